What follows belongs to an exercise in optimizing a design on an open flow for a short achievable clock period and few clock cycles per item; a production flow would make more cautious choices.
Where RTL was checked, it was by simulation tests only, not by an equivalence proof against the original.
Runs are listed by start time; runs that overlapped did not see each other's results, and the first one shown may already differ from the original design.
Some runs may be left out. An edit can pass the tests and still lose a function that they never use.
For runs 5, 6, 14, 15, 17 and 18, only the layout was checked, not whether the RTL still works.
In runs 20, 21, 24 and 25 the design's own scripts or RTL, not TritonCTS, make the clock network.
The flow treats the clock pin as an ideal source. Dropping or thinning the clock tree relies on that and would not hold on a real chip.

===== config.mk =====
export PLATFORM = sky130hd
export DESIGN_NAME = ksih
export DESIGN_NICKNAME = ksih
export VERILOG_FILES = /design/flow/design.v
export SDC_FILE = /design/flow/constraint.sdc
export NUM_CORES = 4
export LEC_CHECK = 0
export CAP_MARGIN = 20
export CORE_MARGIN = 2
export CORE_UTILIZATION = 40
export SLEW_MARGIN = 20

===== constraint.sdc =====
create_clock -name core_clock -period 5.0 [get_ports {clk}]
set_input_delay 1.0000 -clock core_clock [delete_from_list [all_inputs] [get_ports {clk}]]
set_output_delay 1.0000 -clock core_clock [all_outputs]
set_load 0.01 [all_outputs]

===== design.v =====
module ksih_keydec (
    input  wire [7:0] addr,
    output reg  [4:0] data
);
    always @(*) begin
        case (addr)
            8'hE7: data = 5'h00;
            8'h77: data = 5'h01;
            8'h7B: data = 5'h02;
            8'h7D: data = 5'h03;
            8'hB7: data = 5'h04;
            8'hBB: data = 5'h05;
            8'hBD: data = 5'h06;
            8'hD7: data = 5'h07;
            8'hDB: data = 5'h08;
            8'hDD: data = 5'h09;
            8'h7E: data = 5'h0A;
            8'hBE: data = 5'h0B;
            8'hDE: data = 5'h0C;
            8'hEE: data = 5'h0D;
            8'hED: data = 5'h0E;
            8'hEB: data = 5'h0F;
            default: data = 5'h10;
        endcase
    end
endmodule
module ksih (
    input  wire        clk,
    input  wire        rst,           
    output wire [3:0]  col_o,         
    input  wire [3:0]  row_i,         
    output wire [4:0]  out_o,         
    output wire        out_we_o,      
    input  wire        edge_i,        
    output wire        irq_o,         
    input  wire        invoke_i,      
    output wire        ret_o,         
    output wire        busy_o,        
    input  wire        hcmd_valid_i,  
    input  wire [10:0] hcmd_i,        
    output wire [7:0]  hrdata_o       
);
    localparam [2:0] OP_WRCOL = 3'd0, OP_RDCMB = 3'd1, OP_WROUT = 3'd2,
                     OP_ISTAT = 3'd3, OP_IDIS  = 3'd4, OP_ICLR  = 3'd5,
                     OP_IEN   = 3'd6;
    localparam [2:0] S_IDLE = 3'd0, S_DIS = 3'd1, S_CHK = 3'd2, S_COL = 3'd3,
                     S_RD   = 3'd4, S_OUT = 3'd5, S_CLR = 3'd6, S_EN  = 3'd7;
    localparam [7:0] CH_MASK   = 8'h01;
    localparam [4:0] NOKEY_OUT = 5'h10;
    reg [3:0] col_q;
    reg [4:0] out_q;
    reg       outv_q;
    reg       ier_q;
    reg       isr_q;
    reg [2:0] hs_q;
    reg [1:0] k_q;
    reg [3:0] p_q;
    reg [4:0] res_q;
    reg [7:0] hrdata_q;
    reg       out_we_q;
    reg       ret_q;
    reg  [10:0] seq_cmd;
    wire [4:0]  out_word = res_q[4] ? NOKEY_OUT : res_q;
    always @(*) begin
        case (hs_q)
            S_DIS:   seq_cmd = {OP_IDIS,  CH_MASK};
            S_CHK:   seq_cmd = {OP_ISTAT, 8'h00};
            S_COL:   seq_cmd = {OP_WRCOL, 4'h0, p_q};
            S_RD:    seq_cmd = {OP_RDCMB, 8'h00};
            S_OUT:   seq_cmd = {OP_WROUT, 3'b000, out_word};
            S_CLR:   seq_cmd = {OP_ICLR,  CH_MASK};
            S_EN:    seq_cmd = {OP_IEN,   CH_MASK};
            default: seq_cmd = 11'h000;
        endcase
    end
    wire        seq_valid  = (hs_q != S_IDLE);
    wire        host_valid = (hs_q == S_IDLE) && hcmd_valid_i && !invoke_i;
    wire        cmd_valid  = seq_valid || host_valid;
    wire [10:0] cmd        = seq_valid ? seq_cmd : hcmd_i;
    wire [2:0]  op         = cmd[10:8];
    wire [7:0]  arg        = cmd[7:0];
    reg [7:0] rd_data;
    always @(*) begin
        case (op)
            OP_RDCMB: rd_data = {row_i, col_q};
            OP_ISTAT: rd_data = {7'b0, isr_q};
            default:  rd_data = 8'h00;
        endcase
    end
    wire [4:0] dec;
    ksih_keydec u_keydec (
        .addr ({rd_data[7:4], p_q}),
        .data (dec)
    );
    wire [3:0] p_rot = {p_q[2:0], p_q[3]};
    always @(posedge clk) begin
        if (rst) begin
            col_q    <= 4'b1111;
            outv_q   <= 1'b0;
            ier_q    <= 1'b0;
            isr_q    <= 1'b0;
            hrdata_q <= 8'h00;
            out_we_q <= 1'b0;
        end else begin
            out_we_q <= 1'b0;
            if (cmd_valid) begin
                case (op)
                    OP_WRCOL: col_q <= arg[3:0];
                    OP_WROUT: begin
                        out_q    <= arg[4:0];
                        outv_q   <= 1'b1;
                        out_we_q <= 1'b1;
                    end
                    OP_IDIS:  ier_q <= ier_q & ~arg[0];
                    OP_IEN:   ier_q <= ier_q | arg[0];
                    default:  ;
                endcase
            end
            if (cmd_valid && op == OP_ICLR)
                isr_q <= (isr_q & ~arg[0]) | edge_i;
            else
                isr_q <= isr_q | edge_i;
            if (host_valid && (op == OP_RDCMB || op == OP_ISTAT))
                hrdata_q <= rd_data;
        end
    end
    always @(posedge clk) begin
        if (rst) begin
            hs_q  <= S_IDLE;
            k_q   <= 2'd0;
            p_q   <= 4'b1110;
            res_q <= 5'h10;
            ret_q <= 1'b0;
        end else begin
            ret_q <= 1'b0;
            case (hs_q)
                S_IDLE: if (invoke_i) hs_q <= S_DIS;
                S_DIS:  hs_q <= S_CHK;
                S_CHK: begin
                    if (rd_data[0]) begin         
                        p_q   <= 4'b1110;
                        k_q   <= 2'd0;
                        res_q <= 5'h10;
                        hs_q  <= S_COL;
                    end else begin                
                        hs_q  <= S_IDLE;
                        ret_q <= 1'b1;
                    end
                end
                S_COL:  hs_q <= S_RD;
                S_RD: begin
                    res_q <= dec;
                    if (!dec[4] || k_q == 2'd3) begin
                        hs_q <= S_OUT;
                    end else begin
                        k_q  <= k_q + 2'd1;
                        p_q  <= p_rot;
                        hs_q <= S_COL;
                    end
                end
                S_OUT:  hs_q <= S_CLR;
                S_CLR:  hs_q <= S_EN;
                S_EN: begin
                    hs_q  <= S_IDLE;
                    ret_q <= 1'b1;
                end
                default: hs_q <= S_IDLE;
            endcase
        end
    end
    assign col_o    = col_q;
    assign out_o    = out_q;
    assign out_we_o = out_we_q;
    assign irq_o    = ier_q & isr_q;
    assign ret_o    = ret_q;
    assign busy_o   = (hs_q != S_IDLE);
    assign hrdata_o = hrdata_q;
endmodule

===== run.sh =====
#!/bin/bash
# synth_recipe.tcl (not shown) runs the flow's synth.tcl, then flattens the netlist and writes it again
# the make line also repeats each setting of config.mk as NAME=value (left out here)
make -C /OpenROAD-flow-scripts/flow DESIGN_CONFIG=/design/flow/config.mk WORK_HOME=/design/flow/orfs CLKGATE_MAP_FILE= SYNTH_SCRIPT=/design/flow/synth_recipe.tcl finish

==> results by group, run 1 <==
Floorplanning
  – Die Height: 74.4 um
  – Area of the core: 4750 um2
  – # IOs: 41
  – Die area: 5530 um2
  – Die Span X: 74.4 um
  – Initial Util: 41.7%
  – Site Rows: 25

Timing
  – # setup viols final: 0
  – Tcrit/Tclk final: 64.9%
  – Final Hold Fails: 0
  – Fin crit period: 3.24 ns
  – Fmax: 0.308 GHz
  – Slew Viols, Final: 0
  – Least-Margin Pin Slew: 0.605 ns
  – Unrepaired setup endpoints after global routing: false
  – Setup TNS: 0 ns
  – Max_slew headroom: 59.6%
  – Clock Skew: 0.00647 ns

Worst setup path
  – CP bufs+invs: 1
  – Critical path required time: 5.19 ns
  – Crit. End Element: flop
  – Worst r2r src: p_q[0]$_SDFFE_PP0P_
  – RR Endpoint: p_q[0]$_SDFFE_PP0P_
  – Stages on worst setup path: 7
  – CP Data Arrival Time: 3.43 ns
  – Cell chain of the critical path: clkdlybuf4s50_1, xnor2_1, nand3b_1, a211oi_1, or3_4, o31a_1, a32o_1
  – Flop2flop setup slack: 2.56 ns
  – Cell family with most CP delay: compound AO/OA/AOI/OAI gates
  – Crit-path max cell delay: 0.69 ns
  – CP max stage cell: clkdlybuf4s50_1
  – Worst-path fanout max: 15
  – Setup CP Type: in2reg
  – Worst Reg2Reg Path Length in Cells: 6
  – Worst setup SP type: input port

Hold path
  – Hold endpoint: res_q[1]$_SDFFE_PP0P_
  – Hold crit path type: reg2reg
  – Hold wc startpoint: res_q[1]$_SDFFE_PP0P_
  – Hold path cells: 2

Job
  – Max-cap violation count: 0

Drt
  – Initial DRC count: 115
  – Remaining DRCs: 0
  – WL final: 5.03 mm
  – Vias: 1,855
  – DRT Pass-1 Iters: 4
  – Antenna viol nets, final: 0
  – Vias per std cell: 5.47
  – Avg WL per Cell: 14.8 um

Finish
  – Fin nets: 292
  – Final Cell Area: 2470 um2
  – Fraction of layout cells with a size suffix above 1: 5.51%
  – Area Overhead vs Synth: 24.9%
  – Post-Layout Cell Count: 339
  – Total inserted antenna cells: 0

Place
  – Dpl hpwl: 3.59 mm
  – PortBufs: 37
  – Placed cell count: 331
  – Placed Instance Area: 2370 um2
  – Global placer's final weighted congestion: 0.913

CTS
  – Hold buffer count at cts: 0
  – Post_cts resized: 0
  – Number of post-CTS setup repair buffers: 0
  – H-tree depth: 2
  – Latest clock arrival within the worst-skew pair: 0.29 ns
  – CTS tree: done
  – Max Root-Sink Buffers: 2
  – CTS buffer count: 5
  – CTS clk-pin slew, worst paths: 0.07 ns
  – Clock sink total: 35
  – Root Driver: clkbuf_8

GRT
  – Congestion Overflow GR: 0
  – GRT Total Usage: 18.7%
  – First-pass GRT wire length: 7.88 mm
  – Vias in the first global route: 1,653
  – Antenna violations before repair: 0
  – Largest net degree at the start of global routing: 30

Synthesis
  – Synth async-reset ratio: 0%
  – Register area share after synthesis: 37.9%
  – Yosys warnings: 2
  – Syn avg cell area: 8.16 um2
  – Number of synthesized flops with an enable pin: 5
  – Yosys reg bits: 35
  – Synth Instances: 243
  – Top_reg_cell synth: dfxtp_1
  – Post-synth cell types: 48
  – Syn Std Cell Area: 1980 um2

Run status
  – Outcome: timing/DRC/antenna clean
[cells by family after synthesis]
kind of cell | count (synthesis) | synth area share [%]
and+or+nand+nor | 106 | 27.9
buffers and inverters | 27 | 5.93
xor gates and xnor gates | 6 | 2.65
muxes | 5 | 2.53
adders and majority gates | 1 | 0.631
DFF | 35 | 37.9
AOI/OAI and AO/OA | 63 | 22.5
[layout make-up]
class | count | area (um2)
clock inverter | 2 | 13.8
multi-input combinational | 181 | 1110
tap | 67 | 83.8
clock buffer | 6 | 93.8
timing repair buffer | 39 | 385
fill | 478 | 2280
inverter | 9 | 33.8
sequential | 35 | 751
[registers in the layout (all words and copies together) (netlist names), named ones only]
name / cells
hrdata_q: 8
out_q: 5
res_q: 5
col_q: 4
p_q: 4
hs_q: 3
k_q: 2
isr_q: 1
out_we_q: 1
ret_q: 1
[worst register-to-register path: stages (launching register included)]
cell,delay (ns)
dfxtp_1,0.66
xnor2_1,0.20
a2111oi_0,0.12
o2111a_1,0.28
or3_4,0.40
o31a_1,0.38
a32o_1,0.28
[routing by layer]
layer	up-vias	share of wire [%]	GRT usage, %
met5	-	0	0
met4	0	1.2	6.55
met1	849	48	25.0
met2	54	46	29.7
met3	7	4.9	4.20
li1	945	-	-
[cells in the final DEF (no fill, tap or decap), drive strengths merged, types with 2 or more instances in the layout]
| cell type | n |
|---|---|
| nand3b | 3 |
| o41ai | 2 |
| nor4b | 4 |
| nor4 | 3 |
| nand4b | 2 |
| edfxtp | 5 |
| nor2b | 6 |
| xor2 | 2 |
| nor4bb | 2 |
| dfxtp | 30 |
| a21o | 2 |
| o21ai | 7 |
| nand2 | 27 |
| a211oi | 4 |
| xnor2 | 4 |
| a31oi | 2 |
| or4 | 2 |
| nor3 | 11 |
| clkinv | 3 |
| clkdlybuf4s50 | 37 |
| o211ai | 2 |
| a32o | 2 |
| o2111a | 2 |
| and2 | 3 |
| clkbuf | 6 |
| nand3 | 5 |
| nand2b | 4 |
| o21a | 2 |
| o32ai | 3 |
| a22oi | 14 |
| mux2i | 5 |
| nor3b | 2 |
| a211o | 2 |
| buf | 2 |
| inv | 8 |
| or2 | 2 |
| nor2 | 27 |
| a21oi | 14 |
[worst max path at each step]
| stage | from | slack (ns) | end |
|---|---|---|---|
| floorplan | row_i[1] | 2.31 | k_q[1]$_SDFFE_PP0P_ |
| global placement | row_i[0] | 1.47 | k_q[1]$_SDFFE_PP0P_ |
| detailed placement | row_i[0] | 1.46 | p_q[0]$_SDFFE_PP0P_ |
| CTS | row_i[0] | 1.77 | p_q[0]$_SDFFE_PP0P_ |
| global route | row_i[0] | 1.59 | k_q[1]$_SDFFE_PP0P_ |
| finish | row_i[0] | 1.76 | p_q[0]$_SDFFE_PP0P_ |
[through the flow]
step	utilization (%)	hold WS, ns	setup WS (ns)
2_1_floorplan	-	0.436	2.31
3_3_place_gp	49.8	0.448	1.47
3_5_place_dp	49.8	0.454	1.46
4_1_cts	52.1	0.465	1.77
5_1_grt	52.1	0.508	1.59
6_report	52.1	0.463	1.76
[cells in the mapped netlist, types with 2 or more instances]
master	instances	area (um2)
dfxtp_1	30	601
nand2_1	27	101
nor2_1	27	101
a21oi_1	14	70.1
a22oi_1	14	105
clkbuf_1	10	37.5
nor3_1	10	50.1
inv_1	8	30.0
buf_2	7	35.0
o21ai_0	7	35.0
nor2b_1	6	37.5
edfxtp_1	5	150
mux2i_1	5	50.1
nand3_1	5	25.0
a211oi_1	4	30.0
nand2b_1	4	25.0
nor4b_1	4	35.0
xnor2_1	4	35.0
and2_1	3	18.8
nand3b_1	3	22.5
nor4_1	3	18.8
o32ai_1	3	26.3
a211o_1	2	17.5
a21o_1	2	15.0
a31oi_1	2	12.5
a32o_1	2	20.0
nand4b_1	2	17.5
nor3b_1	2	15.0
nor4bb_1	2	20.0
o2111a_1	2	22.5
o211ai_1	2	15.0
o21a_1	2	15.0
o41ai_1	2	17.5
or2_2	2	12.5
or4_1	2	15.0
xor2_1	2	17.5
Power of run 1 is not shown: the default activity estimate is doubtful for this run.
==> run 2: changes to the inputs <==
==> design.v (replaced) <==
module ksih_keydec (
    input  wire [7:0] addr,
    output reg  [4:0] data
);
    always @(*) begin
        case (addr)
            8'hE7: data = 5'h00;
            8'h77: data = 5'h01;
            8'h7B: data = 5'h02;
            8'h7D: data = 5'h03;
            8'hB7: data = 5'h04;
            8'hBB: data = 5'h05;
            8'hBD: data = 5'h06;
            8'hD7: data = 5'h07;
            8'hDB: data = 5'h08;
            8'hDD: data = 5'h09;
            8'h7E: data = 5'h0A;
            8'hBE: data = 5'h0B;
            8'hDE: data = 5'h0C;
            8'hEE: data = 5'h0D;
            8'hED: data = 5'h0E;
            8'hEB: data = 5'h0F;
            default: data = 5'h10;
        endcase
    end
endmodule
module ksih (
    input  wire        clk,
    input  wire        rst,           
    output wire [3:0]  col_o,         
    input  wire [3:0]  row_i,         
    output wire [4:0]  out_o,         
    output wire        out_we_o,      
    input  wire        edge_i,        
    output wire        irq_o,         
    input  wire        invoke_i,      
    output wire        ret_o,         
    output wire        busy_o,        
    input  wire        hcmd_valid_i,  
    input  wire [10:0] hcmd_i,        
    output wire [7:0]  hrdata_o       
);
    localparam [2:0] OP_WRCOL = 3'd0, OP_RDCMB = 3'd1, OP_WROUT = 3'd2,
                     OP_ISTAT = 3'd3, OP_IDIS  = 3'd4, OP_ICLR  = 3'd5,
                     OP_IEN   = 3'd6;
    localparam [3:0] PAT0 = 4'b1110, PAT1 = 4'b1101, PAT3 = 4'b0111;
    localparam [4:0] NOKEY_OUT = 5'h10;
    reg [3:0] col_q;
    reg [4:0] out_q;
    reg       ier_q;
    reg       isr_q;
    reg       busy_q;      
    reg       fin_q;       
    reg [3:0] pre_col_q;   
    reg [4:0] pre_res_q;   
    reg [7:0] hrdata_q;
    reg       out_we_q;
    reg       ret_q;
    wire [2:0] op  = hcmd_i[10:8];
    wire [7:0] arg = hcmd_i[7:0];
    wire host_valid = !busy_q && hcmd_valid_i && !invoke_i;
    wire start      = !busy_q && invoke_i;
    wire full       = isr_q | edge_i;
    wire [4:0] dec;
    ksih_keydec u_keydec (
        .addr ({row_i, col_q}),
        .data (dec)
    );
    wire       hit   = !dec[4];
    wire [3:0] rot   = {col_q[2:0], col_q[3]};
    wire       last  = (col_q == PAT3);
    wire       end_pre  = (rot == pre_col_q);
    wire       miss_end = last | end_pre;
    always @(posedge clk) begin
        if (rst) begin
            col_q    <= 4'b1111;
            ier_q    <= 1'b0;
            isr_q    <= 1'b0;
            hrdata_q <= 8'h00;
            out_we_q <= 1'b0;
            ret_q    <= 1'b0;
            busy_q   <= 1'b0;
            fin_q    <= 1'b0;
        end else begin
            out_we_q <= 1'b0;
            ret_q    <= 1'b0;
            isr_q    <= isr_q | edge_i;
            if (start) begin
                busy_q    <= 1'b1;
                pre_col_q <= (hit || last) ? col_q : 4'b1111;
                pre_res_q <= dec;
                if (!full) begin
                    ier_q <= 1'b0;
                    fin_q <= 1'b1;
                end else begin
                    ier_q <= 1'b1;
                    isr_q <= 1'b0;
                    if (col_q == PAT0) begin
                        if (hit) begin
                            out_q    <= dec;
                            out_we_q <= 1'b1;
                            fin_q    <= 1'b1;
                        end else begin
                            col_q <= PAT1;
                            fin_q <= 1'b0;
                        end
                    end else begin
                        col_q <= PAT0;
                        fin_q <= 1'b0;
                    end
                end
            end else if (busy_q) begin
                if (fin_q || hit || miss_end) begin
                    busy_q <= 1'b0;
                    ret_q  <= 1'b1;
                end
                if (!fin_q) begin
                    if (hit) begin
                        out_q    <= dec;
                        out_we_q <= 1'b1;
                    end else if (miss_end) begin
                        out_q    <= end_pre ? pre_res_q : NOKEY_OUT;
                        out_we_q <= 1'b1;
                        if (!last) col_q <= rot;
                    end else begin
                        col_q <= rot;
                    end
                end
            end else if (host_valid) begin
                case (op)
                    OP_WRCOL: col_q <= arg[3:0];
                    OP_RDCMB: hrdata_q <= {row_i, col_q};
                    OP_WROUT: begin
                        out_q    <= arg[4:0];
                        out_we_q <= 1'b1;
                    end
                    OP_ISTAT: hrdata_q <= {7'b0, isr_q};
                    OP_IDIS:  if (arg[0]) ier_q <= 1'b0;
                    OP_ICLR:  if (arg[0]) isr_q <= edge_i;
                    OP_IEN:   if (arg[0]) ier_q <= 1'b1;
                    default:  ;
                endcase
            end
        end
    end
    assign col_o    = col_q;
    assign out_o    = out_q;
    assign out_we_o = out_we_q;
    assign irq_o    = ier_q & isr_q;
    assign ret_o    = ret_q;
    assign busy_o   = busy_q;
    assign hrdata_o = hrdata_q;
endmodule
==> run 2 against run 1 <==
- global-route usage up 0.68 points
- non-clock buffer count down 2
- clock-buffer cell count down 1
- sequential share of layout area up 0.42 points
- register-to-register slack worse by 0.38 ns
- cell count down 1.8%
- critical path depth unchanged
- worst setup slack worse by 0.17 ns
- fmax down 5.1%
- synthesized cell count down 2.5%
- final area up 2.6%
- critical path type unchanged
- highest routed layer unchanged
==> results by group, run 2 <==
Drt
  – Vias: 1,853 (was 1,855)
  – Vias per std cell: 5.56 (was 5.47)
  – Avg WL per Cell: 15.8 um (was 14.8 um)
  – DRT Pass-1 Iters: 4 (unchanged)
  – Initial DRC count: 159 (was 115)
  – Antenna viol nets, final: 0 (unchanged)
  – Remaining DRCs: 0 (unchanged)
  – WL final: 5.25 mm (was 5.03 mm)

Timing
  – Clock Skew: 0.00373 ns (was 0.00647 ns)
  – # setup viols final: 0 (unchanged)
  – Setup TNS: 0 ns (unchanged)
  – Least-Margin Pin Slew: 0.835 ns (was 0.605 ns)
  – Fmax: 0.293 GHz (was 0.308 GHz)
  – Final Hold Fails: 0 (unchanged)
  – Slew Viols, Final: 0 (unchanged)
  – Tcrit/Tclk final: 68.3% (was 64.9%)
  – Max_slew headroom: 44.1% (was 59.6%)
  – Fin crit period: 3.42 ns (was 3.24 ns)
  – Unrepaired setup endpoints after global routing: false (unchanged)

CTS
  – Clock sink total: 32 (was 35)
  – Max Root-Sink Buffers: 2 (unchanged)
  – Root Driver: clkbuf_8 (unchanged)
  – Post_cts resized: 0 (unchanged)
  – Latest clock arrival within the worst-skew pair: 0.29 ns (about the same)
  – Number of post-CTS setup repair buffers: 0 (unchanged)
  – H-tree depth: 2 (unchanged)
  – CTS buffer count: 5 (unchanged)
  – CTS tree: done (unchanged)
  – Hold buffer count at cts: 0 (unchanged)
  – CTS clk-pin slew, worst paths: 0.07 ns (about the same)

GRT
  – Met2 GRT Util: 28.3% (was 29.7%)
  – Met1 GRT Util: 28.9% (was 25.0%)
  – Vias in the first global route: 1,748 (was 1,653)
  – Antenna violations before repair: 0 (unchanged)
  – Grt peak-use layer: met1 (was met2)
  – Largest net degree at the start of global routing: 22 (was 30)
  – Congestion Overflow GR: 0 (unchanged)
  – GRT Total Usage: 19.3% (was 18.7%)
  – First-pass GRT wire length: 9.22 mm (was 7.88 mm)
  – Global routing usage on met3: 3.41% (was 4.20%)

Finish
  – Most frequent cells in the layout: 37 x clkdlybuf4s50_1, 23 x nand2_1, 19 x a21oi_1 (was 37 x clkdlybuf4s50_1, 30 x dfxtp_1, 27 x nand2_1, 27 x nor2_1)
  – Max FFs per register: 8 (unchanged)
  – Largest regs: hrdata_q x8, out_q x5, pre_res_q x5 (was hrdata_q x8, out_q x5, res_q x5)
  – Leading cell type in the layout, fill and taps excluded: clkdlybuf4s50_1 (unchanged)
  – Fin nets: 282 (was 292)
  – Area Overhead vs Synth: 19.4% (was 24.9%)
  – Total inserted antenna cells: 0 (unchanged)
  – # fillers: 520 (was 478)
  – Fraction of layout cells with a size suffix above 1: 13.3% (was 5.51%)
  – Biggest register: hrdata_q (unchanged)

Synthesis
  – Simple-Gate Fraction of Synth Area: 27.4% (was 27.9%)
  – Top-count cell post-synth: nand2_1 (was dfxtp_1)
  – Synth async-reset ratio: 0% (unchanged)
  – Syn avg cell area: 8.97 um2 (was 8.16 um2)
  – Yosys warnings: 2 (unchanged)
  – XOR/XNOR Fraction of Synth Area: 4.47% (was 2.65%)
  – Post-synth cell types: 68 (was 48)
  – Post-synth top cells: 23 x nand2_1, 19 x a21oi_1, 18 x dfxtp_1, 18 x nor2_1 (was 30 x dfxtp_1, 27 x nand2_1, 27 x nor2_1)
  – Yosys reg bits: 32 (was 35)
  – Largest family of logic cells by synthesized area: simple AND/OR/NAND/NOR gates (unchanged)
  – Synth Instances: 237 (was 243)
  – Adder-cell share of the synthesized area: 0% (was 0.631%)
  – Largest area contributor in the netlist: edfxtp_1 (was dfxtp_1)
  – Multiplexer share of the synthesized area: 1.06% (was 2.53%)
  – Number of synthesized flops with an enable pin: 14 (was 5)
  – Share of the synthesized area in the top cell type: 19.8% (was 30.3%)
  – Top post-synthesis cells by area: edfxtp_1 20%, dfxtp_1 17%, a21oi_1 4.5% (was dfxtp_1 30%, edfxtp_1 7.6%, a22oi_1 5.3%)
  – Fraction of the mapped netlist area in compound gates: 22.0% (was 22.5%)
  – Syn Std Cell Area: 2130 um2 (was 1980 um2)
  – Register area share after synthesis: 36.7% (was 37.9%)
  – Top_reg_cell synth: dfxtp_1 (unchanged)

Worst setup path
  – CP max stage cell: clkdlybuf4s50_1 (unchanged)
  – Setup CP Type: in2reg (unchanged)
  – Crit-path max cell delay: 0.78 ns (was 0.69 ns)
  – Worst-path fanout max: 13 (was 15)
  – Critical path required time: 4.93 ns (was 5.19 ns)
  – CP Data Arrival Time: 3.35 ns (was 3.43 ns)
  – Cell chain of the critical path: clkdlybuf4s50_1, nand4_1, or4_1, and2_4, inv_4, o22ai_1, a21oi_1 (was clkdlybuf4s50_1, xnor2_1, nand3b_1, a211oi_1, or3_4, o31a_1, a32o_1)
  – CP bufs+invs: 2 (was 1)
  – Cell family with most CP delay: simple AND/OR/NAND/NOR gates (was compound AO/OA/AOI/OAI gates)
  – Crit. End Element: flop (unchanged)
  – Worst setup SP type: input port (unchanged)

Floorplanning
  – Die Height: 76.9 um (was 74.4 um)
  – Site Rows: 26 (was 25)
  – Area of the core: 5110 um2 (was 4750 um2)
  – Initial Util: 41.6% (was 41.7%)
  – Die area: 5920 um2 (was 5530 um2)
  – # IOs: 41 (unchanged)
  – Die Span X: 76.9 um (was 74.4 um)

Place
  – PortBufs: 37 (unchanged)
  – Dpl hpwl: 3.71 mm (was 3.59 mm)
  – Global placer's final weighted congestion: 0.804 (was 0.913)

Hold path
  – Hold crit path type: reg2reg (unchanged)

Run status
  – Outcome: timing/DRC/antenna clean (unchanged)

Job
  – Max-cap violation count: 0 (unchanged)
-- run 2: cell types whose count changed in the layout (fill, tap and decap cells not counted), sizes merged, moves of 3 or more --
cell	previous run	this run
a21oi	14	19
dfxtp	30	18
nor2	27	18
nand4	0	3
mux2i	5	0
edfxtp	5	14
nor3	11	7
a22oi	14	2
nand3	5	14
-- run 2: path summary, 6_finish.rpt --
kind	from	end	slack, ns	depth (start not counted)
hold reg to reg	hrdata_q[7]$_SDFFE_PP0P_	hrdata_q[7]$_SDFFE_PP0P_	0.45	2
setup / recovery	row_i[2]	out_q[1]$_DFFE_PP_	1.58	7
hold / removal	hrdata_q[7]$_SDFFE_PP0P_	hrdata_q[7]$_SDFFE_PP0P_	0.45	2
setup reg to reg	col_q[2]$_SDFFE_PP1P_	out_q[1]$_DFFE_PP_	2.18	6
-- run 2: layout make-up --
class | count | area [um2] | area share [%]
clock buffers | 5 | 68.8 | 2.71
clock inverters | 3 | 18.8 | 0.739
inverters | 11 | 43.8 | 1.72
multi-input cells | 175 | 1170 | 46.0
flip-flops and latches | 32 | 781 | 30.8
well taps | 70 | 87.6 | 3.45
repair buffers | 37 | 370 | 14.6
-- run 2: stage by stage --
stage                     instance area [um2]  std cells  hold WS (ns)  util (%)  setup slack [ns]
after detailed placement                 2450        325         0.446      48.0              1.30
after CTS                                2540        333         0.459      49.7              1.60
after floorplan                          2130        237         0.476         -              2.30
after global placement                   2450        325         0.445      48.0              1.29
after global routing                     2540        333         0.487      49.7              1.45
final                                    2540        333         0.455      49.7              1.58
-- run 2: logic make-up after synthesis --
logic type      count (synthesis)
simple gates                  103
flops                          32
buf+inv                        30
mux                             2
xor+xnor                       10
compound gates                 60
-- run 2: tightest hold or removal path: stages (launching register included) --
cell and delay, ns:
dfxtp_1 0.31, nand2_1 0.05, a21oi_1 0.05
-- run 2: per-layer routing --
layer / vias to the layer above / wire length [um]
met5: - / 0
met4: 0 / 71
met3: 6 / 272
met2: 54 / 2340
met1: 868 / 2560
li1: 925 / -
Testbench counts for the RTL of run 2, summed over its fixed seeds: cycles 10,537, runs 3,200.
Power of run 2 is not shown: the default activity estimate is doubtful for this run.
==> run 3: changes to the inputs <==
--- a/config.mk
+++ b/config.mk
@@ -5,7 +5,9 @@
 export SDC_FILE = /design/flow/constraint.sdc
 export NUM_CORES = 4
 export LEC_CHECK = 0
+export ABC_CLOCK_PERIOD_IN_PS = 1400
 export CAP_MARGIN = 20
 export CORE_MARGIN = 2
 export CORE_UTILIZATION = 40
+export SETUP_SLACK_MARGIN = 3.6
 export SLEW_MARGIN = 20
==> run 3 against run 2 <==
- wire length up 24%
- register-to-register slack gained 0.65 ns
- via count rose by 15%
- clock skew is essentially flat
- cell count is 15% higher
- global-route usage up 2.8 points
- critical path type unchanged
- sequential cell count stayed put
==> results by group, run 3 <==
Run status
  – Outcome: timing/DRC/antenna clean (unchanged)

Worst setup path
  – Crit. End Element: flop (unchanged)
  – Critical path required time: 4.97 ns (was 4.93 ns)
  – Worst setup path startpoint: row_i[3] (was row_i[2])
  – Worst setup SP type: input port (unchanged)
  – Setup CP Type: in2reg (unchanged)
  – Worst Reg2Reg Path Length in Cells: 5 (was 6)
  – Worst r2r src: col_q[2]$_SDFFE_PP1P_ (unchanged)
  – Worst-path fanout max: 8 (was 13)
  – CP Data Arrival Time: 2.35 ns (was 3.35 ns)

Floorplanning
  – Area of the core: 5110 um2 (unchanged)
  – Die area: 5920 um2 (unchanged)
  – Initial Util: 41.6% (unchanged)
  – Site Rows: 26 (unchanged)
  – Die Height: 76.9 um (unchanged)
  – Die Span X: 76.9 um (unchanged)
  – # IOs: 41 (unchanged)

Finish
  – Total inserted antenna cells: 0 (unchanged)
  – Max FFs per register: 8 (unchanged)
  – Most frequent cells in the layout: 40 x buf_4, 25 x buf_6, 15 x nand2_1 (was 37 x clkdlybuf4s50_1, 23 x nand2_1, 19 x a21oi_1)
  – Leading cell type in the layout, fill and taps excluded: buf_4 (was clkdlybuf4s50_1)
  – Biggest register: hrdata_q (unchanged)
  – Area Overhead vs Synth: 56.0% (was 19.4%)
  – Final core occ: 65.0% (was 49.7%)
  – Largest regs: hrdata_q x8, out_q x5, pre_res_q x5 (unchanged)
  – Fin nets: 333 (was 282)
  – Fraction of layout cells with a size suffix above 1: 55.1% (was 13.3%)

CTS
  – CTS tree: done (unchanged)
  – Hold buffer count at cts: 0 (unchanged)
  – Clock sink total: 32 (unchanged)
  – H-tree depth: 2 (unchanged)
  – CTS clk-pin slew, worst paths: 0.07 ns (about the same)
  – Latest clock arrival within the worst-skew pair: 0.28 ns (was 0.29 ns)
  – Max Root-Sink Buffers: 2 (unchanged)
  – Root Driver: clkbuf_8 (unchanged)
  – CTS buffer count: 5 (unchanged)

GRT
  – Vias in the first global route: 2,089 (was 1,748)
  – First-pass GRT wire length: 10.4 mm (was 9.22 mm)
  – Congestion Overflow GR: 0 (unchanged)
  – Largest net degree at the start of global routing: 22 (unchanged)
  – Antenna violations before repair: 0 (unchanged)
  – GRT Total Usage: 22.1% (was 19.3%)

Synthesis
  – Top_reg_cell synth: dfxtp_1 (unchanged)
  – Syn Std Cell Area: 2130 um2 (unchanged)
  – Top post-synthesis cells by area: edfxtp_1 20%, dfxtp_1 17%, a21oi_1 4.5% (unchanged)
  – Synth Instances: 237 (unchanged)
  – Syn avg cell area: 8.97 um2 (unchanged)
  – Yosys warnings: 2 (unchanged)
  – Number of synthesized flops with an enable pin: 14 (unchanged)
  – Register area share after synthesis: 36.7% (unchanged)
  – Post-synth top cells: 23 x nand2_1, 19 x a21oi_1, 18 x dfxtp_1, 18 x nor2_1 (unchanged)
  – Post-synth cell types: 68 (unchanged)
  – Share of the synthesized area in the top cell type: 19.8% (unchanged)
  – Yosys reg bits: 32 (unchanged)
  – Top-count cell post-synth: nand2_1 (unchanged)
  – Synth async-reset ratio: 0% (unchanged)
  – Largest area contributor in the netlist: edfxtp_1 (unchanged)

Timing
  – Fin crit period: 2.38 ns (was 3.42 ns)
  – Max_slew headroom: 56.0% (was 44.1%)
  – Setup TNS: 0 ns (unchanged)
  – Final Hold Fails: 0 (unchanged)
  – Tcrit/Tclk final: 47.6% (was 68.3%)
  – Clock Skew: 0.00371 ns (was 0.00373 ns)
  – Slew Viols, Final: 0 (unchanged)
  – Unrepaired setup endpoints after global routing: true (was false)
  – Fmax: 0.420 GHz (was 0.293 GHz)
  – # setup viols final: 0 (unchanged)
  – Least-Margin Pin Slew: 0.654 ns (was 0.835 ns)

Hold path
  – Hold crit path type: reg2reg (unchanged)
  – Hold wc startpoint: hrdata_q[2]$_SDFFE_PP0P_ (was hrdata_q[7]$_SDFFE_PP0P_)
  – Hold path cells: 2 (unchanged)

Drt
  – Vias: 2,126 (was 1,853)
  – DRT Pass-1 Iters: 4 (unchanged)
  – WL final: 6.51 mm (was 5.25 mm)
  – Remaining DRCs: 0 (unchanged)
  – Initial DRC count: 151 (was 159)
  – Antenna viol nets, final: 0 (unchanged)
  – Avg WL per Cell: 16.9 um (was 15.8 um)
  – Vias per std cell: 5.54 (was 5.56)

Place
  – PortBufs: 37 (unchanged)
  – Dpl hpwl: 3.85 mm (was 3.71 mm)
  – Global placer's final weighted congestion: 0.843 (was 0.804)

Job
  – Max-cap violation count: 0 (unchanged)
[run 3: cell count changes in the layout (fill, tap and decap cells not counted), moves of 6 or more]
cell / previous run / this run
nand2_2: 0 / 6
nand2_1: 23 / 15
clkdlybuf4s50_1: 37 / 4
buf_2: 0 / 8
buf_6: 0 / 25
buf_4: 0 / 40
a21oi_1: 19 / 13
dfxtp_1: 18 / 3
dfxtp_2: 0 / 10
[run 3: critical path: stages]
cell	delay (ns)
buf_12	0.10
nand4_1	0.12
or4_4	0.51
and2_4	0.22
inv_6	0.08
o22ai_4	0.08
a21oi_4	0.25
[run 3: kinds of logic after synthesis]
| logic type | count (synthesis) | synth area share [%] |
|---|---|---|
| and+or+nand+nor | 103 | 27.4 |
| AOI/OAI and AO/OA | 60 | 22.0 |
| DFF | 32 | 36.7 |
| buffers and inverters | 30 | 8.35 |
| xor gates and xnor gates | 10 | 4.47 |
| muxes | 2 | 1.06 |
[run 3: final timing paths]
kind                         endpoint  slack, ns
max reg2reg        out_q[3]$_DFFE_PP_       2.83
max                out_q[3]$_DFFE_PP_       2.62
min          hrdata_q[2]$_SDFFE_PP0P_       0.47
min reg2reg  hrdata_q[2]$_SDFFE_PP0P_       0.47
[run 3: metrics by stage]
stage                     instances  worst slack (ns)  area, um2  hold slack, ns
final                           384              2.62       3320           0.474
after global routing            384              2.57       3320           0.498
after CTS                       379              2.69       3190           0.477
after detailed placement        325              1.45       2560           0.449
after global placement          325              1.45       2560           0.446
after floorplan                 237              2.43       2280           0.476
[run 3: timing repair]
| action | 4_1_cts | 5_1_grt |
|---|---|---|
| gates cloned | 1 | 0 |
| pin swaps | 39 | 25 |
| endpoints found under the setup margin | 67 | 66 |
| setup buffers | 45 | 5 |
| resized for setup | 232 | 26 |
| endpoints found under the hold margin | 0 | 0 |
[run 3: final cells by class]
class                           count  area [um2]
Sequential cell                    32         812
Clock inverter                      3        18.8
Fill cell                         447        1790
Multi-Input combinational cell    176        1450
Timing Repair Buffer               87         827
Inverter                           11        50.0
Clock buffer                        5        68.8
Tap cell                           70        87.6
[run 3: per-layer routing]
metal	wire length (um)	up-vias	GRT usage, %
met2	3170	78	36.2
met3	335	13	4.24
met4	117	0	6.18
met5	0	-	0
li1	-	1028	-
met1	2890	1007	29.7
Power of run 3 is not shown: the default activity estimate is doubtful for this run.
==> run 4: changes to the inputs <==
==> design.v (replaced) <==
module ksih_keydec (
    input  wire [7:0] addr,
    output reg  [4:0] data
);
    always @(*) begin
        case (addr)
            8'hE7: data = 5'h00;
            8'h77: data = 5'h01;
            8'h7B: data = 5'h02;
            8'h7D: data = 5'h03;
            8'hB7: data = 5'h04;
            8'hBB: data = 5'h05;
            8'hBD: data = 5'h06;
            8'hD7: data = 5'h07;
            8'hDB: data = 5'h08;
            8'hDD: data = 5'h09;
            8'h7E: data = 5'h0A;
            8'hBE: data = 5'h0B;
            8'hDE: data = 5'h0C;
            8'hEE: data = 5'h0D;
            8'hED: data = 5'h0E;
            8'hEB: data = 5'h0F;
            default: data = 5'h10;
        endcase
    end
endmodule
module ksih (
    input  wire        clk,
    input  wire        rst,           
    output wire [3:0]  col_o,         
    input  wire [3:0]  row_i,         
    output wire [4:0]  out_o,         
    output wire        out_we_o,      
    input  wire        edge_i,        
    output wire        irq_o,         
    input  wire        invoke_i,      
    output wire        ret_o,         
    output wire        busy_o,        
    input  wire        hcmd_valid_i,  
    input  wire [10:0] hcmd_i,        
    output wire [7:0]  hrdata_o       
);
    localparam [2:0] OP_WRCOL = 3'd0, OP_RDCMB = 3'd1, OP_WROUT = 3'd2,
                     OP_ISTAT = 3'd3, OP_IDIS  = 3'd4, OP_ICLR  = 3'd5,
                     OP_IEN   = 3'd6;
    localparam [3:0] PAT0 = 4'b1110, PAT1 = 4'b1101, PAT3 = 4'b0111;
    localparam [4:0] NOKEY_OUT = 5'h10;
    reg [3:0] col_q;
    reg [4:0] out_q;
    reg       ier_q;
    reg       isr_q;
    reg       irq_q;       
    reg       busy_q;
    reg       scan_q;
    reg       fin_we_q;
    reg [3:0] pre_col_q;   
    reg       pre_ok_q;    
    reg [4:0] pre_res_q;   
    reg [7:0] hrdata_q;
    reg       out_we_q;
    reg       ret_q;
    wire [2:0] op  = hcmd_i[10:8];
    wire [7:0] arg = hcmd_i[7:0];
    wire host  = !busy_q && hcmd_valid_i && !invoke_i;
    wire start = !busy_q && invoke_i;
    wire full  = isr_q | edge_i;
    wire [4:0] dec;
    ksih_keydec u_keydec (
        .addr ({row_i, col_q}),
        .data (dec)
    );
    wire       hit     = !dec[4];
    wire       is_pat0 = (col_q == PAT0);
    wire       last    = (col_q == PAT3);
    wire [3:0] rot     = {col_q[2:0], col_q[3]};
    wire       end_pre  = pre_ok_q && (rot == pre_col_q);
    wire       miss_end = last || end_pre;
    wire [4:0] miss_res = end_pre ? pre_res_q : NOKEY_OUT;
    wire [3:0] miss_col = last ? col_q : rot;
    wire       done     = hit || miss_end;    
    reg       ier_d, isr_d;
    always @(*) begin
        ier_d = ier_q;
        isr_d = isr_q | edge_i;
        if (start) begin
            ier_d = full;
            isr_d = 1'b0;
        end else if (host) begin
            case (op)
                OP_IDIS: if (arg[0]) ier_d = 1'b0;
                OP_ICLR: if (arg[0]) isr_d = edge_i;
                OP_IEN:  if (arg[0]) ier_d = 1'b1;
                default: ;
            endcase
        end
    end
    always @(posedge clk) begin
        if (!busy_q) begin
            pre_col_q <= col_q;
            pre_ok_q  <= hit || last;
            pre_res_q <= dec;
        end
        if (rst) begin
            col_q    <= 4'b1111;
            ier_q    <= 1'b0;
            isr_q    <= 1'b0;
            irq_q    <= 1'b0;
            hrdata_q <= 8'h00;
            out_we_q <= 1'b0;
            ret_q    <= 1'b0;
            busy_q   <= 1'b0;
            scan_q   <= 1'b0;
            fin_we_q <= 1'b0;
        end else begin
            ier_q    <= ier_d;
            isr_q    <= isr_d;
            irq_q    <= ier_d & isr_d;
            out_we_q <= 1'b0;
            ret_q    <= 1'b0;
            if (start) begin
                busy_q   <= 1'b1;
                scan_q   <= full && !(is_pat0 && hit);
                fin_we_q <= full && is_pat0 && hit;
                if (full)
                    col_q <= (is_pat0 && !hit) ? PAT1 : PAT0;
            end else if (scan_q) begin
                if (done) begin
                    busy_q   <= 1'b0;
                    scan_q   <= 1'b0;
                    ret_q    <= 1'b1;
                    out_we_q <= 1'b1;
                end
                if (!hit)
                    col_q <= miss_col;
                out_q <= hit ? dec : miss_res;
            end else if (busy_q) begin
                busy_q <= 1'b0;
                ret_q  <= 1'b1;
                if (fin_we_q) begin
                    out_q    <= pre_res_q;
                    out_we_q <= 1'b1;
                end
            end else if (host) begin
                case (op)
                    OP_WRCOL: col_q <= arg[3:0];
                    OP_RDCMB: hrdata_q <= {row_i, col_q};
                    OP_WROUT: begin
                        out_q    <= arg[4:0];
                        out_we_q <= 1'b1;
                    end
                    OP_ISTAT: hrdata_q <= {7'b0, isr_q};
                    default:  ;
                endcase
            end
        end
    end
    assign col_o    = col_q;
    assign out_o    = out_q;
    assign out_we_o = out_we_q;
    assign irq_o    = irq_q;
    assign ret_o    = ret_q;
    assign busy_o   = busy_q;
    assign hrdata_o = hrdata_q;
endmodule
--- a/config.mk
+++ b/config.mk
@@ -9,5 +9,5 @@
 export CAP_MARGIN = 20
 export CORE_MARGIN = 2
 export CORE_UTILIZATION = 40
-export SETUP_SLACK_MARGIN = 3.6
+export SETUP_SLACK_MARGIN = 3.5
 export SLEW_MARGIN = 20
==> run 4 against run 3 <==
- sequential share of layout area grew 1.7 points
- wire length shrank 5.5%
- register-to-register slack gained 0.14 ns
- synthesized area shrank 4.3%
- global-route usage grew 1.2 points
==> results by group, run 4 <==
Place
  – Placed cell count: 304 (was 325)
  – Dpl hpwl: 3.56 mm (was 3.85 mm)
  – Global placer's final weighted congestion: 0.791 (was 0.843)
  – Placed Instance Area: 2520 um2 (was 2560 um2)
  – PortBufs: 37 (unchanged)

Synthesis
  – Top_reg_cell synth: dfxtp_1 (unchanged)
  – Post-synth cell types: 51 (was 68)
  – Syn Std Cell Area: 2040 um2 (was 2130 um2)
  – Yosys warnings: 2 (unchanged)
  – Post-synth top cells: 20 x dfxtp_1, 20 x nor2_1, 19 x a21oi_1 (was 23 x nand2_1, 19 x a21oi_1, 18 x dfxtp_1, 18 x nor2_1)
  – Synth Instances: 218 (was 237)
  – Share of the synthesized area in the top cell type: 22.1% (was 19.8%)
  – Top post-synthesis cells by area: edfxtp_1 22%, dfxtp_1 20%, a21oi_1 4.7% (was edfxtp_1 20%, dfxtp_1 17%, a21oi_1 4.5%)
  – Syn avg cell area: 9.34 um2 (was 8.97 um2)
  – Number of synthesized flops with an enable pin: 15 (was 14)
  – Register area share after synthesis: 41.8% (was 36.7%)
  – Synth async-reset ratio: 0% (unchanged)
  – Largest area contributor in the netlist: edfxtp_1 (unchanged)
  – Yosys reg bits: 35 (was 32)

Floorplanning
  – Die Span X: 75.3 um (was 76.9 um)
  – Die area: 5680 um2 (was 5920 um2)
  – Die Height: 75.3 um (was 76.9 um)
  – Site Rows: 25 (was 26)
  – # IOs: 41 (unchanged)
  – Area of the core: 4820 um2 (was 5110 um2)
  – Initial Util: 42.3% (was 41.6%)

Finish
  – Most frequent cells in the layout: 38 x buf_4, 21 x buf_6, 18 x nor2_1 (was 40 x buf_4, 25 x buf_6, 15 x nand2_1)
  – Fraction of layout cells with a size suffix above 1: 56.1% (was 55.1%)
  – Final Cell Area: 3360 um2 (was 3320 um2)
  – Largest regs: hrdata_q x8, out_q x5, pre_res_q x5 (unchanged)
  – Max FFs per register: 8 (unchanged)
  – Biggest register: hrdata_q (unchanged)
  – Area Overhead vs Synth: 65.0% (was 56.0%)
  – Post-Layout Cell Count: 361 (was 384)
  – Fin nets: 313 (was 333)
  – Leading cell type in the layout, fill and taps excluded: buf_4 (unchanged)
  – Total inserted antenna cells: 0 (unchanged)

Worst setup path
  – CP Data Arrival Time: 2.14 ns (was 2.35 ns)
  – CP bufs+invs: 1 (was 2)
  – Worst setup SP type: input port (unchanged)
  – Worst-path fanout max: 7 (was 8)
  – Setup CP Type: in2reg (unchanged)
  – Critical path required time: 4.99 ns (was 4.97 ns)
  – Cell family with most CP delay: compound AO/OA/AOI/OAI gates (was simple AND/OR/NAND/NOR gates)
  – Crit-path max cell delay: 0.36 ns (was 0.51 ns)
  – CP max stage cell: o41a_1 (was or4_4)
  – Crit. End Element: flop (unchanged)
  – Cell chain of the critical path: buf_12, nand2_2, o41a_1, o31a_1, o311a_1, nand3_1, a31oi_1 (was buf_12, nand4_1, or4_4, and2_4, inv_6, o22ai_4, a21oi_4)

CTS
  – Root Driver: clkbuf_8 (unchanged)
  – Latest clock arrival within the worst-skew pair: 0.29 ns (was 0.28 ns)
  – H-tree depth: 2 (unchanged)
  – CTS tree: done (unchanged)
  – Max Root-Sink Buffers: 2 (unchanged)
  – Clock sink total: 35 (was 32)
  – CTS buffer count: 5 (unchanged)
  – CTS clk-pin slew, worst paths: 0.07 ns (about the same)

GRT
  – First-pass GRT wire length: 9.95 mm (was 10.4 mm)
  – Antenna violations before repair: 0 (unchanged)
  – Vias in the first global route: 1,962 (was 2,089)
  – Largest net degree at the start of global routing: 22 (unchanged)
  – Congestion Overflow GR: 0 (unchanged)
  – GRT Total Usage: 23.3% (was 22.1%)

Drt
  – Initial DRC count: 107 (was 151)
  – Vias: 1,966 (was 2,126)
  – Vias per std cell: 5.45 (was 5.54)
  – WL met2: 3.09 mm (was 3.17 mm)
  – Top Metal Used: met4 (unchanged)
  – WL met1: 2.70 mm (was 2.89 mm)
  – Remaining DRCs: 0 (unchanged)
  – Met3 WL: 242 um (was 335 um)
  – Avg WL per Cell: 17.0 um (was 16.9 um)
  – DRT Pass-1 Iters: 4 (unchanged)
  – WL final: 6.15 mm (was 6.51 mm)
  – Antenna viol nets, final: 0 (unchanged)

Hold path
  – Hold crit path type: reg2reg (unchanged)

Timing
  – Tcrit/Tclk final: 43.0% (was 47.6%)
  – Max_slew headroom: 44.0% (was 56.0%)
  – Slew Viols, Final: 0 (unchanged)
  – Least-Margin Pin Slew: 0.838 ns (was 0.654 ns)
  – Fmax: 0.465 GHz (was 0.420 GHz)
  – Fin crit period: 2.15 ns (was 2.38 ns)
  – Setup TNS: 0 ns (unchanged)
  – Clock Skew: 0.00710 ns (was 0.00371 ns)
  – Hold Slack: 0.505 ns (was 0.474 ns)
  – # setup viols final: 0 (unchanged)
  – Unrepaired setup endpoints after global routing: true (unchanged)
  – Final Hold Fails: 0 (unchanged)

Run status
  – Outcome: timing/DRC/antenna clean (unchanged)

Job
  – Max-cap violation count: 0 (unchanged)
## run 4: cell types whose count changed in the layout (fill, tap and decap cells not counted), moves of 5 or more
| cell | change |
|---|---|
| a21oi_2 | +5 |
| nand3_1 | -9 |
| mux2i_1 | +5 |
| nand2_1 | -9 |
| a21oi_1 | -6 |
## run 4: per-layer routing
layer | up-vias | global-route usage, %
met5 | - | 0
met4 | 0 | 7.60
met3 | 9 | 4.10
met2 | 48 | 39.7
met1 | 954 | 30.2
li1 | 955 | -
## run 4: metrics by stage
stage | util, % | setup WS, ns
2_1_floorplan | - | 2.70
6_report | 69.7 | 2.85
3_5_place_dp | 52.4 | 1.78
4_1_cts | 66.4 | 2.87
3_3_place_gp | 52.4 | 1.83
5_1_grt | 69.7 | 2.82
## run 4: timing repair
item / CTS / global route
pin swaps: 30 / 17
setup buffers: 41 / 6
setup endpoints to repair: 67 / 57
gates cloned: 2 / 0
resized for setup: 219 / 21
hold buffers: 0 / 0
## run 4: cells by family after synthesis
group                  Yosys count  share of synthesized area [%]
buffers and inverters           24                           6.27
multiplexers                     5                           2.46
AND/OR/NAND/NOR                 92                           27.0
XOR/XNOR                         9                           3.87
AO/OA/AOI/OAI                   53                           18.6
flip-flops                      35                           41.8
## run 4: cell type report
type / instances / area (um2)
well taps: 67 / 83.8
flip-flops and latches: 35 / 880
clock buffers: 8 / 101
inverters: 6 / 22.5
fillers: 390 / 1460
repair buffers: 85 / 798
multi-input cells: 160 / 1470
## run 4: tightest hold or removal path, delay by kind of cell, from the launching register on
kind	cells	cell delay (ns)
and+or+nand+nor	1	0.06
AOI/OAI and AO/OA	1	0.07
DFF	1	0.34
## run 4: worst paths after layout
check / slack (ns) / end / start / cells past startpoint
max: 2.85 / out_q[0]$_DFFE_PP_ / row_i[1] / 7
min: 0.50 / hrdata_q[7]$_SDFFE_PP0P_ / hrdata_q[7]$_SDFFE_PP0P_ / 2
max reg2reg: 2.97 / out_q[0]$_DFFE_PP_ / col_q[3]$_SDFFE_PP1P_ / 8
min reg2reg: 0.50 / hrdata_q[7]$_SDFFE_PP0P_ / hrdata_q[7]$_SDFFE_PP0P_ / 2
Testbench counts for the RTL of run 4, summed over its fixed seeds: cycles 10,537, runs 3,200.
Power of run 4 is not shown: the default activity estimate is doubtful for this run.
==> run 5: changes to the inputs <==
==> design.v (replaced) <==
module ksih_keydec (
    input  wire [7:0] addr,
    output reg  [4:0] data
);
    always @(*) begin
        case (addr)
            8'hE7: data = 5'h00;
            8'h77: data = 5'h01;
            8'h7B: data = 5'h02;
            8'h7D: data = 5'h03;
            8'hB7: data = 5'h04;
            8'hBB: data = 5'h05;
            8'hBD: data = 5'h06;
            8'hD7: data = 5'h07;
            8'hDB: data = 5'h08;
            8'hDD: data = 5'h09;
            8'h7E: data = 5'h0A;
            8'hBE: data = 5'h0B;
            8'hDE: data = 5'h0C;
            8'hEE: data = 5'h0D;
            8'hED: data = 5'h0E;
            8'hEB: data = 5'h0F;
            default: data = 5'h10;
        endcase
    end
endmodule
module ksih (
    input  wire        clk,
    input  wire        rst,           
    output wire [3:0]  col_o,         
    input  wire [3:0]  row_i,         
    output wire [4:0]  out_o,         
    output wire        out_we_o,      
    input  wire        edge_i,        
    output wire        irq_o,         
    input  wire        invoke_i,      
    output wire        ret_o,         
    output wire        busy_o,        
    input  wire        hcmd_valid_i,  
    input  wire [10:0] hcmd_i,        
    output wire [7:0]  hrdata_o       
);
    localparam [2:0] OP_WRCOL = 3'd0, OP_RDCMB = 3'd1, OP_WROUT = 3'd2,
                     OP_ISTAT = 3'd3, OP_IDIS  = 3'd4, OP_ICLR  = 3'd5,
                     OP_IEN   = 3'd6;
    localparam [3:0] PAT0 = 4'b1110, PAT1 = 4'b1101, PAT2 = 4'b1011,
                     PAT3 = 4'b0111;
    localparam [4:0] NOKEY_OUT = 5'h10;
    function [15:0] codes(input [3:0] c);
        case (c)
            PAT0:    codes = 16'hABCD;
            PAT1:    codes = 16'h369E;
            PAT2:    codes = 16'h258F;
            PAT3:    codes = 16'h1470;
            default: codes = 16'h0000;
        endcase
    endfunction
    function [3:0] rot(input [3:0] c);
        rot = {c[2:0], c[3]};
    endfunction
    reg [3:0] col_q;
    reg [4:0] out_q;
    reg       ier_q;
    reg       isr_q;
    reg       irq_q;       
    reg       busy_q;
    reg       scan_q;
    reg       fin_we_q;
    reg [3:0] pre_row_q;
    reg [3:0] pre_col_q;
    reg        me_q;       
    reg [4:0]  mres_q;     
    reg [3:0]  mcol_q;     
    reg [15:0] cr_q;       
    reg [7:0] hrdata_q;
    reg       out_we_q;
    reg       ret_q;
    wire [3:0] m;                        
    assign m[0] = (row_i == 4'b1110);
    assign m[1] = (row_i == 4'b1101);
    assign m[2] = (row_i == 4'b1011);
    assign m[3] = (row_i == 4'b0111);
    wire       hit  = |m;
    wire [3:0] code = ({4{m[0]}} & cr_q[3:0])  | ({4{m[1]}} & cr_q[7:4]) |
                      ({4{m[2]}} & cr_q[11:8]) | ({4{m[3]}} & cr_q[15:12]);
    wire [4:0] pre_res;
    ksih_keydec u_keydec (
        .addr ({pre_row_q, pre_col_q}),
        .data (pre_res)
    );
    wire       pre_ok = !pre_res[4] || (pre_col_q == PAT3);
    wire [2:0] op    = hcmd_i[10:8];
    wire [7:0] arg   = hcmd_i[7:0];
    wire host  = !busy_q && hcmd_valid_i && !invoke_i;
    wire start = !busy_q && invoke_i;
    wire full  = isr_q | edge_i;
    wire is_pat0 = (col_q == PAT0);
    wire is_pat1 = (col_q == PAT1);
    reg ier_d, isr_d;
    always @(*) begin
        ier_d = ier_q;
        isr_d = isr_q | edge_i;
        if (start) begin
            ier_d = full;
            isr_d = 1'b0;
        end else if (host) begin
            case (op)
                OP_IDIS: if (arg[0]) ier_d = 1'b0;
                OP_ICLR: if (arg[0]) isr_d = edge_i;
                OP_IEN:  if (arg[0]) ier_d = 1'b1;
                default: ;
            endcase
        end
    end
    wire [4:0] out_keep = (busy_q && fin_we_q) ? pre_res : out_q;
    wire [3:0] ncol     = busy_q ? mcol_q : ((is_pat0 && !hit) ? PAT1 : PAT0);
    wire       nlast    = (mcol_q == PAT3);
    wire       nend_pre = pre_ok && (rot(mcol_q) == pre_col_q);
    wire [4:0] pre_now  = hit ? {1'b0, m[0] ? 4'hE : m[1] ? 4'h9 : m[2] ? 4'h6 : 4'h3}
                              : NOKEY_OUT;    
    always @(posedge clk) begin
        if (!busy_q) begin
            pre_row_q <= row_i;
            pre_col_q <= col_q;
        end
        fin_we_q <= full;
        cr_q     <= codes(ncol);
        if (busy_q) begin
            me_q   <= nlast || nend_pre;
            mres_q <= nend_pre ? pre_res : NOKEY_OUT;
            mcol_q <= nlast ? mcol_q : rot(mcol_q);
        end else begin
            me_q   <= is_pat1 && hit;
            mres_q <= is_pat1 ? pre_now : NOKEY_OUT;
            mcol_q <= (is_pat0 && !hit) ? PAT2 : PAT1;
        end
        if (scan_q)
            out_q <= hit ? {1'b0, code} : mres_q;
        else if (host && op == OP_WROUT)
            out_q <= arg[4:0];
        else
            out_q <= out_keep;
        if (rst) begin
            col_q    <= 4'b1111;
            ier_q    <= 1'b0;
            isr_q    <= 1'b0;
            irq_q    <= 1'b0;
            hrdata_q <= 8'h00;
            out_we_q <= 1'b0;
            ret_q    <= 1'b0;
            busy_q   <= 1'b0;
            scan_q   <= 1'b0;
        end else begin
            ier_q <= ier_d;
            isr_q <= isr_d;
            irq_q <= ier_d & isr_d;
            if (busy_q) begin
                busy_q   <= scan_q && !hit && !me_q;
                scan_q   <= scan_q && !hit && !me_q;
                ret_q    <= !scan_q || hit || me_q;
                out_we_q <= scan_q ? (hit || me_q) : fin_we_q;
                if (scan_q && !hit)
                    col_q <= mcol_q;
            end else begin
                busy_q   <= invoke_i;
                scan_q   <= start && full && !(is_pat0 && hit);
                ret_q    <= 1'b0;
                out_we_q <= host && op == OP_WROUT;
                if (start && full)
                    col_q <= (is_pat0 && !hit) ? PAT1 : PAT0;
                else if (host && op == OP_WRCOL)
                    col_q <= arg[3:0];
                if (host && op == OP_RDCMB)
                    hrdata_q <= {row_i, col_q};
                else if (host && op == OP_ISTAT)
                    hrdata_q <= {7'b0, isr_q};
            end
        end
    end
    assign col_o    = col_q;
    assign out_o    = out_q;
    assign out_we_o = out_we_q;
    assign irq_o    = irq_q;
    assign ret_o    = ret_q;
    assign busy_o   = busy_q;
    assign hrdata_o = hrdata_q;
endmodule
--- a/config.mk
+++ b/config.mk
@@ -5,7 +5,7 @@
 export SDC_FILE = /design/flow/constraint.sdc
 export NUM_CORES = 4
 export LEC_CHECK = 0
-export ABC_CLOCK_PERIOD_IN_PS = 1400
+export ABC_CLOCK_PERIOD_IN_PS = 1000
 export CAP_MARGIN = 20
 export CORE_MARGIN = 2
 export CORE_UTILIZATION = 40
==> run 5 against run 4 <==
- register-to-register slack better by 0.02 ns
- utilization is 9.6 points lower
- non-clock buffer count is 6 higher
- global-route usage is 1.2 points lower
- via count is 35% higher
- sequential cell count is 17 higher
- cell count is 26% higher
- wire length is 35% higher
- largest cell class unchanged
- die area is 33% higher
==> results by group, run 5 <==
Timing
  – Clock Skew: 0.00722 ns (was 0.00710 ns)
  – Fin crit period: 2.24 ns (was 2.15 ns)
  – Unrepaired setup endpoints after global routing: true (unchanged)
  – Max_slew headroom: 47.5% (was 44.0%)
  – # setup viols final: 0 (unchanged)
  – Least-Margin Pin Slew: 0.787 ns (was 0.838 ns)
  – Setup TNS: 0 ns (unchanged)
  – Final Hold Fails: 0 (unchanged)
  – Fmax: 0.446 GHz (was 0.465 GHz)
  – Slew Viols, Final: 0 (unchanged)
  – Tcrit/Tclk final: 44.9% (was 43.0%)

Synthesis
  – Top_reg_cell synth: dfxtp_1 (unchanged)
  – Post-synth top cells: 35 x dfxtp_1, 28 x nand2_1, 25 x nor2_1 (was 20 x dfxtp_1, 20 x nor2_1, 19 x a21oi_1)
  – Yosys warnings: 2 (unchanged)
  – Yosys reg bits: 52 (was 35)
  – Syn avg cell area: 9.20 um2 (was 9.34 um2)
  – Register area share after synthesis: 44.0% (was 41.8%)
  – Synth async-reset ratio: 0% (unchanged)
  – Top-count cell post-synth: dfxtp_1
  – Post-synth cell types: 60 (was 51)
  – Synth Instances: 299 (was 218)
  – Syn Std Cell Area: 2750 um2 (was 2040 um2)
  – Share of the synthesized area in the top cell type: 25.5% (was 22.1%)
  – Top post-synthesis cells by area: dfxtp_1 25%, edfxtp_1 19%, nand2_1 3.8% (was edfxtp_1 22%, dfxtp_1 20%, a21oi_1 4.7%)
  – Largest area contributor in the netlist: dfxtp_1 (was edfxtp_1)
  – Number of synthesized flops with an enable pin: 17 (was 15)

GRT
  – Congestion Overflow GR: 0 (unchanged)
  – Largest net degree at the start of global routing: 20 (was 22)
  – Vias in the first global route: 2,438 (was 1,962)
  – Antenna violations before repair: 0 (unchanged)
  – First-pass GRT wire length: 12.8 mm (was 9.95 mm)
  – GRT Total Usage: 22.2% (was 23.3%)

Hold path
  – Hold crit path type: reg2reg (unchanged)

Place
  – PortBufs: 37 (unchanged)
  – Dpl hpwl: 5.17 mm (was 3.56 mm)
  – Global placer's final weighted congestion: 0.850 (was 0.791)

Floorplanning
  – Area of the core: 6720 um2 (was 4820 um2)
  – Die area: 7550 um2 (was 5680 um2)
  – Site Rows: 30 (was 25)
  – Die Height: 86.9 um (was 75.3 um)
  – Die Span X: 86.9 um (was 75.3 um)
  – # IOs: 41 (unchanged)
  – Initial Util: 40.9% (was 42.3%)

Job
  – Max-cap violation count: 0 (unchanged)

Worst setup path
  – CP Data Arrival Time: 2.39 ns (was 2.14 ns)
  – Crit. End Element: flop (unchanged)
  – Setup CP Type: in2reg (unchanged)
  – Flop2flop setup slack: 2.99 ns (was 2.97 ns)
  – Worst-path fanout max: 5 (was 7)
  – Worst setup SP type: input port (unchanged)
  – Critical path required time: 5.15 ns (was 4.99 ns)

CTS
  – Max Root-Sink Buffers: 2 (unchanged)
  – Hold buffer count at cts: 0 (unchanged)
  – Latest clock arrival within the worst-skew pair: 0.31 ns (was 0.29 ns)
  – CTS clk-pin slew, worst paths: 0.09 ns (was 0.07 ns)
  – CTS tree: done (unchanged)
  – CTS buffer count: 5 (unchanged)
  – H-tree depth: 2 (unchanged)
  – Root Driver: clkbuf_8 (unchanged)
  – Clock sink total: 52 (was 35)

Finish
  – Largest regs: cr_q x9, hrdata_q x8 (was hrdata_q x8, out_q x5, pre_res_q x5)
  – # fillers: 592 (was 390)
  – Biggest register: cr_q (was hrdata_q)
  – Most frequent cells in the layout: 43 x buf_4, 28 x buf_6, 24 x nand2_1 (was 38 x buf_4, 21 x buf_6, 18 x nor2_1)
  – Fin nets: 395 (was 313)
  – Total inserted antenna cells: 0 (unchanged)
  – Leading cell type in the layout, fill and taps excluded: buf_4 (unchanged)
  – Max FFs per register: 9 (was 8)
  – Fraction of layout cells with a size suffix above 1: 42.6% (was 56.1%)
  – Area Overhead vs Synth: 46.8% (was 65.0%)

Drt
  – Antenna viol nets, final: 0 (unchanged)
  – Vias per std cell: 5.84 (was 5.45)
  – DRT Pass-1 Iters: 5 (was 4)
  – Remaining DRCs: 0 (unchanged)
  – Initial DRC count: 227 (was 107)
  – WL final: 8.31 mm (was 6.15 mm)
  – Avg WL per Cell: 18.2 um (was 17.0 um)
  – Vias: 2,661 (was 1,966)

Run status
  – Outcome: timing/DRC/antenna clean (unchanged)
==> run 5: cell count changes after synthesis, sizes merged, moves of 6 or more <==
cell,previous run,this run
nand2,10,28
nor2b,8,2
o21ai,5,16
a21oi,20,8
a22oi,0,7
dfxtp,20,35
inv,6,13
clkbuf,5,11
nor3b,10,4
==> run 5: worst paths after layout <==
kind | startpoint | depth (start not counted) | endpoint
worst max register to register | busy_q$_SDFF_PP0_ | 6 | out_q[1]$_DFFE_PP_
worst min register to register | hrdata_q[1]$_SDFFE_PP0P_ | 2 | hrdata_q[1]$_SDFFE_PP0P_
worst max-delay path | hcmd_i[10] | 6 | out_q[1]$_DFFE_PP_
worst min-delay path | hrdata_q[1]$_SDFFE_PP0P_ | 2 | hrdata_q[1]$_SDFFE_PP0P_
==> run 5: area by class of cell <==
class	count	area, um2	share of cell area [%]
flip-flops and latches	52	1240	30.8
clock buffers	7	97.6	2.42
clock inverters	1	5.00	0.124
inverters	13	48.8	1.21
well taps	80	100	2.48
repair buffers	91	846	21.0
multi-input cells	212	1700	42.1
==> run 5: per-layer routing <==
| metal | vias up | part of all wire (%) | track usage (%) |
|---|---|---|---|
| met2 | 126 | 47 | 34.6 |
| met1 | 1261 | 43 | 30.7 |
| met3 | 20 | 8.0 | 4.55 |
| li1 | 1254 | - | - |
| met4 | 0 | 2.0 | 7.39 |
| met5 | - | 0 | 0 |
==> run 5: what timing repair did <==
item / CTS / global route
setup buffers: 41 / 12
gates resized for setup: 212 / 25
setup endpoints to repair: 74 / 64
endpoints found under the hold margin: 0 / 0
pin swaps: 30 / 16
cloned: 0 / 0
==> run 5: critical path: stages <==
cell      delay, ns
buf_6          0.09
or4b_4         0.56
nor3b_4        0.34
or2_4          0.20
o221ai_2       0.09
o21ai_1        0.11
==> run 5: logic make-up after synthesis <==
group,count (synthesis),synth area share [%]
XOR/XNOR,18,6.01
AO/OA/AOI/OAI,76,20.0
buffers and inverters,35,5.64
AND/OR/NAND/NOR,116,23.6
multiplexers,2,0.728
flip-flops,52,44.0
==> run 5: through the flow <==
| step | cells | hold slack, ns | cell area (um2) | setup slack (ns) | utilization (%) |
|---|---|---|---|---|---|
| 3_3_place_gp | 395 | 0.475 | 3210 | 1.77 | 47.8 |
| 6_report | 456 | 0.518 | 4040 | 2.76 | 60.1 |
| 3_5_place_dp | 395 | 0.504 | 3210 | 1.71 | 47.8 |
| 5_1_grt | 456 | 0.542 | 4040 | 2.70 | 60.1 |
| 2_1_floorplan | 299 | 0.478 | 2890 | 2.69 | - |
| 4_1_cts | 444 | 0.523 | 3830 | 2.77 | 57.1 |
Power of run 5 is not shown: the default activity estimate is doubtful for this run.
==> run 6: changes to the inputs <==
--- a/config.mk
+++ b/config.mk
@@ -5,7 +5,7 @@
 export SDC_FILE = /design/flow/constraint.sdc
 export NUM_CORES = 4
 export LEC_CHECK = 0
-export ABC_CLOCK_PERIOD_IN_PS = 1000
+export ABC_CLOCK_PERIOD_IN_PS = 10
 export CAP_MARGIN = 20
 export CORE_MARGIN = 2
 export CORE_UTILIZATION = 40
==> run 6 against run 5 <==
- non-clock buffer count stayed put
- critical endpoint unchanged
- clock skew is the same
- synthesized area did not move
- highest routed layer unchanged
- via count is the same
- critical path type unchanged
- cell count unchanged
- still clean on timing, DRC and antenna
- wire length unchanged
- fmax unchanged
- clock-buffer cell count unchanged
- utilization did not move
- largest cell class unchanged
- critical path depth did not move
- register-to-register slack about the same
==> results by group, run 6 <==
Finish
  – Leading cell type in the layout, fill and taps excluded: buf_4 (unchanged)
  – Fraction of layout cells with a size suffix above 1: 42.6% (unchanged)
  – Fin nets: 395 (unchanged)
  – Most frequent cells in the layout: 43 x buf_4, 28 x buf_6, 24 x nand2_1 (unchanged)
  – Total inserted antenna cells: 0 (unchanged)
  – Max FFs per register: 9 (unchanged)
  – # fillers: 592 (unchanged)
  – Largest regs: cr_q x9, hrdata_q x8 (unchanged)
  – Area Overhead vs Synth: 46.8% (unchanged)
  – Biggest register: cr_q (unchanged)

Timing
  – Max_slew headroom: 47.5% (unchanged)
  – Final Hold Fails: 0 (unchanged)
  – # setup viols final: 0 (unchanged)
  – Fmax: 0.446 GHz (unchanged)
  – Setup TNS: 0 ns (unchanged)
  – Clock Skew: 0.00722 ns (unchanged)
  – Least-Margin Pin Slew: 0.787 ns (unchanged)
  – Slew Viols, Final: 0 (unchanged)
  – Tcrit/Tclk final: 44.9% (unchanged)
  – Fin crit period: 2.24 ns (unchanged)
  – Unrepaired setup endpoints after global routing: true (unchanged)

CTS
  – CTS tree: done (unchanged)
  – Hold buffer count at cts: 0 (unchanged)
  – Clock sink total: 52 (unchanged)
  – Max Root-Sink Buffers: 2 (unchanged)
  – CTS clk-pin slew, worst paths: 0.09 ns (about the same)
  – Latest clock arrival within the worst-skew pair: 0.31 ns (about the same)
  – CTS buffer count: 5 (unchanged)
  – H-tree depth: 2 (unchanged)
  – Root Driver: clkbuf_8 (unchanged)

Synthesis
  – Syn avg cell area: 9.20 um2 (unchanged)
  – Post-synth top cells: 35 x dfxtp_1, 28 x nand2_1, 25 x nor2_1 (unchanged)
  – Share of the synthesized area in the top cell type: 25.5% (unchanged)
  – Number of synthesized flops with an enable pin: 17 (unchanged)
  – Syn Std Cell Area: 2750 um2 (unchanged)
  – Synth async-reset ratio: 0% (unchanged)
  – Yosys warnings: 2 (unchanged)
  – Largest area contributor in the netlist: dfxtp_1 (unchanged)
  – Synth Instances: 299 (unchanged)
  – Top-count cell post-synth: dfxtp_1 (unchanged)
  – Register area share after synthesis: 44.0% (unchanged)
  – Yosys reg bits: 52 (unchanged)
  – Top post-synthesis cells by area: dfxtp_1 25%, edfxtp_1 19%, nand2_1 3.8% (unchanged)
  – Post-synth cell types: 60 (unchanged)
  – Top_reg_cell synth: dfxtp_1 (unchanged)

Floorplanning
  – Die Height: 86.9 um (unchanged)
  – Initial Util: 40.9% (unchanged)
  – Site Rows: 30 (unchanged)
  – Die area: 7550 um2 (unchanged)
  – Area of the core: 6720 um2 (unchanged)
  – Die Span X: 86.9 um (unchanged)
  – # IOs: 41 (unchanged)

Worst setup path
  – Worst setup SP type: input port (unchanged)
  – Worst-path fanout max: 5 (unchanged)
  – Setup CP Type: in2reg (unchanged)
  – CP Data Arrival Time: 2.39 ns (about the same)
  – Critical path required time: 5.15 ns (about the same)
  – Crit. End Element: flop (unchanged)

GRT
  – Vias in the first global route: 2,438 (unchanged)
  – Largest net degree at the start of global routing: 20 (unchanged)
  – Congestion Overflow GR: 0 (unchanged)
  – First-pass GRT wire length: 12.8 mm (unchanged)
  – Antenna violations before repair: 0 (unchanged)
  – GRT Total Usage: 22.2% (unchanged)

Drt
  – Vias: 2,661 (unchanged)
  – WL met2: 3.90 mm (unchanged)
  – Met3 WL: 663 um (unchanged)
  – Avg WL per Cell: 18.2 um (unchanged)
  – Remaining DRCs: 0 (unchanged)
  – WL met1: 3.58 mm (unchanged)
  – WL final: 8.31 mm (unchanged)
  – DRT Pass-1 Iters: 5 (unchanged)
  – Vias per std cell: 5.84 (unchanged)
  – Top Metal Used: met4 (unchanged)
  – Antenna viol nets, final: 0 (unchanged)
  – Initial DRC count: 227 (unchanged)

Place
  – Dpl hpwl: 5.17 mm (unchanged)
  – PortBufs: 37 (unchanged)
  – Global placer's final weighted congestion: 0.850 (unchanged)

Hold path
  – Hold crit path type: reg2reg (unchanged)

Job
  – Max-cap violation count: 0 (unchanged)

Run status
  – Outcome: timing/DRC/antenna clean (unchanged)
-- run 6: cell counts after synthesis --
No cell type changed its count.
-- run 6: repair_timing --
| action | CTS | global route |
|---|---|---|
| setup endpoints to repair | 74 | 64 |
| pin swaps | 30 | 16 |
| gates resized for setup | 212 | 25 |
| setup buffers | 41 | 12 |
| endpoints found under the hold margin | 0 | 0 |
-- run 6: layer usage --
metal	global-route usage, %	vias up
met2	34.6	126
met4	7.39	0
li1	-	1254
met3	4.55	20
met1	30.7	1261
met5	0	-
-- run 6: final timing paths --
| check | start | end | slack, ns | cells after the start |
|---|---|---|---|---|
| worst max-delay path | hcmd_i[10] | out_q[1]$_DFFE_PP_ | 2.76 | 6 |
| worst min-delay path | hrdata_q[1]$_SDFFE_PP0P_ | hrdata_q[1]$_SDFFE_PP0P_ | 0.52 | 2 |
| worst max register to register | busy_q$_SDFF_PP0_ | out_q[1]$_DFFE_PP_ | 2.99 | 6 |
| worst min register to register | hrdata_q[1]$_SDFFE_PP0P_ | hrdata_q[1]$_SDFFE_PP0P_ | 0.52 | 2 |
-- run 6: worst max-delay path, cell delays in order --
cell      delay (ns)
buf_6           0.09
or4b_4          0.56
nor3b_4         0.34
or2_4           0.20
o221ai_2        0.09
o21ai_1         0.11
-- run 6: stage by stage --
stage	instance area, um2	setup WS (ns)	util (%)	std cells	hold slack (ns)
final	4040	2.76	60.1	456	0.518
after global routing	4040	2.70	60.1	456	0.542
after CTS	3830	2.77	57.1	444	0.523
after detailed placement	3210	1.71	47.8	395	0.504
after global placement	3210	1.77	47.8	395	0.475
after floorplan	2890	2.69	-	299	0.478
-- run 6: kinds of logic (layout without fill, tap and decap cells) --
kind of cell / after synthesis / after routing / share of synthesized area, %
simple gates: 116 / 116 / 23.6
buf+inv: 35 / 112 / 5.64
mux: 2 / 2 / 0.728
compound gates: 76 / 76 / 20.0
xor+xnor: 18 / 18 / 6.01
flops: 52 / 52 / 44.0
-- run 6: cell type report --
type	instances	area (um2)	share of cell area, %
repair buffers	91	846	21.0
well taps	80	100	2.48
flip-flops and latches	52	1240	30.8
clock inverters	1	5.00	0.124
multi-input cells	212	1700	42.1
clock buffers	7	97.6	2.42
inverters	13	48.8	1.21
Power of run 6 is not shown: the default activity estimate is doubtful for this run.
==> run 7: changes to the inputs <==
==> design.v: back to that of run 4 <==
==> run 7 against run 6 <==
- worst hold slack worse by 0.014 ns
- non-clock buffer count down 6
- critical path depth up 1
- final area down 17%
- clock skew about the same
- sequential cell count down 17
- register-to-register slack worse by 0.02 ns
- clock-buffer cell count up 1
- via count down 26%
- critical path type unchanged
- highest routed layer unchanged
==> results by group, run 7 <==
Worst setup path
  – Cell family with most CP delay: compound AO/OA/AOI/OAI gates (was simple AND/OR/NAND/NOR gates)
  – Worst-path fanout max: 7 (was 5)
  – Worst setup SP type: input port (unchanged)
  – Worst Reg2Reg Path Length in Cells: 8 (was 6)
  – CP bufs+invs: 1 (unchanged)
  – Stages on worst setup path: 7 (was 6)
  – Setup CP Type: in2reg (unchanged)
  – Crit-path max cell delay: 0.36 ns (was 0.56 ns)
  – Cell chain of the critical path: buf_12, nand2_2, o41a_1, o31a_1, o311a_1, nand3_1, a31oi_1 (was buf_6, or4b_4, nor3b_4, or2_4, o221ai_2, o21ai_1)
  – Crit. End Element: flop (unchanged)
  – CP max stage cell: o41a_1 (was or4b_4)
  – CP Data Arrival Time: 2.14 ns (was 2.39 ns)
  – Critical path required time: 4.99 ns (was 5.15 ns)

Floorplanning
  – Site Rows: 25 (was 30)
  – Area of the core: 4820 um2 (was 6720 um2)
  – # IOs: 41 (unchanged)
  – Die area: 5680 um2 (was 7550 um2)
  – Die Height: 75.3 um (was 86.9 um)
  – Die Span X: 75.3 um (was 86.9 um)
  – Initial Util: 42.3% (was 40.9%)

Synthesis
  – Yosys reg bits: 35 (was 52)
  – Synth Instances: 218 (was 299)
  – Number of synthesized flops with an enable pin: 15 (was 17)
  – Yosys warnings: 2 (unchanged)
  – Share of the synthesized area in the top cell type: 22.1% (was 25.5%)
  – Largest area contributor in the netlist: edfxtp_1 (was dfxtp_1)
  – Top post-synthesis cells by area: edfxtp_1 22%, dfxtp_1 20%, a21oi_1 4.7% (was dfxtp_1 25%, edfxtp_1 19%, nand2_1 3.8%)
  – Synth async-reset ratio: 0% (unchanged)
  – Top_reg_cell synth: dfxtp_1 (unchanged)
  – Syn avg cell area: 9.34 um2 (was 9.20 um2)
  – Syn Std Cell Area: 2040 um2 (was 2750 um2)
  – Post-synth top cells: 20 x dfxtp_1, 20 x nor2_1, 19 x a21oi_1 (was 35 x dfxtp_1, 28 x nand2_1, 25 x nor2_1)
  – Post-synth cell types: 51 (was 60)
  – Register area share after synthesis: 41.8% (was 44.0%)

Drt
  – Top Metal Used: met4 (unchanged)
  – Vias per std cell: 5.45 (was 5.84)
  – WL met1: 2.70 mm (was 3.58 mm)
  – Vias: 1,966 (was 2,661)
  – Avg WL per Cell: 17.0 um (was 18.2 um)
  – DRT Pass-1 Iters: 4 (was 5)
  – WL final: 6.15 mm (was 8.31 mm)
  – WL met2: 3.09 mm (was 3.90 mm)
  – Remaining DRCs: 0 (unchanged)
  – Initial DRC count: 107 (was 227)
  – Antenna viol nets, final: 0 (unchanged)
  – Met3 WL: 242 um (was 663 um)

Finish
  – Max FFs per register: 8 (was 9)
  – Area of the multi-input gates: 1470 um2 (was 1700 um2)
  – Fraction of layout cells with a size suffix above 1: 56.1% (was 42.6%)
  – Register area: 880 um2 (was 1240 um2)
  – Most frequent cells in the layout: 38 x buf_4, 21 x buf_6, 18 x nor2_1 (was 43 x buf_4, 28 x buf_6, 24 x nand2_1)
  – Final core occ: 69.7% (was 60.1%)
  – Leading cell type in the layout, fill and taps excluded: buf_4 (unchanged)
  – Biggest register: hrdata_q (was cr_q)
  – # fillers: 390 (was 592)
  – Final Cell Area: 3360 um2 (was 4040 um2)
  – Fin nets: 313 (was 395)
  – Largest regs: hrdata_q x8, out_q x5, pre_res_q x5 (was cr_q x9, hrdata_q x8)
  – Total inserted antenna cells: 0 (unchanged)
  – Area Overhead vs Synth: 65.0% (was 46.8%)

Place
  – PortBufs: 37 (unchanged)
  – Dpl hpwl: 3.56 mm (was 5.17 mm)
  – Global placer's final weighted congestion: 0.791 (was 0.850)
  – Placed Instance Area: 2520 um2 (was 3210 um2)

Timing
  – Max_slew headroom: 44.0% (was 47.5%)
  – # setup viols final: 0 (unchanged)
  – Fin crit period: 2.15 ns (was 2.24 ns)
  – Fmax: 0.465 GHz (was 0.446 GHz)
  – Final Hold Fails: 0 (unchanged)
  – Setup TNS: 0 ns (unchanged)
  – Least-Margin Pin Slew: 0.838 ns (was 0.787 ns)
  – Clock Skew: 0.00710 ns (was 0.00722 ns)
  – Tcrit/Tclk final: 43.0% (was 44.9%)
  – Slew Viols, Final: 0 (unchanged)
  – Unrepaired setup endpoints after global routing: true (unchanged)

CTS
  – CTS tree: done (unchanged)
  – Max Root-Sink Buffers: 2 (unchanged)
  – H-tree depth: 2 (unchanged)
  – Latest clock arrival within the worst-skew pair: 0.29 ns (was 0.31 ns)
  – Hold buffer count at cts: 0 (unchanged)
  – CTS clk-pin slew, worst paths: 0.07 ns (was 0.09 ns)
  – Root Driver: clkbuf_8 (unchanged)
  – Clock sink total: 35 (was 52)
  – CTS buffer count: 5 (unchanged)

GRT
  – Largest net degree at the start of global routing: 22 (was 20)
  – Antenna violations before repair: 0 (unchanged)
  – Congestion Overflow GR: 0 (unchanged)
  – First-pass GRT wire length: 9.95 mm (was 12.8 mm)
  – Vias in the first global route: 1,962 (was 2,438)
  – GRT Total Usage: 23.3% (was 22.2%)

Hold path
  – Hold crit path type: reg2reg (unchanged)
  – Hold path cells: 2 (unchanged)

Job
  – Max-cap violation count: 0 (unchanged)

Run status
  – Outcome: timing/DRC/antenna clean (unchanged)
[run 7: cell types whose count changed after synthesis, sizes merged, moves of 7 or more]
cell	change
nand2	-18
a22oi	-7
o21ai	-11
inv	-7
a21oi	+12
dfxtp	-15
[run 7: final cells by class]
| cell class | count | share of cell area, % |
|---|---|---|
| Clock buffer | 8 | 3.02 |
| Sequential cell | 35 | 26.2 |
| Tap cell | 67 | 2.50 |
| Inverter | 6 | 0.671 |
| Multi-Input combinational cell | 160 | 43.9 |
| Timing Repair Buffer | 85 | 23.8 |
[run 7: worst min-delay path, stage by stage (launching register included)]
cell and delay (ns):
dfxtp_2 0.34, a21oi_1 0.07, nor2_2 0.06
[run 7: final timing paths]
check                                start                  endpoint  slack [ns]
setup reg to reg     col_q[3]$_SDFFE_PP1P_        out_q[0]$_DFFE_PP_        2.97
setup / recovery                  row_i[1]        out_q[0]$_DFFE_PP_        2.85
hold / removal    hrdata_q[7]$_SDFFE_PP0P_  hrdata_q[7]$_SDFFE_PP0P_        0.50
hold reg to reg   hrdata_q[7]$_SDFFE_PP0P_  hrdata_q[7]$_SDFFE_PP0P_        0.50
[run 7: routing by layer]
metal | global-route usage (%) | vias to the layer above
li1 | - | 955
met1 | 30.2 | 954
met2 | 39.7 | 48
met3 | 4.10 | 9
met4 | 7.60 | 0
met5 | 0 | -
[run 7: cell families after synthesis]
family / Yosys count / share of synthesized area, %
multiplexers: 5 / 2.46
AND/OR/NAND/NOR: 92 / 27.0
flip-flops: 35 / 41.8
AO/OA/AOI/OAI: 53 / 18.6
buffers and inverters: 24 / 6.27
XOR/XNOR: 9 / 3.87
[run 7: timing repair]
action | in CTS | in global routing
setup buffers | 41 | 6
resized for setup | 219 | 21
pin swaps | 30 | 17
endpoints found under the setup margin | 67 | 57
cloned | 2 | 0
[run 7: stage by stage]
| step | cells | hold WS, ns | worst slack [ns] |
|---|---|---|---|
| after floorplan | 218 | 0.482 | 2.70 |
| after global placement | 304 | 0.481 | 1.83 |
| after detailed placement | 304 | 0.493 | 1.78 |
| after CTS | 355 | 0.505 | 2.87 |
| after global routing | 361 | 0.532 | 2.82 |
| final | 361 | 0.505 | 2.85 |
Testbench counts for the RTL of run 7, summed over its fixed seeds: cycles 10,537, runs 3,200.
Power of run 7 is not shown: the default activity estimate is doubtful for this run.
==> run 8: changes to the inputs <==
--- a/config.mk
+++ b/config.mk
@@ -5,7 +5,7 @@
 export SDC_FILE = /design/flow/constraint.sdc
 export NUM_CORES = 4
 export LEC_CHECK = 0
-export ABC_CLOCK_PERIOD_IN_PS = 10
+export ABC_CLOCK_PERIOD_IN_PS = 1000
 export CAP_MARGIN = 20
 export CORE_MARGIN = 2
 export CORE_UTILIZATION = 40
==> run 8 against run 7 <==
- still clean
- cell count did not move
- synthesized cell count unchanged
- worst setup slack stayed put
- clock-buffer cell count unchanged
- die area is the same
- critical path type unchanged
- critical endpoint unchanged
- largest cell class unchanged
==> results by group, run 8 <==
Synthesis
  – Share of the synthesized area in the top cell type: 22.1% (unchanged)
  – Synth async-reset ratio: 0% (unchanged)
  – Top post-synthesis cells by area: edfxtp_1 22%, dfxtp_1 20%, a21oi_1 4.7% (unchanged)
  – Yosys warnings: 2 (unchanged)
  – Largest area contributor in the netlist: edfxtp_1 (unchanged)
  – Syn Std Cell Area: 2040 um2 (unchanged)
  – Number of synthesized flops with an enable pin: 15 (unchanged)
  – Post-synth cell types: 51 (unchanged)
  – Top_reg_cell synth: dfxtp_1 (unchanged)
  – Synth Instances: 218 (unchanged)
  – Post-synth top cells: 20 x dfxtp_1, 20 x nor2_1, 19 x a21oi_1 (unchanged)
  – Yosys reg bits: 35 (unchanged)
  – Register area share after synthesis: 41.8% (unchanged)
  – Syn avg cell area: 9.34 um2 (unchanged)

Finish
  – Most frequent cells in the layout: 38 x buf_4, 21 x buf_6, 18 x nor2_1 (unchanged)
  – # fillers: 390 (unchanged)
  – Leading cell type in the layout, fill and taps excluded: buf_4 (unchanged)
  – Fin nets: 313 (unchanged)
  – Max FFs per register: 8 (unchanged)
  – Area Overhead vs Synth: 65.0% (unchanged)
  – Fraction of layout cells with a size suffix above 1: 56.1% (unchanged)
  – Largest regs: hrdata_q x8, out_q x5, pre_res_q x5 (unchanged)
  – Total inserted antenna cells: 0 (unchanged)
  – Biggest register: hrdata_q (unchanged)

Timing
  – Final Hold Fails: 0 (unchanged)
  – Fmax: 0.465 GHz (unchanged)
  – Max_slew headroom: 44.0% (unchanged)
  – Slew Viols, Final: 0 (unchanged)
  – Unrepaired setup endpoints after global routing: true (unchanged)
  – Setup TNS: 0 ns (unchanged)
  – Least-Margin Pin Slew: 0.838 ns (unchanged)
  – # setup viols final: 0 (unchanged)
  – Tcrit/Tclk final: 43.0% (unchanged)
  – Fin crit period: 2.15 ns (unchanged)
  – Clock Skew: 0.00710 ns (unchanged)

Floorplanning
  – Die Height: 75.3 um (unchanged)
  – # IOs: 41 (unchanged)
  – Die Span X: 75.3 um (unchanged)
  – Site Rows: 25 (unchanged)
  – Initial Util: 42.3% (unchanged)
  – Area of the core: 4820 um2 (unchanged)
  – Die area: 5680 um2 (unchanged)

Drt
  – Vias per std cell: 5.45 (unchanged)
  – Met3 WL: 242 um (unchanged)
  – Top Metal Used: met4 (unchanged)
  – Remaining DRCs: 0 (unchanged)
  – Vias: 1,966 (unchanged)
  – DRT Pass-1 Iters: 4 (unchanged)
  – Antenna viol nets, final: 0 (unchanged)
  – Avg WL per Cell: 17.0 um (unchanged)
  – WL met1: 2.70 mm (unchanged)
  – WL met2: 3.09 mm (unchanged)
  – WL final: 6.15 mm (unchanged)
  – Initial DRC count: 107 (unchanged)

GRT
  – Largest net degree at the start of global routing: 22 (unchanged)
  – Congestion Overflow GR: 0 (unchanged)
  – Antenna violations before repair: 0 (unchanged)
  – Vias in the first global route: 1,962 (unchanged)
  – GRT Total Usage: 23.3% (unchanged)
  – First-pass GRT wire length: 9.95 mm (unchanged)

Worst setup path
  – Crit-path max cell delay: 0.36 ns (about the same)
  – CP Data Arrival Time: 2.14 ns (about the same)
  – Critical path required time: 4.99 ns (about the same)
  – Crit. End Element: flop (unchanged)
  – Cell chain of the critical path: buf_12, nand2_2, o41a_1, o31a_1, o311a_1, nand3_1, a31oi_1 (unchanged)
  – CP max stage cell: o41a_1 (unchanged)
  – Worst-path fanout max: 7 (unchanged)
  – Setup CP Type: in2reg (unchanged)
  – CP bufs+invs: 1 (unchanged)
  – Cell family with most CP delay: compound AO/OA/AOI/OAI gates (unchanged)
  – Worst setup SP type: input port (unchanged)

Run status
  – Outcome: timing/DRC/antenna clean (unchanged)

Place
  – Global placer's final weighted congestion: 0.791 (unchanged)
  – PortBufs: 37 (unchanged)
  – Dpl hpwl: 3.56 mm (unchanged)

CTS
  – CTS buffer count: 5 (unchanged)
  – H-tree depth: 2 (unchanged)
  – Clock sink total: 35 (unchanged)
  – Latest clock arrival within the worst-skew pair: 0.29 ns (about the same)
  – CTS tree: done (unchanged)
  – CTS clk-pin slew, worst paths: 0.07 ns (about the same)
  – Max Root-Sink Buffers: 2 (unchanged)
  – Hold buffer count at cts: 0 (unchanged)
  – Root Driver: clkbuf_8 (unchanged)

Hold path
  – Hold crit path type: reg2reg (unchanged)

Job
  – Max-cap violation count: 0 (unchanged)
-- run 8: cell counts after synthesis --
Identical to the previous run, type by type.
-- run 8: path summary, 6_finish.rpt --
check,endpoint,from,cells past startpoint,slack [ns]
max reg2reg,out_q[0]$_DFFE_PP_,col_q[3]$_SDFFE_PP1P_,8,2.97
min reg2reg,hrdata_q[7]$_SDFFE_PP0P_,hrdata_q[7]$_SDFFE_PP0P_,2,0.50
min,hrdata_q[7]$_SDFFE_PP0P_,hrdata_q[7]$_SDFFE_PP0P_,2,0.50
max,out_q[0]$_DFFE_PP_,row_i[1],7,2.85
-- run 8: kinds of logic (layout without fill, tap and decap cells) --
family / count (synthesis) / count (layout) / share of synthesized area [%]
compound gates: 53 / 53 / 18.6
simple gates: 92 / 93 / 27.0
xor+xnor: 9 / 9 / 3.87
mux: 5 / 5 / 2.46
buf+inv: 24 / 99 / 6.27
flops: 35 / 35 / 41.8
-- run 8: metal layers --
| metal | vias up | global-route usage [%] |
|---|---|---|
| met5 | - | 0 |
| met4 | 0 | 7.60 |
| met3 | 9 | 4.10 |
| met2 | 48 | 39.7 |
| met1 | 954 | 30.2 |
| li1 | 955 | - |
-- run 8: cell type report --
| cell class | count | area, um2 | area share [%] |
|---|---|---|---|
| clock buffers | 8 | 101 | 3.02 |
| inverters | 6 | 22.5 | 0.671 |
| multi-input cells | 160 | 1470 | 43.9 |
| flip-flops and latches | 35 | 880 | 26.2 |
| well taps | 67 | 83.8 | 2.50 |
| repair buffers | 85 | 798 | 23.8 |
-- run 8: timing repair --
item                       4_1_cts  5_1_grt
setup buffers                   41        6
pin swaps                       30       17
gates cloned                     2        0
setup endpoints to repair       67       57
resized for setup              219       21
-- run 8: worst reg2reg max path, stage by stage (launching register included) --
cell     delay (ns)
dfxtp_4        0.36
buf_4          0.11
buf_4          0.19
nand2_1        0.15
o21ai_2        0.23
or3b_1         0.37
o311a_1        0.16
nand3_1        0.08
a31oi_1        0.08
-- run 8: through the flow --
step | area, um2 | setup slack (ns) | hold WS [ns] | utilization, % | instances
after CTS | 3200 | 2.87 | 0.505 | 66.4 | 355
after detailed placement | 2520 | 1.78 | 0.493 | 52.4 | 304
after global placement | 2520 | 1.83 | 0.481 | 52.4 | 304
final | 3360 | 2.85 | 0.505 | 69.7 | 361
after floorplan | 2230 | 2.70 | 0.482 | - | 218
after global routing | 3360 | 2.82 | 0.532 | 69.7 | 361
Power of run 8 is not shown: the default activity estimate is doubtful for this run.
==> run 9: changes to the inputs <==
--- a/config.mk
+++ b/config.mk
@@ -5,7 +5,7 @@
 export SDC_FILE = /design/flow/constraint.sdc
 export NUM_CORES = 4
 export LEC_CHECK = 0
-export ABC_CLOCK_PERIOD_IN_PS = 1000
+export ABC_AREA = 1
 export CAP_MARGIN = 20
 export CORE_MARGIN = 2
 export CORE_UTILIZATION = 40
==> run 9 against run 8 <==
- still clean on timing, DRC and antenna
- cell count increased by 6.6%
- clock-buffer cell count decreased by 2
- utilization decreased by 6.5 points
- final area decreased by 11%
- wire length decreased by 12%
- critical path type unchanged
==> results by group, run 9 <==
Worst setup path
  – Crit. End Element: flop (unchanged)
  – Flop2flop setup slack: 3.13 ns (was 2.97 ns)
  – Worst setup SP type: input port (unchanged)
  – Worst-path fanout max: 6 (was 7)
  – CP Data Arrival Time: 2.04 ns (was 2.14 ns)
  – Critical path required time: 5.05 ns (was 4.99 ns)
  – Setup CP Type: in2reg (unchanged)

Synthesis
  – Largest area contributor in the netlist: edfxtp_1 (unchanged)
  – Largest family of logic cells by synthesized area: simple AND/OR/NAND/NOR gates (unchanged)
  – Yosys reg bits: 35 (unchanged)
  – Multiplexer share of the synthesized area: 0% (was 2.46%)
  – Register area share after synthesis: 43.6% (was 41.8%)
  – Top post-synthesis cells by area: edfxtp_1 23%, dfxtp_1 21%, nand2_1 12% (was edfxtp_1 22%, dfxtp_1 20%, a21oi_1 4.7%)
  – Share of the synthesized area in the top cell type: 23.1% (was 22.1%)
  – Fraction of the mapped netlist area in compound gates: 12.0% (was 18.6%)
  – XOR/XNOR Fraction of Synth Area: 0.449% (was 3.87%)
  – Synth async-reset ratio: 0% (unchanged)
  – Top_reg_cell synth: dfxtp_1 (unchanged)
  – Yosys warnings: 2 (unchanged)
  – Post-synth top cells: 63 x nand2_1, 30 x nor2_1, 23 x inv_1 (was 20 x dfxtp_1, 20 x nor2_1, 19 x a21oi_1)
  – Post-synth cell types: 29 (was 51)
  – Top-count cell post-synth: nand2_1
  – Synth Instances: 256 (was 218)
  – Adder-cell share of the synthesized area: 0% (unchanged)
  – Simple-Gate Fraction of Synth Area: 36.0% (was 27.0%)
  – Syn avg cell area: 7.62 um2 (was 9.34 um2)
  – Syn Std Cell Area: 1950 um2 (was 2040 um2)
  – Number of synthesized flops with an enable pin: 15 (unchanged)

Floorplanning
  – Die Height: 73.9 um (was 75.3 um)
  – Area of the core: 4720 um2 (was 4820 um2)
  – Die Span X: 73.9 um (was 75.3 um)
  – Die area: 5450 um2 (was 5680 um2)
  – # IOs: 41 (unchanged)
  – Site Rows: 25 (unchanged)
  – Initial Util: 41.3% (was 42.3%)

Drt
  – Vias: 1,968 (was 1,966)
  – WL met2: 2.67 mm (was 3.09 mm)
  – Antenna viol nets, final: 0 (unchanged)
  – DRT Pass-1 Iters: 4 (unchanged)
  – Top Metal Used: met4 (unchanged)
  – Remaining DRCs: 0 (unchanged)
  – Met3 WL: 275 um (was 242 um)
  – WL final: 5.39 mm (was 6.15 mm)
  – WL met1: 2.36 mm (was 2.70 mm)
  – Avg WL per Cell: 14.0 um (was 17.0 um)
  – Vias per std cell: 5.11 (was 5.45)
  – Initial DRC count: 137 (was 107)

CTS
  – Clock sink total: 35 (unchanged)
  – Root Driver: clkbuf_8 (unchanged)
  – Latest clock arrival within the worst-skew pair: 0.29 ns (about the same)
  – Max Root-Sink Buffers: 2 (unchanged)
  – CTS buffer count: 5 (unchanged)
  – H-tree depth: 2 (unchanged)
  – CTS tree: done (unchanged)
  – CTS clk-pin slew, worst paths: 0.07 ns (about the same)

Timing
  – Setup TNS: 0 ns (unchanged)
  – Clock Skew: 0.00849 ns (was 0.00710 ns)
  – Max_slew headroom: 56.5% (was 44.0%)
  – Least-Margin Pin Slew: 0.651 ns (was 0.838 ns)
  – Final Hold Fails: 0 (unchanged)
  – Slew Viols, Final: 0 (unchanged)
  – # setup viols final: 0 (unchanged)
  – Unrepaired setup endpoints after global routing: true (unchanged)
  – Tcrit/Tclk final: 39.9% (was 43.0%)
  – Fmax: 0.501 GHz (was 0.465 GHz)
  – Hold Slack: 0.478 ns (was 0.505 ns)
  – Fin crit period: 1.99 ns (was 2.15 ns)

Finish
  – Register area: 880 um2 (unchanged)
  – Area of the multi-input gates: 1190 um2 (was 1470 um2)
  – Biggest register: hrdata_q (unchanged)
  – Max FFs per register: 8 (unchanged)
  – Most frequent cells in the layout: 49 x nand2_1, 20 x nor2_1, 18 x buf_4 (was 38 x buf_4, 21 x buf_6, 18 x nor2_1)
  – Total inserted antenna cells: 0 (unchanged)
  – # fillers: 426 (was 390)
  – Fin nets: 337 (was 313)
  – Area Overhead vs Synth: 52.9% (was 65.0%)
  – Fraction of layout cells with a size suffix above 1: 45.0% (was 56.1%)
  – Largest regs: hrdata_q x8, out_q x5, pre_res_q x5 (unchanged)
  – Leading cell type in the layout, fill and taps excluded: nand2_1 (was buf_4)

Run status
  – Outcome: timing/DRC/antenna clean (unchanged)

GRT
  – Largest net degree at the start of global routing: 13 (was 22)
  – GRT Total Usage: 21.1% (was 23.3%)
  – Congestion Overflow GR: 0 (unchanged)
  – Vias in the first global route: 1,808 (was 1,962)
  – Antenna violations before repair: 0 (unchanged)
  – First-pass GRT wire length: 8.53 mm (was 9.95 mm)

Place
  – Global placer's final weighted congestion: 0.845 (was 0.791)
  – PortBufs: 37 (unchanged)
  – Dpl hpwl: 3.68 mm (was 3.56 mm)

Hold path
  – Hold crit path type: reg2reg (unchanged)

Job
  – Max-cap violation count: 0 (unchanged)
run 9: cell count changes after synthesis, sizes merged, moves of 10 or more:
cell   previous run  this run
inv               6        32
nand2            10        69
nand3             6        19
nor2             21        35
nor3b            10         0
o21ai             5        16
run 9: cell type report:
cell class,count,area share (%)
Clock inverter,2,0.419
Timing Repair Buffer,59,19.1
Clock buffer,6,2.43
Multi-Input combinational cell,184,39.7
Sequential cell,35,29.5
Inverter,32,6.00
Tap cell,67,2.81
run 9: cells by family (layout without fill, tap and decap cells):
group | after synthesis | in the layout
AND/OR/NAND/NOR | 141 | 141
AO/OA/AOI/OAI | 42 | 42
buffers and inverters | 37 | 99
flip-flops | 35 | 35
XOR/XNOR | 1 | 1
run 9: worst max-delay path: stages:
cell and delay (ns):
buf_12 0.13, inv_12 0.05, nand2_4 0.04, nor2_4 0.14, nand2_1 0.08, nand2_1 0.07
inv_2 0.04, nand2_2 0.06, nor2_4 0.06, nand2_4 0.11, inv_4 0.05, nand3_2 0.05
nand2_1 0.05, nand2_1 0.07, nand2_1 0.05
run 9: final timing paths:
path,from,end,depth (start not counted)
max reg2reg,col_q[3]$_SDFFE_PP1P_,out_q[0]$_DFFE_PP_,12
max,row_i[2],out_q[0]$_DFFE_PP_,15
min,hrdata_q[6]$_SDFFE_PP0P_,hrdata_q[6]$_SDFFE_PP0P_,2
min reg2reg,hrdata_q[6]$_SDFFE_PP0P_,hrdata_q[6]$_SDFFE_PP0P_,2
run 9: through the flow:
stage	instances	instance area [um2]	setup WS [ns]	utilization, %
after detailed placement	355	2550	1.93	54.0
after global routing	385	2980	2.92	63.2
after floorplan	256	2130	2.94	-
after global placement	355	2550	1.93	54.0
after CTS	379	2890	3.02	61.1
final	385	2980	3.01	63.2
run 9: layer usage:
| metal | global-route usage, % | vias to the layer above |
|---|---|---|
| li1 | - | 978 |
| met1 | 28.4 | 924 |
| met2 | 33.7 | 59 |
| met3 | 4.25 | 7 |
| met4 | 6.87 | 0 |
| met5 | 0 | - |
run 9: what timing repair did:
action                     in CTS  in global routing
hold buffers                    0                  0
setup endpoints to repair      57                 57
setup buffers                  16                  6
pin swaps                      23                 12
gates resized for setup       202                 16
Power of run 9 is not shown: the default activity estimate is doubtful for this run.
==> run 10: changes to the inputs <==
==> design.v (replaced) <==
module ksih_keydec (
    input  wire [7:0] addr,
    output reg  [4:0] data
);
    always @(*) begin
        case (addr)
            8'hE7: data = 5'h00;
            8'h77: data = 5'h01;
            8'h7B: data = 5'h02;
            8'h7D: data = 5'h03;
            8'hB7: data = 5'h04;
            8'hBB: data = 5'h05;
            8'hBD: data = 5'h06;
            8'hD7: data = 5'h07;
            8'hDB: data = 5'h08;
            8'hDD: data = 5'h09;
            8'h7E: data = 5'h0A;
            8'hBE: data = 5'h0B;
            8'hDE: data = 5'h0C;
            8'hEE: data = 5'h0D;
            8'hED: data = 5'h0E;
            8'hEB: data = 5'h0F;
            default: data = 5'h10;
        endcase
    end
endmodule
module ksih (
    input  wire        clk,
    input  wire        rst,           
    output wire [3:0]  col_o,         
    input  wire [3:0]  row_i,         
    output wire [4:0]  out_o,         
    output wire        out_we_o,      
    input  wire        edge_i,        
    output wire        irq_o,         
    input  wire        invoke_i,      
    output wire        ret_o,         
    output wire        busy_o,        
    input  wire        hcmd_valid_i,  
    input  wire [10:0] hcmd_i,        
    output wire [7:0]  hrdata_o       
);
    localparam [3:0] PAT0 = 4'b1110, PAT1 = 4'b1101, PAT2 = 4'b1011,
                     PAT3 = 4'b0111;
    localparam [4:0] NOKEY_OUT = 5'h10;
    function [15:0] codes(input [3:0] c);
        case (c)
            PAT0:    codes = 16'hABCD;
            PAT1:    codes = 16'h369E;
            PAT2:    codes = 16'h258F;
            PAT3:    codes = 16'h1470;
            default: codes = 16'h0000;
        endcase
    endfunction
    function [3:0] rot(input [3:0] c);
        rot = {c[2:0], c[3]};
    endfunction
    reg [3:0] col_q;
    reg [4:0] out_q;
    reg       ier_q;
    reg       isr_q;
    reg       irq_q;       
    reg       busy_q;
    reg       scan_q;
    reg       fin_we_q;
    reg [3:0] pre_row_q;
    reg [3:0] pre_col_q;
    reg        me_q;       
    reg [4:0]  mres_q;     
    reg [3:0]  mcol_q;     
    reg [15:0] cr_q;       
    reg [7:0] hrdata_q;
    reg       out_we_q;
    reg       ret_q;
    wire [4:0] pre_res;
    ksih_keydec u_keydec (
        .addr ({pre_row_q, pre_col_q}),
        .data (pre_res)
    );
    wire       pre_ok   = !pre_res[4] || (pre_col_q == PAT3);
    wire       is_pat0  = (col_q == PAT0);
    wire       is_pat1  = (col_q == PAT1);
    wire       nlast    = (mcol_q == PAT3);
    wire       nend_pre = pre_ok && (rot(mcol_q) == pre_col_q);
    wire       b_me     = nlast || nend_pre;
    wire [4:0] b_mres   = nend_pre ? pre_res : NOKEY_OUT;
    wire [3:0] b_mcol   = nlast ? mcol_q : rot(mcol_q);
    wire [15:0] b_cr    = codes(mcol_q);
    wire [4:0] out_keep = (busy_q && fin_we_q) ? pre_res : out_q;
    wire [3:0]  col_d, pre_row_d, pre_col_d, mcol_d;
    wire [4:0]  out_d, mres_d;
    wire [15:0] cr_d;
    wire [7:0]  hrdata_d;
    wire ier_d, isr_d, irq_d, busy_d, scan_d, fin_we_d, me_d, out_we_d, ret_d;
    ksih_next u_next (
        .rst (rst), .row_i (row_i), .edge_i (edge_i), .invoke_i (invoke_i),
        .hcmd_valid_i (hcmd_valid_i), .hcmd_i (hcmd_i),
        .col_q (col_q), .ier_q (ier_q), .isr_q (isr_q), .busy_q (busy_q),
        .scan_q (scan_q), .fin_we_q (fin_we_q), .pre_row_q (pre_row_q),
        .pre_col_q (pre_col_q), .me_q (me_q), .mres_q (mres_q),
        .mcol_q (mcol_q), .cr_q (cr_q), .hrdata_q (hrdata_q),
        .is_pat0 (is_pat0), .is_pat1 (is_pat1), .out_keep (out_keep),
        .b_me (b_me), .b_mres (b_mres), .b_mcol (b_mcol), .b_cr (b_cr),
        .col_d (col_d), .out_d (out_d), .ier_d (ier_d), .isr_d (isr_d),
        .irq_d (irq_d), .busy_d (busy_d), .scan_d (scan_d),
        .fin_we_d (fin_we_d), .pre_row_d (pre_row_d), .pre_col_d (pre_col_d),
        .me_d (me_d), .mres_d (mres_d), .mcol_d (mcol_d), .cr_d (cr_d),
        .hrdata_d (hrdata_d), .out_we_d (out_we_d), .ret_d (ret_d)
    );
    always @(posedge clk) begin
        col_q     <= col_d;
        out_q     <= out_d;
        ier_q     <= ier_d;
        isr_q     <= isr_d;
        irq_q     <= irq_d;
        busy_q    <= busy_d;
        scan_q    <= scan_d;
        fin_we_q  <= fin_we_d;
        pre_row_q <= pre_row_d;
        pre_col_q <= pre_col_d;
        me_q      <= me_d;
        mres_q    <= mres_d;
        mcol_q    <= mcol_d;
        cr_q      <= cr_d;
        hrdata_q  <= hrdata_d;
        out_we_q  <= out_we_d;
        ret_q     <= ret_d;
    end
    assign col_o    = col_q;
    assign out_o    = out_q;
    assign out_we_o = out_we_q;
    assign irq_o    = irq_q;
    assign ret_o    = ret_q;
    assign busy_o   = busy_q;
    assign hrdata_o = hrdata_q;
endmodule
module ksih_next (
    input  wire        rst,
    input  wire [3:0]  row_i,
    input  wire        edge_i,
    input  wire        invoke_i,
    input  wire        hcmd_valid_i,
    input  wire [10:0] hcmd_i,
    input  wire [3:0]  col_q,
    input  wire        ier_q,
    input  wire        isr_q,
    input  wire        busy_q,
    input  wire        scan_q,
    input  wire        fin_we_q,
    input  wire [3:0]  pre_row_q,
    input  wire [3:0]  pre_col_q,
    input  wire        me_q,
    input  wire [4:0]  mres_q,
    input  wire [3:0]  mcol_q,
    input  wire [15:0] cr_q,
    input  wire [7:0]  hrdata_q,
    input  wire        is_pat0,
    input  wire        is_pat1,
    input  wire [4:0]  out_keep,
    input  wire        b_me,
    input  wire [4:0]  b_mres,
    input  wire [3:0]  b_mcol,
    input  wire [15:0] b_cr,
    output reg  [3:0]  col_d,
    output reg  [4:0]  out_d,
    output reg         ier_d,
    output reg         isr_d,
    output wire        irq_d,
    output reg         busy_d,
    output reg         scan_d,
    output wire        fin_we_d,
    output wire [3:0]  pre_row_d,
    output wire [3:0]  pre_col_d,
    output wire        me_d,
    output wire [4:0]  mres_d,
    output wire [3:0]  mcol_d,
    output wire [15:0] cr_d,
    output reg  [7:0]  hrdata_d,
    output reg         out_we_d,
    output reg         ret_d
);
    localparam [2:0] OP_WRCOL = 3'd0, OP_RDCMB = 3'd1, OP_WROUT = 3'd2,
                     OP_ISTAT = 3'd3, OP_IDIS  = 3'd4, OP_ICLR  = 3'd5,
                     OP_IEN   = 3'd6;
    localparam [3:0] PAT0 = 4'b1110, PAT1 = 4'b1101, PAT2 = 4'b1011;
    localparam [4:0] NOKEY_OUT = 5'h10;
    wire [3:0] m;                        
    assign m[0] = (row_i == 4'b1110);
    assign m[1] = (row_i == 4'b1101);
    assign m[2] = (row_i == 4'b1011);
    assign m[3] = (row_i == 4'b0111);
    wire       hit  = |m;
    wire [3:0] code = ({4{m[0]}} & cr_q[3:0])  | ({4{m[1]}} & cr_q[7:4]) |
                      ({4{m[2]}} & cr_q[11:8]) | ({4{m[3]}} & cr_q[15:12]);
    wire [2:0] op    = hcmd_i[10:8];
    wire [7:0] arg   = hcmd_i[7:0];
    wire host  = !busy_q && hcmd_valid_i && !invoke_i;
    wire start = !busy_q && invoke_i;
    wire full  = isr_q | edge_i;
    wire to1   = is_pat0 && !hit;        
    wire [4:0] pre_now = hit ? {1'b0, m[0] ? 4'hE : m[1] ? 4'h9 : m[2] ? 4'h6 : 4'h3}
                             : NOKEY_OUT;
    assign pre_row_d = busy_q ? pre_row_q : row_i;
    assign pre_col_d = busy_q ? pre_col_q : col_q;
    assign fin_we_d  = full;
    assign me_d      = busy_q ? b_me   : (is_pat1 && hit);
    assign mres_d    = busy_q ? b_mres : (is_pat1 ? pre_now : NOKEY_OUT);
    assign mcol_d    = busy_q ? b_mcol : (to1 ? PAT2 : PAT1);
    assign cr_d      = busy_q ? b_cr   : (to1 ? 16'h369E : 16'hABCD);
    assign irq_d     = ier_d & isr_d;
    always @(*) begin
        ier_d    = ier_q;
        isr_d    = isr_q | edge_i;
        col_d    = col_q;
        hrdata_d = hrdata_q;
        out_d    = out_keep;
        out_we_d = 1'b0;
        ret_d    = 1'b0;
        busy_d   = 1'b0;
        scan_d   = 1'b0;
        if (busy_q) begin
            busy_d   = scan_q && !hit && !me_q;
            scan_d   = scan_q && !hit && !me_q;
            ret_d    = !scan_q || hit || me_q;
            out_we_d = scan_q ? (hit || me_q) : fin_we_q;
            if (scan_q) begin
                out_d = hit ? {1'b0, code} : mres_q;
                if (!hit)
                    col_d = mcol_q;
            end
        end else if (invoke_i) begin
            busy_d = 1'b1;
            scan_d = full && !(is_pat0 && hit);
            ier_d  = full;
            isr_d  = 1'b0;
            if (full)
                col_d = to1 ? PAT1 : PAT0;
        end else if (hcmd_valid_i) begin
            case (op)
                OP_WRCOL: col_d = arg[3:0];
                OP_RDCMB: hrdata_d = {row_i, col_q};
                OP_WROUT: begin
                    out_d    = arg[4:0];
                    out_we_d = 1'b1;
                end
                OP_ISTAT: hrdata_d = {7'b0, isr_q};
                OP_IDIS:  if (arg[0]) ier_d = 1'b0;
                OP_ICLR:  if (arg[0]) isr_d = edge_i;
                OP_IEN:   if (arg[0]) ier_d = 1'b1;
                default:  ;
            endcase
        end
        if (rst) begin
            col_d    = 4'b1111;
            ier_d    = 1'b0;
            isr_d    = 1'b0;
            hrdata_d = 8'h00;
            out_we_d = 1'b0;
            ret_d    = 1'b0;
            busy_d   = 1'b0;
            scan_d   = 1'b0;
        end
    end
endmodule
--- a/config.mk
+++ b/config.mk
@@ -5,9 +5,10 @@
 export SDC_FILE = /design/flow/constraint.sdc
 export NUM_CORES = 4
 export LEC_CHECK = 0
-export ABC_AREA = 1
 export CAP_MARGIN = 20
 export CORE_MARGIN = 2
 export CORE_UTILIZATION = 40
 export SETUP_SLACK_MARGIN = 3.5
 export SLEW_MARGIN = 20
+export SYNTH_HIERARCHICAL = 1
+export SYNTH_MINIMUM_KEEP_SIZE = 0
==> run 10 against run 9 <==
- cell count rose by 40%
- worst setup slack got worse by 0.098 ns
- sequential share of layout area fell by 2.7 points
- global-route usage fell by 0.30 points
- critical path type unchanged
- critical endpoint is now col_q[0]$_DFF_P_
==> results by group, run 10 <==
Worst setup path
  – Cell family with most CP delay: simple AND/OR/NAND/NOR gates (unchanged)
  – Cell chain of the critical path: buf_12, or2b_1, o21ai_1, or3_4, mux2_4, a221o_1 (was buf_12, inv_12, nand2_4, nor2_4, nand2_1, nand2_1, inv_2, nand2_2, nor2_4, nand2_4, inv_4, nand3_2, nand2_1, nand2_1, nand2_1)
  – CP bufs+invs: 1 (was 4)
  – Crit-path max cell delay: 0.41 ns (was 0.14 ns)
  – CP Data Arrival Time: 2.32 ns (was 2.04 ns)
  – Worst Reg2Reg Path Length in Cells: 9 (was 12)
  – Worst-path fanout max: 6 (unchanged)
  – Flop2flop setup slack: 2.96 ns (was 3.13 ns)
  – Setup CP Type: in2reg (unchanged)
  – Critical path required time: 5.23 ns (was 5.05 ns)
  – Stages on worst setup path: 6 (was 15)
  – CP max stage cell: or3_4 (was nor2_4)
  – Crit. End Element: flop (unchanged)
  – Worst setup SP type: input port (unchanged)

CTS
  – H-tree depth: 3 (was 2)
  – CTS buffer count: 9 (was 5)
  – Max Root-Sink Buffers: 2 (unchanged)
  – Latest clock arrival within the worst-skew pair: 0.34 ns (was 0.29 ns)
  – Clock sink total: 59 (was 35)
  – CTS tree: done (unchanged)
  – CTS clk-pin slew, worst paths: 0.06 ns (was 0.07 ns)
  – Root Driver: clkbuf_8 (unchanged)

GRT
  – Largest net degree at the start of global routing: 59 (was 13)
  – GRT Total Usage: 20.8% (was 21.1%)
  – Vias in the first global route: 2,658 (was 1,808)
  – Congestion Overflow GR: 0 (unchanged)
  – Antenna violations before repair: 0 (unchanged)
  – First-pass GRT wire length: 14.0 mm (was 8.53 mm)

Place
  – PortBufs: 37 (unchanged)
  – Global placer's final weighted congestion: 0.933 (was 0.845)
  – Dpl hpwl: 5.63 mm (was 3.68 mm)
  – Placed cell count: 481 (was 355)

Finish
  – Fraction of layout cells with a size suffix above 1: 50.8% (was 45.0%)
  – Area Overhead vs Synth: 40.7% (was 52.9%)
  – Post-Layout Cell Count: 538 (was 385)
  – Largest regs: cr_q x16, hrdata_q x8 (was hrdata_q x8, out_q x5, pre_res_q x5)
  – Final core occ: 57.2% (was 63.2%)
  – Biggest register: cr_q (was hrdata_q)
  – Max FFs per register: 16 (was 8)
  – Fin nets: 449 (was 337)
  – Most frequent cells in the layout: 34 x buf_4, 30 x dfxtp_1, 29 x nand2_1 (was 49 x nand2_1, 20 x nor2_1, 18 x buf_4)
  – Total inserted antenna cells: 0 (unchanged)
  – # fillers: 714 (was 426)
  – Leading cell type in the layout, fill and taps excluded: buf_4 (was nand2_1)

Synthesis
  – Syn avg cell area: 8.88 um2 (was 7.62 um2)
  – Top_reg_cell synth: dfxtp_1 (unchanged)
  – Register area share after synthesis: 35.9% (was 43.6%)
  – Share of the synthesized area in the top cell type: 35.9% (was 23.1%)
  – Post-synth cell types: 64 (was 29)
  – Yosys warnings: 9 (was 2)
  – Largest area contributor in the netlist: dfxtp_1 (was edfxtp_1)
  – Number of synthesized flops with an enable pin: 0 (was 15)
  – Syn Std Cell Area: 3290 um2 (was 1950 um2)
  – Synth Instances: 371 (was 256)
  – Top-count cell post-synth: dfxtp_1 (was nand2_1)
  – Post-synth top cells: 59 x dfxtp_1, 39 x nand2_1, 23 x a21oi_1 (was 63 x nand2_1, 30 x nor2_1, 23 x inv_1)
  – Yosys reg bits: 59 (was 35)
  – Synth async-reset ratio: 0% (unchanged)
  – Top post-synthesis cells by area: dfxtp_1 36%, mux2_2 5.1%, buf_6 4.4% (was edfxtp_1 23%, dfxtp_1 21%, nand2_1 12%)

Floorplanning
  – Die Span X: 94.7 um (was 73.9 um)
  – Die area: 8970 um2 (was 5450 um2)
  – Die Height: 94.7 um (was 73.9 um)
  – Initial Util: 40.7% (was 41.3%)
  – # IOs: 41 (unchanged)
  – Site Rows: 33 (was 25)
  – Area of the core: 8090 um2 (was 4720 um2)

Drt
  – WL final: 9.14 mm (was 5.39 mm)
  – DRT Pass-1 Iters: 4 (unchanged)
  – Avg WL per Cell: 17.0 um (was 14.0 um)
  – Vias: 2,941 (was 1,968)
  – Remaining DRCs: 0 (unchanged)
  – Vias per std cell: 5.47 (was 5.11)
  – Initial DRC count: 179 (was 137)
  – Antenna viol nets, final: 0 (unchanged)

Timing
  – Setup TNS: 0 ns (unchanged)
  – # setup viols final: 0 (unchanged)
  – Least-Margin Pin Slew: 0.531 ns (was 0.651 ns)
  – Clock Skew: 0.00908 ns (was 0.00849 ns)
  – Final Hold Fails: 0 (unchanged)
  – Slew Viols, Final: 0 (unchanged)
  – Fmax: 0.478 GHz (was 0.501 GHz)
  – Max_slew headroom: 64.1% (was 56.5%)
  – Tcrit/Tclk final: 41.9% (was 39.9%)
  – Unrepaired setup endpoints after global routing: true (unchanged)
  – Fin crit period: 2.09 ns (was 1.99 ns)

Job
  – Max-cap violation count: 0 (unchanged)

Run status
  – Outcome: timing/DRC/antenna clean (unchanged)

Hold path
  – Hold path cells: 2 (unchanged)
  – Hold crit path type: reg2reg (unchanged)
run 10: cell types whose count changed after synthesis, moves of 9 or more:
cell and delta:
inv_2 -9, nor2_1 -15, nand3_1 -11, nand2_1 -24
dfxtp_1 +39, nand2b_1 +12, clkbuf_1 +11, mux2_2 +15
buf_6 +12, edfxtp_1 -15
run 10: worst paths after layout:
path,startpoint,endpoint
setup / recovery,row_i[2],col_q[0]$_DFF_P_
hold / removal,hrdata_q[7]$_DFF_P_,hrdata_q[7]$_DFF_P_
setup reg to reg,pre_col_q[2]$_DFF_P_,out_q[4]$_DFF_P_
hold reg to reg,hrdata_q[7]$_DFF_P_,hrdata_q[7]$_DFF_P_
run 10: worst min-delay path: stages (launching register included):
cell and delay, ns:
dfxtp_2 0.33, nand2_2 0.05, a21oi_2 0.04
run 10: cells by family after synthesis:
family | count (synthesis) | share of synthesized area (%)
multiplexers | 19 | 6.50
AO/OA/AOI/OAI | 80 | 16.4
AND/OR/NAND/NOR | 148 | 26.3
XOR/XNOR | 16 | 5.40
buffers and inverters | 48 | 9.50
flip-flops | 59 | 35.9
other | 1 | 0.114
run 10: Yosys stat by module (local to each module, per instance):
module,flip-flops and latches,cell area [um2]
ksih_keydec,0,408
ksih_next,0,1320
ksih,59,1570
run 10: cell type report:
| cell class | count | area, um2 | area share [%] |
|---|---|---|---|
| multi-input combinational | 264 | 2190 | 47.3 |
| clock buffer | 10 | 138 | 2.97 |
| sequential | 59 | 1240 | 26.8 |
| clock inverter | 5 | 76.3 | 1.65 |
| inverter | 15 | 56.3 | 1.22 |
| tap | 105 | 131 | 2.84 |
| timing repair buffer | 80 | 798 | 17.2 |
run 10: repair_timing:
action | CTS | global route
resized for setup | 237 | 49
endpoints found under the hold margin | 0 | 0
setup buffers | 27 | 14
hold buffers | 0 | 0
endpoints found under the setup margin | 67 | 63
gates cloned | 0 | 1
pin swaps | 21 | 23
run 10: per-layer routing:
layer	wire [um]	track usage (%)	vias to the layer above
li1	-	-	1441
met1	4120	27.9	1405
met2	4380	33.0	83
met3	486	3.99	12
met4	150	7.85	0
met5	0	0	-
run 10: per-stage QoR:
| stage | setup WS, ns | hold WS, ns | instance area [um2] |
|---|---|---|---|
| floorplan | 2.48 | 0.438 | 3460 |
| global placement | 1.65 | 0.438 | 3660 |
| detailed placement | 1.67 | 0.446 | 3660 |
| CTS | 2.93 | 0.470 | 4290 |
| global route | 2.88 | 0.475 | 4630 |
| finish | 2.91 | 0.458 | 4630 |
Testbench counts for the RTL of run 10, summed over its fixed seeds: cycles 10,537, runs 3,200.
Power of run 10 is not shown: the default activity estimate is doubtful for this run.
==> run 11: changes to the inputs <==
--- a/config.mk
+++ b/config.mk
@@ -5,6 +5,7 @@
 export SDC_FILE = /design/flow/constraint.sdc
 export NUM_CORES = 4
 export LEC_CHECK = 0
+export ABC_AREA = 1
 export CAP_MARGIN = 20
 export CORE_MARGIN = 2
 export CORE_UTILIZATION = 40
==> run 11 against run 10 <==
- wire length up 18%
- worst setup slack improved by 0.16 ns
- worst hold slack lost 0.019 ns
- critical path depth down 4
- via count is 18% higher
- register-to-register slack improved by 0.43 ns
- sequential share of layout area fell by 2.9 points
- synthesized cell count is 36% higher
- first-iteration DRC count grew 4.5%
- global-route usage grew 4.6 points
- sequential cell count unchanged
==> results by group, run 11 <==
Timing
  – Final Hold Fails: 0 (unchanged)
  – Fin crit period: 1.93 ns (was 2.09 ns)
  – Clock Skew: 0.0102 ns (was 0.00908 ns)
  – Hold Slack: 0.439 ns (was 0.458 ns)
  – Tcrit/Tclk final: 38.6% (was 41.9%)
  – # setup viols final: 0 (unchanged)
  – Fmax: 0.518 GHz (was 0.478 GHz)
  – Slew Viols, Final: 0 (unchanged)
  – Unrepaired setup endpoints after global routing: true (unchanged)
  – Setup TNS: 0 ns (unchanged)

Worst setup path
  – Crit-path max cell delay: 0.35 ns (was 0.41 ns)
  – CP Data Arrival Time: 0.93 ns (was 2.32 ns)
  – Worst setup SP type: flop (was input port)
  – Flop2flop setup slack: 3.39 ns (was 2.96 ns)
  – Worst Reg2Reg Path Length in Cells: 8 (was 9)
  – Worst-path fanout max: 2 (was 6)
  – CP max stage cell: dfxtp_4 (was or3_4)
  – Worst r2r src: busy_q$_DFF_P_ (was pre_col_q[2]$_DFF_P_)
  – Crit. End Element: primary output (was flop)
  – RR Endpoint: hrdata_q[0]$_DFF_P_ (was out_q[4]$_DFF_P_)
  – Cell chain of the critical path: buf_12, buf_6 (was buf_12, or2b_1, o21ai_1, or3_4, mux2_4, a221o_1)
  – Critical path required time: 4.00 ns (was 5.23 ns)
  – Setup CP Type: reg2out (was in2reg)

Hold path
  – Hold wc startpoint: mres_q[4]$_DFF_P_ (was hrdata_q[7]$_DFF_P_)
  – Hold endpoint: out_q[4]$_DFF_P_ (was hrdata_q[7]$_DFF_P_)
  – Hold path cells: 2 (unchanged)
  – Hold crit path type: reg2reg (unchanged)

CTS
  – CTS buffer count: 9 (unchanged)
  – H-tree depth: 3 (unchanged)
  – Root Driver: clkbuf_8 (unchanged)
  – CTS clk-pin slew, worst paths: 0.07 ns (was 0.06 ns)
  – Clock sink total: 59 (unchanged)
  – Max Root-Sink Buffers: 2 (unchanged)
  – Latest clock arrival within the worst-skew pair: 0.35 ns (was 0.34 ns)
  – CTS tree: done (unchanged)
  – Hold buffer count at cts: 0 (unchanged)

Drt
  – Antenna viol nets, final: 0 (unchanged)
  – DRT Pass-1 Iters: 4 (unchanged)
  – WL final: 10.8 mm (was 9.14 mm)
  – Vias: 3,480 (was 2,941)
  – Remaining DRCs: 0 (unchanged)
  – Initial DRC count: 187 (was 179)
  – Vias per std cell: 4.96 (was 5.47)
  – Avg WL per Cell: 15.4 um (was 17.0 um)

Finish
  – Largest regs: cr_q x16, hrdata_q x8 (unchanged)
  – Total inserted antenna cells: 0 (unchanged)
  – Max FFs per register: 16 (unchanged)
  – Most frequent cells in the layout: 137 x nand2_1, 44 x nand2_2, 40 x buf_4 (was 34 x buf_4, 30 x dfxtp_1, 29 x nand2_1)
  – Fraction of layout cells with a size suffix above 1: 48.6% (was 50.8%)
  – Fin nets: 614 (was 449)
  – Leading cell type in the layout, fill and taps excluded: nand2_1 (was buf_4)
  – Area Overhead vs Synth: 66.3% (was 40.7%)
  – Biggest register: cr_q (unchanged)

Synthesis
  – Yosys reg bits: 59 (unchanged)
  – Register area share after synthesis: 37.7% (was 35.9%)
  – Top post-synthesis cells by area: dfxtp_1 38%, nand2_1 23%, inv_1 6.4% (was dfxtp_1 36%, mux2_2 5.1%, buf_6 4.4%)
  – Synth Instances: 503 (was 371)
  – Synth async-reset ratio: 0% (unchanged)
  – Number of synthesized flops with an enable pin: 0 (unchanged)
  – Post-synth cell types: 28 (was 64)
  – Post-synth top cells: 191 x nand2_1, 59 x dfxtp_1, 53 x inv_1 (was 59 x dfxtp_1, 39 x nand2_1, 23 x a21oi_1)
  – Yosys warnings: 9 (unchanged)
  – Syn Std Cell Area: 3130 um2 (was 3290 um2)
  – Syn avg cell area: 6.23 um2 (was 8.88 um2)
  – Top_reg_cell synth: dfxtp_1 (unchanged)
  – Share of the synthesized area in the top cell type: 37.7% (was 35.9%)
  – Top-count cell post-synth: nand2_1 (was dfxtp_1)
  – Largest area contributor in the netlist: dfxtp_1 (unchanged)

Place
  – PortBufs: 37 (unchanged)
  – Global placer's final weighted congestion: 0.831 (was 0.933)
  – Dpl hpwl: 6.26 mm (was 5.63 mm)

Floorplanning
  – Site Rows: 32 (was 33)
  – Die Height: 92.5 um (was 94.7 um)
  – Die area: 8550 um2 (was 8970 um2)
  – Die Span X: 92.5 um (was 94.7 um)
  – Area of the core: 7650 um2 (was 8090 um2)
  – Initial Util: 41.0% (was 40.7%)
  – # IOs: 41 (unchanged)

GRT
  – First-pass GRT wire length: 16.6 mm (was 14.0 mm)
  – GRT Total Usage: 25.3% (was 20.8%)
  – Antenna violations before repair: 0 (unchanged)
  – Congestion Overflow GR: 0 (unchanged)
  – Largest net degree at the start of global routing: 28 (was 59)
  – Vias in the first global route: 3,385 (was 2,658)

Run status
  – Outcome: timing/DRC/antenna clean (unchanged)

Job
  – Max-cap violation count: 0 (unchanged)
## run 11: changes by cell type after synthesis, moves of 8 or more
cell      before  now
nand2_1       39  191
inv_1         15   53
nand3_1        7   37
nor2_1        15   45
nor2_2         0   16
mux2_2        15    0
buf_6         13    0
nand2b_1      12    0
nor2b_1        8    0
nor3b_1        8    0
or2_2          1    9
## run 11: what timing repair did
action                     CTS  global route
setup endpoints to repair   73            62
setup buffers               42             9
cloned                       4             0
pin swaps                   59            59
resized for setup          300            69
## run 11: critical path, delay by kind of cell (launching register included)
kind | cells | cell delay, ns
buf+inv | 2 | 0.23
flops | 1 | 0.35
## run 11: how the worst max path moves through the flow
stage / start / to / slack [ns]
detailed placement: row_i[1] / busy_q$_DFF_P_ / 2.02
floorplan: invoke_i / hrdata_q[0]$_DFF_P_ / 3.11
CTS: busy_q$_DFF_P_ / busy_o / 3.06
global route: busy_q$_DFF_P_ / busy_o / 3.05
global placement: row_i[1] / busy_q$_DFF_P_ / 2.00
finish: busy_q$_DFF_P_ / busy_o / 3.07
## run 11: cells by family after synthesis
family          share of synthesized area (%)
simple gates                             44.9
compound gates                           8.39
flops                                    37.7
other cells                             0.120
buf+inv                                  8.91
## run 11: final cells by class
type                    instances  area (um2)
repair inverters                2        13.8
multi-input cells             371        2250
fillers                       625        2440
repair buffers                 91         975
clock inverters                 4         120
well taps                     102         128
flip-flops and latches         59        1250
inverters                      60         323
clock buffers                  12         155
## run 11: stage by stage
step | util, % | cells | instance area (um2) | setup slack, ns
6_report | 68.1 | 701 | 5210 | 3.07
4_1_cts | 64.4 | 692 | 4920 | 3.06
5_1_grt | 68.1 | 701 | 5210 | 3.05
3_3_place_gp | 50.1 | 630 | 3830 | 2.00
3_5_place_dp | 50.1 | 630 | 3830 | 2.02
2_1_floorplan | - | 503 | 3380 | 3.11
## run 11: modules after synthesis (local to each module, per instance)
module / copies in the design / cell area (um2) / flops+latches
ksih_keydec: 1 / 294 / 0
ksih: 1 / 1490 / 59
ksih_next: 1 / 1350 / 0
## run 11: layer usage
layer  track usage, %  share of wire, %
met1             33.3                45
met2             40.6                49
met3             4.56               4.6
met4             11.2               1.6
met5                0                 0
Power of run 11 is not shown: the default activity estimate is doubtful for this run.
==> run 12: changes to the inputs <==
--- a/design.v
+++ b/design.v
@@ -72,6 +72,9 @@
     reg [7:0] hrdata_q;
     reg       out_we_q;
     reg       ret_q;
+    reg       busy_oq;
+    reg [3:0] col_oq;
+    reg [4:0] out_oq;
     wire [4:0] pre_res;
     ksih_keydec u_keydec (
         .addr ({pre_row_q, pre_col_q}),
@@ -87,11 +90,11 @@
     wire [3:0] b_mcol   = nlast ? mcol_q : rot(mcol_q);
     wire [15:0] b_cr    = codes(mcol_q);
     wire [4:0] out_keep = (busy_q && fin_we_q) ? pre_res : out_q;
-    wire [3:0]  col_d, pre_row_d, pre_col_d, mcol_d;
-    wire [4:0]  out_d, mres_d;
+    wire [3:0]  col_d, col_od, pre_row_d, pre_col_d, mcol_d;
+    wire [4:0]  out_d, out_od, mres_d;
     wire [15:0] cr_d;
     wire [7:0]  hrdata_d;
-    wire ier_d, isr_d, irq_d, busy_d, scan_d, fin_we_d, me_d, out_we_d, ret_d;
+    wire ier_d, isr_d, irq_d, busy_d, busy_od, scan_d, fin_we_d, me_d, out_we_d, ret_d;
     ksih_next u_next (
         .rst (rst), .row_i (row_i), .edge_i (edge_i), .invoke_i (invoke_i),
         .hcmd_valid_i (hcmd_valid_i), .hcmd_i (hcmd_i),
@@ -105,7 +108,8 @@
         .irq_d (irq_d), .busy_d (busy_d), .scan_d (scan_d),
         .fin_we_d (fin_we_d), .pre_row_d (pre_row_d), .pre_col_d (pre_col_d),
         .me_d (me_d), .mres_d (mres_d), .mcol_d (mcol_d), .cr_d (cr_d),
-        .hrdata_d (hrdata_d), .out_we_d (out_we_d), .ret_d (ret_d)
+        .hrdata_d (hrdata_d), .out_we_d (out_we_d), .ret_d (ret_d),
+        .busy_od (busy_od), .col_od (col_od), .out_od (out_od)
     );
     always @(posedge clk) begin
         col_q     <= col_d;
@@ -125,13 +129,16 @@
         hrdata_q  <= hrdata_d;
         out_we_q  <= out_we_d;
         ret_q     <= ret_d;
+        busy_oq   <= busy_od;
+        col_oq    <= col_od;
+        out_oq    <= out_od;
     end
-    assign col_o    = col_q;
-    assign out_o    = out_q;
+    assign col_o    = col_oq;
+    assign out_o    = out_oq;
     assign out_we_o = out_we_q;
     assign irq_o    = irq_q;
     assign ret_o    = ret_q;
-    assign busy_o   = busy_q;
+    assign busy_o   = busy_oq;
     assign hrdata_o = hrdata_q;
 endmodule
 module ksih_next (
@@ -177,7 +184,10 @@
     output wire [15:0] cr_d,
     output reg  [7:0]  hrdata_d,
     output reg         out_we_d,
-    output reg         ret_d
+    output reg         ret_d,
+    output wire        busy_od,
+    output wire [3:0]  col_od,
+    output wire [4:0]  out_od
 );
     localparam [2:0] OP_WRCOL = 3'd0, OP_RDCMB = 3'd1, OP_WROUT = 3'd2,
                      OP_ISTAT = 3'd3, OP_IDIS  = 3'd4, OP_ICLR  = 3'd5,
@@ -205,9 +215,12 @@
     assign fin_we_d  = full;
     assign me_d      = busy_q ? b_me   : (is_pat1 && hit);
     assign mres_d    = busy_q ? b_mres : (is_pat1 ? pre_now : NOKEY_OUT);
-    assign mcol_d    = busy_q ? b_mcol : (to1 ? PAT2 : PAT1);
-    assign cr_d      = busy_q ? b_cr   : (to1 ? 16'h369E : 16'hABCD);
+    assign mcol_d    = busy_q ? b_mcol : (is_pat0 ? PAT2 : PAT1);
+    assign cr_d      = busy_q ? b_cr   : (is_pat0 ? 16'h369E : 16'hABCD);
     assign irq_d     = ier_d & isr_d;
+    assign busy_od   = busy_d;
+    assign col_od    = col_d;
+    assign out_od    = out_d;
     always @(*) begin
         ier_d    = ier_q;
         isr_d    = isr_q | edge_i;
==> run 12 against run 11 <==
- worst setup slack improved by 0.13 ns
- non-clock buffer count decreased by 8
- synthesized cell count increased by 2.0%
- critical path depth increased by 7
- utilization decreased by 6.4 points
- final area decreased by 2.7%
- clock-buffer cell count unchanged
- global-route usage decreased by 3.6 points
- sequential cell count increased by 10
- via count decreased by 1.0%
- largest cell class unchanged
==> results by group, run 12 <==
Synthesis
  – Synth async-reset ratio: 0% (unchanged)
  – Post-synth cell types: 31 (was 28)
  – Yosys warnings: 9 (unchanged)
  – Largest area contributor in the netlist: dfxtp_1 (unchanged)
  – Share of the synthesized area in the top cell type: 40.7% (was 37.7%)
  – Post-synth top cells: 179 x nand2_1, 69 x dfxtp_1, 47 x nor2_1 (was 191 x nand2_1, 59 x dfxtp_1, 53 x inv_1)
  – Syn avg cell area: 6.62 um2 (was 6.23 um2)
  – Top post-synthesis cells by area: dfxtp_1 41%, nand2_1 20%, nand3_1 5.9% (was dfxtp_1 38%, nand2_1 23%, inv_1 6.4%)
  – Top-count cell post-synth: nand2_1 (unchanged)
  – Register area share after synthesis: 40.7% (was 37.7%)
  – Syn Std Cell Area: 3390 um2 (was 3130 um2)
  – Synth Instances: 513 (was 503)
  – Top_reg_cell synth: dfxtp_1 (unchanged)
  – Number of synthesized flops with an enable pin: 0 (unchanged)
  – Yosys reg bits: 69 (was 59)

CTS
  – CTS clk-pin slew, worst paths: 0.07 ns (about the same)
  – Root Driver: clkbuf_8 (unchanged)
  – CTS tree: done (unchanged)
  – Clock sink total: 69 (was 59)
  – Hold buffer count at cts: 0 (unchanged)
  – Max Root-Sink Buffers: 2 (unchanged)
  – H-tree depth: 3 (unchanged)
  – Latest clock arrival within the worst-skew pair: 0.34 ns (was 0.35 ns)
  – CTS buffer count: 9 (unchanged)

Timing
  – Tcrit/Tclk final: 35.9% (was 38.6%)
  – Least-Margin Pin Slew: 0.565 ns
  – Fmax: 0.556 GHz (was 0.518 GHz)
  – Final Hold Fails: 0 (unchanged)
  – Fin crit period: 1.80 ns (was 1.93 ns)
  – Setup TNS: 0 ns (unchanged)
  – Slew Viols, Final: 0 (unchanged)
  – # setup viols final: 0 (unchanged)
  – Unrepaired setup endpoints after global routing: true (unchanged)
  – Worst setup margin: 3.20 ns (was 3.07 ns)
  – Hold Slack: 0.471 ns (was 0.439 ns)
  – Max_slew headroom: 62.3%
  – Clock Skew: 0.0103 ns (was 0.0102 ns)

Worst setup path
  – Flop2flop setup slack: 3.41 ns (was 3.39 ns)
  – Crit. End Element: flop (was primary output)
  – Worst r2r src: pre_row_q[2]$_DFF_P_ (was busy_q$_DFF_P_)
  – Worst-path fanout max: 5 (was 2)
  – Critical path required time: 5.22 ns (was 4.00 ns)
  – CP Data Arrival Time: 2.02 ns (was 0.93 ns)
  – RR Endpoint: out_oq[4]$_DFF_P_ (was hrdata_q[0]$_DFF_P_)
  – Setup CP Type: in2reg (was reg2out)
  – Worst Reg2Reg Path Length in Cells: 12 (was 8)
  – Worst setup SP type: input port (was flop)

Floorplanning
  – Die Height: 96.1 um (was 92.5 um)
  – Site Rows: 33 (was 32)
  – Initial Util: 41.3% (was 41.0%)
  – Die Span X: 96.1 um (was 92.5 um)
  – Die area: 9240 um2 (was 8550 um2)
  – # IOs: 41 (unchanged)
  – Area of the core: 8220 um2 (was 7650 um2)

Job
  – Max-cap violation count: 0 (unchanged)

Finish
  – Fraction of layout cells with a size suffix above 1: 43.7% (was 48.6%)
  – # fillers: 717 (was 625)
  – Most frequent cells in the layout: 138 x nand2_1, 48 x dfxtp_1, 36 x inv_1 (was 137 x nand2_1, 44 x nand2_2, 40 x buf_4)
  – Area Overhead vs Synth: 49.3% (was 66.3%)
  – Leading cell type in the layout, fill and taps excluded: nand2_1 (unchanged)
  – Fin nets: 606 (was 614)
  – Biggest register: cr_q (unchanged)
  – Largest regs: cr_q x16, hrdata_q x8 (unchanged)
  – Max FFs per register: 16 (unchanged)
  – Total inserted antenna cells: 0 (unchanged)

Drt
  – WL final: 9.67 mm (was 10.8 mm)
  – Remaining DRCs: 0 (unchanged)
  – Avg WL per Cell: 13.9 um (was 15.4 um)
  – Vias: 3,445 (was 3,480)
  – Antenna viol nets, final: 0 (unchanged)
  – Vias per std cell: 4.95 (was 4.96)
  – Initial DRC count: 167 (was 187)
  – DRT Pass-1 Iters: 4 (unchanged)

Place
  – Global placer's final weighted congestion: 0.837 (was 0.831)
  – Dpl hpwl: 6.11 mm (was 6.26 mm)
  – PortBufs: 37 (unchanged)
  – Dpl ws: 2.14 ns (was 2.02 ns)

Hold path
  – Hold crit path type: reg2reg (unchanged)
  – Hold wc startpoint: hrdata_q[6]$_DFF_P_ (was mres_q[4]$_DFF_P_)
  – Hold path cells: 2 (unchanged)
  – Hold endpoint: hrdata_q[6]$_DFF_P_ (was out_q[4]$_DFF_P_)

GRT
  – Vias in the first global route: 3,326 (was 3,385)
  – Largest net degree at the start of global routing: 42 (was 28)
  – GRT Total Usage: 21.7% (was 25.3%)
  – Antenna violations before repair: 0 (unchanged)
  – First-pass GRT wire length: 15.2 mm (was 16.6 mm)
  – Congestion Overflow GR: 0 (unchanged)

Run status
  – Outcome: timing/DRC/antenna clean (unchanged)
## run 12: what timing repair did
item,in CTS,in global routing
endpoints found under the setup margin,76,68
setup buffers,31,14
resized for setup,303,64
gates cloned,1,0
pin swaps,71,45
## run 12: worst max-delay path by stage
stage	endpoint	slack, ns	from	depth (start not counted)
after CTS	col_o[2]	3.20	col_oq[2]$_DFF_P_	1
after global placement	busy_oq$_DFF_P_	2.17	row_i[2]	10
after global routing	out_we_q$_DFF_P_	3.17	row_i[3]	9
after floorplan	busy_oq$_DFF_P_	3.05	row_i[3]	11
final	out_we_q$_DFF_P_	3.20	row_i[3]	9
after detailed placement	busy_oq$_DFF_P_	2.14	row_i[2]	10
## run 12: critical path, stage by stage
cell and delay (ns):
buf_12 0.10, inv_8 0.04, nand4_1 0.21, nand2_8 0.10, nor2_8 0.18, nand3_4 0.11, buf_6 0.15, nand3_2 0.05
a21oi_2 0.05
## run 12: Yosys stat by module, one instance, submodules excluded
module	cells	cell area, um2	flip-flops and latches	times used
ksih	143	1690	69	1
ksih_next	302	1410	0	1
ksih_keydec	68	294	0	1
## run 12: routing by layer
layer  track usage [%]  routed length [um]  vias to the layer above
met5                 0                   0                        -
met4              8.10                 209                        0
met3              5.01                 464                       19
met2              37.4                4870                       87
met1              26.1                4120                     1579
li1                  -                   -                     1760
## run 12: area by class of cell
cell class / instances / area (um2) / share of cell area (%)
clock buffers: 12 / 145 / 2.86
clock inverters: 4 / 47.5 / 0.938
inverters: 57 / 287 / 5.65
multi-input cells: 366 / 2200 / 43.3
flip-flops and latches: 69 / 1430 / 28.2
well taps: 105 / 131 / 2.59
repair buffers: 83 / 835 / 16.5
## run 12: cell families (layout without fill, tap and decap cells)
logic type	Yosys count	count (layout)	synth area share [%]
AO/OA/AOI/OAI	53	53	8.55
AND/OR/NAND/NOR	311	312	40.5
other	1	1	0.110
flip-flops	69	69	40.7
buffers and inverters	79	156	10.1
## run 12: per-stage QoR
step	area, um2	cells	utilization [%]
4_1_cts	4750	682	57.8
3_3_place_gp	3890	634	47.3
6_report	5070	696	61.7
3_5_place_dp	3890	634	47.3
2_1_floorplan	3510	513	-
5_1_grt	5070	696	61.7
Testbench counts for the RTL of run 12, summed over its fixed seeds: cycles 10,537, runs 3,200.
Power of run 12 is not shown: the default activity estimate is doubtful for this run.
==> run 13: changes to the inputs <==
--- a/config.mk
+++ b/config.mk
@@ -9,6 +9,9 @@
 export CAP_MARGIN = 20
 export CORE_MARGIN = 2
 export CORE_UTILIZATION = 40
+export CTS_BUF_LIST = sky130_fd_sc_hd__clkbuf_16
+export CTS_CLUSTER_DIAMETER = 100
+export CTS_CLUSTER_SIZE = 40
 export SETUP_SLACK_MARGIN = 3.5
 export SLEW_MARGIN = 20
 export SYNTH_HIERARCHICAL = 1
==> run 13 against run 12 <==
- via count down 1.7%
- wire length down 1.5%
- register-to-register slack worse by 0.02 ns
- highest routed layer unchanged
==> results by group, run 13 <==
Synthesis
  – Synth Instances: 513 (unchanged)
  – Synth async-reset ratio: 0% (unchanged)
  – Share of the synthesized area in the top cell type: 40.7% (unchanged)
  – Top-count cell post-synth: nand2_1 (unchanged)
  – Largest area contributor in the netlist: dfxtp_1 (unchanged)
  – Register area share after synthesis: 40.7% (unchanged)
  – Syn avg cell area: 6.62 um2 (unchanged)
  – Post-synth top cells: 179 x nand2_1, 69 x dfxtp_1, 47 x nor2_1 (unchanged)
  – Top post-synthesis cells by area: dfxtp_1 41%, nand2_1 20%, nand3_1 5.9% (unchanged)
  – Syn Std Cell Area: 3390 um2 (unchanged)
  – Yosys warnings: 9 (unchanged)
  – Number of synthesized flops with an enable pin: 0 (unchanged)
  – Yosys reg bits: 69 (unchanged)
  – Post-synth cell types: 31 (unchanged)
  – Top_reg_cell synth: dfxtp_1 (unchanged)

Finish
  – Fin nets: 600 (was 606)
  – Post-Layout Cell Count: 690 (was 696)
  – Largest regs: cr_q x16, hrdata_q x8 (unchanged)
  – Leading cell type in the layout, fill and taps excluded: nand2_1 (unchanged)
  – Max FFs per register: 16 (unchanged)
  – Total inserted antenna cells: 0 (unchanged)
  – Most frequent cells in the layout: 139 x nand2_1, 49 x dfxtp_1, 36 x inv_1 (was 138 x nand2_1, 48 x dfxtp_1, 36 x inv_1)
  – Fraction of layout cells with a size suffix above 1: 42.4% (was 43.7%)
  – Biggest register: cr_q (unchanged)
  – Area Overhead vs Synth: 49.5% (was 49.3%)

Floorplanning
  – Area of the core: 8220 um2 (unchanged)
  – Die Height: 96.1 um (unchanged)
  – Site Rows: 33 (unchanged)
  – # IOs: 41 (unchanged)
  – Initial Util: 41.3% (unchanged)
  – Die area: 9240 um2 (unchanged)
  – Die Span X: 96.1 um (unchanged)

Drt
  – Avg WL per Cell: 13.8 um (was 13.9 um)
  – Remaining DRCs: 0 (unchanged)
  – WL final: 9.52 mm (was 9.67 mm)
  – Initial DRC count: 139 (was 167)
  – Vias: 3,386 (was 3,445)
  – DRT Pass-1 Iters: 5 (was 4)
  – Antenna viol nets, final: 0 (unchanged)
  – Vias per std cell: 4.91 (was 4.95)

Place
  – PortBufs: 37 (unchanged)
  – Dpl ws: 2.14 ns (unchanged)
  – Dpl hpwl: 6.11 mm (unchanged)
  – Global placer's final weighted congestion: 0.837 (unchanged)
  – Placed cell count: 634 (unchanged)

Timing
  – Worst setup margin: 3.22 ns (was 3.20 ns)
  – Setup TNS: 0 ns (unchanged)
  – Max_slew headroom: 62.7% (was 62.3%)
  – Final Hold Fails: 0 (unchanged)
  – # setup viols final: 0 (unchanged)
  – Fin crit period: 1.78 ns (was 1.80 ns)
  – Unrepaired setup endpoints after global routing: true (unchanged)
  – Least-Margin Pin Slew: 0.558 ns (was 0.565 ns)
  – Tcrit/Tclk final: 35.7% (was 35.9%)
  – Clock Skew: 0.00548 ns (was 0.0103 ns)
  – Fmax: 0.561 GHz (was 0.556 GHz)
  – Slew Viols, Final: 0 (unchanged)
  – Hold Slack: 0.469 ns (was 0.471 ns)

Hold path
  – Hold crit path type: reg2reg (unchanged)

Worst setup path
  – Critical path required time: 5.21 ns (was 5.22 ns)
  – Worst setup SP type: input port (unchanged)
  – Setup CP Type: in2reg (unchanged)
  – Crit. End Element: flop (unchanged)
  – Worst-path fanout max: 6 (was 5)
  – CP Data Arrival Time: 1.99 ns (was 2.02 ns)

CTS
  – Clock sink total: 69 (unchanged)
  – Latest clock arrival within the worst-skew pair: 0.33 ns (was 0.34 ns)
  – CTS clk-pin slew, worst paths: 0.05 ns (was 0.07 ns)
  – CTS buffer count: 9 (unchanged)
  – H-tree depth: 3 (unchanged)
  – Root Driver: clkbuf_16 (was clkbuf_8)
  – CTS tree: done (unchanged)
  – Max Root-Sink Buffers: 2 (unchanged)

Run status
  – Outcome: timing/DRC/antenna clean (unchanged)

GRT
  – Congestion Overflow GR: 0 (unchanged)
  – Largest net degree at the start of global routing: 42 (unchanged)
  – Antenna violations before repair: 0 (unchanged)
  – First-pass GRT wire length: 15.1 mm (was 15.2 mm)
  – GRT Total Usage: 21.5% (was 21.7%)
  – Vias in the first global route: 3,313 (was 3,326)

Job
  – Max-cap violation count: 0 (unchanged)
## run 13: cell counts after synthesis
Identical to the previous run, type by type.
## run 13: kinds of logic (layout without fill, tap and decap cells)
kind of cell           count (synthesis)  in the layout  share of synthesized area (%)
buffers and inverters                 79            150                           10.1
other                                  1              1                          0.110
DFF                                   69             69                           40.7
and+or+nand+nor                      311            312                           40.5
AOI/OAI and AO/OA                     53             53                           8.55
## run 13: what timing repair did
item / 4_1_cts / 5_1_grt
setup buffers: 31 / 8
pin swaps: 75 / 40
setup endpoints to repair: 76 / 68
gates resized for setup: 306 / 48
hold buffers: 0 / 0
gates cloned: 1 / 0
## run 13: routing by layer
layer,GRT usage (%),vias up,routed length (um)
met5,0,-,0
met4,8.21,0,167
met3,4.93,11,459
met2,37.2,69,4860
met1,25.7,1563,4040
li1,-,1743,-
## run 13: layout make-up
cell class              count  area [um2]
repair buffers             77         759
flip-flops and latches     69        1420
well taps                 105         131
multi-input cells         366        2200
inverters                  57         279
fillers                   718        3140
clock buffers               9         225
clock inverters             7        58.8
## run 13: modules after synthesis, one instance, submodules excluded
module       flops+latches  cells
ksih                    69    143
ksih_keydec              0     68
ksih_next                0    302
## run 13: stage by stage
| step | util, % | area [um2] |
|---|---|---|
| after global placement | 47.3 | 3890 |
| after detailed placement | 47.3 | 3890 |
| after floorplan | - | 3510 |
| final | 61.7 | 5070 |
| after CTS | 58.8 | 4830 |
| after global routing | 61.7 | 5070 |
## run 13: worst paths after layout
| check | start | end | slack, ns | depth (start not counted) |
|---|---|---|---|---|
| worst max-delay path | row_i[0] | col_q[0]$_DFF_P_ | 3.22 | 8 |
| worst min-delay path | hrdata_q[6]$_DFF_P_ | hrdata_q[6]$_DFF_P_ | 0.47 | 2 |
| worst max register to register | pre_row_q[2]$_DFF_P_ | out_q[4]$_DFF_P_ | 3.39 | 12 |
| worst min register to register | hrdata_q[6]$_DFF_P_ | hrdata_q[6]$_DFF_P_ | 0.47 | 2 |
## run 13: critical path, stage by stage
cell	delay, ns
buf_12	0.13
nand4_1	0.21
nand2_8	0.09
buf_12	0.13
nor2_4	0.13
nand3b_1	0.10
nand3_1	0.11
nand3_1	0.08
Power of run 13 is not shown: the default activity estimate is doubtful for this run.
==> run 14: changes to the inputs <==
==> design.v (replaced) <==
module ksih_keydec (
    input  wire [7:0] addr,
    output reg  [4:0] data
);
    always @(*) begin
        case (addr)
            8'hE7: data = 5'h00;
            8'h77: data = 5'h01;
            8'h7B: data = 5'h02;
            8'h7D: data = 5'h03;
            8'hB7: data = 5'h04;
            8'hBB: data = 5'h05;
            8'hBD: data = 5'h06;
            8'hD7: data = 5'h07;
            8'hDB: data = 5'h08;
            8'hDD: data = 5'h09;
            8'h7E: data = 5'h0A;
            8'hBE: data = 5'h0B;
            8'hDE: data = 5'h0C;
            8'hEE: data = 5'h0D;
            8'hED: data = 5'h0E;
            8'hEB: data = 5'h0F;
            default: data = 5'h10;
        endcase
    end
endmodule
module ksih (
    input  wire        clk,
    input  wire        rst,           
    output wire [3:0]  col_o,         
    input  wire [3:0]  row_i,         
    output wire [4:0]  out_o,         
    output wire        out_we_o,      
    input  wire        edge_i,        
    output wire        irq_o,         
    input  wire        invoke_i,      
    output wire        ret_o,         
    output wire        busy_o,        
    input  wire        hcmd_valid_i,  
    input  wire [10:0] hcmd_i,        
    output wire [7:0]  hrdata_o       
);
    localparam [3:0] PAT0 = 4'b1110, PAT1 = 4'b1101, PAT2 = 4'b1011,
                     PAT3 = 4'b0111;
    localparam [4:0] NOKEY_OUT = 5'h10;
    function [15:0] codes(input [3:0] c);
        case (c)
            PAT0:    codes = 16'hABCD;
            PAT1:    codes = 16'h369E;
            PAT2:    codes = 16'h258F;
            PAT3:    codes = 16'h1470;
            default: codes = 16'h0000;
        endcase
    endfunction
    reg [3:0] col_q;
    reg [4:0] out_q;
    reg       ier_q;
    reg       isr_q;
    reg       irq_q;       
    reg       busy_q;
    reg       early_q;
    reg [3:0] pre_row_q;
    reg [3:0] pre_col_q;
    reg [7:0] hrdata_q;
    reg       out_we_q;
    reg       ret_q;
    reg       busy_oq;
    reg [3:0] col_oq;
    reg [4:0] out_oq;
    wire [4:0] pre_res;
    ksih_keydec u_keydec (
        .addr ({pre_row_q, pre_col_q}),
        .data (pre_res)
    );
    wire        pre_ok   = !pre_res[4] || (pre_col_q == PAT3);
    wire        is_pat0  = (col_q == PAT0);
    wire        last     = (col_q == PAT3);
    wire [3:0]  rot      = {col_q[2:0], col_q[3]};
    wire [3:0]  miss_col = last ? col_q : rot;
    wire        end_pre  = pre_ok && (rot == pre_col_q);
    wire        miss_end = last || end_pre;
    wire [4:0]  miss_res = end_pre ? pre_res : NOKEY_OUT;
    wire [15:0] cur_cr   = codes(col_q);
    wire [3:0]  col_d, col_od, pre_row_d, pre_col_d;
    wire [4:0]  out_d, out_od;
    wire [7:0]  hrdata_d;
    wire ier_d, isr_d, irq_d, busy_d, busy_od, early_d, out_we_d, ret_d;
    ksih_next u_next (
        .rst (rst), .row_i (row_i), .edge_i (edge_i), .invoke_i (invoke_i),
        .hcmd_valid_i (hcmd_valid_i), .hcmd_i (hcmd_i),
        .col_q (col_q), .out_q (out_q), .ier_q (ier_q), .isr_q (isr_q),
        .busy_q (busy_q), .early_q (early_q), .pre_row_q (pre_row_q),
        .pre_col_q (pre_col_q), .hrdata_q (hrdata_q), .is_pat0 (is_pat0),
        .cur_cr (cur_cr), .miss_col (miss_col), .miss_end (miss_end),
        .miss_res (miss_res),
        .col_d (col_d), .out_d (out_d), .ier_d (ier_d), .isr_d (isr_d),
        .irq_d (irq_d), .busy_d (busy_d), .early_d (early_d),
        .pre_row_d (pre_row_d), .pre_col_d (pre_col_d),
        .hrdata_d (hrdata_d), .out_we_d (out_we_d), .ret_d (ret_d),
        .busy_od (busy_od), .col_od (col_od), .out_od (out_od)
    );
    always @(posedge clk) begin
        col_q     <= col_d;
        out_q     <= out_d;
        ier_q     <= ier_d;
        isr_q     <= isr_d;
        irq_q     <= irq_d;
        busy_q    <= busy_d;
        early_q   <= early_d;
        pre_row_q <= pre_row_d;
        pre_col_q <= pre_col_d;
        hrdata_q  <= hrdata_d;
        out_we_q  <= out_we_d;
        ret_q     <= ret_d;
        busy_oq   <= busy_od;
        col_oq    <= col_od;
        out_oq    <= out_od;
    end
    assign col_o    = col_oq;
    assign out_o    = out_oq;
    assign out_we_o = out_we_q;
    assign irq_o    = irq_q;
    assign ret_o    = ret_q;
    assign busy_o   = busy_oq;
    assign hrdata_o = hrdata_q;
endmodule
module ksih_next (
    input  wire        rst,
    input  wire [3:0]  row_i,
    input  wire        edge_i,
    input  wire        invoke_i,
    input  wire        hcmd_valid_i,
    input  wire [10:0] hcmd_i,
    input  wire [3:0]  col_q,
    input  wire [4:0]  out_q,
    input  wire        ier_q,
    input  wire        isr_q,
    input  wire        busy_q,
    input  wire        early_q,
    input  wire [3:0]  pre_row_q,
    input  wire [3:0]  pre_col_q,
    input  wire [7:0]  hrdata_q,
    input  wire        is_pat0,
    input  wire [15:0] cur_cr,
    input  wire [3:0]  miss_col,
    input  wire        miss_end,
    input  wire [4:0]  miss_res,
    output reg  [3:0]  col_d,
    output reg  [4:0]  out_d,
    output reg         ier_d,
    output reg         isr_d,
    output wire        irq_d,
    output reg         busy_d,
    output wire        early_d,
    output wire [3:0]  pre_row_d,
    output wire [3:0]  pre_col_d,
    output reg  [7:0]  hrdata_d,
    output reg         out_we_d,
    output reg         ret_d,
    output wire        busy_od,
    output wire [3:0]  col_od,
    output wire [4:0]  out_od
);
    localparam [2:0] OP_WRCOL = 3'd0, OP_RDCMB = 3'd1, OP_WROUT = 3'd2,
                     OP_ISTAT = 3'd3, OP_IDIS  = 3'd4, OP_ICLR  = 3'd5,
                     OP_IEN   = 3'd6;
    localparam [3:0] PAT0 = 4'b1110, PAT1 = 4'b1101;
    wire [3:0] m;                        
    assign m[0] = (row_i == 4'b1110);
    assign m[1] = (row_i == 4'b1101);
    assign m[2] = (row_i == 4'b1011);
    assign m[3] = (row_i == 4'b0111);
    wire       hit  = |m;
    wire [3:0] code = ({4{m[0]}} & cur_cr[3:0])  | ({4{m[1]}} & cur_cr[7:4]) |
                      ({4{m[2]}} & cur_cr[11:8]) | ({4{m[3]}} & cur_cr[15:12]);
    wire [2:0] op   = hcmd_i[10:8];
    wire [7:0] arg  = hcmd_i[7:0];
    wire       full = isr_q | edge_i;
    assign pre_row_d = busy_q ? pre_row_q : row_i;
    assign pre_col_d = busy_q ? pre_col_q : col_q;
    assign early_d   = busy_q ? early_q : !full;
    assign irq_d     = ier_d & isr_d;
    assign busy_od   = busy_d;
    assign col_od    = col_d;
    assign out_od    = out_d;
    always @(*) begin
        ier_d    = ier_q;
        isr_d    = isr_q | edge_i;
        col_d    = col_q;
        hrdata_d = hrdata_q;
        out_d    = out_q;
        out_we_d = 1'b0;
        ret_d    = 1'b0;
        busy_d   = 1'b0;
        if (busy_q) begin
            if (early_q) begin
                ret_d = 1'b1;
            end else begin
                busy_d   = !hit && !miss_end;
                ret_d    = hit || miss_end;
                out_we_d = hit || miss_end;
                out_d    = hit ? {1'b0, code} : miss_res;
                if (!hit)
                    col_d = miss_col;
            end
        end else if (invoke_i) begin
            busy_d = 1'b1;
            ier_d  = full;
            isr_d  = 1'b0;
            if (full)
                col_d = (is_pat0 && !hit) ? PAT1 : PAT0;
        end else if (hcmd_valid_i) begin
            case (op)
                OP_WRCOL: col_d = arg[3:0];
                OP_RDCMB: hrdata_d = {row_i, col_q};
                OP_WROUT: begin
                    out_d    = arg[4:0];
                    out_we_d = 1'b1;
                end
                OP_ISTAT: hrdata_d = {7'b0, isr_q};
                OP_IDIS:  if (arg[0]) ier_d = 1'b0;
                OP_ICLR:  if (arg[0]) isr_d = edge_i;
                OP_IEN:   if (arg[0]) ier_d = 1'b1;
                default:  ;
            endcase
        end
        if (rst) begin
            col_d    = 4'b1111;
            ier_d    = 1'b0;
            isr_d    = 1'b0;
            hrdata_d = 8'h00;
            out_we_d = 1'b0;
            ret_d    = 1'b0;
            busy_d   = 1'b0;
        end
    end
endmodule
--- a/config.mk
+++ b/config.mk
@@ -9,9 +9,6 @@
 export CAP_MARGIN = 20
 export CORE_MARGIN = 2
 export CORE_UTILIZATION = 40
-export CTS_BUF_LIST = sky130_fd_sc_hd__clkbuf_16
-export CTS_CLUSTER_DIAMETER = 100
-export CTS_CLUSTER_SIZE = 40
 export SETUP_SLACK_MARGIN = 3.5
 export SLEW_MARGIN = 20
 export SYNTH_HIERARCHICAL = 1
==> run 14 against run 13 <==
- clock skew grew 0.0010 ns
- wire length fell by 26%
- synthesized area fell by 25%
- via count fell by 20%
- utilization increased by 0.70 points
- clock-buffer cell count is 4 lower
- synthesized cell count is 19% lower
- still clean on timing, DRC and antenna
==> results by group, run 14 <==
Drt
  – Vias: 2,718 (was 3,386)
  – Initial DRC count: 204 (was 139)
  – WL final: 7.05 mm (was 9.52 mm)
  – Remaining DRCs: 0 (unchanged)
  – DRT Pass-1 Iters: 4 (was 5)
  – Antenna viol nets, final: 0 (unchanged)
  – Vias per std cell: 4.93 (was 4.91)
  – Avg WL per Cell: 12.8 um (was 13.8 um)

Hold path
  – Hold endpoint: hrdata_q[4]$_DFF_P_ (was hrdata_q[6]$_DFF_P_)
  – Hold path cells: 2 (unchanged)
  – Hold wc startpoint: hrdata_q[4]$_DFF_P_ (was hrdata_q[6]$_DFF_P_)
  – Hold crit path type: reg2reg (unchanged)

GRT
  – Largest net degree at the start of global routing: 35 (was 42)
  – Congestion Overflow GR: 0 (unchanged)
  – Vias in the first global route: 2,441 (was 3,313)
  – First-pass GRT wire length: 11.5 mm (was 15.1 mm)
  – GRT Total Usage: 19.6% (was 21.5%)
  – Antenna violations before repair: 0 (unchanged)

Finish
  – Fin nets: 493 (was 600)
  – Most frequent cells in the layout: 92 x nand2_1, 46 x nand2_2, 42 x inv_1 (was 139 x nand2_1, 49 x dfxtp_1, 36 x inv_1)
  – Biggest register: hrdata_q (was cr_q)
  – Leading cell type in the layout, fill and taps excluded: nand2_1 (unchanged)
  – Max FFs per register: 8 (was 16)
  – Fraction of layout cells with a size suffix above 1: 48.7% (was 42.4%)
  – Total inserted antenna cells: 0 (unchanged)
  – Area Overhead vs Synth: 53.1% (was 49.5%)
  – Largest regs: hrdata_q x8, out_oq x5, out_q x5 (was cr_q x16, hrdata_q x8)

Worst setup path
  – Critical path required time: 5.19 ns (was 5.21 ns)
  – CP Data Arrival Time: 2.01 ns (was 1.99 ns)
  – RR Endpoint: out_oq[0]$_DFF_P_ (was out_q[4]$_DFF_P_)
  – Worst-path fanout max: 10 (was 6)
  – Worst Reg2Reg Path Length in Cells: 15 (was 12)
  – Crit. End Element: flop (unchanged)
  – Flop2flop setup slack: 3.30 ns (was 3.39 ns)
  – Worst r2r src: pre_col_q[2]$_DFF_P_ (was pre_row_q[2]$_DFF_P_)
  – Setup CP Type: in2reg (unchanged)
  – Worst setup SP type: input port (unchanged)

Synthesis
  – Post-synth cell types: 24 (was 31)
  – Top post-synthesis cells by area: dfxtp_1 33%, nand2_1 20%, nand3_1 7.4% (was dfxtp_1 41%, nand2_1 20%, nand3_1 5.9%)
  – Syn Std Cell Area: 2560 um2 (was 3390 um2)
  – Top-count cell post-synth: nand2_1 (unchanged)
  – Yosys warnings: 9 (unchanged)
  – Share of the synthesized area in the top cell type: 32.8% (was 40.7%)
  – Number of synthesized flops with an enable pin: 0 (unchanged)
  – Synth Instances: 418 (was 513)
  – Syn avg cell area: 6.12 um2 (was 6.62 um2)
  – Largest area contributor in the netlist: dfxtp_1 (unchanged)
  – Yosys reg bits: 42 (was 69)
  – Synth async-reset ratio: 0% (unchanged)
  – Post-synth top cells: 138 x nand2_1, 50 x inv_1, 42 x dfxtp_1 (was 179 x nand2_1, 69 x dfxtp_1, 47 x nor2_1)
  – Register area share after synthesis: 32.8% (was 40.7%)
  – Top_reg_cell synth: dfxtp_1 (unchanged)

Timing
  – Fin crit period: 1.82 ns (was 1.78 ns)
  – Fmax: 0.550 GHz (was 0.561 GHz)
  – Max_slew headroom: 51.0% (was 62.7%)
  – # setup viols final: 0 (unchanged)
  – Slew Viols, Final: 0 (unchanged)
  – Clock Skew: 0.00648 ns (was 0.00548 ns)
  – Final Hold Fails: 0 (unchanged)
  – Least-Margin Pin Slew: 0.734 ns (was 0.558 ns)
  – Setup TNS: 0 ns (unchanged)
  – Unrepaired setup endpoints after global routing: true (unchanged)
  – Tcrit/Tclk final: 36.4% (was 35.7%)

CTS
  – Root Driver: clkbuf_8 (was clkbuf_16)
  – CTS clk-pin slew, worst paths: 0.08 ns (was 0.05 ns)
  – CTS buffer count: 5 (was 9)
  – H-tree depth: 2 (was 3)
  – Max Root-Sink Buffers: 2 (unchanged)
  – Latest clock arrival within the worst-skew pair: 0.30 ns (was 0.33 ns)
  – CTS tree: done (unchanged)
  – Clock sink total: 42 (was 69)

Run status
  – Outcome: timing/DRC/antenna clean (unchanged)

Floorplanning
  – Site Rows: 29 (was 33)
  – Die Span X: 84 um (was 96.1 um)
  – Initial Util: 40.8% (was 41.3%)
  – Die Height: 84 um (was 96.1 um)
  – # IOs: 41 (unchanged)
  – Die area: 7060 um2 (was 9240 um2)
  – Area of the core: 6280 um2 (was 8220 um2)

Place
  – PortBufs: 37 (unchanged)
  – Dpl hpwl: 4.71 mm (was 6.11 mm)
  – Global placer's final weighted congestion: 0.841 (was 0.837)

Job
  – Max-cap violation count: 0 (unchanged)
-- run 14: cells by family after synthesis --
kind of cell	after synthesis	share of synthesized area, %
AND/OR/NAND/NOR	251	44.7
buffers and inverters	82	14.1
AO/OA/AOI/OAI	42	8.26
flip-flops	42	32.8
other	1	0.146
-- run 14: worst max path at each step --
stage	start	endpoint	slack, ns	cells past startpoint
finish	row_i[2]	col_q[2]$_DFF_P_	3.18	11
global route	row_i[2]	col_q[2]$_DFF_P_	3.15	11
CTS	row_i[3]	out_q[3]$_DFF_P_	3.23	12
detailed placement	row_i[0]	col_oq[0]$_DFF_P_	2.07	9
global placement	row_i[0]	col_oq[3]$_DFF_P_	2.07	9
floorplan	row_i[0]	out_oq[1]$_DFF_P_	3.11	11
-- run 14: repair_timing --
item / 4_1_cts / 5_1_grt
endpoints found under the setup margin: 59 / 53
hold buffers: 0 / 0
gates resized for setup: 226 / 99
pin swaps: 23 / 38
gates cloned: 1 / 0
setup buffers: 18 / 11
-- run 14: area by class of cell --
type,count,area (um2)
clock buffer,5,68.8
clock inverter,3,48.8
fill,566,2360
inverter,62,274
multi-input combinational,294,1850
sequential,42,890
tap,77,96.3
timing repair buffer,68,696
-- run 14: Yosys stat by module (local to each module, per instance) --
module,flops+latches,area [um2]
ksih_next,0,1190
ksih_keydec,0,294
ksih,42,1080
-- run 14: through the flow --
stage / std cells / hold WS (ns) / util, % / cell area [um2] / worst slack, ns
floorplan: 418 / 0.442 / - / 2730 / 3.11
global route: 551 / 0.496 / 62.4 / 3920 / 3.15
CTS: 540 / 0.477 / 56.1 / 3520 / 3.23
detailed placement: 513 / 0.461 / 48.8 / 3060 / 2.07
global placement: 513 / 0.458 / 48.8 / 3060 / 2.07
finish: 551 / 0.474 / 62.4 / 3920 / 3.18
-- run 14: routing by layer --
layer | up-vias | global-route usage [%] | wire length [um]
met3 | 9 | 3.56 | 269
met1 | 1253 | 26.5 | 3220
met4 | 0 | 3.96 | 96
met2 | 53 | 32.8 | 3470
li1 | 1403 | - | -
met5 | - | 0 | 0
-- run 14: worst max-delay path, cell delays in order --
cell and delay [ns]:
buf_12 0.12, nand2_8 0.07, inv_8 0.05, nand2_4 0.07, nand2_4 0.05, nor2_4 0.17
buf_12 0.14, buf_12 0.12, nand3_4 0.06, nand3_2 0.11, nand2_2 0.05
Power of run 14 is not shown: the default activity estimate is doubtful for this run.
==> run 15: changes to the inputs <==
==> design.v (replaced) <==
module ksih_keydec (
    input  wire [7:0] addr,
    output reg  [4:0] data
);
    always @(*) begin
        case (addr)
            8'hE7: data = 5'h00;
            8'h77: data = 5'h01;
            8'h7B: data = 5'h02;
            8'h7D: data = 5'h03;
            8'hB7: data = 5'h04;
            8'hBB: data = 5'h05;
            8'hBD: data = 5'h06;
            8'hD7: data = 5'h07;
            8'hDB: data = 5'h08;
            8'hDD: data = 5'h09;
            8'h7E: data = 5'h0A;
            8'hBE: data = 5'h0B;
            8'hDE: data = 5'h0C;
            8'hEE: data = 5'h0D;
            8'hED: data = 5'h0E;
            8'hEB: data = 5'h0F;
            default: data = 5'h10;
        endcase
    end
endmodule
module ksih (
    input  wire        clk,
    input  wire        rst,           
    output wire [3:0]  col_o,         
    input  wire [3:0]  row_i,         
    output wire [4:0]  out_o,         
    output wire        out_we_o,      
    input  wire        edge_i,        
    output wire        irq_o,         
    input  wire        invoke_i,      
    output wire        ret_o,         
    output wire        busy_o,        
    input  wire        hcmd_valid_i,  
    input  wire [10:0] hcmd_i,        
    output wire [7:0]  hrdata_o       
);
    localparam [3:0] PAT0 = 4'b1110, PAT1 = 4'b1101, PAT2 = 4'b1011,
                     PAT3 = 4'b0111;
    localparam [4:0] NOKEY_OUT = 5'h10;
    function [15:0] codes(input [3:0] c);
        case (c)
            PAT0:    codes = 16'hABCD;
            PAT1:    codes = 16'h369E;
            PAT2:    codes = 16'h258F;
            PAT3:    codes = 16'h1470;
            default: codes = 16'h0000;
        endcase
    endfunction
    reg [3:0] col_q;
    reg [4:0] out_q;
    reg       ier_q;
    reg       isr_q;
    reg       irq_q;       
    reg       busy_q;
    reg       early_q;
    reg [3:0] pre_row_q;
    reg [3:0] pre_col_q;
    reg [7:0] hrdata_q;
    reg       out_we_q;
    reg       ret_q;
    reg       busy_oq;
    reg [3:0] col_oq;
    reg [4:0] out_oq;
    wire [4:0] pre_res;
    ksih_keydec u_keydec (
        .addr ({pre_row_q, pre_col_q}),
        .data (pre_res)
    );
    wire        pre_ok   = !pre_res[4] || (pre_col_q == PAT3);
    wire        is_pat0  = (col_q == PAT0);
    wire        last     = (col_q == PAT3);
    wire [3:0]  rot      = {col_q[2:0], col_q[3]};
    wire [3:0]  miss_col = last ? col_q : rot;
    wire        end_pre  = pre_ok && (rot == pre_col_q);
    wire        miss_end = last || end_pre;
    wire [4:0]  miss_res = end_pre ? pre_res : NOKEY_OUT;
    wire [15:0] cur_cr   = codes(col_q);
    wire [3:0]  col_d, col_od, pre_row_d, pre_col_d;
    wire [4:0]  out_d, out_od;
    wire [7:0]  hrdata_d;
    wire ier_d, isr_d, irq_d, busy_d, busy_od, early_d, out_we_d, ret_d;
    wire full = isr_q | edge_i;
    ksih_next_col u_col (
        .rst (rst), .row_i (row_i), .full (full), .invoke_i (invoke_i),
        .hcmd_valid_i (hcmd_valid_i), .hcmd_i (hcmd_i), .busy_q (busy_q),
        .early_q (early_q), .col_q (col_q), .is_pat0 (is_pat0),
        .miss_col (miss_col), .col_d (col_d)
    );
    ksih_next_col u_col_o (
        .rst (rst), .row_i (row_i), .full (full), .invoke_i (invoke_i),
        .hcmd_valid_i (hcmd_valid_i), .hcmd_i (hcmd_i), .busy_q (busy_q),
        .early_q (early_q), .col_q (col_q), .is_pat0 (is_pat0),
        .miss_col (miss_col), .col_d (col_od)
    );
    ksih_next_out u_out (
        .row_i (row_i), .invoke_i (invoke_i), .hcmd_valid_i (hcmd_valid_i),
        .hcmd_i (hcmd_i), .busy_q (busy_q), .early_q (early_q),
        .out_q (out_q), .cur_cr (cur_cr), .miss_res (miss_res),
        .out_d (out_d)
    );
    ksih_next_out u_out_o (
        .row_i (row_i), .invoke_i (invoke_i), .hcmd_valid_i (hcmd_valid_i),
        .hcmd_i (hcmd_i), .busy_q (busy_q), .early_q (early_q),
        .out_q (out_q), .cur_cr (cur_cr), .miss_res (miss_res),
        .out_d (out_od)
    );
    ksih_next_busy u_busy (
        .rst (rst), .row_i (row_i), .invoke_i (invoke_i), .busy_q (busy_q),
        .early_q (early_q), .miss_end (miss_end), .busy_d (busy_d)
    );
    ksih_next_busy u_busy_o (
        .rst (rst), .row_i (row_i), .invoke_i (invoke_i), .busy_q (busy_q),
        .early_q (early_q), .miss_end (miss_end), .busy_d (busy_od)
    );
    ksih_next_ret u_ret (
        .rst (rst), .row_i (row_i), .full (full), .invoke_i (invoke_i),
        .hcmd_valid_i (hcmd_valid_i), .hcmd_i (hcmd_i), .busy_q (busy_q),
        .early_q (early_q), .miss_end (miss_end), .ret_d (ret_d),
        .out_we_d (out_we_d), .early_d (early_d)
    );
    ksih_next_per u_per (
        .rst (rst), .row_i (row_i), .edge_i (edge_i), .invoke_i (invoke_i),
        .hcmd_valid_i (hcmd_valid_i), .hcmd_i (hcmd_i), .busy_q (busy_q),
        .col_q (col_q), .ier_q (ier_q), .isr_q (isr_q), .hrdata_q (hrdata_q),
        .pre_row_q (pre_row_q), .pre_col_q (pre_col_q), .ier_d (ier_d),
        .isr_d (isr_d), .irq_d (irq_d), .hrdata_d (hrdata_d),
        .pre_row_d (pre_row_d), .pre_col_d (pre_col_d)
    );
    always @(posedge clk) begin
        col_q     <= col_d;
        out_q     <= out_d;
        ier_q     <= ier_d;
        isr_q     <= isr_d;
        irq_q     <= irq_d;
        busy_q    <= busy_d;
        early_q   <= early_d;
        pre_row_q <= pre_row_d;
        pre_col_q <= pre_col_d;
        hrdata_q  <= hrdata_d;
        out_we_q  <= out_we_d;
        ret_q     <= ret_d;
        busy_oq   <= busy_od;
        col_oq    <= col_od;
        out_oq    <= out_od;
    end
    assign col_o    = col_oq;
    assign out_o    = out_oq;
    assign out_we_o = out_we_q;
    assign irq_o    = irq_q;
    assign ret_o    = ret_q;
    assign busy_o   = busy_oq;
    assign hrdata_o = hrdata_q;
endmodule
module ksih_next_col (
    input  wire        rst,
    input  wire [3:0]  row_i,
    input  wire        full,
    input  wire        invoke_i,
    input  wire        hcmd_valid_i,
    input  wire [10:0] hcmd_i,
    input  wire        busy_q,
    input  wire        early_q,
    input  wire [3:0]  col_q,
    input  wire        is_pat0,
    input  wire [3:0]  miss_col,
    output reg  [3:0]  col_d
);
    localparam [3:0] PAT0 = 4'b1110, PAT1 = 4'b1101;
    wire [3:0] m   = {row_i == 4'b0111, row_i == 4'b1011,
                      row_i == 4'b1101, row_i == 4'b1110};
    wire       hit = |m;
    always @(*) begin
        col_d = col_q;
        if (rst)
            col_d = 4'b1111;
        else if (busy_q) begin
            if (!early_q && !hit)
                col_d = miss_col;
        end else if (invoke_i) begin
            if (full)
                col_d = (is_pat0 && !hit) ? PAT1 : PAT0;
        end else if (hcmd_valid_i && hcmd_i[10:8] == 3'd0)    
            col_d = hcmd_i[3:0];
    end
endmodule
module ksih_next_out (
    input  wire [3:0]  row_i,
    input  wire        invoke_i,
    input  wire        hcmd_valid_i,
    input  wire [10:0] hcmd_i,
    input  wire        busy_q,
    input  wire        early_q,
    input  wire [4:0]  out_q,
    input  wire [15:0] cur_cr,
    input  wire [4:0]  miss_res,
    output reg  [4:0]  out_d
);
    wire [3:0] m   = {row_i == 4'b0111, row_i == 4'b1011,
                      row_i == 4'b1101, row_i == 4'b1110};
    wire       hit = |m;
    wire [3:0] code = ({4{m[0]}} & cur_cr[3:0])  | ({4{m[1]}} & cur_cr[7:4]) |
                      ({4{m[2]}} & cur_cr[11:8]) | ({4{m[3]}} & cur_cr[15:12]);
    always @(*) begin
        out_d = out_q;
        if (busy_q) begin
            if (!early_q)
                out_d = hit ? {1'b0, code} : miss_res;
        end else if (!invoke_i && hcmd_valid_i && hcmd_i[10:8] == 3'd2)   
            out_d = hcmd_i[4:0];
    end
endmodule
module ksih_next_busy (
    input  wire        rst,
    input  wire [3:0]  row_i,
    input  wire        invoke_i,
    input  wire        busy_q,
    input  wire        early_q,
    input  wire        miss_end,
    output wire        busy_d
);
    wire [3:0] m   = {row_i == 4'b0111, row_i == 4'b1011,
                      row_i == 4'b1101, row_i == 4'b1110};
    wire       hit = |m;
    assign busy_d = !rst && (busy_q ? (!early_q && !hit && !miss_end) : invoke_i);
endmodule
module ksih_next_ret (
    input  wire        rst,
    input  wire [3:0]  row_i,
    input  wire        full,
    input  wire        invoke_i,
    input  wire        hcmd_valid_i,
    input  wire [10:0] hcmd_i,
    input  wire        busy_q,
    input  wire        early_q,
    input  wire        miss_end,
    output wire        ret_d,
    output wire        out_we_d,
    output wire        early_d
);
    wire [3:0] m   = {row_i == 4'b0111, row_i == 4'b1011,
                      row_i == 4'b1101, row_i == 4'b1110};
    wire       hit = |m;
    wire done = hit || miss_end;         
    assign ret_d    = !rst && busy_q && (early_q || done);
    assign out_we_d = !rst && (busy_q ? (!early_q && done)
                                      : (!invoke_i && hcmd_valid_i &&
                                         hcmd_i[10:8] == 3'd2));    
    assign early_d  = busy_q ? early_q : !full;
endmodule
module ksih_next_per (
    input  wire        rst,
    input  wire [3:0]  row_i,
    input  wire        edge_i,
    input  wire        invoke_i,
    input  wire        hcmd_valid_i,
    input  wire [10:0] hcmd_i,
    input  wire        busy_q,
    input  wire [3:0]  col_q,
    input  wire        ier_q,
    input  wire        isr_q,
    input  wire [7:0]  hrdata_q,
    input  wire [3:0]  pre_row_q,
    input  wire [3:0]  pre_col_q,
    output reg         ier_d,
    output reg         isr_d,
    output wire        irq_d,
    output reg  [7:0]  hrdata_d,
    output wire [3:0]  pre_row_d,
    output wire [3:0]  pre_col_d
);
    localparam [2:0] OP_RDCMB = 3'd1, OP_ISTAT = 3'd3, OP_IDIS = 3'd4,
                     OP_ICLR  = 3'd5, OP_IEN   = 3'd6;
    wire [2:0] op  = hcmd_i[10:8];
    wire       a0  = hcmd_i[0];
    wire       full = isr_q | edge_i;
    assign pre_row_d = busy_q ? pre_row_q : row_i;
    assign pre_col_d = busy_q ? pre_col_q : col_q;
    assign irq_d     = ier_d & isr_d;
    always @(*) begin
        ier_d    = ier_q;
        isr_d    = isr_q | edge_i;
        hrdata_d = hrdata_q;
        if (busy_q) ;
        else if (invoke_i) begin
            ier_d = full;
            isr_d = 1'b0;
        end else if (hcmd_valid_i) begin
            case (op)
                OP_RDCMB: hrdata_d = {row_i, col_q};
                OP_ISTAT: hrdata_d = {7'b0, isr_q};
                OP_IDIS:  if (a0) ier_d = 1'b0;
                OP_ICLR:  if (a0) isr_d = edge_i;
                OP_IEN:   if (a0) ier_d = 1'b1;
                default:  ;
            endcase
        end
        if (rst) begin
            ier_d    = 1'b0;
            isr_d    = 1'b0;
            hrdata_d = 8'h00;
        end
    end
endmodule
==> run 15 against run 14 <==
- first-iteration DRC count shrank 5.4%
- die area grew 38%
- utilization decreased by 0.63 points
- critical path type is now reg2reg
- final area increased by 38%
- fmax fell by 0.66%
- global-route usage up 4.6 points
- wire length up 68%
- via count grew 53%
- still clean on timing, DRC and antenna
- clock skew rose by 0.0097 ns
- register-to-register slack worse by 0.13 ns
- synthesized area increased by 40%
- sequential cell count did not move
==> results by group, run 15 <==
GRT
  – Vias in the first global route: 3,983 (was 2,441)
  – Antenna violations before repair: 0 (unchanged)
  – Largest net degree at the start of global routing: 38 (was 35)
  – GRT Total Usage: 24.2% (was 19.6%)
  – Congestion Overflow GR: 0 (unchanged)
  – First-pass GRT wire length: 19.0 mm (was 11.5 mm)

Place
  – PortBufs: 37 (unchanged)
  – Global placer's final weighted congestion: 0.892 (was 0.841)
  – Dpl hpwl: 7.23 mm (was 4.71 mm)

Finish
  – Leading cell type in the layout, fill and taps excluded: nand2_1 (unchanged)
  – Biggest register: hrdata_q (unchanged)
  – # fillers: 764 (was 566)
  – Max FFs per register: 8 (unchanged)
  – Total inserted antenna cells: 0 (unchanged)
  – Final core occ: 61.8% (was 62.4%)
  – Largest regs: hrdata_q x8, out_oq x5, out_q x5 (unchanged)
  – Register area: 902 um2 (was 890 um2)
  – Most frequent cells in the layout: 144 x nand2_1, 70 x inv_1, 60 x nand2_2 (was 92 x nand2_1, 46 x nand2_2, 42 x inv_1)
  – Area of the multi-input gates: 2910 um2 (was 1850 um2)
  – Fin nets: 723 (was 493)
  – Area Overhead vs Synth: 50.5% (was 53.1%)
  – Fraction of layout cells with a size suffix above 1: 45.3% (was 48.7%)

Synthesis
  – Synth Instances: 628 (was 418)
  – Yosys reg bits: 42 (unchanged)
  – Top-count cell post-synth: nand2_1 (unchanged)
  – Simple-Gate Fraction of Synth Area: 55.2% (was 44.7%)
  – Adder-cell share of the synthesized area: 0% (unchanged)
  – Top post-synthesis cells by area: dfxtp_1 23%, nand2_1 22%, nand3_1 11% (was dfxtp_1 33%, nand2_1 20%, nand3_1 7.4%)
  – Fraction of the mapped netlist area in compound gates: 8.70% (was 8.26%)
  – Syn Std Cell Area: 3580 um2 (was 2560 um2)
  – Share of the synthesized area in the top cell type: 23.5% (was 32.8%)
  – Post-synth cell types: 31 (was 24)
  – Post-synth top cells: 207 x nand2_1, 98 x inv_1, 80 x nand3_1 (was 138 x nand2_1, 50 x inv_1, 42 x dfxtp_1)
  – Syn avg cell area: 5.70 um2 (was 6.12 um2)
  – Yosys warnings: 11 (was 9)
  – Number of synthesized flops with an enable pin: 0 (unchanged)
  – Multiplexer share of the synthesized area: 0% (unchanged)
  – Register area share after synthesis: 23.5% (was 32.8%)
  – Top_reg_cell synth: dfxtp_1 (unchanged)
  – Synth async-reset ratio: 0% (unchanged)
  – Largest family of logic cells by synthesized area: simple AND/OR/NAND/NOR gates (unchanged)
  – XOR/XNOR Fraction of Synth Area: 0% (unchanged)
  – Largest area contributor in the netlist: dfxtp_1 (unchanged)

Worst setup path
  – CP Data Arrival Time: 2.10 ns (was 2.01 ns)
  – Crit. End Element: flop (unchanged)
  – CP most frequent cell: nand2_2 (was buf_12)
  – Worst-path fanout max: 5 (was 10)
  – Worst r2r src: pre_col_q[3]$_DFF_P_ (was pre_col_q[2]$_DFF_P_)
  – Critical path required time: 5.27 ns (was 5.19 ns)
  – Cell family with most CP delay: simple AND/OR/NAND/NOR gates (unchanged)
  – Worst setup path startpoint: pre_col_q[3]$_DFF_P_ (was row_i[2])
  – CP max stage cell: dfxtp_4 (was nor2_4)
  – CP bufs+invs: 2 (was 4)
  – Worst setup SP type: flop (was input port)
  – Cell chain of the critical path: inv_2, nand2_2, nor2_4, nand2_2, nand2_2, nor2_2, nand2_2, nor2_4, nand2_2, nand3_4, buf_12, nor2_4, nand3_2, nand3_2, nand2_1, nand2_1 (was buf_12, nand2_8, inv_8, nand2_4, nand2_4, nor2_4, buf_12, buf_12, nand3_4, nand3_2, nand2_2)
  – Crit-path max cell delay: 0.38 ns (was 0.17 ns)
  – Setup CP Type: reg2reg (was in2reg)

Timing
  – Tcrit/Tclk final: 36.6% (was 36.4%)
  – # setup viols final: 0 (unchanged)
  – Slew Viols, Final: 0 (unchanged)
  – Unrepaired setup endpoints after global routing: true (unchanged)
  – Setup TNS: 0 ns (unchanged)
  – Fmax: 0.546 GHz (was 0.550 GHz)
  – Final Hold Fails: 0 (unchanged)
  – Clock Skew: 0.0161 ns (was 0.00648 ns)
  – Fin crit period: 1.83 ns (was 1.82 ns)

Hold path
  – Hold crit path type: reg2reg (unchanged)
  – Hold wc startpoint: hrdata_q[5]$_DFF_P_ (was hrdata_q[4]$_DFF_P_)

CTS
  – Hold buffer count at cts: 0 (unchanged)
  – Max Root-Sink Buffers: 2 (unchanged)
  – Latest clock arrival within the worst-skew pair: 0.32 ns (was 0.30 ns)
  – H-tree depth: 2 (unchanged)
  – Clock sink total: 42 (unchanged)
  – CTS tree: done (unchanged)
  – Root Driver: clkbuf_8 (unchanged)
  – CTS buffer count: 5 (unchanged)
  – CTS clk-pin slew, worst paths: 0.10 ns (was 0.08 ns)

Floorplanning
  – # IOs: 41 (unchanged)
  – Site Rows: 34 (was 29)
  – Area of the core: 8720 um2 (was 6280 um2)
  – Die Span X: 98.6 um (was 84 um)
  – Initial Util: 41.1% (was 40.8%)
  – Die area: 9730 um2 (was 7060 um2)
  – Die Height: 98.6 um (was 84 um)

Drt
  – Initial DRC count: 193 (was 204)
  – DRT Pass-1 Iters: 4 (unchanged)
  – Antenna viol nets, final: 0 (unchanged)
  – WL final: 11.8 mm (was 7.05 mm)
  – Vias: 4,148 (was 2,718)
  – Avg WL per Cell: 14.6 um (was 12.8 um)
  – Remaining DRCs: 0 (unchanged)
  – Vias per std cell: 5.11 (was 4.93)

Job
  – Max-cap violation count: 0 (unchanged)

Run status
  – Outcome: timing/DRC/antenna clean (unchanged)
==> run 15: kinds of logic after synthesis <==
family                 count (synthesis)
AND/OR/NAND/NOR                      409
buffers and inverters                119
flip-flops                            42
other                                  1
AO/OA/AOI/OAI                         57
==> run 15: area by class of cell <==
type / instances / share of cell area (%)
Inverter: 115 / 9.68
Clock buffer: 5 / 1.28
Timing Repair Buffer: 69 / 15.3
Tap cell: 108 / 2.51
Multi-Input combinational cell: 470 / 54.0
Clock inverter: 3 / 0.464
Sequential cell: 42 / 16.7
==> run 15: per-stage QoR <==
step                      hold slack, ns  area, um2  instances  setup slack (ns)
after detailed placement           0.458       4260        771              1.88
after global routing               0.488       5390        812              3.05
after global placement             0.454       4260        771              1.88
final                              0.475       5390        812              3.17
after floorplan                    0.457       3770        629              3.31
after CTS                          0.475       5110        810              3.22
==> run 15: layer usage <==
| layer | global-route usage, % | vias to the layer above | part of all wire [%] |
|---|---|---|---|
| met5 | 0 | - | 0 |
| met4 | 8.75 | 0 | 2.6 |
| met3 | 5.46 | 33 | 4.7 |
| met2 | 40.1 | 102 | 48 |
| met1 | 30.9 | 1886 | 45 |
| li1 | - | 2127 | - |
==> run 15: worst paths after layout <==
path	endpoint	slack, ns	depth (start not counted)
max	out_oq[2]$_DFF_P_	3.17	16
max reg2reg	out_oq[2]$_DFF_P_	3.17	16
min reg2reg	hrdata_q[5]$_DFF_P_	0.47	2
min	hrdata_q[5]$_DFF_P_	0.47	2
==> run 15: worst register-to-register path, stage by stage (launching register included) <==
cell,delay (ns)
dfxtp_4,0.38
inv_2,0.05
nand2_2,0.05
nor2_4,0.19
nand2_2,0.10
nand2_2,0.11
nor2_2,0.06
nand2_2,0.08
nor2_4,0.05
nand2_2,0.06
nand3_4,0.09
buf_12,0.15
nor2_4,0.11
nand3_2,0.10
nand3_2,0.10
nand2_1,0.06
nand2_1,0.05
==> run 15: what timing repair did <==
item,CTS,global route
setup endpoints to repair,59,54
pin swaps,59,48
setup buffers,24,2
cloned,7,0
gates resized for setup,314,96
==> run 15: Yosys stat by module, one instance, submodules excluded <==
module | cells | cell area, um2 | times used | flops+latches
ksih_next_busy | 16 | 77.6 | 2 | 0
ksih_next_ret | 29 | 126 | 1 | 0
ksih_next_col | 68 | 359 | 2 | 0
ksih_next_out | 89 | 402 | 2 | 0
ksih_keydec | 68 | 294 | 1 | 0
ksih_next_per | 85 | 399 | 1 | 0
ksih | 100 | 1090 | 1 | 42
Power of run 15 is not shown: the default activity estimate is doubtful for this run.
==> run 16: changes to the inputs <==
--- a/design.v
+++ b/design.v
@@ -61,6 +61,9 @@
     reg       early_q;
     reg [3:0] pre_row_q;
     reg [3:0] pre_col_q;
+    reg       first_q;     
+    reg       me_q;
+    reg [4:0] mres_q;
     reg [7:0] hrdata_q;
     reg       out_we_q;
     reg       ret_q;
@@ -72,14 +75,20 @@
         .addr ({pre_row_q, pre_col_q}),
         .data (pre_res)
     );
+    wire        pre_hit  = (pre_row_q == 4'b1110) || (pre_row_q == 4'b1101) ||
+                           (pre_row_q == 4'b1011) || (pre_row_q == 4'b0111);
     wire        pre_ok   = !pre_res[4] || (pre_col_q == PAT3);
     wire        is_pat0  = (col_q == PAT0);
     wire        last     = (col_q == PAT3);
     wire [3:0]  rot      = {col_q[2:0], col_q[3]};
     wire [3:0]  miss_col = last ? col_q : rot;
-    wire        end_pre  = pre_ok && (rot == pre_col_q);
-    wire        miss_end = last || end_pre;
-    wire [4:0]  miss_res = end_pre ? pre_res : NOKEY_OUT;
+    wire        miss_end = first_q ? ((pre_col_q == PAT1) && pre_hit) : me_q;
+    wire [4:0]  miss_res = first_q ? pre_res : mres_q;
+    wire        nlast    = (miss_col == PAT3);
+    wire        nend_pre = pre_ok && ({miss_col[2:0], miss_col[3]} == pre_col_q);
+    wire        me_d     = nlast || nend_pre;
+    wire [4:0]  mres_d   = nend_pre ? pre_res : NOKEY_OUT;
+    wire        first_d  = !busy_q;
     wire [15:0] cur_cr   = codes(col_q);
     wire [3:0]  col_d, col_od, pre_row_d, pre_col_d;
     wire [4:0]  out_d, out_od;
@@ -142,6 +151,9 @@
         early_q   <= early_d;
         pre_row_q <= pre_row_d;
         pre_col_q <= pre_col_d;
+        first_q   <= first_d;
+        me_q      <= me_d;
+        mres_q    <= mres_d;
         hrdata_q  <= hrdata_d;
         out_we_q  <= out_we_d;
         ret_q     <= ret_d;
==> run 16 against run 15 <==
- still clean
- fmax rose by 3.3%
- utilization fell by 0.92 points
- global-route usage fell by 1.9 points
- cell count rose by 5.5%
- die area rose by 6.8%
- critical path type is now reg2out
==> results by group, run 16 <==
Run status
  – Outcome: timing/DRC/antenna clean (unchanged)

Worst setup path
  – Setup CP Type: reg2out (was reg2reg)
  – Worst r2r src: pre_col_q[0]$_DFF_P_ (was pre_col_q[3]$_DFF_P_)
  – Cell chain of the critical path: buf_6 (was inv_2, nand2_2, nor2_4, nand2_2, nand2_2, nor2_2, nand2_2, nor2_4, nand2_2, nand3_4, buf_12, nor2_4, nand3_2, nand3_2, nand2_1, nand2_1)
  – Worst-path fanout max: 2 (was 5)
  – Worst setup SP type: flop (unchanged)
  – CP bufs+invs: 1 (was 2)
  – Cell family with most CP delay: flip-flops (was simple AND/OR/NAND/NOR gates)
  – Critical path required time: 4.00 ns (was 5.27 ns)
  – Worst setup path startpoint: hrdata_q[3]$_DFF_P_ (was pre_col_q[3]$_DFF_P_)
  – RR Endpoint: out_oq[3]$_DFF_P_ (was out_oq[2]$_DFF_P_)
  – Crit. End Element: primary output (was flop)
  – CP Data Arrival Time: 0.77 ns (was 2.10 ns)
  – CP max stage cell: dfxtp_2 (was dfxtp_4)
  – Worst Reg2Reg Path Length in Cells: 13 (was 16)
  – Crit-path max cell delay: 0.37 ns (was 0.38 ns)
  – Flop2flop setup slack: 3.35 ns (was 3.17 ns)

Timing
  – Fmax: 0.564 GHz (was 0.546 GHz)
  – Unrepaired setup endpoints after global routing: true (unchanged)
  – Worst setup margin: 3.23 ns (was 3.17 ns)
  – Final Hold Fails: 0 (unchanged)
  – Hold Slack: 0.464 ns (was 0.475 ns)
  – Least-Margin Pin Slew: 0.836 ns
  – Tcrit/Tclk final: 35.4% (was 36.6%)
  – # setup viols final: 0 (unchanged)
  – Slew Viols, Final: 0 (unchanged)
  – Setup TNS: 0 ns (unchanged)
  – Fin crit period: 1.77 ns (was 1.83 ns)
  – Max_slew headroom: 44.2%
  – Clock Skew: 0.00756 ns (was 0.0161 ns)

Drt
  – Vias per std cell: 4.98 (was 5.11)
  – Remaining DRCs: 0 (unchanged)
  – Antenna viol nets, final: 0 (unchanged)
  – DRT Pass-1 Iters: 5 (was 4)
  – Vias: 4,264 (was 4,148)
  – Initial DRC count: 183 (was 193)
  – WL final: 11.7 mm (was 11.8 mm)
  – Avg WL per Cell: 13.7 um (was 14.6 um)

Finish
  – Total inserted antenna cells: 0 (unchanged)
  – Fin nets: 747 (was 723)
  – Biggest register: hrdata_q (unchanged)
  – Max FFs per register: 8 (unchanged)
  – Leading cell type in the layout, fill and taps excluded: nand2_1 (unchanged)
  – Most frequent cells in the layout: 150 x nand2_1, 91 x inv_1, 57 x nand2_2 (was 144 x nand2_1, 70 x inv_1, 60 x nand2_2)
  – Area Overhead vs Synth: 47.4% (was 50.5%)
  – Fraction of layout cells with a size suffix above 1: 43.3% (was 45.3%)

Synthesis
  – Syn Std Cell Area: 3830 um2 (was 3580 um2)
  – Synth Instances: 656 (was 628)
  – Top post-synthesis cells by area: dfxtp_1 26%, nand2_1 20%, nand3_1 10% (was dfxtp_1 23%, nand2_1 22%, nand3_1 11%)
  – Top-count cell post-synth: nand2_1 (unchanged)
  – Yosys warnings: 11 (unchanged)
  – Simple-Gate Fraction of Synth Area: 52.3% (was 55.2%)
  – XOR/XNOR Fraction of Synth Area: 0.457% (was 0%)
  – Post-synth cell types: 34 (was 31)
  – Fraction of the mapped netlist area in compound gates: 9.46% (was 8.70%)
  – Syn avg cell area: 5.85 um2 (was 5.70 um2)
  – Yosys reg bits: 49 (was 42)
  – Largest family of logic cells by synthesized area: simple AND/OR/NAND/NOR gates (unchanged)
  – Top_reg_cell synth: dfxtp_1 (unchanged)
  – Number of synthesized flops with an enable pin: 0 (unchanged)
  – Largest area contributor in the netlist: dfxtp_1 (unchanged)
  – Post-synth top cells: 207 x nand2_1, 104 x inv_1, 79 x nand3_1 (was 207 x nand2_1, 98 x inv_1, 80 x nand3_1)
  – Share of the synthesized area in the top cell type: 25.6% (was 23.5%)
  – Adder-cell share of the synthesized area: 0% (unchanged)
  – Synth async-reset ratio: 0% (unchanged)
  – Register area share after synthesis: 25.6% (was 23.5%)
  – Multiplexer share of the synthesized area: 0% (unchanged)

Hold path
  – Hold path cells: 2 (unchanged)
  – Hold crit path type: reg2reg (unchanged)
  – Hold wc startpoint: hrdata_q[2]$_DFF_P_ (was hrdata_q[5]$_DFF_P_)
  – Hold endpoint: hrdata_q[2]$_DFF_P_ (was hrdata_q[5]$_DFF_P_)

Floorplanning
  – Site Rows: 35 (was 34)
  – Initial Util: 41.3% (was 41.1%)
  – # IOs: 41 (unchanged)
  – Die Span X: 102 um (was 98.6 um)
  – Area of the core: 9280 um2 (was 8720 um2)
  – Die area: 10,400 um2 (was 9730 um2)
  – Die Height: 102 um (was 98.6 um)

GRT
  – Largest net degree at the start of global routing: 36 (was 38)
  – GRT Total Usage: 22.3% (was 24.2%)
  – Congestion Overflow GR: 0 (unchanged)
  – Antenna violations before repair: 0 (unchanged)
  – Vias in the first global route: 3,988 (was 3,983)
  – First-pass GRT wire length: 18.6 mm (was 19.0 mm)

Place
  – Dpl hpwl: 7.63 mm (was 7.23 mm)
  – PortBufs: 37 (unchanged)
  – Dpl ws: 1.91 ns (was 1.88 ns)
  – Global placer's final weighted congestion: 0.909 (was 0.892)

CTS
  – CTS tree: done (unchanged)
  – Root Driver: clkbuf_8 (unchanged)
  – H-tree depth: 2 (unchanged)
  – CTS buffer count: 5 (unchanged)
  – CTS clk-pin slew, worst paths: 0.10 ns (about the same)
  – Max Root-Sink Buffers: 2 (unchanged)
  – Hold buffer count at cts: 0 (unchanged)
  – Clock sink total: 49 (was 42)
  – Latest clock arrival within the worst-skew pair: 0.30 ns (was 0.32 ns)

Job
  – Max-cap violation count: 0 (unchanged)
[run 16: cell count changes in the layout (fill, tap and decap cells not counted), moves of 5 or more]
cell     delta
nand2_1     +6
inv_2      -18
o21ai_4     +5
inv_1      +21
nor2_2      +7
dfxtp_1     +9
nand3_1    -12
nand3_2    +11
buf_16      -5
[run 16: what timing repair did]
item	4_1_cts	5_1_grt
setup buffers	13	11
resized for setup	290	125
pin swaps	51	64
cloned	4	1
endpoints found under the setup margin	65	59
[run 16: layer usage]
layer / track usage, % / up-vias / routed length (um)
li1: - / 2212 / -
met1: 29.7 / 1927 / 5220
met2: 37.0 / 97 / 5780
met3: 3.28 / 28 / 414
met4: 7.90 / 0 / 330
met5: 0 / - / 0
[run 16: layout make-up]
class                   instances  area, um2
repair inverters                2       15.0
clock inverters                 2       13.8
repair buffers                 65        711
well taps                     129        161
inverters                     118        509
fillers                       869       3630
flip-flops and latches         49       1040
clock buffers                   6       72.6
multi-input cells             486       3130
[run 16: stage by stage]
stage	utilization [%]	cell area, um2	instances
after detailed placement	49.0	4550	820
after CTS	54.9	5100	845
final	60.9	5650	857
after floorplan	-	4020	657
after global placement	49.0	4550	820
after global routing	60.9	5650	857
[run 16: cells by family after synthesis]
logic type      after synthesis
flops                        49
other cells                   1
simple gates                415
compound gates               66
xor+xnor                      2
buf+inv                     123
[run 16: worst max path at each step]
stage                        endpoint  cells after the start
finish                    hrdata_o[3]                      1
CTS                       hrdata_o[1]                      1
detailed placement   out_q[0]$_DFF_P_                      8
global route        out_oq[3]$_DFF_P_                     10
global placement    out_oq[0]$_DFF_P_                      8
floorplan           col_oq[0]$_DFF_P_                      7
[run 16: per-module statistics from Yosys (local to each module, per instance)]
module	flops+latches	cells	copies in the design
ksih_keydec	0	68	1
ksih_next_out	0	89	2
ksih_next_col	0	68	2
ksih_next_per	0	85	1
ksih	49	128	1
ksih_next_busy	0	16	2
ksih_next_ret	0	29	1
Testbench counts for the RTL of run 16, summed over its fixed seeds: cycles 10,537, runs 3,200.
Power of run 16 is not shown: the default activity estimate is doubtful for this run.
==> run 17: changes to the inputs <==
--- a/design.v
+++ b/design.v
@@ -67,6 +67,7 @@
     reg [7:0] hrdata_q;
     reg       out_we_q;
     reg       ret_q;
+    reg [7:0] hrdata_oq;
     reg       busy_oq;
     reg [3:0] col_oq;
     reg [4:0] out_oq;
@@ -92,7 +93,7 @@
     wire [15:0] cur_cr   = codes(col_q);
     wire [3:0]  col_d, col_od, pre_row_d, pre_col_d;
     wire [4:0]  out_d, out_od;
-    wire [7:0]  hrdata_d;
+    wire [7:0]  hrdata_d, hrdata_od;
     wire ier_d, isr_d, irq_d, busy_d, busy_od, early_d, out_we_d, ret_d;
     wire full = isr_q | edge_i;
     ksih_next_col u_col (
@@ -141,6 +142,14 @@
         .isr_d (isr_d), .irq_d (irq_d), .hrdata_d (hrdata_d),
         .pre_row_d (pre_row_d), .pre_col_d (pre_col_d)
     );
+    ksih_next_per u_per_o (
+        .rst (rst), .row_i (row_i), .edge_i (edge_i), .invoke_i (invoke_i),
+        .hcmd_valid_i (hcmd_valid_i), .hcmd_i (hcmd_i), .busy_q (busy_q),
+        .col_q (col_q), .ier_q (ier_q), .isr_q (isr_q), .hrdata_q (hrdata_q),
+        .pre_row_q (pre_row_q), .pre_col_q (pre_col_q), .ier_d (),
+        .isr_d (), .irq_d (), .hrdata_d (hrdata_od),
+        .pre_row_d (), .pre_col_d ()
+    );
     always @(posedge clk) begin
         col_q     <= col_d;
         out_q     <= out_d;
@@ -157,6 +166,7 @@
         hrdata_q  <= hrdata_d;
         out_we_q  <= out_we_d;
         ret_q     <= ret_d;
+        hrdata_oq <= hrdata_od;
         busy_oq   <= busy_od;
         col_oq    <= col_od;
         out_oq    <= out_od;
@@ -167,7 +177,7 @@
     assign irq_o    = irq_q;
     assign ret_o    = ret_q;
     assign busy_o   = busy_oq;
-    assign hrdata_o = hrdata_q;
+    assign hrdata_o = hrdata_oq;
 endmodule
 module ksih_next_col (
     input  wire        rst,
==> run 17 against run 16 <==
- critical path depth is 9 higher
- utilization up 0.46 points
- critical endpoint is now out_oq[2]$_DFF_P_
- via count grew 9.6%
- cell count up 7.6%
- global-route usage increased by 0.17 points
==> results by group, run 17 <==
CTS
  – Clock sink total: 57 (was 49)
  – CTS tree: done (unchanged)
  – Root Driver: clkbuf_8 (unchanged)
  – Hold buffer count at cts: 0 (unchanged)
  – Max Root-Sink Buffers: 2 (unchanged)
  – H-tree depth: 3 (was 2)
  – CTS clk-pin slew, worst paths: 0.07 ns (was 0.10 ns)
  – Latest clock arrival within the worst-skew pair: 0.34 ns (was 0.30 ns)
  – CTS buffer count: 9 (was 5)

Timing
  – Tcrit/Tclk final: 35.5% (was 35.4%)
  – Slew Viols, Final: 0 (unchanged)
  – Final Hold Fails: 0 (unchanged)
  – Fmax: 0.564 GHz (about the same)
  – Fin crit period: 1.77 ns (about the same)
  – # setup viols final: 0 (unchanged)
  – Unrepaired setup endpoints after global routing: true (unchanged)
  – Setup TNS: 0 ns (unchanged)
  – Clock Skew: 0.00474 ns (was 0.00756 ns)
  – Max_slew headroom: 46.1% (was 44.2%)
  – Least-Margin Pin Slew: 0.808 ns (was 0.836 ns)

Drt
  – Remaining DRCs: 0 (unchanged)
  – Initial DRC count: 236 (was 183)
  – Met3 WL: 536 um (was 414 um)
  – Vias: 4,675 (was 4,264)
  – DRT Pass-1 Iters: 5 (unchanged)
  – WL met1: 5.52 mm (was 5.22 mm)
  – Vias per std cell: 5.07 (was 4.98)
  – WL met2: 6.52 mm (was 5.78 mm)
  – Antenna viol nets, final: 0 (unchanged)
  – Avg WL per Cell: 14.1 um (was 13.7 um)
  – Top Metal Used: met4 (unchanged)
  – WL final: 13.0 mm (was 11.7 mm)

Place
  – Global placer's final weighted congestion: 0.884 (was 0.909)
  – Dpl hpwl: 8.20 mm (was 7.63 mm)
  – PortBufs: 37 (unchanged)
  – Placed Instance Area: 4980 um2 (was 4550 um2)

Worst setup path
  – Flop2flop setup slack: 3.37 ns (was 3.35 ns)
  – CP most frequent cell: nand2_1
  – CP Data Arrival Time: 2.00 ns (was 0.77 ns)
  – Worst r2r src: pre_col_q[3]$_DFF_P_ (was pre_col_q[0]$_DFF_P_)
  – Crit. End Element: flop (was primary output)
  – Cell chain of the critical path: buf_12, buf_16, nand2_8, clkinvlp_4, nand3_2, nand2_1, nor2_1, nand3_1, nand2_1, nand2_1 (was buf_6)
  – Setup CP Type: in2reg (was reg2out)
  – Crit-path max cell delay: 0.16 ns (was 0.37 ns)
  – Worst Reg2Reg Path Length in Cells: 12 (was 13)
  – Worst setup SP type: input port (was flop)
  – CP max stage cell: buf_16 (was dfxtp_2)
  – Worst-path fanout max: 6 (was 2)
  – RR Endpoint: out_oq[3]$_DFF_P_ (unchanged)
  – Critical path required time: 5.23 ns (was 4.00 ns)

GRT
  – First-pass GRT wire length: 20.6 mm (was 18.6 mm)
  – GRT Total Usage: 22.5% (was 22.3%)
  – Congestion Overflow GR: 0 (unchanged)
  – Largest net degree at the start of global routing: 32 (was 36)
  – Vias in the first global route: 4,408 (was 3,988)
  – Antenna violations before repair: 0 (unchanged)

Finish
  – Final core occ: 61.4% (was 60.9%)
  – Most frequent cells in the layout: 163 x nand2_1, 85 x inv_1, 56 x nand2_2 (was 150 x nand2_1, 91 x inv_1, 57 x nand2_2)
  – # fillers: 945 (was 869)
  – Largest regs: hrdata_oq x8, hrdata_q x8
  – Total inserted antenna cells: 0 (unchanged)
  – Area Overhead vs Synth: 49.1% (was 47.4%)
  – Leading cell type in the layout, fill and taps excluded: nand2_1 (unchanged)
  – Fin nets: 801 (was 747)
  – Final Cell Area: 6310 um2 (was 5650 um2)
  – Fraction of layout cells with a size suffix above 1: 43.9% (was 43.3%)

Floorplanning
  – Die Span X: 107 um (was 102 um)
  – Die Height: 107 um (was 102 um)
  – Site Rows: 37 (was 35)
  – Initial Util: 41.1% (was 41.3%)
  – Area of the core: 10,300 um2 (was 9280 um2)
  – # IOs: 41 (unchanged)
  – Die area: 11,400 um2 (was 10,400 um2)

Synthesis
  – Synth Instances: 702 (was 656)
  – Syn avg cell area: 6.02 um2 (was 5.85 um2)
  – Yosys warnings: 11 (unchanged)
  – Syn Std Cell Area: 4230 um2 (was 3830 um2)

Hold path
  – Hold endpoint: hrdata_q[4]$_DFF_P_ (was hrdata_q[2]$_DFF_P_)
  – Hold crit path type: reg2reg (unchanged)
  – Hold wc startpoint: hrdata_q[4]$_DFF_P_ (was hrdata_q[2]$_DFF_P_)
  – Hold path cells: 2 (unchanged)

Run status
  – Outcome: timing/DRC/antenna clean (unchanged)

Job
  – Max-cap violation count: 0 (unchanged)
-- run 17: changes by cell type in the layout (fill, tap and decap cells not counted), moves of 6 or more --
| cell | change |
|---|---|
| nand2_1 | +13 |
| dfxtp_1 | +10 |
| inv_2 | +10 |
| buf_4 | +8 |
| nand3_2 | -7 |
| inv_1 | -6 |
| nand2_4 | +6 |
-- run 17: final cells by class --
cell class,count,area (um2),area share [%]
clock buffer,11,141,2.24
timing repair buffer,70,773,12.3
multi-input combinational,518,3370,53.4
inverter,123,558,8.85
tap,136,170,2.70
timing repair inverter,2,15.0,0.238
clock inverter,5,78.8,1.25
sequential,57,1200,19.0
-- run 17: metrics by stage --
stage | hold slack (ns) | std cells | setup slack, ns
finish | 0.466 | 922 | 3.23
CTS | 0.466 | 903 | 3.20
detailed placement | 0.457 | 872 | 1.87
global placement | 0.449 | 872 | 1.94
floorplan | 0.441 | 703 | 3.30
global route | 0.485 | 922 | 3.19
-- run 17: worst max path at each step --
stage,cells past startpoint,slack (ns),end,start
final,10,3.23,out_oq[2]$_DFF_P_,row_i[3]
after global routing,1,3.19,col_o[1],col_oq[1]$_DFF_P_
after CTS,1,3.20,hrdata_o[3],hrdata_oq[3]$_DFF_P_
after detailed placement,8,1.87,out_q[1]$_DFF_P_,row_i[1]
after global placement,10,1.94,col_oq[1]$_DFF_P_,row_i[1]
after floorplan,7,3.30,col_oq[0]$_DFF_P_,edge_i
-- run 17: per-layer routing --
metal / GRT usage, % / up-vias
met4: 8.53 / 0
met2: 39.0 / 104
met3: 4.80 / 38
li1: - / 2375
met5: 0 / -
met1: 27.3 / 2158
-- run 17: critical path: cells and delay by family --
family / cells / cell delay [ns]
simple gates: 7 / 0.57
buf+inv: 3 / 0.43
-- run 17: timing repair --
item,in CTS,in global routing
setup endpoints to repair,73,67
resized for setup,298,120
setup buffers,12,16
pin swaps,61,80
gates cloned,3,3
Power of run 17 is not shown: the default activity estimate is doubtful for this run.
==> run 18: changes to the inputs <==
--- a/config.mk
+++ b/config.mk
@@ -8,7 +8,8 @@
 export ABC_AREA = 1
 export CAP_MARGIN = 20
 export CORE_MARGIN = 2
-export CORE_UTILIZATION = 40
+export CORE_UTILIZATION = 60
+export PLACE_DENSITY = 0.8
 export SETUP_SLACK_MARGIN = 3.5
 export SLEW_MARGIN = 20
 export SYNTH_HIERARCHICAL = 1
==> run 18 against run 17 <==
- via count up 23%
- critical endpoint is now col_q[0]$_DFF_P_
- clock-buffer cell count down 1
- fmax down 6.4%
- critical path depth down 2
- critical path type unchanged
- final area down 0.30%
- clock skew up 0.0045 ns
- global-route usage up 15 points
==> results by group, run 18 <==
CTS
  – CTS clk-pin slew, worst paths: 0.07 ns (about the same)
  – Max Root-Sink Buffers: 2 (unchanged)
  – CTS tree: done (unchanged)
  – H-tree depth: 3 (unchanged)
  – CTS buffer count: 9 (unchanged)
  – Hold buffer count at cts: 0 (unchanged)
  – Clock sink total: 57 (unchanged)
  – Root Driver: clkbuf_8 (unchanged)
  – Latest clock arrival within the worst-skew pair: 0.36 ns (was 0.34 ns)

Worst setup path
  – CP Data Arrival Time: 2.13 ns (was 2.00 ns)
  – Worst-path fanout max: 19 (was 6)
  – Setup CP Type: in2reg (unchanged)
  – Crit. End Element: flop (unchanged)
  – Critical path required time: 5.23 ns (about the same)
  – Worst setup SP type: input port (unchanged)

Timing
  – Setup TNS: 0 ns (unchanged)
  – Least-Margin Pin Slew: 0.512 ns (was 0.808 ns)
  – Max_slew headroom: 65.8% (was 46.1%)
  – Fin crit period: 1.90 ns (was 1.77 ns)
  – Slew Viols, Final: 0 (unchanged)
  – Fmax: 0.527 GHz (was 0.564 GHz)
  – Final Hold Fails: 0 (unchanged)
  – Tcrit/Tclk final: 37.9% (was 35.5%)
  – # setup viols final: 0 (unchanged)
  – Unrepaired setup endpoints after global routing: true (unchanged)
  – Clock Skew: 0.00927 ns (was 0.00474 ns)

Drt
  – WL final: 19.2 mm (was 13.0 mm)
  – Remaining DRCs: 0 (unchanged)
  – Initial DRC count: 785 (was 236)
  – DRT Pass-1 Iters: 6 (was 5)
  – Avg WL per Cell: 21.9 um (was 14.1 um)
  – Vias per std cell: 6.59 (was 5.07)
  – Vias: 5,772 (was 4,675)
  – Antenna viol nets, final: 0 (unchanged)

Floorplanning
  – Site Rows: 30 (was 37)
  – Area of the core: 6790 um2 (was 10,300 um2)
  – Die Height: 88.0 um (was 107 um)
  – # IOs: 41 (unchanged)
  – Die area: 7740 um2 (was 11,400 um2)
  – Die Span X: 88.0 um (was 107 um)
  – Initial Util: 62.2% (was 41.1%)

Job
  – Max-cap violation count: 0 (unchanged)

GRT
  – Vias in the first global route: 4,886 (was 4,408)
  – Antenna violations before repair: 0 (unchanged)
  – GRT Total Usage: 37.5% (was 22.5%)
  – Largest net degree at the start of global routing: 38 (was 32)
  – Congestion Overflow GR: 0 (unchanged)
  – First-pass GRT wire length: 22.4 mm (was 20.6 mm)

Finish
  – Area Overhead vs Synth: 48.7% (was 49.1%)
  – Leading cell type in the layout, fill and taps excluded: nand2_1 (unchanged)
  – Fraction of layout cells with a size suffix above 1: 46.9% (was 43.9%)
  – Fin nets: 795 (was 801)
  – # fillers: 242 (was 945)
  – Largest regs: hrdata_oq x8, hrdata_q x8 (unchanged)
  – Total inserted antenna cells: 0 (unchanged)
  – Most frequent cells in the layout: 151 x nand2_1, 85 x inv_1, 62 x nand2_2 (was 163 x nand2_1, 85 x inv_1, 56 x nand2_2)

Run status
  – Outcome: timing/DRC/antenna clean (unchanged)

Place
  – Global placer's final weighted congestion: 0.900 (was 0.884)
  – PortBufs: 37 (unchanged)
  – Dpl hpwl: 8.28 mm (was 8.20 mm)

Synthesis
  – Syn Std Cell Area: 4230 um2 (unchanged)
  – Yosys warnings: 11 (unchanged)
  – Syn avg cell area: 6.02 um2 (unchanged)
  – Synth Instances: 702 (unchanged)

Hold path
  – Hold crit path type: reg2reg (unchanged)
-- run 18: metal layers --
layer	vias to the layer above	global-route usage (%)	share of wire, %	routed length (um)
met5	-	0	0	0
met4	0	21.3	10	1980
met3	225	8.20	12	2220
met2	601	65.6	46	8770
met1	2587	42.0	32	6220
li1	2359	-	-	-
-- run 18: critical path: stages --
cell,delay [ns]
buf_12,0.16
nand2_1,0.23
nand2_2,0.16
nand2_4,0.07
nand2_8,0.10
nand3b_1,0.16
nand3_2,0.13
nand3_2,0.09
-- run 18: worst paths after layout --
path / start / slack [ns] / cells past startpoint / endpoint
max reg2reg: pre_col_q[1]$_DFF_P_ / 3.23 / 12 / out_oq[4]$_DFF_P_
min reg2reg: hrdata_q[1]$_DFF_P_ / 0.48 / 2 / hrdata_oq[1]$_DFF_P_
max: row_i[0] / 3.10 / 8 / col_q[0]$_DFF_P_
min: hrdata_q[1]$_DFF_P_ / 0.48 / 2 / hrdata_oq[1]$_DFF_P_
-- run 18: repair_timing --
item	in CTS	in global routing
setup endpoints to repair	72	67
cloned	4	0
resized for setup	319	134
pin swaps	86	67
setup buffers	19	5
-- run 18: area by class of cell --
type                    count  area, um2  share of cell area (%)
multi-input cells         519       3490                    55.6
repair buffers             63        701                    11.1
repair inverters            2       15.0                   0.239
clock inverters             6       82.6                    1.31
clock buffers              10        128                    2.03
well taps                  96        120                    1.91
inverters                 123        543                    8.64
flip-flops and latches     57       1200                    19.2
-- run 18: stage by stage --
stage | hold WS [ns] | setup slack (ns) | std cells | area (um2) | util, %
floorplan | 0.441 | 3.30 | 703 | 4450 | -
global placement | 0.448 | 1.94 | 832 | 4930 | 72.5
global route | 0.505 | 3.03 | 876 | 6290 | 92.5
CTS | 0.472 | 3.21 | 871 | 5750 | 84.6
finish | 0.484 | 3.10 | 876 | 6290 | 92.5
detailed placement | 0.460 | 1.89 | 832 | 4930 | 72.5
Power of run 18 is not shown: the default activity estimate is doubtful for this run.
==> run 19: changes to the inputs <==
--- a/design.v
+++ b/design.v
@@ -67,10 +67,8 @@
     reg [7:0] hrdata_q;
     reg       out_we_q;
     reg       ret_q;
-    reg [7:0] hrdata_oq;
     reg       busy_oq;
     reg [3:0] col_oq;
-    reg [4:0] out_oq;
     wire [4:0] pre_res;
     ksih_keydec u_keydec (
         .addr ({pre_row_q, pre_col_q}),
@@ -92,8 +90,8 @@
     wire        first_d  = !busy_q;
     wire [15:0] cur_cr   = codes(col_q);
     wire [3:0]  col_d, col_od, pre_row_d, pre_col_d;
-    wire [4:0]  out_d, out_od;
-    wire [7:0]  hrdata_d, hrdata_od;
+    wire [4:0]  out_d;
+    wire [7:0]  hrdata_d;
     wire ier_d, isr_d, irq_d, busy_d, busy_od, early_d, out_we_d, ret_d;
     wire full = isr_q | edge_i;
     ksih_next_col u_col (
@@ -114,12 +112,6 @@
         .out_q (out_q), .cur_cr (cur_cr), .miss_res (miss_res),
         .out_d (out_d)
     );
-    ksih_next_out u_out_o (
-        .row_i (row_i), .invoke_i (invoke_i), .hcmd_valid_i (hcmd_valid_i),
-        .hcmd_i (hcmd_i), .busy_q (busy_q), .early_q (early_q),
-        .out_q (out_q), .cur_cr (cur_cr), .miss_res (miss_res),
-        .out_d (out_od)
-    );
     ksih_next_busy u_busy (
         .rst (rst), .row_i (row_i), .invoke_i (invoke_i), .busy_q (busy_q),
         .early_q (early_q), .miss_end (miss_end), .busy_d (busy_d)
@@ -142,14 +134,6 @@
         .isr_d (isr_d), .irq_d (irq_d), .hrdata_d (hrdata_d),
         .pre_row_d (pre_row_d), .pre_col_d (pre_col_d)
     );
-    ksih_next_per u_per_o (
-        .rst (rst), .row_i (row_i), .edge_i (edge_i), .invoke_i (invoke_i),
-        .hcmd_valid_i (hcmd_valid_i), .hcmd_i (hcmd_i), .busy_q (busy_q),
-        .col_q (col_q), .ier_q (ier_q), .isr_q (isr_q), .hrdata_q (hrdata_q),
-        .pre_row_q (pre_row_q), .pre_col_q (pre_col_q), .ier_d (),
-        .isr_d (), .irq_d (), .hrdata_d (hrdata_od),
-        .pre_row_d (), .pre_col_d ()
-    );
     always @(posedge clk) begin
         col_q     <= col_d;
         out_q     <= out_d;
@@ -166,18 +150,16 @@
         hrdata_q  <= hrdata_d;
         out_we_q  <= out_we_d;
         ret_q     <= ret_d;
-        hrdata_oq <= hrdata_od;
         busy_oq   <= busy_od;
         col_oq    <= col_od;
-        out_oq    <= out_od;
     end
     assign col_o    = col_oq;
-    assign out_o    = out_oq;
+    assign out_o    = out_q;
     assign out_we_o = out_we_q;
     assign irq_o    = irq_q;
     assign ret_o    = ret_q;
     assign busy_o   = busy_oq;
-    assign hrdata_o = hrdata_oq;
+    assign hrdata_o = hrdata_q;
 endmodule
 module ksih_next_col (
     input  wire        rst,
--- a/config.mk
+++ b/config.mk
@@ -8,8 +8,7 @@
 export ABC_AREA = 1
 export CAP_MARGIN = 20
 export CORE_MARGIN = 2
-export CORE_UTILIZATION = 60
-export PLACE_DENSITY = 0.8
+export CORE_UTILIZATION = 40
 export SETUP_SLACK_MARGIN = 3.5
 export SLEW_MARGIN = 20
 export SYNTH_HIERARCHICAL = 1
==> run 19 against run 18 <==
- still clean
- die area increased by 18%
- clock skew decreased by 0.00078 ns
- non-clock buffer count increased by 12
- worst setup slack better by 0.11 ns
- register-to-register slack gained 0.20 ns
- critical path type is now reg2out
==> results by group, run 19 <==
Run status
  – Outcome: timing/DRC/antenna clean (unchanged)

Finish
  – Fin nets: 661 (was 795)
  – Final Cell Area: 5120 um2 (was 6290 um2)
  – Most frequent cells in the layout: 125 x nand2_1, 66 x inv_1, 63 x nand2_2 (was 151 x nand2_1, 85 x inv_1, 62 x nand2_2)
  – Leading cell type in the layout, fill and taps excluded: nand2_1 (unchanged)
  – Final core occ: 62.7% (was 92.5%)
  – # fillers: 741 (was 242)
  – Fraction of layout cells with a size suffix above 1: 49.8% (was 46.9%)
  – Area of the multi-input gates: 2650 um2 (was 3490 um2)
  – Max FFs per register: 8
  – Register area: 948 um2 (was 1200 um2)
  – Total inserted antenna cells: 0 (unchanged)
  – Area Overhead vs Synth: 52.6% (was 48.7%)
  – Largest regs: hrdata_q x8, mres_q x5, out_q x5 (was hrdata_oq x8, hrdata_q x8)
  – Biggest register: hrdata_q

Floorplanning
  – Site Rows: 33 (was 30)
  – Die Height: 95.6 um (was 88.0 um)
  – Die Span X: 95.6 um (was 88.0 um)
  – Area of the core: 8180 um2 (was 6790 um2)
  – Die area: 9140 um2 (was 7740 um2)
  – Initial Util: 41.1% (was 62.2%)
  – # IOs: 41 (unchanged)

Job
  – Max-cap violation count: 0 (unchanged)

CTS
  – CTS buffer count: 5 (was 9)
  – CTS clk-pin slew, worst paths: 0.09 ns (was 0.07 ns)
  – Hold buffer count at cts: 0 (unchanged)
  – Clock sink total: 44 (was 57)
  – Root Driver: clkbuf_8 (unchanged)
  – Max Root-Sink Buffers: 2 (unchanged)
  – Latest clock arrival within the worst-skew pair: 0.31 ns (was 0.36 ns)
  – H-tree depth: 2 (was 3)
  – CTS tree: done (unchanged)

Synthesis
  – Share of the synthesized area in the top cell type: 26.2%
  – Synth Instances: 562 (was 702)
  – Post-synth top cells: 180 x nand2_1, 89 x inv_1, 57 x nand3_1
  – Yosys reg bits: 44
  – Syn avg cell area: 5.98 um2 (was 6.02 um2)
  – Syn Std Cell Area: 3360 um2 (was 4230 um2)
  – Top_reg_cell synth: dfxtp_1
  – Top-count cell post-synth: nand2_1
  – Post-synth cell types: 37
  – Yosys warnings: 11 (unchanged)
  – Top post-synthesis cells by area: dfxtp_1 26%, nand2_1 20%, inv_1 9.9%
  – Synth async-reset ratio: 0%
  – Register area share after synthesis: 26.2%
  – Number of synthesized flops with an enable pin: 0
  – Largest area contributor in the netlist: dfxtp_1

Worst setup path
  – CP bufs+invs: 1 (unchanged)
  – Critical path required time: 4.00 ns (was 5.23 ns)
  – Worst-path fanout max: 2 (was 19)
  – CP Data Arrival Time: 0.78 ns (was 2.13 ns)
  – Cell chain of the critical path: buf_6 (was buf_12, nand2_1, nand2_2, nand2_4, nand2_8, nand3b_1, nand3_2, nand3_2)
  – Crit. End Element: primary output (was flop)
  – Setup CP Type: reg2out (was in2reg)
  – Crit-path max cell delay: 0.36 ns (was 0.23 ns)
  – Worst setup SP type: flop (was input port)
  – CP max stage cell: dfxtp_2 (was nand2_1)
  – Cell family with most CP delay: flip-flops (was simple AND/OR/NAND/NOR gates)

Hold path
  – Hold crit path type: reg2reg (unchanged)

Place
  – Placed Instance Area: 3940 um2 (was 4930 um2)
  – PortBufs: 37 (unchanged)
  – Dpl hpwl: 6.27 mm (was 8.28 mm)
  – Global placer's final weighted congestion: 0.832 (was 0.900)

Timing
  – Final Hold Fails: 0 (unchanged)
  – Unrepaired setup endpoints after global routing: true (unchanged)
  – Fmax: 0.561 GHz (was 0.527 GHz)
  – Fin crit period: 1.78 ns (was 1.90 ns)
  – Slew Viols, Final: 0 (unchanged)
  – Clock Skew: 0.00849 ns (was 0.00927 ns)
  – Setup TNS: 0 ns (unchanged)
  – Hold Slack: 0.478 ns (was 0.484 ns)
  – Least-Margin Pin Slew: 0.671 ns (was 0.512 ns)
  – # setup viols final: 0 (unchanged)
  – Max_slew headroom: 55.2% (was 65.8%)
  – Tcrit/Tclk final: 35.6% (was 37.9%)

Drt
  – WL final: 10.1 mm (was 19.2 mm)
  – DRT Pass-1 Iters: 4 (was 6)
  – Antenna viol nets, final: 0 (unchanged)
  – Avg WL per Cell: 13.6 um (was 21.9 um)
  – Remaining DRCs: 0 (unchanged)
  – Vias per std cell: 4.98 (was 6.59)
  – Vias: 3,721 (was 5,772)
  – Initial DRC count: 155 (was 785)

GRT
  – Antenna violations before repair: 0 (unchanged)
  – First-pass GRT wire length: 15.7 mm (was 22.4 mm)
  – Vias in the first global route: 3,366 (was 4,886)
  – Largest net degree at the start of global routing: 28 (was 38)
  – GRT Total Usage: 22.1% (was 37.5%)
  – Congestion Overflow GR: 0 (unchanged)
-- run 19: kinds of logic after synthesis --
family                    share of synthesized area (%)
AOI/OAI and AO/OA                                  8.31
xor gates and xnor gates                          0.522
buffers and inverters                              12.3
DFF                                                26.2
other                                             0.112
and+or+nand+nor                                    52.6
-- run 19: worst paths after layout --
check                            start             endpoint  slack [ns]  depth (start not counted)
setup reg to reg  pre_col_q[1]$_DFF_P_     out_q[4]$_DFF_P_        3.43                         12
hold / removal     hrdata_q[1]$_DFF_P_  hrdata_q[1]$_DFF_P_        0.48                          2
setup / recovery   hrdata_q[3]$_DFF_P_          hrdata_o[3]        3.22                          1
hold reg to reg    hrdata_q[1]$_DFF_P_  hrdata_q[1]$_DFF_P_        0.48                          2
-- run 19: final cells by class --
type | instances | share of cell area, %
clock buffer | 5 | 1.34
clock inverter | 3 | 0.904
inverter | 103 | 8.55
multi-input combinational | 411 | 51.7
sequential | 44 | 18.5
tap | 105 | 2.56
timing repair buffer | 75 | 16.2
timing repair inverter | 1 | 0.147
-- run 19: through the flow --
step	instances	setup WS, ns
2_1_floorplan	562	3.31
3_3_place_gp	700	2.15
3_5_place_dp	700	2.10
4_1_cts	737	3.22
5_1_grt	747	3.19
6_report	747	3.22
-- run 19: Yosys stat by module (local to each module, per instance) --
| module | copies in the design | cell area, um2 | flip-flops and latches | cells |
|---|---|---|---|---|
| ksih_next_per | 1 | 399 | 0 | 85 |
| ksih_keydec | 1 | 294 | 0 | 68 |
| ksih_next_out | 1 | 402 | 0 | 89 |
| ksih_next_busy | 2 | 77.6 | 0 | 16 |
| ksih | 1 | 1260 | 44 | 123 |
| ksih_next_ret | 1 | 126 | 0 | 29 |
| ksih_next_col | 2 | 359 | 0 | 68 |
-- run 19: what timing repair did --
action                     in CTS  in global routing
setup endpoints to repair      59                 54
resized for setup             336                 88
setup buffers                  24                 10
pin swaps                      65                 62
gates cloned                    5                  0
-- run 19: metal layers --
layer | GRT usage, % | part of all wire, % | up-vias | wire, um
li1 | - | - | 1922 | -
met1 | 29.9 | 47 | 1701 | 4730
met2 | 35.8 | 48 | 80 | 4820
met3 | 3.95 | 4.0 | 18 | 406
met4 | 6.43 | 1.8 | 0 | 184
met5 | 0 | 0 | - | 0
Testbench counts for the RTL of run 19, summed over its fixed seeds: cycles 10,537, runs 3,200.
Power of run 19 is not shown: the default activity estimate is doubtful for this run.
==> run 20: changes to the inputs <==
==> flow/run.sh (new file) <==
#!/bin/bash
# Layout flow: the standard ORFS flow, except that the clock tree that
# CTS builds is replaced by a few clock buffers, one level deep
# (see post_cts.tcl). Each tool's output goes to a log file of its own
# under orfs/logs (ORFS's own logs), and this script's output to flow.log.
set -euo pipefail
export POST_CTS_TCL="$PWD/flow/post_cts.tcl"
bash standard.sh finish > flow.log 2>&1 || { tail -50 flow.log; exit 1; }
tail -5 flow.log
==> flow/post_cts.tcl (new file) <==
# Replace the clock tree by a few clkbuf_16 that the clock port drives,
# each driving the clock pins of a group of nearby registers.
set block [ord::get_db_block]
set db [ord::get_db]
set clk_net [[$block findBTerm clk] getNet]
set old_insts {}
set old_nets {}
foreach inst [$block getInsts] {
  set n [$inst getName]
  if {[string match "clkbuf_*" $n] || [string match "clkload*" $n]} {
    lappend old_insts $inst
    foreach it [$inst getITerms] {
      set net [$it getNet]
      if {$net != "NULL" && $net != $clk_net && [lsearch $old_nets $net] < 0} {
        lappend old_nets $net
      }
    }
  }
}
# clock pins of the registers
set sinks {}
set sx 0
set sy 0
foreach inst [$block getInsts] {
  if {[[$inst getMaster] isSequential]} {
    set it [$inst findITerm CLK]
    if {$it != "NULL"} {
      lappend sinks $it
      set box [$inst getBBox]
      incr sx [expr {([$box xMin] + [$box xMax]) / 2}]
      incr sy [expr {([$box yMin] + [$box yMax]) / 2}]
    }
  }
}
puts "post_cts: [llength $old_insts] clock tree cells removed, [llength $sinks] register clock pins"
foreach it $sinks { $it disconnect }
foreach inst $old_insts { odb::dbInst_destroy $inst }
foreach net $old_nets { if {[llength [$net getITerms]] == 0} { odb::dbNet_destroy $net } }
# Split the registers into groups by position, one clkbuf_16 each, so that
# each buffer drives few enough clock pins to keep their slew low.
set nbuf 3
set items {}
foreach it $sinks {
  set box [[$it getInst] getBBox]
  lappend items [list [expr {([$box xMin] + [$box xMax]) / 2}] [expr {([$box yMin] + [$box yMax]) / 2}] $it]
}
set items [lsort -integer -index 0 $items]
set n [llength $items]
for {set k 0} {$k < $nbuf} {incr k} {
  set lo [expr {$k * $n / $nbuf}]
  set hi [expr {($k + 1) * $n / $nbuf - 1}]
  set grp [lrange $items $lo $hi]
  set root_net [odb::dbNet_create $block clknet_root_$k]
  $root_net setSigType CLOCK
  set buf [odb::dbInst_create $block [$db findMaster sky130_fd_sc_hd__clkbuf_16] clkbuf_root_$k]
  [$buf findITerm A] connect $clk_net
  [$buf findITerm X] connect $root_net
  set gx 0
  set gy 0
  foreach e $grp {
    [lindex $e 2] connect $root_net
    incr gx [lindex $e 0]
    incr gy [lindex $e 1]
  }
  set m [llength $grp]
  $buf setLocation [expr {$gx / $m}] [expr {$gy / $m}]
  $buf setPlacementStatus PLACED
}
detailed_placement
check_placement -verbose
estimate_parasitics -placement
report_clock_latency
repair_timing_helper
detailed_placement
check_placement -verbose
estimate_parasitics -placement
report_clock_latency
report_worst_slack -max
report_worst_slack -min
==> standard.sh (new file) <==
#!/bin/bash
# synth_recipe.tcl (not shown) runs the flow's synth.tcl, then flattens the netlist and writes it again
# the make line also repeats each setting of config.mk as NAME=value (left out here)
make -C /OpenROAD-flow-scripts/flow DESIGN_CONFIG=/design/flow/config.mk WORK_HOME=/design/flow/orfs CLKGATE_MAP_FILE= SYNTH_SCRIPT=/design/flow/synth_recipe.tcl "${@:-finish}"
removed: run.sh
==> run 20 against run 19 <==
- via count fell by 0.32%
- synthesized cell count did not move
- worst setup slack got worse by 0.0095 ns
- sequential cell count did not move
- register-to-register slack got worse by 0.06 ns
- sequential share of layout area rose by 0.18 points
- critical path depth rose by 8
- die area did not move
- first-iteration DRC count rose by 3.9%
- clock skew barely moved
==> results by group, run 20 <==
Worst setup path
  – RR Endpoint: out_q[4]$_DFF_P_ (unchanged)
  – Crit. End Element: flop (was primary output)
  – Critical path required time: 5.03 ns (was 4.00 ns)
  – Worst-path fanout max: 8 (was 2)
  – Setup CP Type: in2reg (was reg2out)
  – Flop2flop setup slack: 3.37 ns (was 3.43 ns)
  – Worst r2r src: pre_row_q[1]$_DFF_P_ (was pre_col_q[1]$_DFF_P_)
  – CP Data Arrival Time: 1.82 ns (was 0.78 ns)
  – Worst Reg2Reg Path Length in Cells: 12 (unchanged)
  – Worst setup SP type: input port (was flop)

Timing
  – Least-Margin Pin Slew: 0.657 ns (was 0.671 ns)
  – Hold Slack: 0.476 ns (was 0.478 ns)
  – Fin crit period: 1.79 ns (was 1.78 ns)
  – Max_slew headroom: 56.2% (was 55.2%)
  – Fmax: 0.558 GHz (was 0.561 GHz)
  – Unrepaired setup endpoints after global routing: true (unchanged)
  – Setup TNS: 0 ns (unchanged)
  – Final Hold Fails: 0 (unchanged)
  – Clock Skew: 0.00816 ns (was 0.00849 ns)
  – # setup viols final: 0 (unchanged)
  – Slew Viols, Final: 0 (unchanged)
  – Tcrit/Tclk final: 35.8% (was 35.6%)

Synthesis
  – Syn Std Cell Area: 3360 um2 (unchanged)
  – Share of the synthesized area in the top cell type: 26.2% (unchanged)
  – Syn avg cell area: 5.98 um2 (unchanged)
  – Synth Instances: 562 (unchanged)
  – Yosys reg bits: 44 (unchanged)
  – Synth async-reset ratio: 0% (unchanged)
  – Number of synthesized flops with an enable pin: 0 (unchanged)
  – Post-synth cell types: 37 (unchanged)
  – Top post-synthesis cells by area: dfxtp_1 26%, nand2_1 20%, inv_1 9.9% (unchanged)
  – Register area share after synthesis: 26.2% (unchanged)
  – Largest area contributor in the netlist: dfxtp_1 (unchanged)
  – Top-count cell post-synth: nand2_1 (unchanged)
  – Post-synth top cells: 180 x nand2_1, 89 x inv_1, 57 x nand3_1 (unchanged)
  – Top_reg_cell synth: dfxtp_1 (unchanged)
  – Yosys warnings: 11 (unchanged)

Finish
  – Area of the multi-input gates: 2630 um2 (was 2650 um2)
  – Register area: 947 um2 (was 948 um2)
  – Area Overhead vs Synth: 50.9% (was 52.6%)
  – Fin nets: 659 (was 661)
  – Most frequent cells in the layout: 127 x nand2_1, 68 x inv_1, 59 x nand2_2 (was 125 x nand2_1, 66 x inv_1, 63 x nand2_2)
  – Max FFs per register: 8 (unchanged)
  – Total inserted antenna cells: 0 (unchanged)
  – Leading cell type in the layout, fill and taps excluded: nand2_1 (unchanged)
  – Biggest register: hrdata_q (unchanged)
  – # fillers: 750 (was 741)
  – Largest regs: hrdata_q x8, mres_q x5, out_q x5 (unchanged)
  – Fraction of layout cells with a size suffix above 1: 48.7% (was 49.8%)

Hold path
  – Hold endpoint: hrdata_q[1]$_DFF_P_ (unchanged)
  – Hold wc startpoint: hrdata_q[1]$_DFF_P_ (unchanged)
  – Hold crit path type: reg2reg (unchanged)
  – Hold path cells: 2 (unchanged)

Drt
  – Vias: 3,709 (was 3,721)
  – Initial DRC count: 161 (was 155)
  – Remaining DRCs: 0 (unchanged)
  – Avg WL per Cell: 13.7 um (was 13.6 um)
  – Vias per std cell: 5.00 (was 4.98)
  – Antenna viol nets, final: 0 (unchanged)
  – DRT Pass-1 Iters: 4 (unchanged)
  – WL final: 10.2 mm (was 10.1 mm)

Floorplanning
  – Die Span X: 95.6 um (unchanged)
  – Die Height: 95.6 um (unchanged)
  – Site Rows: 33 (unchanged)
  – # IOs: 41 (unchanged)
  – Area of the core: 8180 um2 (unchanged)
  – Die area: 9140 um2 (unchanged)
  – Initial Util: 41.1% (unchanged)

Place
  – PortBufs: 37 (unchanged)
  – Global placer's final weighted congestion: 0.832 (unchanged)
  – Dpl hpwl: 6.27 mm (unchanged)

GRT
  – First-pass GRT wire length: 16.0 mm (was 15.7 mm)
  – Antenna violations before repair: 0 (unchanged)
  – Largest net degree at the start of global routing: 28 (unchanged)
  – GRT Total Usage: 22.2% (was 22.1%)
  – Vias in the first global route: 3,373 (was 3,366)
  – Congestion Overflow GR: 0 (unchanged)

Run status
  – Outcome: timing/DRC/antenna clean (unchanged)

Job
  – Max-cap violation count: 0 (unchanged)

CTS
  – Clock sink total: 44 (unchanged)
  – Latest clock arrival within the worst-skew pair: 0.14 ns (was 0.31 ns)
  – CTS clk-pin slew, worst paths: 0.07 ns (was 0.09 ns)
==> run 20: metrics by stage <==
stage	std cells	util, %	cell area [um2]	setup slack (ns)
after floorplan	562	-	3460	3.31
after global placement	700	48.2	3940	2.15
after detailed placement	700	48.2	3940	2.10
after global routing	742	62.0	5070	3.16
final	742	62.0	5070	3.21
==> run 20: area by class of cell <==
cell class                      instances  share of cell area (%)
Buffer                                  3                    1.48
Timing Repair Buffer                   75                    16.7
Multi-Input combinational cell        411                    51.9
Inverter                              103                    8.54
Timing Repair inverter                  1                   0.148
Tap cell                              105                    2.59
Sequential cell                        44                    18.7
==> run 20: worst max path at each step <==
stage | from | to | slack [ns]
5_1_grt | row_i[3] | out_q[0]$_DFF_P_ | 3.16
2_1_floorplan | edge_i | col_oq[0]$_DFF_P_ | 3.31
3_3_place_gp | row_i[3] | out_q[1]$_DFF_P_ | 2.15
3_5_place_dp | row_i[3] | col_q[1]$_DFF_P_ | 2.10
6_report | row_i[3] | out_q[0]$_DFF_P_ | 3.21
==> run 20: cells by family (layout without fill, tap and decap cells) <==
logic type / count (synthesis) / in the layout / synth area share (%)
AND/OR/NAND/NOR: 357 / 358 / 52.6
AO/OA/AOI/OAI: 50 / 50 / 8.31
other: 1 / 1 / 0.112
XOR/XNOR: 2 / 2 / 0.522
flip-flops: 44 / 44 / 26.2
buffers and inverters: 108 / 182 / 12.3
==> run 20: worst max-delay path: stages <==
cell,delay [ns]
buf_16,0.14
nand2_8,0.08
clkinvlp_4,0.13
nand3_2,0.09
nand2_1,0.06
nor2_2,0.09
nand3_2,0.09
nand2_1,0.07
nand2_1,0.05
==> run 20: modules after synthesis, one instance, submodules excluded <==
module,times used,area (um2),flip-flops and latches,cells
ksih_next_out,1,402,0,89
ksih_next_per,1,399,0,85
ksih_keydec,1,294,0,68
ksih_next_ret,1,126,0,29
ksih_next_col,2,359,0,68
ksih_next_busy,2,77.6,0,16
ksih,1,1260,44,123
==> run 20: layer usage <==
metal	up-vias	GRT usage, %	wire, um
li1	1916	-	-
met1	1709	30.5	4660
met2	78	37.3	4960
met3	6	3.72	499
met4	0	2.98	58
met5	-	0	0
Power of run 20 is not shown: the default activity estimate is doubtful for this run.
==> run 21: changes to the inputs <==
--- a/design.v
+++ b/design.v
@@ -93,38 +93,48 @@
     wire [4:0]  out_d;
     wire [7:0]  hrdata_d;
     wire ier_d, isr_d, irq_d, busy_d, busy_od, early_d, out_we_d, ret_d;
-    wire full = isr_q | edge_i;
+    wire        s_scan = busy_q && !early_q;    
+    wire        s_hold = busy_q && early_q;     
+    wire        s_idle = !busy_q;
+    wire [15:0] crg    = cur_cr & {16{s_scan}};
+    wire [4:0]  mresg  = miss_res & {5{s_scan}};
+    wire [4:0]  outh   = out_q & {5{s_hold}};
+    wire [3:0]  cola   = col_q & {4{s_scan}};
+    wire [3:0]  colb   = miss_col & {4{s_scan}};
+    wire [3:0]  colh   = col_q & {4{s_hold}};
+    wire        cont   = s_scan && !miss_end;   
+    wire        endm   = s_scan && miss_end;    
     ksih_next_col u_col (
-        .rst (rst), .row_i (row_i), .full (full), .invoke_i (invoke_i),
-        .hcmd_valid_i (hcmd_valid_i), .hcmd_i (hcmd_i), .busy_q (busy_q),
-        .early_q (early_q), .col_q (col_q), .is_pat0 (is_pat0),
-        .miss_col (miss_col), .col_d (col_d)
+        .rst (rst), .row_i (row_i), .edge_i (edge_i), .isr_q (isr_q),
+        .invoke_i (invoke_i), .hcmd_valid_i (hcmd_valid_i), .hcmd_i (hcmd_i),
+        .s_idle (s_idle), .col_q (col_q), .is_pat0 (is_pat0),
+        .cola (cola), .colb (colb), .colh (colh), .col_d (col_d)
     );
     ksih_next_col u_col_o (
-        .rst (rst), .row_i (row_i), .full (full), .invoke_i (invoke_i),
-        .hcmd_valid_i (hcmd_valid_i), .hcmd_i (hcmd_i), .busy_q (busy_q),
-        .early_q (early_q), .col_q (col_q), .is_pat0 (is_pat0),
-        .miss_col (miss_col), .col_d (col_od)
+        .rst (rst), .row_i (row_i), .edge_i (edge_i), .isr_q (isr_q),
+        .invoke_i (invoke_i), .hcmd_valid_i (hcmd_valid_i), .hcmd_i (hcmd_i),
+        .s_idle (s_idle), .col_q (col_q), .is_pat0 (is_pat0),
+        .cola (cola), .colb (colb), .colh (colh), .col_d (col_od)
     );
     ksih_next_out u_out (
         .row_i (row_i), .invoke_i (invoke_i), .hcmd_valid_i (hcmd_valid_i),
-        .hcmd_i (hcmd_i), .busy_q (busy_q), .early_q (early_q),
-        .out_q (out_q), .cur_cr (cur_cr), .miss_res (miss_res),
-        .out_d (out_d)
+        .hcmd_i (hcmd_i), .s_idle (s_idle), .out_q (out_q), .crg (crg),
+        .mresg (mresg), .outh (outh), .out_d (out_d)
     );
     ksih_next_busy u_busy (
-        .rst (rst), .row_i (row_i), .invoke_i (invoke_i), .busy_q (busy_q),
-        .early_q (early_q), .miss_end (miss_end), .busy_d (busy_d)
+        .rst (rst), .row_i (row_i), .invoke_i (invoke_i), .s_idle (s_idle),
+        .cont (cont), .busy_d (busy_d)
     );
     ksih_next_busy u_busy_o (
-        .rst (rst), .row_i (row_i), .invoke_i (invoke_i), .busy_q (busy_q),
-        .early_q (early_q), .miss_end (miss_end), .busy_d (busy_od)
+        .rst (rst), .row_i (row_i), .invoke_i (invoke_i), .s_idle (s_idle),
+        .cont (cont), .busy_d (busy_od)
     );
     ksih_next_ret u_ret (
-        .rst (rst), .row_i (row_i), .full (full), .invoke_i (invoke_i),
-        .hcmd_valid_i (hcmd_valid_i), .hcmd_i (hcmd_i), .busy_q (busy_q),
-        .early_q (early_q), .miss_end (miss_end), .ret_d (ret_d),
-        .out_we_d (out_we_d), .early_d (early_d)
+        .rst (rst), .row_i (row_i), .edge_i (edge_i), .isr_q (isr_q),
+        .invoke_i (invoke_i), .hcmd_valid_i (hcmd_valid_i), .hcmd_i (hcmd_i),
+        .s_idle (s_idle), .s_scan (s_scan), .s_hold (s_hold), .endm (endm),
+        .early_q (early_q), .ret_d (ret_d), .out_we_d (out_we_d),
+        .early_d (early_d)
     );
     ksih_next_per u_per (
         .rst (rst), .row_i (row_i), .edge_i (edge_i), .invoke_i (invoke_i),
@@ -164,85 +174,79 @@
 module ksih_next_col (
     input  wire        rst,
     input  wire [3:0]  row_i,
-    input  wire        full,
+    input  wire        edge_i,
+    input  wire        isr_q,
     input  wire        invoke_i,
     input  wire        hcmd_valid_i,
     input  wire [10:0] hcmd_i,
-    input  wire        busy_q,
-    input  wire        early_q,
+    input  wire        s_idle,
     input  wire [3:0]  col_q,
     input  wire        is_pat0,
-    input  wire [3:0]  miss_col,
-    output reg  [3:0]  col_d
+    input  wire [3:0]  cola,       
+    input  wire [3:0]  colb,       
+    input  wire [3:0]  colh,       
+    output wire [3:0]  col_d
 );
-    localparam [3:0] PAT0 = 4'b1110, PAT1 = 4'b1101;
     wire [3:0] m   = {row_i == 4'b0111, row_i == 4'b1011,
                       row_i == 4'b1101, row_i == 4'b1110};
     wire       hit = |m;
-    always @(*) begin
-        col_d = col_q;
-        if (rst)
-            col_d = 4'b1111;
-        else if (busy_q) begin
-            if (!early_q && !hit)
-                col_d = miss_col;
-        end else if (invoke_i) begin
-            if (full)
-                col_d = (is_pat0 && !hit) ? PAT1 : PAT0;
-        end else if (hcmd_valid_i && hcmd_i[10:8] == 3'd0)    
-            col_d = hcmd_i[3:0];
-    end
+    wire       full = isr_q | edge_i;
+    wire       to1  = is_pat0 && !hit;
+    wire [3:0] st   = {2'b11, !to1, to1};
+    wire [3:0] idle = invoke_i ? (full ? st : col_q)
+                    : (hcmd_valid_i && hcmd_i[10:8] == 3'd0) ? hcmd_i[3:0]    
+                    : col_q;
+    assign col_d = {4{rst}} | ({4{hit}} & cola) | ({4{!hit}} & colb) | colh |
+                   ({4{s_idle}} & idle);
 endmodule
 module ksih_next_out (
     input  wire [3:0]  row_i,
     input  wire        invoke_i,
     input  wire        hcmd_valid_i,
     input  wire [10:0] hcmd_i,
-    input  wire        busy_q,
-    input  wire        early_q,
+    input  wire        s_idle,
     input  wire [4:0]  out_q,
-    input  wire [15:0] cur_cr,
-    input  wire [4:0]  miss_res,
-    output reg  [4:0]  out_d
+    input  wire [15:0] crg,        
+    input  wire [4:0]  mresg,      
+    input  wire [4:0]  outh,       
+    output wire [4:0]  out_d
 );
     wire [3:0] m   = {row_i == 4'b0111, row_i == 4'b1011,
                       row_i == 4'b1101, row_i == 4'b1110};
     wire       hit = |m;
-    wire [3:0] code = ({4{m[0]}} & cur_cr[3:0])  | ({4{m[1]}} & cur_cr[7:4]) |
-                      ({4{m[2]}} & cur_cr[11:8]) | ({4{m[3]}} & cur_cr[15:12]);
-    always @(*) begin
-        out_d = out_q;
-        if (busy_q) begin
-            if (!early_q)
-                out_d = hit ? {1'b0, code} : miss_res;
-        end else if (!invoke_i && hcmd_valid_i && hcmd_i[10:8] == 3'd2)   
-            out_d = hcmd_i[4:0];
-    end
+    wire [3:0] code = ({4{m[0]}} & crg[3:0])  | ({4{m[1]}} & crg[7:4]) |
+                      ({4{m[2]}} & crg[11:8]) | ({4{m[3]}} & crg[15:12]);
+    wire       wr   = !invoke_i && hcmd_valid_i && hcmd_i[10:8] == 3'd2;   
+    wire [4:0] idle = wr ? hcmd_i[4:0] : out_q;
+    assign out_d = {1'b0, code} | ({5{!hit}} & mresg) | outh |
+                   ({5{s_idle}} & idle);
 endmodule
 module ksih_next_busy (
     input  wire        rst,
     input  wire [3:0]  row_i,
     input  wire        invoke_i,
-    input  wire        busy_q,
-    input  wire        early_q,
-    input  wire        miss_end,
+    input  wire        s_idle,
+    input  wire        cont,       
     output wire        busy_d
 );
     wire [3:0] m   = {row_i == 4'b0111, row_i == 4'b1011,
                       row_i == 4'b1101, row_i == 4'b1110};
     wire       hit = |m;
-    assign busy_d = !rst && (busy_q ? (!early_q && !hit && !miss_end) : invoke_i);
+    assign busy_d = !rst && ((cont && !hit) || (s_idle && invoke_i));
 endmodule
 module ksih_next_ret (
     input  wire        rst,
     input  wire [3:0]  row_i,
-    input  wire        full,
+    input  wire        edge_i,
+    input  wire        isr_q,
     input  wire        invoke_i,
     input  wire        hcmd_valid_i,
     input  wire [10:0] hcmd_i,
-    input  wire        busy_q,
+    input  wire        s_idle,
+    input  wire        s_scan,
+    input  wire        s_hold,
+    input  wire        endm,       
     input  wire        early_q,
-    input  wire        miss_end,
     output wire        ret_d,
     output wire        out_we_d,
     output wire        early_d
@@ -250,12 +254,10 @@
     wire [3:0] m   = {row_i == 4'b0111, row_i == 4'b1011,
                       row_i == 4'b1101, row_i == 4'b1110};
     wire       hit = |m;
-    wire done = hit || miss_end;         
-    assign ret_d    = !rst && busy_q && (early_q || done);
-    assign out_we_d = !rst && (busy_q ? (!early_q && done)
-                                      : (!invoke_i && hcmd_valid_i &&
-                                         hcmd_i[10:8] == 3'd2));    
-    assign early_d  = busy_q ? early_q : !full;
+    wire       wr  = !invoke_i && hcmd_valid_i && hcmd_i[10:8] == 3'd2;   
+    assign ret_d    = !rst && (s_hold || endm || (s_scan && hit));
+    assign out_we_d = !rst && (endm || (s_scan && hit) || (s_idle && wr));
+    assign early_d  = s_idle ? !(isr_q | edge_i) : early_q;
 endmodule
 module ksih_next_per (
     input  wire        rst,
==> run 21 against run 20 <==
- critical endpoint is now hrdata_q[0]$_DFF_P_
- die area increased by 0.40%
- critical path depth decreased by 1
- critical path type unchanged
- global-route usage increased by 1.7 points
- sequential share of layout area decreased by 1.4 points
- highest routed layer unchanged
==> results by group, run 21 <==
Synthesis
  – Post-synth top cells: 193 x nand2_1, 94 x inv_1, 52 x nor2_1 (was 180 x nand2_1, 89 x inv_1, 57 x nand3_1)
  – Top-count cell post-synth: nand2_1 (unchanged)
  – Register area share after synthesis: 26.1% (was 26.2%)
  – Largest area contributor in the netlist: dfxtp_1 (unchanged)
  – Yosys reg bits: 44 (unchanged)
  – Yosys warnings: 9 (was 11)
  – Post-synth cell types: 33 (was 37)
  – Top post-synthesis cells by area: dfxtp_1 26%, nand2_1 21%, inv_1 10% (was dfxtp_1 26%, nand2_1 20%, inv_1 9.9%)
  – Number of synthesized flops with an enable pin: 0 (unchanged)
  – Synth async-reset ratio: 0% (unchanged)
  – Synth Instances: 583 (was 562)
  – Syn avg cell area: 5.78 um2 (was 5.98 um2)
  – Syn Std Cell Area: 3370 um2 (was 3360 um2)
  – Share of the synthesized area in the top cell type: 26.1% (was 26.2%)
  – Top_reg_cell synth: dfxtp_1 (unchanged)

Timing
  – Max_slew headroom: 65.9% (was 56.2%)
  – Final Hold Fails: 0 (unchanged)
  – Unrepaired setup endpoints after global routing: true (unchanged)
  – # setup viols final: 0 (unchanged)
  – Fin crit period: 1.84 ns (was 1.79 ns)
  – Clock Skew: 0.00678 ns (was 0.00816 ns)
  – Fmax: 0.545 GHz (was 0.558 GHz)
  – Setup TNS: 0 ns (unchanged)
  – Slew Viols, Final: 0 (unchanged)
  – Worst setup margin: 3.16 ns (was 3.21 ns)
  – Least-Margin Pin Slew: 0.511 ns (was 0.657 ns)
  – Tcrit/Tclk final: 36.7% (was 35.8%)

Floorplanning
  – Die Height: 95.8 um (was 95.6 um)
  – Site Rows: 33 (unchanged)
  – Die Span X: 95.8 um (was 95.6 um)
  – Die area: 9180 um2 (was 9140 um2)
  – # IOs: 41 (unchanged)
  – Initial Util: 41.2% (was 41.1%)
  – Area of the core: 8180 um2 (unchanged)

CTS
  – Latest clock arrival within the worst-skew pair: 0.14 ns (about the same)
  – Clock sink total: 44 (unchanged)
  – CTS clk-pin slew, worst paths: 0.07 ns (about the same)

GRT
  – Largest net degree at the start of global routing: 23 (was 28)
  – First-pass GRT wire length: 17.2 mm (was 16.0 mm)
  – GRT Total Usage: 23.9% (was 22.2%)
  – Vias in the first global route: 3,543 (was 3,373)
  – Antenna violations before repair: 0 (unchanged)
  – Congestion Overflow GR: 0 (unchanged)

Finish
  – Leading cell type in the layout, fill and taps excluded: nand2_1 (unchanged)
  – Most frequent cells in the layout: 127 x nand2_1, 68 x inv_1, 67 x nand2_2 (was 127 x nand2_1, 68 x inv_1, 59 x nand2_2)
  – Max FFs per register: 8 (unchanged)
  – Biggest register: hrdata_q (unchanged)
  – Area of the multi-input gates: 2680 um2 (was 2630 um2)
  – Fraction of layout cells with a size suffix above 1: 49.3% (was 48.7%)
  – Final core occ: 66.9% (was 62.0%)
  – Fin nets: 696 (was 659)
  – Register area: 946 um2 (was 947 um2)
  – # fillers: 703 (was 750)
  – Largest regs: hrdata_q x8, mres_q x5, out_q x5 (unchanged)
  – Total inserted antenna cells: 0 (unchanged)
  – Area Overhead vs Synth: 62.2% (was 50.9%)

Worst setup path
  – Crit. End Element: flop (unchanged)
  – CP Data Arrival Time: 1.83 ns (was 1.82 ns)
  – Worst-path fanout max: 8 (unchanged)
  – Setup CP Type: in2reg (unchanged)
  – Worst Reg2Reg Path Length in Cells: 11 (was 12)
  – Critical path required time: 5.00 ns (was 5.03 ns)
  – Worst setup SP type: input port (unchanged)
  – Flop2flop setup slack: 3.43 ns (was 3.37 ns)

Job
  – Max-cap violation count: 0 (unchanged)

Drt
  – Vias: 3,955 (was 3,709)
  – Remaining DRCs: 0 (unchanged)
  – DRT Pass-1 Iters: 4 (unchanged)
  – Initial DRC count: 143 (was 161)
  – Vias per std cell: 5.08 (was 5.00)
  – Antenna viol nets, final: 0 (unchanged)
  – Avg WL per Cell: 14.0 um (was 13.7 um)
  – WL final: 10.9 mm (was 10.2 mm)

Hold path
  – Hold crit path type: reg2reg (unchanged)
  – Hold path cells: 2 (unchanged)

Place
  – Dpl ws: 1.89 ns (was 2.10 ns)
  – Global placer's final weighted congestion: 0.858 (was 0.832)
  – Dpl hpwl: 6.79 mm (was 6.27 mm)
  – PortBufs: 37 (unchanged)

Run status
  – Outcome: timing/DRC/antenna clean (unchanged)
-- run 21: path summary, 6_finish.rpt --
check,start,endpoint
worst max-delay path,hcmd_i[8],hrdata_q[0]$_DFF_P_
worst min-delay path,hrdata_q[1]$_DFF_P_,hrdata_q[1]$_DFF_P_
worst max register to register,pre_col_q[0]$_DFF_P_,out_q[4]$_DFF_P_
worst min register to register,hrdata_q[1]$_DFF_P_,hrdata_q[1]$_DFF_P_
-- run 21: cells by family after synthesis --
kind of cell | synth area share, %
mux | 0.334
xor+xnor | 0.520
flops | 26.1
simple gates | 51.7
other cells | 0.111
buf+inv | 12.7
compound gates | 8.50
-- run 21: critical path, stage by stage --
cell,delay (ns)
buf_12,0.10
buf_8,0.10
inv_8,0.03
nor2_4,0.14
buf_6,0.12
nand3_4,0.14
nor2_1,0.13
nor3_1,0.06
-- run 21: layout make-up --
class                   count  area share [%]
well taps                 105            2.40
plain buffers               3            1.37
multi-input cells         427            49.1
inverters                 108            9.52
flip-flops and latches     44            17.3
repair buffers             92            20.4
-- run 21: per-layer routing --
| metal | track usage [%] | routed length (um) |
|---|---|---|
| met1 | 30.7 | 4700 |
| met2 | 41.0 | 5410 |
| met3 | 4.93 | 537 |
| met4 | 5.71 | 251 |
| met5 | 0 | 0 |
-- run 21: modules after synthesis (local to each module, per instance) --
module	cells inside	copies in the design
ksih	152	1
ksih_next_busy	14	2
ksih_keydec	68	1
ksih_next_ret	27	1
ksih_next_per	85	1
ksih_next_col	66	2
ksih_next_out	91	1
-- run 21: through the flow --
stage	std cells	hold WS, ns	area [um2]
final	779	0.473	5470
after detailed placement	721	0.459	4050
after floorplan	583	0.480	3570
after global placement	721	0.451	4050
after global routing	779	0.492	5470
Testbench counts for the RTL of run 21, summed over its fixed seeds: cycles 10,537, runs 3,200.
Power of run 21 is not shown: the default activity estimate is doubtful for this run.
==> run 22: changes to the inputs <==
==> run.sh (new file) <==
#!/bin/bash
# synth_recipe.tcl (not shown) runs the flow's synth.tcl, then flattens the netlist and writes it again
# the make line also repeats each setting of config.mk as NAME=value (left out here)
make -C /OpenROAD-flow-scripts/flow DESIGN_CONFIG=/design/flow/config.mk WORK_HOME=/design/flow/orfs CLKGATE_MAP_FILE= SYNTH_SCRIPT=/design/flow/synth_recipe.tcl finish
removed: flow/run.sh
removed: flow/post_cts.tcl
removed: standard.sh
==> run 22 against run 21 <==
- sequential share of layout area rose by 0.19 points
- fmax rose by 3.7%
- still clean
- utilization fell by 0.18 points
- die area did not move
- critical path depth fell by 7
- global-route usage fell by 0.55 points
- synthesized cell count did not move
- sequential cell count did not move
- worst hold slack got worse by 0.0050 ns
- register-to-register slack improved by 0.10 ns
==> results by group, run 22 <==
Drt
  – DRT Pass-1 Iters: 5 (was 4)
  – Remaining DRCs: 0 (unchanged)
  – Avg WL per Cell: 13.8 um (was 14.0 um)
  – Initial DRC count: 211 (was 143)
  – Antenna viol nets, final: 0 (unchanged)
  – Vias: 3,968 (was 3,955)
  – Vias per std cell: 5.07 (was 5.08)
  – WL final: 10.8 mm (was 10.9 mm)

Synthesis
  – Share of the synthesized area in the top cell type: 26.1% (unchanged)
  – Synth async-reset ratio: 0% (unchanged)
  – Top post-synthesis cells by area: dfxtp_1 26%, nand2_1 21%, inv_1 10% (unchanged)
  – Yosys warnings: 9 (unchanged)
  – Yosys reg bits: 44 (unchanged)
  – Largest area contributor in the netlist: dfxtp_1 (unchanged)
  – Register area share after synthesis: 26.1% (unchanged)
  – Top-count cell post-synth: nand2_1 (unchanged)
  – Number of synthesized flops with an enable pin: 0 (unchanged)
  – Post-synth cell types: 33 (unchanged)
  – Syn Std Cell Area: 3370 um2 (unchanged)
  – Synth Instances: 583 (unchanged)
  – Top_reg_cell synth: dfxtp_1 (unchanged)
  – Post-synth top cells: 193 x nand2_1, 94 x inv_1, 52 x nor2_1 (unchanged)
  – Syn avg cell area: 5.78 um2 (unchanged)

Worst setup path
  – Worst setup SP type: flop (was input port)
  – CP bufs+invs: 1 (was 4)
  – CP max stage cell: dfxtp_2 (was nor2_4)
  – Cell chain of the critical path: buf_2 (was buf_12, buf_8, inv_8, nor2_4, buf_6, nand3_4, nor2_1, nor3_1)
  – CP Data Arrival Time: 0.77 ns (was 1.83 ns)
  – Crit-path max cell delay: 0.33 ns (was 0.14 ns)
  – Critical path required time: 4.00 ns (was 5.00 ns)
  – Cell family with most CP delay: flip-flops (was simple AND/OR/NAND/NOR gates)
  – Worst-path fanout max: 1 (was 8)
  – Setup CP Type: reg2out (was in2reg)
  – Crit. End Element: primary output (was flop)

CTS
  – Max Root-Sink Buffers: 2
  – H-tree depth: 2
  – CTS clk-pin slew, worst paths: 0.09 ns (was 0.07 ns)
  – CTS tree: done
  – Root Driver: clkbuf_8
  – Clock sink total: 44 (unchanged)
  – Latest clock arrival within the worst-skew pair: 0.31 ns (was 0.14 ns)
  – CTS buffer count: 5

Floorplanning
  – Site Rows: 33 (unchanged)
  – Die Span X: 95.8 um (unchanged)
  – # IOs: 41 (unchanged)
  – Area of the core: 8180 um2 (unchanged)
  – Initial Util: 41.2% (unchanged)
  – Die area: 9180 um2 (unchanged)
  – Die Height: 95.8 um (unchanged)

Finish
  – Fraction of layout cells with a size suffix above 1: 48.8% (was 49.3%)
  – Post-Layout Cell Count: 783 (was 779)
  – Fin nets: 697 (was 696)
  – Largest regs: hrdata_q x8, mres_q x5, out_q x5 (unchanged)
  – # fillers: 698 (was 703)
  – Area Overhead vs Synth: 61.7% (was 62.2%)
  – Biggest register: hrdata_q (unchanged)
  – Register area: 953 um2 (was 946 um2)
  – Max FFs per register: 8 (unchanged)
  – Leading cell type in the layout, fill and taps excluded: nand2_1 (unchanged)
  – Area of the multi-input gates: 2660 um2 (was 2680 um2)
  – Total inserted antenna cells: 0 (unchanged)
  – Most frequent cells in the layout: 135 x nand2_1, 71 x inv_1, 62 x nand2_2 (was 127 x nand2_1, 68 x inv_1, 67 x nand2_2)

Place
  – Global placer's final weighted congestion: 0.858 (unchanged)
  – PortBufs: 37 (unchanged)
  – Dpl hpwl: 6.79 mm (unchanged)
  – Placed cell count: 721 (unchanged)

GRT
  – Largest net degree at the start of global routing: 23 (unchanged)
  – Vias in the first global route: 3,437 (was 3,543)
  – GRT Total Usage: 23.4% (was 23.9%)
  – Antenna violations before repair: 0 (unchanged)
  – Congestion Overflow GR: 0 (unchanged)
  – First-pass GRT wire length: 16.6 mm (was 17.2 mm)

Hold path
  – Hold crit path type: reg2reg (unchanged)

Timing
  – Clock Skew: 0.00289 ns (was 0.00678 ns)
  – Fin crit period: 1.77 ns (was 1.84 ns)
  – Hold Slack: 0.468 ns (was 0.473 ns)
  – Tcrit/Tclk final: 35.4% (was 36.7%)
  – Setup TNS: 0 ns (unchanged)
  – Final Hold Fails: 0 (unchanged)
  – Fmax: 0.565 GHz (was 0.545 GHz)
  – Least-Margin Pin Slew: 0.503 ns (was 0.511 ns)
  – Max_slew headroom: 66.4% (was 65.9%)
  – # setup viols final: 0 (unchanged)
  – Slew Viols, Final: 0 (unchanged)
  – Unrepaired setup endpoints after global routing: true (unchanged)

Run status
  – Outcome: timing/DRC/antenna clean (unchanged)

Job
  – Max-cap violation count: 0 (unchanged)
run 22: cell counts after synthesis:
Identical to the previous run, type by type.
run 22: final timing paths:
kind | endpoint | slack [ns] | startpoint | cells past startpoint
worst min register to register | hrdata_q[2]$_DFF_P_ | 0.47 | hrdata_q[2]$_DFF_P_ | 2
worst max-delay path | ret_o | 3.23 | ret_q$_DFF_P_ | 1
worst max register to register | out_q[4]$_DFF_P_ | 3.53 | pre_col_q[2]$_DFF_P_ | 12
worst min-delay path | hrdata_q[2]$_DFF_P_ | 0.47 | hrdata_q[2]$_DFF_P_ | 2
run 22: metrics by stage:
step	setup WS, ns	util, %	area (um2)
CTS	3.24	60.2	4920
floorplan	3.34	-	3570
global placement	1.93	49.5	4050
finish	3.23	66.7	5450
global route	3.20	66.7	5450
detailed placement	1.89	49.5	4050
run 22: kinds of logic after synthesis:
| kind of cell | Yosys count | share of synthesized area (%) |
|---|---|---|
| AOI/OAI and AO/OA | 53 | 8.50 |
| xor gates and xnor gates | 2 | 0.520 |
| buffers and inverters | 112 | 12.7 |
| DFF | 44 | 26.1 |
| muxes | 1 | 0.334 |
| other | 1 | 0.111 |
| and+or+nand+nor | 370 | 51.7 |
run 22: per-layer routing:
layer	up-vias	global-route usage (%)	share of wire, %	routed length [um]
met4	0	5.71	2.0	221
met2	87	39.3	49	5320
met5	-	0	0	0
met3	19	3.52	4.6	497
met1	1851	31.4	44	4810
li1	2011	-	-	-
run 22: area by class of cell:
type,instances,share of cell area [%]
multi-input combinational,427,48.8
timing repair buffer,91,19.8
sequential,44,17.5
inverter,108,9.45
tap,105,2.41
clock buffer,5,1.26
clock inverter,3,0.849
run 22: repair_timing:
| item | CTS | global route |
|---|---|---|
| endpoints found under the setup margin | 60 | 53 |
| resized for setup | 298 | 120 |
| cloned | 5 | 0 |
| setup buffers | 28 | 21 |
| hold buffers | 0 | 0 |
| pin swaps | 59 | 76 |
| hold endpoints to repair | 0 | 0 |
run 22: modules after synthesis, one instance, submodules excluded:
module          flip-flops and latches  cells inside  times used
ksih_next_ret                        0            27           1
ksih_next_col                        0            66           2
ksih_keydec                          0            68           1
ksih_next_per                        0            85           1
ksih_next_busy                       0            14           2
ksih_next_out                        0            91           1
ksih                                44           152           1
Power of run 22 is not shown: the default activity estimate is doubtful for this run.
==> run 23: changes to the inputs <==
--- a/config.mk
+++ b/config.mk
@@ -5,7 +5,7 @@
 export SDC_FILE = /design/flow/constraint.sdc
 export NUM_CORES = 4
 export LEC_CHECK = 0
-export ABC_AREA = 1
+export ABC_AREA = 0
 export CAP_MARGIN = 20
 export CORE_MARGIN = 2
 export CORE_UTILIZATION = 40
==> run 23 against run 22 <==
- die area down 0.28%
- sequential cell count unchanged
- via count is 12% lower
- register-to-register slack got worse by 0.49 ns
- final area down 5.0%
- critical path type is now reg2reg
- clock-buffer cell count rose by 1
- critical path depth grew 6
- synthesized cell count down 32%
- cell count down 24%
- fmax is 9.5% lower
- still clean on timing, DRC and antenna
==> results by group, run 23 <==
GRT
  – Largest net degree at the start of global routing: 26 (was 23)
  – Vias in the first global route: 3,401 (was 3,437)
  – Antenna violations before repair: 0 (unchanged)
  – First-pass GRT wire length: 17.7 mm (was 16.6 mm)
  – GRT Total Usage: 25.2% (was 23.4%)
  – Congestion Overflow GR: 0 (unchanged)

Synthesis
  – Number of synthesized flops with an enable pin: 0 (unchanged)
  – Syn Std Cell Area: 3360 um2 (was 3370 um2)
  – Post-synth top cells: 44 x dfxtp_1, 30 x nand2_1, 27 x nor2_1 (was 193 x nand2_1, 94 x inv_1, 52 x nor2_1)
  – Synth async-reset ratio: 0% (unchanged)
  – Top post-synthesis cells by area: dfxtp_1 26%, mux2i_1 5.7%, mux2_2 4.0% (was dfxtp_1 26%, nand2_1 21%, inv_1 10%)
  – Synth Instances: 394 (was 583)
  – Share of the synthesized area in the top cell type: 26.2% (was 26.1%)
  – Top-count cell post-synth: dfxtp_1 (was nand2_1)
  – Top_reg_cell synth: dfxtp_1 (unchanged)
  – Yosys reg bits: 44 (unchanged)
  – Yosys warnings: 9 (unchanged)
  – Register area share after synthesis: 26.2% (was 26.1%)
  – Syn avg cell area: 8.53 um2 (was 5.78 um2)
  – Post-synth cell types: 74 (was 33)
  – Largest area contributor in the netlist: dfxtp_1 (unchanged)

Finish
  – Largest regs: hrdata_q x8, mres_q x5, out_q x5 (unchanged)
  – Register area: 942 um2 (was 953 um2)
  – # fillers: 638 (was 698)
  – Max FFs per register: 8 (unchanged)
  – Post-Layout Cell Count: 592 (was 783)
  – Fin nets: 507 (was 697)
  – Area of the multi-input gates: 2670 um2 (was 2660 um2)
  – Fraction of layout cells with a size suffix above 1: 47.0% (was 48.8%)
  – Biggest register: hrdata_q (unchanged)
  – Area Overhead vs Synth: 54.1% (was 61.7%)
  – Most frequent cells in the layout: 39 x buf_4, 33 x buf_6, 28 x nand2_1 (was 135 x nand2_1, 71 x inv_1, 62 x nand2_2)
  – Total inserted antenna cells: 0 (unchanged)
  – Leading cell type in the layout, fill and taps excluded: buf_4 (was nand2_1)

Worst setup path
  – Critical path required time: 5.17 ns (was 4.00 ns)
  – Worst Reg2Reg Path Length in Cells: 7 (was 12)
  – RR Endpoint: mres_q[4]$_SDFF_PN1_ (was out_q[4]$_DFF_P_)
  – Worst r2r src: pre_col_q[2]$_DFF_P_ (unchanged)
  – Flop2flop setup slack: 3.04 ns (was 3.53 ns)
  – CP Data Arrival Time: 2.13 ns (was 0.77 ns)
  – Crit. End Element: flop (was primary output)
  – Worst-path fanout max: 7 (was 1)
  – Worst setup SP type: flop (unchanged)
  – Setup CP Type: reg2reg (was reg2out)

Drt
  – Initial DRC count: 254 (was 211)
  – DRT Pass-1 Iters: 5 (unchanged)
  – WL met1: 5.01 mm (was 4.81 mm)
  – Vias per std cell: 5.93 (was 5.07)
  – Remaining DRCs: 0 (unchanged)
  – Avg WL per Cell: 19.5 um (was 13.8 um)
  – Vias: 3,511 (was 3,968)
  – WL final: 11.5 mm (was 10.8 mm)
  – WL met2: 5.62 mm (was 5.32 mm)
  – Antenna viol nets, final: 0 (unchanged)
  – Met3 WL: 630 um (was 497 um)
  – Top Metal Used: met4 (unchanged)

Timing
  – Fin crit period: 1.96 ns (was 1.77 ns)
  – Final Hold Fails: 0 (unchanged)
  – Worst setup margin: 3.04 ns (was 3.23 ns)
  – # setup viols final: 0 (unchanged)
  – Max_slew headroom: 60.6% (was 66.4%)
  – Unrepaired setup endpoints after global routing: true (unchanged)
  – Least-Margin Pin Slew: 0.588 ns (was 0.503 ns)
  – Tcrit/Tclk final: 39.1% (was 35.4%)
  – Slew Viols, Final: 0 (unchanged)
  – Clock Skew: 0.00842 ns (was 0.00289 ns)
  – Setup TNS: 0 ns (unchanged)
  – Fmax: 0.511 GHz (was 0.565 GHz)

CTS
  – CTS tree: done (unchanged)
  – Latest clock arrival within the worst-skew pair: 0.31 ns (about the same)
  – Max Root-Sink Buffers: 2 (unchanged)
  – H-tree depth: 2 (unchanged)
  – CTS buffer count: 5 (unchanged)
  – Root Driver: clkbuf_8 (unchanged)
  – CTS clk-pin slew, worst paths: 0.09 ns (about the same)
  – Clock sink total: 44 (unchanged)

Place
  – PortBufs: 37 (unchanged)
  – Dpl hpwl: 6.11 mm (was 6.79 mm)
  – Global placer's final weighted congestion: 0.809 (was 0.858)
  – Placed cell count: 517 (was 721)
  – Dpl ws: 1.67 ns (was 1.89 ns)

Floorplanning
  – Initial Util: 41.1% (was 41.2%)
  – # IOs: 41 (unchanged)
  – Die Span X: 95.7 um (was 95.8 um)
  – Site Rows: 33 (unchanged)
  – Area of the core: 8180 um2 (unchanged)
  – Die area: 9150 um2 (was 9180 um2)
  – Die Height: 95.7 um (was 95.8 um)

Run status
  – Outcome: timing/DRC/antenna clean (unchanged)

Hold path
  – Hold endpoint: hrdata_q[1]$_DFF_P_ (was hrdata_q[2]$_DFF_P_)
  – Hold crit path type: reg2reg (unchanged)
  – Hold wc startpoint: hrdata_q[1]$_DFF_P_ (was hrdata_q[2]$_DFF_P_)
  – Hold path cells: 2 (unchanged)

Job
  – Max-cap violation count: 0 (unchanged)
[run 23: area by class of cell]
class                      instances  share of cell area [%]
multi-input combinational        314                    51.4
timing repair buffer             106                    25.0
sequential                        44                    18.2
tap                              105                    2.54
clock buffer                       6                    1.40
inverter                          15                    1.23
clock inverter                     1                  0.0966
timing repair inverter             1                  0.0966
[run 23: per-module statistics from Yosys (local to each module, per instance)]
module          cells inside  area [um2]  flops+latches  copies in the design
ksih                     135        1470             44                     1
ksih_next_col             37         287              0                     2
ksih_keydec               59         408              0                     1
ksih_next_ret             13        96.3              0                     1
ksih_next_out             42         313              0                     1
ksih_next_per             55         404              0                     1
ksih_next_busy             8        51.3              0                     2
[run 23: what timing repair did]
action                                 in CTS  in global routing
setup buffers                              45                 12
hold buffers                                0                  0
gates cloned                                8                  3
endpoints found under the hold margin       0                  0
pin swaps                                  52                 37
setup endpoints to repair                  60                 56
resized for setup                         266                 49
[run 23: worst max path at each step]
stage / start / end / slack, ns / cells after the start
after floorplan: hcmd_i[10] / out_q[4]$_DFF_P_ / 2.89 / 4
after global placement: row_i[1] / out_q[4]$_DFF_P_ / 1.70 / 4
after CTS: hcmd_i[8] / col_oq[1]$_DFF_P_ / 3.04 / 6
after detailed placement: row_i[1] / out_q[4]$_DFF_P_ / 1.67 / 4
after global routing: pre_col_q[2]$_DFF_P_ / out_q[4]$_DFF_P_ / 2.93 / 8
final: pre_col_q[2]$_DFF_P_ / mres_q[4]$_SDFF_PN1_ / 3.04 / 7
[run 23: cells by family after synthesis]
logic type             synth area share [%]
AO/OA/AOI/OAI                          19.4
other                                 0.112
AND/OR/NAND/NOR                        30.5
multiplexers                           11.2
XOR/XNOR                               6.25
flip-flops                             26.2
buffers and inverters                  6.33
[run 23: through the flow]
stage	util (%)	hold slack (ns)	instance area, um2
after floorplan	-	0.470	3510
after global placement	47.4	0.475	3870
after detailed placement	47.4	0.476	3870
after CTS	58.9	0.488	4820
after global routing	63.4	0.498	5180
final	63.4	0.474	5180
[run 23: worst max-delay path: stages, from the launching register on]
cell and delay [ns]:
dfxtp_4 0.44, xor2_4 0.20, a21oi_4 0.09, o31ai_2 0.24, nand2_1 0.10, and4_4 0.19, o21bai_1 0.15, or4_1 0.41
[run 23: metal layers]
| layer | vias up | global-route usage (%) |
|---|---|---|
| li1 | 1658 | - |
| met3 | 27 | 3.64 |
| met1 | 1702 | 33.2 |
| met5 | - | 0 |
| met2 | 124 | 41.6 |
| met4 | 0 | 9.17 |
Power of run 23 is not shown: the default activity estimate is doubtful for this run.
==> run 24: changes to the inputs <==
==> flow/run.sh (new file) <==
#!/bin/bash
# Layout flow: the standard ORFS flow, except that the clock tree that
# CTS builds is replaced by a few clock buffers, one level deep
# (see post_cts.tcl). Each tool's output goes to a log file of its own
# under orfs/logs (ORFS's own logs), and this script's output to flow.log.
set -euo pipefail
export POST_CTS_TCL="$PWD/flow/post_cts.tcl"
bash standard.sh finish > flow.log 2>&1 || { tail -50 flow.log; exit 1; }
tail -5 flow.log
==> flow/post_cts.tcl: back to that of run 20 <==
==> standard.sh (new file) <==
#!/bin/bash
# synth_recipe.tcl (not shown) runs the flow's synth.tcl, then flattens the netlist and writes it again
# the make line also repeats each setting of config.mk as NAME=value (left out here)
make -C /OpenROAD-flow-scripts/flow DESIGN_CONFIG=/design/flow/config.mk WORK_HOME=/design/flow/orfs CLKGATE_MAP_FILE= SYNTH_SCRIPT=/design/flow/synth_recipe.tcl "${@:-finish}"
removed: run.sh
==> run 24 against run 23 <==
- still clean on timing, DRC and antenna
- first-iteration DRC count is the same
- clock skew grew 0.00051 ns
- wire length grew 1.7%
==> results by group, run 24 <==
GRT
  – Congestion Overflow GR: 0 (unchanged)
  – Largest net degree at the start of global routing: 26 (unchanged)
  – GRT Total Usage: 26.2% (was 25.2%)
  – Vias in the first global route: 3,480 (was 3,401)
  – First-pass GRT wire length: 18.5 mm (was 17.7 mm)
  – Antenna violations before repair: 0 (unchanged)

Worst setup path
  – CP max stage cell: mux2_4 (was dfxtp_4)
  – Worst-path fanout max: 5 (was 7)
  – CP Data Arrival Time: 2.20 ns (was 2.13 ns)
  – Crit-path max cell delay: 0.30 ns (was 0.44 ns)
  – Crit. End Element: flop (unchanged)
  – Cell chain of the critical path: buf_12, nor4b_4, buf_4, mux2_4, o211ai_1, o211ai_1 (was xor2_4, a21oi_4, o31ai_2, nand2_1, and4_4, o21bai_1, or4_1)
  – CP most frequent cell: o211ai_1
  – Setup CP Type: in2reg (was reg2reg)
  – Critical path required time: 5.02 ns (was 5.17 ns)
  – Worst setup SP type: input port (was flop)

Timing
  – Clock Skew: 0.00893 ns (was 0.00842 ns)
  – Fmax: 0.457 GHz (was 0.511 GHz)
  – Hold Slack: 0.480 ns (was 0.474 ns)
  – Tcrit/Tclk final: 43.7% (was 39.1%)
  – Setup TNS: 0 ns (unchanged)
  – Final Hold Fails: 0 (unchanged)
  – Slew Viols, Final: 0 (unchanged)
  – Fin crit period: 2.19 ns (was 1.96 ns)
  – # setup viols final: 0 (unchanged)
  – Unrepaired setup endpoints after global routing: true (unchanged)

Drt
  – Remaining DRCs: 0 (unchanged)
  – Vias: 3,536 (was 3,511)
  – Vias per std cell: 5.97 (was 5.93)
  – Initial DRC count: 254 (unchanged)
  – DRT Pass-1 Iters: 7 (was 5)
  – Antenna viol nets, final: 0 (unchanged)
  – WL final: 11.7 mm (was 11.5 mm)
  – Avg WL per Cell: 19.8 um (was 19.5 um)

Synthesis
  – Top_reg_cell synth: dfxtp_1 (unchanged)
  – Number of synthesized flops with an enable pin: 0 (unchanged)
  – Top-count cell post-synth: dfxtp_1 (unchanged)
  – Share of the synthesized area in the top cell type: 26.2% (unchanged)
  – Register area share after synthesis: 26.2% (unchanged)
  – Post-synth top cells: 44 x dfxtp_1, 30 x nand2_1, 27 x nor2_1 (unchanged)
  – Post-synth cell types: 74 (unchanged)
  – Synth async-reset ratio: 0% (unchanged)
  – Synth Instances: 394 (unchanged)
  – Syn Std Cell Area: 3360 um2 (unchanged)
  – Yosys reg bits: 44 (unchanged)
  – Yosys warnings: 9 (unchanged)
  – Syn avg cell area: 8.53 um2 (unchanged)
  – Largest area contributor in the netlist: dfxtp_1 (unchanged)
  – Top post-synthesis cells by area: dfxtp_1 26%, mux2i_1 5.7%, mux2_2 4.0% (unchanged)

Place
  – Placed cell count: 517 (unchanged)
  – PortBufs: 37 (unchanged)
  – Global placer's final weighted congestion: 0.809 (unchanged)
  – Dpl hpwl: 6.11 mm (unchanged)

Run status
  – Outcome: timing/DRC/antenna clean (unchanged)

Finish
  – Fin nets: 509 (was 507)
  – Total inserted antenna cells: 0 (unchanged)
  – Fraction of layout cells with a size suffix above 1: 45.8% (was 47.0%)
  – Most frequent cells in the layout: 42 x buf_4, 33 x buf_6, 29 x nand2_1 (was 39 x buf_4, 33 x buf_6, 28 x nand2_1)
  – Leading cell type in the layout, fill and taps excluded: buf_4 (unchanged)
  – Largest regs: hrdata_q x8, mres_q x5, out_q x5 (unchanged)
  – Max FFs per register: 8 (unchanged)
  – Post-Layout Cell Count: 592 (unchanged)
  – Biggest register: hrdata_q (unchanged)
  – Area Overhead vs Synth: 53.7% (was 54.1%)
  – Final core occ: 63.2% (was 63.4%)

CTS
  – Clock sink total: 44 (unchanged)
  – CTS clk-pin slew, worst paths: 0.07 ns (was 0.09 ns)
  – Latest clock arrival within the worst-skew pair: 0.14 ns (was 0.31 ns)

Hold path
  – Hold crit path type: reg2reg (unchanged)

Floorplanning
  – Site Rows: 33 (unchanged)
  – Initial Util: 41.1% (unchanged)
  – # IOs: 41 (unchanged)
  – Die Height: 95.7 um (unchanged)
  – Die Span X: 95.7 um (unchanged)
  – Area of the core: 8180 um2 (unchanged)
  – Die area: 9150 um2 (unchanged)

Job
  – Max-cap violation count: 0 (unchanged)
==> run 24: cell families (layout without fill, tap and decap cells) <==
family	count (synthesis)	after routing	synth area share (%)
other	1	1	0.112
muxes	35	35	11.2
buffers and inverters	37	129	6.33
and+or+nand+nor	164	165	30.5
xor gates and xnor gates	24	24	6.25
DFF	44	44	26.2
AOI/OAI and AO/OA	89	89	19.4
==> run 24: final cells by class <==
cell class | count | area (um2)
fill | 645 | 3010
multi-input combinational | 314 | 2660
timing repair buffer | 110 | 1300
sequential | 44 | 933
tap | 105 | 131
buffer | 3 | 75.1
inverter | 15 | 63.8
timing repair inverter | 1 | 7.51
==> run 24: routing by layer <==
layer  part of all wire (%)  global-route usage [%]
met3                    4.7                    4.27
met5                      0                       0
met2                     49                    44.9
met1                     43                    33.7
met4                    2.7                    7.38
==> run 24: critical path: cells and delay by family <==
family / cells / cell delay [ns]
multiplexers: 1 / 0.30
AND/OR/NAND/NOR: 1 / 0.27
AO/OA/AOI/OAI: 2 / 0.33
buffers and inverters: 2 / 0.30
==> run 24: modules after synthesis, one instance, submodules excluded <==
module / flip-flops and latches / times used
ksih: 44 / 1
ksih_next_out: 0 / 1
ksih_next_ret: 0 / 1
ksih_next_per: 0 / 1
ksih_keydec: 0 / 1
ksih_next_busy: 0 / 2
ksih_next_col: 0 / 2
==> run 24: worst paths after layout <==
| path | start | to | slack (ns) | depth (start not counted) |
|---|---|---|---|---|
| worst max-delay path | hcmd_i[8] | col_oq[1]$_DFF_P_ | 2.81 | 6 |
| worst min-delay path | hrdata_q[3]$_DFF_P_ | hrdata_q[3]$_DFF_P_ | 0.48 | 2 |
| worst max register to register | pre_col_q[0]$_DFF_P_ | out_q[1]$_DFF_P_ | 3.05 | 8 |
| worst min register to register | hrdata_q[3]$_DFF_P_ | hrdata_q[3]$_DFF_P_ | 0.48 | 2 |
==> run 24: metrics by stage <==
step / instance area, um2 / worst slack [ns]
after floorplan: 3510 / 2.89
after global placement: 3870 / 1.70
after detailed placement: 3870 / 1.67
after global routing: 5170 / 2.78
final: 5170 / 2.81
Power of run 24 is not shown: the default activity estimate is doubtful for this run.
==> run 25: changes to the inputs <==
==> design.v (replaced) <==
module ksih_keydec (
    input  wire [7:0] addr,
    output reg  [4:0] data
);
    always @(*) begin
        case (addr)
            8'hE7: data = 5'h00;
            8'h77: data = 5'h01;
            8'h7B: data = 5'h02;
            8'h7D: data = 5'h03;
            8'hB7: data = 5'h04;
            8'hBB: data = 5'h05;
            8'hBD: data = 5'h06;
            8'hD7: data = 5'h07;
            8'hDB: data = 5'h08;
            8'hDD: data = 5'h09;
            8'h7E: data = 5'h0A;
            8'hBE: data = 5'h0B;
            8'hDE: data = 5'h0C;
            8'hEE: data = 5'h0D;
            8'hED: data = 5'h0E;
            8'hEB: data = 5'h0F;
            default: data = 5'h10;
        endcase
    end
endmodule
module ksih (
    input  wire        clk,
    input  wire        rst,           
    output wire [3:0]  col_o,         
    input  wire [3:0]  row_i,         
    output wire [4:0]  out_o,         
    output wire        out_we_o,      
    input  wire        edge_i,        
    output wire        irq_o,         
    input  wire        invoke_i,      
    output wire        ret_o,         
    output wire        busy_o,        
    input  wire        hcmd_valid_i,  
    input  wire [10:0] hcmd_i,        
    output wire [7:0]  hrdata_o       
);
    localparam [3:0] PAT0 = 4'b1110, PAT1 = 4'b1101, PAT2 = 4'b1011,
                     PAT3 = 4'b0111;
    localparam [4:0] NOKEY_OUT = 5'h10;
    function [15:0] codes(input [3:0] c);
        case (c)
            PAT0:    codes = 16'hABCD;
            PAT1:    codes = 16'h369E;
            PAT2:    codes = 16'h258F;
            PAT3:    codes = 16'h1470;
            default: codes = 16'h0000;
        endcase
    endfunction
    reg [3:0] col_q;
    reg [4:0] out_q;
    reg       ier_q;
    reg       isr_q;
    reg       irq_q;       
    reg       busy_q;
    reg       early_q;
    reg [3:0] pre_row_q;
    reg [3:0] pre_col_q;
    reg       first_q;     
    reg       me_q;
    reg [4:0] mres_q;
    reg [7:0] hrdata_q;
    reg       out_we_q;
    reg       ret_q;
    reg       busy_oq;
    reg [3:0] col_oq;
    wire [4:0] pre_res;
    ksih_keydec u_keydec (
        .addr ({pre_row_q, pre_col_q}),
        .data (pre_res)
    );
    wire        pre_hit  = (pre_row_q == 4'b1110) || (pre_row_q == 4'b1101) ||
                           (pre_row_q == 4'b1011) || (pre_row_q == 4'b0111);
    wire        pre_ok   = !pre_res[4] || (pre_col_q == PAT3);
    wire        is_pat0  = (col_q == PAT0);
    wire        last     = (col_q == PAT3);
    wire [3:0]  rot      = {col_q[2:0], col_q[3]};
    wire [3:0]  miss_col = last ? col_q : rot;
    wire        miss_end = first_q ? ((pre_col_q == PAT1) && pre_hit) : me_q;
    wire [4:0]  miss_res = first_q ? pre_res : mres_q;
    wire        nlast    = (miss_col == PAT3);
    wire        nend_pre = pre_ok && ({miss_col[2:0], miss_col[3]} == pre_col_q);
    wire        me_d     = nlast || nend_pre;
    wire [4:0]  mres_d   = nend_pre ? pre_res : NOKEY_OUT;
    wire        first_d  = !busy_q;
    wire [15:0] cur_cr   = codes(col_q);
    wire [3:0]  col_d, col_od, pre_row_d, pre_col_d;
    wire [4:0]  out_d;
    wire [7:0]  hrdata_d;
    wire ier_d, isr_d, irq_d, busy_d, busy_od, early_d, out_we_d, ret_d;
    wire        s_scan = busy_q && !early_q;    
    wire        s_hold = busy_q && early_q;     
    wire        s_idle = !busy_q;
    wire [15:0] crg    = cur_cr & {16{s_scan}};
    wire [4:0]  mresg  = miss_res & {5{s_scan}};
    wire [4:0]  outh   = out_q & {5{s_hold}};
    wire [3:0]  cola   = col_q & {4{s_scan}};
    wire [3:0]  colb   = miss_col & {4{s_scan}};
    wire [3:0]  colh   = col_q & {4{s_hold}};
    wire        cont   = s_scan && !miss_end;   
    wire        endm   = s_scan && miss_end;    
    wire [3:0]  colp0  = col_q & {4{is_pat0}};
    wire [3:0] m_c, m_o, m_r;
    wire hit_c, hit_o, hit_r, nohit_c, nohit_o, nohit_r;
    wire st_c, stf_c, kc_c, wrcol_c;
    wire wrout_o, ko_o;
    wire st_r, stf_r, wrout_r, rdcmb_r, istat_r, kh_r, idis_r, iclr_r, ien_r;
    ksih_dec u_dec_c (
        .row_i (row_i), .edge_i (edge_i), .isr_q (isr_q), .invoke_i (invoke_i),
        .hcmd_valid_i (hcmd_valid_i), .hcmd_i (hcmd_i), .s_idle (s_idle),
        .m (m_c), .hit (hit_c), .nohit (nohit_c), .start (st_c),
        .start_full (stf_c), .keep_col (kc_c), .h_wrcol (wrcol_c),
        .h_rdcmb (), .h_wrout (), .h_istat (), .keep_out (), .keep_hrd (),
        .h_idis (), .h_iclr (), .h_ien ()
    );
    ksih_dec u_dec_o (
        .row_i (row_i), .edge_i (edge_i), .isr_q (isr_q), .invoke_i (invoke_i),
        .hcmd_valid_i (hcmd_valid_i), .hcmd_i (hcmd_i), .s_idle (s_idle),
        .m (m_o), .hit (hit_o), .nohit (nohit_o), .start (),
        .start_full (), .keep_col (), .h_wrcol (),
        .h_rdcmb (), .h_wrout (wrout_o), .h_istat (), .keep_out (ko_o),
        .keep_hrd (), .h_idis (), .h_iclr (), .h_ien ()
    );
    ksih_dec u_dec_r (
        .row_i (row_i), .edge_i (edge_i), .isr_q (isr_q), .invoke_i (invoke_i),
        .hcmd_valid_i (hcmd_valid_i), .hcmd_i (hcmd_i), .s_idle (s_idle),
        .m (m_r), .hit (hit_r), .nohit (nohit_r), .start (st_r),
        .start_full (stf_r), .keep_col (), .h_wrcol (),
        .h_rdcmb (rdcmb_r), .h_wrout (wrout_r), .h_istat (istat_r),
        .keep_out (), .keep_hrd (kh_r), .h_idis (idis_r), .h_iclr (iclr_r),
        .h_ien (ien_r)
    );
    genvar gi;
    generate
        for (gi = 0; gi < 4; gi = gi + 1) begin : g_col
            ksih_bit_col #(.STV (gi == 0 ? 1 : gi == 1 ? 2 : 0)) u_col (
                .rst (rst), .hit (hit_c), .nohit (nohit_c),
                .start_full (stf_c), .keep (kc_c), .wrcol (wrcol_c),
                .arg (hcmd_i[gi]), .col (col_q[gi]), .colp0 (is_pat0),
                .cola (cola[gi]), .colb (colb[gi]), .colh (colh[gi]),
                .d (col_d[gi])
            );
            ksih_bit_col #(.STV (gi == 0 ? 1 : gi == 1 ? 2 : 0)) u_col_o (
                .rst (rst), .hit (hit_c), .nohit (nohit_c),
                .start_full (stf_c), .keep (kc_c), .wrcol (wrcol_c),
                .arg (hcmd_i[gi]), .col (col_q[gi]), .colp0 (is_pat0),
                .cola (cola[gi]), .colb (colb[gi]), .colh (colh[gi]),
                .d (col_od[gi])
            );
        end
        for (gi = 0; gi < 5; gi = gi + 1) begin : g_out
            ksih_bit_out u_out (
                .m (m_o), .nohit (nohit_o), .wrout (wrout_o), .keep (ko_o),
                .cr (gi == 4 ? 4'b0000 : {crg[12 + gi], crg[8 + gi], crg[4 + gi], crg[gi]}),
                .mres (mresg[gi]), .outh (outh[gi]), .arg (hcmd_i[gi]),
                .out (out_q[gi]), .d (out_d[gi])
            );
        end
        for (gi = 0; gi < 8; gi = gi + 1) begin : g_hrd
            ksih_bit_hrd u_hrd (
                .rst (rst), .rdcmb (rdcmb_r), .istat (istat_r), .keep (kh_r),
                .rc (gi < 4 ? col_q[gi] : row_i[gi - 4]),
                .st (gi == 0 ? isr_q : 1'b0), .hrd (hrdata_q[gi]),
                .d (hrdata_d[gi])
            );
        end
    endgenerate
    ksih_next_busy u_busy (
        .rst (rst), .hit (hit_r), .start (st_r), .cont (cont), .busy_d (busy_d)
    );
    ksih_next_busy u_busy_o (
        .rst (rst), .hit (hit_r), .start (st_r), .cont (cont), .busy_d (busy_od)
    );
    ksih_next_ret u_ret (
        .rst (rst), .hit (hit_r), .edge_i (edge_i), .isr_q (isr_q),
        .wrout (wrout_r), .s_idle (s_idle), .s_scan (s_scan),
        .s_hold (s_hold), .endm (endm), .early_q (early_q),
        .ret_d (ret_d), .out_we_d (out_we_d), .early_d (early_d)
    );
    ksih_next_irq u_irq (
        .rst (rst), .edge_i (edge_i), .a0 (hcmd_i[0]), .start (st_r),
        .start_full (stf_r), .idis (idis_r), .iclr (iclr_r), .ien (ien_r),
        .ier_q (ier_q), .isr_q (isr_q), .ier_d (ier_d), .isr_d (isr_d),
        .irq_d (irq_d)
    );
    assign pre_row_d = busy_q ? pre_row_q : row_i;
    assign pre_col_d = busy_q ? pre_col_q : col_q;
    always @(posedge clk) begin
        col_q     <= col_d;
        out_q     <= out_d;
        ier_q     <= ier_d;
        isr_q     <= isr_d;
        irq_q     <= irq_d;
        busy_q    <= busy_d;
        early_q   <= early_d;
        pre_row_q <= pre_row_d;
        pre_col_q <= pre_col_d;
        first_q   <= first_d;
        me_q      <= me_d;
        mres_q    <= mres_d;
        hrdata_q  <= hrdata_d;
        out_we_q  <= out_we_d;
        ret_q     <= ret_d;
        busy_oq   <= busy_od;
        col_oq    <= col_od;
    end
    assign col_o    = col_oq;
    assign out_o    = out_q;
    assign out_we_o = out_we_q;
    assign irq_o    = irq_q;
    assign ret_o    = ret_q;
    assign busy_o   = busy_oq;
    assign hrdata_o = hrdata_q;
endmodule
module ksih_dec (
    input  wire [3:0]  row_i,
    input  wire        edge_i,
    input  wire        isr_q,
    input  wire        invoke_i,
    input  wire        hcmd_valid_i,
    input  wire [10:0] hcmd_i,
    input  wire        s_idle,
    output wire [3:0]  m,           
    output wire        hit,
    output wire        nohit,
    output wire        start,       
    output wire        start_full,  
    output wire        keep_col,    
    output wire        h_wrcol,
    output wire        h_rdcmb,
    output wire        h_wrout,
    output wire        h_istat,
    output wire        keep_out,    
    output wire        keep_hrd,    
    output wire        h_idis,
    output wire        h_iclr,
    output wire        h_ien
);
    assign m     = {row_i == 4'b0111, row_i == 4'b1011,
                    row_i == 4'b1101, row_i == 4'b1110};
    assign hit   = |m;
    assign nohit = !hit;
    wire   full  = isr_q | edge_i;
    wire   host  = s_idle && !invoke_i && hcmd_valid_i;
    wire [2:0] op = hcmd_i[10:8];
    assign start      = s_idle && invoke_i;
    assign start_full = s_idle && invoke_i && full;
    assign h_wrcol    = host && op == 3'd0;
    assign h_rdcmb    = host && op == 3'd1;
    assign h_wrout    = host && op == 3'd2;
    assign h_istat    = host && op == 3'd3;
    assign h_idis     = host && op == 3'd4;
    assign h_iclr     = host && op == 3'd5;
    assign h_ien      = host && op == 3'd6;
    assign keep_col   = s_idle && !(invoke_i && full) && !h_wrcol;
    assign keep_out   = s_idle && !h_wrout;
    assign keep_hrd   = !(host && (op == 3'd1 || op == 3'd3));
endmodule
module ksih_bit_col #(parameter STV = 0) (
    input  wire rst,
    input  wire hit,
    input  wire nohit,
    input  wire start_full,
    input  wire keep,
    input  wire wrcol,
    input  wire arg,
    input  wire col,
    input  wire colp0,    
    input  wire cola,     
    input  wire colb,     
    input  wire colh,     
    output wire d
);
    wire to1 = colp0 && nohit;
    wire st  = (STV == 1) ? to1 : (STV == 2) ? !to1 : 1'b1;
    assign d = rst || (hit && cola) || (nohit && colb) || colh ||
               (start_full && st) || (wrcol && arg) || (keep && col);
endmodule
module ksih_bit_out (
    input  wire [3:0] m,
    input  wire       nohit,
    input  wire       wrout,
    input  wire       keep,
    input  wire [3:0] cr,     
    input  wire       mres,   
    input  wire       outh,   
    input  wire       arg,
    input  wire       out,
    output wire       d
);
    assign d = |(m & cr) || (nohit && mres) || outh || (wrout && arg) ||
               (keep && out);
endmodule
module ksih_bit_hrd (
    input  wire rst,
    input  wire rdcmb,
    input  wire istat,
    input  wire keep,
    input  wire rc,       
    input  wire st,       
    input  wire hrd,
    output wire d
);
    assign d = !rst && ((rdcmb && rc) || (istat && st) || (keep && hrd));
endmodule
module ksih_next_busy (
    input  wire rst,
    input  wire hit,
    input  wire start,
    input  wire cont,       
    output wire busy_d
);
    assign busy_d = !rst && ((cont && !hit) || start);
endmodule
module ksih_next_ret (
    input  wire rst,
    input  wire hit,
    input  wire edge_i,
    input  wire isr_q,
    input  wire wrout,
    input  wire s_idle,
    input  wire s_scan,
    input  wire s_hold,
    input  wire endm,       
    input  wire early_q,
    output wire ret_d,
    output wire out_we_d,
    output wire early_d
);
    assign ret_d    = !rst && (s_hold || endm || (s_scan && hit));
    assign out_we_d = !rst && (endm || (s_scan && hit) || wrout);
    assign early_d  = s_idle ? !(isr_q | edge_i) : early_q;
endmodule
module ksih_next_irq (
    input  wire rst,
    input  wire edge_i,
    input  wire a0,
    input  wire start,
    input  wire start_full,
    input  wire idis,
    input  wire iclr,
    input  wire ien,
    input  wire ier_q,
    input  wire isr_q,
    output wire ier_d,
    output wire isr_d,
    output wire irq_d
);
    assign ier_d = !rst && (start_full || (ien && a0) ||
                            (ier_q && !start && !(idis && a0)));
    assign isr_d = !rst && !start && (edge_i || (isr_q && !(iclr && a0)));
    assign irq_d = ier_d && isr_d;
endmodule
--- a/config.mk
+++ b/config.mk
@@ -5,7 +5,7 @@
 export SDC_FILE = /design/flow/constraint.sdc
 export NUM_CORES = 4
 export LEC_CHECK = 0
-export ABC_AREA = 0
+export ABC_AREA = 1
 export CAP_MARGIN = 20
 export CORE_MARGIN = 2
 export CORE_UTILIZATION = 40
==> run 25 against run 24 <==
- fmax rose by 17%
- still clean on timing, DRC and antenna
- synthesized area fell by 0.89%
- largest cell class unchanged
- die area fell by 0.86%
- register-to-register slack improved by 0.26 ns
==> results by group, run 25 <==
Synthesis
  – Yosys warnings: 8 (was 9)
  – Syn Std Cell Area: 3330 um2 (was 3360 um2)
  – Syn avg cell area: 5.69 um2 (was 8.53 um2)
  – Synth Instances: 586 (was 394)

Worst setup path
  – CP Data Arrival Time: 1.92 ns (was 2.20 ns)
  – Flop2flop setup slack: 3.31 ns (was 3.05 ns)
  – CP bufs+invs: 4 (was 2)
  – Worst-path fanout max: 5 (unchanged)
  – CP most frequent cell: nand2_1 (was o211ai_1)
  – Cell family with most CP delay: buffers and inverters (was compound AO/OA/AOI/OAI gates)
  – Critical path required time: 5.06 ns (was 5.02 ns)
  – Cell chain of the critical path: buf_12, buf_6, inv_6, nand2_2, nor2_2, nor2_1, nand2_1, nand2_1, buf_4, a21oi_1 (was buf_12, nor4b_4, buf_4, mux2_4, o211ai_1, o211ai_1)
  – CP max stage cell: nand2_1 (was mux2_4)
  – Crit-path max cell delay: 0.13 ns (was 0.30 ns)
  – Crit. End Element: flop (unchanged)
  – Setup CP Type: in2reg (unchanged)
  – Worst setup SP type: input port (unchanged)

Floorplanning
  – Die Span X: 95.3 um (was 95.7 um)
  – Site Rows: 33 (unchanged)
  – Initial Util: 41.0% (was 41.1%)
  – # IOs: 41 (unchanged)
  – Area of the core: 8130 um2 (was 8180 um2)
  – Die area: 9080 um2 (was 9150 um2)
  – Die Height: 95.3 um (was 95.7 um)

Drt
  – Vias per std cell: 4.65 (was 5.97)
  – Antenna viol nets, final: 0 (unchanged)
  – DRT Pass-1 Iters: 4 (was 7)
  – Initial DRC count: 142 (was 254)
  – WL final: 9.69 mm (was 11.7 mm)
  – Vias: 3,676 (was 3,536)
  – Avg WL per Cell: 12.3 um (was 19.8 um)
  – Remaining DRCs: 0 (unchanged)

GRT
  – Vias in the first global route: 3,455 (was 3,480)
  – GRT Total Usage: 22.0% (was 26.2%)
  – Antenna violations before repair: 0 (unchanged)
  – Largest net degree at the start of global routing: 23 (was 26)
  – Congestion Overflow GR: 0 (unchanged)
  – First-pass GRT wire length: 15.9 mm (was 18.5 mm)

Finish
  – Leading cell type in the layout, fill and taps excluded: nand2_1 (was buf_4)
  – Most frequent cells in the layout: 217 x nand2_1, 72 x inv_1, 55 x nor2_1 (was 42 x buf_4, 33 x buf_6, 29 x nand2_1)
  – Biggest register: hrdata_q (unchanged)
  – Largest regs: hrdata_q x8, mres_q x5, out_q x5 (unchanged)
  – Max FFs per register: 8 (unchanged)
  – Area Overhead vs Synth: 51.6% (was 53.7%)
  – Fraction of layout cells with a size suffix above 1: 37.1% (was 45.8%)
  – Fin nets: 707 (was 509)
  – Total inserted antenna cells: 0 (unchanged)

Hold path
  – Hold crit path type: reg2reg (unchanged)

Place
  – PortBufs: 37 (unchanged)
  – Global placer's final weighted congestion: 0.861 (was 0.809)
  – Dpl hpwl: 6.04 mm (was 6.11 mm)

Timing
  – Setup TNS: 0 ns (unchanged)
  – Tcrit/Tclk final: 37.3% (was 43.7%)
  – Fmax: 0.536 GHz (was 0.457 GHz)
  – Clock Skew: 0.00970 ns (was 0.00893 ns)
  – Unrepaired setup endpoints after global routing: true (unchanged)
  – # setup viols final: 0 (unchanged)
  – Slew Viols, Final: 0 (unchanged)
  – Final Hold Fails: 0 (unchanged)
  – Fin crit period: 1.87 ns (was 2.19 ns)
  – Hold Slack: 0.521 ns (was 0.480 ns)

CTS
  – Latest clock arrival within the worst-skew pair: 0.14 ns (about the same)
  – CTS clk-pin slew, worst paths: 0.08 ns (was 0.07 ns)
  – Clock sink total: 44 (unchanged)

Job
  – Max-cap violation count: 0 (unchanged)

Run status
  – Outcome: timing/DRC/antenna clean (unchanged)
-- run 25: cell count changes in the layout (fill, tap and decap cells not counted), moves of 14 or more --
cell      before  now
buf_4         42   26
inv_1         13   72
inv_2          0   14
mux2i_1       19    0
nand2_1       29  217
nand2_2        1   35
nand4b_1      15    0
nor2_1        24   55
nor2_2         0   26
nor2_4         5   30
-- run 25: worst register-to-register path, cell delays in order (launching register included) --
cell,delay [ns]
edfxtp_1,0.47
inv_1,0.10
nand2_2,0.06
nor2_4,0.18
nand2_2,0.09
nand2_2,0.09
nor2_2,0.04
nand2_2,0.08
nor2_4,0.05
inv_2,0.05
a21oi_1,0.06
nand2_1,0.07
nand2_1,0.05
nor2_1,0.12
nand2_1,0.06
-- run 25: metal layers --
| layer | global-route usage (%) | share of wire, % |
|---|---|---|
| met1 | 28.0 | 43 |
| met2 | 38.3 | 51 |
| met3 | 3.40 | 4.5 |
| met4 | 6.88 | 2.1 |
| met5 | 0 | 0 |
-- run 25: cell type report --
class	instances	area (um2)
Fill cell	756	3080
Multi-Input combinational cell	454	2490
Sequential cell	44	986
Timing Repair Buffer	84	937
Inverter	99	424
Tap cell	105	131
Buffer	3	75.1
Timing Repair inverter	1	3.75
-- run 25: worst paths after layout --
path | start | end | cells past startpoint
setup / recovery | row_i[0] | ret_q$_DFF_P_ | 10
hold / removal | early_q$_DFF_P_ | early_q$_DFF_P_ | 2
setup reg to reg | pre_col_q[0]$_DFFE_PN_ | out_q[4]$_DFF_P_ | 14
hold reg to reg | early_q$_DFF_P_ | early_q$_DFF_P_ | 2
-- run 25: metrics by stage --
| stage | utilization (%) | instances | setup WS [ns] | cell area (um2) |
|---|---|---|---|---|
| final | 62.1 | 790 | 3.13 | 5050 |
| after global routing | 62.1 | 790 | 3.07 | 5050 |
| after detailed placement | 48.7 | 737 | 1.92 | 3960 |
| after global placement | 48.7 | 737 | 1.96 | 3960 |
| after floorplan | - | 597 | 3.21 | 3470 |
Testbench counts for the RTL of run 25, summed over its fixed seeds: cycles 10,537, runs 3,200.
Power of run 25 is not shown: the default activity estimate is doubtful for this run.
==> run 26: changes to the inputs <==
==> run.sh (new file) <==
#!/bin/bash
# synth_recipe.tcl (not shown) runs the flow's synth.tcl, then flattens the netlist and writes it again
# the make line also repeats each setting of config.mk as NAME=value (left out here)
make -C /OpenROAD-flow-scripts/flow DESIGN_CONFIG=/design/flow/config.mk WORK_HOME=/design/flow/orfs CLKGATE_MAP_FILE= SYNTH_SCRIPT=/design/flow/synth_recipe.tcl finish
removed: flow/run.sh
removed: flow/post_cts.tcl
removed: standard.sh
==> run 26 against run 25 <==
- critical endpoint is now hrdata_o[3]
- worst setup slack gained 0.11 ns
- via count grew 0.98%
- final area grew 0.92%
- fmax grew 6.2%
- worst hold slack gained 0.0089 ns
- synthesized area is the same
- global-route usage grew 0.17 points
- synthesized cell count is the same
- first-iteration DRC count grew 2.1%
- wire length grew 1.8%
- critical path depth shrank 9
==> results by group, run 26 <==
Worst setup path
  – CP bufs+invs: 1 (was 4)
  – Critical path required time: 4.00 ns (was 5.06 ns)
  – Crit-path max cell delay: 0.36 ns (was 0.13 ns)
  – Cell family with most CP delay: flip-flops (was buffers and inverters)
  – Worst-path fanout max: 2 (was 5)
  – Setup CP Type: reg2out (was in2reg)
  – Worst setup SP type: flop (was input port)
  – CP Data Arrival Time: 0.76 ns (was 1.92 ns)
  – CP max stage cell: dfxtp_2 (was nand2_1)
  – Cell chain of the critical path: buf_6 (was buf_12, buf_6, inv_6, nand2_2, nor2_2, nor2_1, nand2_1, nand2_1, buf_4, a21oi_1)
  – Crit. End Element: primary output (was flop)
  – Flop2flop setup slack: 3.30 ns (was 3.31 ns)

Timing
  – # setup viols final: 0 (unchanged)
  – Fmax: 0.569 GHz (was 0.536 GHz)
  – Unrepaired setup endpoints after global routing: true (unchanged)
  – Slew Viols, Final: 0 (unchanged)
  – Fin crit period: 1.76 ns (was 1.87 ns)
  – Final Hold Fails: 0 (unchanged)
  – Max_slew headroom: 66.0%
  – Least-Margin Pin Slew: 0.510 ns
  – Clock Skew: 0.00740 ns (was 0.00970 ns)
  – Tcrit/Tclk final: 35.2% (was 37.3%)
  – Setup TNS: 0 ns (unchanged)

CTS
  – H-tree depth: 2
  – Hold buffer count at cts: 0
  – CTS clk-pin slew, worst paths: 0.09 ns (was 0.08 ns)
  – Latest clock arrival within the worst-skew pair: 0.30 ns (was 0.14 ns)
  – Root Driver: clkbuf_8
  – Clock sink total: 44 (unchanged)
  – CTS buffer count: 5
  – CTS tree: done
  – Max Root-Sink Buffers: 2

Finish
  – Leading cell type in the layout, fill and taps excluded: nand2_1 (unchanged)
  – Fin nets: 708 (was 707)
  – Fraction of layout cells with a size suffix above 1: 38.9% (was 37.1%)
  – Most frequent cells in the layout: 212 x nand2_1, 72 x inv_1, 53 x nor2_1 (was 217 x nand2_1, 72 x inv_1, 55 x nor2_1)
  – Biggest register: hrdata_q (unchanged)
  – Area Overhead vs Synth: 52.9% (was 51.6%)
  – Max FFs per register: 8 (unchanged)
  – Largest regs: hrdata_q x8, mres_q x5, out_q x5 (unchanged)
  – Post-Layout Cell Count: 794 (was 790)
  – Total inserted antenna cells: 0 (unchanged)

Floorplanning
  – Die area: 9080 um2 (unchanged)
  – Die Span X: 95.3 um (unchanged)
  – Site Rows: 33 (unchanged)
  – Area of the core: 8130 um2 (unchanged)
  – Die Height: 95.3 um (unchanged)
  – Initial Util: 41.0% (unchanged)
  – # IOs: 41 (unchanged)

Place
  – Placed cell count: 737 (unchanged)
  – PortBufs: 37 (unchanged)
  – Dpl hpwl: 6.04 mm (unchanged)
  – Global placer's final weighted congestion: 0.861 (unchanged)

Drt
  – Vias: 3,712 (was 3,676)
  – Remaining DRCs: 0 (unchanged)
  – Avg WL per Cell: 12.4 um (was 12.3 um)
  – Antenna viol nets, final: 0 (unchanged)
  – DRT Pass-1 Iters: 5 (was 4)
  – Vias per std cell: 4.68 (was 4.65)
  – WL final: 9.86 mm (was 9.69 mm)
  – Initial DRC count: 145 (was 142)

GRT
  – Congestion Overflow GR: 0 (unchanged)
  – GRT Total Usage: 22.2% (was 22.0%)
  – First-pass GRT wire length: 15.8 mm (was 15.9 mm)
  – Antenna violations before repair: 0 (unchanged)
  – Vias in the first global route: 3,431 (was 3,455)
  – Largest net degree at the start of global routing: 23 (unchanged)

Synthesis
  – Syn avg cell area: 5.69 um2 (unchanged)
  – Yosys warnings: 8 (unchanged)
  – Syn Std Cell Area: 3330 um2 (unchanged)
  – Synth Instances: 586 (unchanged)

Run status
  – Outcome: timing/DRC/antenna clean (unchanged)

Job
  – Max-cap violation count: 0 (unchanged)

Hold path
  – Hold crit path type: reg2reg (unchanged)
==> run 26: cell types whose count changed in the layout (fill, tap and decap cells not counted), moves of 3 or more <==
cell      previous run  this run
nand2_1            217       212
a21oi_1              9         6
a21oi_2              3         6
nor2_4              30        34
clkbuf_8             0         5
inv_2               14        17
nand2_2             35        42
==> run 26: repair_timing <==
item | in CTS | in global routing
cloned | 7 | 0
resized for setup | 273 | 84
setup endpoints to repair | 59 | 55
setup buffers | 34 | 8
pin swaps | 84 | 63
==> run 26: metal layers <==
layer	vias up	routed length, um	GRT usage (%)
li1	1950	-	-
met1	1671	4360	28.2
met2	73	4940	38.0
met3	18	365	3.64
met4	0	204	7.85
met5	-	0	0
==> run 26: worst register-to-register path, stage by stage, from the launching register on <==
cell	delay, ns
edfxtp_1	0.48
nand2_2	0.17
nor2_4	0.07
nand2_2	0.08
nand2_2	0.06
nor2_2	0.14
nand2_2	0.09
buf_4	0.14
inv_2	0.05
a21oi_1	0.05
nand2_1	0.07
nand2_1	0.06
nor2_2	0.10
nand2_1	0.05
==> run 26: worst paths after layout <==
check	startpoint	endpoint	cells after the start
worst max-delay path	hrdata_q[3]$_DFF_P_	hrdata_o[3]	1
worst min-delay path	early_q$_DFF_P_	early_q$_DFF_P_	2
worst max register to register	pre_col_q[2]$_DFFE_PN_	out_q[3]$_DFF_P_	13
worst min register to register	early_q$_DFF_P_	early_q$_DFF_P_	2
==> run 26: layout make-up <==
type | count | area (um2)
Multi-Input combinational cell | 454 | 2530
Sequential cell | 44 | 988
Clock buffer | 7 | 97.6
Tap cell | 105 | 131
Timing Repair Buffer | 83 | 917
Timing Repair inverter | 1 | 3.75
Clock inverter | 1 | 5.00
Fill cell | 755 | 3040
Inverter | 99 | 424
==> run 26: metrics by stage <==
stage               setup WS [ns]  utilization, %  hold WS (ns)  area, um2
floorplan                    3.21               -         0.492       3470
global placement             1.96            48.7         0.505       3960
detailed placement           1.92            48.7         0.511       3960
CTS                          3.22            58.4         0.524       4750
global route                 3.18            62.7         0.565       5100
finish                       3.24            62.7         0.529       5100
Power of run 26 is not shown: the default activity estimate is doubtful for this run.

## afterwards: timing with drivers on the ports
The results above use ideal ports. As a check the final layouts listed here were re-extracted and re-timed, cells and wires unchanged. Step 1, drivers: a clkbuf_16 drives clk and a buf_2 each remaining input, both assumed. Step 2 also shifts input and output timing later by t, the mid clock arrival at the registers, as if the neighbouring blocks saw the same clock. Slacks: ideal / step 1 / step 2; pairs: ideal / step 1.
run | t, ns | setup slack, ns | slew at the worst register clock pin (ns)
run 1 | 0.316 | 1.757 / 1.760 / 1.445 | 0.07 / 0.07
run 2 | 0.312 | 1.583 / 1.589 / 1.277 | 0.07 / 0.07
run 3 | 0.305 | 2.620 / 2.574 / 2.269 | 0.07 / 0.07
run 4 | 0.308 | 2.849 / 2.788 / 2.480 | 0.07 / 0.07
run 5 | 0.331 | 2.756 / 2.749 / 2.418 | 0.10 / 0.10
run 6 | 0.331 | 2.756 / 2.749 / 2.418 | 0.10 / 0.10
run 7 | 0.308 | 2.849 / 2.788 / 2.480 | 0.07 / 0.07
run 8 | 0.308 | 2.849 / 2.788 / 2.480 | 0.07 / 0.07
run 9 | 0.315 | 3.005 / 2.980 / 2.665 | 0.07 / 0.07
run 10 | 0.367 | 2.907 / 2.886 / 2.519 | 0.07 / 0.07
run 11 | 0.385 | 3.069 / 3.034 / 2.785 | 0.07 / 0.07
run 12 | 0.370 | 3.203 / 3.173 / 2.803 | 0.08 / 0.08
run 13 | 0.365 | 3.217 / 3.190 / 2.838 | 0.06 / 0.06
run 14 | 0.324 | 3.181 / 3.162 / 2.838 | 0.09 / 0.09
run 15 | 0.347 | 3.169 / 3.169 / 2.876 | 0.10 / 0.10
run 16 | 0.330 | 3.228 / 3.198 / 2.887 | 0.10 / 0.10
run 17 | 0.364 | 3.226 / 3.197 / 2.843 | 0.07 / 0.07
run 18 | 0.387 | 3.103 / 3.071 / 2.684 | 0.07 / 0.07
run 19 | 0.340 | 3.218 / 3.187 / 2.967 | 0.09 / 0.09
run 20 | 0.198 | 3.208 / 3.150 / 2.952 | 0.07 / 0.07
run 21 | 0.200 | 3.164 / 3.110 / 2.910 | 0.07 / 0.07
run 22 | 0.339 | 3.229 / 3.196 / 2.927 | 0.09 / 0.09
run 23 | 0.337 | 3.043 / 2.958 / 2.621 | 0.09 / 0.09
run 24 | 0.204 | 2.814 / 2.821 / 2.618 | 0.08 / 0.08
run 25 | 0.201 | 3.133 / 3.054 / 2.853 | 0.08 / 0.08
run 26 | 0.334 | 3.242 / 3.187 / 2.854 | 0.09 / 0.09
After both steps setup and hold are still met in every run listed. For run 23, which loses most, drivers alone change the setup slack by -0.085 ns; drivers and shift together by -0.422 ns.
